From an optimization exercise on the open Yosys and OpenROAD flow, aimed at small area; shortcuts taken in it are not production practice. At most, simulation tests tie the RTL to the original design; equivalence was not proved. The runs stand in the order in which they began. Some may have run side by side, so a run need not build on the results above it, and the first need not be the original design. Some runs may be left out. An edit can pass the tests and still lose a function that they never use. The RTL of runs 2 to 7, 17, 18, 20, 21 and 28 was laid out without a check of its function. Power and IR drop assume default switching activity. The flow treats the clock pin as an ideal source, which a real chip does not have.

### config.mk
export PLATFORM = sky130hd
export DESIGN_NAME = il_core
export DESIGN_NICKNAME = il_core
export VERILOG_FILES = /design/flow/design.v
export SDC_FILE = /design/flow/constraint.sdc
export NUM_CORES = 4
export LEC_CHECK = 0
export CAP_MARGIN = 20
export CORE_MARGIN = 2
export CORE_UTILIZATION = 40
export SLEW_MARGIN = 20
### constraint.sdc
create_clock -name core_clock -period 8.0 [get_ports {clk}]
set_input_delay 1.6000 -clock core_clock [delete_from_list [all_inputs] [get_ports {clk}]]
set_output_delay 1.6000 -clock core_clock [all_outputs]
set_load 0.01 [all_outputs]
### design.v
module il_core (
    input  wire        clk,
    input  wire        rst,
    input  wire        start,
    input  wire [15:0] prog_len,
    output wire        busy,
    output wire [15:0] acc,
    output wire [15:0] last_line,
    output wire [4:0]  esp,
    output wire [4:0]  csp,
    output wire        prog_valid,
    output wire [15:0] prog_addr,
    input  wire        prog_ready,
    input  wire [15:0] prog_word,
    input  wire [15:0] prog_opr,
    output wire        mem_valid,
    output wire        mem_we,
    output wire [1:0]  mem_region,
    output wire [4:0]  mem_slot,
    output wire [15:0] mem_wdata,
    input  wire        mem_ready,
    input  wire [15:0] mem_rdata
);
    localparam [3:0] S_IDLE  = 4'd0,
                     S_FETCH = 4'd1,
                     S_OPEN  = 4'd2,
                     S_EPOP  = 4'd3,
                     S_MRD   = 4'd4,
                     S_WPREP = 4'd5,
                     S_MWR   = 4'd6,
                     S_ALU1  = 4'd7,
                     S_ALU2  = 4'd8,
                     S_MD    = 4'd9,
                     S_JMP   = 4'd10,
                     S_CPUSH = 4'd11,
                     S_CPOP  = 4'd12;
    localparam [3:0] C_LE = 4'd0, C_LT = 4'd1, C_STOR = 4'd2, C_LOAD = 4'd4,
                     C_AND = 4'd5, C_OR = 4'd6, C_XOR = 4'd7, C_ADD = 4'd8,
                     C_SUB = 4'd9, C_MUL = 4'd10, C_DIV = 4'd11, C_GT = 4'd12,
                     C_GE = 4'd13, C_EQ = 4'd14, C_NE = 4'd15;
    localparam EW = 21;    
    localparam CW = 16;    
    reg [3:0]  state;
    reg [15:0] line;
    reg [15:0] acc_r;
    reg [15:0] t1;         
    reg [15:0] t2;         
    reg        t2x;
    reg [16:0] dep;        
    reg [4:0]  csp_r;
    reg [4:0]  ph;         
    reg [3:0]  code;
    reg        neg;
    reg        grp;
    reg [EW*20-1:0] ering;
    reg [CW*20-1:0] cring;
    wire [EW-1:0] etap = ering[EW*20-1 -: EW];
    wire [CW-1:0] ctap = cring[CW*20-1 -: CW];
    wire [3:0]  e_code = etap[20:17];
    wire        e_neg  = etap[16];
    wire [15:0] e_acc  = etap[15:0];
    wire [15:0] line_inc = line + 16'd1;
    wire        acc_nz   = |acc_r;
    wire [7:0] op_raw = prog_word[7:0];
    wire [7:0] op     = (op_raw > 8'd21) ? 8'd0 : op_raw;
    wire       fi     = prog_word[8];
    wire       fn     = prog_word[9];
    wire       fc     = prog_word[10];
    wire       fg     = prog_word[11];
    wire       cond   = acc_nz ^ fn;
    wire       gate   = !fc || cond;
    wire       is_bin = (op >= 8'd5) && (op <= 8'd17);
    wire [3:0] op_code = (op == 8'd1) ? C_LOAD : op[3:0];
    wire       dep_lt20  = (dep < 17'd20);
    wire       dep_zero  = (dep == 17'd0);
    wire       dep_sat   = (dep == 17'd65555);
    wire       ph_e      = (ph == dep[4:0]);
    wire       ph_c      = (ph == csp_r);
    reg        dec_ok;
    reg [1:0]  dec_rg;
    reg [4:0]  dec_sl;
    reg [15:0] ds;
    always @(*) begin
        dec_ok = 1'b0;
        dec_rg = 2'd0;
        ds     = t1 - 16'd1;
        if (t1 >= 16'd1 && t1 <= 16'd26) begin
            dec_ok = 1'b1; dec_rg = 2'd0; ds = t1 - 16'd1;
        end else if (t1 >= 16'd10001 && t1 <= 16'd10026) begin
            dec_ok = 1'b1; dec_rg = 2'd1; ds = t1 - 16'd10001;
        end else if (t1 >= 16'd30001 && t1 <= 16'd30026) begin
            dec_ok = 1'b1; dec_rg = 2'd2; ds = t1 - 16'd30001;
        end else if (t1 >= 16'd40001 && t1 <= 16'd40026) begin
            dec_ok = 1'b1; dec_rg = 2'd3; ds = t1 - 16'd40001;
        end
        dec_sl = ds[4:0];
    end
    wire dec_bit = !dec_rg[1];
    wire        md_mul  = (code == C_MUL);
    wire        a_inv   = !(state == S_MD ? md_mul : (code == C_ADD));
    wire [15:0] y_g     = t1 & {16{!(state == S_MD && md_mul) || acc_r[0]}};
    wire [16:0] ax      = {t2x, t2};
    wire [16:0] ay      = a_inv ? {1'b1, ~y_g} : {1'b0, y_g};
    wire [17:0] sum     = {1'b0, ax} + {1'b0, ay} + {17'd0, a_inv};
    wire        ge      = sum[17];
    wire        eq      = (t2 == t1);
    reg [15:0] alu_y;
    always @(*) begin
        case (code)
            C_AND:  alu_y = t2 & t1;
            C_OR:   alu_y = t2 | t1;
            C_XOR:  alu_y = t2 ^ t1;
            C_ADD, C_SUB: alu_y = sum[15:0];
            C_GT:   alu_y = {15'd0, ge & !eq};
            C_GE:   alu_y = {15'd0, ge};
            C_EQ:   alu_y = {15'd0, eq};
            C_NE:   alu_y = {15'd0, !eq};
            C_LE:   alu_y = {15'd0, !ge | eq};
            C_LT:   alu_y = {15'd0, !ge};
            default: alu_y = t1;    
        endcase
    end
    wire [15:0] div_r = ge ? sum[15:0] : t2;
    wire [15:0] wfn = dec_bit ? {15'd0, acc_nz ^ neg} : (acc_r ^ {16{neg}});
    wire        rd_load = (code == C_LOAD);
    wire        i_load  = rd_load & neg & dec_ok;
    wire        i_bin   = !rd_load & neg & !grp;
    wire [15:0] rdm     = !dec_ok ? 16'd0 : dec_bit ? {15'd0, mem_rdata[0]} : mem_rdata;
    wire        x_lo    = i_load | i_bin;
    wire        x_hi    = (i_load & !dec_bit) | i_bin;
    wire [15:0] rdv     = rdm ^ {{15{x_hi}}, x_lo};
    wire e_we = (state == S_OPEN) && dep_lt20 && ph_e;
    wire c_we = (state == S_CPUSH) && ph_c;
    always @(posedge clk) begin
        ering <= {ering[EW*19-1:0], e_we ? {code, neg, acc_r} : etap};
        cring <= {cring[CW*19-1:0], c_we ? line_inc : ctap};
    end
    always @(posedge clk) begin
        if (rst) begin
            state <= S_IDLE;
            acc_r <= 16'd0;
            dep   <= 17'd0;
            csp_r <= 5'd0;
            ph    <= 5'd0;
        end else begin
            ph <= (ph == 5'd19) ? 5'd0 : ph + 5'd1;
            case (state)
            S_IDLE: begin
                if (start) begin
                    line  <= 16'd0;
                    state <= S_FETCH;
                end
            end
            S_FETCH: begin
                if (line >= prog_len) begin
                    state <= S_IDLE;
                end else if (prog_ready) begin
                    t1   <= prog_opr ^ {16{is_bin & fi & fn & !fg}};
                    code <= op_code;
                    neg  <= fn;
                    grp  <= fg;
                    line <= line_inc;
                    case (op)
                    8'd1: begin    
                        if (fg)      begin line <= line; state <= S_OPEN; end
                        else if (fi) begin line <= line; state <= S_ALU2; end
                        else         begin line <= line; state <= S_MRD; end
                    end
                    8'd2: begin    
                        line <= line;
                        state <= fg ? S_OPEN : S_WPREP;
                    end
                    8'd3, 8'd4: begin    
                        if (cond) begin
                            line  <= line;
                            t2    <= {15'd0, op == 8'd3};
                            state <= S_MWR;
                        end
                    end
                    8'd18: begin   
                        if (gate) begin line <= line; state <= S_JMP; end
                    end
                    8'd19: begin   
                        if (gate && csp_r != 5'd20) begin line <= line; state <= S_CPUSH; end
                    end
                    8'd20: begin   
                        if (gate) begin
                            if (csp_r != 5'd0) begin
                                line  <= line;
                                csp_r <= csp_r - 5'd1;
                                state <= S_CPOP;
                            end else begin
                                line <= 16'hFFFF;
                            end
                        end
                    end
                    8'd21: begin   
                        if (!dep_zero) begin
                            dep <= dep - 17'd1;
                            if (dep_lt20 || dep == 17'd20) begin
                                line  <= line;
                                state <= S_EPOP;
                            end
                        end
                    end
                    default: begin
                        if (is_bin) begin
                            line <= line;
                            if (!fi) state <= S_MRD;
                            else if (fg) state <= S_OPEN;
                            else state <= S_ALU1;
                        end
                    end
                    endcase
                end
            end
            S_OPEN: begin
                if (!dep_lt20) begin
                    if (!dep_sat) dep <= dep + 17'd1;
                    line  <= line_inc;
                    state <= S_FETCH;
                end else if (ph_e) begin
                    dep   <= dep + 17'd1;
                    acc_r <= t1;
                    line  <= line_inc;
                    state <= S_FETCH;
                end
            end
            S_EPOP: begin
                if (ph_e) begin
                    code <= e_code;
                    neg  <= e_neg;
                    grp  <= 1'b0;
                    t1   <= acc_r ^ {16{e_neg & (e_code != C_LOAD) & (e_code != C_STOR)}};
                    if (e_code == C_LOAD) begin
                        state <= S_MRD;
                    end else if (e_code == C_STOR) begin
                        acc_r <= e_acc;
                        state <= S_WPREP;
                    end else begin
                        acc_r <= e_acc;
                        state <= S_ALU1;
                    end
                end
            end
            S_MRD: begin
                if (!dec_ok || mem_ready) begin
                    t1 <= rdv;
                    if (rd_load) state <= S_ALU2;
                    else if (grp) state <= S_OPEN;
                    else state <= S_ALU1;
                end
            end
            S_WPREP: begin
                t2    <= wfn;
                state <= S_MWR;
            end
            S_MWR: begin
                if (!dec_ok || mem_ready) begin
                    line  <= line_inc;
                    state <= S_FETCH;
                end
            end
            S_ALU1: begin
                t2x <= 1'b0;
                if (code == C_MUL || code == C_DIV) begin
                    t2 <= 16'd0;
                    if (ph == 5'd19) state <= S_MD;
                end else begin
                    t2 <= acc_r;
                    state <= S_ALU2;
                end
            end
            S_ALU2: begin
                acc_r <= alu_y;
                line  <= line_inc;
                state <= S_FETCH;
            end
            S_MD: begin
                if (md_mul) begin
                    t2    <= sum[16:1];
                    t2x   <= 1'b0;
                    acc_r <= {sum[0], acc_r[15:1]};
                    if (ph == 5'd15) begin
                        line  <= line_inc;
                        state <= S_FETCH;
                    end
                end else begin
                    t2x   <= div_r[15];
                    t2    <= {div_r[14:0], acc_r[15]};
                    acc_r <= {acc_r[14:0], ge};
                    if (ph == 5'd0 && eq) begin
                        acc_r <= 16'd0;    
                        line  <= line_inc;
                        state <= S_FETCH;
                    end else if (ph == 5'd16) begin
                        line  <= line_inc;
                        state <= S_FETCH;
                    end
                end
            end
            S_JMP: begin
                line  <= t1;
                state <= S_FETCH;
            end
            S_CPUSH: begin
                if (ph_c) begin
                    csp_r <= csp_r + 5'd1;
                    line  <= t1;
                    state <= S_FETCH;
                end
            end
            S_CPOP: begin
                if (ph_c) begin
                    line  <= ctap;
                    state <= S_FETCH;
                end
            end
            default: state <= S_IDLE;
            endcase
        end
    end
    assign busy       = (state != S_IDLE);
    assign acc        = acc_r;
    assign last_line  = line;
    assign esp        = dep_lt20 ? dep[4:0] : 5'd20;
    assign csp        = csp_r;
    assign prog_valid = (state == S_FETCH) && (line < prog_len);
    assign prog_addr  = line;
    assign mem_valid  = ((state == S_MRD) || (state == S_MWR)) && dec_ok;
    assign mem_we     = (state == S_MWR);
    assign mem_region = dec_rg;
    assign mem_slot   = dec_sl;
    assign mem_wdata  = t2;
endmodule
### run.sh
#!/bin/bash
# synth_recipe.tcl (not shown) runs the flow's synth.tcl, then flattens the netlist and writes it again
# the make line also repeats each setting of config.mk as NAME=value (left out here)
make -C /OpenROAD-flow-scripts/flow DESIGN_CONFIG=/design/flow/config.mk WORK_HOME=/design/flow/orfs CLKGATE_MAP_FILE= SYNTH_SCRIPT=/design/flow/synth_recipe.tcl finish
==> results of run 1 <==
==> final timing paths <==
path | start | end | slack (ns) | cells after the start
worst max-delay path | t1[0]$_DFFE_PP_ | mem_valid | 1.68 | 9
worst min-delay path | ering[181]$_DFF_P_ | ering[202]$_DFF_P_ | 0.32 | 0
worst max register to register | state[0]$_SDFFE_PP0P_ | t2[9]$_DFFE_PP_ | 2.56 | 15
worst min register to register | ering[181]$_DFF_P_ | ering[202]$_DFF_P_ | 0.32 | 0
==> report_power, final <==
part | switching, mW | leakage [nW] | internal [mW]
clock network | 1.63 | 1.34 | 2.14
registers | 0.251 | 6.85 | 4.45
logic | 1.20 | 4.42 | 0.855
==> worst reg2reg max path, cell delays in order (launching register included) <==
cell and delay (ns):
sky130_fd_sc_hd__dfxtp_1 0.64, sky130_fd_sc_hd__and4bb_2 0.46, sky130_fd_sc_hd__xnor2_1 0.15, sky130_fd_sc_hd__nand2_1 0.52, sky130_fd_sc_hd__xnor2_1 0.35, sky130_fd_sc_hd__nor2_1 0.09, sky130_fd_sc_hd__ha_1 0.33, sky130_fd_sc_hd__a211oi_1 0.51
sky130_fd_sc_hd__a21oi_1 0.26, sky130_fd_sc_hd__o21ai_0 0.30, sky130_fd_sc_hd__a211oi_1 0.11, sky130_fd_sc_hd__a211oi_2 0.30, sky130_fd_sc_hd__maj3_2 0.46, sky130_fd_sc_hd__and2_1 0.51, sky130_fd_sc_hd__a221oi_1 0.17, sky130_fd_sc_hd__o21ai_0 0.11
==> synth_stat cells (19+ instances only) <==
| master | number |
|---|---|
| sky130_fd_sc_hd__a21o_1 | 22 |
| sky130_fd_sc_hd__a21oi_1 | 108 |
| sky130_fd_sc_hd__a221oi_1 | 25 |
| sky130_fd_sc_hd__and3_1 | 19 |
| sky130_fd_sc_hd__buf_4 | 21 |
| sky130_fd_sc_hd__clkbuf_1 | 77 |
| sky130_fd_sc_hd__dfxtp_1 | 787 |
| sky130_fd_sc_hd__edfxtp_1 | 55 |
| sky130_fd_sc_hd__ha_1 | 89 |
| sky130_fd_sc_hd__inv_1 | 73 |
| sky130_fd_sc_hd__mux2_2 | 28 |
| sky130_fd_sc_hd__mux2i_1 | 27 |
| sky130_fd_sc_hd__nand2_1 | 130 |
| sky130_fd_sc_hd__nand2b_1 | 19 |
| sky130_fd_sc_hd__nand3_1 | 39 |
| sky130_fd_sc_hd__nor2_1 | 155 |
| sky130_fd_sc_hd__nor3_1 | 28 |
| sky130_fd_sc_hd__nor4_1 | 19 |
| sky130_fd_sc_hd__o211ai_1 | 25 |
| sky130_fd_sc_hd__o21ai_0 | 92 |
| sky130_fd_sc_hd__o21ai_1 | 23 |
| sky130_fd_sc_hd__o221ai_1 | 25 |
| sky130_fd_sc_hd__xnor2_1 | 54 |
| sky130_fd_sc_hd__xor2_1 | 82 |
==> area by class of cell <==
cell class | count | area, µm²
Clock buffer | 116 | 2410
Inverter | 73 | 274
Multi-Input combinational cell | 1205 | 8220
Tap cell | 864 | 1080
Timing Repair Buffer | 180 | 1720
Sequential cell | 842 | 17400
Clock inverter | 34 | 335
Fill cell | 5971 | 34200
==> layout by cell type, fill, tap and decap left out, drive strengths merged, types with 27 or more instances in the layout <==
cell type,n
nor3,28
mux2i,27
a21oi,108
ha,89
mux2,28
xnor2,54
edfxtp,55
nand2,130
o21ai,115
inv,81
clkdlybuf4s50,149
nand3,39
o211ai,27
clkbuf,116
buf,31
xor2,82
nor2,156
dfxtp,787
==> cells by family (layout without fill, tap and decap cells) <==
family,count (synthesis),count (layout)
buffers and inverters,198,403
adder cells (fa/ha/maj),93,93
multiplexers,55,55
AO/OA/AOI/OAI,434,434
XOR/XNOR,136,136
flip-flops,842,842
AND/OR/NAND/NOR,487,487
==> per-layer routing <==
metal / routed length [µm] / GRT usage [%]
met5: 0 / 0
met4: 2240 / 7.67
met3: 3680 / 3.93
met2: 28800 / 29.4
met1: 32700 / 28.3
==> sequential cells by signal, summed over array words and instances (netlist names), 4 cells and up <==
signal and cells:
ering 420, cring 320, dep 17, acc_r 16, line 16, t1 16
t2 16, csp_r 5, ph 5, code 4, state 4
==> stage by stage <==
stage / hold WS (ns) / instances / total power [mW]
global route: 0.322 / 3314 / 11.0
CTS: 0.309 / 3314 / 10.6
detailed placement: 0.312 / 3164 / 6.82
floorplan: 0.310 / 2245 / 6.03
finish: 0.317 / 3314 / 10.5
global placement: 0.310 / 3164 / 6.79
==> impl.org, run 1 <==
** Cells and area
- Fraction of layout instances using a drive strength above 1 :: 8.98%
- The net count of the finished layout is about 2500.
- Area overhead of the layout relative to synthesis :: 19.0%
- The repair_antennas step left the layout with diodes totalling 0.
- After routing the design area is 31400 µm².
- Share of the core filled with cells in the final layout :: a little under half

** Pwr
- Static Leakage :: approximately 13 nW
- VDD sags by at most ~0.18 mV.
- Power Density :: around 330 nW/µm²

** Timing
- Final period utilization :: roughly 79%
- Worst setup skew after layout :: roughly 0.032 ns
- Post-route worst setup slack :: around 1.7 ns
- Worst-margin pin slew :: 1.16 ns
- The final hold violation count is 0.
- Total Negative Setup Slacks :: 0 ns
- Relative slew slack :: 22.6%
- Maximum clock frequency :: 158 MHz
- Max-slew violation count :: 0
- For the finished layout, the period the worst path requires is between 6 and 7 ns.
- Setup violations remaining at the end of the flow were counted as 0.
- Setup repair after global routing left no endpoint under its margin.

** Clock tree
- No sink is reached through more buffers than the 3 on the longest clock path.
- The root buffer cell chosen for the clock tree is sky130_fd_sc_hd__clkbuf_16.
- For the worst-skew pair, the clock arrives at the later sink with an insertion delay of about 0.65 ns.
- TritonCTS built the clock tree.
- Total of hold buffers inserted after clock tree synthesis :: 0
- Clock sink count :: about 840
- Gates resized, CTS repair :: 0
- Once the clock tree was built, the setup fixing pass inserted 0 buffers.
- Number of buffers created by CTS :: a little over 80
- In this run the number of H-tree levels came out at 3.
- Clock-pin slew was measured on the worst setup and hold paths at ~0.070 ns.

** Routing
- Summed over all layers, the routed wires come to 67400 µm.
- After detailed routing, the number of vias per cell comes to just over 5.
- First-iteration detailed-routing DRC count :: between 1000 and 1500
- Across all layers, the routed design uses approximately 17000 vias.
- DRC violation count after routing :: 0
- Routed WL per cell :: 20.4 µm
- Detailed-router iteration count before antenna repair :: 6
- The count of nets left with antenna violations once routing finished came out at 0.

** Global route
- Wire length of the first global-routing pass :: around 100000 µm
- Summed over all layers, the global routing overflow is 0.
- GR Util All Layers :: between 15 and 20%
- The number of global-route vias before repair was about 16000.
- Initial antenna violation count :: 1
- Pin count of the biggest net entering global routing :: roughly 50

** Synthesis
- Adder-Cell Fraction of Synth Area :: under 10%
- After synthesis, the largest family of logic cells by area is compound AO/OA/AOI/OAI gates.
- The synthesized netlist devotes 10.9% of its cell area to compound gates.
- Portion of the post-synthesis area used by sequential elements :: approximately 66%
- Multiplexer cells account for 2.22% of the synthesized area.
- Number of enable-type register cells in the synthesized netlist :: between 50 and 60
- Synthesized area :: 26400 µm²
- Primary flip-flop cell chosen by synthesis mapping :: sky130_fd_sc_hd__dfxtp_1
- The synthesized netlist devotes 4.51% of its cell area to XOR and XNOR gates.
- Most area-hungry cell type in the Yosys netlist :: sky130_fd_sc_hd__dfxtp_1
- Syn Nets :: 2406
- Share of Yosys cell area claimed by the top area cell type :: around 60%
- For this run, asynchronously set or reset flops after synthesis account for 0%.
- After Yosys synthesis, and, or, nand and nor cells account for around 8.8% of the synthesized area.
- Number of distinct library cell variants in the gate-level netlist after synthesis :: 80
- Register bit total from synthesis :: 842
- Yosys synthesis warning count :: 1
- Average cell area after synthesis :: roughly 12 µm²
- After technology mapping, the gate count stands at ~2200.
- Sorting the synthesized cells by area gives the leading types as sky130_fd_sc_hd__dfxtp_1 60%, sky130_fd_sc_hd__edfxtp_1 6.2%, sky130_fd_sc_hd__ha_1 4.2%.

** Setup path
- On the critical path the largest part of the delay comes from compound AO/OA/AOI/OAI gates.
- Among all stages on the critical path, the largest delay is contributed by sky130_fd_sc_hd__edfxtp_1.
- Nature of the critical path endpoint :: primary output
- The worst setup path is launched from a flop.
- The critical path in this run is classified as flop to primary output.
- Critical path, cell by cell :: inv_1, ha_1, or4b_4, a311oi_2, o211ai_2, a31oi_4, o211ai_4, and2_1, clkdlybuf4s50_1
- In this design, the stage delay of the slowest critical-path cell is 0.72 ns.
- Signal arrival time at the worst endpoint :: between 4 and 5 ns
- In this run the worst path has a maximum fanout of 19.
- Data required time at the worst endpoint :: 6.40 ns
- Together, buffers and inverters on the worst path number 2.

** Floorplanning
- Once the floorplan was initialized, standard cells occupied 40.3% of the core.
- Die Y :: 261 µm
- The core region is between 60000 and 70000 µm².
- Die area :: between 60000 and 70000 µm²
- Number of primary I/O pins :: roughly 150
- The floorplan step set the die width to 261 µm.
- Number of rows created at floorplan :: 94

** Placed design
- Port buffer count :: 149
- Hpwl dp :: around 47000 µm
- Post-detailed-placement cell area :: 28700 µm²
- Prior to clock tree synthesis, the placed netlist has a worst setup slack of roughly 2.3 ns.
- Placer congestion estimate :: a little over 0.9

** Status
- Outcome :: no timing/DRC/antenna violations

** Hold path
- Worst hold path type :: flop to flop

** Job
- Max-cap violations in this run came to 0.
==> run 2: changes to the inputs <==
--- a/design.v
+++ b/design.v
@@ -46,7 +46,8 @@
     reg [15:0] t1;         
     reg [15:0] t2;         
     reg        t2x;
-    reg [16:0] dep;        
+    reg [4:0]  esp_r;      
+    reg [15:0] edisc;      
     reg [4:0]  csp_r;
     reg [4:0]  ph;         
     reg [3:0]  code;
@@ -71,46 +72,45 @@
     wire       gate   = !fc || cond;
     wire       is_bin = (op >= 8'd5) && (op <= 8'd17);
     wire [3:0] op_code = (op == 8'd1) ? C_LOAD : op[3:0];
-    wire       dep_lt20  = (dep < 17'd20);
-    wire       dep_zero  = (dep == 17'd0);
-    wire       dep_sat   = (dep == 17'd65555);
-    wire       ph_e      = (ph == dep[4:0]);
+    wire       ed_dn     = (state == S_FETCH);
+    wire [15:0] ed_nx    = edisc + {{15{ed_dn}}, 1'b1};
+    wire       ed_zero   = (edisc == 16'd0);
+    wire       ed_sat    = &edisc;
+    wire       esp_full  = (esp_r == 5'd20);
+    wire       ph_e      = (ph == esp_r);
     wire       ph_c      = (ph == csp_r);
-    reg        dec_ok;
-    reg [1:0]  dec_rg;
-    reg [4:0]  dec_sl;
-    reg [15:0] ds;
-    always @(*) begin
-        dec_ok = 1'b0;
-        dec_rg = 2'd0;
-        ds     = t1 - 16'd1;
-        if (t1 >= 16'd1 && t1 <= 16'd26) begin
-            dec_ok = 1'b1; dec_rg = 2'd0; ds = t1 - 16'd1;
-        end else if (t1 >= 16'd10001 && t1 <= 16'd10026) begin
-            dec_ok = 1'b1; dec_rg = 2'd1; ds = t1 - 16'd10001;
-        end else if (t1 >= 16'd30001 && t1 <= 16'd30026) begin
-            dec_ok = 1'b1; dec_rg = 2'd2; ds = t1 - 16'd30001;
-        end else if (t1 >= 16'd40001 && t1 <= 16'd40026) begin
-            dec_ok = 1'b1; dec_rg = 2'd3; ds = t1 - 16'd40001;
-        end
-        dec_sl = ds[4:0];
-    end
+    wire [10:0] a_hi = t1[15:5];
+    wire [4:0]  a_lo = t1[4:0];
+    wire        lo_1_26  = (a_lo != 5'd0) && (a_lo <= 5'd26);
+    wire        lo_ge17  = (a_lo >= 5'd17);
+    wire        lo_le10  = (a_lo <= 5'd10);
+    wire        r0  = (a_hi == 11'h000) && lo_1_26;
+    wire        r3  = (a_hi == 11'h4E2) && lo_1_26;
+    wire        r1  = ((a_hi == 11'h138) && lo_ge17) || ((a_hi == 11'h139) && lo_le10);
+    wire        r2  = ((a_hi == 11'h3A9) && lo_ge17) || ((a_hi == 11'h3AA) && lo_le10);
+    wire        dec_ok = r0 | r1 | r2 | r3;
+    wire [1:0]  dec_rg = {r2 | r3, r1 | r3};
+    wire [4:0]  lo_m1  = a_lo - 5'd1;
+    wire [4:0]  dec_sl = {lo_m1[4] ^ (r1 | r2), lo_m1[3:0]};
     wire dec_bit = !dec_rg[1];
     wire        md_mul  = (code == C_MUL);
-    wire        a_inv   = !(state == S_MD ? md_mul : (code == C_ADD));
-    wire [15:0] y_g     = t1 & {16{!(state == S_MD && md_mul) || acc_r[0]}};
+    wire        a_inv   = !((code == C_ADD) || md_mul);
+    wire        negb    = neg & !grp;
+    wire [15:0] yb      = t1 ^ {16{negb}};
+    wire [15:0] y_g     = yb & {16{!md_mul || acc_r[15]}};
     wire [16:0] ax      = {t2x, t2};
     wire [16:0] ay      = a_inv ? {1'b1, ~y_g} : {1'b0, y_g};
     wire [17:0] sum     = {1'b0, ax} + {1'b0, ay} + {17'd0, a_inv};
     wire        ge      = sum[17];
-    wire        eq      = (t2 == t1);
+    wire        eq      = (t2 == yb);
     reg [15:0] alu_y;
     always @(*) begin
         case (code)
-            C_AND:  alu_y = t2 & t1;
-            C_OR:   alu_y = t2 | t1;
-            C_XOR:  alu_y = t2 ^ t1;
-            C_ADD, C_SUB: alu_y = sum[15:0];
+            C_AND:  alu_y = t2 & yb;
+            C_OR:   alu_y = t2 | yb;
+            C_XOR:  alu_y = t2 ^ yb;
+            C_ADD, C_SUB, C_MUL: alu_y = sum[15:0];
+            C_DIV:  alu_y = t2 & yb;
             C_GT:   alu_y = {15'd0, ge & !eq};
             C_GE:   alu_y = {15'd0, ge};
             C_EQ:   alu_y = {15'd0, eq};
@@ -120,16 +120,16 @@
             default: alu_y = t1;    
         endcase
     end
-    wire [15:0] div_r = ge ? sum[15:0] : t2;
+    wire [15:0] div_r = (ge | md_mul) ? sum[15:0] : t2;
     wire [15:0] wfn = dec_bit ? {15'd0, acc_nz ^ neg} : (acc_r ^ {16{neg}});
     wire        rd_load = (code == C_LOAD);
     wire        i_load  = rd_load & neg & dec_ok;
-    wire        i_bin   = !rd_load & neg & !grp;
+    wire        i_bin   = 1'b0;
     wire [15:0] rdm     = !dec_ok ? 16'd0 : dec_bit ? {15'd0, mem_rdata[0]} : mem_rdata;
     wire        x_lo    = i_load | i_bin;
     wire        x_hi    = (i_load & !dec_bit) | i_bin;
     wire [15:0] rdv     = rdm ^ {{15{x_hi}}, x_lo};
-    wire e_we = (state == S_OPEN) && dep_lt20 && ph_e;
+    wire e_we = (state == S_OPEN) && !esp_full && ph_e;
     wire c_we = (state == S_CPUSH) && ph_c;
     always @(posedge clk) begin
         ering <= {ering[EW*19-1:0], e_we ? {code, neg, acc_r} : etap};
@@ -139,7 +139,8 @@
         if (rst) begin
             state <= S_IDLE;
             acc_r <= 16'd0;
-            dep   <= 17'd0;
+            esp_r <= 5'd0;
+            edisc <= 16'd0;
             csp_r <= 5'd0;
             ph    <= 5'd0;
         end else begin
@@ -155,7 +156,7 @@
                 if (line >= prog_len) begin
                     state <= S_IDLE;
                 end else if (prog_ready) begin
-                    t1   <= prog_opr ^ {16{is_bin & fi & fn & !fg}};
+                    t1   <= prog_opr;
                     code <= op_code;
                     neg  <= fn;
                     grp  <= fg;
@@ -195,12 +196,12 @@
                         end
                     end
                     8'd21: begin   
-                        if (!dep_zero) begin
-                            dep <= dep - 17'd1;
-                            if (dep_lt20 || dep == 17'd20) begin
-                                line  <= line;
-                                state <= S_EPOP;
-                            end
+                        if (!ed_zero) begin
+                            edisc <= ed_nx;
+                        end else if (esp_r != 5'd0) begin
+                            esp_r <= esp_r - 5'd1;
+                            line  <= line;
+                            state <= S_EPOP;
                         end
                     end
                     default: begin
@@ -215,12 +216,12 @@
                 end
             end
             S_OPEN: begin
-                if (!dep_lt20) begin
-                    if (!dep_sat) dep <= dep + 17'd1;
+                if (esp_full) begin
+                    if (!ed_sat) edisc <= ed_nx;
                     line  <= line_inc;
                     state <= S_FETCH;
                 end else if (ph_e) begin
-                    dep   <= dep + 17'd1;
+                    esp_r <= esp_r + 5'd1;
                     acc_r <= t1;
                     line  <= line_inc;
                     state <= S_FETCH;
@@ -231,7 +232,7 @@
                     code <= e_code;
                     neg  <= e_neg;
                     grp  <= 1'b0;
-                    t1   <= acc_r ^ {16{e_neg & (e_code != C_LOAD) & (e_code != C_STOR)}};
+                    t1   <= acc_r;
                     if (e_code == C_LOAD) begin
                         state <= S_MRD;
                     end else if (e_code == C_STOR) begin
@@ -277,26 +278,16 @@
                 state <= S_FETCH;
             end
             S_MD: begin
-                if (md_mul) begin
-                    t2    <= sum[16:1];
-                    t2x   <= 1'b0;
-                    acc_r <= {sum[0], acc_r[15:1]};
-                    if (ph == 5'd15) begin
-                        line  <= line_inc;
-                        state <= S_FETCH;
-                    end
-                end else begin
-                    t2x   <= div_r[15];
-                    t2    <= {div_r[14:0], acc_r[15]};
-                    acc_r <= {acc_r[14:0], ge};
-                    if (ph == 5'd0 && eq) begin
-                        acc_r <= 16'd0;    
-                        line  <= line_inc;
-                        state <= S_FETCH;
-                    end else if (ph == 5'd16) begin
-                        line  <= line_inc;
-                        state <= S_FETCH;
-                    end
+                t2x   <= div_r[15];
+                t2    <= {div_r[14:0], acc_r[15] & !md_mul};
+                acc_r <= {acc_r[14:0], ge};
+                if ((md_mul && ph == 5'd15) || (!md_mul && ph == 5'd0 && eq)) begin
+                    acc_r <= alu_y;    
+                    line  <= line_inc;
+                    state <= S_FETCH;
+                end else if (ph == 5'd16) begin
+                    line  <= line_inc;
+                    state <= S_FETCH;
                 end
             end
             S_JMP: begin
@@ -323,7 +314,7 @@
     assign busy       = (state != S_IDLE);
     assign acc        = acc_r;
     assign last_line  = line;
-    assign esp        = dep_lt20 ? dep[4:0] : 5'd20;
+    assign esp        = esp_r;
     assign csp        = csp_r;
     assign prog_valid = (state == S_FETCH) && (line < prog_len);
     assign prog_addr  = line;
--- a/config.mk
+++ b/config.mk
@@ -8,4 +8,5 @@
 export CAP_MARGIN = 20
 export CORE_MARGIN = 2
 export CORE_UTILIZATION = 40
+export CTS_BUF_LIST = sky130_fd_sc_hd__clkbuf_4
 export SLEW_MARGIN = 20
==> run 2 against run 1 <==
Power decreased by 6.5%. Global-route usage decreased by 0.86 points. Cell count rose by 3.7%. Clock power down 9.8%. Final area down 1.8%. Register-to-register slack gained 0.04 ns. Synthesized area decreased by 2.0%. Clock skew grew 0.065 ns. Critical path depth unchanged. Still clean. First-iteration DRC count decreased by 5.5%.
==> impl.org, run 2 <==
** Status
- Outcome :: no timing/DRC/antenna violations

** Routing
- The total routed wirelength was 62700 µm (-7.1%).
- The starting DRC count in detailed routing came to 1156 (-5.5%).
- The count of TritonRoute iterations in the first routing pass came to 8 (+2).
- The detail-routed net length per standard cell is 18.2 µm (-10%).
- Post-route antenna net violation count :: 0 (unchanged)
- Number of vias per cell after detailed routing :: 4.95 (-3.2%)
- DRC violation count after routing :: 0 (unchanged)
- The count of vias placed by the detailed router is 17000 (+0.37%).

** Synthesis
- Share of Yosys cell area claimed by the top area cell type :: 61.1% (+1.5 points)
- The register bit total from synthesis came to 846 (+0.48%).
- The synthesized-area fraction occupied by xor and xnor cells came to 4.03% (-0.48 points).
- The post-synthesis adder-cell area fraction is 4.75% (+0.27 points).
- The post-synthesis sequential area ratio came to 67.5% (+1.6 points).
- Ys async rst share :: 0% (unchanged)
- Share of cell area taken by muxes after synthesis :: 2.29% (+0.073 points)
- Number of standard cells after synthesis :: 2150 (-4.2%)
- The basic-gate share of the synthesized area counting and, or, nand and nor cells came to 8.28% (-0.51 points).
- The complex-gate fraction of the synthesized area came to 10.4% (-0.53 points).
- Biggest area contributors in the synthesized netlist :: sky130_fd_sc_hd__dfxtp_1 61%, sky130_fd_sc_hd__edfxtp_1 6.4%, sky130_fd_sc_hd__ha_1 4.4%
- The post-synthesis net count is 2315 (-3.8%).
- The cell area after technology mapping was 25900 µm² (-2.0%).
- Primary flip-flop cell chosen by synthesis mapping :: sky130_fd_sc_hd__dfxtp_1
- Yosys synthesis warning count :: 1 (unchanged)
- Most area-hungry cell type in the Yosys netlist :: sky130_fd_sc_hd__dfxtp_1
- Average cell area after synthesis :: 12.1 µm² (+2.4%)
- Largest family of logic cells by synthesized area :: compound AO/OA/AOI/OAI gates
- Number of distinct library cell variants in the gate-level netlist after synthesis :: 76 (-5.0%)
- Most common cell in the synthesized netlist :: sky130_fd_sc_hd__dfxtp_1
- Leading post-synthesis cells by instance count :: 791 x sky130_fd_sc_hd__dfxtp_1, 156 x sky130_fd_sc_hd__nand2_1, 130 x sky130_fd_sc_hd__nor2_1
- Number of enable-type register cells in the synthesized netlist :: 55 (unchanged)

** Cells and area
- Fin cells :: 3437 (+3.7%)
- The filler cell count in the final layout is 5917 (-0.90%).
- The flip-flop count of the largest register, all copies and words added was 420 (unchanged).
- Leaving out fill and tap cells, the most frequent cells in the layout are 791 x sky130_fd_sc_hd__dfxtp_1, 289 x sky130_fd_sc_hd__clkbuf_4, 156 x sky130_fd_sc_hd__nand2_1.
- Area overhead of the layout relative to synthesis :: 19.2%
- Largest regs :: ering (420), cring (320)
- Biggest register :: ering
- The final net count came to 2590 (+1.7%).
- The fraction of final layout cells sized beyond drive strength 1 was 15.2% (+6.2 points).
- Leaving out fill and tap cells, the most frequent cell in the layout is sky130_fd_sc_hd__dfxtp_1.

** Timing
- The number of pins with negative max-slew slack in the final report is 0 (unchanged).
- Final period utilization :: 71.4% (-7.6 points)
- The accumulated negative setup slack was 0 ns (unchanged).
- Worst setup skew after layout :: 0.0977 ns (+0.0653 ns)
- Setup repair after global routing left no endpoint under its margin.
- Post-route worst setup slack :: 2.29 ns (+0.608 ns)
- The slew at the pin closest to its max-slew limit was 1.10 ns (-0.0588 ns).
- The highest attainable clock frequency was 175 MHz (+11%).
- Total setup violations reported at the end of the flow :: 0 (unchanged)
- The final hold violation count is 0 (unchanged).
- The normalized max-slew margin came to 26.5% (+3.9 points).
- The final critical-path required period came to 5.71 ns (-0.608 ns).

** Setup path
- The startpoint identified for the worst register-to-register timing path is neg$_DFFE_PP_.
- The number of cells traversed by the worst register-to-register path is 11 (-4).
- The setup slack of the worst register-to-register path was 2.60 ns (+0.04 ns).
- In this run the critical register-to-register path is captured at acc_r[9]$_SDFFE_PP0P_.
- The critical path data required time is 6.40 ns (about the same).
- The worst setup path is of the primary input to primary output kind.
- The data arrival time at the worst-slack endpoint was 4.11 ns (-0.61 ns).
- Crit start category :: primary input
- Nature of the critical path endpoint :: primary output
- CP Max Fanout :: 4 (-15)

** Clock tree
- Clock H-tree levels :: 4 (+1)
- The number of buffers created by CTS is 197 (+140%).
- Setup Buffers After CTS :: 0 (unchanged)
- The total clock sinks was 846 (+0.48%).
- Clock tree from TritonCTS :: built
- The cts-stage hold buffer count was 0 (unchanged).
- Gates resized, CTS repair :: 0 (unchanged)
- The maximum root-to-sink buffer count came to 3 (unchanged).
- The CTS clock-pin slew for the worst setup and hold paths is 0.07 ns (about the same).
- Clock latency reported for the late side of the worst-skew pair :: 1.06 ns (+0.41 ns)
- The tree is rooted in a sky130_fd_sc_hd__clkbuf_4.

** Global route
- Wire length of the first global-routing pass :: 96800 µm (-4.2%)
- GR Util All Layers :: 18.9% (-0.86 points)
- Via count of the first global-routing pass :: 17000 (+3.9%)
- The maximum number of pins on one net before global-route repair was 46 (-6.1%).
- The initial antenna violation count came to 2 (+1).
- GR Overflow Total :: 0 (unchanged)

** Placed design
- Port buffer count :: 149 (unchanged)
- Placer congestion estimate :: 0.896 (-2.6%)
- The number of placed cells counting well taps was 3081 (-2.6%).
- The worst setup slack after placement came to 2.25 ns (-0.0923 ns).
- Hpwl dp :: 42700 µm (-9.9%)

** Hold path
- The startpoint identified for the worst hold timing path is ering[367]$_DFF_P_.
- Min-Delay Endpoint :: ering[388]$_DFF_P_
- In this run the worst hold path is classified as flop to flop.
- The number of instances on the worst hold path was 0 (unchanged).

** Floorplanning
- The horizontal die dimension was 259 µm (-0.97%).
- Initial Util :: 40.3% (+0.071 points)
- The placement row count is 93 (-1.1%).
- Area of the core :: 64200 µm² (-2.1%)
- The height of the die was 259 µm (-0.97%).
- Number of primary I/O pins :: 154 (unchanged)
- Die area :: 66800 µm² (-1.9%)

** Job
- The number of max-cap violations was 0 (unchanged).

** Pwr
- The total power per unit cell area was 319 nW/µm² (-4.7%).
- The standby leakage power is 12.4 nW (-1.4%).
- Worst vdd ir :: 0.155 mV (-13%)
run 2: how the worst max path moves through the flow:
| stage | startpoint | end | slack [ns] | cells after the start |
|---|---|---|---|---|
| floorplan | neg$_DFFE_PP_ | line[0]$_DFFE_PP_ | 1.70 | 13 |
| global placement | prog_len[11] | prog_valid | 2.26 | 9 |
| detailed placement | prog_len[11] | prog_valid | 2.25 | 9 |
| CTS | prog_len[11] | prog_valid | 2.24 | 9 |
| global route | t1[0]$_DFFE_PP_ | mem_valid | 2.17 | 7 |
| finish | prog_len[11] | prog_valid | 2.29 | 9 |
run 2: report_power, final:
group	switching [mW]	leakage (nW)	internal, mW
Combinational	0.989	4.01	0.712
Sequential	0.268	6.91	4.48
Clock	1.64	1.53	1.76
Total	2.90	12.4	6.95
run 2: area by class of cell:
class / instances / area [µm²] / share of cell area [%]
flip-flops and latches: 846 / 17500 / 56.6
multi-input cells: 1132 / 7770 / 25.2
clock buffers: 289 / 2170 / 7.03
repair buffers: 170 / 1640 / 5.32
well taps: 855 / 1070 / 3.46
clock inverters: 61 / 427 / 1.38
inverters: 78 / 293 / 0.948
diodes: 6 / 15.0 / 0.0486
run 2: logic make-up (layout without fill, tap and decap cells):
family / Yosys count / count (layout)
DFF: 846 / 846
and+or+nand+nor: 462 / 462
AOI/OAI and AO/OA: 401 / 401
buffers and inverters: 172 / 598
xor gates and xnor gates: 117 / 117
adders and majority gates: 96 / 96
muxes: 56 / 56
other: 0 / 6
run 2: through the flow:
| step | util [%] | hold slack (ns) | area (µm²) | total power [mW] |
|---|---|---|---|---|
| final | 48.1 | 0.274 | 30900 | 9.85 |
| after global routing | 48.1 | 0.292 | 30900 | 10.4 |
| after CTS | 48.0 | 0.269 | 30900 | 9.98 |
| after detailed placement | 44.0 | 0.312 | 28300 | 6.51 |
| after global placement | 44.0 | 0.310 | 28200 | 6.48 |
| after floorplan | - | 0.310 | 25900 | 5.83 |
run 2: per-layer routing:
metal  global-route usage (%)  wire length [µm]  vias to the layer above
li1                         -                 -                     8138
met1                     25.6             28600                     8117
met2                     27.9             27700                      655
met3                     5.73              4840                      104
met4                     8.37              1530                        0
met5                        0                 0                        -
run 2: worst max-delay path, cell delays in order:
cell and delay, ns:
sky130_fd_sc_hd__clkdlybuf4s50_1 0.46, sky130_fd_sc_hd__inv_1 0.04, sky130_fd_sc_hd__ha_1 0.31, sky130_fd_sc_hd__nand4_1 0.11, sky130_fd_sc_hd__nor2_1 0.14, sky130_fd_sc_hd__o211ai_1 0.11, sky130_fd_sc_hd__a32oi_1 0.58, sky130_fd_sc_hd__nor2_1 0.21
sky130_fd_sc_hd__clkdlybuf4s50_1 0.54
==> run 3: changes to the inputs <==
--- a/config.mk
+++ b/config.mk
@@ -7,6 +7,6 @@
 export LEC_CHECK = 0
 export CAP_MARGIN = 20
 export CORE_MARGIN = 2
-export CORE_UTILIZATION = 40
-export CTS_BUF_LIST = sky130_fd_sc_hd__clkbuf_4
+export CORE_UTILIZATION = 60
+export CTS_BUF_LIST = sky130_fd_sc_hd__clkbuf_2 sky130_fd_sc_hd__clkbuf_4
 export SLEW_MARGIN = 20
==> run 3 against run 2 <==
Still clean on timing, DRC and antenna. Sequential power about the same. Wire length decreased by 2.9%. First-iteration DRC count grew 29%. Core utilization increased by 23 points. Via count shrank 0.71%. Non-clock buffer count unchanged. Register-to-register slack improved by 0.31 ns. Sequential cell count is the same. Critical path type unchanged. Largest power group unchanged.
==> impl.org, run 3 <==
** Synthesis
- Primary flip-flop cell chosen by synthesis mapping :: sky130_fd_sc_hd__dfxtp_1
- Leading post-synthesis cells by instance count :: 791 x sky130_fd_sc_hd__dfxtp_1, 156 x sky130_fd_sc_hd__nand2_1, 130 x sky130_fd_sc_hd__nor2_1
- Number of standard cells after synthesis :: 2150 (unchanged)
- Syn Nets :: 2315 (unchanged)
- After synthesis, the cell types taking the most area are sky130_fd_sc_hd__dfxtp_1 61%, sky130_fd_sc_hd__edfxtp_1 6.4%, sky130_fd_sc_hd__ha_1 4.4%.
- Most common cell in the synthesized netlist :: sky130_fd_sc_hd__dfxtp_1
- The average footprint of a synthesized cell is 12.1 µm² (unchanged).
- The count of flip-flops with a built-in enable after synthesis is 55 (unchanged).
- The register bit total from synthesis is 846 (unchanged).
- The post-synthesis sequential area ratio was 67.5% (unchanged).
- The number of different library cells in the post-synthesis netlist came to 76 (unchanged).
- The number of warnings printed during yosys synthesis is 1 (unchanged).
- Of all cell types, the one taking the most synthesized area is sky130_fd_sc_hd__dfxtp_1.
- Ys async rst share :: 0% (unchanged)
- Synthesized area :: 25900 µm² (unchanged)
- The fraction of post-synthesis cell area in the top cell type by area was 61.1% (unchanged).

** Routing
- Number of vias per cell after detailed routing :: 5.36 (+8.3%)
- The count of vias placed by the detailed router was 16900 (-0.71%).
- The total routed wirelength came to 60900 µm (-2.9%).
- DRC violation count after routing :: 0 (unchanged)
- The starting DRC count in detailed routing came to 1486 (+29%).
- Post-route antenna net violation count :: 0 (unchanged)
- Routed WL per cell :: 19.3 µm (+5.9%)
- The count of TritonRoute iterations in the first routing pass is 9 (+1).

** Setup path
- Reg2reg path depth :: 16 (+5)
- The data arrival time at the worst-slack endpoint was 4.12 ns (about the same).
- Nature of the critical path endpoint :: primary output
- The setup slack of the worst register-to-register path is 2.91 ns (+0.31 ns).
- In this run the critical register-to-register path is launched from code[1]$_DFFE_PP_.
- The total buffers and inverters traversed by the critical path came to 3 (unchanged).
- Data required time at the worst endpoint :: 6.40 ns (about the same)
- Crit start category :: primary input
- CP Max Fanout :: 4 (unchanged)
- The delay contributed by the slowest stage of the critical path is 0.60 ns (+0.02 ns).
- Slowest library cell on the worst path :: sky130_fd_sc_hd__a32oi_1
- Broken down by cell family, the worst path's largest delay share belongs to buffers and inverters.
- Setup Crit Path Kind :: primary input to primary output
- Reg2Reg Capture Point :: t2[7]$_DFFE_PP_
- Critical path, cell by cell :: clkdlybuf4s50_1, inv_1, ha_1, nand2_1, o211ai_1, o211ai_1, a32oi_1, nor2_1, clkdlybuf4s50_1

** Cells and area
- Final net count :: 2581 (-0.35%)
- The register with the most flip-flops in the final layout is ering.
- Sequential cell area in the final layout :: 17500 µm² (unchanged)
- Multi-input gate area :: 7770 µm² (about the same)
- Commonest cells after routing, fill and taps aside :: 791 x sky130_fd_sc_hd__dfxtp_1, 278 x sky130_fd_sc_hd__clkbuf_4, 156 x sky130_fd_sc_hd__nand2_1
- Fraction of layout instances using a drive strength above 1 :: 14.5% (-0.74 points)
- Most common cell after layout, fill and taps aside :: sky130_fd_sc_hd__dfxtp_1
- In the final layout, the registers with the most flip-flops are ering (420), cring (320).
- The filler cell count in the final layout came to 3065 (-48%).
- Relative to the synthesized area, the layout overhead comes to 17.3%.
- The final instance count without filler cells was 3152 (-8.3%).
- The flip-flop count of the largest register, all copies and words added is 420 (unchanged).

** Floorplanning
- Die area :: 44900 µm² (-33%)
- The floorplan core area came to 42900 µm² (-33%).
- The effective utilization at floorplan is 60.4% (+20 points).
- Die Y :: 212 µm (-18%)
- Number of rows created at floorplan :: 76 (-18%)
- The top-level port count came to 154 (unchanged).
- Die width :: 212 µm (-18%)

** Global route
- The global-route wire length before repair is 94000 µm (-2.9%).
- Pin count of the biggest net entering global routing :: 47 (+2.2%)
- Via count of the first global-routing pass :: 17100 (+0.61%)
- The final global-route overflow total came to 0 (unchanged).
- Initial antenna violation count :: 4 (+2)
- The overall fraction of global-route tracks in use was 27.9% (+9.0 points).

** Pwr
- Worst vdd ir :: 0.237 mV (+53%)
- The overall power consumption is 9.69 mW (-1.6%).
- Static Leakage :: 12.4 nW (-0.65%)
- Power Density :: 319 nW/µm² (about the same)

** Timing
- Setup repair after global routing left no endpoint under its margin.
- The worst hold slack is 0.283 ns (+0.00939 ns).
- Total Negative Setup Slacks :: 0 ns (unchanged)
- The normalized max-slew margin is 34.0% (+7.5 points).
- Worst setup skew after layout :: 0.0726 ns (-0.0251 ns)
- The number of pins with negative max-slew slack in the final report came to 0 (unchanged).
- The final hold violation count is 0 (unchanged).
- The final critical-path required period is 5.72 ns (+0.00756 ns).
- Final period utilization :: 71.5% (+0.094 points)
- The final-report setup violation count came to 0 (unchanged).
- The highest attainable clock frequency came to 175 MHz (-0.13%).
- The slew at the pin closest to its max-slew limit came to 0.990 ns (-0.112 ns).

** Clock tree
- The maximum root-to-sink buffer count was 3 (unchanged).
- Clock sink count :: 846 (unchanged)
- TritonCTS built the clock tree.
- Gates resized, CTS repair :: 0 (unchanged)
- Clock transition at the register clock pins on the worst setup and hold paths after CTS :: 0.07 ns (about the same)
- Clock latency reported for the late side of the worst-skew pair :: 1.03 ns (-0.03 ns)
- Number of buffers created by CTS :: 188 (-4.6%)
- Clock root buffer :: sky130_fd_sc_hd__clkbuf_4
- The cts-stage hold buffer count was 0 (unchanged).
- Setup Buffers After CTS :: 0 (unchanged)
- Clock H-tree levels :: 4 (unchanged)

** Hold path
- The min-delay analysis places its worst path in the category flop to flop.
- Number of stages on the worst hold path :: 0 (unchanged)
- Min-Delay Endpoint :: ering[308]$_DFF_P_
- The startpoint identified for the worst hold timing path is ering[287]$_DFF_P_.

** Placed design
- The number of placed cells counting well taps was 2811 (-8.8%).
- The number of buffer cells added on primary ports is 149 (unchanged).
- The weighted congestion reported at the end of routability-driven placement came to 0.918 (+2.4%).
- Hpwl dp :: 40700 µm (-4.8%)

** Job
- Max-cap violations :: 0 (unchanged)

** Status
- Outcome :: no timing/DRC/antenna violations
[run 3: power breakdown]
group | total [mW] | internal, mW | switching (mW)
registers | 4.72 | 4.48 | 0.242
clock network | 3.29 | 1.70 | 1.59
logic | 1.69 | 0.713 | 0.975
total | 9.69 | 6.89 | 2.80
[run 3: logic make-up after synthesis]
| kind of cell | after synthesis | synth area share, % |
|---|---|---|
| buf+inv | 172 | 2.77 |
| mux | 56 | 2.29 |
| simple gates | 462 | 8.28 |
| xor+xnor | 117 | 4.03 |
| compound gates | 401 | 10.4 |
| flops | 846 | 67.5 |
| fa+ha+maj | 96 | 4.75 |
[run 3: area by class of cell]
type                            count  area share [%]
Clock inverter                     59            1.19
Timing Repair Buffer              170            5.43
Multi-Input combinational cell   1132            25.6
Antenna cell                        4          0.0329
Tap cell                          585            2.41
Inverter                           78           0.963
Sequential cell                   846            57.5
Clock buffer                      278            6.87
[run 3: worst max-delay path by stage]
stage                       start                end  slack, ns  cells after the start
floorplan           neg$_DFFE_PP_  line[0]$_DFFE_PP_       1.70                     13
global placement      prog_len[2]         prog_valid       2.31                      9
finish               prog_len[11]         prog_valid       2.28                      9
detailed placement    prog_len[2]         prog_valid       2.27                      9
CTS                  prog_len[11]         prog_valid       2.26                      9
global route         prog_len[12]         prog_valid       2.07                      9
[run 3: per-stage QoR]
stage | utilization [%] | worst slack, ns | area [µm²]
CTS | 70.8 | 2.26 | 30400
floorplan | - | 1.70 | 25900
global route | 70.9 | 2.07 | 30400
global placement | 65.1 | 2.31 | 27900
detailed placement | 65.1 | 2.27 | 27900
finish | 70.9 | 2.28 | 30400
[run 3: routing by layer]
metal / wire length [µm] / GRT usage (%) / vias up
li1: - / - / 8115
met1: 26000 / 35.1 / 8020
met2: 28600 / 44.1 / 639
met3: 4070 / 8.06 / 119
met4: 2210 / 13.8 / 0
met5: 0 / 0 / -
==> run 4: changes to the inputs <==
==> design.v (replaced) <==
module il_core (
    input  wire        clk,
    input  wire        rst,
    input  wire        start,
    input  wire [15:0] prog_len,
    output wire        busy,
    output wire [15:0] acc,
    output wire [15:0] last_line,
    output wire [4:0]  esp,
    output wire [4:0]  csp,
    output wire        prog_valid,
    output wire [15:0] prog_addr,
    input  wire        prog_ready,
    input  wire [15:0] prog_word,
    input  wire [15:0] prog_opr,
    output wire        mem_valid,
    output wire        mem_we,
    output wire [1:0]  mem_region,
    output wire [4:0]  mem_slot,
    output wire [15:0] mem_wdata,
    input  wire        mem_ready,
    input  wire [15:0] mem_rdata
);
    localparam [3:0] S_IDLE  = 4'd0,
                     S_FETCH = 4'd1,
                     S_OPEN  = 4'd2,
                     S_EPOP  = 4'd3,
                     S_MRD   = 4'd4,
                     S_WPREP = 4'd5,
                     S_MWR   = 4'd6,
                     S_ALU1  = 4'd7,
                     S_ALU2  = 4'd8,
                     S_MD    = 4'd9,
                     S_JMP   = 4'd10,
                     S_CPUSH = 4'd11,
                     S_CPOP  = 4'd12,
                     S_EWAIT = 4'd13,
                     S_ERUN  = 4'd14,
                     S_MRDG  = 4'd15;
    localparam [3:0] C_LE = 4'd0, C_LT = 4'd1, C_STOR = 4'd2, C_LOAD = 4'd4,
                     C_AND = 4'd5, C_OR = 4'd6, C_XOR = 4'd7, C_ADD = 4'd8,
                     C_SUB = 4'd9, C_MUL = 4'd10, C_DIV = 4'd11, C_GT = 4'd12,
                     C_GE = 4'd13, C_EQ = 4'd14, C_NE = 4'd15;
    localparam EW = 21;    
    localparam CW = 16;    
    reg [3:0]  state;
    reg [15:0] line;
    reg [15:0] acc_r;
    reg [15:0] t1;         
    reg [15:0] t2;         
    reg        t2x;
    reg [4:0]  esp_r;      
    reg [15:0] er;         
    reg [3:0]  q;
    reg        ecar;
    reg        edn;
    reg [4:0]  csp_r;
    reg [4:0]  ph;         
    reg [3:0]  code;
    reg        neg;
    reg [EW*20-1:0] ering;
    reg [CW*20-1:0] cring;
    wire [EW-1:0] etap = ering[EW*20-1 -: EW];
    wire [CW-1:0] ctap = cring[CW*20-1 -: CW];
    wire [3:0]  e_code = etap[20:17];
    wire        e_neg  = etap[16];
    wire [15:0] e_acc  = etap[15:0];
    integer i;
    reg [15:0] line_inc;
    reg [16:0] li_c;
    always @(*) begin
        li_c[0] = 1'b1;
        for (i = 0; i < 16; i = i + 1) begin
            line_inc[i] = line[i] ^ li_c[i];
            li_c[i+1]   = line[i] & li_c[i];
        end
    end
    reg [16:0] lt_c;
    always @(*) begin
        lt_c[0] = 1'b0;
        for (i = 0; i < 16; i = i + 1)
            lt_c[i+1] = (!line[i] & prog_len[i]) | (!(line[i] ^ prog_len[i]) & lt_c[i]);
    end
    wire line_lt = lt_c[16];
    wire ed_zero = ~|er;
    wire ed_sat  = &er;
    wire e_b     = er[15];
    wire e_cin   = ecar | ((state == S_ERUN) && (q == 4'd0));
    assign q_inc = updn5({1'b0, q}, 1'b0);
    function [4:0] updn5;
        input [4:0] v;
        input       dn;
        reg   [5:0] t;
        integer k;
        begin
            t[0] = 1'b1;
            for (k = 0; k < 5; k = k + 1) begin
                updn5[k] = v[k] ^ t[k];
                t[k+1]   = t[k] & (v[k] ^ dn);
            end
        end
    endfunction
    wire [4:0] esp_nx = updn5(esp_r, state == S_FETCH);
    wire [4:0] csp_nx = updn5(csp_r, state == S_FETCH);
    wire [4:0] ph_inc = updn5(ph, 1'b0);
    wire [3:0] q_inc;
    wire       acc_nz = |acc_r;
    wire [7:0] op_raw = prog_word[7:0];
    wire       op_hi  = |op_raw[7:5];
    wire       op_ok  = !op_hi && !(op_raw[4] && (op_raw[3] || (op_raw[2] && op_raw[1])));   
    wire [7:0] op     = op_ok ? op_raw : 8'd0;
    wire       fi     = prog_word[8];
    wire       fn     = prog_word[9];
    wire       fc     = prog_word[10];
    wire       fg     = prog_word[11];
    wire       cond   = acc_nz ^ fn;
    wire       gate   = !fc || cond;
    wire       is_bin = (!op[4] && (op[3] || (op[2] && (op[1] || op[0])))) ||
                        (op[4] && !op[3] && !op[2] && !op[1]);    
    wire [3:0] op_code = (op == 8'd1) ? C_LOAD : op[3:0];
    wire       esp_full = (esp_r == 5'd20);
    wire       ph_e     = (ph == esp_r);
    wire       ph_c     = (ph == csp_r);
    wire [10:0] a_hi = t1[15:5];
    wire [4:0]  a_lo = t1[4:0];
    wire        lo_z     = (a_lo == 5'd0);
    wire        lo_gt26  = (a_lo[4] & a_lo[3] & (a_lo[2] | (a_lo[1] & a_lo[0])));    
    wire        lo_1_26  = !lo_z && !lo_gt26;
    wire        lo_ge17  = a_lo[4] & (|a_lo[3:0]);
    wire        lo_le10  = !a_lo[4] & !(a_lo[3] & (a_lo[2] | (a_lo[1] & a_lo[0])));   
    wire        r0  = (a_hi == 11'h000) && lo_1_26;
    wire        r3  = (a_hi == 11'h4E2) && lo_1_26;
    wire        r1  = ((a_hi == 11'h138) && lo_ge17) || ((a_hi == 11'h139) && lo_le10);
    wire        r2  = ((a_hi == 11'h3A9) && lo_ge17) || ((a_hi == 11'h3AA) && lo_le10);
    wire        dec_ok = r0 | r1 | r2 | r3;
    wire [1:0]  dec_rg = {r2 | r3, r1 | r3};
    reg  [4:0]  lo_m1;
    reg  [5:0]  lm_b;
    always @(*) begin
        lm_b[0] = 1'b1;
        for (i = 0; i < 5; i = i + 1) begin
            lo_m1[i]  = a_lo[i] ^ lm_b[i];
            lm_b[i+1] = lm_b[i] & !a_lo[i];
        end
    end
    wire [4:0]  dec_sl = {lo_m1[4] ^ (r1 | r2), lo_m1[3:0]};
    wire        dec_bit = !dec_rg[1];
    wire        c_mul   = (code == C_MUL);
    wire        c_add   = (code == C_ADD);
    wire        c_logic = (code == C_AND) || (code == C_OR) || (code == C_XOR);
    reg         md_mul, a_inv, y_inv;
    always @(posedge clk) begin
        md_mul <= c_mul;
        a_inv  <= !(c_add || c_mul || c_logic);
        y_inv  <= neg ^ !(c_add || c_mul || c_logic);
    end
    wire [15:0] ay16    = (t1 ^ {16{y_inv}}) & {16{!md_mul || acc_r[15]}};
    wire [16:0] ax      = {t2x, t2};
    wire [16:0] ay      = {a_inv, ay16};
    wire [16:0] ap      = ax ^ ay;
    wire [16:0] ag      = ax & ay;
    reg  [16:0] sum;
    reg  [17:0] ac;
    always @(*) begin
        ac[0] = a_inv;
        for (i = 0; i < 17; i = i + 1) begin
            sum[i]  = ap[i] ^ ac[i];
            ac[i+1] = ag[i] | (ap[i] & ac[i]);
        end
    end
    wire        ge      = ac[17];
    wire        eq      = &ap[15:0];    
    reg [15:0] alu_y;
    always @(*) begin
        case (code)
            C_AND, C_DIV: alu_y = ag[15:0];
            C_OR:   alu_y = ap[15:0] | ag[15:0];
            C_XOR:  alu_y = ap[15:0];
            C_ADD, C_SUB, C_MUL: alu_y = sum[15:0];
            C_GT:   alu_y = {15'd0, ge & !eq};
            C_GE:   alu_y = {15'd0, ge};
            C_EQ:   alu_y = {15'd0, eq};
            C_NE:   alu_y = {15'd0, !eq};
            C_LE:   alu_y = {15'd0, !ge | eq};
            C_LT:   alu_y = {15'd0, !ge};
            default: alu_y = t1;    
        endcase
        if (state == S_OPEN) alu_y = t1;
    end
    wire md_last = (md_mul && ph == 5'd15) || (!md_mul && ph == 5'd0 && eq);
    wire acc_e   = (state == S_EPOP) && ph_e && (e_code != C_LOAD);
    wire acc_sh  = (state == S_MD) && !md_last;
    wire acc_en  = ((state == S_OPEN) && !esp_full && ph_e) || acc_e ||
                   (state == S_ALU2) || (state == S_MD);
    always @(posedge clk) begin
        if (rst)
            acc_r <= 16'd0;
        else if (acc_en)
            acc_r <= acc_e ? e_acc : acc_sh ? {acc_r[14:0], ge} : alu_y;
    end
    wire [15:0] div_r = (ge | md_mul) ? sum[15:0] : t2;
    wire [15:0] wfn = dec_bit ? {15'd0, acc_nz ^ neg} : (acc_r ^ {16{neg}});
    wire        rd_load = (code == C_LOAD);
    wire        i_load  = rd_load & neg & dec_ok;
    wire [15:0] rdm     = !dec_ok ? 16'd0 : dec_bit ? {15'd0, mem_rdata[0]} : mem_rdata;
    wire [15:0] rdv     = rdm ^ {{15{i_load & !dec_bit}}, i_load};
    wire e_we = (state == S_OPEN) && !esp_full && ph_e;
    wire c_we = (state == S_CPUSH) && ph_c;
    always @(posedge clk) begin
        if (rst) begin
            er   <= 16'd0;
            ecar <= 1'b0;
            q    <= 4'd0;
        end else begin
            er   <= {er[14:0], e_b ^ e_cin};
            ecar <= e_cin & (e_b ^ edn) & (q != 4'd15);
            q    <= q_inc;
        end
    end
    always @(posedge clk) begin
        ering <= {ering[EW*19-1:0], e_we ? {code, neg, acc_r} : etap};
        cring <= {cring[CW*19-1:0], c_we ? line_inc : ctap};
    end
    always @(posedge clk) begin
        if (rst) begin
            state <= S_IDLE;
            esp_r <= 5'd0;
            csp_r <= 5'd0;
            ph    <= 5'd0;
        end else begin
            ph <= (ph == 5'd19) ? 5'd0 : ph_inc;
            case (state)
            S_IDLE: begin
                if (start) begin
                    line  <= 16'd0;
                    state <= S_FETCH;
                end
            end
            S_FETCH: begin
                if (!line_lt) begin
                    state <= S_IDLE;
                end else if (prog_ready) begin
                    t1   <= prog_opr;
                    code <= op_code;
                    neg  <= fn;
                    line <= line_inc;
                    case (op)
                    8'd1: begin    
                        line <= line;
                        if (fg)      state <= S_OPEN;
                        else if (fi) state <= S_ALU2;
                        else         state <= S_MRD;
                    end
                    8'd2: begin    
                        line <= line;
                        state <= fg ? S_OPEN : S_WPREP;
                    end
                    8'd3, 8'd4: begin    
                        if (cond) begin
                            line  <= line;
                            t2    <= {15'd0, op == 8'd3};
                            state <= S_MWR;
                        end
                    end
                    8'd18: begin   
                        if (gate) begin line <= line; state <= S_JMP; end
                    end
                    8'd19: begin   
                        if (gate && csp_r != 5'd20) begin line <= line; state <= S_CPUSH; end
                    end
                    8'd20: begin   
                        if (gate) begin
                            if (csp_r != 5'd0) begin
                                line  <= line;
                                csp_r <= csp_nx;
                                state <= S_CPOP;
                            end else begin
                                line <= 16'hFFFF;
                            end
                        end
                    end
                    8'd21: begin   
                        edn <= 1'b1;
                        if (!ed_zero) begin
                            line  <= line;
                            state <= S_EWAIT;
                        end else if (esp_r != 5'd0) begin
                            esp_r <= esp_nx;
                            line  <= line;
                            state <= S_EPOP;
                        end
                    end
                    default: begin
                        if (is_bin) begin
                            line <= line;
                            if (!fi) state <= fg ? S_MRDG : S_MRD;
                            else if (fg) state <= S_OPEN;
                            else state <= S_ALU1;
                        end
                    end
                    endcase
                end
            end
            S_OPEN: begin
                edn <= 1'b0;
                if (esp_full) begin
                    if (!ed_sat) begin
                        state <= S_EWAIT;
                    end else begin
                        line  <= line_inc;
                        state <= S_FETCH;
                    end
                end else if (ph_e) begin
                    esp_r <= esp_nx;
                    line  <= line_inc;
                    state <= S_FETCH;
                end
            end
            S_EPOP: begin
                if (ph_e) begin
                    code <= e_code;
                    neg  <= e_neg;
                    t1   <= acc_r;
                    if (e_code == C_LOAD) begin
                        state <= S_MRD;
                    end else if (e_code == C_STOR) begin
                        state <= S_WPREP;
                    end else begin
                        state <= S_ALU1;
                    end
                end
            end
            S_MRD, S_MRDG: begin
                if (!dec_ok || mem_ready) begin
                    t1 <= rdv;
                    if (rd_load) state <= S_ALU2;
                    else if (state == S_MRDG) state <= S_OPEN;
                    else state <= S_ALU1;
                end
            end
            S_WPREP: begin
                t2    <= wfn;
                state <= S_MWR;
            end
            S_MWR: begin
                if (!dec_ok || mem_ready) begin
                    line  <= line_inc;
                    state <= S_FETCH;
                end
            end
            S_ALU1: begin
                t2x <= 1'b0;
                if (code == C_MUL || code == C_DIV) begin
                    t2 <= 16'd0;
                    if (ph == 5'd19) state <= S_MD;
                end else begin
                    t2 <= acc_r;
                    state <= S_ALU2;
                end
            end
            S_ALU2: begin
                line  <= line_inc;
                state <= S_FETCH;
            end
            S_MD: begin
                t2x   <= div_r[15];
                t2    <= {div_r[14:0], acc_r[15] & !md_mul};
                if (md_last) begin
                    line  <= line_inc;
                    state <= S_FETCH;
                end else if (ph == 5'd16) begin
                    line  <= line_inc;
                    state <= S_FETCH;
                end
            end
            S_EWAIT: begin
                if (q == 4'd15) state <= S_ERUN;
            end
            S_ERUN: begin
                if (q == 4'd15) begin
                    line  <= line_inc;
                    state <= S_FETCH;
                end
            end
            S_JMP: begin
                line  <= t1;
                state <= S_FETCH;
            end
            S_CPUSH: begin
                if (ph_c) begin
                    csp_r <= csp_nx;
                    line  <= t1;
                    state <= S_FETCH;
                end
            end
            S_CPOP: begin
                if (ph_c) begin
                    line  <= ctap;
                    state <= S_FETCH;
                end
            end
            default: state <= S_IDLE;
            endcase
        end
    end
    assign busy       = (state != S_IDLE);
    assign acc        = acc_r;
    assign last_line  = line;
    assign esp        = esp_r;
    assign csp        = csp_r;
    assign prog_valid = (state == S_FETCH) && line_lt;
    assign prog_addr  = line;
    assign mem_valid  = ((state == S_MRD) || (state == S_MRDG) || (state == S_MWR)) && dec_ok;
    assign mem_we     = (state == S_MWR);
    assign mem_region = dec_rg;
    assign mem_slot   = dec_sl;
    assign mem_wdata  = t2;
endmodule
--- a/config.mk
+++ b/config.mk
@@ -7,6 +7,8 @@
 export LEC_CHECK = 0
 export CAP_MARGIN = 20
 export CORE_MARGIN = 2
-export CORE_UTILIZATION = 60
-export CTS_BUF_LIST = sky130_fd_sc_hd__clkbuf_2 sky130_fd_sc_hd__clkbuf_4
+export CORE_UTILIZATION = 40
+export CTS_BUF_LIST = sky130_fd_sc_hd__clkbuf_8
+export CTS_CLUSTER_DIAMETER = 100
+export CTS_CLUSTER_SIZE = 16
 export SLEW_MARGIN = 20
==> run 4 against run 3 <==
Now fails the layout checks on setup timing. First-iteration DRC count shrank 33%. Count of clock-buffer cells in the layout shrank 217. Via count shrank 16%. Combinational power grew 42%. Worst setup slack lost 2.3 ns. Die area grew 43%. Non-clock buffer count grew 23. Core utilization shrank 25 points. Clock skew shrank 0.044 ns. Sequential share of layout area grew 4.4 points. Cell count shrank 7.0%. Critical endpoint is now t2[10]$_DFFE_PP_.
==> impl.org, run 4 <==
** Status
- The flow ran to the end, but the layout failed its checks.
- The checks that failed were setup timing.

** Synthesis
- Syn Nets :: 2080 (-10%)
- Number of standard cells after synthesis :: 1918 (-11%)
- The post-synthesis sequential area ratio was 70.8% (+3.3 points).
- The synthesized-area fraction occupied by xor and xnor cells was 2.07% (-2.0 points).
- The cell area after technology mapping was 24900 µm² (-3.8%).
- The number of warnings printed during yosys synthesis was 1 (unchanged).
- Share of Yosys cell area claimed by the top area cell type :: 64.2% (+3.1 points)
- Leading post-synthesis cells by instance count :: 799 x sky130_fd_sc_hd__dfxtp_1, 115 x sky130_fd_sc_hd__nand2_1, 86 x sky130_fd_sc_hd__inv_1
- Synthesized-area fraction occupied by ao, oa, aoi and oai cells :: 8.54% (-1.9 points)
- Largest family of logic cells by synthesized area :: compound AO/OA/AOI/OAI gates
- The post-synthesis adder-cell area fraction is 5.15% (+0.40 points).
- Yosys instantiated no cell more often than sky130_fd_sc_hd__dfxtp_1.
- Average cell area after synthesis :: 13.0 µm² (+7.8%)
- Most area-hungry cell type in the Yosys netlist :: sky130_fd_sc_hd__dfxtp_1
- Ys async rst share :: 0% (unchanged)
- For this run, the leading register cell type out of synthesis is sky130_fd_sc_hd__dfxtp_1.
- Register bit total from synthesis :: 854 (+0.95%)
- Yosys attributes the largest share of cell area to sky130_fd_sc_hd__dfxtp_1 64%, sky130_fd_sc_hd__edfxtp_1 6.6%, sky130_fd_sc_hd__ha_1 3.9%.
- The share of synthesized area spent on multiplexers came to 2.42% (+0.13 points).
- Number of enable-type register cells in the synthesized netlist :: 55 (unchanged)
- The basic-gate share of the synthesized area counting and, or, nand and nor cells is 7.81% (-0.46 points).
- The number of different library cells in the post-synthesis netlist was 97 (+28%).

** Timing
- Post-route worst setup slack :: -0.0105 ns (-2.29 ns)
- The normalized max-slew margin was 24.2% (-9.8 points).
- Worst setup skew after layout :: 0.0289 ns (-0.0437 ns)
- The worst hold slack is 0.316 ns (+0.0327 ns).
- The highest attainable clock frequency was 125 MHz (-29%).
- Final period utilization :: 100% (+29 points)
- Setup repair after global routing missed its margin :: true
- Total count of hold-check failures in the final report :: 0 (unchanged)
- Max-slew violation count :: 0 (unchanged)
- Worst-margin pin slew :: 1.13 ns (+0.141 ns)
- The final critical-path required period is 8.01 ns (+2.29 ns).
- Total setup violations reported at the end of the flow :: 1 (+1)

** Cells and area
- Fin cells :: 2930 (-7.0%)
- Most common cell after layout, fill and taps aside :: sky130_fd_sc_hd__dfxtp_1
- The largest registers in the layout are ering (420), cring (320).
- The flip-flop count of the largest register, all copies and words added is 420 (unchanged).
- Fraction of layout instances using a drive strength above 1 :: 11.3% (-3.2 points)
- Biggest register :: ering
- Final net count :: 2239 (-13%)
- The cell area after layout came to 28500 µm² (-6.2%).
- The share of the core filled with cells was 46.3% (-25 points).
- Final antenna diode count :: 0 (-4)
- In the layout the commonest cells are 798 x sky130_fd_sc_hd__dfxtp_1, 148 x sky130_fd_sc_hd__clkdlybuf4s50_1, 103 x sky130_fd_sc_hd__nand2_1.
- Fill cell instance count of the final layout :: 5487 (+79%)
- Compared with the post-synthesis result, the final layout area differs by 14.4%.

** Setup path
- Slowest library cell on the worst path :: sky130_fd_sc_hd__fa_2
- Signal arrival time at the worst endpoint :: 8.40 ns (+4.28 ns)
- Among the stages of the critical path, the cell type that occurs most often is sky130_fd_sc_hd__fa_2.
- Setup Crit Path Kind :: flop to flop
- The worst setup path is captured at a flop.
- STA classifies the critical path startpoint as a flop.
- Data required time at the worst endpoint :: 8.39 ns (+1.99 ns)
- The total buffers and inverters traversed by the critical path came to 6 (+3).
- Crit path largest cell delay :: 0.43 ns (-0.17 ns)
- Gate family responsible for the most delay along the worst path :: adder cells
- Critical R2R Launch :: t1[0]$_DFFE_PP_
- The most critical setup path has its startpoint at t1[0]$_DFFE_PP_.
- The critical-path maximum fanout is 6 (+2).

** Global route
- Pin count of the biggest net entering global routing :: 60 (+28%)
- Wire length of the first global-routing pass :: 84400 µm (-10%)
- GR Util All Layers :: 17.4% (-10 points)
- Via count of the first global-routing pass :: 14000 (-18%)
- GR Overflow Total :: 0 (unchanged)
- The initial antenna violation count was 0 (-4).

** Pwr
- The standby leakage power came to 11.4 nW (-7.6%).
- Clock group share of total power :: 20.9% (-13 points)
- The overall power consumption is 9.32 mW (-3.8%).
- The internal portion of total power is 6.42 mW (-6.9%).
- Combinational power share :: 25.8% (+8.4 points)
- The switching power as a share of total power was 31.2% (+2.3 points).
- Worst vdd ir :: 0.169 mV (-29%)
- The total power per unit cell area came to 327 nW/µm² (+2.5%).
- Fraction of power consumed by sequential logic :: 53.3% (+4.6 points)
- The net switching power figure was 2.91 mW (+3.8%).

** Routing
- Post-route antenna net violation count :: 0 (unchanged)
- The count of TritonRoute iterations in the first routing pass came to 5 (-4).
- The final routed DRC violation total was 0 (unchanged).
- Via count of the routed design :: 14100 (-16%)
- The detail-routed net length per standard cell is 19.2 µm (-0.62%).
- The total routed wirelength is 56200 µm (-7.6%).
- First-iteration detailed-routing DRC count :: 1002 (-33%)
- The average vias per placed instance came to 4.83 (-9.9%).

** Floorplanning
- Die width :: 254 µm (+20%)
- The placement row count came to 91 (+20%).
- Die Y :: 254 µm (+20%)
- Number of primary I/O pins :: 154 (unchanged)
- Area of the core :: 61600 µm² (+44%)
- The area of the die was 64300 µm² (+43%).
- The effective utilization at floorplan came to 40.5% (-20 points).

** Clock tree
- Clock transition at the register clock pins on the worst setup and hold paths after CTS :: 0.11 ns (+0.04 ns)
- TritonCTS built the clock tree.
- Clock H-tree levels :: 2 (-2)
- The insertion delay to the later sink of the worst-skew pair came to 0.69 ns (-0.34 ns).
- The total clock sinks is 854 (+0.95%).
- Maximum buffer depth of the clock tree :: 3 (unchanged)
- Clock root buffer :: sky130_fd_sc_hd__clkbuf_8
- The number of buffers created by CTS was 60 (-68%).
- The cts-stage hold buffer count is 0 (unchanged).

** Placed design
- Cell count after placement :: 2847 (+1.3%)
- The weighted congestion reported at the end of routability-driven placement was 0.843 (-8.2%).
- The half-perimeter wire length of the detailed placement result came to 38900 µm (-4.5%).
- The number of buffer cells added on primary ports is 149 (unchanged).
- Post-detailed-placement cell area :: 27300 µm² (-2.1%)

** Hold path
- Worst hold path type :: flop to flop
- The worst hold path begins at cring[254]$_DFF_P_.

** Job
- The number of max-cap violations came to 0 (unchanged).
[run 4: cell count changes after synthesis, sizes merged, moves of 12 or more]
cell	change
a21oi	-56
buf	+15
clkbuf	-13
fa	+12
ha	-15
mux2	+15
mux2i	-16
nand2	-41
nand3	-13
nor2	-50
o211ai	-19
xnor2	-42
xor2	-16
[run 4: kinds of logic after synthesis]
group	count (synthesis)
flops	854
compound gates	300
buf+inv	183
xor+xnor	59
simple gates	374
mux	55
fa+ha+maj	93
[run 4: worst register-to-register path, delay by kind of cell, from the launching register on]
family | cells | cell delay, ns
and+or+nand+nor | 3 | 0.37
adders and majority gates | 16 | 5.93
buffers and inverters | 6 | 0.43
DFF | 1 | 0.42
xor gates and xnor gates | 1 | 0.17
AOI/OAI and AO/OA | 3 | 0.38
[run 4: path summary, 6_finish.rpt]
kind	slack (ns)	to	cells after the start
worst max-delay path	-0.01	t2[10]$_DFFE_PP_	29
worst min-delay path	0.32	cring[270]$_DFF_P_	0
worst max register to register	-0.01	t2[10]$_DFFE_PP_	29
worst min register to register	0.32	cring[270]$_DFF_P_	0
[run 4: power groups by stage]
stage	Combinational, mW	Clock, mW	Sequential (mW)
6_report	2.40	1.95	4.97
5_1_grt	2.64	2.18	5.01
4_1_cts	2.25	2.03	4.97
3_5_place_dp	2.22	0	5.07
3_3_place_gp	2.20	0	5.06
2_1_floorplan	1.37	0	4.95
[run 4: layer usage]
| metal | GRT usage, % | up-vias | routed length, µm |
|---|---|---|---|
| met5 | 0 | - | 0 |
| met4 | 5.12 | 0 | 1210 |
| met3 | 4.09 | 79 | 3550 |
| met2 | 26.7 | 362 | 24500 |
| met1 | 24.4 | 6890 | 26900 |
| li1 | - | 6811 | - |
[run 4: final cells by class]
| type | count | area [µm²] | area share (%) |
|---|---|---|---|
| Sequential cell | 854 | 17700 | 61.9 |
| Inverter | 87 | 327 | 1.15 |
| Tap cell | 837 | 1050 | 3.67 |
| Multi-Input combinational cell | 881 | 6660 | 23.4 |
| Clock buffer | 61 | 840 | 2.95 |
| Clock inverter | 17 | 88.8 | 0.312 |
| Timing Repair Buffer | 193 | 1890 | 6.65 |
[run 4: what timing repair did]
item                                    CTS  global route
pin swaps                                 5            32
endpoints found under the setup margin   19            18
resized for setup                        11            50
gates cloned                              0             3
setup buffers                             0             2
[run 4: per-stage QoR]
step / TNS, ns / setup WS (ns)
global placement: -7.27 / -0.429
floorplan: 0 / 0.0222
global route: -3.31 / -0.223
CTS: 0 / 0.0211
detailed placement: -8.35 / -0.494
finish: -0.0105 / -0.0105
==> run 5: changes to the inputs <==
--- a/config.mk
+++ b/config.mk
@@ -8,7 +8,7 @@
 export CAP_MARGIN = 20
 export CORE_MARGIN = 2
 export CORE_UTILIZATION = 40
-export CTS_BUF_LIST = sky130_fd_sc_hd__clkbuf_8
+export CTS_BUF_LIST = sky130_fd_sc_hd__clkbuf_16
 export CTS_CLUSTER_DIAMETER = 100
-export CTS_CLUSTER_SIZE = 16
+export CTS_CLUSTER_SIZE = 30
 export SLEW_MARGIN = 20
==> run 5 against run 4 <==
The run now finishes clean. Highest routed layer unchanged. Core utilization about the same. Clock skew increased by 0.0074 ns. Register-to-register slack improved by 0.23 ns. Clock power increased by 11%. Global-route usage decreased by 0.23 points. Count of clock-buffer cells in the layout decreased by 23. Worst setup slack improved by 0.23 ns. Worst hold slack got worse by 0.013 ns. Synthesized cell count unchanged. Final area about the same. Synthesized area unchanged.
==> impl.org, run 5 <==
** Setup path
- The data arrival time at the worst-slack endpoint came to 8.07 ns (-0.33 ns).
- The critical path is of the flop to flop type.
- The delay contributed by the slowest stage of the critical path was 0.43 ns (about the same).
- CP Max Fanout :: 11 (+5)
- Slowest library cell on the worst path :: sky130_fd_sc_hd__fa_2
- The worst setup path is launched from a flop.
- The worst setup path is captured at a flop.
- Data required time at the worst endpoint :: 8.29 ns (-0.10 ns)
- Most common cell type on the critical path :: sky130_fd_sc_hd__fa_2

** Cells and area
- The combined area of the multi-input logic cells came to 6580 µm² (-1.1%).
- Counting flops per register, the top entry is ering.
- The cell area after layout is 28500 µm² (about the same).
- The fraction of final layout cells sized beyond drive strength 1 came to 9.39% (-1.9 points).
- The synthesis-to-finish area growth came to 14.5% (about the same).
- Final antenna diode count :: 0 (unchanged)
- Largest regs :: ering (420), cring (320)
- The filler cell count in the final layout came to 5466 (-0.38%).
- Final net count :: 2213 (-1.2%)
- The final instance count without filler cells is 2903 (-0.92%).
- Leaving out fill and tap cells, the most frequent cell in the layout is sky130_fd_sc_hd__dfxtp_1.
- Sequential cell area in the final layout :: 17700 µm² (unchanged)
- Commonest cells after routing, fill and taps aside :: 798 x sky130_fd_sc_hd__dfxtp_1, 148 x sky130_fd_sc_hd__clkdlybuf4s50_1, 114 x sky130_fd_sc_hd__nand2_1
- The flip-flop count of the largest register, all copies and words added was 420 (unchanged).

** Global route
- The maximum number of pins on one net before global-route repair is 60 (unchanged).
- Wire length of the first global-routing pass :: 83300 µm (-1.3%)
- The overall fraction of global-route tracks in use came to 17.2% (-0.23 points).
- The number of global-route vias before repair was 13700 (-2.0%).
- Initial antenna violation count :: 0 (unchanged)
- GR Overflow Total :: 0 (unchanged)

** Floorplanning
- The top-level port count was 154 (unchanged).
- Die width :: 254 µm (unchanged)
- Die Y :: 254 µm (unchanged)
- Area of the core :: 61600 µm² (unchanged)
- Number of rows created at floorplan :: 91 (unchanged)
- The area of the die is 64300 µm² (unchanged).
- The effective utilization at floorplan was 40.5% (unchanged).

** Routing
- Sum of routed wire length over all layers :: 55300 µm (-1.6%)
- First-iteration detailed-routing DRC count :: 884 (-12%)
- Via count of the routed design :: 13900 (-1.6%)
- Detailed-router iteration count before antenna repair :: 7 (+2)
- The average vias per placed instance came to 4.79 (-0.70%).
- Post-route antenna net violation count :: 0 (unchanged)
- The detail-routed net length per standard cell is 19.1 µm (-0.68%).
- DRC violation count after routing :: 0 (unchanged)

** Synthesis
- Number of distinct library cell variants in the gate-level netlist after synthesis :: 97 (unchanged)
- The post-synthesis net count was 2080 (unchanged).
- The most used flip-flop cell after synthesis is sky130_fd_sc_hd__dfxtp_1.
- Counting instances in the post-synthesis netlist gives the leading cell types as 799 x sky130_fd_sc_hd__dfxtp_1, 115 x sky130_fd_sc_hd__nand2_1, 86 x sky130_fd_sc_hd__inv_1.
- Yosys attributes the largest share of cell area to sky130_fd_sc_hd__dfxtp_1 64%, sky130_fd_sc_hd__edfxtp_1 6.6%, sky130_fd_sc_hd__ha_1 3.9%.
- The count of flip-flops with a built-in enable after synthesis is 55 (unchanged).
- Ys async rst share :: 0% (unchanged)
- Number of standard cells after synthesis :: 1918 (unchanged)
- The cell area after technology mapping came to 24900 µm² (unchanged).
- Share of Yosys cell area claimed by the top area cell type :: 64.2% (unchanged)
- The post-synthesis sequential area ratio was 70.8% (unchanged).
- Most area-hungry cell type in the Yosys netlist :: sky130_fd_sc_hd__dfxtp_1
- The number of warnings printed during yosys synthesis is 1 (unchanged).
- Register bit total from synthesis :: 854 (unchanged)
- Most common cell in the synthesized netlist :: sky130_fd_sc_hd__dfxtp_1
- Average cell area after synthesis :: 13.0 µm² (unchanged)

** Timing
- The final worst-path cycle share was 97.3% (-2.9 points).
- The post-route clock skew was 0.0363 ns (+0.00739 ns).
- Worst-margin pin slew :: 1.11 ns (-0.0223 ns)
- The highest attainable clock frequency came to 128 MHz (+2.9%).
- Relative slew slack :: 25.7% (+1.5 points)
- Final worst path period need :: 7.78 ns (-0.228 ns)
- Max-slew violation count :: 0 (unchanged)
- Setup repair after global routing could not meet its margin everywhere.
- Total count of hold-check failures in the final report :: 0 (unchanged)
- The final-report setup violation count was 0 (-1).

** Placed design
- Placer congestion estimate :: 0.843 (unchanged)
- The half-perimeter wire length of the detailed placement result is 38900 µm (unchanged).
- Cell count after placement :: 2847 (unchanged)
- Port buffer count :: 149 (unchanged)
- Post-detailed-placement cell area :: 27300 µm² (unchanged)

** Clock tree
- The cts-stage hold buffer count came to 0 (unchanged).
- The deepest level of the CTS H-tree came to 2 (unchanged).
- The CTS clock-pin slew for the worst setup and hold paths is 0.11 ns (about the same).
- TritonCTS built the clock tree.
- The maximum root-to-sink buffer count is 3 (unchanged).
- Number of buffers created by CTS :: 36 (-40%)
- Clock root buffer :: sky130_fd_sc_hd__clkbuf_16
- The insertion delay to the later sink of the worst-skew pair is 0.60 ns (-0.09 ns).
- Clock sink count :: 854 (unchanged)

** Hold path
- Worst hold path type :: flop to flop

** Job
- Max-cap violations :: 0 (unchanged)

** Pwr
- The total power per unit cell area came to 330 nW/µm² (+0.86%).
- Post-layout total power :: 9.41 mW (+0.94%)
- The standby leakage power is 11.4 nW (-0.26%).
- The peak ir drop on the vdd network is 0.188 mV (+11%).

** Status
- Outcome :: no timing/DRC/antenna violations
[run 5: cell counts after synthesis]
Identical to the previous run, type by type.
[run 5: kinds of logic after synthesis]
logic type      count (synthesis)  synth area share, %
mux                            55                 2.42
buf+inv                       183                 3.18
xor+xnor                       59                 2.07
fa+ha+maj                      93                 5.15
simple gates                  374                 7.81
flops                         854                 70.8
compound gates                300                 8.54
[run 5: report_power, final]
group | total (mW) | switching (mW) | internal [mW] | leakage, nW
sequential | 4.97 | 0.300 | 4.67 | 6.96
combinational | 2.28 | 1.30 | 0.982 | 3.87
clock | 2.16 | 1.27 | 0.894 | 0.561
total | 9.41 | 2.86 | 6.55 | 11.4
[run 5: area by class of cell]
| type | instances | area share [%] |
|---|---|---|
| multi-input cells | 881 | 23.1 |
| well taps | 837 | 3.67 |
| repair buffers | 191 | 6.42 |
| flip-flops and latches | 854 | 61.9 |
| clock inverters | 15 | 0.482 |
| clock buffers | 38 | 3.33 |
| inverters | 87 | 1.14 |
[run 5: worst max-delay path: cells and delay by family, from the launching register on]
family	cells	cell delay, ns
XOR/XNOR	1	0.17
buffers and inverters	6	0.41
adder cells (fa/ha/maj)	16	5.81
flip-flops	1	0.41
AO/OA/AOI/OAI	3	0.39
AND/OR/NAND/NOR	3	0.30
[run 5: timing repair]
action | 4_1_cts | 5_1_grt
gates resized for setup | 10 | 18
endpoints found under the setup margin | 19 | 18
setup buffers | 0 | 3
pin swaps | 5 | 13
[run 5: path summary, 6_finish.rpt]
check / from / end / slack (ns) / cells past startpoint
setup / recovery: t1[0]$_DFFE_PP_ / t2[10]$_DFFE_PP_ / 0.22 / 29
hold / removal: cring[142]$_DFF_P_ / cring[158]$_DFF_P_ / 0.30 / 0
setup reg to reg: t1[0]$_DFFE_PP_ / t2[10]$_DFFE_PP_ / 0.22 / 29
hold reg to reg: cring[142]$_DFF_P_ / cring[158]$_DFF_P_ / 0.30 / 0
[run 5: metal layers]
metal,global-route usage (%),vias up,share of wire [%]
met4,4.56,0,2.3
met1,24.3,6754,48
met2,26.6,314,44
met3,3.57,76,5.9
met5,0,-,0
li1,-,6770,-
[run 5: metrics by stage]
step	hold slack (ns)	util, %	setup WS, ns	setup TNS, ns
2_1_floorplan	0.310	-	0.0222	0
3_3_place_gp	0.310	44.4	-0.429	-7.27
3_5_place_dp	0.312	44.4	-0.494	-8.35
4_1_cts	0.309	46.2	0.0262	0
5_1_grt	0.305	46.3	-0.0459	-0.221
6_report	0.303	46.3	0.218	0
==> run 6: changes to the inputs <==
--- a/design.v
+++ b/design.v
@@ -48,7 +48,8 @@
     reg [15:0] acc_r;
     reg [15:0] t1;         
     reg [15:0] t2;         
-    reg        t2x;
+    reg [1:0]  t2x;        
+    reg        dsign;      
     reg [4:0]  esp_r;      
     reg [15:0] er;         
     reg [3:0]  q;
@@ -154,21 +155,24 @@
         a_inv  <= !(c_add || c_mul || c_logic);
         y_inv  <= neg ^ !(c_add || c_mul || c_logic);
     end
-    wire [15:0] ay16    = (t1 ^ {16{y_inv}}) & {16{!md_mul || acc_r[15]}};
-    wire [16:0] ax      = {t2x, t2};
-    wire [16:0] ay      = {a_inv, ay16};
-    wire [16:0] ap      = ax ^ ay;
-    wire [16:0] ag      = ax & ay;
-    reg  [16:0] sum;
-    reg  [17:0] ac;
+    wire        sub     = a_inv ^ dsign;
+    wire [15:0] ay16    = (t1 ^ {16{y_inv ^ dsign}}) & {16{!md_mul || acc_r[15]}};
+    wire [17:0] ax      = {t2x, t2};
+    wire [17:0] ay      = {sub, sub, ay16};
+    wire [17:0] ap      = ax ^ ay;
+    wire [17:0] ag      = ax & ay;
+    reg  [17:0] sum;
+    reg  [18:0] ac;
     always @(*) begin
-        ac[0] = a_inv;
-        for (i = 0; i < 17; i = i + 1) begin
-            sum[i]  = ap[i] ^ ac[i];
+        ac[0] = sub;
+        for (i = 0; i < 18; i = i + 2) begin
             ac[i+1] = ag[i] | (ap[i] & ac[i]);
+            ac[i+2] = ag[i+1] | (ap[i+1] & ag[i]) | (ap[i+1] & ap[i] & ac[i]);
         end
+        for (i = 0; i < 18; i = i + 1)
+            sum[i] = ap[i] ^ ac[i];
     end
-    wire        ge      = ac[17];
+    wire        ge      = ac[16];    
     wire        eq      = &ap[15:0];    
     reg [15:0] alu_y;
     always @(*) begin
@@ -196,10 +200,30 @@
         if (rst)
             acc_r <= 16'd0;
         else if (acc_en)
-            acc_r <= acc_e ? e_acc : acc_sh ? {acc_r[14:0], ge} : alu_y;
+            acc_r <= acc_e ? e_acc : acc_sh ? {acc_r[14:0], !sum[16]} : alu_y;
+    end
+    wire        md_code = (code == C_MUL) || (code == C_DIV);
+    wire        w_prep  = (state == S_WPREP);
+    wire        w_bit   = w_prep & dec_bit;
+    wire        w_inv   = w_prep & neg;
+    wire [15:0] wv      = w_bit ? {15'd0, acc_nz ^ w_inv} : (acc_r ^ {16{w_inv}});
+    wire        w_ld    = w_prep || ((state == S_ALU1) && !md_code);
+    wire        w_set   = (state == S_FETCH) && (op == 8'd3);
+    wire        t2_en   = (state == S_MD) || w_prep || (state == S_ALU1) ||
+                          ((state == S_FETCH) && prog_ready && line_lt && (op == 8'd3 || op == 8'd4) && cond);
+    always @(posedge clk) begin
+        if (t2_en) begin
+            if (state == S_MD) begin
+                t2x   <= sum[16:15];
+                t2    <= {sum[14:0], acc_r[15] & !md_mul};
+                dsign <= sum[16] & !md_mul;
+            end else begin
+                t2x   <= 2'd0;
+                dsign <= 1'b0;
+                t2  <= (w_ld ? wv : 16'd0) | {15'd0, w_set};
+            end
+        end
     end
-    wire [15:0] div_r = (ge | md_mul) ? sum[15:0] : t2;
-    wire [15:0] wfn = dec_bit ? {15'd0, acc_nz ^ neg} : (acc_r ^ {16{neg}});
     wire        rd_load = (code == C_LOAD);
     wire        i_load  = rd_load & neg & dec_ok;
     wire [15:0] rdm     = !dec_ok ? 16'd0 : dec_bit ? {15'd0, mem_rdata[0]} : mem_rdata;
@@ -258,7 +282,6 @@
                     8'd3, 8'd4: begin    
                         if (cond) begin
                             line  <= line;
-                            t2    <= {15'd0, op == 8'd3};
                             state <= S_MWR;
                         end
                     end
@@ -339,7 +362,6 @@
                 end
             end
             S_WPREP: begin
-                t2    <= wfn;
                 state <= S_MWR;
             end
             S_MWR: begin
@@ -349,12 +371,9 @@
                 end
             end
             S_ALU1: begin
-                t2x <= 1'b0;
-                if (code == C_MUL || code == C_DIV) begin
-                    t2 <= 16'd0;
+                if (md_code) begin
                     if (ph == 5'd19) state <= S_MD;
                 end else begin
-                    t2 <= acc_r;
                     state <= S_ALU2;
                 end
             end
@@ -363,8 +382,6 @@
                 state <= S_FETCH;
             end
             S_MD: begin
-                t2x   <= div_r[15];
-                t2    <= {div_r[14:0], acc_r[15] & !md_mul};
                 if (md_last) begin
                     line  <= line_inc;
                     state <= S_FETCH;
==> flow/run.sh (new file) <==
#!/bin/bash
# The standard layout (standard.sh: standard synthesis, floorplan,
# placement, CTS, routing), with one change: the buffers that placement puts
# on the ports are sky130_fd_sc_hd__buf_1 instead of the default choice.
set -euo pipefail
bash standard.sh finish "BUFFER_PORTS_ARGS=-buffer_cell sky130_fd_sc_hd__buf_1" > standard_flow.log 2>&1
==> standard.sh (new file) <==
#!/bin/bash
# synth_recipe.tcl (not shown) runs the flow's synth.tcl, then flattens the netlist and writes it again
# the make line also repeats each setting of config.mk as NAME=value (left out here)
make -C /OpenROAD-flow-scripts/flow DESIGN_CONFIG=/design/flow/config.mk WORK_HOME=/design/flow/orfs CLKGATE_MAP_FILE= SYNTH_SCRIPT=/design/flow/synth_recipe.tcl "${@:-finish}"
removed: run.sh
==> run 6 against run 5 <==
Highest routed layer unchanged. Sequential power is essentially flat. Still clean. Register-to-register slack gained 2.2 ns. Core utilization shrank 2.1 points. Critical endpoint is now prog_valid. Clock power is essentially flat. Worst setup slack gained 2.0 ns.
==> impl.org, run 6 <==
** Clock tree
- Clock transition at the register clock pins on the worst setup and hold paths after CTS :: 0.10 ns (about the same)
- Setup Buffers After CTS :: 0 (unchanged)
- The maximum root-to-sink buffer count is 3 (unchanged).
- Number of buffers created by CTS :: 36 (unchanged)
- The insertion delay to the later sink of the worst-skew pair came to 0.58 ns (-0.02 ns).
- The cts-stage hold buffer count was 0 (unchanged).
- The deepest level of the CTS H-tree was 2 (unchanged).
- The total clock sinks is 855 (+0.12%).
- The total of cells resized after clock tree synthesis came to 0 (-10).
- CTS placed an instance of sky130_fd_sc_hd__clkbuf_16 at the clock tree root.
- Clock tree from TritonCTS :: built

** Global route
- Pin count of the biggest net entering global routing :: 58 (-3.3%)
- The initial antenna violation count is 0 (unchanged).
- The final global-route overflow total is 0 (unchanged).
- The number of global-route vias before repair is 13600 (-0.88%).
- Wire length of the first global-routing pass :: 81800 µm (-1.8%)
- GR Util All Layers :: 16.8% (-0.38 points)

** Cells and area
- The sequential standard cell area came to 17700 µm² (+0.15%).
- Area overhead of the layout relative to synthesis :: 9.65%
- Commonest cells after routing, fill and taps aside :: 799 x sky130_fd_sc_hd__dfxtp_1, 148 x sky130_fd_sc_hd__buf_1, 131 x sky130_fd_sc_hd__nand2_1
- Share of the core filled with cells in the final layout :: 44.2% (-2.1 points)
- Fill cell instance count of the final layout :: 5623 (+2.9%)
- The fraction of final layout cells sized beyond drive strength 1 came to 5.59% (-3.8 points).
- Most common cell after layout, fill and taps aside :: sky130_fd_sc_hd__dfxtp_1
- The largest registers in the layout are ering (420), cring (320).
- Flip-flop count of the largest register, all copies and words added :: 420 (unchanged)
- The final net count was 2213 (unchanged).
- The combined area of the multi-input logic cells was 6480 µm² (-1.5%).
- Final antenna diode count :: 0 (unchanged)
- Biggest register :: ering

** Routing
- Post-route antenna net violation count :: 0 (unchanged)
- Routed WL per cell :: 18.9 µm (-0.85%)
- The final routed DRC violation total is 0 (unchanged).
- The count of vias placed by the detailed router is 14100 (+1.3%).
- First-iteration detailed-routing DRC count :: 1045 (+18%)
- Sum of routed wire length over all layers :: 54100 µm (-2.2%)
- Detailed-router iteration count before antenna repair :: 5 (-2)
- Number of vias per cell after detailed routing :: 4.92 (+2.7%)

** Timing
- The highest attainable clock frequency was 173 MHz (+34%).
- The number of pins with negative max-slew slack in the final report was 0 (unchanged).
- The slew at the pin closest to its max-slew limit came to 1.12 ns (+0.0127 ns).
- Relative slew slack :: 25.1% (-0.61 points)
- Final worst path period need :: 5.79 ns (-1.99 ns)
- The final hold violation count came to 0 (unchanged).
- Total Negative Setup Slacks :: 0 ns (unchanged)
- The final worst-path cycle share was 72.4% (-25 points).
- Setup repair after global routing left no endpoint under its margin.
- Total setup violations reported at the end of the flow :: 0 (unchanged)
- The post-route clock skew came to 0.0270 ns (-0.00922 ns).
- Minimum hold slack :: 0.298 ns (-0.00552 ns)

** Synthesis
- Number of standard cells after synthesis :: 1945 (+1.4%)
- The post-synthesis net count came to 2099 (+0.91%).
- Ys async rst share :: 0% (unchanged)
- Synthesized area :: 24800 µm² (-0.44%)
- The largest total area in the synthesized netlist belongs to sky130_fd_sc_hd__dfxtp_1.
- Share of Yosys cell area claimed by the top area cell type :: 64.5% (+0.28 points)
- The average footprint of a synthesized cell was 12.8 µm² (-1.8%).
- The register bit total from synthesis came to 855 (+0.12%).
- The number of different library cells in the post-synthesis netlist came to 70 (-28%).
- Leading post-synthesis cells by instance count :: 799 x sky130_fd_sc_hd__dfxtp_1, 131 x sky130_fd_sc_hd__nand2_1, 86 x sky130_fd_sc_hd__nor2_1
- Yosys instantiated no cell more often than sky130_fd_sc_hd__dfxtp_1.
- Primary flip-flop cell chosen by synthesis mapping :: sky130_fd_sc_hd__dfxtp_1
- The count of flip-flops with a built-in enable after synthesis was 56 (+1.8%).
- Portion of the post-synthesis area used by sequential elements :: 71.3% (+0.44 points)
- Yosys synthesis warning count :: 1 (unchanged)
- Ranked by total cell area, the synthesized netlist is headed by sky130_fd_sc_hd__dfxtp_1 64%, sky130_fd_sc_hd__edfxtp_1 6.8%, sky130_fd_sc_hd__ha_1 3.9%.

** Setup path
- Critical path, cell by cell :: buf_1, ha_1, nand2_1, a21o_1, a211o_1, a2111oi_1, or2_2, buf_1
- The number of cells on the critical path was 8 (-72%).
- Counting stages on the worst path, the most repeated cell is sky130_fd_sc_hd__buf_1.
- Following the worst setup path forward leads to its endpoint at prog_valid.
- The endpoint identified for the worst register-to-register timing path is acc_r[14]$_SDFFE_PP0P_.
- The worst register-to-register path begins at acc_r[15]$_SDFFE_PP0P_.
- On the critical path the largest part of the delay comes from compound AO/OA/AOI/OAI gates.
- Crit path largest cell delay :: 0.95 ns (+0.52 ns)
- The setup slack of the worst register-to-register path came to 2.40 ns (+2.18 ns).
- The total buffers and inverters traversed by the critical path is 2 (-4).
- STA classifies the critical path startpoint as a primary input.
- Start point of the critical path :: prog_len[4]
- The critical path data required time is 6.40 ns (-1.89 ns).
- Nature of the critical path endpoint :: primary output
- Signal arrival time at the worst endpoint :: 4.19 ns (-3.88 ns)
- The critical path is of the primary input to primary output type.
- The critical-path maximum fanout was 9 (-2).
- On the critical path, the stage with the largest delay is an instance of sky130_fd_sc_hd__a2111oi_1.
- The number of cells traversed by the worst register-to-register path was 16 (-45%).

** Pwr
- The standby leakage power was 10.8 nW (-5.5%).
- Power Density :: 339 nW/µm² (+2.7%)
- The overall power consumption is 9.21 mW (-2.1%).
- The peak ir drop on the vdd network is 0.141 mV (-25%).

** Floorplanning
- The floorplan core area is 61500 µm² (-0.18%).
- The placement row count came to 91 (unchanged).
- The top-level port count is 154 (unchanged).
- The height of the die is 253 µm (-0.22%).
- The horizontal die dimension was 253 µm (-0.22%).
- The area of the die came to 64000 µm² (-0.43%).
- Initial Util :: 40.3% (-0.10 points)

** Hold path
- The path class of the tightest hold or removal check is flop to flop.
- The number of instances on the worst hold path is 0 (unchanged).

** Status
- The flow ran to the end and the layout has no timing, DRC or antenna violations.

** Placed design
- The half-perimeter wire length of the detailed placement result is 37900 µm (-2.6%).
- Placer congestion estimate :: 0.873 (+3.6%)
- The number of buffer cells added on primary ports is 149 (unchanged).

** Job
- Max-cap violations :: 0 (unchanged)
[run 6: cell type report]
type,count,area share [%]
multi-input cells,926,23.8
inverters,77,1.06
flip-flops and latches,855,65.0
repair buffers,163,2.45
clock buffers,38,3.50
well taps,790,3.63
clock inverters,16,0.543
[run 6: report_power, final]
| group | total (mW) | switching (mW) | internal (mW) | leakage, nW |
|---|---|---|---|---|
| sequential | 4.99 | 0.312 | 4.68 | 6.97 |
| clock | 2.15 | 1.26 | 0.892 | 0.567 |
| combinational | 2.07 | 1.29 | 0.777 | 3.23 |
[run 6: per-layer routing]
| metal | part of all wire (%) | wire [µm] | global-route usage, % |
|---|---|---|---|
| met5 | 0 | 0 | 0 |
| met1 | 48 | 26100 | 23.7 |
| met3 | 7.1 | 3850 | 4.22 |
| met2 | 43 | 23000 | 25.5 |
| met4 | 2.1 | 1110 | 4.45 |
[run 6: cells by family after synthesis]
logic type | synth area share, %
compound gates | 8.68
flops | 71.3
buf+inv | 2.74
fa+ha+maj | 4.53
xor+xnor | 3.18
simple gates | 7.81
mux | 1.80
[run 6: worst reg2reg max path: stages, from the launching register on]
cell and delay, ns:
sky130_fd_sc_hd__dfxtp_1 0.65, sky130_fd_sc_hd__nand2b_1 0.78, sky130_fd_sc_hd__nand2_1 0.16, sky130_fd_sc_hd__ha_1 0.42, sky130_fd_sc_hd__and3_1 0.20, sky130_fd_sc_hd__a221o_1 0.38, sky130_fd_sc_hd__a21o_1 0.26, sky130_fd_sc_hd__a2111oi_0 0.60
sky130_fd_sc_hd__nor3_1 0.17, sky130_fd_sc_hd__a21o_1 0.22, sky130_fd_sc_hd__a21oi_1 0.19, sky130_fd_sc_hd__fa_1 0.49, sky130_fd_sc_hd__o22ai_1 0.19, sky130_fd_sc_hd__a221oi_1 0.08, sky130_fd_sc_hd__a211oi_1 0.27, sky130_fd_sc_hd__a211oi_1 0.07
sky130_fd_sc_hd__a2111oi_0 0.36
[run 6: per-stage QoR]
| stage | cell area, µm² | instances | worst slack, ns |
|---|---|---|---|
| 2_1_floorplan | 24800 | 1945 | 2.89 |
| 3_3_place_gp | 26100 | 2811 | 1.97 |
| 3_5_place_dp | 26100 | 2811 | 2.19 |
| 4_1_cts | 27200 | 2865 | 2.17 |
| 5_1_grt | 27200 | 2865 | 2.09 |
| 6_report | 27200 | 2865 | 2.21 |
[run 6: how the worst min path moves through the flow]
stage          slack, ns                 end          startpoint
2_1_floorplan       0.31  cring[100]$_DFF_P_   cring[84]$_DFF_P_
3_3_place_gp        0.31  ering[383]$_DFF_P_  ering[362]$_DFF_P_
3_5_place_dp        0.31  cring[248]$_DFF_P_  cring[232]$_DFF_P_
4_1_cts             0.30   ering[56]$_DFF_P_   ering[35]$_DFF_P_
5_1_grt             0.30   ering[56]$_DFF_P_   ering[35]$_DFF_P_
6_report            0.30   ering[84]$_DFF_P_   ering[63]$_DFF_P_
==> run 7: changes to the inputs <==
==> run.sh (new file) <==
#!/bin/bash
# synth_recipe.tcl (not shown) runs the flow's synth.tcl, then flattens the netlist and writes it again
# the make line also repeats each setting of config.mk as NAME=value (left out here)
make -C /OpenROAD-flow-scripts/flow DESIGN_CONFIG=/design/flow/config.mk WORK_HOME=/design/flow/orfs CLKGATE_MAP_FILE= SYNTH_SCRIPT=/design/flow/synth_recipe.tcl finish
removed: flow/run.sh
removed: standard.sh
==> run 7 against run 6 <==
Wire length is 1.4% higher. Non-clock buffer count is 1 lower. Worst setup slack worse by 0.65 ns. Clock skew is 0.0034 ns lower. Final area is 3.1% higher. Critical path depth stayed put. Combinational power is 7% higher. Power is 0.91% higher. Largest cell class unchanged. Clock power is 3% lower. Worst hold slack better by 0.025 ns. Die area stayed put.
==> impl.org, run 7 <==
** Synthesis
- The complex-gate fraction of the synthesized area is 8.68% (unchanged).
- After synthesis, the most frequently instantiated cells are 799 x sky130_fd_sc_hd__dfxtp_1, 131 x sky130_fd_sc_hd__nand2_1, 86 x sky130_fd_sc_hd__nor2_1.
- The average footprint of a synthesized cell was 12.8 µm² (unchanged).
- In the synthesized netlist the dominant register cell turns out to be sky130_fd_sc_hd__dfxtp_1.
- The count of flip-flops with a built-in enable after synthesis came to 56 (unchanged).
- The number of different library cells in the post-synthesis netlist was 70 (unchanged).
- The largest total area in the synthesized netlist belongs to sky130_fd_sc_hd__dfxtp_1.
- Ys async rst share :: 0% (unchanged)
- The post-synthesis sequential area ratio is 71.3% (unchanged).
- In the post-synthesis netlist, the biggest area contributors are sky130_fd_sc_hd__dfxtp_1 64%, sky130_fd_sc_hd__edfxtp_1 6.8%, sky130_fd_sc_hd__ha_1 3.9%.
- The most common cell in the synthesized netlist is sky130_fd_sc_hd__dfxtp_1.
- The post-synthesis net count came to 2099 (unchanged).
- The number of warnings printed during yosys synthesis was 1 (unchanged).
- Register bit total from synthesis :: 855 (unchanged)
- Largest family of logic cells by synthesized area :: compound AO/OA/AOI/OAI gates
- Synthesized area :: 24800 µm² (unchanged)
- The number of cells produced by synthesis is 1945 (unchanged).
- Adder-Cell Fraction of Synth Area :: 4.53% (unchanged)
- Post-synthesis simple-gate area fraction :: 7.81% (unchanged)
- Xor/xnor cell area share of the yosys netlist :: 3.18% (unchanged)
- Share of Yosys cell area claimed by the top area cell type :: 64.5% (unchanged)
- The share of synthesized area spent on multiplexers is 1.80% (unchanged).

** Global route
- Wire length of the first global-routing pass :: 83200 µm (+1.7%)
- Pin count of the biggest net entering global routing :: 58 (unchanged)
- Initial antenna violation count :: 0 (unchanged)
- GR Util All Layers :: 17.0% (+0.27 points)
- Via count of the first global-routing pass :: 13900 (+2.3%)
- GR Overflow Total :: 0 (unchanged)

** Timing
- Relative slew slack :: 27.7% (+2.6 points)
- Worst setup skew after layout :: 0.0237 ns (-0.00336 ns)
- The highest attainable clock frequency was 155 MHz (-10%).
- The accumulated negative setup slack is 0 ns (unchanged).
- Final period utilization :: 80.4% (+8.1 points)
- Setup repair after global routing left no endpoint under its margin.
- The worst hold slack came to 0.323 ns (+0.0254 ns).
- Worst-margin pin slew :: 1.09 ns (-0.0361 ns)
- Final worst path period need :: 6.43 ns (+0.646 ns)
- The final hold violation count was 0 (unchanged).
- The final-report setup violation count is 0 (unchanged).
- Max-slew violation count :: 0 (unchanged)

** Placed design
- The number of buffer cells added on primary ports is 149 (unchanged).
- Cell count after placement :: 2810 (-0.036%)
- The weighted congestion reported at the end of routability-driven placement came to 0.859 (-1.7%).
- Hpwl dp :: 38000 µm (+0.40%)

** Pwr
- The total power per unit cell area was 332 nW/µm² (-2.1%).
- Switching portion of total power :: 30.5% (-0.58 points)
- Static Leakage :: 11.1 nW (+3.3%)
- Fraction of power consumed by sequential logic :: 53.8% (-0.4 points)
- Combinational power share :: 23.9% (+1.4 points)
- The internal portion of total power came to 6.46 mW (+1.8%).
- The net switching power figure is 2.84 mW (-0.96%).
- The peak ir drop on the vdd network came to 0.124 mV (-13%).
- The power share of the clock group is 22.3% (-1.1 points).

** Hold path
- The path class of the tightest hold or removal check is flop to flop.

** Setup path
- CP Max Fanout :: 9 (unchanged)
- Nature of the critical path endpoint :: primary output
- The critical path data required time is 6.40 ns (about the same).
- Setup Crit Path Kind :: primary input to primary output
- Signal arrival time at the worst endpoint :: 4.83 ns (+0.64 ns)
- The worst setup path is launched from a primary input.

** Floorplanning
- The effective utilization at floorplan was 40.3% (unchanged).
- Die Y :: 253 µm (unchanged)
- The area of the die is 64000 µm² (unchanged).
- Die width :: 253 µm (unchanged)
- Area of the core :: 61500 µm² (unchanged)
- Number of primary I/O pins :: 154 (unchanged)
- The placement row count was 91 (unchanged).

** Clock tree
- Clock sink count :: 855 (unchanged)
- Clock root buffer :: sky130_fd_sc_hd__clkbuf_16
- TritonCTS built the clock tree.
- Clock transition at the register clock pins on the worst setup and hold paths after CTS :: 0.11 ns (about the same)
- The cts-stage hold buffer count was 0 (unchanged).
- The post-CTS setup-driven buffer insertion count is 0 (unchanged).
- Number of buffers created by CTS :: 35 (-2.8%)
- The insertion delay to the later sink of the worst-skew pair came to 0.59 ns (about the same).
- Maximum buffer depth of the clock tree :: 3 (unchanged)
- Gates resized, CTS repair :: 0 (unchanged)
- The deepest level of the CTS H-tree came to 2 (unchanged).

** Cells and area
- Area overhead of the layout relative to synthesis :: 13.0%
- Final antenna diode count :: 0 (unchanged)
- The flip-flop count of the largest register, all copies and words added came to 420 (unchanged).
- Final net count :: 2211 (-0.090%)
- The library cell used most frequently in the layout, excluding fill and tap cells, is sky130_fd_sc_hd__dfxtp_1.
- The top cell types in the final layout, fill and taps aside, are 799 x sky130_fd_sc_hd__dfxtp_1, 148 x sky130_fd_sc_hd__clkdlybuf4s50_1, 131 x sky130_fd_sc_hd__nand2_1.
- Largest regs :: ering (420), cring (320)
- The fraction of final layout cells sized beyond drive strength 1 was 5.59% (about the same).
- Fin cells :: 2864 (-0.035%)
- The sequential standard cell area came to 17700 µm² (unchanged).
- The combined area of the multi-input logic cells was 6480 µm² (about the same).
- Fill cell instance count of the final layout :: 5571 (-0.92%)
- Counting flops per register, the top entry is ering.

** Routing
- DRC violation count after routing :: 0 (unchanged)
- The count of vias placed by the detailed router was 14200 (+0.57%).
- Detailed-router iteration count before antenna repair :: 7 (+2)
- The total routed wirelength was 54900 µm (+1.4%).
- First-iteration detailed-routing DRC count :: 1089 (+4.2%)
- Post-route antenna net violation count :: 0 (unchanged)
- Number of vias per cell after detailed routing :: 4.95 (+0.60%)
- Routed WL per cell :: 19.2 µm (+1.4%)

** Job
- The number of max-cap violations came to 0 (unchanged).

** Status
- The flow ran to the end and the layout has no timing, DRC or antenna violations.
-- run 7: through the flow --
step                      instance area [µm²]  power, mW  setup slack, ns  utilization, %
after floorplan                         24800       6.43             2.89               -
after global placement                  27000       7.28             1.44            43.9
after detailed placement                27000       7.30             1.41            43.9
after CTS                               28000       9.38             1.38            45.6
after global routing                    28000       9.81             1.44            45.6
final                                   28000       9.30             1.57            45.6
-- run 7: cells by family (layout without fill, tap and decap cells) --
| family | Yosys count | count (layout) |
|---|---|---|
| adder cells (fa/ha/maj) | 85 | 85 |
| XOR/XNOR | 90 | 90 |
| multiplexers | 40 | 40 |
| AO/OA/AOI/OAI | 312 | 312 |
| flip-flops | 855 | 855 |
| AND/OR/NAND/NOR | 399 | 399 |
| buffers and inverters | 164 | 293 |
-- run 7: power groups by stage --
stage / Clock [mW] / Combinational (mW) / Sequential (mW)
after global placement: 0 / 2.18 / 5.09
after floorplan: 0 / 1.49 / 4.94
after CTS: 2.15 / 2.22 / 5.01
after detailed placement: 0 / 2.20 / 5.10
after global routing: 2.30 / 2.46 / 5.05
final: 2.08 / 2.22 / 5.00
-- run 7: final cells by class --
cell class	instances	share of cell area, %
flip-flops and latches	855	63.0
multi-input cells	926	23.1
repair buffers	162	5.65
well taps	790	3.53
clock buffers	36	3.21
inverters	77	1.03
clock inverters	18	0.433
-- run 7: worst paths after layout --
path,start,endpoint,slack [ns],cells past startpoint
setup / recovery,prog_len[4],prog_valid,1.57,8
hold / removal,cring[235]$_DFF_P_,cring[251]$_DFF_P_,0.32,0
setup reg to reg,acc_r[15]$_SDFFE_PP0P_,acc_r[14]$_SDFFE_PP0P_,2.36,16
hold reg to reg,cring[235]$_DFF_P_,cring[251]$_DFF_P_,0.32,0
-- run 7: worst max-delay path, stage by stage --
cell and delay [ns]:
sky130_fd_sc_hd__clkdlybuf4s50_1 0.41, sky130_fd_sc_hd__ha_1 0.30, sky130_fd_sc_hd__nand2_1 0.12, sky130_fd_sc_hd__a21o_1 0.24
sky130_fd_sc_hd__a211o_1 0.32, sky130_fd_sc_hd__a2111oi_1 0.83, sky130_fd_sc_hd__or2_2 0.38, sky130_fd_sc_hd__clkdlybuf4s50_1 0.61
-- run 7: per-layer routing --
layer	GRT usage [%]	routed length, µm	part of all wire, %
met1	24.4	26800	49
met2	26.0	23500	43
met3	3.76	3430	6.3
met4	4.60	1180	2.2
met5	0	0	0
==> run 8: changes to the inputs <==
--- a/design.v
+++ b/design.v
@@ -243,7 +243,7 @@
     end
     always @(posedge clk) begin
         ering <= {ering[EW*19-1:0], e_we ? {code, neg, acc_r} : etap};
-        cring <= {cring[CW*19-1:0], c_we ? line_inc : ctap};
+        cring <= {cring[CW*19-1:0], c_we ? line : ctap};
     end
     always @(posedge clk) begin
         if (rst) begin
@@ -267,34 +267,30 @@
                     t1   <= prog_opr;
                     code <= op_code;
                     neg  <= fn;
-                    line <= line_inc;
+                    line <= line_inc;    
                     case (op)
                     8'd1: begin    
-                        line <= line;
                         if (fg)      state <= S_OPEN;
                         else if (fi) state <= S_ALU2;
                         else         state <= S_MRD;
                     end
                     8'd2: begin    
-                        line <= line;
                         state <= fg ? S_OPEN : S_WPREP;
                     end
                     8'd3, 8'd4: begin    
                         if (cond) begin
-                            line  <= line;
                             state <= S_MWR;
                         end
                     end
                     8'd18: begin   
-                        if (gate) begin line <= line; state <= S_JMP; end
+                        if (gate) begin state <= S_JMP; end
                     end
                     8'd19: begin   
-                        if (gate && csp_r != 5'd20) begin line <= line; state <= S_CPUSH; end
+                        if (gate && csp_r != 5'd20) begin state <= S_CPUSH; end
                     end
                     8'd20: begin   
                         if (gate) begin
                             if (csp_r != 5'd0) begin
-                                line  <= line;
                                 csp_r <= csp_nx;
                                 state <= S_CPOP;
                             end else begin
@@ -305,17 +301,14 @@
                     8'd21: begin   
                         edn <= 1'b1;
                         if (!ed_zero) begin
-                            line  <= line;
                             state <= S_EWAIT;
                         end else if (esp_r != 5'd0) begin
                             esp_r <= esp_nx;
-                            line  <= line;
                             state <= S_EPOP;
                         end
                     end
                     default: begin
                         if (is_bin) begin
-                            line <= line;
                             if (!fi) state <= fg ? S_MRDG : S_MRD;
                             else if (fg) state <= S_OPEN;
                             else state <= S_ALU1;
@@ -330,12 +323,10 @@
                     if (!ed_sat) begin
                         state <= S_EWAIT;
                     end else begin
-                        line  <= line_inc;
                         state <= S_FETCH;
                     end
                 end else if (ph_e) begin
                     esp_r <= esp_nx;
-                    line  <= line_inc;
                     state <= S_FETCH;
                 end
             end
@@ -366,7 +357,6 @@
             end
             S_MWR: begin
                 if (!dec_ok || mem_ready) begin
-                    line  <= line_inc;
                     state <= S_FETCH;
                 end
             end
@@ -378,15 +368,12 @@
                 end
             end
             S_ALU2: begin
-                line  <= line_inc;
                 state <= S_FETCH;
             end
             S_MD: begin
                 if (md_last) begin
-                    line  <= line_inc;
                     state <= S_FETCH;
                 end else if (ph == 5'd16) begin
-                    line  <= line_inc;
                     state <= S_FETCH;
                 end
             end
@@ -395,7 +382,6 @@
             end
             S_ERUN: begin
                 if (q == 4'd15) begin
-                    line  <= line_inc;
                     state <= S_FETCH;
                 end
             end
==> flow/run.sh (new file) <==
#!/bin/bash
# The standard layout (standard.sh: standard synthesis, floorplan,
# placement, CTS, routing), with one change: the buffers that placement puts
# on the ports are sky130_fd_sc_hd__buf_1 instead of the default choice.
set -euo pipefail
bash standard.sh finish "BUFFER_PORTS_ARGS=-buffer_cell sky130_fd_sc_hd__buf_1" > standard_flow.log 2>&1
==> standard.sh (new file) <==
#!/bin/bash
# synth_recipe.tcl (not shown) runs the flow's synth.tcl, then flattens the netlist and writes it again
# the make line also repeats each setting of config.mk as NAME=value (left out here)
make -C /OpenROAD-flow-scripts/flow DESIGN_CONFIG=/design/flow/config.mk WORK_HOME=/design/flow/orfs CLKGATE_MAP_FILE= SYNTH_SCRIPT=/design/flow/synth_recipe.tcl "${@:-finish}"
removed: run.sh
==> run 8 against run 7 <==
First-iteration DRC count shrank 3.1%. Sequential share of layout area increased by 1.9 points. Fmax up 14%. Non-clock buffer count up 8. Synthesized cell count hardly changed. Synthesized area hardly changed. Cell count rose by 0.14%. Sequential power fell by 12%. Critical path depth rose by 1. Worst setup slack improved by 0.80 ns. Critical endpoint unchanged. Largest power group unchanged.
==> impl.org, run 8 <==
** Clock tree
- Clock H-tree levels :: 2 (unchanged)
- Total of hold buffers inserted after clock tree synthesis :: 0 (unchanged)
- The total clock sinks is 855 (unchanged).
- Maximum buffer depth of the clock tree :: 3 (unchanged)
- The CTS clock-pin slew for the worst setup and hold paths is 0.12 ns (about the same).
- Number of buffers created by CTS :: 36 (+2.9%)
- TritonCTS built the clock tree.
- Gates resized, CTS repair :: 0 (unchanged)
- The insertion delay to the later sink of the worst-skew pair is 0.59 ns (about the same).
- The post-CTS setup-driven buffer insertion count is 0 (unchanged).
- Clock root buffer :: sky130_fd_sc_hd__clkbuf_16

** Routing
- The detail-routed net length per standard cell came to 19.2 µm (+0.31%).
- Sum of routed wire length over all layers :: 55100 µm (+0.45%)
- The final routed DRC violation total was 0 (unchanged).
- Detailed-router iteration count before antenna repair :: 5 (-2)
- Via count of the routed design :: 14100 (-0.82%)
- Number of vias per cell after detailed routing :: 4.90 (-0.96%)
- First-iteration detailed-routing DRC count :: 1055 (-3.1%)
- Post-route antenna net violation count :: 0 (unchanged)

** Pwr
- Switching power summed over all nets :: 1.82 mW (-36%)
- Combinational power share :: 10.3% (-14 points)
- Fraction of power consumed by sequential logic :: 60.6% (+6.8 points)
- Static Leakage :: 10.7 nW (-3.9%)
- The peak ir drop on the vdd network was 0.158 mV (+27%).
- The total power per unit cell area was 268 nW/µm² (-19%).
- Switching portion of total power :: 24.9% (-5.6 points)
- Clock group share of total power :: 29.1% (+6.8 points)
- The internal portion of total power is 5.48 mW (-15%).

** Timing
- The final worst-path cycle share is 70.4% (-10 points).
- Relative slew slack :: 26.4% (-1.3 points)
- Total setup violations reported at the end of the flow :: 0 (unchanged)
- The highest attainable clock frequency is 178 MHz (+14%).
- The slew at the pin closest to its max-slew limit was 1.09 ns (+0.00903 ns).
- Total Negative Setup Slacks :: 0 ns (unchanged)
- Worst setup skew after layout :: 0.0414 ns (+0.0177 ns)
- Total count of hold-check failures in the final report :: 0 (unchanged)
- The number of pins with negative max-slew slack in the final report was 0 (unchanged).
- Setup repair after global routing left no endpoint under its margin.
- Final worst path period need :: 5.63 ns (-0.803 ns)

** Status
- Outcome :: no timing/DRC/antenna violations

** Setup path
- The critical path is of the primary input to primary output type.
- STA classifies the critical path startpoint as a primary input.
- The data arrival time at the worst-slack endpoint came to 4.03 ns (-0.80 ns).
- Nature of the critical path endpoint :: primary output
- The critical path data required time came to 6.40 ns (about the same).
- CP Max Fanout :: 6 (-3)

** Cells and area
- The number of diodes added for antenna fixing is 0 (unchanged).
- The sequential standard cell area is 17700 µm² (unchanged).
- Fill cell instance count of the final layout :: 5649 (+1.4%)
- The fraction of final layout cells sized beyond drive strength 1 was 6.45% (+0.86 points).
- Fin cells :: 2868 (+0.14%)
- The combined area of the multi-input logic cells is 6470 µm² (-0.21%).
- The final net count came to 2216 (+0.23%).
- Largest regs :: ering (420), cring (320)
- The flip-flop count of the largest register, all copies and words added is 420 (unchanged).
- Compared with the post-synthesis result, the final layout area differs by 9.61%.
- Biggest register :: ering
- Commonest cells after routing, fill and taps aside :: 799 x sky130_fd_sc_hd__dfxtp_1, 148 x sky130_fd_sc_hd__buf_1, 114 x sky130_fd_sc_hd__nand2_1
- The library cell used most frequently in the layout, excluding fill and tap cells, is sky130_fd_sc_hd__dfxtp_1.

** Placed design
- Hpwl dp :: 39000 µm (+2.6%)
- Port buffer count :: 149 (unchanged)
- Cell count after placement :: 2814 (+0.14%)
- The weighted congestion reported at the end of routability-driven placement is 0.881 (+2.7%).

** Synthesis
- The most used flip-flop cell after synthesis is sky130_fd_sc_hd__dfxtp_1.
- Yosys synthesis warning count :: 1 (unchanged)
- By instance count, the leading cell after synthesis is sky130_fd_sc_hd__dfxtp_1.
- The average footprint of a synthesized cell was 12.8 µm² (+0.10%).
- Number of distinct library cell variants in the gate-level netlist after synthesis :: 78 (+11%)
- Synthesized area :: 24800 µm² (about the same)
- The post-synthesis sequential area ratio was 71.2% (about the same).
- The share of synthesized registers carrying an async set or reset came to 0% (unchanged).
- Leading post-synthesis cells by instance count :: 799 x sky130_fd_sc_hd__dfxtp_1, 114 x sky130_fd_sc_hd__nand2_1, 80 x sky130_fd_sc_hd__inv_1
- Register bit total from synthesis :: 855 (unchanged)
- The number of cells produced by synthesis came to 1944 (-0.051%).
- After synthesis, the cell types taking the most area are sky130_fd_sc_hd__dfxtp_1 64%, sky130_fd_sc_hd__edfxtp_1 6.8%, sky130_fd_sc_hd__ha_1 3.9%.
- The post-synthesis net count came to 2098 (-0.048%).
- The fraction of post-synthesis cell area in the top cell type by area was 64.4% (about the same).
- The count of flip-flops with a built-in enable after synthesis is 56 (unchanged).
- Most area-hungry cell type in the Yosys netlist :: sky130_fd_sc_hd__dfxtp_1

** Global route
- Via count of the first global-routing pass :: 13800 (-0.35%)
- The global-route wire length before repair was 83400 µm (+0.27%).
- Pin count of the biggest net entering global routing :: 58 (unchanged)
- The initial antenna violation count was 0 (unchanged).
- The overall fraction of global-route tracks in use was 17.2% (+0.14 points).
- GR Overflow Total :: 0 (unchanged)

** Job
- The number of max-cap violations is 0 (unchanged).

** Floorplanning
- Number of rows created at floorplan :: 91 (unchanged)
- The height of the die was 253 µm (about the same).
- The floorplan core area came to 61500 µm² (unchanged).
- The effective utilization at floorplan is 40.4% (about the same).
- The horizontal die dimension is 253 µm (about the same).
- Number of primary I/O pins :: 154 (unchanged)
- Die area :: 64100 µm² (about the same)

** Hold path
- The worst hold path belongs to the class flop to flop.
run 8: kinds of logic (layout without fill, tap and decap cells):
kind of cell    count (synthesis)  after routing  share of synthesized area [%]
xor+xnor                       92             92                           3.25
fa+ha+maj                      85             85                           4.53
mux                            44             44                           1.97
buf+inv                       170            304                           2.97
flops                         855            855                           71.2
simple gates                  374            374                           7.60
compound gates                324            324                           8.46
run 8: stage by stage:
stage	cell area (µm²)	power, mW	setup WS (ns)	utilization, %	hold WS [ns]
global placement	26100	5.25	2.48	42.5	0.310
detailed placement	26100	5.26	2.44	42.5	0.312
finish	27200	7.30	2.37	44.2	0.304
floorplan	24800	5.01	1.99	-	0.310
CTS	27200	7.38	2.43	44.2	0.305
global route	27200	7.63	2.21	44.2	0.313
run 8: critical path, stage by stage:
cell and delay (ns):
sky130_fd_sc_hd__buf_1 0.07, sky130_fd_sc_hd__ha_1 0.29, sky130_fd_sc_hd__o221ai_1 0.12, sky130_fd_sc_hd__a21oi_1 0.30, sky130_fd_sc_hd__o2111ai_1 0.16, sky130_fd_sc_hd__o21ai_0 0.73
sky130_fd_sc_hd__nand2_1 0.36, sky130_fd_sc_hd__inv_1 0.21, sky130_fd_sc_hd__buf_1 0.18
run 8: cell type report:
type	count	share of cell area, %
clock buffers	36	3.31
clock inverters	18	0.566
inverters	80	1.10
multi-input cells	919	23.8
flip-flops and latches	855	65.0
well taps	790	3.63
repair buffers	170	2.64
run 8: worst paths after layout:
| kind | from | endpoint | slack [ns] | cells after the start |
|---|---|---|---|---|
| hold / removal | ering[395]$_DFF_P_ | ering[416]$_DFF_P_ | 0.30 | 0 |
| setup / recovery | prog_len[15] | prog_valid | 2.37 | 9 |
| hold reg to reg | ering[395]$_DFF_P_ | ering[416]$_DFF_P_ | 0.30 | 0 |
| setup reg to reg | acc_r[15]$_SDFFE_PP0P_ | acc_r[15]$_SDFFE_PP0P_ | 2.77 | 16 |
run 8: power by group through the flow:
| stage | combinational [mW] | clock, mW | sequential [mW] |
|---|---|---|---|
| 5_1_grt | 0.833 | 2.36 | 4.43 |
| 3_3_place_gp | 0.730 | 0 | 4.52 |
| 2_1_floorplan | 0.521 | 0 | 4.49 |
| 3_5_place_dp | 0.740 | 0 | 4.52 |
| 6_report | 0.749 | 2.13 | 4.42 |
| 4_1_cts | 0.745 | 2.21 | 4.43 |
run 8: metal layers:
| metal | vias up | GRT usage, % | part of all wire (%) | wire length [µm] |
|---|---|---|---|---|
| met3 | 75 | 3.44 | 6.1 | 3380 |
| met5 | - | 0 | 0 | 0 |
| met1 | 6823 | 23.8 | 47 | 26000 |
| met2 | 360 | 26.9 | 44 | 24200 |
| li1 | 6806 | - | - | - |
| met4 | 0 | 5.75 | 2.8 | 1560 |
==> run 9: changes to the inputs <==
==> run.sh (new file) <==
#!/bin/bash
# synth_recipe.tcl (not shown) runs the flow's synth.tcl, then flattens the netlist and writes it again
# the make line also repeats each setting of config.mk as NAME=value (left out here)
make -C /OpenROAD-flow-scripts/flow DESIGN_CONFIG=/design/flow/config.mk WORK_HOME=/design/flow/orfs CLKGATE_MAP_FILE= SYNTH_SCRIPT=/design/flow/synth_recipe.tcl finish
removed: flow/run.sh
removed: standard.sh
==> run 9 against run 8 <==
Count of clock-buffer cells in the layout grew 1. Power up 1.2%. First-iteration DRC count up 2.4%. Clock skew decreased by 0.010 ns. Worst hold slack improved by 0.017 ns. Cell count decreased by 0.38%. Critical path depth did not move. Global-route usage rose by 0.26 points.
==> impl.org, run 9 <==
** Status
- Outcome :: no timing/DRC/antenna violations

** Pwr
- Combinational power share :: 10.9% (+0.6 points)
- Internal power consumption :: 5.56 mW (+1.5%)
- The peak ir drop on the vdd network was 0.197 mV (+25%).
- Power Density :: 263 nW/µm² (-1.9%)
- Switching portion of total power :: 24.7% (-0.21 points)
- The standby leakage power was 11.0 nW (+3.1%).
- Clock group share of total power :: 29.2% (about the same)
- Switching power summed over all nets :: 1.83 mW (+0.36%)
- Fraction of power consumed by sequential logic :: 60.0% (-0.6 points)

** Placed design
- Hpwl dp :: 39400 µm (+0.98%)
- Placer congestion estimate :: 0.892 (+1.2%)
- The number of buffer cells added on primary ports was 149 (unchanged).
- Cell count after placement :: 2802 (-0.43%)

** Cells and area
- The fraction of final layout cells sized beyond drive strength 1 is 6.14% (-0.30 points).
- Leaving out fill and tap cells, the most frequent cell in the layout is sky130_fd_sc_hd__dfxtp_1.
- The final instance count without filler cells is 2857 (-0.38%).
- Share of the core filled with cells in the final layout :: 45.6% (+1.4 points)
- Biggest register :: ering
- The flip-flop count of the largest register, all copies and words added came to 420 (unchanged).
- Final antenna diode count :: 0 (unchanged)
- Largest regs :: ering (420), cring (320)
- The final net count is 2204 (-0.54%).
- In the layout the commonest cells are 799 x sky130_fd_sc_hd__dfxtp_1, 148 x sky130_fd_sc_hd__clkdlybuf4s50_1, 114 x sky130_fd_sc_hd__nand2_1.
- Area overhead of the layout relative to synthesis :: 13.1%

** Synthesis
- Leading post-synthesis cells by instance count :: 799 x sky130_fd_sc_hd__dfxtp_1, 114 x sky130_fd_sc_hd__nand2_1, 80 x sky130_fd_sc_hd__inv_1
- The number of warnings printed during yosys synthesis is 1 (unchanged).
- The register bit total from synthesis came to 855 (unchanged).
- Number of distinct library cell variants in the gate-level netlist after synthesis :: 78 (unchanged)
- Portion of the post-synthesis area used by sequential elements :: 71.2% (unchanged)
- Synthesized-area fraction occupied by ao, oa, aoi and oai cells :: 8.46% (unchanged)
- Xor/xnor cell area share of the yosys netlist :: 3.25% (unchanged)
- The fraction of post-synthesis cell area in the top cell type by area came to 64.4% (unchanged).
- Ranked by total cell area, the synthesized netlist is headed by sky130_fd_sc_hd__dfxtp_1 64%, sky130_fd_sc_hd__edfxtp_1 6.8%, sky130_fd_sc_hd__ha_1 3.9%.
- By area, the combinational part of the netlist is dominated by compound AO/OA/AOI/OAI gates.
- The basic-gate share of the synthesized area counting and, or, nand and nor cells came to 7.60% (unchanged).
- The post-synthesis net count came to 2098 (unchanged).
- Ys async rst share :: 0% (unchanged)
- The number of cells produced by synthesis came to 1944 (unchanged).
- Most area-hungry cell type in the Yosys netlist :: sky130_fd_sc_hd__dfxtp_1
- Synthesized area :: 24800 µm² (unchanged)
- Among all flip-flop cells after synthesis, the most frequent one is sky130_fd_sc_hd__dfxtp_1.
- Number of enable-type register cells in the synthesized netlist :: 56 (unchanged)
- Share of cell area taken by muxes after synthesis :: 1.97% (unchanged)
- The average footprint of a synthesized cell is 12.8 µm² (unchanged).
- Most common cell in the synthesized netlist :: sky130_fd_sc_hd__dfxtp_1
- Adder-Cell Fraction of Synth Area :: 4.53% (unchanged)

** Setup path
- Crit path largest cell delay :: 0.67 ns (-0.06 ns)
- The critical-path maximum fanout was 6 (unchanged).
- Data required time at the worst endpoint :: 6.40 ns (about the same)
- Reg2Reg Capture Point :: acc_r[9]$_SDFFE_PP0P_
- Nature of the critical path endpoint :: primary output
- Critical path, cell by cell :: clkdlybuf4s50_1, ha_1, o221ai_1, a21oi_1, o2111ai_1, o21ai_0, nand2_1, inv_1, clkdlybuf4s50_1
- The data arrival time at the worst-slack endpoint was 4.65 ns (+0.62 ns).
- The number of cells traversed by the worst register-to-register path came to 18 (+2).
- The startpoint identified for the worst register-to-register timing path is acc_r[15]$_SDFFE_PP0P_.
- Slowest library cell on the worst path :: sky130_fd_sc_hd__o21ai_0
- Setup Crit Path Kind :: primary input to primary output
- Crit start category :: primary input
- The cell that appears most often on the critical path is sky130_fd_sc_hd__clkdlybuf4s50_1.
- The setup slack of the worst register-to-register path is 2.67 ns (-0.10 ns).

** Timing
- Total count of hold-check failures in the final report :: 0 (unchanged)
- Minimum hold slack :: 0.321 ns (+0.0173 ns)
- Relative slew slack :: 24.7% (-1.6 points)
- Total Negative Setup Slacks :: 0 ns (unchanged)
- Max-slew violation count :: 0 (unchanged)
- Worst setup skew after layout :: 0.0311 ns (-0.0103 ns)
- Final period utilization :: 78.1% (+7.7 points)
- Final worst path period need :: 6.25 ns (+0.618 ns)
- Setup repair after global routing left no endpoint under its margin.
- The slew at the pin closest to its max-slew limit was 1.13 ns (+0.0325 ns).
- The final-report setup violation count is 0 (unchanged).
- The highest attainable clock frequency came to 160 MHz (-9.9%).

** Floorplanning
- Number of primary I/O pins :: 154 (unchanged)
- Die Y :: 253 µm (unchanged)
- Area of the core :: 61500 µm² (unchanged)
- The effective utilization at floorplan came to 40.4% (unchanged).
- The placement row count came to 91 (unchanged).
- Die width :: 253 µm (unchanged)
- The area of the die is 64100 µm² (unchanged).

** Job
- The number of max-cap violations was 0 (unchanged).

** Global route
- The maximum number of pins on one net before global-route repair came to 58 (unchanged).
- Initial antenna violation count :: 2 (+2)
- Wire length of the first global-routing pass :: 84500 µm (+1.3%)
- The overall fraction of global-route tracks in use is 17.5% (+0.26 points).
- GR Overflow Total :: 0 (unchanged)
- The number of global-route vias before repair is 13900 (+0.46%).

** Routing
- The count of TritonRoute iterations in the first routing pass was 5 (unchanged).
- Post-route antenna net violation count :: 0 (unchanged)
- Routed WL per cell :: 19.5 µm (+1.2%)
- DRC violation count after routing :: 0 (unchanged)
- The count of vias placed by the detailed router was 14200 (+0.63%).
- The total routed wirelength was 55600 µm (+0.78%).
- The starting DRC count in detailed routing came to 1080 (+2.4%).
- The average vias per placed instance came to 4.95 (+1.0%).

** Clock tree
- Maximum buffer depth of the clock tree :: 3 (unchanged)
- The deepest level of the CTS H-tree came to 2 (unchanged).
- Clock transition at the register clock pins on the worst setup and hold paths after CTS :: 0.11 ns (about the same)
- Total of hold buffers inserted after clock tree synthesis :: 0 (unchanged)
- Clock tree from TritonCTS :: built
- The total of cells resized after clock tree synthesis is 0 (unchanged).
- Setup Buffers After CTS :: 0 (unchanged)
- The number of buffers created by CTS came to 36 (unchanged).
- Clock sink count :: 855 (unchanged)
- Clock latency reported for the late side of the worst-skew pair :: 0.60 ns (about the same)
- The tree is rooted in a sky130_fd_sc_hd__clkbuf_16.

** Hold path
- Worst hold path type :: flop to flop
- Number of stages on the worst hold path :: 0 (unchanged)
- The startpoint identified for the worst hold timing path is ering[315]$_DFF_P_.
- Min-Delay Endpoint :: ering[336]$_DFF_P_
## run 9: cell counts after synthesis
No cell type changed its count.
## run 9: worst max-delay path, delay by kind of cell
kind / cells / cell delay (ns)
AOI/OAI and AO/OA: 4 / 1.22
buffers and inverters: 3 / 1.18
and+or+nand+nor: 1 / 0.35
adders and majority gates: 1 / 0.30
## run 9: worst max path at each step
| stage | start | end | slack, ns | cells after the start |
|---|---|---|---|---|
| after CTS | prog_len[15] | prog_valid | 1.74 | 9 |
| after global placement | prog_len[15] | prog_valid | 1.75 | 9 |
| final | prog_len[15] | prog_valid | 1.75 | 9 |
| after global routing | prog_len[15] | prog_valid | 1.54 | 9 |
| after floorplan | prog_len[15] | line[0]$_DFFE_PP_ | 1.99 | 8 |
| after detailed placement | prog_len[15] | prog_valid | 1.76 | 9 |
## run 9: logic make-up after synthesis
family          count (synthesis)
compound gates                324
xor+xnor                       92
buf+inv                       170
simple gates                  374
mux                            44
flops                         855
fa+ha+maj                      85
## run 9: routing by layer
metal	global-route usage [%]	part of all wire [%]	up-vias
li1	-	-	6787
met1	24.3	46	6889
met2	27.3	44	393
met3	3.61	6.6	82
met4	5.41	2.4	2
met5	0	0.023	-
## run 9: power by group through the flow
stage               Clock (mW)  Combinational (mW)  Sequential, mW
floorplan                    0               0.521            4.49
global placement             0               0.783            4.53
detailed placement           0               0.794            4.53
CTS                       2.23               0.800            4.43
global route              2.37               0.883            4.44
finish                    2.16               0.802            4.43
## run 9: final cells by class
| cell class | instances | area (µm²) |
|---|---|---|
| Clock buffer | 37 | 926 |
| Clock inverter | 18 | 140 |
| Fill cell | 5552 | 33400 |
| Inverter | 80 | 300 |
| Multi-Input combinational cell | 919 | 6480 |
| Sequential cell | 855 | 17700 |
| Tap cell | 790 | 988 |
| Timing Repair Buffer | 158 | 1550 |
## run 9: through the flow
stage / area, µm² / worst slack [ns] / total power, mW
after floorplan: 24800 / 1.99 / 5.01
after global placement: 27000 / 1.75 / 5.31
after detailed placement: 27000 / 1.76 / 5.32
after CTS: 28100 / 1.74 / 7.46
after global routing: 28100 / 1.54 / 7.70
final: 28100 / 1.75 / 7.39
==> run 10: changes to the inputs <==
==> flow/run.sh (new file) <==
#!/bin/bash
# The standard layout (standard.sh), with two changes: the port
# buffers are sky130_fd_sc_hd__buf_1, and clock tree synthesis gets its own
# clustering arguments and no dummy loads.
set -euo pipefail
bash standard.sh finish "BUFFER_PORTS_ARGS=-buffer_cell sky130_fd_sc_hd__buf_1" \
  "CTS_ARGS=-sink_clustering_enable -repair_clock_nets -sink_clustering_size 30 -sink_clustering_max_diameter 100 -buf_list sky130_fd_sc_hd__clkbuf_16 -dont_use_dummy_load" \
  > standard_flow.log 2>&1
==> standard.sh (new file) <==
#!/bin/bash
# synth_recipe.tcl (not shown) runs the flow's synth.tcl, then flattens the netlist and writes it again
# the make line also repeats each setting of config.mk as NAME=value (left out here)
make -C /OpenROAD-flow-scripts/flow DESIGN_CONFIG=/design/flow/config.mk WORK_HOME=/design/flow/orfs CLKGATE_MAP_FILE= SYNTH_SCRIPT=/design/flow/synth_recipe.tcl "${@:-finish}"
--- a/config.mk
+++ b/config.mk
@@ -8,7 +8,4 @@
 export CAP_MARGIN = 20
 export CORE_MARGIN = 2
 export CORE_UTILIZATION = 40
-export CTS_BUF_LIST = sky130_fd_sc_hd__clkbuf_16
-export CTS_CLUSTER_DIAMETER = 100
-export CTS_CLUSTER_SIZE = 30
 export SLEW_MARGIN = 20
removed: run.sh
==> run 10 against run 9 <==
Critical endpoint unchanged. Still clean on timing, DRC and antenna. Fmax increased by 11%. Sequential power about the same. Highest routed layer is now met4. Die area unchanged. Wire length decreased by 0.91%. Non-clock buffer count increased by 12. Cell count decreased by 0.25%.
==> impl.org, run 10 <==
** Clock tree
- The total of cells resized after clock tree synthesis came to 0 (unchanged).
- The CTS clock-pin slew for the worst setup and hold paths is 0.12 ns (about the same).
- Clock tree from TritonCTS :: built
- Clock H-tree levels :: 2 (unchanged)
- Setup Buffers After CTS :: 0 (unchanged)
- Clock latency reported for the late side of the worst-skew pair :: 0.60 ns (about the same)
- The maximum root-to-sink buffer count was 3 (unchanged).
- Total of hold buffers inserted after clock tree synthesis :: 0 (unchanged)
- Clock sink count :: 855 (unchanged)
- The tree is rooted in a sky130_fd_sc_hd__clkbuf_16.
- The number of buffers created by CTS came to 36 (unchanged).

** Timing
- The final critical-path required period was 5.64 ns (-0.607 ns).
- Setup repair after global routing missed its margin :: false
- Total count of hold-check failures in the final report :: 0 (unchanged)
- The final-report setup violation count was 0 (unchanged).
- The slew at the pin closest to its max-slew limit was 1.12 ns (-0.0108 ns).
- Total Negative Setup Slacks :: 0 ns (unchanged)
- Worst setup skew after layout :: 0.0801 ns (+0.0490 ns)
- The number of pins with negative max-slew slack in the final report was 0 (unchanged).
- The normalized max-slew margin came to 25.2% (+0.45 points).
- Final period utilization :: 70.5% (-7.6 points)
- Maximum clock frequency :: 177 MHz (+11%)

** Cells and area
- From synthesis to final layout, the design area changed by 8.99%.
- Leaving out fill and tap cells, the most frequent cell in the layout is sky130_fd_sc_hd__dfxtp_1.
- Largest regs :: ering (420), cring (320)
- The final net count is 2216 (+0.54%).
- Final antenna diode count :: 0 (unchanged)
- Biggest register :: ering
- Flip-flop count of the largest register, all copies and words added :: 420 (unchanged)
- The fraction of final layout cells sized beyond drive strength 1 was 6.17% (+0.021 points).
- In the layout the commonest cells are 799 x sky130_fd_sc_hd__dfxtp_1, 148 x sky130_fd_sc_hd__buf_1, 114 x sky130_fd_sc_hd__nand2_1.

** Setup path
- Data required time at the worst endpoint :: 6.40 ns (about the same)
- The number of cells traversed by the worst register-to-register path was 16 (-2).
- CP Max Fanout :: 6 (unchanged)
- Nature of the critical path endpoint :: primary output
- Crit start category :: primary input
- The setup slack of the worst register-to-register path is 2.76 ns (+0.09 ns).
- Signal arrival time at the worst endpoint :: 4.04 ns (-0.61 ns)
- Setup Crit Path Kind :: primary input to primary output
- Start point of the critical path :: prog_len[15]
- In this run the critical register-to-register path is captured at acc_r[15]$_SDFFE_PP0P_.
- Critical R2R Launch :: acc_r[15]$_SDFFE_PP0P_

** Status
- Outcome :: no timing/DRC/antenna violations

** Hold path
- Number of stages on the worst hold path :: 0 (unchanged)
- For hold timing, the worst endpoint is ering[416]$_DFF_P_.
- The tightest min-delay check is of the flop to flop type.
- In this run the most critical hold path is launched from ering[395]$_DFF_P_.

** Global route
- Pin count of the biggest net entering global routing :: 58 (unchanged)
- Via count of the first global-routing pass :: 13800 (-0.50%)
- The global-route wire length before repair was 83400 µm (-1.4%).
- GR Util All Layers :: 17.2% (-0.27 points)
- Initial antenna violation count :: 0 (-2)
- GR Overflow Total :: 0 (unchanged)

** Synthesis
- Primary flip-flop cell chosen by synthesis mapping :: sky130_fd_sc_hd__dfxtp_1
- Most area-hungry cell type in the Yosys netlist :: sky130_fd_sc_hd__dfxtp_1
- Portion of the post-synthesis area used by sequential elements :: 71.2% (unchanged)
- The fraction of post-synthesis cell area in the top cell type by area came to 64.4% (unchanged).
- Biggest area contributors in the synthesized netlist :: sky130_fd_sc_hd__dfxtp_1 64%, sky130_fd_sc_hd__edfxtp_1 6.8%, sky130_fd_sc_hd__ha_1 3.9%
- Yosys synthesis warning count :: 1 (unchanged)
- Number of standard cells after synthesis :: 1944 (unchanged)
- Most common cell in the synthesized netlist :: sky130_fd_sc_hd__dfxtp_1
- Register bit total from synthesis :: 855 (unchanged)
- Leading post-synthesis cells by instance count :: 799 x sky130_fd_sc_hd__dfxtp_1, 114 x sky130_fd_sc_hd__nand2_1, 80 x sky130_fd_sc_hd__inv_1
- The average footprint of a synthesized cell is 12.8 µm² (unchanged).
- Number of distinct library cell variants in the gate-level netlist after synthesis :: 78 (unchanged)
- Number of enable-type register cells in the synthesized netlist :: 56 (unchanged)
- The post-synthesis net count was 2098 (unchanged).
- Ys async rst share :: 0% (unchanged)
- Synthesized area :: 24800 µm² (unchanged)

** Routing
- The starting DRC count in detailed routing is 1099 (+1.8%).
- The detail-routed net length per standard cell came to 19.3 µm (-0.67%).
- Post-route antenna net violation count :: 0 (unchanged)
- The total routed wirelength was 55100 µm (-0.91%).
- Number of vias per cell after detailed routing :: 4.92 (-0.64%)
- The count of TritonRoute iterations in the first routing pass was 5 (unchanged).
- The final routed DRC violation total was 0 (unchanged).
- Via count of the routed design :: 14000 (-0.88%)

** Floorplanning
- The placement row count is 91 (unchanged).
- The height of the die came to 253 µm (unchanged).
- The floorplan core area came to 61500 µm² (unchanged).
- The effective utilization at floorplan came to 40.4% (unchanged).
- The area of the die is 64100 µm² (unchanged).
- Die width :: 253 µm (unchanged)
- Number of primary I/O pins :: 154 (unchanged)

** Pwr
- The internal portion of total power is 5.44 mW (-2.2%).
- Static Leakage :: 10.6 nW (-4.0%)
- The peak ir drop on the vdd network was 0.153 mV (-22%).
- The overall power consumption came to 7.18 mW (-2.8%).
- The net switching power figure was 1.74 mW (-4.7%).
- The sequential fraction of design power is 61.6% (+1.6 points).
- Combinational power share :: 10.4% (-0.5 points)
- The switching power as a share of total power came to 24.2% (-0.47 points).
- Power Density :: 266 nW/µm² (+0.82%)
- Clock group share of total power :: 28.0% (-1.2 points)

** Placed design
- The half-perimeter wire length of the detailed placement result is 39000 µm (-0.97%).
- The number of buffer cells added on primary ports came to 149 (unchanged).
- The weighted congestion reported at the end of routability-driven placement came to 0.881 (-1.2%).

** Job
- The number of max-cap violations is 0 (unchanged).
run 10: cell counts after synthesis:
No cell type changed its count.
run 10: power groups by stage:
stage          registers, mW  clock network, mW  logic [mW]
3_3_place_gp            4.52                  0       0.730
6_report                4.42               2.01       0.749
2_1_floorplan           4.49                  0       0.521
5_1_grt                 4.43               2.23       0.833
4_1_cts                 4.43               2.09       0.745
3_5_place_dp            4.52                  0       0.740
run 10: final cells by class:
| type | instances | area [µm²] |
|---|---|---|
| Clock buffer | 36 | 901 |
| Fill cell | 5656 | 34400 |
| Inverter | 80 | 300 |
| Multi-Input combinational cell | 919 | 6470 |
| Sequential cell | 855 | 17700 |
| Tap cell | 790 | 988 |
| Timing Repair Buffer | 170 | 718 |
run 10: metrics by stage:
stage / cells / cell area (µm²) / hold slack [ns] / setup WS (ns) / util (%)
6_report: 2850 / 27100 / 0.276 / 2.36 / 44.0
5_1_grt: 2850 / 27100 / 0.287 / 2.21 / 44.0
4_1_cts: 2850 / 27000 / 0.277 / 2.43 / 44.0
3_5_place_dp: 2814 / 26100 / 0.312 / 2.44 / 42.5
3_3_place_gp: 2814 / 26100 / 0.310 / 2.48 / 42.5
2_1_floorplan: 1944 / 24800 / 0.310 / 1.99 / -
run 10: worst max path at each step:
stage                                    to  cells past startpoint
after floorplan           line[0]$_DFFE_PP_                      8
after global placement           prog_valid                      9
after detailed placement         prog_valid                      9
after CTS                        prog_valid                      9
after global routing             prog_valid                      9
final                            prog_valid                      9
run 10: logic make-up after synthesis:
family / Yosys count / synth area share [%]
adders and majority gates: 85 / 4.53
DFF: 855 / 71.2
buffers and inverters: 170 / 2.97
xor gates and xnor gates: 92 / 3.25
and+or+nand+nor: 374 / 7.60
AOI/OAI and AO/OA: 324 / 8.46
muxes: 44 / 1.97
run 10: critical path: stages:
cell,delay (ns)
sky130_fd_sc_hd__buf_1,0.07
sky130_fd_sc_hd__ha_1,0.29
sky130_fd_sc_hd__o221ai_1,0.12
sky130_fd_sc_hd__a21oi_1,0.31
sky130_fd_sc_hd__o2111ai_1,0.16
sky130_fd_sc_hd__o21ai_0,0.74
sky130_fd_sc_hd__nand2_1,0.36
sky130_fd_sc_hd__inv_1,0.21
sky130_fd_sc_hd__buf_1,0.18
run 10: per-layer routing:
metal  track usage [%]  wire, µm  vias up
met4              5.93      1580        0
met1              23.8     25700     6811
met5                 0         0        -
li1                  -         -     6786
met2              26.8     24300      355
met3              3.39      3460       76
==> run 11: changes to the inputs <==
==> flow/run.sh (replaced) <==
#!/bin/bash
# The standard layout (standard.sh), with two changes: the port
# buffers are sky130_fd_sc_hd__buf_1, and clock tree synthesis gets its own
# clustering arguments and no dummy loads.
set -euo pipefail
bash standard.sh finish "BUFFER_PORTS_ARGS=-buffer_cell sky130_fd_sc_hd__buf_1" \
  "CTS_ARGS=-sink_clustering_enable -repair_clock_nets -sink_clustering_size 32 -sink_clustering_max_diameter 80 -buf_list sky130_fd_sc_hd__clkbuf_16 -dont_use_dummy_load" \
  > standard_flow.log 2>&1
==> run 11 against run 10 <==
Cell count unchanged. Count of clock-buffer cells in the layout is the same. First-iteration DRC count is 2.5% lower. Fmax up 1.2%. Final area unchanged. Wire length fell by 0.29%. Register-to-register slack worse by 0.04 ns. Largest power group unchanged. Critical path depth unchanged. Non-clock buffer count is the same. Core utilization did not move. Via count decreased by 0.13%. Power barely moved. Largest cell class unchanged. Critical endpoint unchanged. Still clean.
==> impl.org, run 11 <==
** Status
- The flow ran to the end and the layout has no timing, DRC or antenna violations.

** Routing
- Via count of the routed design :: 14000 (-0.13%)
- The count of TritonRoute iterations in the first routing pass came to 7 (+2).
- The total routed wirelength is 54900 µm (-0.29%).
- The detail-routed net length per standard cell is 19.3 µm (-0.29%).
- The starting DRC count in detailed routing is 1071 (-2.5%).
- The post-detailed-route count of antenna-violating nets is 0 (unchanged).
- DRC violation count after routing :: 0 (unchanged)
- The average vias per placed instance is 4.92 (-0.13%).

** Cells and area
- Final net count :: 2216 (unchanged)
- The library cell used most frequently in the layout, excluding fill and tap cells, is sky130_fd_sc_hd__dfxtp_1.
- The cell area after layout is 27100 µm² (unchanged).
- The fraction of final layout cells sized beyond drive strength 1 was 6.17% (unchanged).
- Biggest register :: ering
- Fin cells :: 2850 (unchanged)
- Area overhead of the layout relative to synthesis :: 8.99% (unchanged)
- Largest regs :: ering (420), cring (320)
- Commonest cells after routing, fill and taps aside :: 799 x sky130_fd_sc_hd__dfxtp_1, 148 x sky130_fd_sc_hd__buf_1, 114 x sky130_fd_sc_hd__nand2_1
- Flip-flop count of the largest register, all copies and words added :: 420 (unchanged)
- Final antenna diode count :: 0 (unchanged)

** Pwr
- Worst vdd ir :: 0.170 mV (+10%)
- Power Density :: 265 nW/µm² (about the same)
- Static Leakage :: 10.6 nW (unchanged)
- The overall power consumption came to 7.18 mW (about the same).

** Floorplanning
- The horizontal die dimension was 253 µm (unchanged).
- Die area :: 64100 µm² (unchanged)
- Initial Util :: 40.4% (unchanged)
- Number of primary I/O pins :: 154 (unchanged)
- The floorplan core area came to 61500 µm² (unchanged).
- The placement row count came to 91 (unchanged).
- Die Y :: 253 µm (unchanged)

** Synthesis
- Share of Yosys cell area claimed by the top area cell type :: 64.4% (unchanged)
- In the synthesized netlist the dominant register cell turns out to be sky130_fd_sc_hd__dfxtp_1.
- Ys async rst share :: 0% (unchanged)
- The register bit total from synthesis came to 855 (unchanged).
- Yosys instantiated no cell more often than sky130_fd_sc_hd__dfxtp_1.
- The cell area after technology mapping was 24800 µm² (unchanged).
- Leading post-synthesis cells by instance count :: 799 x sky130_fd_sc_hd__dfxtp_1, 114 x sky130_fd_sc_hd__nand2_1, 80 x sky130_fd_sc_hd__inv_1
- The number of cells produced by synthesis came to 1944 (unchanged).
- Number of enable-type register cells in the synthesized netlist :: 56 (unchanged)
- Biggest area contributors in the synthesized netlist :: sky130_fd_sc_hd__dfxtp_1 64%, sky130_fd_sc_hd__edfxtp_1 6.8%, sky130_fd_sc_hd__ha_1 3.9%
- The synthesized design spends more area on one cell type than any other, namely sky130_fd_sc_hd__dfxtp_1.
- The number of warnings printed during yosys synthesis is 1 (unchanged).
- The post-synthesis net count came to 2098 (unchanged).
- Portion of the post-synthesis area used by sequential elements :: 71.2% (unchanged)
- Number of distinct library cell variants in the gate-level netlist after synthesis :: 78 (unchanged)
- The average footprint of a synthesized cell was 12.8 µm² (unchanged).

** Timing
- The accumulated negative setup slack was 0 ns (unchanged).
- Minimum hold slack :: 0.268 ns (-0.00804 ns)
- The post-route clock skew came to 0.0808 ns (+0.000760 ns).
- The slew at the pin closest to its max-slew limit was 1.12 ns (-0.000369 ns).
- Total setup violations reported at the end of the flow :: 0 (unchanged)
- Final period utilization :: 69.7% (-0.81 points)
- The highest attainable clock frequency is 179 MHz (+1.2%).
- The final hold violation count was 0 (unchanged).
- Max-slew violation count :: 0 (unchanged)
- Final worst path period need :: 5.58 ns (-0.0652 ns)
- The normalized max-slew margin was 25.2% (about the same).
- Setup repair after global routing left no endpoint under its margin.

** Global route
- Via count of the first global-routing pass :: 13800 (-0.49%)
- GR Overflow Total :: 0 (unchanged)
- The maximum number of pins on one net before global-route repair is 58 (unchanged).
- The overall fraction of global-route tracks in use is 17.2% (-0.030 points).
- Wire length of the first global-routing pass :: 83200 µm (-0.17%)
- The initial antenna violation count was 1 (+1).

** Clock tree
- Clock sink count :: 855 (unchanged)
- Clock root buffer :: sky130_fd_sc_hd__clkbuf_16
- The number of buffers created by CTS is 36 (unchanged).
- The post-CTS setup-driven buffer insertion count is 0 (unchanged).
- Maximum buffer depth of the clock tree :: 3 (unchanged)
- The cts-stage hold buffer count came to 0 (unchanged).
- Clock latency reported for the late side of the worst-skew pair :: 0.60 ns (about the same)
- The deepest level of the CTS H-tree is 2 (unchanged).
- Clock tree from TritonCTS :: built
- The CTS clock-pin slew for the worst setup and hold paths came to 0.11 ns (about the same).
- Gates resized, CTS repair :: 0 (unchanged)

** Hold path
- Hold_sp :: cring[109]$_DFF_P_
- Worst hold path type :: flop to flop

** Setup path
- The largest individual stage delay along the critical path comes from the cell sky130_fd_sc_hd__o21ai_0.
- The data arrival time at the worst-slack endpoint came to 3.98 ns (-0.06 ns).
- STA classifies the critical path endpoint as a primary output.
- Setup Crit Path Kind :: primary input to primary output
- The delay contributed by the slowest stage of the critical path is 0.69 ns (-0.05 ns).
- The signal on the critical path passes through buf_1, ha_1, o221ai_1, a21oi_1, o2111ai_1, o21ai_0, nand2_1, inv_1, buf_1.
- The critical-path maximum fanout came to 6 (unchanged).
- Start point of the critical path :: prog_len[15]
- The critical path data required time is 6.40 ns (about the same).
- Gate family responsible for the most delay along the worst path :: compound AO/OA/AOI/OAI gates
- Bufs and invs on worst path :: 3 (unchanged)
- STA classifies the critical path startpoint as a primary input.
- In this run the critical register-to-register path is launched from acc_r[15]$_SDFFE_PP0P_.
- The most numerous cell type found on the critical path is sky130_fd_sc_hd__buf_1.

** Placed design
- The weighted congestion reported at the end of routability-driven placement came to 0.881 (unchanged).
- The half-perimeter wire length of the detailed placement result is 39000 µm (unchanged).
- The number of buffer cells added on primary ports was 149 (unchanged).
- Post-detailed-placement cell area :: 26100 µm² (unchanged)
- Cell count after placement :: 2814 (unchanged)

** Job
- Max-cap violations :: 0 (unchanged)
[run 11: worst paths after layout]
| check | cells past startpoint | slack (ns) | to |
|---|---|---|---|
| setup / recovery | 9 | 2.42 | prog_valid |
| hold / removal | 0 | 0.27 | cring[125]$_DFF_P_ |
| setup reg to reg | 16 | 2.72 | acc_r[15]$_SDFFE_PP0P_ |
| hold reg to reg | 0 | 0.27 | cring[125]$_DFF_P_ |
[run 11: stage by stage]
step / util [%] / worst slack [ns]
floorplan: - / 1.99
global placement: 42.5 / 2.48
detailed placement: 42.5 / 2.44
CTS: 44.0 / 2.43
global route: 44.0 / 2.21
finish: 44.0 / 2.42
[run 11: power breakdown]
part	switching (mW)	internal, mW
logic	0.475	0.275
clock network	1.19	0.813
registers	0.0718	4.35
total	1.73	5.44
[run 11: per-layer routing]
metal	up-vias	wire, µm	track usage, %	part of all wire [%]
li1	6787	-	-	-
met1	6790	25700	23.8	47
met2	344	24100	26.7	44
met3	89	3490	3.38	6.3
met4	0	1660	5.80	3.0
met5	-	0	0	0
[run 11: cell families after synthesis]
| kind of cell | share of synthesized area [%] |
|---|---|
| compound gates | 8.46 |
| simple gates | 7.60 |
| mux | 1.97 |
| xor+xnor | 3.25 |
| buf+inv | 2.97 |
| flops | 71.2 |
| fa+ha+maj | 4.53 |
[run 11: final cells by class]
class | count | area [µm²]
Fill cell | 5662 | 34400
Timing Repair Buffer | 170 | 718
Multi-Input combinational cell | 919 | 6470
Sequential cell | 855 | 17700
Inverter | 80 | 300
Clock buffer | 36 | 901
Tap cell | 790 | 988
==> run 12: changes to the inputs <==
--- a/design.v
+++ b/design.v
@@ -40,7 +40,8 @@
     localparam [3:0] C_LE = 4'd0, C_LT = 4'd1, C_STOR = 4'd2, C_LOAD = 4'd4,
                      C_AND = 4'd5, C_OR = 4'd6, C_XOR = 4'd7, C_ADD = 4'd8,
                      C_SUB = 4'd9, C_MUL = 4'd10, C_DIV = 4'd11, C_GT = 4'd12,
-                     C_GE = 4'd13, C_EQ = 4'd14, C_NE = 4'd15;
+                     C_GE = 4'd13, C_EQ = 4'd14, C_NE = 4'd15,
+                     C_CLOSE = 4'd3;    
     localparam EW = 21;    
     localparam CW = 16;    
     reg [3:0]  state;
@@ -51,10 +52,8 @@
     reg [1:0]  t2x;        
     reg        dsign;      
     reg [4:0]  esp_r;      
-    reg [15:0] er;         
-    reg [3:0]  q;
+    reg [19:0] er;         
     reg        ecar;
-    reg        edn;
     reg [4:0]  csp_r;
     reg [4:0]  ph;         
     reg [3:0]  code;
@@ -85,9 +84,10 @@
     wire line_lt = lt_c[16];
     wire ed_zero = ~|er;
     wire ed_sat  = &er;
-    wire e_b     = er[15];
-    wire e_cin   = ecar | ((state == S_ERUN) && (q == 4'd0));
-    assign q_inc = updn5({1'b0, q}, 1'b0);
+    wire edn     = (code == C_CLOSE);    
+    wire e_b     = er[19];
+    wire e_cin   = ecar | ((state == S_ERUN) && (ph == 5'd0));
+    wire ph_hi   = ph[4] || (ph == 5'd15);    
     function [4:0] updn5;
         input [4:0] v;
         input       dn;
@@ -104,7 +104,6 @@
     wire [4:0] esp_nx = updn5(esp_r, state == S_FETCH);
     wire [4:0] csp_nx = updn5(csp_r, state == S_FETCH);
     wire [4:0] ph_inc = updn5(ph, 1'b0);
-    wire [3:0] q_inc;
     wire       acc_nz = |acc_r;
     wire [7:0] op_raw = prog_word[7:0];
     wire       op_hi  = |op_raw[7:5];
@@ -118,7 +117,7 @@
     wire       gate   = !fc || cond;
     wire       is_bin = (!op[4] && (op[3] || (op[2] && (op[1] || op[0])))) ||
                         (op[4] && !op[3] && !op[2] && !op[1]);    
-    wire [3:0] op_code = (op == 8'd1) ? C_LOAD : op[3:0];
+    wire [3:0] op_code = (op == 8'd1) ? C_LOAD : (op == 8'd21) ? C_CLOSE : op[3:0];
     wire       esp_full = (esp_r == 5'd20);
     wire       ph_e     = (ph == esp_r);
     wire       ph_c     = (ph == csp_r);
@@ -149,12 +148,9 @@
     wire        c_mul   = (code == C_MUL);
     wire        c_add   = (code == C_ADD);
     wire        c_logic = (code == C_AND) || (code == C_OR) || (code == C_XOR);
-    reg         md_mul, a_inv, y_inv;
-    always @(posedge clk) begin
-        md_mul <= c_mul;
-        a_inv  <= !(c_add || c_mul || c_logic);
-        y_inv  <= neg ^ !(c_add || c_mul || c_logic);
-    end
+    wire        md_mul  = c_mul;
+    wire        a_inv   = !(c_add || c_mul || c_logic);
+    wire        y_inv   = neg ^ a_inv;
     wire        sub     = a_inv ^ dsign;
     wire [15:0] ay16    = (t1 ^ {16{y_inv ^ dsign}}) & {16{!md_mul || acc_r[15]}};
     wire [17:0] ax      = {t2x, t2};
@@ -232,13 +228,11 @@
     wire c_we = (state == S_CPUSH) && ph_c;
     always @(posedge clk) begin
         if (rst) begin
-            er   <= 16'd0;
+            er   <= 20'd0;
             ecar <= 1'b0;
-            q    <= 4'd0;
         end else begin
-            er   <= {er[14:0], e_b ^ e_cin};
-            ecar <= e_cin & (e_b ^ edn) & (q != 4'd15);
-            q    <= q_inc;
+            er   <= {er[18:0], e_b ^ e_cin};
+            ecar <= e_cin & (ph_hi ? (ph != 5'd19) : (e_b ^ edn));
         end
     end
     always @(posedge clk) begin
@@ -299,7 +293,6 @@
                         end
                     end
                     8'd21: begin   
-                        edn <= 1'b1;
                         if (!ed_zero) begin
                             state <= S_EWAIT;
                         end else if (esp_r != 5'd0) begin
@@ -318,7 +311,6 @@
                 end
             end
             S_OPEN: begin
-                edn <= 1'b0;
                 if (esp_full) begin
                     if (!ed_sat) begin
                         state <= S_EWAIT;
@@ -378,10 +370,10 @@
                 end
             end
             S_EWAIT: begin
-                if (q == 4'd15) state <= S_ERUN;
+                if (ph == 5'd19) state <= S_ERUN;
             end
             S_ERUN: begin
-                if (q == 4'd15) begin
+                if (ph == 5'd19) begin
                     state <= S_FETCH;
                 end
             end
==> flow/run.sh (replaced) <==
#!/bin/bash
# The standard layout (standard.sh), with two changes: the port
# buffers are sky130_fd_sc_hd__buf_1, and clock tree synthesis gets its own
# clustering arguments and no dummy loads.
set -euo pipefail
bash standard.sh finish "BUFFER_PORTS_ARGS=-buffer_cell sky130_fd_sc_hd__buf_1" \
  "CTS_ARGS=-sink_clustering_enable -repair_clock_nets -sink_clustering_size 36 -sink_clustering_max_diameter 60 -buf_list sky130_fd_sc_hd__clkbuf_16 -dont_use_dummy_load" \
  > standard_flow.log 2>&1
==> run 12 against run 11 <==
Still clean. Sequential share of layout area is 0.29 points lower. Worst hold slack better by 0.013 ns. Sequential power increased by 9.5%. Power is 21% higher. Clock skew is 0.0098 ns higher. Final area hardly changed. Combinational power is 120% higher. Via count rose by 0.55%. Critical path type is now flop to flop. Largest cell class unchanged.
==> impl.org, run 12 <==
** Status
- Outcome :: no timing/DRC/antenna violations

** Floorplanning
- The area of the die was 63800 µm² (-0.43%).
- The top-level port count is 154 (unchanged).
- Die width :: 253 µm (-0.22%)
- The effective utilization at floorplan came to 40.3% (-0.10 points).
- Die Y :: 253 µm (-0.22%)
- The floorplan core area is 61400 µm² (-0.19%).
- Number of rows created at floorplan :: 91 (unchanged)

** Placed design
- Placer congestion estimate :: 0.897 (+1.8%)
- Post-detailed-placement cell area :: 26000 µm² (-0.73%)
- The half-perimeter wire length of the detailed placement result was 37300 µm (-4.3%).
- Port buffer count :: 149 (unchanged)

** Synthesis
- The count of flip-flops with a built-in enable after synthesis was 55 (-1.8%).
- Summed over all instances, the cell type with the most area after synthesis is sky130_fd_sc_hd__dfxtp_1.
- The number of cells produced by synthesis came to 1929 (-0.77%).
- In the post-synthesis netlist, the biggest area contributors are sky130_fd_sc_hd__dfxtp_1 64%, sky130_fd_sc_hd__edfxtp_1 6.7%, sky130_fd_sc_hd__ha_1 3.7%.
- Number of distinct library cell variants in the gate-level netlist after synthesis :: 85 (+9.0%)
- The cell area after technology mapping is 24700 µm² (-0.44%).
- Most common cell in the synthesized netlist :: sky130_fd_sc_hd__dfxtp_1
- The number of warnings printed during yosys synthesis was 1 (unchanged).
- Register bit total from synthesis :: 851 (-0.47%)
- The post-synthesis sequential area ratio came to 71.2% (about the same).
- The share of synthesized registers carrying an async set or reset was 0% (unchanged).
- The post-synthesis net count is 2080 (-0.86%).
- The fraction of post-synthesis cell area in the top cell type by area is 64.5% (about the same).
- Average cell area after synthesis :: 12.8 µm² (+0.34%)
- Leading post-synthesis cells by instance count :: 796 x sky130_fd_sc_hd__dfxtp_1, 119 x sky130_fd_sc_hd__nand2_1, 81 x sky130_fd_sc_hd__nor2_1
- Primary flip-flop cell chosen by synthesis mapping :: sky130_fd_sc_hd__dfxtp_1

** Setup path
- The number of cells traversed by the worst register-to-register path was 22 (+6).
- The data arrival time at the worst-slack endpoint came to 6.75 ns (+2.77 ns).
- Nature of the critical path endpoint :: flop
- Reg2Reg Capture Point :: acc_r[14]$_SDFFE_PP0P_
- The delay contributed by the slowest stage of the critical path is 0.68 ns (about the same).
- Slowest library cell on the worst path :: sky130_fd_sc_hd__xor2_4
- CP Max Fanout :: 16 (+10)
- The critical path is of the flop to flop type.
- Crit start category :: flop
- The critical path data required time came to 8.46 ns (+2.06 ns).
- Critical R2R Launch :: code[2]$_DFFE_PP_
- The setup slack of the worst register-to-register path came to 1.71 ns (-1.01 ns).
- The signal on the critical path passes through nand2b_1, o22ai_2, xor2_4, xor2_4, xor2_1, or2_2, ha_1, nand4_1, or2_1, o21a_1, o21bai_1, a21o_1, a21o_1, a31oi_1, fa_1, nor3_1, a211oi_1, a211oi_1, a21oi_1, nor2_1, a221oi_1, nor2_1.

** Clock tree
- The number of buffers created by CTS is 43 (+19%).
- The deepest level of the CTS H-tree came to 2 (unchanged).
- Clock sink count :: 851 (-0.47%)
- Clock latency reported for the late side of the worst-skew pair :: 0.62 ns (+0.02 ns)
- The tree is rooted in a sky130_fd_sc_hd__clkbuf_16.
- Total of hold buffers inserted after clock tree synthesis :: 0 (unchanged)
- The maximum root-to-sink buffer count came to 3 (unchanged).
- TritonCTS built the clock tree.
- The CTS clock-pin slew for the worst setup and hold paths was 0.11 ns (about the same).
- Gates resized, CTS repair :: 0 (unchanged)
- The post-CTS setup-driven buffer insertion count came to 0 (unchanged).

** Timing
- The normalized max-slew margin was 28.9% (+3.7 points).
- Worst-margin pin slew :: 1.06 ns (-0.0513 ns)
- The number of pins with negative max-slew slack in the final report was 0 (unchanged).
- The highest attainable clock frequency came to 159 MHz (-11%).
- The final critical-path required period came to 6.29 ns (+0.713 ns).
- Total Negative Setup Slacks :: 0 ns (unchanged)
- Setup repair after global routing missed its margin :: false
- Final period utilization :: 78.6% (+8.9 points)
- The post-route clock skew is 0.0907 ns (+0.00983 ns).
- Minimum hold slack :: 0.281 ns (+0.0127 ns)
- Total count of hold-check failures in the final report :: 0 (unchanged)
- The final-report setup violation count was 0 (unchanged).

** Cells and area
- The fraction of final layout cells sized beyond drive strength 1 was 6.01% (-0.15 points).
- Most common cell after layout, fill and taps aside :: sky130_fd_sc_hd__dfxtp_1
- The final net count was 2198 (-0.81%).
- The largest registers in the layout are ering (420), cring (320), er (20).
- The cell area after layout came to 27000 µm² (about the same).
- Commonest cells after routing, fill and taps aside :: 796 x sky130_fd_sc_hd__dfxtp_1, 148 x sky130_fd_sc_hd__buf_1, 119 x sky130_fd_sc_hd__nand2_1
- Area overhead of the layout relative to synthesis :: 9.41%
- Flip-flop count of the largest register, all copies and words added :: 420 (unchanged)
- Biggest register :: ering

** Global route
- The number of global-route vias before repair is 13700 (-0.83%).
- The final global-route overflow total is 0 (unchanged).
- The initial antenna violation count is 1 (unchanged).
- Wire length of the first global-routing pass :: 82100 µm (-1.4%)
- GR Util All Layers :: 16.9% (-0.23 points)
- Pin count of the biggest net entering global routing :: 57 (-1.7%)

** Job
- Max-cap violations :: 0 (unchanged)

** Routing
- Number of vias per cell after detailed routing :: 4.97 (+1.0%)
- Post-route antenna net violation count :: 0 (unchanged)
- The count of TritonRoute iterations in the first routing pass is 5 (-2).
- The total routed wirelength is 53600 µm (-2.3%).
- The final routed DRC violation total was 0 (unchanged).
- Routed WL per cell :: 18.9 µm (-1.8%)
- The starting DRC count in detailed routing came to 1038 (-3.1%).
- The count of vias placed by the detailed router came to 14100 (+0.55%).

** Hold path
- Worst hold path type :: flop to flop
- The number of instances on the worst hold path came to 0 (unchanged).
- In this run the most critical hold path is launched from cring[101]$_DFF_P_.
- Min-Delay Endpoint :: cring[117]$_DFF_P_

** Pwr
- Static Leakage :: 10.5 nW (-0.46%)
- Worst vdd ir :: 0.218 mV (+28%)
- Power Density :: 321 nW/µm² (+21%)
- The overall power consumption was 8.67 mW (+21%).
## run 12: per-stage QoR
stage | util (%) | instances | worst slack (ns)
floorplan | - | 1929 | 3.07
global placement | 42.3 | 2792 | 1.74
detailed placement | 42.3 | 2792 | 1.73
CTS | 44.0 | 2835 | 1.68
global route | 44.0 | 2835 | 1.23
finish | 44.1 | 2836 | 1.71
## run 12: logic make-up after synthesis
| kind of cell | after synthesis | synth area share, % |
|---|---|---|
| xor gates and xnor gates | 88 | 3.27 |
| AOI/OAI and AO/OA | 310 | 8.52 |
| adders and majority gates | 82 | 4.40 |
| muxes | 25 | 1.13 |
| and+or+nand+nor | 410 | 8.58 |
| DFF | 851 | 71.2 |
| buffers and inverters | 163 | 2.93 |
## run 12: worst max-delay path by stage
stage / start / end / slack (ns)
final: code[2]$_DFFE_PP_ / acc_r[14]$_SDFFE_PP0P_ / 1.71
after global routing: code[3]$_DFFE_PP_ / acc_r[14]$_SDFFE_PP0P_ / 1.23
after detailed placement: code[2]$_DFFE_PP_ / acc_r[14]$_SDFFE_PP0P_ / 1.73
after floorplan: prog_len[2] / line[0]$_DFFE_PP_ / 3.07
after global placement: code[2]$_DFFE_PP_ / acc_r[14]$_SDFFE_PP0P_ / 1.74
after CTS: code[2]$_DFFE_PP_ / acc_r[14]$_SDFFE_PP0P_ / 1.68
## run 12: worst max-delay path: cells and delay by family (launching register included)
| kind | cells | cell delay (ns) |
|---|---|---|
| xor gates and xnor gates | 3 | 1.12 |
| adders and majority gates | 2 | 0.92 |
| and+or+nand+nor | 7 | 1.50 |
| DFF | 1 | 0.57 |
| AOI/OAI and AO/OA | 10 | 2.03 |
## run 12: layout make-up
| cell class | count | area, µm² |
|---|---|---|
| tap | 790 | 988 |
| sequential | 851 | 17600 |
| multi-input combinational | 915 | 6430 |
| antenna | 1 | 2.50 |
| inverter | 71 | 267 |
| fill | 5564 | 34300 |
| timing repair buffer | 165 | 681 |
| clock buffer | 43 | 1080 |
## run 12: report_power, final
group	leakage, nW	internal (mW)	switching (mW)
sequential	6.95	4.57	0.281
clock	0.530	0.959	1.21
combinational	3.06	0.634	1.02
total	10.5	6.17	2.50
## run 12: per-layer routing
layer  track usage [%]  routed length (µm)  vias up
li1                  -                   -     6737
met1              24.0               25600     6781
met2              25.9               23100      463
met3              2.97                3110      106
met4              6.14                1730        0
met5                 0                   0        -
==> run 13: changes to the inputs <==
==> flow/run.sh (replaced) <==
#!/bin/bash
# The standard layout (standard.sh), with two changes: the port
# buffers are sky130_fd_sc_hd__buf_1, and clock tree synthesis gets its own
# clustering arguments and no dummy loads.
set -euo pipefail
bash standard.sh finish "BUFFER_PORTS_ARGS=-buffer_cell sky130_fd_sc_hd__buf_1" \
  "CTS_ARGS=-sink_clustering_enable -repair_clock_nets -sink_clustering_size 45 -sink_clustering_max_diameter 50 -buf_list sky130_fd_sc_hd__clkbuf_16 -dont_use_dummy_load" \
  > standard_flow.log 2>&1
==> run 13 against run 12 <==
Worst hold slack got worse by 0.020 ns. Count of clock-buffer cells in the layout increased by 15. Cell count grew 0.56%. Final area grew 1.4%. Synthesized cell count unchanged. Synthesized area is the same. Largest cell class unchanged. Register-to-register slack improved by 0.02 ns. Core utilization rose by 0.62 points. Combinational power about the same. Still clean. Clock power grew 17%. First-iteration DRC count is 1.5% lower. Largest power group unchanged.
==> impl.org, run 13 <==
** Clock tree
- The deepest level of the CTS H-tree is 2 (unchanged).
- Total of hold buffers inserted after clock tree synthesis :: 0 (unchanged)
- Number of buffers created by CTS :: 58 (+35%)
- Setup Buffers After CTS :: 0 (unchanged)
- The insertion delay to the later sink of the worst-skew pair was 0.66 ns (+0.04 ns).
- Clock root buffer :: sky130_fd_sc_hd__clkbuf_16
- The CTS clock-pin slew for the worst setup and hold paths is 0.09 ns (-0.02 ns).
- The maximum root-to-sink buffer count came to 3 (unchanged).
- Clock sink count :: 851 (unchanged)
- Clock tree from TritonCTS :: built
- The total of cells resized after clock tree synthesis is 0 (unchanged).

** Routing
- The starting DRC count in detailed routing was 1022 (-1.5%).
- DRC violation count after routing :: 0 (unchanged)
- Via count of the routed design :: 14100 (+0.40%)
- The total routed wirelength came to 54000 µm (+0.65%).
- Routed WL per cell :: 18.9 µm (about the same)
- The average vias per placed instance was 4.96 (-0.16%).
- Detailed-router iteration count before antenna repair :: 5 (unchanged)
- Post-route antenna net violation count :: 0 (unchanged)

** Floorplanning
- The area of the die came to 63800 µm² (unchanged).
- Die width :: 253 µm (unchanged)
- The placement row count came to 91 (unchanged).
- Die Y :: 253 µm (unchanged)
- The floorplan core area was 61400 µm² (unchanged).
- The effective utilization at floorplan is 40.3% (unchanged).
- The top-level port count is 154 (unchanged).

** Timing
- Total Negative Setup Slacks :: 0 ns (unchanged)
- The final worst-path cycle share was 78.4% (-0.26 points).
- Final worst path period need :: 6.27 ns (-0.0206 ns)
- Relative slew slack :: 29.5% (+0.60 points)
- Setup repair after global routing missed its margin :: false
- Total count of hold-check failures in the final report :: 0 (unchanged)
- The slew at the pin closest to its max-slew limit was 1.06 ns (-0.00903 ns).
- Max-slew violation count :: 0 (unchanged)
- Worst setup skew after layout :: 0.109 ns (+0.0181 ns)
- Maximum clock frequency :: 159 MHz (+0.33%)
- The final-report setup violation count came to 0 (unchanged).

** Job
- Max-cap violations :: 0 (unchanged)

** Synthesis
- The post-synthesis sequential area ratio was 71.2% (unchanged).
- The register bit total from synthesis came to 851 (unchanged).
- The number of warnings printed during yosys synthesis is 1 (unchanged).
- By area, the combinational part of the netlist is dominated by simple AND/OR/NAND/NOR gates.
- By instance count, the leading cell after synthesis is sky130_fd_sc_hd__dfxtp_1.
- Ys async rst share :: 0% (unchanged)
- Average cell area after synthesis :: 12.8 µm² (unchanged)
- The cell area after technology mapping came to 24700 µm² (unchanged).
- Share of cell area taken by muxes after synthesis :: 1.13% (unchanged)
- The basic-gate share of the synthesized area counting and, or, nand and nor cells was 8.58% (unchanged).
- Number of standard cells after synthesis :: 1929 (unchanged)
- The count of flip-flops with a built-in enable after synthesis was 55 (unchanged).
- Share of Yosys cell area claimed by the top area cell type :: 64.5% (unchanged)
- The complex-gate fraction of the synthesized area was 8.52% (unchanged).
- The number of different library cells in the post-synthesis netlist came to 85 (unchanged).
- Adder-Cell Fraction of Synth Area :: 4.40% (unchanged)
- The post-synthesis net count is 2080 (unchanged).
- Xor/xnor cell area share of the yosys netlist :: 3.27% (unchanged)
- Most area-hungry cell type in the Yosys netlist :: sky130_fd_sc_hd__dfxtp_1
- Counting instances in the post-synthesis netlist gives the leading cell types as 796 x sky130_fd_sc_hd__dfxtp_1, 119 x sky130_fd_sc_hd__nand2_1, 81 x sky130_fd_sc_hd__nor2_1.
- By area the synthesized netlist is led by sky130_fd_sc_hd__dfxtp_1 64%, sky130_fd_sc_hd__edfxtp_1 6.7%, sky130_fd_sc_hd__ha_1 3.7%.
- Primary flip-flop cell chosen by synthesis mapping :: sky130_fd_sc_hd__dfxtp_1

** Status
- The flow ran to the end and the layout has no timing, DRC or antenna violations.

** Cells and area
- Ranked by flip-flop count, first place goes to ering.
- Fill cell instance count of the final layout :: 5516 (-0.86%)
- Final net count :: 2213 (+0.68%)
- The largest registers in the layout are ering (420), cring (320), er (20).
- The fraction of final layout cells sized beyond drive strength 1 is 6.70% (+0.68 points).
- In the layout the commonest cells are 796 x sky130_fd_sc_hd__dfxtp_1, 148 x sky130_fd_sc_hd__buf_1, 119 x sky130_fd_sc_hd__nand2_1.
- Most common cell after layout, fill and taps aside :: sky130_fd_sc_hd__dfxtp_1
- The flip-flop count of the largest register, all copies and words added came to 420 (unchanged).
- Fin cells :: 2852 (+0.56%)
- Area overhead of the layout relative to synthesis :: 10.9%
- Design Area, Final :: 27400 µm² (+1.4%)

** Pwr
- The relative contribution of combinational cells to total power came to 18.3% (-0.7 points).
- Worst vdd ir :: 0.174 mV (-20%)
- The internal portion of total power was 6.48 mW (+5.0%).
- The overall power consumption came to 9.04 mW (+4.3%).
- Static Leakage :: 10.7 nW (+1.8%)
- Switching power summed over all nets :: 2.57 mW (+2.5%)
- The switching power as a share of total power was 28.4% (-0.50 points).
- Clock group share of total power :: 28.0% (+3.0 points)
- The sequential fraction of design power was 53.7% (-2.3 points).
- The total power per unit cell area came to 330 nW/µm² (+2.9%).

** Global route
- The number of global-route vias before repair was 13900 (+1.5%).
- Pin count of the biggest net entering global routing :: 57 (unchanged)
- The final global-route overflow total was 0 (unchanged).
- Wire length of the first global-routing pass :: 82700 µm (+0.77%)
- GR Util All Layers :: 17.1% (+0.14 points)
- Initial antenna violation count :: 1 (unchanged)

** Placed design
- The weighted congestion reported at the end of routability-driven placement is 0.897 (unchanged).
- Port buffer count :: 149 (unchanged)
- The number of placed cells counting well taps was 2792 (unchanged).
- Post-detailed-placement cell area :: 26000 µm² (unchanged)
- Hpwl dp :: 37300 µm (unchanged)

** Setup path
- STA classifies the critical path startpoint as a flop.
- CP Max Fanout :: 16 (unchanged)
- The critical path data required time came to 8.48 ns (+0.02 ns).
- Setup Crit Path Kind :: flop to flop
- Nature of the critical path endpoint :: flop
- The data arrival time at the worst-slack endpoint came to 6.75 ns (about the same).
- The setup slack of the worst register-to-register path came to 1.73 ns (+0.02 ns).

** Hold path
- The tightest min-delay check is of the flop to flop type.
-- run 13: power by group through the flow --
| stage | logic, mW | registers [mW] | clock network, mW |
|---|---|---|---|
| after global routing | 1.85 | 4.88 | 2.77 |
| after global placement | 1.61 | 4.94 | 0 |
| after detailed placement | 1.64 | 4.94 | 0 |
| after floorplan | 1.21 | 4.79 | 0 |
| final | 1.65 | 4.86 | 2.53 |
| after CTS | 1.65 | 4.85 | 2.62 |
-- run 13: layout make-up --
cell class	count	area (µm²)	area share [%]
flip-flops and latches	851	17600	64.2
multi-input cells	915	6430	23.5
clock buffers	58	1450	5.29
well taps	790	988	3.61
repair buffers	165	681	2.48
inverters	71	267	0.972
diodes	2	5.00	0.0183
-- run 13: stage by stage --
stage	util (%)	hold WS (ns)	setup slack (ns)
after CTS	44.7	0.260	1.69
final	44.7	0.261	1.73
after detailed placement	42.3	0.312	1.73
after global routing	44.7	0.266	1.26
after floorplan	-	0.310	3.07
after global placement	42.3	0.310	1.74
-- run 13: worst max-delay path, cell delays in order (launching register included) --
cell                       delay (ns)
sky130_fd_sc_hd__edfxtp_1        0.56
sky130_fd_sc_hd__nand2b_1        0.52
sky130_fd_sc_hd__o22ai_2         0.35
sky130_fd_sc_hd__xor2_4          0.32
sky130_fd_sc_hd__xor2_4          0.69
sky130_fd_sc_hd__xor2_1          0.12
sky130_fd_sc_hd__or2_2           0.32
sky130_fd_sc_hd__ha_1            0.36
sky130_fd_sc_hd__nand4_1         0.20
sky130_fd_sc_hd__or2_1           0.30
sky130_fd_sc_hd__o21a_1          0.24
sky130_fd_sc_hd__o21bai_1        0.28
sky130_fd_sc_hd__a21o_1          0.16
sky130_fd_sc_hd__a21o_1          0.15
sky130_fd_sc_hd__a31oi_1         0.13
sky130_fd_sc_hd__fa_1            0.56
sky130_fd_sc_hd__nor3_1          0.06
sky130_fd_sc_hd__a211oi_1        0.26
sky130_fd_sc_hd__a211oi_1        0.12
sky130_fd_sc_hd__a21oi_1         0.13
sky130_fd_sc_hd__nor2_1          0.06
sky130_fd_sc_hd__a221oi_1        0.20
sky130_fd_sc_hd__nor2_1          0.06
-- run 13: cells by family (layout without fill, tap and decap cells) --
| group | Yosys count | after routing |
|---|---|---|
| compound gates | 310 | 310 |
| other cells | 0 | 2 |
| simple gates | 410 | 410 |
| flops | 851 | 851 |
| fa+ha+maj | 82 | 82 |
| mux | 25 | 25 |
| xor+xnor | 88 | 88 |
| buf+inv | 163 | 294 |
-- run 13: path summary, 6_finish.rpt --
path / start / endpoint / depth (start not counted)
setup reg to reg: code[2]$_DFFE_PP_ / acc_r[14]$_SDFFE_PP0P_ / 22
hold reg to reg: ering[29]$_DFF_P_ / ering[50]$_DFF_P_ / 0
setup / recovery: code[2]$_DFFE_PP_ / acc_r[14]$_SDFFE_PP0P_ / 22
hold / removal: ering[29]$_DFF_P_ / ering[50]$_DFF_P_ / 0
-- run 13: per-layer routing --
layer / global-route usage (%) / wire length (µm)
met1: 24.3 / 25600
met2: 25.8 / 23200
met3: 3.21 / 3260
met4: 6.32 / 1930
met5: 0 / 0
==> run 14: changes to the inputs <==
==> flow/run.sh (replaced) <==
#!/bin/bash
# The standard layout (standard.sh), with two changes: the port
# buffers are sky130_fd_sc_hd__buf_1, and clock tree synthesis gets its own
# clustering arguments and no dummy loads.
set -euo pipefail
bash standard.sh finish "BUFFER_PORTS_ARGS=-buffer_cell sky130_fd_sc_hd__buf_1" \
  "CTS_ARGS=-sink_clustering_enable -repair_clock_nets -sink_clustering_size 35 -sink_clustering_max_diameter 80 -buf_list sky130_fd_sc_hd__clkbuf_16 -dont_use_dummy_load" \
  > standard_flow.log 2>&1
--- a/config.mk
+++ b/config.mk
@@ -7,5 +7,5 @@
 export LEC_CHECK = 0
 export CAP_MARGIN = 20
 export CORE_MARGIN = 2
-export CORE_UTILIZATION = 40
+export CORE_UTILIZATION = 65
 export SLEW_MARGIN = 20
==> run 14 against run 13 <==
Critical endpoint unchanged. Synthesized area unchanged. Highest routed layer unchanged. Worst hold slack improved by 0.034 ns. Still clean on timing, DRC and antenna. Clock skew decreased by 0.044 ns. Critical path type unchanged. Largest cell class unchanged.
==> impl.org, run 14 <==
** Timing
- Setup repair after global routing left no endpoint under its margin.
- The highest attainable clock frequency came to 158 MHz (-0.86%).
- Worst-margin pin slew :: 1.15 ns (+0.0930 ns)
- Relative slew slack :: 23.2% (-6.3 points)
- The final hold violation count is 0 (unchanged).
- The final critical-path required period is 6.32 ns (+0.0545 ns).
- The final-report setup violation count was 0 (unchanged).
- Max-slew violation count :: 0 (unchanged)
- Total Negative Setup Slacks :: 0 ns (unchanged)
- The final worst-path cycle share came to 79.1% (+0.68 points).
- The post-route clock skew was 0.0647 ns (-0.0441 ns).

** Pwr
- Combinational power share :: 19.6% (+1.3 points)
- The peak ir drop on the vdd network was 0.300 mV (+72%).
- The switching power as a share of total power is 29.1% (+0.68 points).
- Static Leakage :: 10.4 nW (-3.1%)
- Switching power summed over all nets :: 2.42 mW (-5.7%)
- Internal power consumption :: 5.91 mW (-8.8%)
- Clock group share of total power :: 22.2% (-5.8 points)
- The total power per unit cell area is 316 nW/µm² (-4.3%).
- Fraction of power consumed by sequential logic :: 58.2% (+4.5 points)

** Synthesis
- Portion of the post-synthesis area used by sequential elements :: 71.2% (unchanged)
- Syn Nets :: 2080 (unchanged)
- Biggest area contributors in the synthesized netlist :: sky130_fd_sc_hd__dfxtp_1 64%, sky130_fd_sc_hd__edfxtp_1 6.7%, sky130_fd_sc_hd__ha_1 3.7%
- Number of enable-type register cells in the synthesized netlist :: 55 (unchanged)
- In the synthesized netlist the dominant register cell turns out to be sky130_fd_sc_hd__dfxtp_1.
- The fraction of post-synthesis cell area in the top cell type by area came to 64.5% (unchanged).
- Register bit total from synthesis :: 851 (unchanged)
- The synthesized design spends more area on one cell type than any other, namely sky130_fd_sc_hd__dfxtp_1.
- The number of cells produced by synthesis came to 1929 (unchanged).
- Number of distinct library cell variants in the gate-level netlist after synthesis :: 85 (unchanged)
- Ys async rst share :: 0% (unchanged)
- Most common cell in the synthesized netlist :: sky130_fd_sc_hd__dfxtp_1
- Leading post-synthesis cells by instance count :: 796 x sky130_fd_sc_hd__dfxtp_1, 119 x sky130_fd_sc_hd__nand2_1, 81 x sky130_fd_sc_hd__nor2_1
- Yosys synthesis warning count :: 1 (unchanged)
- The cell area after technology mapping is 24700 µm² (unchanged).
- The average footprint of a synthesized cell is 12.8 µm² (unchanged).

** Clock tree
- The cts-stage hold buffer count is 0 (unchanged).
- Maximum buffer depth of the clock tree :: 3 (unchanged)
- The total of cells resized after clock tree synthesis is 0 (unchanged).
- The insertion delay to the later sink of the worst-skew pair was 0.62 ns (-0.04 ns).
- Clock sink count :: 851 (unchanged)
- Setup Buffers After CTS :: 0 (unchanged)
- Clock root buffer :: sky130_fd_sc_hd__clkbuf_16
- The deepest level of the CTS H-tree was 1 (-1).
- The number of buffers created by CTS is 31 (-47%).
- TritonCTS built the clock tree.
- Clock transition at the register clock pins on the worst setup and hold paths after CTS :: 0.12 ns (+0.03 ns)

** Routing
- The count of vias placed by the detailed router came to 14000 (-0.71%).
- Detailed-router iteration count before antenna repair :: 7 (+2)
- Post-route antenna net violation count :: 0 (unchanged)
- The wire length on met1 came to 24300 µm (-5.1%).
- The detail-routed net length per standard cell is 20.6 µm (+8.7%).
- The met2 routed wirelength is 24000 µm (+3.4%).
- Metal3 WL :: 3040 µm (-6.5%)
- DRC violation count after routing :: 0 (unchanged)
- The total routed wirelength is 52300 µm (-3.1%).
- The highest layer touched by signal routing is met4.
- The average vias per placed instance was 5.52 (+11%).
- First-iteration detailed-routing DRC count :: 954 (-6.7%)

** Setup path
- Crit start category :: flop
- The most critical setup path has its endpoint at acc_r[14]$_SDFFE_PP0P_.
- In this run the worst setup path begins at code[2]$_DFFE_PP_.
- Data required time at the worst endpoint :: 8.49 ns (about the same)
- Nature of the critical path endpoint :: flop
- The setup slack of the worst register-to-register path came to 1.68 ns (-0.05 ns).
- The worst register-to-register path begins at code[2]$_DFFE_PP_.
- Reg2reg path depth :: 22 (unchanged)
- Signal arrival time at the worst endpoint :: 6.82 ns (+0.07 ns)
- The worst register-to-register path ends at acc_r[14]$_SDFFE_PP0P_.
- The critical path in this run is classified as flop to flop.
- CP Max Fanout :: 16 (unchanged)

** Floorplanning
- The height of the die came to 199 µm (-21%).
- Die area :: 39600 µm² (-38%)
- Area of the core :: 37600 µm² (-39%)
- Number of rows created at floorplan :: 71 (-22%)
- Number of primary I/O pins :: 154 (unchanged)
- Die width :: 199 µm (-21%)
- The effective utilization at floorplan was 65.8% (+25 points).

** Cells and area
- Most common cell after layout, fill and taps aside :: sky130_fd_sc_hd__dfxtp_1
- Biggest register :: ering
- Final net count :: 2185 (-1.3%)
- The number of diodes added for antenna fixing was 0 (-2).
- The library cells used most frequently in the layout, excluding fill and tap cells, are 796 x sky130_fd_sc_hd__dfxtp_1, 148 x sky130_fd_sc_hd__buf_1, 119 x sky130_fd_sc_hd__nand2_1.
- The cell area after layout came to 26400 µm² (-3.8%).
- Fraction of layout instances using a drive strength above 1 :: 5.36% (-1.3 points)
- Flip-flop count of the largest register, all copies and words added :: 420 (unchanged)
- The largest registers in the layout are ering (420), cring (320), er (20).
- Area overhead of the layout relative to synthesis :: 6.73%

** Global route
- The final global-route overflow total is 0 (unchanged).
- The global-route wire length before repair is 79500 µm (-3.9%).
- Via count of the first global-routing pass :: 13500 (-2.4%)
- The initial antenna violation count was 0 (-1).
- The overall fraction of global-route tracks in use was 26.5% (+9.5 points).
- The maximum number of pins on one net before global-route repair is 57 (unchanged).

** Placed design
- Port buffer count :: 149 (unchanged)
- Post-detailed-placement cell area :: 25600 µm² (-1.4%)
- The weighted congestion reported at the end of routability-driven placement is 0.900 (+0.26%).
- The half-perimeter wire length of the detailed placement result was 35800 µm (-4.1%).

** Job
- Max-cap violations :: 0 (unchanged)

** Hold path
- Hold_sp :: ering[122]$_DFF_P_
- Worst hold path type :: flop to flop

** Status
- Outcome :: no timing/DRC/antenna violations
[run 14: cell counts after synthesis]
No cell type changed its count.
[run 14: power groups by stage]
stage	combinational, mW	clock, mW	sequential (mW)
floorplan	1.21	0	4.79
global placement	1.57	0	4.92
detailed placement	1.60	0	4.94
CTS	1.62	1.87	4.85
global route	1.80	2.01	4.88
finish	1.63	1.84	4.85
[run 14: worst min-delay path by stage]
stage,endpoint,slack (ns),cells after the start
global placement,ering[256]$_DFF_P_,0.31,0
CTS,ering[143]$_DFF_P_,0.30,0
detailed placement,cring[50]$_DFF_P_,0.31,0
floorplan,cring[100]$_DFF_P_,0.31,0
finish,ering[143]$_DFF_P_,0.29,0
global route,ering[185]$_DFF_P_,0.29,0
[run 14: per-stage QoR]
step	cells	total power [mW]	hold slack, ns	utilization (%)	setup slack, ns
after floorplan	1929	6.01	0.310	-	3.07
after global placement	2512	6.49	0.310	68.1	1.76
after detailed placement	2512	6.54	0.312	68.1	1.76
after CTS	2543	8.34	0.298	70.2	1.73
after global routing	2543	8.69	0.294	70.2	1.23
final	2543	8.33	0.295	70.2	1.68
[run 14: layer usage]
metal  global-route usage [%]  vias up
met2                     43.4      446
met3                     3.22       74
li1                         -     6718
met5                        0        -
met4                     5.28        0
met1                     38.3     6806
[run 14: area by class of cell]
class | count | area, µm²
sequential | 851 | 17600
fill | 2610 | 11200
multi-input combinational | 915 | 6430
clock buffer | 31 | 776
timing repair buffer | 164 | 673
tap | 511 | 639
inverter | 71 | 267
[run 14: worst max-delay path, stage by stage, from the launching register on]
cell                       delay, ns
sky130_fd_sc_hd__edfxtp_1       0.59
sky130_fd_sc_hd__nand2b_1       0.56
sky130_fd_sc_hd__o22ai_2        0.38
sky130_fd_sc_hd__xor2_4         0.33
sky130_fd_sc_hd__xor2_4         0.68
sky130_fd_sc_hd__xor2_1         0.11
sky130_fd_sc_hd__or2_2          0.32
sky130_fd_sc_hd__ha_1           0.36
sky130_fd_sc_hd__nand4_1        0.17
sky130_fd_sc_hd__or2_1          0.28
sky130_fd_sc_hd__o21a_1         0.23
sky130_fd_sc_hd__o21bai_1       0.24
sky130_fd_sc_hd__a21o_1         0.15
sky130_fd_sc_hd__a21o_1         0.17
sky130_fd_sc_hd__a31oi_1        0.14
sky130_fd_sc_hd__fa_1           0.55
sky130_fd_sc_hd__nor3_1         0.06
sky130_fd_sc_hd__a211oi_1       0.20
sky130_fd_sc_hd__a211oi_1       0.11
sky130_fd_sc_hd__a21oi_1        0.22
sky130_fd_sc_hd__nor2_1         0.06
sky130_fd_sc_hd__a221oi_1       0.22
sky130_fd_sc_hd__nor2_1         0.06
[run 14: kinds of logic (layout without fill, tap and decap cells)]
group	after synthesis	in the layout	share of synthesized area, %
and+or+nand+nor	410	410	8.58
AOI/OAI and AO/OA	310	310	8.52
DFF	851	851	71.2
muxes	25	25	1.13
xor gates and xnor gates	88	88	3.27
buffers and inverters	163	266	2.93
adders and majority gates	82	82	4.40
==> run 15: changes to the inputs <==
==> flow/run.sh (replaced) <==
#!/bin/bash
# The standard layout (standard.sh), with two changes: the port
# buffers are sky130_fd_sc_hd__buf_1, and clock tree synthesis gets its own
# clustering arguments and no dummy loads.
set -euo pipefail
bash standard.sh finish "BUFFER_PORTS_ARGS=-buffer_cell sky130_fd_sc_hd__buf_1" \
  "CTS_ARGS=-sink_clustering_enable -repair_clock_nets -sink_clustering_size 32 -sink_clustering_max_diameter 80 -buf_list sky130_fd_sc_hd__clkbuf_16 -dont_use_dummy_load" \
  > standard_flow.log 2>&1
--- a/config.mk
+++ b/config.mk
@@ -7,5 +7,5 @@
 export LEC_CHECK = 0
 export CAP_MARGIN = 20
 export CORE_MARGIN = 2
-export CORE_UTILIZATION = 65
+export CORE_UTILIZATION = 80
 export SLEW_MARGIN = 20
==> run 15 against run 14 <==
Final area shrank 0.64%. Largest power group unchanged. Register-to-register slack lost 0.28 ns. Sequential cell count is the same. Via count grew 11%. Global-route usage grew 13 points. First-iteration DRC count grew 140%. Power grew 2.6%. Worst hold slack gained 0.0035 ns. Count of clock-buffer cells in the layout is the same.
==> impl.org, run 15 <==
** Timing
- The number of pins with negative max-slew slack in the final report came to 0 (unchanged).
- Total setup violations reported at the end of the flow :: 0 (unchanged)
- Total Negative Setup Slacks :: 0 ns (unchanged)
- The normalized max-slew margin was 20.6% (-2.6 points).
- The final worst-path cycle share is 82.6% (+3.5 points).
- Maximum clock frequency :: 151 MHz (-4.3%)
- Worst-margin pin slew :: 1.18 ns (+0.0358 ns)
- The worst hold slack came to 0.298 ns (+0.00351 ns).
- Final worst path period need :: 6.61 ns (+0.283 ns)
- Setup repair after global routing missed its margin :: false
- Total count of hold-check failures in the final report :: 0 (unchanged)
- Worst setup skew after layout :: 0.0428 ns (-0.0219 ns)

** Global route
- The maximum number of pins on one net before global-route repair was 57 (unchanged).
- The final global-route overflow total was 0 (unchanged).
- The initial antenna violation count was 1 (+1).
- GR Util All Layers :: 39.7% (+13 points)
- Wire length of the first global-routing pass :: 97000 µm (+22%)
- The number of global-route vias before repair was 15700 (+16%).

** Placed design
- The number of buffer cells added on primary ports is 149 (unchanged).
- Hpwl dp :: 41100 µm (+15%)
- Placer congestion estimate :: 0.935 (+3.9%)

** Synthesis
- The commonest cells after synthesis are 796 x sky130_fd_sc_hd__dfxtp_1, 119 x sky130_fd_sc_hd__nand2_1, 81 x sky130_fd_sc_hd__nor2_1.
- Biggest area contributors in the synthesized netlist :: sky130_fd_sc_hd__dfxtp_1 64%, sky130_fd_sc_hd__edfxtp_1 6.7%, sky130_fd_sc_hd__ha_1 3.7%
- The post-synthesis net count is 2080 (unchanged).
- Average cell area after synthesis :: 12.8 µm² (unchanged)
- The post-synthesis sequential area ratio came to 71.2% (unchanged).
- The most used flip-flop cell after synthesis is sky130_fd_sc_hd__dfxtp_1.
- Most common cell in the synthesized netlist :: sky130_fd_sc_hd__dfxtp_1
- The cell area after technology mapping came to 24700 µm² (unchanged).
- The share of synthesized registers carrying an async set or reset was 0% (unchanged).
- Register bit total from synthesis :: 851 (unchanged)
- Number of enable-type register cells in the synthesized netlist :: 55 (unchanged)
- Yosys synthesis warning count :: 1 (unchanged)
- Most area-hungry cell type in the Yosys netlist :: sky130_fd_sc_hd__dfxtp_1
- The fraction of post-synthesis cell area in the top cell type by area was 64.5% (unchanged).
- Number of standard cells after synthesis :: 1929 (unchanged)
- The number of different library cells in the post-synthesis netlist came to 85 (unchanged).

** Routing
- The detail-routed net length per standard cell came to 26.8 µm (+30%).
- The total routed wirelength was 65000 µm (+24%).
- The starting DRC count in detailed routing is 2271 (+140%).
- Via count of the routed design :: 15500 (+11%)
- Post-route antenna net violation count :: 0 (unchanged)
- Detailed-router iteration count before antenna repair :: 8 (+1)
- DRC violation count after routing :: 0 (unchanged)
- Number of vias per cell after detailed routing :: 6.41 (+16%)

** Hold path
- In this run the worst hold path is classified as flop to flop.

** Setup path
- Data required time at the worst endpoint :: 8.51 ns (+0.02 ns)
- The critical-path maximum fanout is 16 (unchanged).
- For this design, the slowest cell found on the critical path is sky130_fd_sc_hd__xor2_4.
- Setup Crit Path Kind :: flop to flop
- Traced cell by cell, the critical path runs through nand2b_1, o22ai_2, xor2_4, xor2_4, xnor2_1, or2_1, ha_1, nand4_1, or2_1, o21a_1, o21bai_1, a21o_1, a21o_1, a31oi_1, fa_1, nor3_1, a211oi_1, a211oi_1, a21oi_1, nor2_1, a221oi_1, nor2_1.
- Nature of the critical path endpoint :: flop
- The delay contributed by the slowest stage of the critical path is 0.70 ns (+0.02 ns).
- Signal arrival time at the worst endpoint :: 7.11 ns (+0.29 ns)
- Crit start category :: flop

** Cells and area
- Counting flops per register, the top entry is ering.
- Most common cell after layout, fill and taps aside :: sky130_fd_sc_hd__dfxtp_1
- Largest regs :: ering (420), cring (320), er (20)
- Fraction of layout instances using a drive strength above 1 :: 5.42% (+0.060 points)
- Final antenna diode count :: 0 (unchanged)
- Relative to the synthesized area, the layout overhead comes to 6.05%.
- Final net count :: 2181 (-0.18%)
- Flip-flop count of the largest register, all copies and words added :: 420 (unchanged)
- Fill cell instance count of the final layout :: 1271 (-51%)
- Commonest cells after routing, fill and taps aside :: 796 x sky130_fd_sc_hd__dfxtp_1, 148 x sky130_fd_sc_hd__buf_1, 118 x sky130_fd_sc_hd__nand2_1

** Floorplanning
- Initial Util :: 81.0% (+15 points)
- Number of rows created at floorplan :: 64 (-9.9%)
- Die area :: 32300 µm² (-18%)
- Area of the core :: 30500 µm² (-19%)
- Number of primary I/O pins :: 154 (unchanged)
- Die Y :: 180 µm (-9.7%)
- Die width :: 180 µm (-9.7%)

** Clock tree
- The total of cells resized after clock tree synthesis is 0 (unchanged).
- Clock latency reported for the late side of the worst-skew pair :: 0.63 ns (about the same)
- Clock H-tree levels :: 1 (unchanged)
- The CTS clock-pin slew for the worst setup and hold paths is 0.12 ns (about the same).
- Clock tree from TritonCTS :: built
- Clock root buffer :: sky130_fd_sc_hd__clkbuf_16
- The cts-stage hold buffer count came to 0 (unchanged).
- The number of buffers created by CTS came to 31 (unchanged).
- Maximum buffer depth of the clock tree :: 3 (unchanged)
- Setup Buffers After CTS :: 0 (unchanged)
- The total clock sinks was 851 (unchanged).

** Pwr
- Static Leakage :: 10.4 nW (-0.21%)
- The overall power consumption was 8.54 mW (+2.6%).
- Worst vdd ir :: 0.308 mV (+2.7%)
- Power Density :: 326 nW/µm² (+3.3%)

** Status
- Outcome :: no timing/DRC/antenna violations

** Job
- The number of max-cap violations came to 0 (unchanged).
-- run 15: worst max-delay path: cells and delay by family, from the launching register on --
| kind | cells | cell delay, ns |
|---|---|---|
| fa+ha+maj | 2 | 1.02 |
| flops | 1 | 0.64 |
| xor+xnor | 3 | 1.26 |
| compound gates | 10 | 2.06 |
| simple gates | 7 | 1.45 |
-- run 15: kinds of logic after synthesis --
| kind of cell | share of synthesized area (%) |
|---|---|
| compound gates | 8.52 |
| xor+xnor | 3.27 |
| fa+ha+maj | 4.40 |
| buf+inv | 2.93 |
| flops | 71.2 |
| mux | 1.13 |
| simple gates | 8.58 |
-- run 15: worst paths after layout --
check                          start                     end  slack, ns  cells after the start
setup reg to reg   code[3]$_DFFE_PP_  acc_r[14]$_SDFFE_PP0P_       1.39                     22
setup / recovery   code[3]$_DFFE_PP_  acc_r[14]$_SDFFE_PP0P_       1.39                     22
hold reg to reg   ering[229]$_DFF_P_      ering[250]$_DFF_P_       0.30                      0
hold / removal    ering[229]$_DFF_P_      ering[250]$_DFF_P_       0.30                      0
-- run 15: layout make-up --
cell class	count	area [µm²]	share of cell area, %
timing repair buffer	160	643	2.45
tap	396	495	1.89
sequential	851	17600	67.1
inverter	71	267	1.02
multi-input combinational	915	6440	24.6
clock buffer	31	776	2.96
-- run 15: routing by layer --
metal,routed length [µm],global-route usage (%)
met5,16,0
met4,4170,19.9
met3,6260,7.05
met1,24100,51.7
met2,30500,64.8
-- run 15: power by group --
| group | internal, mW | total, mW | switching, mW | leakage [nW] |
|---|---|---|---|---|
| logic | 0.648 | 1.77 | 1.12 | 3.03 |
| registers | 4.57 | 4.89 | 0.317 | 6.95 |
| clock network | 0.697 | 1.89 | 1.19 | 0.382 |
-- run 15: through the flow --
stage / instances / util (%) / instance area, µm² / setup WS (ns)
global route: 2424 / 85.9 / 26200 / 1.15
finish: 2424 / 85.9 / 26200 / 1.39
floorplan: 1929 / - / 24700 / 3.07
CTS: 2424 / 85.9 / 26200 / 1.59
global placement: 2393 / 83.3 / 25400 / 1.92
detailed placement: 2393 / 83.3 / 25400 / 1.82
==> run 16: changes to the inputs <==
--- a/config.mk
+++ b/config.mk
@@ -7,5 +7,5 @@
 export LEC_CHECK = 0
 export CAP_MARGIN = 20
 export CORE_MARGIN = 2
-export CORE_UTILIZATION = 80
+export CORE_UTILIZATION = 65
 export SLEW_MARGIN = 20
==> run 16 against run 15 <==
Fmax up 3.8%. Via count decreased by 9.3%. Sequential power decreased by 0.8%. Synthesized cell count unchanged.
==> impl.org, run 16 <==
** Status
- Outcome :: no timing/DRC/antenna violations

** Placed design
- Port buffer count :: 149 (unchanged)
- Placer congestion estimate :: 0.900 (-3.7%)
- The half-perimeter wire length of the detailed placement result was 35800 µm (-13%).
- The worst setup slack after placement came to 1.76 ns (-0.0645 ns).
- Cell count after placement :: 2512 (+5.0%)

** Global route
- The overall fraction of global-route tracks in use came to 26.8% (-13 points).
- The final global-route overflow total was 0 (unchanged).
- Wire length of the first global-routing pass :: 79300 µm (-18%)
- Pin count of the biggest net entering global routing :: 57 (unchanged)
- The number of global-route vias before repair is 13700 (-12%).
- The initial antenna violation count came to 0 (-1).

** Clock tree
- Clock tree from TritonCTS :: built
- Clock H-tree levels :: 2 (+1)
- The CTS clock-pin slew for the worst setup and hold paths was 0.11 ns (about the same).
- The total of cells resized after clock tree synthesis is 0 (unchanged).
- The number of buffers created by CTS came to 34 (+9.7%).
- Clock latency reported for the late side of the worst-skew pair :: 0.57 ns (-0.06 ns)
- Clock root buffer :: sky130_fd_sc_hd__clkbuf_16
- Maximum buffer depth of the clock tree :: 3 (unchanged)
- Setup Buffers After CTS :: 0 (unchanged)
- The total clock sinks is 851 (unchanged).
- Total of hold buffers inserted after clock tree synthesis :: 0 (unchanged)

** Hold path
- Worst hold path type :: flop to flop
- The number of instances on the worst hold path was 0 (unchanged).
- For hold timing, the worst endpoint is ering[269]$_DFF_P_.
- The startpoint identified for the worst hold timing path is ering[248]$_DFF_P_.

** Routing
- Detailed-router iteration count before antenna repair :: 5 (-3)
- First-iteration detailed-routing DRC count :: 1171 (-48%)
- Post-route antenna net violation count :: 0 (unchanged)
- The detail-routed net length per standard cell came to 20.5 µm (-23%).
- The total routed wirelength came to 52300 µm (-20%).
- DRC violation count after routing :: 0 (unchanged)
- The average vias per placed instance came to 5.53 (-14%).
- The count of vias placed by the detailed router came to 14100 (-9.3%).

** Cells and area
- The area growth from synthesis to layout is 7.10%.
- The final net count came to 2189 (+0.37%).
- Flip-flop count of the largest register, all copies and words added :: 420 (unchanged)
- The fraction of final layout cells sized beyond drive strength 1 came to 5.55% (+0.13 points).
- In the layout the commonest cells are 796 x sky130_fd_sc_hd__dfxtp_1, 148 x sky130_fd_sc_hd__buf_1, 119 x sky130_fd_sc_hd__nand2_1.
- Largest regs :: ering (420), cring (320), er (20)
- The register with the most flip-flops in the final layout is ering.
- The library cell used most frequently in the layout, excluding fill and tap cells, is sky130_fd_sc_hd__dfxtp_1.
- The final instance count without filler cells is 2548 (+5.1%).

** Synthesis
- Leading post-synthesis cells by instance count :: 796 x sky130_fd_sc_hd__dfxtp_1, 119 x sky130_fd_sc_hd__nand2_1, 81 x sky130_fd_sc_hd__nor2_1
- The fraction of post-synthesis cell area in the top cell type by area was 64.5% (unchanged).
- Synthesized area :: 24700 µm² (unchanged)
- Number of distinct library cell variants in the gate-level netlist after synthesis :: 85 (unchanged)
- The post-synthesis sequential area ratio was 71.2% (unchanged).
- The number of cells produced by synthesis was 1929 (unchanged).
- Summed over all instances, the cell type with the most area after synthesis is sky130_fd_sc_hd__dfxtp_1.
- The register bit total from synthesis was 851 (unchanged).
- Yosys synthesis warning count :: 1 (unchanged)
- The share of synthesized registers carrying an async set or reset came to 0% (unchanged).
- By area the synthesized netlist is led by sky130_fd_sc_hd__dfxtp_1 64%, sky130_fd_sc_hd__edfxtp_1 6.7%, sky130_fd_sc_hd__ha_1 3.7%.
- In the synthesized netlist the dominant register cell turns out to be sky130_fd_sc_hd__dfxtp_1.
- Average cell area after synthesis :: 12.8 µm² (unchanged)
- The post-synthesis net count was 2080 (unchanged).
- By instance count, the leading cell after synthesis is sky130_fd_sc_hd__dfxtp_1.
- Number of enable-type register cells in the synthesized netlist :: 55 (unchanged)

** Floorplanning
- The area of the die came to 39600 µm² (+23%).
- The placement row count was 71 (+11%).
- The floorplan core area was 37600 µm² (+23%).
- Die width :: 199 µm (+11%)
- Initial Util :: 65.8% (-15 points)
- The height of the die came to 199 µm (+11%).
- Number of primary I/O pins :: 154 (unchanged)

** Timing
- The accumulated negative setup slack was 0 ns (unchanged).
- The number of pins with negative max-slew slack in the final report came to 0 (unchanged).
- The post-route clock skew is 0.0572 ns (+0.0144 ns).
- The final critical-path required period is 6.37 ns (-0.242 ns).
- Total setup violations reported at the end of the flow :: 0 (unchanged)
- Maximum clock frequency :: 157 MHz (+3.8%)
- The normalized max-slew margin came to 23.9% (+3.3 points).
- The final worst-path cycle share is 79.6% (-3.0 points).
- Worst-margin pin slew :: 1.13 ns (-0.0490 ns)
- Minimum hold slack :: 0.303 ns (+0.00445 ns)
- Post-route worst setup slack :: 1.63 ns (+0.242 ns)
- The final hold violation count came to 0 (unchanged).
- Setup repair after global routing missed its margin :: false

** Setup path
- Signal arrival time at the worst endpoint :: 6.81 ns (-0.30 ns)
- The number of cells traversed by the worst register-to-register path came to 22 (unchanged).
- The startpoint identified for the worst register-to-register timing path is code[2]$_DFFE_PP_.
- Setup slack, reg-to-reg :: 1.63 ns (+0.24 ns)
- Crit start category :: flop
- CP Max Fanout :: 16 (unchanged)
- Data required time at the worst endpoint :: 8.44 ns (-0.07 ns)
- Nature of the critical path endpoint :: flop
- Setup Crit Path Kind :: flop to flop
- In this run the critical register-to-register path is captured at acc_r[14]$_SDFFE_PP0P_.

** Pwr
- Switching power summed over all nets :: 2.44 mW (-7.1%)
- The sequential fraction of design power was 57.6% (+0.4 points).
- The standby leakage power came to 10.4 nW (+0.64%).
- Clock group share of total power :: 23.0% (+0.9 points)
- The peak ir drop on the vdd network came to 0.270 mV (-12%).
- Combinational power share :: 19.4% (-1.3 points)
- The switching power as a share of total power was 29.0% (-1.8 points).
- Internal power consumption :: 5.98 mW (+1.0%)
- Power Density :: 318 nW/µm² (-2.5%)

** Job
- The number of max-cap violations is 0 (unchanged).
-- run 16: cell count changes in the layout (fill, tap and decap cells not counted), sizes merged --
| cell | delta |
|---|---|
| clkbuf | +3 |
| diode | +1 |
| buf | +5 |
-- run 16: cell type report --
type                            instances  area (µm²)
Antenna cell                            1        2.50
Inverter                               71         267
Timing Repair Buffer                  165         688
Clock buffer                           34         851
Multi-Input combinational cell        915        6430
Sequential cell                       851       17600
Fill cell                            2620       11100
Tap cell                              511         639
-- run 16: worst max path at each step --
stage / endpoint / slack (ns) / from
6_report: acc_r[14]$_SDFFE_PP0P_ / 1.63 / code[2]$_DFFE_PP_
5_1_grt: acc_r[14]$_SDFFE_PP0P_ / 1.24 / code[2]$_DFFE_PP_
4_1_cts: acc_r[14]$_SDFFE_PP0P_ / 1.73 / code[2]$_DFFE_PP_
3_5_place_dp: acc_r[14]$_SDFFE_PP0P_ / 1.76 / code[2]$_DFFE_PP_
3_3_place_gp: acc_r[14]$_SDFFE_PP0P_ / 1.76 / code[2]$_DFFE_PP_
2_1_floorplan: line[0]$_DFFE_PP_ / 3.07 / prog_len[2]
-- run 16: layer usage --
layer  vias up  global-route usage [%]  part of all wire (%)
met5         -                       0                     0
li1       6715                       -                     -
met4         0                    9.26                   2.9
met3        96                    3.68                   6.4
met1      6807                    37.9                    46
met2       485                    42.5                    45
-- run 16: logic make-up after synthesis --
kind of cell	count (synthesis)	synth area share, %
buffers and inverters	163	2.93
XOR/XNOR	88	3.27
multiplexers	25	1.13
AND/OR/NAND/NOR	410	8.58
AO/OA/AOI/OAI	310	8.52
flip-flops	851	71.2
adder cells (fa/ha/maj)	82	4.40
-- run 16: stage by stage --
| step | power [mW] | utilization [%] | area (µm²) |
|---|---|---|---|
| floorplan | 6.01 | - | 24700 |
| global placement | 6.49 | 68.1 | 25600 |
| detailed placement | 6.54 | 68.1 | 25600 |
| CTS | 8.44 | 70.4 | 26400 |
| global route | 8.79 | 70.4 | 26500 |
| finish | 8.42 | 70.4 | 26500 |
-- run 16: power groups by stage --
stage               Sequential, mW  Combinational (mW)  Clock, mW
CTS                           4.85                1.62       1.98
finish                        4.85                1.63       1.94
global route                  4.88                1.80       2.11
global placement              4.92                1.57          0
detailed placement            4.94                1.60          0
floorplan                     4.79                1.21          0
-- run 16: critical path, cell delays in order, from the launching register on --
cell and delay [ns]:
sky130_fd_sc_hd__edfxtp_1 0.58, sky130_fd_sc_hd__nand2b_1 0.57, sky130_fd_sc_hd__o22ai_2 0.39, sky130_fd_sc_hd__xor2_4 0.33, sky130_fd_sc_hd__xor2_4 0.67, sky130_fd_sc_hd__xor2_1 0.11, sky130_fd_sc_hd__or2_2 0.31, sky130_fd_sc_hd__ha_1 0.37
sky130_fd_sc_hd__nand4_1 0.18, sky130_fd_sc_hd__or2_1 0.28, sky130_fd_sc_hd__o21a_1 0.24, sky130_fd_sc_hd__o21bai_1 0.24, sky130_fd_sc_hd__a21o_1 0.15, sky130_fd_sc_hd__a21o_1 0.17, sky130_fd_sc_hd__a31oi_1 0.15, sky130_fd_sc_hd__fa_1 0.55
sky130_fd_sc_hd__nor3_1 0.06, sky130_fd_sc_hd__a211oi_1 0.20, sky130_fd_sc_hd__a211oi_1 0.12, sky130_fd_sc_hd__a21oi_1 0.22, sky130_fd_sc_hd__nor2_1 0.06, sky130_fd_sc_hd__a221oi_1 0.22, sky130_fd_sc_hd__nor2_1 0.06
==> run 17: changes to the inputs <==
--- a/design.v
+++ b/design.v
@@ -408,6 +408,6 @@
     assign mem_valid  = ((state == S_MRD) || (state == S_MRDG) || (state == S_MWR)) && dec_ok;
     assign mem_we     = (state == S_MWR);
     assign mem_region = dec_rg;
-    assign mem_slot   = dec_sl;
+    assign mem_slot   = dec_sl & {5{dec_ok}};    
     assign mem_wdata  = t2;
 endmodule
==> run 17 against run 16 <==
Wire length increased by 6.0%. Clock power about the same. Register-to-register slack improved by 0.22 ns.
==> impl.org, run 17 <==
** Synthesis
- The post-synthesis net count was 2083 (+0.14%).
- Average cell area after synthesis :: 12.9 µm² (+1.0%)
- Yosys instantiated no cell more often than sky130_fd_sc_hd__dfxtp_1.
- The basic-gate share of the synthesized area counting and, or, nand and nor cells was 7.94% (-0.64 points).
- The number of different library cells in the post-synthesis netlist is 91 (+7.1%).
- The post-synthesis adder-cell area fraction came to 4.34% (-0.051 points).
- The count of flip-flops with a built-in enable after synthesis was 55 (unchanged).
- The post-synthesis sequential area ratio was 70.3% (-0.83 points).
- The fraction of post-synthesis cell area in the top cell type by area is 63.7% (-0.75 points).
- Synthesized-area fraction occupied by ao, oa, aoi and oai cells :: 9.37% (+0.85 points)
- Among all flip-flop cells after synthesis, the most frequent one is sky130_fd_sc_hd__dfxtp_1.
- Yosys synthesis warning count :: 1 (unchanged)
- Share of cell area taken by muxes after synthesis :: 2.00% (+0.87 points)
- The cell area after technology mapping is 25000 µm² (+1.2%).
- Number of standard cells after synthesis :: 1932 (+0.16%)
- Sorting the synthesized cells by area gives the leading types as sky130_fd_sc_hd__dfxtp_1 64%, sky130_fd_sc_hd__edfxtp_1 6.6%, sky130_fd_sc_hd__ha_1 3.7%.
- Leading post-synthesis cells by instance count :: 796 x sky130_fd_sc_hd__dfxtp_1, 85 x sky130_fd_sc_hd__nand2_1, 74 x sky130_fd_sc_hd__ha_1
- The register bit total from synthesis came to 851 (unchanged).
- Most area-hungry cell type in the Yosys netlist :: sky130_fd_sc_hd__dfxtp_1
- The synthesized-area fraction occupied by xor and xnor cells was 3.19% (-0.083 points).
- After synthesis, the largest family of logic cells by area is compound AO/OA/AOI/OAI gates.
- Ys async rst share :: 0% (unchanged)

** Pwr
- Worst vdd ir :: 0.237 mV (-12%)
- Power Density :: 264 nW/µm² (-17%)
- The standby leakage power came to 10.6 nW (+1.9%).

** Global route
- The met1 global-route usage is 37.8% (-0.15 points).
- GR Util All Layers :: 27.6% (+0.85 points)
- The global-route wire length before repair came to 84500 µm (+6.5%).
- The number of global-route vias before repair is 14200 (+3.5%).
- The maximum number of pins on one net before global-route repair came to 59 (+3.5%).
- GR Overflow Total :: 0 (unchanged)
- Initial antenna violation count :: 1 (+1)
- Met2 track demand over resource :: 44.0% (+1.5 points)
- The global routing stage identified its most utilized layer as met2.
- GR Layer Usage met3 :: 4.57% (+0.89 points)

** Cells and area
- Final net count :: 2196 (+0.32%)
- Area overhead of the layout relative to synthesis :: 7.23%
- The library cells used most frequently in the layout, excluding fill and tap cells, are 796 x sky130_fd_sc_hd__dfxtp_1, 148 x sky130_fd_sc_hd__buf_1, 85 x sky130_fd_sc_hd__nand2_1.
- Ranked by flip-flop count, first place goes to ering.
- Share of the core filled with cells in the final layout :: 71.0% (+0.57 points)
- The filler cell count in the final layout came to 2596 (-0.92%).
- In the final layout, the registers with the most flip-flops are ering (420), cring (320), er (20).
- Most common cell after layout, fill and taps aside :: sky130_fd_sc_hd__dfxtp_1
- The number of diodes added for antenna fixing is 0 (-1).
- Fraction of layout instances using a drive strength above 1 :: 6.61% (+1.1 points)
- Flip-flop count of the largest register, all copies and words added :: 420 (unchanged)

** Timing
- Final period utilization :: 76.9% (-2.7 points)
- The final-report setup violation count came to 0 (unchanged).
- Final worst path period need :: 6.15 ns (-0.216 ns)
- The highest attainable clock frequency was 163 MHz (+3.5%).
- Setup repair after global routing left no endpoint under its margin.
- The final hold violation count was 0 (unchanged).
- The number of pins with negative max-slew slack in the final report was 0 (unchanged).
- The normalized max-slew margin came to 27.4% (+3.5 points).
- The worst hold slack was 0.267 ns (-0.0358 ns).
- The slew at the pin closest to its max-slew limit came to 1.08 ns (-0.0501 ns).
- Total Negative Setup Slacks :: 0 ns (unchanged)
- Worst setup skew after layout :: 0.0832 ns (+0.0260 ns)

** Setup path
- Crit. path cell count :: 21 (-4.5%)
- Data required time at the worst endpoint :: 8.41 ns (-0.03 ns)
- Critical path, cell by cell :: nor2_1, a2bb2oi_2, xnor2_2, xnor2_4, xnor2_1, or2_1, ha_1, and3b_1, o221ai_1, o211a_1, inv_2, a211oi_1, o31ai_1, a21o_1, a21o_1, fa_1, a221oi_1, a211oi_1, a211o_1, o211ai_1, a21oi_1
- Nature of the critical path endpoint :: flop
- The setup slack of the worst register-to-register path came to 1.85 ns (+0.22 ns).
- The critical path is of the flop to flop type.
- Bufs and invs on worst path :: 1 (+1)
- CP Max Fanout :: 16 (unchanged)
- Crit start category :: flop
- The number of cells traversed by the worst register-to-register path is 21 (-4.5%).
- Among all stages on the critical path, the largest delay is contributed by sky130_fd_sc_hd__xnor2_4.
- The delay contributed by the slowest stage of the critical path came to 0.73 ns (+0.06 ns).
- Signal arrival time at the worst endpoint :: 6.56 ns (-0.25 ns)
- The worst register-to-register path ends at acc_r[12]$_SDFFE_PP0P_.
- Critical R2R Launch :: code[1]$_DFFE_PP_
- Gate family responsible for the most delay along the worst path :: compound AO/OA/AOI/OAI gates

** Status
- Outcome :: no timing/DRC/antenna violations

** Placed design
- Port buffer count :: 149 (unchanged)
- The half-perimeter wire length of the detailed placement result is 36800 µm (+2.8%).
- The weighted congestion reported at the end of routability-driven placement is 0.924 (+2.7%).

** Clock tree
- Clock transition at the register clock pins on the worst setup and hold paths after CTS :: 0.11 ns (about the same)
- Clock tree from TritonCTS :: built
- The insertion delay to the later sink of the worst-skew pair is 0.59 ns (+0.02 ns).
- The tree is rooted in a sky130_fd_sc_hd__clkbuf_16.
- Setup Buffers After CTS :: 0 (unchanged)
- Gates resized, CTS repair :: 0 (unchanged)
- Maximum buffer depth of the clock tree :: 3 (unchanged)
- The total clock sinks came to 851 (unchanged).
- Total of hold buffers inserted after clock tree synthesis :: 0 (unchanged)
- The number of buffers created by CTS came to 35 (+2.9%).
- The deepest level of the CTS H-tree is 2 (unchanged).

** Hold path
- Hold_sp :: ering[11]$_DFF_P_
- Worst hold path type :: flop to flop
- Number of stages on the worst hold path :: 0 (unchanged)
- The path with the worst hold slack has its endpoint at ering[32]$_DFF_P_.

** Routing
- The final routed DRC violation total came to 0 (unchanged).
- The average vias per placed instance was 5.66 (+2.2%).
- The total routed wirelength came to 55500 µm (+6.0%).
- Routed WL per cell :: 21.7 µm (+5.8%)
- First-iteration detailed-routing DRC count :: 1160 (-0.94%)
- The count of vias placed by the detailed router was 14500 (+2.5%).
- The post-detailed-route count of antenna-violating nets is 0 (unchanged).
- The count of TritonRoute iterations in the first routing pass is 6 (+1).

** Floorplanning
- The horizontal die dimension came to 200 µm (+0.57%).
- The effective utilization at floorplan is 66.2% (+0.46 points).
- Die area :: 40000 µm² (+1.1%)
- Number of primary I/O pins :: 154 (unchanged)
- The floorplan core area is 37800 µm² (+0.47%).
- The height of the die came to 200 µm (+0.57%).
- The placement row count is 71 (unchanged).

** Job
- The number of max-cap violations is 0 (unchanged).
==> run 17: worst max path at each step <==
| stage | startpoint | to | slack (ns) |
|---|---|---|---|
| CTS | code[1]$_DFFE_PP_ | acc_r[15]$_SDFFE_PP0P_ | 1.93 |
| detailed placement | code[1]$_DFFE_PP_ | acc_r[15]$_SDFFE_PP0P_ | 1.97 |
| global route | code[1]$_DFFE_PP_ | acc_r[15]$_SDFFE_PP0P_ | 1.51 |
| floorplan | prog_len[13] | t1[0]$_DFFE_PP_ | 3.00 |
| global placement | code[1]$_DFFE_PP_ | acc_r[15]$_SDFFE_PP0P_ | 2.04 |
| finish | code[1]$_DFFE_PP_ | acc_r[12]$_SDFFE_PP0P_ | 1.85 |
==> run 17: cells by family (layout without fill, tap and decap cells) <==
kind of cell | count (synthesis) | count (layout)
adders and majority gates | 82 | 82
DFF | 851 | 851
and+or+nand+nor | 364 | 364
xor gates and xnor gates | 88 | 88
muxes | 45 | 45
buffers and inverters | 162 | 273
AOI/OAI and AO/OA | 340 | 340
==> run 17: cell type report <==
class | count | area [µm²] | share of cell area, %
inverters | 70 | 263 | 0.980
multi-input cells | 919 | 6740 | 25.1
well taps | 511 | 639 | 2.39
clock buffers | 35 | 876 | 3.27
flip-flops and latches | 851 | 17600 | 65.6
repair buffers | 168 | 703 | 2.62
==> run 17: worst register-to-register path, delay by kind of cell (launching register included) <==
family	cells	cell delay, ns
AO/OA/AOI/OAI	12	2.58
XOR/XNOR	3	1.02
adder cells (fa/ha/maj)	2	0.88
buffers and inverters	1	0.12
flip-flops	1	0.59
AND/OR/NAND/NOR	3	0.80
==> run 17: stage by stage <==
step / area, µm² / std cells / setup WS [ns] / total power [mW]
floorplan: 25000 / 1932 / 3.00 / 4.98
global placement: 25900 / 2519 / 2.04 / 5.17
detailed placement: 25900 / 2519 / 1.97 / 5.18
CTS: 26800 / 2554 / 1.93 / 7.10
global route: 26800 / 2554 / 1.51 / 7.32
finish: 26800 / 2554 / 1.85 / 7.08
==> run 17: report_power, final <==
part           internal [mW]  total (mW)  switching, mW  leakage, nW
registers               4.33        4.40         0.0735         6.90
logic                  0.277       0.706          0.429         3.29
clock network          0.793        1.97           1.18        0.431
total                   5.40        7.08           1.68         10.6
==> run 17: per-layer routing <==
metal	up-vias	part of all wire [%]	wire length, µm
met5	-	0	0
met4	0	3.8	2140
met3	137	6.4	3580
met2	526	46	25600
met1	6967	44	24100
li1	6821	-	-
==> run 18: changes to the inputs <==
==> flow/run.sh (replaced) <==
#!/bin/bash
# The standard layout (standard.sh), with two changes: the port
# buffers are sky130_fd_sc_hd__buf_1, and clock tree synthesis gets its own
# clustering arguments and no dummy loads.
set -euo pipefail
bash standard.sh finish "BUFFER_PORTS_ARGS=-buffer_cell sky130_fd_sc_hd__buf_1" \
  "CTS_ARGS=-sink_clustering_enable -repair_clock_nets -sink_clustering_size 20 -sink_clustering_max_diameter 80 -buf_list sky130_fd_sc_hd__clkbuf_16 -sink_clustering_buffer sky130_fd_sc_hd__clkbuf_8 -dont_use_dummy_load" \
  > standard_flow.log 2>&1
==> run 18 against run 17 <==
First-iteration DRC count fell by 11%. Largest power group unchanged. Cell count rose by 0.59%. Core utilization shrank 0.35 points. Sequential cell count unchanged. Synthesized cell count stayed put. Still clean on timing, DRC and antenna. Worst setup slack better by 0.046 ns. Via count hardly changed. Critical endpoint unchanged. Non-clock buffer count unchanged.
==> impl.org, run 18 <==
** Setup path
- The data arrival time at the worst-slack endpoint was 6.51 ns (-0.05 ns).
- Reg2Reg Capture Point :: acc_r[12]$_SDFFE_PP0P_
- STA classifies the critical path endpoint as a flop.
- Data required time at the worst endpoint :: 8.41 ns (about the same)
- Crit. path cell count :: 21 (unchanged)
- Setup slack, reg-to-reg :: 1.90 ns (+0.05 ns)
- The worst setup path is launched from a flop.
- In this run the critical register-to-register path is launched from code[3]$_DFFE_PP_.
- CP Max Fanout :: 18 (+2)
- Reg2reg path depth :: 21 (unchanged)
- Crit path largest cell delay :: 0.71 ns (-0.02 ns)
- The total buffers and inverters traversed by the critical path came to 1 (unchanged).
- Walking the worst path, the cells encountered are nand2b_1, a2bb2oi_2, xnor2_2, xnor2_4, xnor2_1, or2_1, ha_1, and3b_1, o221ai_1, o211a_1, inv_2, a211oi_1, o31ai_1, a21o_1, a21o_1, fa_1, a221oi_1, a211oi_1, a211o_1, o211ai_1, a21oi_1.
- Worst setup path endpoint :: acc_r[12]$_SDFFE_PP0P_
- Slowest library cell on the worst path :: sky130_fd_sc_hd__xnor2_4
- Setup Crit Path Kind :: flop to flop
- Tracing the worst setup path back leads to its startpoint at code[3]$_DFFE_PP_.
- Gate family responsible for the most delay along the worst path :: compound AO/OA/AOI/OAI gates

** Pwr
- The internal portion of total power is 5.23 mW (-3.1%).
- Combinational power share :: 10.2% (+0.2 points)
- Fraction of power consumed by sequential logic :: 63.8% (+1.7 points)
- Switching portion of total power :: 24.1% (+0.35 points)
- Post-layout total power :: 6.89 mW (-2.7%)
- The total power per unit cell area came to 258 nW/µm² (-2.2%).
- The standby leakage power came to 10.6 nW (-0.44%).
- The net switching power figure is 1.66 mW (-1.3%).
- The peak ir drop on the vdd network is 0.252 mV (+6.1%).
- Clock group share of total power :: 26.0% (-1.9 points)

** Clock tree
- Total of hold buffers inserted after clock tree synthesis :: 0 (unchanged)
- The maximum root-to-sink buffer count came to 3 (unchanged).
- Number of buffers created by CTS :: 50 (+43%)
- Clock latency reported for the late side of the worst-skew pair :: 0.58 ns (about the same)
- Clock transition at the register clock pins on the worst setup and hold paths after CTS :: 0.11 ns (about the same)
- The deepest level of the CTS H-tree came to 2 (unchanged).
- Clock tree from TritonCTS :: built
- The total clock sinks was 851 (unchanged).
- The tree is rooted in a sky130_fd_sc_hd__clkbuf_16.
- The post-CTS setup-driven buffer insertion count is 0 (unchanged).
- Gates resized, CTS repair :: 0 (unchanged)

** Synthesis
- The post-synthesis sequential area ratio was 70.3% (unchanged).
- Share of Yosys cell area claimed by the top area cell type :: 63.7% (unchanged)
- The count of flip-flops with a built-in enable after synthesis is 55 (unchanged).
- In the synthesized netlist the dominant register cell turns out to be sky130_fd_sc_hd__dfxtp_1.
- The number of cells produced by synthesis was 1932 (unchanged).
- Biggest area contributors in the synthesized netlist :: sky130_fd_sc_hd__dfxtp_1 64%, sky130_fd_sc_hd__edfxtp_1 6.6%, sky130_fd_sc_hd__ha_1 3.7%
- Synthesized area :: 25000 µm² (unchanged)
- Leading post-synthesis cells by instance count :: 796 x sky130_fd_sc_hd__dfxtp_1, 85 x sky130_fd_sc_hd__nand2_1, 74 x sky130_fd_sc_hd__ha_1
- By instance count, the leading cell after synthesis is sky130_fd_sc_hd__dfxtp_1.
- The largest total area in the synthesized netlist belongs to sky130_fd_sc_hd__dfxtp_1.
- Syn Nets :: 2083 (unchanged)
- Number of distinct library cell variants in the gate-level netlist after synthesis :: 91 (unchanged)
- Register bit total from synthesis :: 851 (unchanged)
- The number of warnings printed during yosys synthesis was 1 (unchanged).
- The share of synthesized registers carrying an async set or reset is 0% (unchanged).
- Average cell area after synthesis :: 12.9 µm² (unchanged)

** Cells and area
- Design Area, Final :: 26700 µm² (-0.49%)
- The final net count is 2211 (+0.68%).
- Biggest register :: ering
- Fill cell instance count of the final layout :: 2624 (+1.1%)
- Multi-input gate area :: 6740 µm² (unchanged)
- The share of the core filled with cells came to 70.7% (-0.35 points).
- Largest regs :: ering (420), cring (320), er (20)
- Fin cells :: 2569 (+0.59%)
- Flip-flop count of the largest register, all copies and words added :: 420 (unchanged)
- The library cells used most frequently in the layout, excluding fill and tap cells, are 796 x sky130_fd_sc_hd__dfxtp_1, 148 x sky130_fd_sc_hd__buf_1, 85 x sky130_fd_sc_hd__nand2_1.
- Relative to the synthesized area, the layout overhead comes to 6.70%.
- Most common cell after layout, fill and taps aside :: sky130_fd_sc_hd__dfxtp_1
- The fraction of final layout cells sized beyond drive strength 1 is 7.29% (+0.68 points).
- Final antenna diode count :: 0 (unchanged)
- The sequential standard cell area was 17600 µm² (unchanged).

** Global route
- The initial antenna violation count came to 1 (unchanged).
- GR Overflow Total :: 0 (unchanged)
- The overall fraction of global-route tracks in use came to 26.6% (-0.95 points).
- The maximum number of pins on one net before global-route repair came to 59 (unchanged).
- Via count of the first global-routing pass :: 14100 (-0.77%)
- The global-route wire length before repair was 81800 µm (-3.1%).

** Placed design
- Port buffer count :: 149 (unchanged)
- Post-detailed-placement cell area :: 25900 µm² (unchanged)
- The weighted congestion reported at the end of routability-driven placement was 0.924 (unchanged).
- Worst setup slack before clock tree synthesis :: 1.97 ns (unchanged)
- Cell count after placement :: 2519 (unchanged)
- The half-perimeter wire length of the detailed placement result is 36800 µm (unchanged).

** Timing
- The slew at the pin closest to its max-slew limit came to 1.07 ns (-0.00991 ns).
- Final period utilization :: 76.3% (-0.58 points)
- Total Negative Setup Slacks :: 0 ns (unchanged)
- Setup repair after global routing missed its margin :: false
- The normalized max-slew margin came to 28.1% (+0.66 points).
- Worst setup skew after layout :: 0.0438 ns (-0.0394 ns)
- The final hold violation count came to 0 (unchanged).
- The final critical-path required period was 6.10 ns (-0.0465 ns).
- The final-report setup violation count came to 0 (unchanged).
- Minimum hold slack :: 0.278 ns (+0.0109 ns)
- Max-slew violation count :: 0 (unchanged)
- Maximum clock frequency :: 164 MHz (+0.76%)
- Post-route worst setup slack :: 1.90 ns (+0.0465 ns)

** Routing
- Detailed-router iteration count before antenna repair :: 5 (-1)
- The detail-routed net length per standard cell was 20.9 µm (-3.7%).
- Post-route antenna net violation count :: 0 (unchanged)
- The total routed wirelength was 53800 µm (-3.1%).
- The average vias per placed instance came to 5.63 (-0.52%).
- First-iteration detailed-routing DRC count :: 1030 (-11%)
- DRC violation count after routing :: 0 (unchanged)
- The count of vias placed by the detailed router is 14500 (+0.062%).

** Floorplanning
- The placement row count is 71 (unchanged).
- Number of primary I/O pins :: 154 (unchanged)
- Area of the core :: 37800 µm² (unchanged)
- Die Y :: 200 µm (unchanged)
- Initial Util :: 66.2% (unchanged)
- The area of the die was 40000 µm² (unchanged).
- The horizontal die dimension was 200 µm (unchanged).

** Status
- The flow ran to the end and the layout has no timing, DRC or antenna violations.

** Hold path
- Worst hold path type :: flop to flop

** Job
- The number of max-cap violations came to 0 (unchanged).
==> run 18: cell counts after synthesis <==
Identical to the previous run, type by type.
==> run 18: logic make-up (layout without fill, tap and decap cells) <==
logic type | after synthesis | after routing | share of synthesized area (%)
AND/OR/NAND/NOR | 364 | 364 | 7.94
multiplexers | 45 | 45 | 2.00
XOR/XNOR | 88 | 88 | 3.19
AO/OA/AOI/OAI | 340 | 340 | 9.37
adder cells (fa/ha/maj) | 82 | 82 | 4.34
flip-flops | 851 | 851 | 70.3
buffers and inverters | 162 | 288 | 2.81
==> run 18: cell type report <==
type                            instances  share of cell area [%]
Sequential cell                       851                    65.9
Multi-Input combinational cell        919                    25.3
Inverter                               70                   0.985
Tap cell                              511                    2.40
Clock buffer                           50                    2.79
Timing Repair Buffer                  168                    2.64
==> run 18: worst min path at each step <==
| stage | startpoint | end | cells past startpoint |
|---|---|---|---|
| floorplan | cring[84]$_DFF_P_ | cring[100]$_DFF_P_ | 0 |
| CTS | ering[59]$_DFF_P_ | ering[80]$_DFF_P_ | 0 |
| finish | ering[124]$_DFF_P_ | ering[145]$_DFF_P_ | 0 |
| global placement | ering[251]$_DFF_P_ | ering[272]$_DFF_P_ | 0 |
| detailed placement | cring[262]$_DFF_P_ | cring[278]$_DFF_P_ | 0 |
| global route | ering[124]$_DFF_P_ | ering[145]$_DFF_P_ | 0 |
==> run 18: power by group through the flow <==
stage / Sequential, mW / Combinational, mW / Clock [mW]
2_1_floorplan: 4.46 / 0.520 / 0
3_3_place_gp: 4.49 / 0.674 / 0
3_5_place_dp: 4.49 / 0.687 / 0
4_1_cts: 4.40 / 0.692 / 1.83
5_1_grt: 4.41 / 0.769 / 1.97
6_report: 4.40 / 0.701 / 1.79
==> run 18: worst register-to-register path: stages, from the launching register on <==
cell	delay (ns)
sky130_fd_sc_hd__edfxtp_1	0.64
sky130_fd_sc_hd__nand2b_1	0.32
sky130_fd_sc_hd__a2bb2oi_2	0.20
sky130_fd_sc_hd__xnor2_2	0.23
sky130_fd_sc_hd__xnor2_4	0.71
sky130_fd_sc_hd__xnor2_1	0.12
sky130_fd_sc_hd__or2_1	0.25
sky130_fd_sc_hd__ha_1	0.40
sky130_fd_sc_hd__and3b_1	0.22
sky130_fd_sc_hd__o221ai_1	0.06
sky130_fd_sc_hd__o211a_1	0.26
sky130_fd_sc_hd__inv_2	0.09
sky130_fd_sc_hd__a211oi_1	0.29
sky130_fd_sc_hd__o31ai_1	0.16
sky130_fd_sc_hd__a21o_1	0.24
sky130_fd_sc_hd__a21o_1	0.20
sky130_fd_sc_hd__fa_1	0.47
sky130_fd_sc_hd__a221oi_1	0.50
sky130_fd_sc_hd__a211oi_1	0.15
sky130_fd_sc_hd__a211o_1	0.28
sky130_fd_sc_hd__o211ai_1	0.08
sky130_fd_sc_hd__a21oi_1	0.10
==> run 18: metal layers <==
metal | wire length, µm | global-route usage, %
met5 | 0 | 0
met4 | 2060 | 11.0
met3 | 3740 | 5.37
met2 | 24500 | 41.8
met1 | 23500 | 36.4
==> run 19: changes to the inputs <==
--- a/design.v
+++ b/design.v
@@ -108,7 +108,7 @@
     wire [7:0] op_raw = prog_word[7:0];
     wire       op_hi  = |op_raw[7:5];
     wire       op_ok  = !op_hi && !(op_raw[4] && (op_raw[3] || (op_raw[2] && op_raw[1])));   
-    wire [7:0] op     = op_ok ? op_raw : 8'd0;
+    wire [4:0] op     = op_ok ? op_raw[4:0] : 5'd0;    
     wire       fi     = prog_word[8];
     wire       fn     = prog_word[9];
     wire       fc     = prog_word[10];
@@ -117,7 +117,7 @@
     wire       gate   = !fc || cond;
     wire       is_bin = (!op[4] && (op[3] || (op[2] && (op[1] || op[0])))) ||
                         (op[4] && !op[3] && !op[2] && !op[1]);    
-    wire [3:0] op_code = (op == 8'd1) ? C_LOAD : (op == 8'd21) ? C_CLOSE : op[3:0];
+    wire [3:0] op_code = (op == 5'd1) ? C_LOAD : (op == 5'd21) ? C_CLOSE : op[3:0];
     wire       esp_full = (esp_r == 5'd20);
     wire       ph_e     = (ph == esp_r);
     wire       ph_c     = (ph == csp_r);
@@ -204,9 +204,9 @@
     wire        w_inv   = w_prep & neg;
     wire [15:0] wv      = w_bit ? {15'd0, acc_nz ^ w_inv} : (acc_r ^ {16{w_inv}});
     wire        w_ld    = w_prep || ((state == S_ALU1) && !md_code);
-    wire        w_set   = (state == S_FETCH) && (op == 8'd3);
+    wire        w_set   = (state == S_FETCH) && (op == 5'd3);
     wire        t2_en   = (state == S_MD) || w_prep || (state == S_ALU1) ||
-                          ((state == S_FETCH) && prog_ready && line_lt && (op == 8'd3 || op == 8'd4) && cond);
+                          ((state == S_FETCH) && prog_ready && line_lt && (op == 5'd3 || op == 5'd4) && cond);
     always @(posedge clk) begin
         if (t2_en) begin
             if (state == S_MD) begin
@@ -263,26 +263,26 @@
                     neg  <= fn;
                     line <= line_inc;    
                     case (op)
-                    8'd1: begin    
+                    5'd1: begin    
                         if (fg)      state <= S_OPEN;
                         else if (fi) state <= S_ALU2;
                         else         state <= S_MRD;
                     end
-                    8'd2: begin    
+                    5'd2: begin    
                         state <= fg ? S_OPEN : S_WPREP;
                     end
-                    8'd3, 8'd4: begin    
+                    5'd3, 5'd4: begin    
                         if (cond) begin
                             state <= S_MWR;
                         end
                     end
-                    8'd18: begin   
+                    5'd18: begin   
                         if (gate) begin state <= S_JMP; end
                     end
-                    8'd19: begin   
+                    5'd19: begin   
                         if (gate && csp_r != 5'd20) begin state <= S_CPUSH; end
                     end
-                    8'd20: begin   
+                    5'd20: begin   
                         if (gate) begin
                             if (csp_r != 5'd0) begin
                                 csp_r <= csp_nx;
@@ -292,7 +292,7 @@
                             end
                         end
                     end
-                    8'd21: begin   
+                    5'd21: begin   
                         if (!ed_zero) begin
                             state <= S_EWAIT;
                         end else if (esp_r != 5'd0) begin
@@ -408,6 +408,6 @@
     assign mem_valid  = ((state == S_MRD) || (state == S_MRDG) || (state == S_MWR)) && dec_ok;
     assign mem_we     = (state == S_MWR);
     assign mem_region = dec_rg;
-    assign mem_slot   = dec_sl & {5{dec_ok}};    
+    assign mem_slot   = {dec_sl[4] & dec_ok, dec_sl[3:0]};    
     assign mem_wdata  = t2;
 endmodule
==> flow/run.sh (replaced) <==
#!/bin/bash
# The standard layout (standard.sh), with two changes: the port
# buffers are sky130_fd_sc_hd__buf_1, and clock tree synthesis gets its own
# clustering arguments and no dummy loads.
set -euo pipefail
bash standard.sh finish "BUFFER_PORTS_ARGS=-buffer_cell sky130_fd_sc_hd__buf_1" \
  "CTS_ARGS=-sink_clustering_enable -repair_clock_nets -sink_clustering_size 32 -sink_clustering_max_diameter 80 -buf_list sky130_fd_sc_hd__clkbuf_16 -dont_use_dummy_load" \
  > standard_flow.log 2>&1
==> run 19 against run 18 <==
Still clean on timing, DRC and antenna. Die area increased by 0.37%. Clock skew up 0.018 ns. Synthesized area up 0.37%. Power up 11%. Critical path type unchanged. Highest routed layer unchanged.
==> impl.org, run 19 <==
** Cells and area
- Design Area, Final :: 26800 µm² (+0.44%)
- Most common cell after layout, fill and taps aside :: sky130_fd_sc_hd__dfxtp_1
- Largest regs :: ering (420), cring (320), er (20)
- The final net count is 2205 (-0.27%).
- Biggest register :: ering
- Fraction of layout instances using a drive strength above 1 :: 6.58% (-0.71 points)
- Commonest cells after routing, fill and taps aside :: 796 x sky130_fd_sc_hd__dfxtp_1, 148 x sky130_fd_sc_hd__buf_1, 89 x sky130_fd_sc_hd__nor2_1
- The final instance count without filler cells was 2563 (-0.23%).
- The synthesis-to-finish area growth is 6.77% (about the same).
- The number of diodes added for antenna fixing came to 0 (unchanged).
- The flip-flop count of the largest register, all copies and words added is 420 (unchanged).

** Hold path
- Hold_sp :: ering[2]$_DFF_P_
- In this run the worst hold path is classified as flop to flop.

** Clock tree
- Total of hold buffers inserted after clock tree synthesis :: 0 (unchanged)
- The insertion delay to the later sink of the worst-skew pair came to 0.59 ns (about the same).
- The total clock sinks is 851 (unchanged).
- The deepest level of the CTS H-tree is 2 (unchanged).
- Clock root buffer :: sky130_fd_sc_hd__clkbuf_16
- Number of buffers created by CTS :: 34 (-32%)
- The CTS clock-pin slew for the worst setup and hold paths is 0.10 ns (about the same).
- The post-CTS setup-driven buffer insertion count came to 0 (unchanged).
- Gates resized, CTS repair :: 0 (unchanged)
- TritonCTS built the clock tree.
- Maximum buffer depth of the clock tree :: 3 (unchanged)

** Synthesis
- Ys async rst share :: 0% (unchanged)
- Register bit total from synthesis :: 851 (unchanged)
- Yosys synthesis warning count :: 1 (unchanged)
- The number of cells produced by synthesis is 1948 (+0.83%).
- Syn Nets :: 2099 (+0.77%)
- Primary flip-flop cell chosen by synthesis mapping :: sky130_fd_sc_hd__dfxtp_1
- The average footprint of a synthesized cell was 12.9 µm² (-0.45%).
- The cell area after technology mapping is 25100 µm² (+0.37%).
- Sorting the synthesized cells by how often they occur yields 796 x sky130_fd_sc_hd__dfxtp_1, 89 x sky130_fd_sc_hd__nor2_1, 79 x sky130_fd_sc_hd__nand2_1.
- Most common cell in the synthesized netlist :: sky130_fd_sc_hd__dfxtp_1
- By area the synthesized netlist is led by sky130_fd_sc_hd__dfxtp_1 64%, sky130_fd_sc_hd__edfxtp_1 6.6%, sky130_fd_sc_hd__ha_1 3.7%.
- The number of different library cells in the post-synthesis netlist came to 97 (+6.6%).
- Portion of the post-synthesis area used by sequential elements :: 70.1% (-0.26 points)
- Summed over all instances, the cell type with the most area after synthesis is sky130_fd_sc_hd__dfxtp_1.
- The count of flip-flops with a built-in enable after synthesis was 55 (unchanged).
- The fraction of post-synthesis cell area in the top cell type by area is 63.5% (-0.24 points).

** Placed design
- The half-perimeter wire length of the detailed placement result is 35400 µm (-3.7%).
- The number of placed cells counting well taps came to 2529 (+0.40%).
- The weighted congestion reported at the end of routability-driven placement came to 0.910 (-1.5%).
- The worst setup slack after placement came to 2.07 ns (+0.0934 ns).
- Post-detailed-placement cell area :: 25900 µm² (about the same)
- Port buffer count :: 149 (unchanged)

** Setup path
- Crit start category :: flop
- The critical path data required time came to 8.46 ns (+0.05 ns).
- The worst setup path is of the flop to flop kind.
- STA classifies the critical path endpoint as a flop.
- Start point of the critical path :: code[3]$_DFFE_PP_
- The data arrival time at the worst-slack endpoint is 6.55 ns (+0.04 ns).
- Critical R2R Launch :: code[3]$_DFFE_PP_
- CP Max Fanout :: 15 (-3)

** Pwr
- The total power per unit cell area came to 286 nW/µm² (+11%).
- Clock group share of total power :: 25.3% (-0.7 points)
- The internal portion of total power is 5.62 mW (+7.5%).
- The relative contribution of combinational cells to total power was 15.9% (+5.7 points).
- Switching portion of total power :: 26.7% (+2.5 points)
- Fraction of power consumed by sequential logic :: 58.9% (-4.9 points)
- Static Leakage :: 10.6 nW (+0.19%)
- The net switching power figure was 2.04 mW (+23%).
- The peak ir drop on the vdd network was 0.255 mV (+1.4%).

** Global route
- Via count of the first global-routing pass :: 14000 (-0.25%)
- GR Overflow Total :: 0 (unchanged)
- The overall fraction of global-route tracks in use came to 26.7% (+0.095 points).
- Initial antenna violation count :: 0 (-1)
- Pin count of the biggest net entering global routing :: 68 (+15%)
- Wire length of the first global-routing pass :: 82600 µm (+0.90%)

** Routing
- Post-route antenna net violation count :: 0 (unchanged)
- The total routed wirelength was 53700 µm (about the same).
- First-iteration detailed-routing DRC count :: 1349 (+31%)
- The average vias per placed instance is 5.62 (-0.14%).
- The count of vias placed by the detailed router came to 14400 (-0.37%).
- The count of TritonRoute iterations in the first routing pass came to 8 (+3).
- The detail-routed net length per standard cell came to 21.0 µm (+0.20%).
- DRC violation count after routing :: 0 (unchanged)

** Timing
- Total count of hold-check failures in the final report :: 0 (unchanged)
- The normalized max-slew margin was 26.0% (-2.0 points).
- Setup repair after global routing left no endpoint under its margin.
- The highest attainable clock frequency came to 164 MHz (+0.13%).
- Worst setup skew after layout :: 0.0617 ns (+0.0180 ns)
- Worst-margin pin slew :: 1.11 ns (+0.0309 ns)
- Total setup violations reported at the end of the flow :: 0 (unchanged)
- Final period utilization :: 76.2% (-0.098 points)
- Post-route worst setup slack :: 1.90 ns (+0.00786 ns)
- Max-slew violation count :: 0 (unchanged)
- Final worst path period need :: 6.10 ns (-0.00786 ns)
- The accumulated negative setup slack was 0 ns (unchanged).

** Status
- The run finished with no timing, DRC or antenna violations.

** Floorplanning
- Initial Util :: 66.3% (+0.089 points)
- Die Y :: 200 µm (+0.18%)
- The floorplan core area was 37800 µm² (+0.24%).
- The area of the die came to 40200 µm² (+0.37%).
- Die width :: 200 µm (+0.18%)
- Number of primary I/O pins :: 154 (unchanged)
- Number of rows created at floorplan :: 71 (unchanged)

** Job
- The number of max-cap violations was 0 (unchanged).
## run 19: cell types whose count changed after synthesis, moves of 7 or more
cell,previous run,this run
sky130_fd_sc_hd__xor2_1,44,66
sky130_fd_sc_hd__a221oi_1,16,7
sky130_fd_sc_hd__a211oi_1,16,25
sky130_fd_sc_hd__xnor2_1,42,16
sky130_fd_sc_hd__o211ai_1,20,3
sky130_fd_sc_hd__o21ai_1,25,5
sky130_fd_sc_hd__a21o_1,15,8
sky130_fd_sc_hd__o21ai_0,59,76
sky130_fd_sc_hd__o41ai_2,0,9
sky130_fd_sc_hd__nor2_1,71,89
## run 19: area by class of cell
type                       count  area (µm²)
sequential                   851       17600
inverter                      76         285
timing repair buffer         164         673
tap                          511         639
clock buffer                  34         851
fill                        2624       11100
multi-input combinational    927        6760
## run 19: final timing paths
kind	to	depth (start not counted)	slack [ns]
worst min register to register	ering[23]$_DFF_P_	0	0.29
worst max register to register	acc_r[15]$_SDFFE_PP0P_	19	1.90
worst min-delay path	ering[23]$_DFF_P_	0	0.29
worst max-delay path	acc_r[15]$_SDFFE_PP0P_	19	1.90
## run 19: critical path: stages (launching register included)
cell and delay (ns):
sky130_fd_sc_hd__edfxtp_1 0.67, sky130_fd_sc_hd__nor2b_1 0.40, sky130_fd_sc_hd__a2bb2oi_2 0.17, sky130_fd_sc_hd__xnor2_2 0.23, sky130_fd_sc_hd__xnor2_2 0.48, sky130_fd_sc_hd__xor2_1 0.11
sky130_fd_sc_hd__or2_2 0.31, sky130_fd_sc_hd__ha_1 0.44, sky130_fd_sc_hd__nand4_2 0.22, sky130_fd_sc_hd__o311a_1 0.41, sky130_fd_sc_hd__a21oi_1 0.22, sky130_fd_sc_hd__o221ai_1 0.22
sky130_fd_sc_hd__a21oi_1 0.27, sky130_fd_sc_hd__a31oi_1 0.17, sky130_fd_sc_hd__fa_1 0.48, sky130_fd_sc_hd__o32ai_1 0.29, sky130_fd_sc_hd__a2111oi_0 0.11, sky130_fd_sc_hd__o311a_1 0.33
sky130_fd_sc_hd__or3_1 0.34, sky130_fd_sc_hd__a21oi_1 0.14
## run 19: metrics by stage
step | total power [mW] | util (%) | hold slack (ns)
2_1_floorplan | 5.47 | - | 0.310
4_1_cts | 7.67 | 70.8 | 0.274
6_report | 7.67 | 70.8 | 0.287
3_5_place_dp | 5.79 | 68.5 | 0.312
3_3_place_gp | 5.77 | 68.5 | 0.310
5_1_grt | 7.97 | 70.8 | 0.293
## run 19: cells by family (layout without fill, tap and decap cells)
logic type	Yosys count	count (layout)	synth area share, %
flip-flops	851	851	70.1
AND/OR/NAND/NOR	392	392	8.41
AO/OA/AOI/OAI	327	327	9.25
buffers and inverters	170	274	3.06
XOR/XNOR	84	84	2.99
adder cells (fa/ha/maj)	83	83	4.37
multiplexers	41	41	1.83
## run 19: layer usage
| layer | wire [µm] | vias up | share of wire, % | track usage, % |
|---|---|---|---|---|
| li1 | - | 6833 | - | - |
| met1 | 23800 | 6900 | 44 | 37.7 |
| met2 | 24400 | 563 | 45 | 42.6 |
| met3 | 3820 | 110 | 7.1 | 4.37 |
| met4 | 1690 | 0 | 3.1 | 8.76 |
| met5 | 0 | - | 0 | 0 |
## run 19: power by group through the flow
stage	clock, mW	combinational, mW	sequential, mW
2_1_floorplan	0	0.946	4.52
6_report	1.94	1.22	4.51
3_5_place_dp	0	1.19	4.60
3_3_place_gp	0	1.17	4.60
4_1_cts	1.96	1.20	4.51
5_1_grt	2.10	1.35	4.52
==> run 20: changes to the inputs <==
--- a/design.v
+++ b/design.v
@@ -54,6 +54,7 @@
     reg [4:0]  esp_r;      
     reg [19:0] er;         
     reg        ecar;
+    reg        eclr;       
     reg [4:0]  csp_r;
     reg [4:0]  ph;         
     reg [3:0]  code;
@@ -82,8 +83,8 @@
             lt_c[i+1] = (!line[i] & prog_len[i]) | (!(line[i] ^ prog_len[i]) & lt_c[i]);
     end
     wire line_lt = lt_c[16];
-    wire ed_zero = ~|er;
-    wire ed_sat  = &er;
+    wire ed_zero = eclr || ~|er;
+    wire ed_sat  = !eclr && &er;
     wire edn     = (code == C_CLOSE);    
     wire e_b     = er[19];
     wire e_cin   = ecar | ((state == S_ERUN) && (ph == 5'd0));
@@ -228,12 +229,13 @@
     wire c_we = (state == S_CPUSH) && ph_c;
     always @(posedge clk) begin
         if (rst) begin
-            er   <= 20'd0;
+            eclr <= 1'b1;
             ecar <= 1'b0;
         end else begin
-            er   <= {er[18:0], e_b ^ e_cin};
+            if (ph == 5'd19) eclr <= 1'b0;
             ecar <= e_cin & (ph_hi ? (ph != 5'd19) : (e_b ^ edn));
         end
+        er <= {er[18:0], (e_b ^ e_cin) & !(rst || eclr)};
     end
     always @(posedge clk) begin
         ering <= {ering[EW*19-1:0], e_we ? {code, neg, acc_r} : etap};
==> flow/run.sh (replaced) <==
#!/bin/bash
# The standard layout (standard.sh), with two changes: the port
# buffers are sky130_fd_sc_hd__buf_1, and clock tree synthesis gets its own
# clustering arguments and no dummy loads.
set -euo pipefail
bash standard.sh finish "BUFFER_PORTS_ARGS=-buffer_cell sky130_fd_sc_hd__buf_1" \
  "CTS_ARGS=-sink_clustering_enable -repair_clock_nets -sink_clustering_size 30 -sink_clustering_max_diameter 70 -buf_list sky130_fd_sc_hd__clkbuf_16 -dont_use_dummy_load" \
  > standard_flow.log 2>&1
==> run 20 against run 19 <==
Sequential cell count increased by 1. Synthesized area decreased by 1.3%. Clock power increased by 5%. Combinational power decreased by 66%. Critical path depth increased by 3. Wire length decreased by 0.34%. Largest power group unchanged. Via count decreased by 1.1%. Cell count decreased by 0.20%. Fmax decreased by 5.1%. Global-route usage increased by 0.39 points. Worst setup slack got worse by 0.32 ns. Core utilization increased by 0.086 points. Highest routed layer unchanged.
==> impl.org, run 20 <==
** Status
- Outcome :: no timing/DRC/antenna violations

** Synthesis
- Synthesized area :: 24800 µm² (-1.3%)
- Counting instances in the post-synthesis netlist gives the leading cell types as 797 x sky130_fd_sc_hd__dfxtp_1, 104 x sky130_fd_sc_hd__nand2_1, 93 x sky130_fd_sc_hd__nor2_1.
- sky130_fd_sc_hd__dfxtp_1 is the most common cell in the netlist.
- The count of flip-flops with a built-in enable after synthesis is 55 (unchanged).
- The average footprint of a synthesized cell came to 12.8 µm² (-0.47%).
- Largest family of logic cells by synthesized area :: compound AO/OA/AOI/OAI gates
- The synthesized-area fraction occupied by xor and xnor cells was 2.84% (-0.15 points).
- Register bit total from synthesis :: 852 (+0.12%)
- The number of different library cells in the post-synthesis netlist is 85 (-12%).
- Portion of the post-synthesis area used by sequential elements :: 71.1% (+1.0 points)
- Post-synthesis simple-gate area fraction :: 7.72% (-0.69 points)
- Share of cell area taken by muxes after synthesis :: 2.38% (+0.55 points)
- The number of warnings printed during yosys synthesis is 1 (unchanged).
- The number of cells produced by synthesis is 1931 (-0.87%).
- Syn Nets :: 2082 (-0.81%)
- Adder-Cell Fraction of Synth Area :: 4.39% (+0.019 points)
- Summed over all instances, the cell type with the most area after synthesis is sky130_fd_sc_hd__dfxtp_1.
- Synthesized-area fraction occupied by ao, oa, aoi and oai cells :: 8.51% (-0.74 points)
- The share of synthesized registers carrying an async set or reset came to 0% (unchanged).
- Biggest area contributors in the synthesized netlist :: sky130_fd_sc_hd__dfxtp_1 64%, sky130_fd_sc_hd__edfxtp_1 6.7%, sky130_fd_sc_hd__ha_1 3.7%
- Share of Yosys cell area claimed by the top area cell type :: 64.4% (+0.94 points)
- The most used flip-flop cell after synthesis is sky130_fd_sc_hd__dfxtp_1.

** Timing
- Final worst path period need :: 6.42 ns (+0.325 ns)
- Setup repair after global routing missed its margin :: false
- The number of pins with negative max-slew slack in the final report was 0 (unchanged).
- The final-report setup violation count was 0 (unchanged).
- Minimum hold slack :: 0.274 ns (-0.0133 ns)
- Relative slew slack :: 23.4% (-2.7 points)
- The highest attainable clock frequency came to 156 MHz (-5.1%).
- The post-route worst setup slack was 1.58 ns (-0.325 ns).
- The slew at the pin closest to its max-slew limit is 1.14 ns (+0.0351 ns).
- The accumulated negative setup slack came to 0 ns (unchanged).
- The post-route clock skew was 0.0683 ns (+0.00662 ns).
- The final hold violation count came to 0 (unchanged).
- Final period utilization :: 80.3% (+4.1 points)

** Routing
- The count of TritonRoute iterations in the first routing pass was 7 (-1).
- Sum of routed wire length over all layers :: 53600 µm (-0.34%)
- The average vias per placed instance came to 5.57 (-0.91%).
- Post-route antenna net violation count :: 0 (unchanged)
- First-iteration detailed-routing DRC count :: 1005 (-26%)
- The detail-routed net length per standard cell is 20.9 µm (-0.14%).
- The count of vias placed by the detailed router came to 14200 (-1.1%).
- The final routed DRC violation total is 0 (unchanged).

** Clock tree
- The post-CTS setup-driven buffer insertion count was 0 (unchanged).
- Number of buffers created by CTS :: 38 (+12%)
- Gates resized, CTS repair :: 0 (unchanged)
- Clock tree from TritonCTS :: built
- Clock sink count :: 852 (+0.12%)
- The insertion delay to the later sink of the worst-skew pair came to 0.59 ns (about the same).
- Clock H-tree levels :: 2 (unchanged)
- The cts-stage hold buffer count is 0 (unchanged).
- The maximum root-to-sink buffer count is 3 (unchanged).
- In this run the clock root is driven by a sky130_fd_sc_hd__clkbuf_16.
- The CTS clock-pin slew for the worst setup and hold paths came to 0.10 ns (about the same).

** Cells and area
- Biggest register :: ering
- Commonest cells after routing, fill and taps aside :: 797 x sky130_fd_sc_hd__dfxtp_1, 149 x sky130_fd_sc_hd__buf_1, 104 x sky130_fd_sc_hd__nand2_1
- The largest registers in the layout are ering (420), cring (320), er (20).
- The final net count was 2200 (-0.23%).
- The flip-flop count of the largest register, all copies and words added is 420 (unchanged).
- The number of diodes added for antenna fixing was 0 (unchanged).
- Fraction of layout instances using a drive strength above 1 :: 6.79% (+0.21 points)
- Area overhead of the layout relative to synthesis :: 7.59%
- The library cell used most frequently in the layout, excluding fill and tap cells, is sky130_fd_sc_hd__dfxtp_1.
- Design Area, Final :: 26600 µm² (-0.58%)

** Placed design
- Worst setup slack before clock tree synthesis :: 1.65 ns (-0.421 ns)
- The number of buffer cells added on primary ports was 149 (unchanged).
- The weighted congestion reported at the end of routability-driven placement came to 0.923 (+1.4%).
- The half-perimeter wire length of the detailed placement result was 36000 µm (+1.6%).
- The placement-stage cell area was 25700 µm² (-0.99%).

** Global route
- The maximum number of pins on one net before global-route repair came to 33 (-51%).
- The number of global-route vias before repair is 13700 (-2.2%).
- GR Overflow Total :: 0 (unchanged)
- GR Util All Layers :: 27.1% (+0.39 points)
- The global-route wire length before repair is 80200 µm (-2.9%).
- Initial antenna violation count :: 0 (unchanged)

** Setup path
- Crit path largest cell delay :: 0.69 ns (+0.02 ns)
- Among all stages on the critical path, the largest delay is contributed by sky130_fd_sc_hd__xor2_4.
- The critical path is of the flop to flop type.
- The startpoint identified for the worst register-to-register timing path is code[2]$_DFFE_PP_.
- Data required time at the worst endpoint :: 8.52 ns (+0.06 ns)
- The number of cells traversed by the worst register-to-register path is 22 (+3).
- The total buffers and inverters traversed by the critical path is 0 (unchanged).
- Critical path, cell by cell :: nand2b_1, o22ai_4, xor2_4, xor2_4, xnor2_1, or2_1, ha_1, a21oi_1, o22ai_1, a211oi_1, o21ai_1, o21ai_0, nand2b_1, a21o_1, a211oi_1, fa_1, o22ai_1, a221oi_1, a211oi_1, a21oi_1, a21oi_1, a22o_1
- STA classifies the critical path startpoint as a flop.
- Grouping stages by cell kind, the critical path spends the most delay in compound AO/OA/AOI/OAI gates.
- Signal arrival time at the worst endpoint :: 6.94 ns (+0.39 ns)
- The critical-path maximum fanout is 16 (+1).
- STA classifies the critical path endpoint as a flop.
- Start point of the critical path :: code[2]$_DFFE_PP_
- Setup slack, reg-to-reg :: 1.58 ns (-0.32 ns)
- In this run the critical register-to-register path is captured at acc_r[14]$_SDFFE_PP0P_.

** Pwr
- Post-layout total power :: 6.81 mW (-11%)
- The peak ir drop on the vdd network came to 0.239 mV (-6.1%).
- Static Leakage :: 10.7 nW (+0.80%)
- Power Density :: 256 nW/µm² (-11%)

** Floorplanning
- The height of the die was 199 µm (-0.66%).
- The placement row count is 71 (unchanged).
- Number of primary I/O pins :: 154 (unchanged)
- The floorplan core area was 37600 µm² (-0.70%).
- The effective utilization at floorplan came to 65.9% (-0.43 points).
- The horizontal die dimension was 199 µm (-0.66%).
- The area of the die came to 39700 µm² (-1.3%).

** Job
- Max-cap violations :: 0 (unchanged)

** Hold path
- Hold_sp :: ering[75]$_DFF_P_
- In this run the worst hold path is classified as flop to flop.
- The number of instances on the worst hold path came to 0 (unchanged).
- Min-Delay Endpoint :: ering[96]$_DFF_P_
[run 20: cell count changes in the layout (fill, tap and decap cells not counted), moves of 12 or more]
| cell | change |
|---|---|
| sky130_fd_sc_hd__nor2b_1 | -33 |
| sky130_fd_sc_hd__nand2_1 | +25 |
| sky130_fd_sc_hd__xor2_1 | -23 |
| sky130_fd_sc_hd__a21oi_1 | +17 |
| sky130_fd_sc_hd__xnor2_1 | +15 |
| sky130_fd_sc_hd__mux2i_1 | +14 |
| sky130_fd_sc_hd__a211oi_1 | -12 |
| sky130_fd_sc_hd__a22oi_1 | -12 |
[run 20: report_power, final]
part | internal [mW] | switching [mW] | total [mW] | leakage [nW]
clock network | 0.856 | 1.18 | 2.04 | 0.468
registers | 4.32 | 0.0462 | 4.36 | 6.90
logic | 0.157 | 0.253 | 0.410 | 3.31
[run 20: logic make-up (layout without fill, tap and decap cells)]
family / Yosys count / count (layout)
buf+inv: 171 / 287
simple gates: 375 / 375
flops: 852 / 852
compound gates: 321 / 321
mux: 54 / 54
fa+ha+maj: 82 / 82
xor+xnor: 76 / 76
[run 20: worst max-delay path by stage]
| stage | endpoint | slack, ns | cells past startpoint |
|---|---|---|---|
| floorplan | line[0]$_DFFE_PP_ | 2.27 | 6 |
| global placement | acc_r[13]$_SDFFE_PP0P_ | 1.84 | 23 |
| detailed placement | acc_r[14]$_SDFFE_PP0P_ | 1.65 | 22 |
| CTS | acc_r[14]$_SDFFE_PP0P_ | 1.64 | 22 |
| global route | acc_r[14]$_SDFFE_PP0P_ | 1.17 | 22 |
| finish | acc_r[14]$_SDFFE_PP0P_ | 1.58 | 22 |
[run 20: layout make-up]
type                    count  area [µm²]
repair buffers            168         709
fillers                  2532       10900
inverters                  81         304
clock buffers              38         951
multi-input cells         908        6420
flip-flops and latches    852       17600
well taps                 511         639
[run 20: metrics by stage]
stage / std cells / util [%]
3_5_place_dp: 2520 / 68.4
5_1_grt: 2558 / 70.9
6_report: 2558 / 70.9
2_1_floorplan: 1931 / -
3_3_place_gp: 2519 / 68.3
4_1_cts: 2558 / 70.9
[run 20: metal layers]
| layer | wire [µm] | vias to the layer above | track usage [%] |
|---|---|---|---|
| met5 | 0 | - | 0 |
| met4 | 2060 | 0 | 11.6 |
| met3 | 3170 | 124 | 4.39 |
| met2 | 24800 | 499 | 43.6 |
| met1 | 23500 | 6864 | 36.7 |
| li1 | - | 6760 | - |
==> run 21: changes to the inputs <==
==> flow/run.sh (replaced) <==
#!/bin/bash
# The standard layout (standard.sh), with two changes: the port
# buffers are sky130_fd_sc_hd__buf_1, and clock tree synthesis gets its own
# clustering arguments and no dummy loads.
set -euo pipefail
bash standard.sh finish "BUFFER_PORTS_ARGS=-buffer_cell sky130_fd_sc_hd__buf_1" \
  "CTS_ARGS=-sink_clustering_enable -repair_clock_nets -sink_clustering_size 32 -sink_clustering_max_diameter 80 -buf_list sky130_fd_sc_hd__clkbuf_16 -dont_use_dummy_load" \
  > standard_flow.log 2>&1
==> run 21 against run 20 <==
Sequential share of layout area grew 0.25 points. Power down 1.5%. Synthesized cell count is the same. Sequential power about the same. First-iteration DRC count up 3.8%. Clock skew grew 0.015 ns.
==> impl.org, run 21 <==
** Setup path
- The data arrival time at the worst-slack endpoint is 6.95 ns (about the same).
- The critical path is of the flop to flop type.
- The number of cells traversed by the worst register-to-register path is 22 (unchanged).
- STA classifies the critical path endpoint as a flop.
- The most critical setup path has its startpoint at code[2]$_DFFE_PP_.
- Reg2Reg Capture Point :: acc_r[14]$_SDFFE_PP0P_
- Critical R2R Launch :: code[2]$_DFFE_PP_
- In this run the worst setup path terminates at acc_r[14]$_SDFFE_PP0P_.
- CP Max Fanout :: 16 (unchanged)
- Setup slack, reg-to-reg :: 1.57 ns (about the same)
- Data required time at the worst endpoint :: 8.52 ns (about the same)
- Crit start category :: flop

** Routing
- The total routed wirelength is 53600 µm (about the same).
- Number of vias per cell after detailed routing :: 5.62 (+0.95%)
- The post-detailed-route count of antenna-violating nets came to 0 (unchanged).
- Signal routing reaches up to met4.
- The count of TritonRoute iterations in the first routing pass came to 5 (-2).
- Routed metal-1 wire length :: 23100 µm (-1.6%)
- The met2 routed wirelength came to 24900 µm (+0.20%).
- Metal3 WL :: 3430 µm (+8.5%)
- The final routed DRC violation total came to 0 (unchanged).
- The starting DRC count in detailed routing was 1043 (+3.8%).
- The detail-routed net length per standard cell is 21.0 µm (+0.21%).
- Via count of the routed design :: 14400 (+0.79%)

** Synthesis
- The number of warnings printed during yosys synthesis was 1 (unchanged).
- By count the netlist is led by 797 x sky130_fd_sc_hd__dfxtp_1, 104 x sky130_fd_sc_hd__nand2_1, 93 x sky130_fd_sc_hd__nor2_1.
- The count of flip-flops with a built-in enable after synthesis came to 55 (unchanged).
- Register bit total from synthesis :: 852 (unchanged)
- The cell area after technology mapping came to 24800 µm² (unchanged).
- Syn Nets :: 2082 (unchanged)
- Sorting the synthesized cells by area gives the leading types as sky130_fd_sc_hd__dfxtp_1 64%, sky130_fd_sc_hd__edfxtp_1 6.7%, sky130_fd_sc_hd__ha_1 3.7%.
- The average footprint of a synthesized cell is 12.8 µm² (unchanged).
- Number of distinct library cell variants in the gate-level netlist after synthesis :: 85 (unchanged)
- Ys async rst share :: 0% (unchanged)
- The number of cells produced by synthesis came to 1931 (unchanged).
- The most used flip-flop cell after synthesis is sky130_fd_sc_hd__dfxtp_1.
- In the post-synthesis netlist, the cell with the most instances is sky130_fd_sc_hd__dfxtp_1.
- Most area-hungry cell type in the Yosys netlist :: sky130_fd_sc_hd__dfxtp_1
- Portion of the post-synthesis area used by sequential elements :: 71.1% (unchanged)
- Share of Yosys cell area claimed by the top area cell type :: 64.4% (unchanged)

** Floorplanning
- Die Y :: 199 µm (unchanged)
- The horizontal die dimension was 199 µm (unchanged).
- Initial Util :: 65.9% (unchanged)
- Area of the core :: 37600 µm² (unchanged)
- The top-level port count is 154 (unchanged).
- Number of rows created at floorplan :: 71 (unchanged)
- The area of the die was 39700 µm² (unchanged).

** Pwr
- Power Density :: 253 nW/µm² (-1.1%)
- Static Leakage :: 10.6 nW (-0.46%)
- The peak ir drop on the vdd network came to 0.260 mV (+8.6%).

** Status
- Outcome :: no timing/DRC/antenna violations

** Global route
- Initial antenna violation count :: 0 (unchanged)
- The number of global-route vias before repair was 13600 (-1.2%).
- The maximum number of pins on one net before global-route repair came to 33 (unchanged).
- Wire length of the first global-routing pass :: 80300 µm (+0.10%)
- GR Util All Layers :: 27.3% (+0.12 points)
- The final global-route overflow total is 0 (unchanged).

** Timing
- The final hold violation count was 0 (unchanged).
- Total setup violations reported at the end of the flow :: 0 (unchanged)
- Worst setup skew after layout :: 0.0836 ns (+0.0153 ns)
- Maximum clock frequency :: 156 MHz (-0.11%)
- The normalized max-slew margin is 23.2% (-0.18 points).
- The final critical-path required period is 6.43 ns (+0.00738 ns).
- Final period utilization :: 80.3% (+0.092 points)
- The slew at the pin closest to its max-slew limit was 1.14 ns (+0.00265 ns).
- The number of pins with negative max-slew slack in the final report is 0 (unchanged).
- Setup repair after global routing missed its margin :: false
- Post-route worst setup slack :: 1.57 ns (-0.00738 ns)
- Total Negative Setup Slacks :: 0 ns (unchanged)

** Clock tree
- Setup Buffers After CTS :: 0 (unchanged)
- The number of buffers created by CTS is 34 (-11%).
- The insertion delay to the later sink of the worst-skew pair came to 0.60 ns (about the same).
- The maximum root-to-sink buffer count came to 3 (unchanged).
- Gates resized, CTS repair :: 0 (unchanged)
- Clock H-tree levels :: 2 (unchanged)
- TritonCTS built the clock tree.
- The total clock sinks came to 852 (unchanged).
- CTS placed an instance of sky130_fd_sc_hd__clkbuf_16 at the clock tree root.
- The cts-stage hold buffer count came to 0 (unchanged).
- Clock transition at the register clock pins on the worst setup and hold paths after CTS :: 0.11 ns (about the same)

** Cells and area
- Biggest register :: ering
- The top cell types in the final layout, fill and taps aside, are 797 x sky130_fd_sc_hd__dfxtp_1, 149 x sky130_fd_sc_hd__buf_1, 104 x sky130_fd_sc_hd__nand2_1.
- Most common cell after layout, fill and taps aside :: sky130_fd_sc_hd__dfxtp_1
- Flip-flop count of the largest register, all copies and words added :: 420 (unchanged)
- Fraction of layout instances using a drive strength above 1 :: 6.61% (-0.18 points)
- Final net count :: 2196 (-0.18%)
- The number of diodes added for antenna fixing is 0 (unchanged).
- The largest registers in the layout are ering (420), cring (320), er (20).
- Relative to the synthesized area, the layout overhead comes to 7.19%.

** Placed design
- Placer congestion estimate :: 0.923 (unchanged)
- Port buffer count :: 149 (unchanged)
- The half-perimeter wire length of the detailed placement result was 36000 µm (unchanged).
- The worst setup slack after placement is 1.65 ns (unchanged).

** Job
- The number of max-cap violations was 0 (unchanged).

** Hold path
- Worst hold path type :: flop to flop
- The number of instances on the worst hold path is 0 (unchanged).
run 21: cell counts after synthesis:
No cell type changed its count.
run 21: layout make-up:
cell class | count | area [µm²]
timing repair buffer | 168 | 709
tap | 511 | 639
multi-input combinational | 908 | 6420
fill | 2552 | 11000
sequential | 852 | 17600
inverter | 81 | 304
clock buffer | 34 | 851
run 21: power by group:
part	internal, mW	switching, mW
logic	0.156	0.252
registers	4.32	0.0460
clock network	0.772	1.17
total	5.25	1.47
run 21: worst min-delay path by stage:
| stage | start | end | slack, ns |
|---|---|---|---|
| finish | ering[116]$_DFF_P_ | ering[137]$_DFF_P_ | 0.28 |
| floorplan | cring[84]$_DFF_P_ | cring[100]$_DFF_P_ | 0.31 |
| global route | ering[116]$_DFF_P_ | ering[137]$_DFF_P_ | 0.27 |
| global placement | cring[26]$_DFF_P_ | cring[42]$_DFF_P_ | 0.31 |
| detailed placement | ering[347]$_DFF_P_ | ering[368]$_DFF_P_ | 0.31 |
| CTS | ering[116]$_DFF_P_ | ering[137]$_DFF_P_ | 0.27 |
run 21: stage by stage:
step / hold slack [ns] / total power, mW / area [µm²] / std cells / utilization [%]
6_report: 0.277 / 6.71 / 26500 / 2554 / 70.6
5_1_grt: 0.274 / 6.94 / 26500 / 2554 / 70.6
4_1_cts: 0.274 / 6.75 / 26500 / 2554 / 70.6
3_5_place_dp: 0.312 / 4.86 / 25700 / 2520 / 68.4
3_3_place_gp: 0.310 / 4.85 / 25700 / 2519 / 68.3
2_1_floorplan: 0.310 / 4.74 / 24800 / 1931 / -
run 21: critical path, stage by stage, from the launching register on:
cell                       delay, ns
sky130_fd_sc_hd__edfxtp_1       0.56
sky130_fd_sc_hd__nand2b_1       0.42
sky130_fd_sc_hd__o22ai_4        0.30
sky130_fd_sc_hd__xor2_4         0.32
sky130_fd_sc_hd__xor2_4         0.68
sky130_fd_sc_hd__xnor2_1        0.11
sky130_fd_sc_hd__or2_1          0.25
sky130_fd_sc_hd__ha_1           0.37
sky130_fd_sc_hd__a21oi_1        0.27
sky130_fd_sc_hd__o22ai_1        0.10
sky130_fd_sc_hd__a211oi_1       0.34
sky130_fd_sc_hd__o21ai_1        0.24
sky130_fd_sc_hd__o21ai_0        0.21
sky130_fd_sc_hd__nand2b_1       0.12
sky130_fd_sc_hd__a21o_1         0.21
sky130_fd_sc_hd__a211oi_1       0.33
sky130_fd_sc_hd__fa_1           0.50
sky130_fd_sc_hd__o22ai_1        0.23
sky130_fd_sc_hd__a221oi_1       0.11
sky130_fd_sc_hd__a211oi_1       0.33
sky130_fd_sc_hd__a21oi_1        0.07
sky130_fd_sc_hd__a21oi_1        0.16
sky130_fd_sc_hd__a22o_1         0.15
run 21: logic make-up (layout without fill, tap and decap cells):
logic type	count (synthesis)	count (layout)	synth area share, %
buf+inv	171	283	3.04
compound gates	321	321	8.51
simple gates	375	375	7.72
fa+ha+maj	82	82	4.39
mux	54	54	2.38
xor+xnor	76	76	2.84
flops	852	852	71.1
run 21: per-layer routing:
| layer | vias up | GRT usage [%] |
|---|---|---|
| li1 | 6750 | - |
| met1 | 6944 | 37.0 |
| met2 | 536 | 43.9 |
| met3 | 130 | 4.20 |
| met4 | 0 | 11.5 |
| met5 | - | 0 |
==> run 22: changes to the inputs <==
--- a/design.v
+++ b/design.v
@@ -149,9 +149,11 @@
     wire        c_mul   = (code == C_MUL);
     wire        c_add   = (code == C_ADD);
     wire        c_logic = (code == C_AND) || (code == C_OR) || (code == C_XOR);
-    wire        md_mul  = c_mul;
-    wire        a_inv   = !(c_add || c_mul || c_logic);
-    wire        y_inv   = neg ^ a_inv;
+    wire        s_open  = (state == S_OPEN);
+    wire        c_pass  = (code == C_LOAD) || s_open;
+    wire        md_mul  = c_mul && !s_open;
+    wire        a_inv   = !(c_add || c_mul || c_logic || c_pass);
+    wire        y_inv   = (neg && !s_open) ^ a_inv;
     wire        sub     = a_inv ^ dsign;
     wire [15:0] ay16    = (t1 ^ {16{y_inv ^ dsign}}) & {16{!md_mul || acc_r[15]}};
     wire [17:0] ax      = {t2x, t2};
@@ -184,11 +186,12 @@
             C_NE:   alu_y = {15'd0, !eq};
             C_LE:   alu_y = {15'd0, !ge | eq};
             C_LT:   alu_y = {15'd0, !ge};
-            default: alu_y = t1;    
+            default: alu_y = ay16;    
         endcase
-        if (state == S_OPEN) alu_y = t1;
+        if (s_open) alu_y = ay16;
     end
     wire md_last = (md_mul && ph == 5'd15) || (!md_mul && ph == 5'd0 && eq);
+    wire md_exit = md_last || (ph == 5'd16);
     wire acc_e   = (state == S_EPOP) && ph_e && (e_code != C_LOAD);
     wire acc_sh  = (state == S_MD) && !md_last;
     wire acc_en  = ((state == S_OPEN) && !esp_full && ph_e) || acc_e ||
@@ -209,22 +212,28 @@
     wire        t2_en   = (state == S_MD) || w_prep || (state == S_ALU1) ||
                           ((state == S_FETCH) && prog_ready && line_lt && (op == 5'd3 || op == 5'd4) && cond);
     always @(posedge clk) begin
+        if (rst)
+            dsign <= 1'b0;    
+        else if (t2_en && state == S_MD)
+            dsign <= sum[16] & !md_mul & !md_exit;    
+        else if (t2_en)
+            dsign <= 1'b0;
+    end
+    always @(posedge clk) begin
         if (t2_en) begin
             if (state == S_MD) begin
                 t2x   <= sum[16:15];
                 t2    <= {sum[14:0], acc_r[15] & !md_mul};
-                dsign <= sum[16] & !md_mul;
             end else begin
                 t2x   <= 2'd0;
-                dsign <= 1'b0;
                 t2  <= (w_ld ? wv : 16'd0) | {15'd0, w_set};
             end
         end
     end
     wire        rd_load = (code == C_LOAD);
-    wire        i_load  = rd_load & neg & dec_ok;
-    wire [15:0] rdm     = !dec_ok ? 16'd0 : dec_bit ? {15'd0, mem_rdata[0]} : mem_rdata;
-    wire [15:0] rdv     = rdm ^ {{15{i_load & !dec_bit}}, i_load};
+    wire        i_load  = rd_load & neg;
+    wire [15:0] rdv     = !dec_ok ? {16{i_load}} :
+                          dec_bit ? {{15{i_load}}, mem_rdata[0]} : mem_rdata;
     wire e_we = (state == S_OPEN) && !esp_full && ph_e;
     wire c_we = (state == S_CPUSH) && ph_c;
     always @(posedge clk) begin
@@ -262,7 +271,7 @@
                 end else if (prog_ready) begin
                     t1   <= prog_opr;
                     code <= op_code;
-                    neg  <= fn;
+                    neg  <= fn && !(op == 5'd1 && fi && !fg);    
                     line <= line_inc;    
                     case (op)
                     5'd1: begin    
@@ -365,11 +374,7 @@
                 state <= S_FETCH;
             end
             S_MD: begin
-                if (md_last) begin
-                    state <= S_FETCH;
-                end else if (ph == 5'd16) begin
-                    state <= S_FETCH;
-                end
+                if (md_exit) state <= S_FETCH;
             end
             S_EWAIT: begin
                 if (ph == 5'd19) state <= S_ERUN;
==> run 22 against run 21 <==
Highest routed layer unchanged. Sequential cell count did not move. Critical endpoint is now acc_r[13]$_SDFFE_PP0P_. Cell count fell by 1.1%. Still clean on timing, DRC and antenna. Critical path type unchanged. Critical path depth did not move. Wire length rose by 6.2%.
==> impl.org, run 22 <==
** Status
- The flow ran to the end and the layout has no timing, DRC or antenna violations.

** Pwr
- The peak ir drop on the vdd network is 0.309 mV (+19%).
- The total power per unit cell area was 268 nW/µm² (+5.8%).
- Post-layout total power :: 7.05 mW (+5.0%)
- Static Leakage :: 10.6 nW (-0.64%)

** Timing
- Worst-margin pin slew :: 1.17 ns (+0.0291 ns)
- The final worst-path cycle share came to 77.7% (-2.7 points).
- Post-route worst setup slack :: 1.79 ns (+0.213 ns)
- Worst setup skew after layout :: 0.0620 ns (-0.0216 ns)
- Maximum clock frequency :: 161 MHz (+3.4%)
- The final-report setup violation count came to 0 (unchanged).
- Final worst path period need :: 6.21 ns (-0.213 ns)
- The final hold violation count came to 0 (unchanged).
- The normalized max-slew margin is 21.8% (-1.4 points).
- Setup repair after global routing missed its margin :: false
- Max-slew violation count :: 0 (unchanged)
- The accumulated negative setup slack came to 0 ns (unchanged).

** Synthesis
- The commonest cells after synthesis are 798 x sky130_fd_sc_hd__dfxtp_1, 115 x sky130_fd_sc_hd__nand2_1, 82 x sky130_fd_sc_hd__o21ai_0.
- The largest total area in the synthesized netlist belongs to sky130_fd_sc_hd__dfxtp_1.
- Biggest area contributors in the synthesized netlist :: sky130_fd_sc_hd__dfxtp_1 65%, sky130_fd_sc_hd__edfxtp_1 6.6%, sky130_fd_sc_hd__ha_1 3.8%
- Number of standard cells after synthesis :: 1893 (-2.0%)
- Share of Yosys cell area claimed by the top area cell type :: 65.3% (+0.86 points)
- For this run, the leading register cell type out of synthesis is sky130_fd_sc_hd__dfxtp_1.
- The post-synthesis sequential area ratio came to 71.9% (+0.82 points).
- The post-synthesis net count was 2044 (-1.8%).
- Ys async rst share :: 0% (unchanged)
- The cell area after technology mapping came to 24500 µm² (-1.2%).
- The register bit total from synthesis was 852 (unchanged).
- Yosys instantiated no cell more often than sky130_fd_sc_hd__dfxtp_1.
- The count of flip-flops with a built-in enable after synthesis is 54 (-1.8%).
- Number of distinct library cell variants in the gate-level netlist after synthesis :: 81 (-4.7%)
- The average footprint of a synthesized cell came to 12.9 µm² (+0.79%).
- Yosys synthesis warning count :: 1 (unchanged)

** Placed design
- Hpwl dp :: 37900 µm (+5.2%)
- The placement-stage cell area was 25400 µm² (-1.1%).
- The number of buffer cells added on primary ports was 149 (unchanged).
- Placer congestion estimate :: 0.908 (-1.6%)
- The worst setup slack after placement is 1.86 ns (+0.212 ns).

** Cells and area
- The sequential standard cell area came to 17600 µm² (about the same).
- The final net count was 2168 (-1.3%).
- The combined area of the multi-input logic cells came to 6220 µm² (-3.2%).
- Ranked by flip-flop count, first place goes to ering.
- The library cell used most frequently in the layout, excluding fill and tap cells, is sky130_fd_sc_hd__dfxtp_1.
- Commonest cells after routing, fill and taps aside :: 798 x sky130_fd_sc_hd__dfxtp_1, 149 x sky130_fd_sc_hd__buf_1, 115 x sky130_fd_sc_hd__nand2_1
- Area overhead of the layout relative to synthesis :: 7.59%
- Final antenna diode count :: 0 (unchanged)
- The fraction of final layout cells sized beyond drive strength 1 was 6.50% (-0.11 points).
- The cell area after layout was 26300 µm² (-0.82%).
- The filler cell count in the final layout is 2482 (-2.7%).
- Flip-flop count of the largest register, all copies and words added :: 420 (unchanged)
- Largest regs :: ering (420), cring (320), er (20)

** Routing
- The total routed wirelength was 56900 µm (+6.2%).
- Routed WL per cell :: 22.5 µm (+7.4%)
- The final routed DRC violation total came to 0 (unchanged).
- The count of TritonRoute iterations in the first routing pass is 5 (unchanged).
- Via count of the routed design :: 14300 (-0.21%)
- The post-detailed-route count of antenna-violating nets came to 0 (unchanged).
- The starting DRC count in detailed routing was 1231 (+18%).
- The average vias per placed instance is 5.67 (+0.90%).

** Setup path
- Signal arrival time at the worst endpoint :: 6.69 ns (-0.26 ns)
- STA classifies the critical path endpoint as a flop.
- Setup Crit Path Kind :: flop to flop
- The critical path data required time is 8.47 ns (-0.05 ns).
- STA classifies the critical path startpoint as a flop.
- The critical-path maximum fanout was 21 (+5).

** Clock tree
- Clock H-tree levels :: 2 (unchanged)
- Number of buffers created by CTS :: 36 (+5.9%)
- The maximum root-to-sink buffer count was 3 (unchanged).
- The tree is rooted in a sky130_fd_sc_hd__clkbuf_16.
- TritonCTS built the clock tree.
- Total of hold buffers inserted after clock tree synthesis :: 0 (unchanged)
- The post-CTS setup-driven buffer insertion count is 0 (unchanged).
- Clock transition at the register clock pins on the worst setup and hold paths after CTS :: 0.11 ns (about the same)
- Clock latency reported for the late side of the worst-skew pair :: 0.59 ns (about the same)
- The total of cells resized after clock tree synthesis was 0 (unchanged).
- Clock sink count :: 852 (unchanged)

** Global route
- Via count of the first global-routing pass :: 14400 (+5.9%)
- Initial antenna violation count :: 0 (unchanged)
- GR Util All Layers :: 29.3% (+2.0 points)
- Wire length of the first global-routing pass :: 85100 µm (+6.0%)
- The maximum number of pins on one net before global-route repair came to 33 (unchanged).
- GR Overflow Total :: 0 (unchanged)

** Job
- The number of max-cap violations came to 0 (unchanged).

** Floorplanning
- Initial Util :: 65.4% (-0.48 points)
- Area of the core :: 37400 µm² (-0.47%)
- Die width :: 198 µm (-0.58%)
- The height of the die came to 198 µm (-0.58%).
- Die area :: 39200 µm² (-1.2%)
- The placement row count is 71 (unchanged).
- The top-level port count was 154 (unchanged).

** Hold path
- The tightest min-delay check is of the flop to flop type.
run 22: changes by cell type after synthesis, moves of 13 or more:
| cell | previous run | this run |
|---|---|---|
| sky130_fd_sc_hd__nand3_1 | 15 | 58 |
| sky130_fd_sc_hd__nor2_1 | 93 | 79 |
| sky130_fd_sc_hd__a21oi_1 | 78 | 46 |
| sky130_fd_sc_hd__mux2i_1 | 15 | 2 |
| sky130_fd_sc_hd__a22oi_1 | 19 | 33 |
run 22: layer usage:
metal	part of all wire, %	global-route usage (%)	vias to the layer above	wire, µm
li1	-	-	6668	-
met1	42	38.1	6933	23700
met2	48	49.8	597	27500
met3	6.7	4.91	132	3800
met4	3.4	10.0	0	1920
met5	0	0	-	0
run 22: cell families (layout without fill, tap and decap cells):
group	Yosys count	count (layout)	synth area share, %
buffers and inverters	154	276	2.72
and+or+nand+nor	406	406	8.53
muxes	45	45	2.11
DFF	852	852	71.9
AOI/OAI and AO/OA	285	285	7.64
adders and majority gates	82	82	4.44
xor gates and xnor gates	69	69	2.62
run 22: critical path, stage by stage (launching register included):
cell	delay [ns]
sky130_fd_sc_hd__dfxtp_1	0.91
sky130_fd_sc_hd__nor4b_4	0.14
sky130_fd_sc_hd__nor3_4	0.30
sky130_fd_sc_hd__xnor2_4	0.15
sky130_fd_sc_hd__xnor2_4	0.60
sky130_fd_sc_hd__xnor2_1	0.11
sky130_fd_sc_hd__or2_2	0.32
sky130_fd_sc_hd__ha_1	0.39
sky130_fd_sc_hd__nand3_1	0.14
sky130_fd_sc_hd__o21ba_2	0.16
sky130_fd_sc_hd__nor3_1	0.65
sky130_fd_sc_hd__nand2_1	0.11
sky130_fd_sc_hd__nand2_1	0.10
sky130_fd_sc_hd__nand2_1	0.10
sky130_fd_sc_hd__a21o_1	0.21
sky130_fd_sc_hd__a21o_1	0.19
sky130_fd_sc_hd__fa_1	0.42
sky130_fd_sc_hd__xnor2_1	0.22
sky130_fd_sc_hd__o22ai_1	0.12
sky130_fd_sc_hd__a221oi_1	0.31
sky130_fd_sc_hd__a22oi_1	0.18
sky130_fd_sc_hd__a22oi_1	0.23
sky130_fd_sc_hd__nor2_1	0.06
run 22: layout make-up:
type	instances	share of cell area, %
inverter	76	1.08
multi-input combinational	887	23.6
clock buffer	36	3.42
tap	511	2.43
sequential	852	66.9
timing repair buffer	164	2.55
run 22: stage by stage:
step                      util (%)  hold WS (ns)  instances
final                         70.4         0.277       2526
after global routing          70.4         0.273       2526
after CTS                     70.3         0.278       2526
after detailed placement      67.9         0.312       2490
after global placement        67.9         0.310       2490
after floorplan                  -         0.310       1893
run 22: path summary, 6_finish.rpt:
check / endpoint / slack, ns / depth (start not counted) / startpoint
setup / recovery: acc_r[13]$_SDFFE_PP0P_ / 1.79 / 22 / state[2]$_SDFFE_PP0P_
hold / removal: cring[64]$_DFF_P_ / 0.28 / 0 / cring[48]$_DFF_P_
setup reg to reg: acc_r[13]$_SDFFE_PP0P_ / 1.79 / 22 / state[2]$_SDFFE_PP0P_
hold reg to reg: cring[64]$_DFF_P_ / 0.28 / 0 / cring[48]$_DFF_P_
run 22: where the power goes:
part | switching [mW] | internal (mW)
Combinational | 0.401 | 0.242
Sequential | 0.0622 | 4.33
Clock | 1.19 | 0.815
==> run 23: changes to the inputs <==
==> flow/run.sh (replaced) <==
#!/bin/bash
# The standard layout (standard.sh), with two changes: the port
# buffers are sky130_fd_sc_hd__buf_1, and clock tree synthesis gets its own
# clustering arguments and no dummy loads.
set -euo pipefail
bash standard.sh finish "BUFFER_PORTS_ARGS=-buffer_cell sky130_fd_sc_hd__buf_1" \
  "CTS_ARGS=-sink_clustering_enable -repair_clock_nets -sink_clustering_size 30 -sink_clustering_max_diameter 70 -buf_list sky130_fd_sc_hd__clkbuf_16 -dont_use_dummy_load" \
  > standard_flow.log 2>&1
==> run 23 against run 22 <==
Largest power group unchanged. Clock skew up 0.022 ns. Fmax decreased by 0.46%. Wire length is essentially flat. Count of clock-buffer cells in the layout grew 3. Largest cell class unchanged. Global-route usage hardly changed. Power grew 1.1%. Clock power increased by 4%. Die area did not move. Sequential share of layout area is 0.19 points lower. Highest routed layer unchanged. Sequential cell count stayed put.
==> impl.org, run 23 <==
** Timing
- Final period utilization :: 78.0% (+0.36 points)
- The post-route worst setup slack was 1.76 ns (-0.0286 ns).
- Maximum clock frequency :: 160 MHz (-0.46%)
- Final worst path period need :: 6.24 ns (+0.0286 ns)
- Relative slew slack :: 22.7% (+0.86 points)
- The worst hold slack was 0.249 ns (-0.0285 ns).
- Worst-margin pin slew :: 1.16 ns (-0.0130 ns)
- Setup repair after global routing missed its margin :: false
- The final-report setup violation count came to 0 (unchanged).
- The final hold violation count came to 0 (unchanged).
- The post-route clock skew came to 0.0837 ns (+0.0217 ns).
- The accumulated negative setup slack is 0 ns (unchanged).
- The number of pins with negative max-slew slack in the final report came to 0 (unchanged).

** Placed design
- Port buffer count :: 149 (unchanged)
- Hpwl dp :: 37900 µm (unchanged)
- The worst setup slack after placement came to 1.86 ns (unchanged).
- The weighted congestion reported at the end of routability-driven placement is 0.908 (unchanged).
- The placement-stage cell area came to 25400 µm² (unchanged).
- Cell count after placement :: 2490 (unchanged)

** Synthesis
- The cell area after technology mapping is 24500 µm² (unchanged).
- Syn Nets :: 2044 (unchanged)
- sky130_fd_sc_hd__dfxtp_1 takes more of the synthesized area than any other cell.
- Among all cell types in the netlist, the one instantiated most often is sky130_fd_sc_hd__dfxtp_1.
- Number of standard cells after synthesis :: 1893 (unchanged)
- Primary flip-flop cell chosen by synthesis mapping :: sky130_fd_sc_hd__dfxtp_1
- Register bit total from synthesis :: 852 (unchanged)
- Biggest area contributors in the synthesized netlist :: sky130_fd_sc_hd__dfxtp_1 65%, sky130_fd_sc_hd__edfxtp_1 6.6%, sky130_fd_sc_hd__ha_1 3.8%
- Portion of the post-synthesis area used by sequential elements :: 71.9% (unchanged)
- Average cell area after synthesis :: 12.9 µm² (unchanged)
- In the synthesized netlist, the cells that appear most often are 798 x sky130_fd_sc_hd__dfxtp_1, 115 x sky130_fd_sc_hd__nand2_1, 82 x sky130_fd_sc_hd__o21ai_0.
- Yosys synthesis warning count :: 1 (unchanged)
- Share of Yosys cell area claimed by the top area cell type :: 65.3% (unchanged)
- Number of distinct library cell variants in the gate-level netlist after synthesis :: 81 (unchanged)
- Ys async rst share :: 0% (unchanged)
- Number of enable-type register cells in the synthesized netlist :: 54 (unchanged)

** Clock tree
- The maximum root-to-sink buffer count was 3 (unchanged).
- Clock transition at the register clock pins on the worst setup and hold paths after CTS :: 0.11 ns (about the same)
- The post-CTS setup-driven buffer insertion count was 0 (unchanged).
- Clock root buffer :: sky130_fd_sc_hd__clkbuf_16
- Clock sink count :: 852 (unchanged)
- Gates resized, CTS repair :: 0 (unchanged)
- Clock H-tree levels :: 2 (unchanged)
- Clock latency reported for the late side of the worst-skew pair :: 0.62 ns (+0.03 ns)
- Number of buffers created by CTS :: 39 (+8.3%)
- Clock tree from TritonCTS :: built
- The cts-stage hold buffer count is 0 (unchanged).

** Floorplanning
- Number of rows created at floorplan :: 71 (unchanged)
- The floorplan core area is 37400 µm² (unchanged).
- Die width :: 198 µm (unchanged)
- The height of the die was 198 µm (unchanged).
- Die area :: 39200 µm² (unchanged)
- The top-level port count was 154 (unchanged).
- Initial Util :: 65.4% (unchanged)

** Routing
- The detail-routed net length per standard cell is 22.5 µm (about the same).
- The final routed DRC violation total was 0 (unchanged).
- The starting DRC count in detailed routing came to 1257 (+2.1%).
- Via count of the routed design :: 14300 (-0.41%)
- The average vias per placed instance was 5.64 (-0.53%).
- The post-detailed-route count of antenna-violating nets was 0 (unchanged).
- The total routed wirelength was 57000 µm (about the same).
- The count of TritonRoute iterations in the first routing pass came to 6 (+1).

** Cells and area
- Area overhead of the layout relative to synthesis :: 7.89%
- The final instance count without filler cells came to 2529 (+0.12%).
- Biggest register :: ering
- The share of the core filled with cells is 70.6% (+0.20 points).
- The fraction of final layout cells sized beyond drive strength 1 is 6.64% (+0.14 points).
- The cell area after layout is 26400 µm² (+0.29%).
- Final net count :: 2171 (+0.14%)
- The combined area of the multi-input logic cells came to 6220 µm² (unchanged).
- Sequential cell area in the final layout :: 17600 µm² (unchanged)
- The largest registers in the layout are ering (420), cring (320), er (20).
- Fill cell instance count of the final layout :: 2491 (+0.36%)
- Leaving out fill and tap cells, the most frequent cell in the layout is sky130_fd_sc_hd__dfxtp_1.
- Commonest cells after routing, fill and taps aside :: 798 x sky130_fd_sc_hd__dfxtp_1, 149 x sky130_fd_sc_hd__buf_1, 115 x sky130_fd_sc_hd__nand2_1
- Flip-flop count of the largest register, all copies and words added :: 420 (unchanged)
- The number of diodes added for antenna fixing is 0 (unchanged).

** Global route
- The final global-route overflow total was 0 (unchanged).
- The number of global-route vias before repair is 14200 (-1.0%).
- Initial antenna violation count :: 0 (unchanged)
- The global-route wire length before repair is 85000 µm (-0.10%).
- The overall fraction of global-route tracks in use is 29.3% (about the same).
- The maximum number of pins on one net before global-route repair is 31 (-6.1%).

** Status
- The flow ran to the end and the layout has no timing, DRC or antenna violations.

** Job
- The number of max-cap violations was 0 (unchanged).

** Pwr
- Static Leakage :: 10.6 nW (+0.35%)
- Worst vdd ir :: 0.263 mV (-15%)
- Post-layout total power :: 7.13 mW (+1.1%)
- Power Density :: 270 nW/µm² (+0.86%)

** Setup path
- Setup Crit Path Kind :: flop to flop
- Data required time at the worst endpoint :: 8.47 ns (about the same)
- The setup slack of the worst register-to-register path was 1.76 ns (-0.03 ns).
- The worst setup path is launched from a flop.
- The worst setup path is captured at a flop.
- Signal arrival time at the worst endpoint :: 6.71 ns (+0.02 ns)
- The critical-path maximum fanout came to 17 (-19%).

** Hold path
- The min-delay analysis places its worst path in the category flop to flop.
-- run 23: layer usage --
metal	vias up	GRT usage (%)	share of wire, %
met5	-	0	0
met4	0	11.3	3.8
met3	143	4.24	6.0
met2	554	49.8	48
met1	6911	38.1	42
li1	6663	-	-
-- run 23: kinds of logic (layout without fill, tap and decap cells) --
family	Yosys count	count (layout)	synth area share (%)
muxes	45	45	2.11
xor gates and xnor gates	69	69	2.62
buffers and inverters	154	279	2.72
AOI/OAI and AO/OA	285	285	7.64
and+or+nand+nor	406	406	8.53
adders and majority gates	82	82	4.44
DFF	852	852	71.9
-- run 23: power by group --
| group | internal, mW | leakage [nW] | switching, mW | total, mW |
|---|---|---|---|---|
| Clock | 0.877 | 0.481 | 1.21 | 2.09 |
| Sequential | 4.33 | 6.94 | 0.0622 | 4.39 |
| Combinational | 0.241 | 3.18 | 0.400 | 0.641 |
-- run 23: path summary, 6_finish.rpt --
check | from | end | cells past startpoint
setup / recovery | state[1]$_SDFFE_PP0P_ | acc_r[13]$_SDFFE_PP0P_ | 22
hold / removal | ering[60]$_DFF_P_ | ering[81]$_DFF_P_ | 0
setup reg to reg | state[1]$_SDFFE_PP0P_ | acc_r[13]$_SDFFE_PP0P_ | 22
hold reg to reg | ering[60]$_DFF_P_ | ering[81]$_DFF_P_ | 0
-- run 23: final cells by class --
type	instances	share of cell area, %
repair buffers	164	2.55
multi-input cells	887	23.6
clock buffers	39	3.70
well taps	511	2.42
inverters	76	1.08
flip-flops and latches	852	66.7
-- run 23: critical path: stages (launching register included) --
cell	delay (ns)
sky130_fd_sc_hd__dfxtp_1	0.74
sky130_fd_sc_hd__nor4b_4	0.48
sky130_fd_sc_hd__nor3_4	0.11
sky130_fd_sc_hd__xnor2_4	0.20
sky130_fd_sc_hd__xnor2_4	0.60
sky130_fd_sc_hd__xnor2_1	0.11
sky130_fd_sc_hd__or2_2	0.31
sky130_fd_sc_hd__ha_1	0.38
sky130_fd_sc_hd__nand3_1	0.13
sky130_fd_sc_hd__o21ba_2	0.16
sky130_fd_sc_hd__nor3_1	0.66
sky130_fd_sc_hd__nand2_1	0.11
sky130_fd_sc_hd__nand2_1	0.10
sky130_fd_sc_hd__nand2_1	0.10
sky130_fd_sc_hd__a21o_1	0.21
sky130_fd_sc_hd__a21o_1	0.19
sky130_fd_sc_hd__fa_1	0.42
sky130_fd_sc_hd__xnor2_1	0.22
sky130_fd_sc_hd__o22ai_1	0.12
sky130_fd_sc_hd__a221oi_1	0.32
sky130_fd_sc_hd__a22oi_1	0.18
sky130_fd_sc_hd__a22oi_1	0.23
sky130_fd_sc_hd__nor2_1	0.06
==> run 24: changes to the inputs <==
==> flow/run.sh (replaced) <==
#!/bin/bash
# The standard layout (standard.sh), with two changes: the port
# buffers are sky130_fd_sc_hd__buf_1, and clock tree synthesis gets its own
# clustering arguments and no dummy loads.
set -euo pipefail
bash standard.sh finish "BUFFER_PORTS_ARGS=-buffer_cell sky130_fd_sc_hd__buf_1" \
  "CTS_ARGS=-sink_clustering_enable -repair_clock_nets -sink_clustering_size 32 -sink_clustering_max_diameter 80 -buf_list sky130_fd_sc_hd__clkbuf_16 -dont_use_dummy_load" \
  > standard_flow.log 2>&1
--- a/config.mk
+++ b/config.mk
@@ -5,7 +5,7 @@
 export SDC_FILE = /design/flow/constraint.sdc
 export NUM_CORES = 4
 export LEC_CHECK = 0
-export CAP_MARGIN = 20
+export CAP_MARGIN = 0
 export CORE_MARGIN = 2
 export CORE_UTILIZATION = 65
-export SLEW_MARGIN = 20
+export SLEW_MARGIN = 0
==> run 24 against run 23 <==
First-iteration DRC count up 0.48%. Critical path depth is the same. Global-route usage hardly changed. Largest cell class unchanged. Final area shrank 0.31%. Non-clock buffer count is the same. Register-to-register slack improved by 0.05 ns. Die area stayed put. Combinational power barely moved. Synthesized area unchanged. Highest routed layer unchanged. Sequential power barely moved. Power shrank 1.1%. Clock skew down 0.019 ns. Critical endpoint unchanged.
==> impl.org, run 24 <==
** Status
- Outcome :: no timing/DRC/antenna violations

** Global route
- The met1 global-route usage came to 38.1% (+0.063 points).
- The number of global-route vias before repair is 14400 (+1.0%).
- The global-route wire length before repair came to 85100 µm (+0.10%).
- The global-route met2 utilization is 49.8% (about the same).
- The overall fraction of global-route tracks in use is 29.3% (about the same).
- The global routing stage identified its most utilized layer as met2.
- The initial antenna violation count is 0 (unchanged).
- GR Overflow Total :: 0 (unchanged)
- Pin count of the biggest net entering global routing :: 33 (+6.5%)
- GR Layer Usage met3 :: 4.91% (+0.66 points)

** Floorplanning
- Number of rows created at floorplan :: 71 (unchanged)
- The height of the die came to 198 µm (unchanged).
- Die area :: 39200 µm² (unchanged)
- Initial Util :: 65.4% (unchanged)
- Area of the core :: 37400 µm² (unchanged)
- The horizontal die dimension is 198 µm (unchanged).
- The top-level port count came to 154 (unchanged).

** Timing
- Setup repair after global routing left no endpoint under its margin.
- The highest attainable clock frequency came to 162 MHz (+0.84%).
- The slew at the pin closest to its max-slew limit is 1.36 ns (+0.203 ns).
- The normalized max-slew margin was 9.19% (-14 points).
- The final critical-path required period is 6.19 ns (-0.0523 ns).
- Total setup violations reported at the end of the flow :: 0 (unchanged)
- Final period utilization :: 77.4% (-0.65 points)
- The number of pins with negative max-slew slack in the final report came to 0 (unchanged).
- The accumulated negative setup slack is 0 ns (unchanged).
- Total count of hold-check failures in the final report :: 0 (unchanged)
- Worst setup skew after layout :: 0.0644 ns (-0.0194 ns)

** Routing
- Sum of routed wire length over all layers :: 57000 µm (about the same)
- The detail-routed net length per standard cell was 22.5 µm (+0.12%).
- The final routed DRC violation total was 0 (unchanged).
- Via count of the routed design :: 14300 (-0.15%)
- First-iteration detailed-routing DRC count :: 1263 (+0.48%)
- The count of TritonRoute iterations in the first routing pass came to 5 (-1).
- Post-route antenna net violation count :: 0 (unchanged)
- Number of vias per cell after detailed routing :: 5.64 (about the same)

** Clock tree
- Setup Buffers After CTS :: 0 (unchanged)
- The maximum root-to-sink buffer count came to 3 (unchanged).
- Number of buffers created by CTS :: 36 (-7.7%)
- The cts-stage hold buffer count is 0 (unchanged).
- Clock latency reported for the late side of the worst-skew pair :: 0.59 ns (-0.03 ns)
- Clock root buffer :: sky130_fd_sc_hd__clkbuf_16
- The total of cells resized after clock tree synthesis was 0 (unchanged).
- Clock transition at the register clock pins on the worst setup and hold paths after CTS :: 0.11 ns (about the same)
- TritonCTS built the clock tree.
- Clock H-tree levels :: 2 (unchanged)
- The total clock sinks was 852 (unchanged).

** Synthesis
- The post-synthesis sequential area ratio came to 71.9% (unchanged).
- Average cell area after synthesis :: 12.9 µm² (unchanged)
- The count of flip-flops with a built-in enable after synthesis came to 54 (unchanged).
- After synthesis, the largest family of logic cells by area is simple AND/OR/NAND/NOR gates.
- Synthesized area :: 24500 µm² (unchanged)
- The share of synthesized area spent on multiplexers is 2.11% (unchanged).
- Most area-hungry cell type in the Yosys netlist :: sky130_fd_sc_hd__dfxtp_1
- Synthesized-area fraction occupied by ao, oa, aoi and oai cells :: 7.64% (unchanged)
- Post-synthesis simple-gate area fraction :: 8.53% (unchanged)
- The commonest cells after synthesis are 798 x sky130_fd_sc_hd__dfxtp_1, 115 x sky130_fd_sc_hd__nand2_1, 82 x sky130_fd_sc_hd__o21ai_0.
- The number of warnings printed during yosys synthesis was 1 (unchanged).
- Register bit total from synthesis :: 852 (unchanged)
- Share of Yosys cell area claimed by the top area cell type :: 65.3% (unchanged)
- The post-synthesis net count came to 2044 (unchanged).
- Adder-Cell Fraction of Synth Area :: 4.44% (unchanged)
- Primary flip-flop cell chosen by synthesis mapping :: sky130_fd_sc_hd__dfxtp_1
- Ys async rst share :: 0% (unchanged)
- Xor/xnor cell area share of the yosys netlist :: 2.62% (unchanged)
- Biggest area contributors in the synthesized netlist :: sky130_fd_sc_hd__dfxtp_1 65%, sky130_fd_sc_hd__edfxtp_1 6.6%, sky130_fd_sc_hd__ha_1 3.8%
- The number of cells produced by synthesis was 1893 (unchanged).
- Number of distinct library cell variants in the gate-level netlist after synthesis :: 81 (unchanged)
- By instance count, the leading cell after synthesis is sky130_fd_sc_hd__dfxtp_1.

** Placed design
- Placer congestion estimate :: 0.908 (unchanged)
- The placement-stage cell area came to 25400 µm² (unchanged).
- The number of buffer cells added on primary ports came to 149 (unchanged).
- Hpwl dp :: 37900 µm (unchanged)

** Job
- The number of max-cap violations came to 0 (unchanged).

** Hold path
- The startpoint identified for the worst hold timing path is cring[48]$_DFF_P_.
- The number of instances on the worst hold path was 0 (unchanged).
- Min-Delay Endpoint :: cring[64]$_DFF_P_
- The path class of the tightest hold or removal check is flop to flop.

** Cells and area
- Leaving out fill and tap cells, the most frequent cells in the layout are 798 x sky130_fd_sc_hd__dfxtp_1, 149 x sky130_fd_sc_hd__buf_1, 115 x sky130_fd_sc_hd__nand2_1.
- Most common cell after layout, fill and taps aside :: sky130_fd_sc_hd__dfxtp_1
- The share of the core filled with cells is 70.3% (-0.22 points).
- ering holds more flip-flops than any other register.
- Final net count :: 2168 (-0.14%)
- Area overhead of the layout relative to synthesis :: 7.56%
- Final antenna diode count :: 0 (unchanged)
- Design Area, Final :: 26300 µm² (-0.31%)
- The flip-flop count of the largest register, all copies and words added came to 420 (unchanged).
- In the final layout, the registers with the most flip-flops are ering (420), cring (320), er (20).
- Fraction of layout instances using a drive strength above 1 :: 6.40% (-0.24 points)

** Setup path
- STA classifies the critical path endpoint as a flop.
- The number of cells traversed by the worst register-to-register path was 22 (unchanged).
- Tracing the worst setup path back leads to its startpoint at state[1]$_SDFFE_PP0P_.
- The startpoint identified for the worst register-to-register timing path is state[1]$_SDFFE_PP0P_.
- STA classifies the critical path startpoint as a flop.
- Data required time at the worst endpoint :: 8.47 ns (about the same)
- Signal arrival time at the worst endpoint :: 6.67 ns (-0.04 ns)
- The critical-path maximum fanout came to 17 (unchanged).
- The setup slack of the worst register-to-register path came to 1.81 ns (+0.05 ns).
- Setup Crit Path Kind :: flop to flop
- The endpoint identified for the worst register-to-register timing path is acc_r[13]$_SDFFE_PP0P_.

** Pwr
- Combinational power share :: 9.1% (about the same)
- The power share of the clock group was 28.6% (-0.8 points).
- Static Leakage :: 10.6 nW (-0.34%)
- Internal power consumption :: 5.39 mW (-1.1%)
- The total power per unit cell area came to 268 nW/µm² (-0.78%).
- Post-layout total power :: 7.05 mW (-1.1%)
- Switching portion of total power :: 23.6% (+0.038 points)
- Fraction of power consumed by sequential logic :: 62.3% (+0.7 points)
- Switching power summed over all nets :: 1.66 mW (-0.93%)
- The peak ir drop on the vdd network is 0.309 mV (+17%).
run 24: cell counts after synthesis:
No cell type changed its count.
run 24: per-stage QoR:
step / setup WS, ns / hold slack (ns) / std cells
global route: 1.41 / 0.273 / 2526
floorplan: 3.08 / 0.310 / 1893
global placement: 1.93 / 0.310 / 2490
detailed placement: 1.86 / 0.312 / 2490
finish: 1.81 / 0.279 / 2526
CTS: 1.83 / 0.278 / 2526
run 24: critical path, cell delays in order, from the launching register on:
cell and delay [ns]:
sky130_fd_sc_hd__dfxtp_1 0.71, sky130_fd_sc_hd__nor4b_4 0.47, sky130_fd_sc_hd__nor3_4 0.11, sky130_fd_sc_hd__xnor2_4 0.20
sky130_fd_sc_hd__xnor2_4 0.61, sky130_fd_sc_hd__xnor2_1 0.11, sky130_fd_sc_hd__or2_2 0.32, sky130_fd_sc_hd__ha_1 0.39
sky130_fd_sc_hd__nand3_1 0.14, sky130_fd_sc_hd__o21ba_2 0.16, sky130_fd_sc_hd__nor3_1 0.65, sky130_fd_sc_hd__nand2_1 0.11
sky130_fd_sc_hd__nand2_1 0.10, sky130_fd_sc_hd__nand2_1 0.10, sky130_fd_sc_hd__a21o_1 0.21, sky130_fd_sc_hd__a21o_1 0.19
sky130_fd_sc_hd__fa_1 0.42, sky130_fd_sc_hd__xnor2_1 0.22, sky130_fd_sc_hd__o22ai_1 0.12, sky130_fd_sc_hd__a221oi_1 0.31
sky130_fd_sc_hd__a22oi_1 0.17, sky130_fd_sc_hd__a22oi_1 0.23, sky130_fd_sc_hd__nor2_1 0.06
run 24: layout make-up:
cell class                 instances  area (µm²)
inverter                          76         285
fill                            2484       11100
tap                              511         639
multi-input combinational        887        6220
clock buffer                      36         901
sequential                       852       17600
timing repair buffer             164         672
run 24: metal layers:
metal  up-vias  share of wire (%)
li1       6661                  -
met1      6898                 42
met2       558                 49
met3       133                6.3
met4         0                3.3
met5         -                  0
run 24: cells by family (layout without fill, tap and decap cells):
group | count (synthesis) | after routing
AO/OA/AOI/OAI | 285 | 285
flip-flops | 852 | 852
AND/OR/NAND/NOR | 406 | 406
adder cells (fa/ha/maj) | 82 | 82
buffers and inverters | 154 | 276
multiplexers | 45 | 45
XOR/XNOR | 69 | 69
run 24: power groups by stage:
stage                     Combinational, mW  Clock [mW]  Sequential (mW)
after floorplan                       0.456           0             4.46
after global placement                0.612           0             4.49
after detailed placement              0.627           0             4.49
after CTS                             0.634        2.04             4.39
after global routing                  0.705        2.18             4.40
final                                 0.643        2.01             4.39
run 24: how the worst max path moves through the flow:
stage	to	depth (start not counted)
2_1_floorplan	acc_r[13]$_SDFFE_PP0P_	24
3_3_place_gp	acc_r[13]$_SDFFE_PP0P_	22
3_5_place_dp	acc_r[13]$_SDFFE_PP0P_	22
4_1_cts	acc_r[13]$_SDFFE_PP0P_	22
5_1_grt	acc_r[13]$_SDFFE_PP0P_	20
6_report	acc_r[13]$_SDFFE_PP0P_	22
==> run 25: changes to the inputs <==
--- a/config.mk
+++ b/config.mk
@@ -5,7 +5,8 @@
 export SDC_FILE = /design/flow/constraint.sdc
 export NUM_CORES = 4
 export LEC_CHECK = 0
-export CAP_MARGIN = 0
+export CAP_MARGIN = 20
 export CORE_MARGIN = 2
 export CORE_UTILIZATION = 65
-export SLEW_MARGIN = 0
+export GPL_TIMING_DRIVEN = 0
+export SLEW_MARGIN = 20
==> run 25 against run 24 <==
Highest routed layer unchanged. Final area up 0.99%. Synthesized area stayed put. Via count rose by 3.1%. Critical path depth increased by 2. Clock power about the same. Clock skew up 0.035 ns. Worst hold slack worse by 0.00098 ns. Power up 0.31%. Fmax is 1.7% higher. Synthesized cell count is the same. Sequential share of layout area down 0.66 points. Wire length is 5.3% higher.
==> impl.org, run 25 <==
** Timing
- Setup repair after global routing left no endpoint under its margin.
- Final period utilization :: 76.1% (-1.3 points)
- Total Negative Setup Slacks :: 0 ns (unchanged)
- Final worst path period need :: 6.09 ns (-0.105 ns)
- The normalized max-slew margin came to 17.4% (+8.2 points).
- The final hold violation count was 0 (unchanged).
- The slew at the pin closest to its max-slew limit was 1.24 ns (-0.123 ns).
- The number of pins with negative max-slew slack in the final report is 0 (unchanged).
- Total setup violations reported at the end of the flow :: 0 (unchanged)
- The post-route clock skew was 0.0992 ns (+0.0349 ns).
- Maximum clock frequency :: 164 MHz (+1.7%)

** Placed design
- Post-detailed-placement cell area :: 25700 µm² (+1.1%)
- The number of buffer cells added on primary ports came to 147 (-1.3%).
- Hpwl dp :: 41100 µm (+8.6%)
- Placer congestion estimate :: 0.940 (+3.5%)
- Cell count after placement :: 2554 (+2.6%)

** Synthesis
- The post-synthesis adder-cell area fraction came to 4.44% (unchanged).
- Largest family of logic cells by synthesized area :: simple AND/OR/NAND/NOR gates
- Post-synthesis simple-gate area fraction :: 8.53% (unchanged)
- Leading post-synthesis cells by instance count :: 798 x sky130_fd_sc_hd__dfxtp_1, 115 x sky130_fd_sc_hd__nand2_1, 82 x sky130_fd_sc_hd__o21ai_0
- The number of warnings printed during yosys synthesis came to 1 (unchanged).
- In the post-synthesis netlist, the biggest area contributors are sky130_fd_sc_hd__dfxtp_1 65%, sky130_fd_sc_hd__edfxtp_1 6.6%, sky130_fd_sc_hd__ha_1 3.8%.
- The post-synthesis net count is 2044 (unchanged).
- Primary flip-flop cell chosen by synthesis mapping :: sky130_fd_sc_hd__dfxtp_1
- The register bit total from synthesis came to 852 (unchanged).
- Share of Yosys cell area claimed by the top area cell type :: 65.3% (unchanged)
- Synthesized-area fraction occupied by ao, oa, aoi and oai cells :: 7.64% (unchanged)
- Most common cell in the synthesized netlist :: sky130_fd_sc_hd__dfxtp_1
- The share of synthesized area spent on multiplexers was 2.11% (unchanged).
- The count of flip-flops with a built-in enable after synthesis is 54 (unchanged).
- The share of synthesized registers carrying an async set or reset was 0% (unchanged).
- The number of different library cells in the post-synthesis netlist was 81 (unchanged).
- Portion of the post-synthesis area used by sequential elements :: 71.9% (unchanged)
- Synthesized area :: 24500 µm² (unchanged)
- Average cell area after synthesis :: 12.9 µm² (unchanged)
- The synthesized-area fraction occupied by xor and xnor cells was 2.62% (unchanged).
- The synthesized design spends more area on one cell type than any other, namely sky130_fd_sc_hd__dfxtp_1.
- Number of standard cells after synthesis :: 1893 (unchanged)

** Clock tree
- The cts-stage hold buffer count came to 0 (unchanged).
- Number of buffers created by CTS :: 35 (-2.8%)
- Clock H-tree levels :: 2 (unchanged)
- The insertion delay to the later sink of the worst-skew pair is 0.61 ns (+0.02 ns).
- The total of cells resized after clock tree synthesis came to 0 (unchanged).
- Setup Buffers After CTS :: 0 (unchanged)
- TritonCTS built the clock tree.
- The total clock sinks came to 852 (unchanged).
- Clock transition at the register clock pins on the worst setup and hold paths after CTS :: 0.12 ns (about the same)
- The maximum root-to-sink buffer count came to 3 (unchanged).
- Clock root buffer :: sky130_fd_sc_hd__clkbuf_16

** Floorplanning
- Die area :: 39200 µm² (unchanged)
- The floorplan core area is 37400 µm² (unchanged).
- The top-level port count was 154 (unchanged).
- Number of rows created at floorplan :: 71 (unchanged)
- The effective utilization at floorplan came to 65.4% (unchanged).
- Die Y :: 198 µm (unchanged)
- The horizontal die dimension came to 198 µm (unchanged).

** Cells and area
- The share of the core filled with cells is 71.0% (+0.70 points).
- Area overhead of the layout relative to synthesis :: 8.62%
- Biggest register :: ering
- Fill cell instance count of the final layout :: 2478 (-0.24%)
- Final net count :: 2231 (+2.9%)
- Flip-flop count of the largest register, all copies and words added :: 420 (unchanged)
- The fraction of final layout cells sized beyond drive strength 1 came to 6.79% (+0.38 points).
- Most common cell after layout, fill and taps aside :: sky130_fd_sc_hd__dfxtp_1
- The largest registers in the layout are ering (420), cring (320), er (20).
- Commonest cells after routing, fill and taps aside :: 798 x sky130_fd_sc_hd__dfxtp_1, 152 x sky130_fd_sc_hd__buf_1, 115 x sky130_fd_sc_hd__nand2_1
- Fin cells :: 2590 (+2.5%)
- Design Area, Final :: 26600 µm² (+0.99%)

** Pwr
- The total power per unit cell area was 266 nW/µm² (-0.67%).
- Worst vdd ir :: 0.258 mV (-16%)
- Static Leakage :: 10.7 nW (+1.0%)

** Routing
- DRC violation count after routing :: 0 (unchanged)
- Number of vias per cell after detailed routing :: 5.67 (+0.58%)
- Via count of the routed design :: 14700 (+3.1%)
- The total routed wirelength is 60000 µm (+5.3%).
- The post-detailed-route count of antenna-violating nets came to 0 (unchanged).
- Routed WL per cell :: 23.2 µm (+2.7%)
- First-iteration detailed-routing DRC count :: 1199 (-5.1%)
- The count of TritonRoute iterations in the first routing pass was 5 (unchanged).

** Global route
- GR Util All Layers :: 31.1% (+1.9 points)
- GR Overflow Total :: 0 (unchanged)
- Via count of the first global-routing pass :: 14700 (+2.0%)
- The global-route wire length before repair came to 89400 µm (+5.1%).
- Pin count of the biggest net entering global routing :: 33 (unchanged)
- The initial antenna violation count came to 1 (+1).

** Setup path
- The worst setup path is launched from a flop.
- The setup slack of the worst register-to-register path was 1.91 ns (+0.10 ns).
- The worst setup path is captured at a flop.
- Reg2Reg Capture Point :: acc_r[9]$_SDFFE_PP0P_
- Data required time at the worst endpoint :: 8.44 ns (-0.03 ns)
- The worst register-to-register path begins at state[1]$_SDFFE_PP0P_.
- CP Max Fanout :: 10 (-7)
- Setup Crit Path Kind :: flop to flop
- The number of cells traversed by the worst register-to-register path is 24 (+9.1%).
- Signal arrival time at the worst endpoint :: 6.53 ns (-0.14 ns)

** Hold path
- Worst hold path type :: flop to flop
- Number of stages on the worst hold path :: 0 (unchanged)
- Hold_sp :: ering[177]$_DFF_P_
- The path with the worst hold slack has its endpoint at ering[198]$_DFF_P_.

** Job
- Max-cap violations :: 0 (unchanged)

** Status
- Outcome :: no timing/DRC/antenna violations
==> run 25: stage by stage <==
stage	hold slack, ns	worst slack (ns)	power [mW]
final	0.278	1.91	7.07
after detailed placement	0.312	2.04	5.15
after CTS	0.285	2.00	7.08
after global routing	0.278	1.57	7.30
after floorplan	0.310	3.08	4.92
after global placement	0.310	1.87	5.14
==> run 25: kinds of logic after synthesis <==
family / count (synthesis)
simple gates: 406
compound gates: 285
xor+xnor: 69
flops: 852
mux: 45
buf+inv: 154
fa+ha+maj: 82
==> run 25: worst max path at each step <==
stage                                      from                      to  slack [ns]  cells after the start
after global routing      state[1]$_SDFFE_PP0P_   acc_r[9]$_SDFFE_PP0P_        1.57                     24
after detailed placement  state[1]$_SDFFE_PP0P_   acc_r[9]$_SDFFE_PP0P_        2.04                     24
after floorplan               code[0]$_DFFE_PP_  acc_r[13]$_SDFFE_PP0P_        3.08                     24
after CTS                 state[1]$_SDFFE_PP0P_   acc_r[9]$_SDFFE_PP0P_        2.00                     24
final                     state[1]$_SDFFE_PP0P_   acc_r[9]$_SDFFE_PP0P_        1.91                     24
after global placement              prog_len[9]      line[10]$_DFFE_PP_        1.87                     10
==> run 25: critical path, cell delays in order (launching register included) <==
cell                       delay [ns]
sky130_fd_sc_hd__dfxtp_1         0.52
sky130_fd_sc_hd__nor4b_4         0.54
sky130_fd_sc_hd__nor3_4          0.12
sky130_fd_sc_hd__xnor2_4         0.35
sky130_fd_sc_hd__xnor2_4         0.23
sky130_fd_sc_hd__buf_6           0.23
sky130_fd_sc_hd__xnor2_1         0.08
sky130_fd_sc_hd__or2_2           0.33
sky130_fd_sc_hd__ha_1            0.28
sky130_fd_sc_hd__clkbuf_1        0.19
sky130_fd_sc_hd__nand3_1         0.14
sky130_fd_sc_hd__o21ba_2         0.16
sky130_fd_sc_hd__nor3_1          0.57
sky130_fd_sc_hd__nor2b_1         0.09
sky130_fd_sc_hd__o21ai_0         0.32
sky130_fd_sc_hd__a21oi_1         0.21
sky130_fd_sc_hd__a21o_1          0.22
sky130_fd_sc_hd__a21o_1          0.19
sky130_fd_sc_hd__fa_1            0.47
sky130_fd_sc_hd__inv_1           0.08
sky130_fd_sc_hd__o32ai_1         0.09
sky130_fd_sc_hd__a21oi_1         0.16
sky130_fd_sc_hd__a32oi_1         0.13
sky130_fd_sc_hd__a22oi_1         0.21
sky130_fd_sc_hd__nor2_1          0.06
==> run 25: power breakdown <==
group	internal (mW)	leakage (nW)	total, mW	switching, mW
sequential	4.33	6.94	4.38	0.0504
clock	0.794	0.431	2.00	1.20
combinational	0.260	3.30	0.691	0.431
==> run 25: area by class of cell <==
class	count	area, µm²	area share (%)
repair buffers	150	574	2.16
multi-input cells	887	6220	23.4
plain buffers	78	379	1.43
flip-flops and latches	852	17600	66.2
well taps	511	639	2.41
diodes	1	2.50	0.00942
inverters	76	285	1.07
clock buffers	35	876	3.30
==> run 25: metal layers <==
metal / up-vias / track usage [%] / wire [µm]
met5: - / 0 / 0
met1: 7101 / 40.9 / 24700
met2: 654 / 52.1 / 28800
li1: 6779 / - / -
met4: 0 / 13.1 / 2530
met3: 162 / 4.48 / 4000
==> run 26: changes to the inputs <==
--- a/design.v
+++ b/design.v
@@ -234,6 +234,13 @@
     wire        i_load  = rd_load & neg;
     wire [15:0] rdv     = !dec_ok ? {16{i_load}} :
                           dec_bit ? {{15{i_load}}, mem_rdata[0]} : mem_rdata;
+    wire t1_f = (state == S_FETCH) && line_lt && prog_ready;
+    wire t1_e = (state == S_EPOP) && ph_e;
+    wire t1_m = ((state == S_MRD) || (state == S_MRDG)) && (!dec_ok || mem_ready);
+    wire t1_h = !(t1_f || t1_e || t1_m);
+    always @(posedge clk)
+        t1 <= ({16{t1_f}} & prog_opr) | ({16{t1_e}} & acc_r) |
+              ({16{t1_m}} & rdv) | ({16{t1_h}} & t1);
     wire e_we = (state == S_OPEN) && !esp_full && ph_e;
     wire c_we = (state == S_CPUSH) && ph_c;
     always @(posedge clk) begin
@@ -269,7 +276,6 @@
                 if (!line_lt) begin
                     state <= S_IDLE;
                 end else if (prog_ready) begin
-                    t1   <= prog_opr;
                     code <= op_code;
                     neg  <= fn && !(op == 5'd1 && fi && !fg);    
                     line <= line_inc;    
@@ -337,7 +343,6 @@
                 if (ph_e) begin
                     code <= e_code;
                     neg  <= e_neg;
-                    t1   <= acc_r;
                     if (e_code == C_LOAD) begin
                         state <= S_MRD;
                     end else if (e_code == C_STOR) begin
@@ -349,7 +354,6 @@
             end
             S_MRD, S_MRDG: begin
                 if (!dec_ok || mem_ready) begin
-                    t1 <= rdv;
                     if (rd_load) state <= S_ALU2;
                     else if (state == S_MRDG) state <= S_OPEN;
                     else state <= S_ALU1;
--- a/config.mk
+++ b/config.mk
@@ -8,5 +8,4 @@
 export CAP_MARGIN = 20
 export CORE_MARGIN = 2
 export CORE_UTILIZATION = 65
-export GPL_TIMING_DRIVEN = 0
 export SLEW_MARGIN = 20
==> run 26 against run 25 <==
Synthesized cell count fell by 0.58%. Critical path type unchanged. Core utilization barely moved. Sequential cell count did not move. Final area fell by 1.9%.
==> impl.org, run 26 <==
** Pwr
- Power Density :: 341 nW/µm² (+28%)
- The overall power consumption is 8.89 mW (+26%).
- Worst vdd ir :: 0.218 mV (-16%)
- The standby leakage power is 10.4 nW (-2.1%).

** Floorplanning
- Die area :: 39000 µm² (-0.56%)
- The height of the die was 197 µm (-0.28%).
- Number of primary I/O pins :: 154 (unchanged)
- Initial Util :: 66.3% (+0.87 points)
- The floorplan core area was 36700 µm² (-1.9%).
- The horizontal die dimension was 197 µm (-0.28%).
- The placement row count came to 70 (-1.4%).

** Timing
- Total count of hold-check failures in the final report :: 0 (unchanged)
- Total setup violations reported at the end of the flow :: 0 (unchanged)
- Max-slew violation count :: 0 (unchanged)
- The post-route worst setup slack came to 1.82 ns (-0.0928 ns).
- Final worst path period need :: 6.18 ns (+0.0928 ns)
- Relative slew slack :: 25.9% (+8.5 points)
- Maximum clock frequency :: 162 MHz (-1.5%)
- The slew at the pin closest to its max-slew limit was 1.11 ns (-0.133 ns).
- Final period utilization :: 77.2% (+1.2 points)
- Total Negative Setup Slacks :: 0 ns (unchanged)
- Setup repair after global routing left no endpoint under its margin.
- Worst setup skew after layout :: 0.0783 ns (-0.0209 ns)

** Global route
- Pin count of the biggest net entering global routing :: 33 (unchanged)
- Initial antenna violation count :: 0 (-1)
- GR Overflow Total :: 0 (unchanged)
- The global-route wire length before repair was 81000 µm (-9.4%).
- GR Util All Layers :: 27.9% (-3.2 points)
- The number of global-route vias before repair came to 13600 (-7.3%).

** Clock tree
- Gates resized, CTS repair :: 0 (unchanged)
- The number of buffers created by CTS was 35 (unchanged).
- The cts-stage hold buffer count came to 0 (unchanged).
- The maximum root-to-sink buffer count came to 3 (unchanged).
- Clock H-tree levels :: 2 (unchanged)
- Clock tree from TritonCTS :: built
- Clock latency reported for the late side of the worst-skew pair :: 0.58 ns (-0.03 ns)
- Clock root buffer :: sky130_fd_sc_hd__clkbuf_16
- The post-CTS setup-driven buffer insertion count came to 0 (unchanged).
- Clock sink count :: 852 (unchanged)
- The CTS clock-pin slew for the worst setup and hold paths is 0.11 ns (about the same).

** Synthesis
- Share of Yosys cell area claimed by the top area cell type :: 67.0% (+1.7 points)
- Syn Nets :: 2033 (-0.54%)
- The complex-gate fraction of the synthesized area is 9.20% (+1.6 points).
- Largest family of logic cells by synthesized area :: compound AO/OA/AOI/OAI gates
- Leading post-synthesis cells by instance count :: 814 x sky130_fd_sc_hd__dfxtp_1, 88 x sky130_fd_sc_hd__nor2_1, 85 x sky130_fd_sc_hd__nand2_1, 85 x sky130_fd_sc_hd__o21ai_0, 78 x sky130_fd_sc_hd__inv_1
- Synthesized area :: 24300 µm² (-0.57%)
- Number of standard cells after synthesis :: 1882 (-0.58%)
- The number of warnings printed during yosys synthesis is 1 (unchanged).
- The number of different library cells in the post-synthesis netlist was 80 (-1.2%).
- Post-synthesis simple-gate area fraction :: 7.32% (-1.2 points)
- The share of synthesized registers carrying an async set or reset came to 0% (unchanged).
- Share of cell area taken by muxes after synthesis :: 2.01% (-0.096 points)
- Most area-hungry cell type in the Yosys netlist :: sky130_fd_sc_hd__dfxtp_1
- Among all flip-flop cells after synthesis, the most frequent one is sky130_fd_sc_hd__dfxtp_1.
- The synthesized-area fraction occupied by xor and xnor cells was 2.47% (-0.15 points).
- Adder-Cell Fraction of Synth Area :: 4.47% (+0.026 points)
- Biggest area contributors in the synthesized netlist :: sky130_fd_sc_hd__dfxtp_1 67%, sky130_fd_sc_hd__edfxtp_1 4.7%, sky130_fd_sc_hd__ha_1 3.8%
- Portion of the post-synthesis area used by sequential elements :: 71.7% (-0.24 points)
- The average footprint of a synthesized cell is 12.9 µm² (about the same).
- Register bit total from synthesis :: 852 (unchanged)
- The count of flip-flops with a built-in enable after synthesis came to 38 (-30%).
- The most common cell in the synthesized netlist is sky130_fd_sc_hd__dfxtp_1.

** Routing
- The count of TritonRoute iterations in the first routing pass is 7 (+2).
- The final routed DRC violation total came to 0 (unchanged).
- Sum of routed wire length over all layers :: 54300 µm (-9.5%)
- The post-detailed-route count of antenna-violating nets was 0 (unchanged).
- The average vias per placed instance came to 5.67 (-0.12%).
- The starting DRC count in detailed routing came to 1077 (-10%).
- The count of vias placed by the detailed router is 14000 (-5.0%).
- Routed WL per cell :: 22.0 µm (-4.9%)

** Cells and area
- Area overhead of the layout relative to synthesis :: 7.20%
- Design Area, Final :: 26100 µm² (-1.9%)
- Most common cell after layout, fill and taps aside :: sky130_fd_sc_hd__dfxtp_1
- Flip-flop count of the largest register, all copies and words added :: 420 (unchanged)
- Final antenna diode count :: 0 (-1)
- Final net count :: 2148 (-3.7%)
- Share of the core filled with cells in the final layout :: 71.0% (about the same)
- The fraction of final layout cells sized beyond drive strength 1 is 6.67% (-0.12 points).
- The filler cell count in the final layout came to 2530 (+2.1%).
- Commonest cells after routing, fill and taps aside :: 814 x sky130_fd_sc_hd__dfxtp_1, 149 x sky130_fd_sc_hd__buf_1, 85 x sky130_fd_sc_hd__nand2_1
- Largest regs :: ering (420), cring (320), er (20)
- Biggest register :: ering

** Placed design
- Port buffer count :: 149 (+1.4%)
- The worst setup slack after placement is 1.94 ns (-0.104 ns).
- Hpwl dp :: 37100 µm (-9.8%)
- The weighted congestion reported at the end of routability-driven placement is 0.952 (+1.2%).
- Post-detailed-placement cell area :: 25200 µm² (-2.0%)

** Setup path
- The worst setup path is captured at a flop.
- The critical path data required time came to 8.44 ns (about the same).
- Signal arrival time at the worst endpoint :: 6.62 ns (+0.09 ns)
- Setup Crit Path Kind :: flop to flop
- CP Max Fanout :: 19 (+9)
- The worst setup path is launched from a flop.

** Hold path
- Worst hold path type :: flop to flop

** Job
- Max-cap violations :: 0 (unchanged)

** Status
- Outcome :: no timing/DRC/antenna violations
-- run 26: cell types whose count changed after synthesis, sizes merged, moves of 14 or more --
cell | before | now
nand3 | 59 | 24
nand2 | 115 | 85
a22oi | 33 | 17
dfxtp | 798 | 814
edfxtp | 54 | 38
a21oi | 46 | 60
a221o | 2 | 16
-- run 26: report_power, final --
group | leakage (nW) | internal [mW] | switching (mW) | total, mW
sequential | 6.93 | 4.56 | 0.298 | 4.86
combinational | 3.08 | 0.794 | 1.28 | 2.07
clock | 0.431 | 0.793 | 1.18 | 1.97
total | 10.4 | 6.14 | 2.75 | 8.89
-- run 26: cell families (layout without fill, tap and decap cells) --
family / count (synthesis) / in the layout
compound gates: 324 / 324
simple gates: 352 / 352
buf+inv: 161 / 274
xor+xnor: 67 / 67
flops: 852 / 852
mux: 44 / 44
fa+ha+maj: 82 / 82
-- run 26: critical path, stage by stage (launching register included) --
cell	delay, ns
sky130_fd_sc_hd__dfxtp_1	0.74
sky130_fd_sc_hd__nor4b_4	0.66
sky130_fd_sc_hd__nor3_1	0.16
sky130_fd_sc_hd__xnor3_1	0.89
sky130_fd_sc_hd__xnor2_1	0.13
sky130_fd_sc_hd__nor2_1	0.24
sky130_fd_sc_hd__inv_1	0.08
sky130_fd_sc_hd__ha_1	0.37
sky130_fd_sc_hd__a2111o_1	0.43
sky130_fd_sc_hd__o32a_1	0.40
sky130_fd_sc_hd__nand3_1	0.13
sky130_fd_sc_hd__or4b_2	0.63
sky130_fd_sc_hd__fa_1	0.48
sky130_fd_sc_hd__inv_1	0.08
sky130_fd_sc_hd__o32ai_1	0.08
sky130_fd_sc_hd__a21oi_1	0.18
sky130_fd_sc_hd__nand3_1	0.09
sky130_fd_sc_hd__o21ai_0	0.17
sky130_fd_sc_hd__o21ai_0	0.11
-- run 26: per-stage QoR --
stage               instances  hold WS [ns]
floorplan                1882         0.310
global placement         2428         0.309
detailed placement       2428         0.312
CTS                      2463         0.277
global route             2463         0.279
finish                   2463         0.276
-- run 26: cell type report --
class | instances | area, µm² | area share, %
multi-input cells | 869 | 6230 | 23.9
well taps | 468 | 586 | 2.25
inverters | 78 | 293 | 1.12
repair buffers | 161 | 649 | 2.49
clock buffers | 35 | 876 | 3.36
flip-flops and latches | 852 | 17400 | 66.9
-- run 26: worst paths after layout --
path | cells after the start | slack (ns) | to | startpoint
max | 18 | 1.82 | acc_r[11]$_SDFFE_PP0P_ | state[1]$_SDFFE_PP0P_
max reg2reg | 18 | 1.82 | acc_r[11]$_SDFFE_PP0P_ | state[1]$_SDFFE_PP0P_
min | 0 | 0.28 | ering[233]$_DFF_P_ | ering[212]$_DFF_P_
min reg2reg | 0 | 0.28 | ering[233]$_DFF_P_ | ering[212]$_DFF_P_
-- run 26: routing by layer --
metal / global-route usage, % / vias up / routed length (µm)
li1: - / 6626 / -
met1: 38.4 / 6692 / 23600
met2: 44.5 / 544 / 25100
met3: 4.42 / 97 / 3780
met4: 11.1 / 0 / 1770
met5: 0 / - / 0
==> run 27: changes to the inputs <==
==> run.sh (new file) <==
#!/bin/bash
# synth_recipe.tcl (not shown) runs the flow's synth.tcl, then flattens the netlist and writes it again
# the make line also repeats each setting of config.mk as NAME=value (left out here)
make -C /OpenROAD-flow-scripts/flow DESIGN_CONFIG=/design/flow/config.mk WORK_HOME=/design/flow/orfs CLKGATE_MAP_FILE= SYNTH_SCRIPT=/design/flow/synth_recipe.tcl finish
--- a/config.mk
+++ b/config.mk
@@ -8,4 +8,7 @@
 export CAP_MARGIN = 20
 export CORE_MARGIN = 2
 export CORE_UTILIZATION = 65
+export CTS_BUF_LIST = sky130_fd_sc_hd__clkbuf_16
+export CTS_CLUSTER_DIAMETER = 80
+export CTS_CLUSTER_SIZE = 30
 export SLEW_MARGIN = 20
removed: flow/run.sh
removed: standard.sh
==> run 27 against run 26 <==
Synthesized cell count stayed put. Cell count is 0.85% higher. Clock skew shrank 0.044 ns. Still clean. Critical path type unchanged. Final area increased by 4.7%. Worst setup slack lost 0.018 ns. Critical path depth stayed put. Largest cell class unchanged. Sequential cell count unchanged. Global-route usage increased by 2.4 points. Sequential power about the same.
==> impl.org, run 27 <==
** Routing
- First-iteration detailed-routing DRC count :: 1088 (+1.0%)
- Detailed-router iteration count before antenna repair :: 6 (-1)
- Sum of routed wire length over all layers :: 58700 µm (+8.1%)
- Routed WL per cell :: 23.6 µm (+7.2%)
- The post-detailed-route count of antenna-violating nets is 0 (unchanged).
- The count of vias placed by the detailed router is 14500 (+3.9%).
- The average vias per placed instance was 5.84 (+3.0%).
- The final routed DRC violation total was 0 (unchanged).

** Synthesis
- Most area-hungry cell type in the Yosys netlist :: sky130_fd_sc_hd__dfxtp_1
- Share of Yosys cell area claimed by the top area cell type :: 67.0% (unchanged)
- Average cell area after synthesis :: 12.9 µm² (unchanged)
- The number of warnings printed during yosys synthesis came to 1 (unchanged).
- The cell area after technology mapping is 24300 µm² (unchanged).
- In the synthesized netlist the dominant register cell turns out to be sky130_fd_sc_hd__dfxtp_1.
- Most common cell in the synthesized netlist :: sky130_fd_sc_hd__dfxtp_1
- Register bit total from synthesis :: 852 (unchanged)
- The commonest cells after synthesis are 814 x sky130_fd_sc_hd__dfxtp_1, 88 x sky130_fd_sc_hd__nor2_1, 85 x sky130_fd_sc_hd__nand2_1, 85 x sky130_fd_sc_hd__o21ai_0, 78 x sky130_fd_sc_hd__inv_1.
- Number of distinct library cell variants in the gate-level netlist after synthesis :: 80 (unchanged)
- The count of flip-flops with a built-in enable after synthesis is 38 (unchanged).
- Ys async rst share :: 0% (unchanged)
- The number of cells produced by synthesis was 1882 (unchanged).
- Biggest area contributors in the synthesized netlist :: sky130_fd_sc_hd__dfxtp_1 67%, sky130_fd_sc_hd__edfxtp_1 4.7%, sky130_fd_sc_hd__ha_1 3.8%
- Syn Nets :: 2033 (unchanged)
- Portion of the post-synthesis area used by sequential elements :: 71.7% (unchanged)

** Cells and area
- From synthesis to final layout, the design area changed by 12.2%.
- The register with the most flip-flops in the final layout is ering.
- In the layout the commonest cells are 814 x sky130_fd_sc_hd__dfxtp_1, 149 x sky130_fd_sc_hd__clkdlybuf4s50_1, 85 x sky130_fd_sc_hd__nand2_1.
- Final antenna diode count :: 0 (unchanged)
- The fraction of final layout cells sized beyond drive strength 1 is 7.34% (+0.67 points).
- Largest regs :: ering (420), cring (320), er (20)
- The flip-flop count of the largest register, all copies and words added came to 420 (unchanged).
- The library cell used most frequently in the layout, excluding fill and tap cells, is sky130_fd_sc_hd__dfxtp_1.
- The cell area after layout was 27300 µm² (+4.7%).
- Final net count :: 2151 (+0.14%)

** Setup path
- The worst setup path is launched from a flop.
- Slowest library cell on the worst path :: sky130_fd_sc_hd__xnor3_1
- CP Max Fanout :: 19 (unchanged)
- Setup Crit Path Kind :: flop to flop
- Reg2reg path depth :: 18 (unchanged)
- Data required time at the worst endpoint :: 8.47 ns (+0.03 ns)
- Bufs and invs on worst path :: 2 (unchanged)
- The startpoint identified for the worst register-to-register timing path is state[1]$_SDFFE_PP0P_.
- Signal arrival time at the worst endpoint :: 6.67 ns (+0.05 ns)
- Setup slack, reg-to-reg :: 1.80 ns (-0.02 ns)
- In this run the critical register-to-register path is captured at acc_r[11]$_SDFFE_PP0P_.
- STA classifies the critical path endpoint as a flop.
- Crit path largest cell delay :: 0.88 ns (about the same)
- Traced cell by cell, the critical path runs through nor4b_4, nor3_1, xnor3_1, xnor2_1, nor2_1, inv_1, ha_1, a2111o_1, o32a_1, nand3_1, or4b_2, fa_1, inv_1, o32ai_1, a21oi_1, nand3_1, o21ai_0, o21ai_0.
- Gate family responsible for the most delay along the worst path :: simple AND/OR/NAND/NOR gates

** Floorplanning
- Die width :: 197 µm (unchanged)
- The effective utilization at floorplan was 66.3% (unchanged).
- The area of the die came to 39000 µm² (unchanged).
- The height of the die was 197 µm (unchanged).
- Number of rows created at floorplan :: 70 (unchanged)
- The top-level port count is 154 (unchanged).
- The floorplan core area was 36700 µm² (unchanged).

** Hold path
- The worst hold path begins at cring[223]$_DFF_P_.
- The min-delay analysis places its worst path in the category flop to flop.
- The path with the worst hold slack has its endpoint at cring[239]$_DFF_P_.
- Number of stages on the worst hold path :: 0 (unchanged)

** Clock tree
- The total clock sinks came to 852 (unchanged).
- Clock transition at the register clock pins on the worst setup and hold paths after CTS :: 0.11 ns (about the same)
- The cts-stage hold buffer count was 0 (unchanged).
- The insertion delay to the later sink of the worst-skew pair is 0.61 ns (+0.03 ns).
- Setup Buffers After CTS :: 0 (unchanged)
- The number of buffers created by CTS was 37 (+5.7%).
- Gates resized, CTS repair :: 0 (unchanged)
- TritonCTS built the clock tree.
- Clock tree synthesis selected as its root buffer the cell sky130_fd_sc_hd__clkbuf_16.
- Maximum buffer depth of the clock tree :: 3 (unchanged)
- Clock H-tree levels :: 2 (unchanged)

** Placed design
- The placement-stage cell area is 26100 µm² (+3.7%).
- The number of buffer cells added on primary ports is 149 (unchanged).
- The half-perimeter wire length of the detailed placement result is 38300 µm (+3.3%).
- The weighted congestion reported at the end of routability-driven placement came to 0.955 (+0.39%).

** Timing
- Total count of hold-check failures in the final report :: 0 (unchanged)
- The accumulated negative setup slack is 0 ns (unchanged).
- The post-route clock skew is 0.0347 ns (-0.0436 ns).
- Worst-margin pin slew :: 1.05 ns (-0.0571 ns)
- Final worst path period need :: 6.20 ns (+0.0177 ns)
- The final-report setup violation count came to 0 (unchanged).
- The highest attainable clock frequency is 161 MHz (-0.29%).
- Final period utilization :: 77.5% (+0.22 points)
- Setup repair after global routing missed its margin :: false
- Max-slew violation count :: 0 (unchanged)
- Relative slew slack :: 30.1% (+4.2 points)
- Minimum hold slack :: 0.310 ns (+0.0335 ns)

** Pwr
- The net switching power figure came to 2.97 mW (+7.8%).
- The total power per unit cell area is 344 nW/µm² (+0.92%).
- The power share of the clock group is 24.2% (+2.1 points).
- Worst vdd ir :: 0.255 mV (+17%)
- Internal power consumption :: 6.43 mW (+4.7%)
- Fraction of power consumed by sequential logic :: 51.8% (-2.8 points)
- The relative contribution of combinational cells to total power came to 24.0% (+0.7 points).
- Switching portion of total power :: 31.6% (+0.64 points)
- Static Leakage :: 11.0 nW (+5.4%)

** Global route
- GR Overflow Total :: 0 (unchanged)
- The initial antenna violation count is 2 (+2).
- The overall fraction of global-route tracks in use is 30.3% (+2.4 points).
- The number of global-route vias before repair is 14700 (+8.3%).
- Wire length of the first global-routing pass :: 88000 µm (+8.6%)
- Pin count of the biggest net entering global routing :: 32 (-3.0%)

** Status
- The flow ran to the end and the layout has no timing, DRC or antenna violations.

** Job
- The number of max-cap violations was 0 (unchanged).
[run 27: worst max path at each step]
stage,startpoint,to,cells after the start
after floorplan,prog_len[6],line[0]$_DFFE_PP_,7
after detailed placement,state[1]$_SDFFE_PP0P_,acc_r[11]$_SDFFE_PP0P_,18
after global placement,state[1]$_SDFFE_PP0P_,acc_r[11]$_SDFFE_PP0P_,18
final,state[1]$_SDFFE_PP0P_,acc_r[11]$_SDFFE_PP0P_,18
after global routing,state[1]$_SDFFE_PP0P_,acc_r[11]$_SDFFE_PP0P_,18
after CTS,state[1]$_SDFFE_PP0P_,acc_r[11]$_SDFFE_PP0P_,18
[run 27: cell type report]
type | instances | area (µm²)
sequential | 852 | 17400
clock buffer | 39 | 976
fill | 2274 | 9400
timing repair buffer | 162 | 1590
inverter | 78 | 293
clock inverter | 16 | 180
multi-input combinational | 869 | 6240
tap | 468 | 586
[run 27: metrics by stage]
| step | cells | setup WS, ns | utilization (%) | power [mW] |
|---|---|---|---|---|
| final | 2484 | 1.80 | 74.4 | 9.40 |
| after global routing | 2484 | 1.50 | 74.4 | 9.76 |
| after CTS | 2484 | 1.90 | 74.3 | 9.37 |
| after detailed placement | 2429 | 1.90 | 71.2 | 7.13 |
| after global placement | 2429 | 1.97 | 71.2 | 7.07 |
| after floorplan | 1882 | 2.28 | - | 6.29 |
[run 27: cell families (layout without fill, tap and decap cells)]
kind of cell    after synthesis  in the layout  share of synthesized area (%)
mux                          44             44                           2.01
xor+xnor                     67             67                           2.47
simple gates                352            352                           7.32
fa+ha+maj                    82             82                           4.47
buf+inv                     161            295                           2.83
compound gates              324            324                           9.20
flops                       852            852                           71.7
[run 27: routing by layer]
metal	vias to the layer above	part of all wire (%)	GRT usage, %
met4	0	3.2	11.8
li1	6646	-	-
met5	-	0	0
met2	612	48	50.5
met1	7121	42	39.9
met3	120	7.1	4.95
[run 27: power groups by stage]
stage	combinational [mW]	sequential [mW]	clock, mW
6_report	2.26	4.87	2.27
2_1_floorplan	1.49	4.80	0
4_1_cts	2.22	4.86	2.29
3_5_place_dp	2.18	4.95	0
3_3_place_gp	2.13	4.94	0
5_1_grt	2.44	4.89	2.43
[run 27: worst reg2reg max path, delay by kind of cell (launching register included)]
kind | cells | cell delay (ns)
buffers and inverters | 2 | 0.17
DFF | 1 | 0.75
AOI/OAI and AO/OA | 6 | 1.27
and+or+nand+nor | 6 | 1.97
adders and majority gates | 2 | 0.88
xor gates and xnor gates | 2 | 1.05
==> run 28: changes to the inputs <==
--- a/design.v
+++ b/design.v
@@ -196,12 +196,11 @@
     wire acc_sh  = (state == S_MD) && !md_last;
     wire acc_en  = ((state == S_OPEN) && !esp_full && ph_e) || acc_e ||
                    (state == S_ALU2) || (state == S_MD);
-    always @(posedge clk) begin
-        if (rst)
-            acc_r <= 16'd0;
-        else if (acc_en)
-            acc_r <= acc_e ? e_acc : acc_sh ? {acc_r[14:0], !sum[16]} : alu_y;
-    end
+    wire acc_y = acc_en && !acc_e && !acc_sh;
+    always @(posedge clk)
+        acc_r <= {16{!rst}} & (({16{acc_e}} & e_acc) |
+                               ({16{acc_sh}} & {acc_r[14:0], !sum[16]}) |
+                               ({16{acc_y}} & alu_y) | ({16{!acc_en}} & acc_r));
     wire        md_code = (code == C_MUL) || (code == C_DIV);
     wire        w_prep  = (state == S_WPREP);
     wire        w_bit   = w_prep & dec_bit;
==> flow/run.sh (new file) <==
#!/bin/bash
# The standard layout (standard.sh), with two changes: the port
# buffers are sky130_fd_sc_hd__buf_1, and clock tree synthesis gets its own
# clustering arguments and no dummy loads.
set -euo pipefail
bash standard.sh finish "BUFFER_PORTS_ARGS=-buffer_cell sky130_fd_sc_hd__buf_1" \
  "CTS_ARGS=-sink_clustering_enable -repair_clock_nets -sink_clustering_size 32 -sink_clustering_max_diameter 80 -buf_list sky130_fd_sc_hd__clkbuf_16 -dont_use_dummy_load" \
  > standard_flow.log 2>&1
==> standard.sh (new file) <==
#!/bin/bash
# synth_recipe.tcl (not shown) runs the flow's synth.tcl, then flattens the netlist and writes it again
# the make line also repeats each setting of config.mk as NAME=value (left out here)
make -C /OpenROAD-flow-scripts/flow DESIGN_CONFIG=/design/flow/config.mk WORK_HOME=/design/flow/orfs CLKGATE_MAP_FILE= SYNTH_SCRIPT=/design/flow/synth_recipe.tcl "${@:-finish}"
--- a/config.mk
+++ b/config.mk
@@ -8,7 +8,4 @@
 export CAP_MARGIN = 20
 export CORE_MARGIN = 2
 export CORE_UTILIZATION = 65
-export CTS_BUF_LIST = sky130_fd_sc_hd__clkbuf_16
-export CTS_CLUSTER_DIAMETER = 80
-export CTS_CLUSTER_SIZE = 30
 export SLEW_MARGIN = 20
removed: run.sh
==> run 28 against run 27 <==
Die area shrank 0.23%. Worst hold slack lost 0.019 ns. Via count shrank 2.7%. Clock power shrank 12%. Final area shrank 4.5%. Register-to-register slack gained 0.12 ns. Critical path depth shrank 3. Synthesized cell count shrank 0.48%. Wire length shrank 8.8%. Clock skew grew 0.042 ns. Worst setup slack gained 0.12 ns. Combinational power is essentially flat.
==> impl.org, run 28 <==
** Timing
- The accumulated negative setup slack is 0 ns (unchanged).
- The post-route worst setup slack came to 1.93 ns (+0.124 ns).
- Setup repair after global routing left no endpoint under its margin.
- The slew at the pin closest to its max-slew limit came to 1.09 ns (+0.0365 ns).
- Final period utilization :: 75.9% (-1.5 points)
- The highest attainable clock frequency was 165 MHz (+2.0%).
- Total setup violations reported at the end of the flow :: 0 (unchanged)
- The post-route clock skew came to 0.0771 ns (+0.0425 ns).
- Final worst path period need :: 6.07 ns (-0.124 ns)
- Relative slew slack :: 27.7% (-2.4 points)
- Total count of hold-check failures in the final report :: 0 (unchanged)
- Max-slew violation count :: 0 (unchanged)

** Synthesis
- The largest total area in the synthesized netlist belongs to sky130_fd_sc_hd__dfxtp_1.
- The count of flip-flops with a built-in enable after synthesis was 38 (unchanged).
- Most common cell in the synthesized netlist :: sky130_fd_sc_hd__dfxtp_1
- The number of cells produced by synthesis was 1873 (-0.48%).
- The average footprint of a synthesized cell is 13.0 µm² (+0.25%).
- Leading post-synthesis cells by instance count :: 814 x sky130_fd_sc_hd__dfxtp_1, 87 x sky130_fd_sc_hd__inv_1, 84 x sky130_fd_sc_hd__o21ai_0
- Syn Nets :: 2024 (-0.44%)
- Register bit total from synthesis :: 852 (unchanged)
- The cell area after technology mapping is 24300 µm² (-0.23%).
- Number of distinct library cell variants in the gate-level netlist after synthesis :: 82 (+2.5%)
- The number of warnings printed during yosys synthesis came to 1 (unchanged).
- The fraction of post-synthesis cell area in the top cell type by area came to 67.2% (+0.16 points).
- Biggest area contributors in the synthesized netlist :: sky130_fd_sc_hd__dfxtp_1 67%, sky130_fd_sc_hd__edfxtp_1 4.7%, sky130_fd_sc_hd__ha_1 3.8%
- Primary flip-flop cell chosen by synthesis mapping :: sky130_fd_sc_hd__dfxtp_1
- The share of synthesized registers carrying an async set or reset was 0% (unchanged).
- The post-synthesis sequential area ratio came to 71.9% (+0.17 points).

** Hold path
- In this run the worst hold path is classified as flop to flop.
- Min-Delay Endpoint :: ering[37]$_DFF_P_
- The worst hold path begins at ering[16]$_DFF_P_.
- Number of stages on the worst hold path :: 0 (unchanged)

** Global route
- GR Util All Layers :: 27.5% (-2.8 points)
- The final global-route overflow total is 0 (unchanged).
- Pin count of the biggest net entering global routing :: 37 (+16%)
- The initial antenna violation count came to 1 (-1).
- The global-route wire length before repair was 80400 µm (-8.7%).
- Via count of the first global-routing pass :: 13700 (-6.8%)

** Floorplanning
- The floorplan core area came to 36700 µm² (unchanged).
- Number of rows created at floorplan :: 70 (unchanged)
- Die Y :: 197 µm (-0.11%)
- Initial Util :: 66.1% (-0.15 points)
- Number of primary I/O pins :: 154 (unchanged)
- The horizontal die dimension was 197 µm (-0.11%).
- The area of the die was 38900 µm² (-0.23%).

** Setup path
- The setup path with the least slack is of type flop to flop.
- The worst register-to-register path ends at acc_r[0]$_DFF_P_.
- The data arrival time at the worst-slack endpoint was 6.51 ns (-0.16 ns).
- CP Max Fanout :: 22 (+3)
- Setup slack, reg-to-reg :: 1.93 ns (+0.12 ns)
- Slowest library cell on the worst path :: sky130_fd_sc_hd__or3_1
- The delay contributed by the slowest stage of the critical path came to 0.81 ns (-0.07 ns).
- The critical path data required time was 8.44 ns (-0.03 ns).
- In this run the critical register-to-register path is launched from state[2]$_SDFFE_PP0P_.
- The worst setup path is launched from a flop.
- Critical path, cell by cell :: or4b_1, nand2_1, xor3_1, xnor2_1, nor2_1, inv_1, ha_1, nand2_1, nor2_1, a311oi_1, a21o_1, or3_1, a21oi_1, a311oi_1, a311oi_1
- Most common cell type on the critical path :: sky130_fd_sc_hd__a311oi_1
- The number of cells traversed by the worst register-to-register path is 15 (-3).
- The worst setup path is captured at a flop.

** Clock tree
- The insertion delay to the later sink of the worst-skew pair was 0.58 ns (-0.03 ns).
- Setup Buffers After CTS :: 0 (unchanged)
- Total of hold buffers inserted after clock tree synthesis :: 0 (unchanged)
- Clock H-tree levels :: 2 (unchanged)
- Maximum buffer depth of the clock tree :: 3 (unchanged)
- The cell sitting at the root of the clock tree is a sky130_fd_sc_hd__clkbuf_16.
- The number of buffers created by CTS is 36 (-2.7%).
- Gates resized, CTS repair :: 0 (unchanged)
- Clock tree from TritonCTS :: built
- The total clock sinks is 852 (unchanged).
- Clock transition at the register clock pins on the worst setup and hold paths after CTS :: 0.11 ns (about the same)

** Routing
- Routed WL per cell :: 21.8 µm (-7.9%)
- The final routed DRC violation total was 0 (unchanged).
- Post-route antenna net violation count :: 0 (unchanged)
- Detailed-router iteration count before antenna repair :: 8 (+2)
- The total routed wirelength came to 53500 µm (-8.8%).
- First-iteration detailed-routing DRC count :: 1314 (+21%)
- The count of vias placed by the detailed router is 14100 (-2.7%).
- Number of vias per cell after detailed routing :: 5.74 (-1.7%)

** Pwr
- Power Density :: 351 nW/µm² (+2.0%)
- The power share of the clock group was 21.9% (-2.3 points).
- Worst vdd ir :: 0.251 mV (-1.5%)
- The switching power as a share of total power was 31.6% (about the same).
- The sequential fraction of design power is 53.1% (+1.3 points).
- Combinational power share :: 25.0% (+1.0 points)
- Static Leakage :: 10.3 nW (-6.7%)
- Switching power summed over all nets :: 2.89 mW (-2.6%)
- Internal power consumption :: 6.26 mW (-2.7%)

** Cells and area
- The flip-flop count of the largest register, all copies and words added is 420 (unchanged).
- Share of the core filled with cells in the final layout :: 71.0% (-3.4 points)
- Largest regs :: ering (420), cring (320), er (20)
- The final net count is 2140 (-0.51%).
- Fraction of layout instances using a drive strength above 1 :: 5.28% (-2.1 points)
- Sequential cell area in the final layout :: 17400 µm² (unchanged)
- The combined area of the multi-input logic cells was 6120 µm² (-1.8%).
- The library cells used most frequently in the layout, excluding fill and tap cells, are 814 x sky130_fd_sc_hd__dfxtp_1, 148 x sky130_fd_sc_hd__buf_1, 87 x sky130_fd_sc_hd__inv_1.
- The area growth from synthesis to layout is 7.39%.
- Biggest register :: ering
- The filler cell count in the final layout was 2446 (+7.6%).
- Most common cell after layout, fill and taps aside :: sky130_fd_sc_hd__dfxtp_1

** Placed design
- Hpwl dp :: 36000 µm (-6.0%)
- The worst setup slack after placement is 2.16 ns (+0.256 ns).
- The number of buffer cells added on primary ports is 149 (unchanged).
- The weighted congestion reported at the end of routability-driven placement was 0.879 (-8.0%).

** Job
- The number of max-cap violations came to 0 (unchanged).

** Status
- The flow ran to the end and the layout has no timing, DRC or antenna violations.
## run 28: cell types whose count changed after synthesis, sizes merged, moves of 12 or more
| cell | change |
|---|---|
| or2 | -25 |
| xor2 | -19 |
| xnor2 | +18 |
| o211ai | +17 |
| nor2 | -12 |
| nand2 | -14 |
| a221o | -13 |
| a22oi | +20 |
| a22o | -15 |
## run 28: power by group through the flow
stage,logic [mW],registers [mW],clock network (mW)
2_1_floorplan,1.68,4.82,0
3_3_place_gp,2.19,4.93,0
3_5_place_dp,2.24,4.94,0
4_1_cts,2.26,4.85,2.04
5_1_grt,2.51,4.88,2.18
6_report,2.29,4.86,2.00
## run 28: final cells by class
class,count,area share [%]
clock buffer,36,3.46
antenna,3,0.0288
tap,468,2.25
timing repair buffer,164,2.58
multi-input combinational,847,23.5
sequential,852,66.9
inverter,88,1.27
## run 28: worst max-delay path, delay by kind of cell (launching register included)
| kind | cells | cell delay (ns) |
|---|---|---|
| AOI/OAI and AO/OA | 5 | 1.26 |
| adders and majority gates | 1 | 0.39 |
| DFF | 1 | 0.60 |
| buffers and inverters | 1 | 0.09 |
| xor gates and xnor gates | 2 | 0.94 |
| and+or+nand+nor | 6 | 2.63 |
## run 28: routing by layer
metal  GRT usage, %  wire, µm
met1           38.5     23700
met2           42.7     23900
met3           4.92      3860
met4           10.9      2100
met5              0         0
## run 28: per-stage QoR
stage               cells  power, mW  hold WS, ns  area (µm²)
finish               2458       9.15        0.291       26100
global route         2456       9.57        0.282       26100
CTS                  2455       9.14        0.287       26000
detailed placement   2419       7.18        0.312       25100
global placement     2418       7.12        0.310       25100
floorplan            1873       6.50        0.310       24300
## run 28: worst max-delay path by stage
stage	from	end	slack, ns	cells after the start
finish	state[2]$_SDFFE_PP0P_	acc_r[0]$_DFF_P_	1.93	15
global route	state[2]$_SDFFE_PP0P_	acc_r[0]$_DFF_P_	1.54	15
CTS	state[2]$_SDFFE_PP0P_	acc_r[0]$_DFF_P_	2.09	15
detailed placement	state[2]$_SDFFE_PP0P_	acc_r[0]$_DFF_P_	2.16	15
global placement	state[0]$_SDFFE_PP0P_	acc_r[0]$_DFF_P_	2.26	15
floorplan	code[2]$_DFFE_PP_	acc_r[8]$_DFF_P_	3.31	24
## run 28: logic make-up (layout without fill, tap and decap cells)
kind of cell             after synthesis  in the layout  share of synthesized area [%]
flip-flops                           852            852                           71.9
AO/OA/AOI/OAI                        353            353                           9.72
AND/OR/NAND/NOR                      296            296                           6.19
buffers and inverters                174            288                           3.05
adder cells (fa/ha/maj)               82             82                           4.48
XOR/XNOR                              66             66                           2.44
multiplexers                          50             50                           2.26
other                                  0              3                              0
==> run 29: changes to the inputs <==
--- a/design.v
+++ b/design.v
@@ -196,11 +196,12 @@
     wire acc_sh  = (state == S_MD) && !md_last;
     wire acc_en  = ((state == S_OPEN) && !esp_full && ph_e) || acc_e ||
                    (state == S_ALU2) || (state == S_MD);
-    wire acc_y = acc_en && !acc_e && !acc_sh;
-    always @(posedge clk)
-        acc_r <= {16{!rst}} & (({16{acc_e}} & e_acc) |
-                               ({16{acc_sh}} & {acc_r[14:0], !sum[16]}) |
-                               ({16{acc_y}} & alu_y) | ({16{!acc_en}} & acc_r));
+    always @(posedge clk) begin
+        if (rst)
+            acc_r <= 16'd0;
+        else if (acc_en)
+            acc_r <= acc_e ? e_acc : acc_sh ? {acc_r[14:0], !sum[16]} : alu_y;
+    end
     wire        md_code = (code == C_MUL) || (code == C_DIV);
     wire        w_prep  = (state == S_WPREP);
     wire        w_bit   = w_prep & dec_bit;
==> flow/run.sh (replaced) <==
#!/bin/bash
# The standard layout (standard.sh), with two changes: the port
# buffers are sky130_fd_sc_hd__buf_1, and clock tree synthesis gets its own
# clustering arguments and no dummy loads.
set -euo pipefail
bash standard.sh finish "BUFFER_PORTS_ARGS=-buffer_cell sky130_fd_sc_hd__buf_1" \
  "CTS_ARGS=-sink_clustering_enable -repair_clock_nets -sink_clustering_size 16 -sink_clustering_max_diameter 80 -buf_list sky130_fd_sc_hd__clkbuf_16 -sink_clustering_buffer sky130_fd_sc_hd__clkbuf_8 -dont_use_dummy_load" \
  > standard_flow.log 2>&1
==> run 29 against run 28 <==
Still clean on timing, DRC and antenna. Wire length rose by 0.91%. Worst setup slack got worse by 0.085 ns. Combinational power fell by 9.6%. Clock skew fell by 0.026 ns. Die area rose by 0.23%. Fmax fell by 1.4%. Critical path type unchanged. Critical endpoint is now acc_r[11]$_SDFFE_PP0P_. Highest routed layer unchanged.
==> impl.org, run 29 <==
** Cells and area
- The cell area after layout came to 26100 µm² (about the same).
- Final antenna diode count :: 0 (-3)
- Fill cell instance count of the final layout :: 2511 (+2.7%)
- In the layout the commonest cells are 814 x sky130_fd_sc_hd__dfxtp_1, 149 x sky130_fd_sc_hd__buf_1, 85 x sky130_fd_sc_hd__nand2_1.
- Largest regs :: ering (420), cring (320), er (20)
- Biggest register :: ering
- Final net count :: 2173 (+1.5%)
- Leaving out fill and tap cells, the most frequent cell in the layout is sky130_fd_sc_hd__dfxtp_1.
- The flip-flop count of the largest register, all copies and words added was 420 (unchanged).
- The final instance count without filler cells is 2488 (+1.2%).
- Relative to the synthesized area, the layout overhead comes to 7.23%.
- Fraction of layout instances using a drive strength above 1 :: 7.82% (+2.5 points)

** Synthesis
- The fraction of post-synthesis cell area in the top cell type by area is 67.0% (-0.16 points).
- The register bit total from synthesis came to 852 (unchanged).
- The number of cells produced by synthesis came to 1882 (+0.48%).
- Xor/xnor cell area share of the yosys netlist :: 2.47% (+0.025 points)
- Most area-hungry cell type in the Yosys netlist :: sky130_fd_sc_hd__dfxtp_1
- Yosys synthesis warning count :: 1 (unchanged)
- The share of synthesized registers carrying an async set or reset was 0% (unchanged).
- The post-synthesis net count came to 2033 (+0.44%).
- The average footprint of a synthesized cell is 12.9 µm² (-0.25%).
- The count of flip-flops with a built-in enable after synthesis was 38 (unchanged).
- The share of synthesized area spent on multiplexers is 2.01% (-0.25 points).
- The post-synthesis sequential area ratio was 71.7% (-0.17 points).
- The cell area after technology mapping was 24300 µm² (+0.23%).
- Synthesized-area fraction occupied by ao, oa, aoi and oai cells :: 9.20% (-0.52 points)
- The basic-gate share of the synthesized area counting and, or, nand and nor cells is 7.32% (+1.1 points).
- Primary flip-flop cell chosen by synthesis mapping :: sky130_fd_sc_hd__dfxtp_1
- Largest family of logic cells by synthesized area :: compound AO/OA/AOI/OAI gates
- Biggest area contributors in the synthesized netlist :: sky130_fd_sc_hd__dfxtp_1 67%, sky130_fd_sc_hd__edfxtp_1 4.7%, sky130_fd_sc_hd__ha_1 3.8%
- Adder-Cell Fraction of Synth Area :: 4.47% (-0.010 points)
- Most common cell in the synthesized netlist :: sky130_fd_sc_hd__dfxtp_1
- The number of different library cells in the post-synthesis netlist is 80 (-2.4%).
- In the synthesized netlist, the cells that appear most often are 814 x sky130_fd_sc_hd__dfxtp_1, 88 x sky130_fd_sc_hd__nor2_1, 85 x sky130_fd_sc_hd__nand2_1, 85 x sky130_fd_sc_hd__o21ai_0, 78 x sky130_fd_sc_hd__inv_1.

** Setup path
- The number of cells traversed by the worst register-to-register path was 18 (+3).
- The worst setup path is launched from a flop.
- Crit path largest cell delay :: 0.89 ns (+0.08 ns)
- Crit. path cell count :: 18 (+3)
- Data required time at the worst endpoint :: 8.43 ns (about the same)
- The cell family contributing the most delay on the critical path is simple AND/OR/NAND/NOR gates.
- The total buffers and inverters traversed by the critical path came to 2 (+1).
- The slowest stage of the critical path is the sky130_fd_sc_hd__xnor3_1 cell.
- Setup Crit Path Kind :: flop to flop
- Traced cell by cell, the critical path runs through nor4b_4, nor3_1, xnor3_1, xnor2_1, nor2_1, inv_1, ha_1, a2111o_1, o32a_1, nand3_1, or4b_2, fa_1, inv_1, o32ai_1, a21oi_1, nand3_1, o21ai_0, o21ai_0.
- Nature of the critical path endpoint :: flop
- The critical-path maximum fanout was 19 (-14%).
- The data arrival time at the worst-slack endpoint came to 6.59 ns (+0.08 ns).

** Pwr
- The total power per unit cell area is 339 nW/µm² (-3.4%).
- Switching portion of total power :: 31.2% (-0.35 points)
- Internal power consumption :: 6.08 mW (-2.9%)
- Static Leakage :: 10.5 nW (+2.0%)
- The net switching power figure came to 2.76 mW (-4.4%).
- The power share of the clock group was 21.8% (about the same).
- Fraction of power consumed by sequential logic :: 54.9% (+1.8 points)
- Combinational power share :: 23.4% (-1.6 points)
- The peak ir drop on the vdd network came to 0.232 mV (-7.8%).

** Timing
- The post-route clock skew is 0.0513 ns (-0.0258 ns).
- Max-slew violation count :: 0 (unchanged)
- The slew at the pin closest to its max-slew limit came to 1.11 ns (+0.0241 ns).
- Total count of hold-check failures in the final report :: 0 (unchanged)
- The worst hold slack came to 0.310 ns (+0.0194 ns).
- The final worst-path cycle share is 77.0% (+1.1 points).
- The accumulated negative setup slack is 0 ns (unchanged).
- Maximum clock frequency :: 162 MHz (-1.4%)
- The post-route worst setup slack came to 1.84 ns (-0.0853 ns).
- The final critical-path required period was 6.16 ns (+0.0853 ns).
- Total setup violations reported at the end of the flow :: 0 (unchanged)
- The normalized max-slew margin is 25.6% (-2.0 points).
- Setup repair after global routing left no endpoint under its margin.

** Clock tree
- The post-CTS setup-driven buffer insertion count came to 0 (unchanged).
- The insertion delay to the later sink of the worst-skew pair was 0.57 ns (about the same).
- Clock transition at the register clock pins on the worst setup and hold paths after CTS :: 0.09 ns (-0.02 ns)
- The cts-stage hold buffer count was 0 (unchanged).
- The deepest level of the CTS H-tree is 2 (unchanged).
- The total clock sinks is 852 (unchanged).
- The number of buffers created by CTS is 60 (+67%).
- The tree is rooted in a sky130_fd_sc_hd__clkbuf_16.
- TritonCTS built the clock tree.
- The maximum root-to-sink buffer count is 3 (unchanged).
- Gates resized, CTS repair :: 0 (unchanged)

** Global route
- The final global-route overflow total is 0 (unchanged).
- Initial antenna violation count :: 0 (-1)
- GR Util All Layers :: 27.8% (+0.37 points)
- Wire length of the first global-routing pass :: 81300 µm (+1.1%)
- Pin count of the biggest net entering global routing :: 31 (-16%)
- The number of global-route vias before repair is 13900 (+1.1%).

** Hold path
- Number of stages on the worst hold path :: 0 (unchanged)
- Worst hold path type :: flop to flop

** Routing
- Post-route antenna net violation count :: 0 (unchanged)
- The final routed DRC violation total was 0 (unchanged).
- Number of vias per cell after detailed routing :: 5.63 (-2.0%)
- Routed WL per cell :: 21.7 µm (-0.30%)
- First-iteration detailed-routing DRC count :: 1014 (-23%)
- The total routed wirelength is 54000 µm (+0.91%).
- Detailed-router iteration count before antenna repair :: 5 (-3)
- Via count of the routed design :: 14000 (-0.78%)

** Placed design
- The number of buffer cells added on primary ports is 149 (unchanged).
- The placement-stage cell area is 25200 µm² (+0.17%).
- The number of placed cells counting well taps was 2428 (+0.37%).
- Placer congestion estimate :: 0.952 (+8.3%)
- The half-perimeter wire length of the detailed placement result is 37100 µm (+3.0%).
- Worst setup slack before clock tree synthesis :: 1.94 ns (-0.220 ns)

** Floorplanning
- Number of rows created at floorplan :: 70 (unchanged)
- The top-level port count is 154 (unchanged).
- The horizontal die dimension is 197 µm (+0.11%).
- Die area :: 39000 µm² (+0.23%)
- Initial Util :: 66.3% (+0.15 points)
- The height of the die came to 197 µm (+0.11%).
- Area of the core :: 36700 µm² (unchanged)

** Job
- The number of max-cap violations is 0 (unchanged).

** Status
- The run finished with no timing, DRC or antenna violations.
==> run 29: final cells by class <==
type	count	area [µm²]	area share (%)
timing repair buffer	161	649	2.49
sequential	852	17400	66.9
inverter	78	293	1.12
multi-input combinational	869	6230	23.9
clock buffer	60	882	3.38
tap	468	586	2.25
==> run 29: final timing paths <==
check                         from                      to  slack (ns)
min reg2reg      ering[38]$_DFF_P_       ering[59]$_DFF_P_        0.31
max reg2reg  state[1]$_SDFFE_PP0P_  acc_r[11]$_SDFFE_PP0P_        1.84
max          state[1]$_SDFFE_PP0P_  acc_r[11]$_SDFFE_PP0P_        1.84
min              ering[38]$_DFF_P_       ering[59]$_DFF_P_        0.31
==> run 29: metal layers <==
layer	share of wire (%)	GRT usage (%)
met1	44	38.0
met2	46	44.5
met3	7.0	4.78
met4	3.3	11.2
met5	0	0
==> run 29: stage by stage <==
stage	power [mW]	util, %
floorplan	6.29	-
global placement	6.91	68.6
detailed placement	6.95	68.6
CTS	8.85	71.0
global route	9.26	71.1
finish	8.84	71.1
==> run 29: power by group through the flow <==
stage,Clock (mW),Sequential (mW),Combinational (mW)
after floorplan,0,4.80,1.49
after global placement,0,4.93,1.97
after detailed placement,0,4.94,2.01
after CTS,1.97,4.85,2.03
after global routing,2.11,4.88,2.26
final,1.93,4.85,2.07
==> run 29: cells by family (layout without fill, tap and decap cells) <==
| logic type | after synthesis | after routing |
|---|---|---|
| compound gates | 324 | 324 |
| flops | 852 | 852 |
| mux | 44 | 44 |
| fa+ha+maj | 82 | 82 |
| xor+xnor | 67 | 67 |
| buf+inv | 161 | 299 |
| simple gates | 352 | 352 |
==> run 30: changes to the inputs <==
==> flow/run.sh (replaced) <==
#!/bin/bash
# The standard layout (standard.sh), with two changes: the port
# buffers are sky130_fd_sc_hd__buf_1, and clock tree synthesis gets its own
# clustering arguments and no dummy loads.
set -euo pipefail
bash standard.sh finish "BUFFER_PORTS_ARGS=-buffer_cell sky130_fd_sc_hd__buf_1" \
  "CTS_ARGS=-sink_clustering_enable -repair_clock_nets -sink_clustering_size 32 -sink_clustering_max_diameter 80 -buf_list sky130_fd_sc_hd__clkbuf_16 -dont_use_dummy_load" \
  > standard_flow.log 2>&1
--- a/config.mk
+++ b/config.mk
@@ -7,5 +7,5 @@
 export LEC_CHECK = 0
 export CAP_MARGIN = 20
 export CORE_MARGIN = 2
-export CORE_UTILIZATION = 65
+export CORE_UTILIZATION = 60
 export SLEW_MARGIN = 20
==> run 30 against run 29 <==
Fmax up 2.6%. Via count down 1.9%. Critical path type unchanged. Power is 0.29% lower. Sequential share of layout area down 0.15 points. Still clean on timing, DRC and antenna. Worst setup slack improved by 0.15 ns. Synthesized cell count stayed put.
==> impl.org, run 30 <==
** Floorplanning
- The area of the die came to 42200 µm² (+8.2%).
- Area of the core :: 39900 µm² (+8.8%)
- The top-level port count was 154 (unchanged).
- Die width :: 205 µm (+4.0%)
- The effective utilization at floorplan is 60.9% (-5.3 points).
- The placement row count was 73 (+4.3%).
- The height of the die was 205 µm (+4.0%).

** Setup path
- Crit path largest cell delay :: 0.89 ns (about the same)
- Broken down by cell family, the worst path's largest delay share belongs to simple AND/OR/NAND/NOR gates.
- Critical path, cell by cell :: nor4b_4, nor3_1, xnor3_1, xnor2_1, nor2_1, inv_1, ha_1, a2111o_1, o32a_1, nand3_1, or4b_2, fa_1, a221oi_1, nand2_1, o21ai_0, o21ai_0
- The worst register-to-register path ends at acc_r[10]$_SDFFE_PP0P_.
- Crit start category :: flop
- Among the stages of the critical path, the cell type that occurs most often is sky130_fd_sc_hd__o21ai_0.
- The setup slack of the worst register-to-register path came to 2.00 ns (+0.15 ns).
- The number of cells traversed by the worst register-to-register path was 16 (-2).
- The worst setup path is of the flop to flop kind.
- In this run the critical register-to-register path is launched from state[1]$_SDFFE_PP0P_.
- Signal arrival time at the worst endpoint :: 6.45 ns (-0.14 ns)
- Bufs and invs on worst path :: 1 (-1)
- CP Max Fanout :: 19 (unchanged)
- Data required time at the worst endpoint :: 8.45 ns (+0.02 ns)
- The largest individual stage delay along the critical path comes from the cell sky130_fd_sc_hd__xnor3_1.
- STA classifies the critical path endpoint as a flop.

** Placed design
- The worst setup slack after placement was 2.00 ns (+0.0564 ns).
- The placement-stage cell area came to 25300 µm² (+0.27%).
- Hpwl dp :: 35200 µm (-5.2%)
- The number of buffer cells added on primary ports is 149 (unchanged).
- The weighted congestion reported at the end of routability-driven placement is 0.910 (-4.4%).

** Pwr
- The internal portion of total power is 6.13 mW (+0.80%).
- The standby leakage power came to 10.4 nW (-0.29%).
- Clock group share of total power :: 22.2% (+0.4 points)
- Fraction of power consumed by sequential logic :: 54.8% (about the same)
- Combinational power share :: 23.0% (-0.4 points)
- Worst vdd ir :: 0.256 mV (+10%)
- Switching power summed over all nets :: 2.69 mW (-2.7%)
- The overall power consumption came to 8.82 mW (-0.29%).
- The switching power as a share of total power is 30.5% (-0.75 points).
- The total power per unit cell area is 337 nW/µm² (-0.52%).

** Global route
- The maximum number of pins on one net before global-route repair was 33 (+6.5%).
- The number of global-route vias before repair came to 13300 (-4.4%).
- GR Util All Layers :: 24.3% (-3.5 points)
- The initial antenna violation count is 0 (unchanged).
- Wire length of the first global-routing pass :: 77200 µm (-5.0%)
- The final global-route overflow total was 0 (unchanged).

** Cells and area
- Most common cell after layout, fill and taps aside :: sky130_fd_sc_hd__dfxtp_1
- The cell area after layout was 26100 µm² (+0.23%).
- Final antenna diode count :: 0 (unchanged)
- Final net count :: 2147 (-1.2%)
- More flip-flops sit in one register than any other, and that register is ering.
- Commonest cells after routing, fill and taps aside :: 814 x sky130_fd_sc_hd__dfxtp_1, 149 x sky130_fd_sc_hd__buf_1, 85 x sky130_fd_sc_hd__nand2_1
- The flip-flop count of the largest register, all copies and words added was 420 (unchanged).
- The fraction of final layout cells sized beyond drive strength 1 was 6.67% (-1.2 points).
- Area overhead of the layout relative to synthesis :: 7.47%
- The largest registers in the layout are ering (420), cring (320), er (20).

** Synthesis
- The count of flip-flops with a built-in enable after synthesis is 38 (unchanged).
- Counting instances in the post-synthesis netlist gives the leading cell types as 814 x sky130_fd_sc_hd__dfxtp_1, 88 x sky130_fd_sc_hd__nor2_1, 85 x sky130_fd_sc_hd__nand2_1, 85 x sky130_fd_sc_hd__o21ai_0, 78 x sky130_fd_sc_hd__inv_1.
- The post-synthesis sequential area ratio is 71.7% (unchanged).
- Among all cell types in the netlist, the one instantiated most often is sky130_fd_sc_hd__dfxtp_1.
- The number of warnings printed during yosys synthesis is 1 (unchanged).
- Syn Nets :: 2033 (unchanged)
- The fraction of post-synthesis cell area in the top cell type by area is 67.0% (unchanged).
- The share of synthesized registers carrying an async set or reset was 0% (unchanged).
- The number of different library cells in the post-synthesis netlist came to 80 (unchanged).
- The cell area after technology mapping is 24300 µm² (unchanged).
- The register bit total from synthesis was 852 (unchanged).
- Of all cell types, the one taking the most synthesized area is sky130_fd_sc_hd__dfxtp_1.
- Biggest area contributors in the synthesized netlist :: sky130_fd_sc_hd__dfxtp_1 67%, sky130_fd_sc_hd__edfxtp_1 4.7%, sky130_fd_sc_hd__ha_1 3.8%
- For this run, the leading register cell type out of synthesis is sky130_fd_sc_hd__dfxtp_1.
- The average footprint of a synthesized cell is 12.9 µm² (unchanged).
- The number of cells produced by synthesis came to 1882 (unchanged).

** Routing
- The average vias per placed instance is 5.45 (-3.1%).
- Routed WL per cell :: 20.2 µm (-6.9%)
- DRC violation count after routing :: 0 (unchanged)
- Via count of the routed design :: 13700 (-1.9%)
- The post-detailed-route count of antenna-violating nets was 0 (unchanged).
- Detailed-router iteration count before antenna repair :: 7 (+2)
- Sum of routed wire length over all layers :: 50900 µm (-5.7%)
- First-iteration detailed-routing DRC count :: 1064 (+4.9%)

** Timing
- The final hold violation count was 0 (unchanged).
- Minimum hold slack :: 0.287 ns (-0.0226 ns)
- The post-route worst setup slack is 2.00 ns (+0.155 ns).
- Worst-margin pin slew :: 0.986 ns (-0.123 ns)
- The highest attainable clock frequency was 167 MHz (+2.6%).
- Total Negative Setup Slacks :: 0 ns (unchanged)
- The number of pins with negative max-slew slack in the final report was 0 (unchanged).
- The final worst-path cycle share came to 75.0% (-1.9 points).
- The final-report setup violation count is 0 (unchanged).
- Relative slew slack :: 33.7% (+8.1 points)
- Final worst path period need :: 6.00 ns (-0.155 ns)
- Setup repair after global routing missed its margin :: false
- The post-route clock skew was 0.0869 ns (+0.0356 ns).

** Clock tree
- The CTS clock-pin slew for the worst setup and hold paths was 0.10 ns (about the same).
- Gates resized, CTS repair :: 0 (unchanged)
- The deepest level of the CTS H-tree is 2 (unchanged).
- Total of hold buffers inserted after clock tree synthesis :: 0 (unchanged)
- Clock sink count :: 852 (unchanged)
- Maximum buffer depth of the clock tree :: 3 (unchanged)
- Setup Buffers After CTS :: 0 (unchanged)
- The number of buffers created by CTS was 35 (-42%).
- TritonCTS built the clock tree.
- The cell sitting at the root of the clock tree is a sky130_fd_sc_hd__clkbuf_16.
- The insertion delay to the later sink of the worst-skew pair was 0.60 ns (+0.03 ns).

** Job
- Max-cap violations :: 0 (unchanged)

** Hold path
- The worst hold path terminates at cring[44]$_DFF_P_.
- The min-delay analysis places its worst path in the category flop to flop.
- The startpoint identified for the worst hold timing path is cring[28]$_DFF_P_.
- The number of instances on the worst hold path is 0 (unchanged).

** Status
- The run finished with no timing, DRC or antenna violations.
## run 30: cell type report
class	instances	area [µm²]
fill	2989	13800
timing repair buffer	160	642
tap	525	657
sequential	852	17400
multi-input combinational	869	6230
clock buffer	35	876
inverter	78	293
## run 30: worst reg2reg max path, delay by kind of cell (launching register included)
kind	cells	cell delay (ns)
compound gates	5	1.35
fa+ha+maj	2	0.88
buf+inv	1	0.09
flops	1	0.71
xor+xnor	2	1.04
simple gates	6	1.88
## run 30: worst max-delay path by stage
stage	from	endpoint	slack [ns]	depth (start not counted)
floorplan	prog_len[6]	line[0]$_DFFE_PP_	2.28	7
global placement	state[1]$_SDFFE_PP0P_	acc_r[11]$_SDFFE_PP0P_	2.07	18
detailed placement	state[1]$_SDFFE_PP0P_	acc_r[10]$_SDFFE_PP0P_	2.00	16
CTS	state[1]$_SDFFE_PP0P_	acc_r[10]$_SDFFE_PP0P_	2.03	16
global route	state[3]$_SDFFE_PP0P_	acc_r[11]$_SDFFE_PP0P_	1.55	18
finish	state[1]$_SDFFE_PP0P_	acc_r[10]$_SDFFE_PP0P_	2.00	16
## run 30: power by group through the flow
stage / Sequential [mW] / Clock, mW / Combinational [mW]
after floorplan: 4.80 / 0 / 1.49
after global placement: 4.92 / 0 / 1.95
after detailed placement: 4.93 / 0 / 1.99
after CTS: 4.84 / 2.01 / 2.00
after global routing: 4.87 / 2.15 / 2.25
final: 4.84 / 1.96 / 2.03
## run 30: per-layer routing
layer	global-route usage, %	up-vias	share of wire (%)
met1	34.8	6573	46
met5	0	-	0
met4	8.14	0	2.9
met2	37.4	461	44
met3	4.32	80	7.1
li1	-	6624	-
## run 30: metrics by stage
step | instances | util (%)
2_1_floorplan | 1882 | -
3_3_place_gp | 2484 | 63.2
3_5_place_dp | 2484 | 63.3
4_1_cts | 2519 | 65.5
5_1_grt | 2519 | 65.5
6_report | 2519 | 65.5
## run 30: kinds of logic after synthesis
family / synth area share, %
simple gates: 7.32
xor+xnor: 2.47
fa+ha+maj: 4.47
compound gates: 9.20
mux: 2.01
buf+inv: 2.83
flops: 71.7
==> run 31: changes to the inputs <==
--- a/config.mk
+++ b/config.mk
@@ -7,5 +7,5 @@
 export LEC_CHECK = 0
 export CAP_MARGIN = 20
 export CORE_MARGIN = 2
-export CORE_UTILIZATION = 60
+export CORE_UTILIZATION = 72
 export SLEW_MARGIN = 20
==> run 31 against run 30 <==
Combinational power increased by 4%. Non-clock buffer count down 2. Synthesized area is the same. Largest power group unchanged. Critical endpoint is now acc_r[11]$_SDFFE_PP0P_.
==> impl.org, run 31 <==
** Job
- Max-cap violations :: 0 (unchanged)

** Clock tree
- Clock transition at the register clock pins on the worst setup and hold paths after CTS :: 0.11 ns (about the same)
- TritonCTS built the clock tree.
- The insertion delay to the later sink of the worst-skew pair is 0.55 ns (-0.05 ns).
- Clock sink count :: 852 (unchanged)
- The total of cells resized after clock tree synthesis is 0 (unchanged).
- Number of buffers created by CTS :: 35 (unchanged)
- Setup Buffers After CTS :: 0 (unchanged)
- The cts-stage hold buffer count was 0 (unchanged).
- Clock H-tree levels :: 2 (unchanged)
- In this run the clock root is driven by a sky130_fd_sc_hd__clkbuf_16.
- The maximum root-to-sink buffer count was 3 (unchanged).

** Setup path
- Critical path, cell by cell :: nor4b_4, nor3_1, xnor3_1, xnor2_1, nor2_1, inv_1, ha_1, a2111o_1, o32a_1, nand3_1, or4b_2, fa_1, inv_1, o32ai_1, a21oi_1, nand3_1, o21ai_0, o21ai_0
- Nature of the critical path endpoint :: flop
- The critical-path maximum fanout was 19 (unchanged).
- In this run the worst setup path begins at state[1]$_SDFFE_PP0P_.
- The delay contributed by the slowest stage of the critical path is 0.91 ns (+0.02 ns).
- Gate family responsible for the most delay along the worst path :: simple AND/OR/NAND/NOR gates
- Signal arrival time at the worst endpoint :: 6.50 ns (+0.05 ns)
- In this run the critical register-to-register path is captured at acc_r[11]$_SDFFE_PP0P_.
- Worst setup path endpoint :: acc_r[11]$_SDFFE_PP0P_
- Setup Crit Path Kind :: flop to flop
- The slowest stage of the critical path is the sky130_fd_sc_hd__xnor3_1 cell.
- Bufs and invs on worst path :: 2 (+1)
- The worst setup path is launched from a flop.
- The number of cells traversed by the worst register-to-register path was 18 (+2).
- The number of cells on the critical path is 18 (+2).
- The startpoint identified for the worst register-to-register timing path is state[1]$_SDFFE_PP0P_.
- The setup slack of the worst register-to-register path came to 1.89 ns (-0.10 ns).
- The critical path data required time is 8.40 ns (-0.05 ns).

** Placed design
- Placer congestion estimate :: 0.909 (-0.14%)
- Port buffer count :: 149 (unchanged)
- The half-perimeter wire length of the detailed placement result is 38300 µm (+8.9%).
- The placement-stage cell area is 25100 µm² (-0.45%).
- The worst setup slack after placement is 2.01 ns (+0.0150 ns).
- Cell count after placement :: 2405 (-3.2%)

** Timing
- Minimum hold slack :: 0.286 ns (-0.00177 ns)
- The final worst-path cycle share is 76.3% (+1.3 points).
- The final-report setup violation count is 0 (unchanged).
- The final hold violation count was 0 (unchanged).
- The normalized max-slew margin was 26.6% (-7.2 points).
- The post-route clock skew was 0.0791 ns (-0.00781 ns).
- The highest attainable clock frequency was 164 MHz (-1.7%).
- Setup repair after global routing left no endpoint under its margin.
- The number of pins with negative max-slew slack in the final report is 0 (unchanged).
- The post-route worst setup slack was 1.89 ns (-0.103 ns).
- The slew at the pin closest to its max-slew limit was 1.09 ns (+0.105 ns).
- Total Negative Setup Slacks :: 0 ns (unchanged)
- The final critical-path required period came to 6.11 ns (+0.103 ns).

** Floorplanning
- Area of the core :: 33400 µm² (-16%)
- The placement row count was 67 (-8.2%).
- Die area :: 35300 µm² (-16%)
- The effective utilization at floorplan was 72.9% (+12 points).
- Die Y :: 188 µm (-8.5%)
- The top-level port count is 154 (unchanged).
- Die width :: 188 µm (-8.5%)

** Synthesis
- For this run, the leading register cell type out of synthesis is sky130_fd_sc_hd__dfxtp_1.
- Share of Yosys cell area claimed by the top area cell type :: 67.0% (unchanged)
- Yosys synthesis warning count :: 1 (unchanged)
- Average cell area after synthesis :: 12.9 µm² (unchanged)
- The share of synthesized registers carrying an async set or reset is 0% (unchanged).
- Number of distinct library cell variants in the gate-level netlist after synthesis :: 80 (unchanged)
- The register bit total from synthesis is 852 (unchanged).
- Portion of the post-synthesis area used by sequential elements :: 71.7% (unchanged)
- By instance count, the leading cell after synthesis is sky130_fd_sc_hd__dfxtp_1.
- Most area-hungry cell type in the Yosys netlist :: sky130_fd_sc_hd__dfxtp_1
- Leading post-synthesis cells by instance count :: 814 x sky130_fd_sc_hd__dfxtp_1, 88 x sky130_fd_sc_hd__nor2_1, 85 x sky130_fd_sc_hd__nand2_1, 85 x sky130_fd_sc_hd__o21ai_0, 78 x sky130_fd_sc_hd__inv_1
- The cell area after technology mapping came to 24300 µm² (unchanged).
- Biggest area contributors in the synthesized netlist :: sky130_fd_sc_hd__dfxtp_1 67%, sky130_fd_sc_hd__edfxtp_1 4.7%, sky130_fd_sc_hd__ha_1 3.8%
- Number of standard cells after synthesis :: 1882 (unchanged)
- The post-synthesis net count was 2033 (unchanged).
- The count of flip-flops with a built-in enable after synthesis came to 38 (unchanged).

** Cells and area
- Fraction of layout instances using a drive strength above 1 :: 6.58% (-0.094 points)
- Final antenna diode count :: 0 (unchanged)
- The area growth from synthesis to layout is 7.02%.
- The library cell used most frequently in the layout, excluding fill and tap cells, is sky130_fd_sc_hd__dfxtp_1.
- Commonest cells after routing, fill and taps aside :: 814 x sky130_fd_sc_hd__dfxtp_1, 149 x sky130_fd_sc_hd__buf_1, 85 x sky130_fd_sc_hd__nand2_1
- The cell area after layout was 26000 µm² (-0.43%).
- In the final layout, the registers with the most flip-flops are ering (420), cring (320), er (20).
- ering holds more flip-flops than any other register.
- Fin cells :: 2440 (-3.1%)
- Share of the core filled with cells in the final layout :: 78.0% (+13 points)
- Flip-flop count of the largest register, all copies and words added :: 420 (unchanged)
- Final net count :: 2145 (-0.093%)

** Routing
- The total routed wirelength came to 56600 µm (+11%).
- The starting DRC count in detailed routing came to 1461 (+37%).
- The count of vias placed by the detailed router was 14400 (+4.7%).
- Routed WL per cell :: 23.2 µm (+15%)
- Post-route antenna net violation count :: 0 (unchanged)
- The final routed DRC violation total is 0 (unchanged).
- The average vias per placed instance came to 5.90 (+8.1%).
- The count of TritonRoute iterations in the first routing pass was 7 (unchanged).

** Global route
- GR Overflow Total :: 0 (unchanged)
- The initial antenna violation count was 2 (+2).
- Wire length of the first global-routing pass :: 85700 µm (+11%)
- The number of global-route vias before repair came to 14600 (+9.9%).
- GR Util All Layers :: 32.0% (+7.7 points)
- The maximum number of pins on one net before global-route repair came to 33 (unchanged).

** Status
- The flow ran to the end and the layout has no timing, DRC or antenna violations.

** Pwr
- The peak ir drop on the vdd network is 0.274 mV (+7.0%).
- Power Density :: 345 nW/µm² (+2.2%)
- The standby leakage power was 10.4 nW (about the same).
- The overall power consumption was 8.98 mW (+1.8%).

** Hold path
- Worst hold path type :: flop to flop
-- run 31: worst min-delay path by stage --
stage | start | endpoint | slack [ns] | cells after the start
floorplan | cring[84]$_DFF_P_ | cring[100]$_DFF_P_ | 0.31 | 0
global placement | cring[6]$_DFF_P_ | cring[22]$_DFF_P_ | 0.31 | 0
detailed placement | ering[276]$_DFF_P_ | ering[297]$_DFF_P_ | 0.31 | 0
CTS | ering[102]$_DFF_P_ | ering[123]$_DFF_P_ | 0.29 | 0
global route | ering[39]$_DFF_P_ | ering[60]$_DFF_P_ | 0.29 | 0
finish | ering[102]$_DFF_P_ | ering[123]$_DFF_P_ | 0.29 | 0
-- run 31: area by class of cell --
type	count	area, µm²
fillers	1918	7340
well taps	448	561
clock buffers	35	876
flip-flops and latches	852	17400
inverters	78	293
repair buffers	158	627
multi-input cells	869	6230
-- run 31: report_power, final --
part           internal [mW]  leakage (nW)  switching, mW  total [mW]
Clock                  0.794         0.431           1.20        1.99
Combinational          0.794          3.07           1.32        2.12
Sequential              4.56          6.93          0.310        4.87
-- run 31: logic make-up after synthesis --
family	share of synthesized area [%]
muxes	2.01
xor gates and xnor gates	2.47
and+or+nand+nor	7.32
buffers and inverters	2.83
adders and majority gates	4.47
AOI/OAI and AO/OA	9.20
DFF	71.7
-- run 31: layer usage --
layer,vias up,global-route usage [%],routed length [µm]
met5,-,0,27
met4,4,11.6,2140
met3,139,4.90,4270
met2,645,53.8,27000
met1,6974,42.3,23200
li1,6623,-,-

==> port drivers added, routing unchanged <==
Ports are ideal in the flow. The routed layouts listed here were re-timed in OpenROAD. Step 1 (the two cells are an assumption about what drives the block):
set clk [get_ports {clk}]
set_driving_cell -lib_cell sky130_fd_sc_hd__clkbuf_16 $clk
set_driving_cell -lib_cell sky130_fd_sc_hd__buf_2 [delete_from_list [all_inputs] $clk]
Step 2 adds t to the input delays and takes it off the output delays; t is the mean of the earliest and latest rising clock arrival at the registers after step 1. Input paths then give back, and output paths get back, about the clock's delay inside the block. a / b / c = ideal / step 1 / step 2; a / b = the first two.
| run | t (ns) | setup WS [ns] | clock arrival spread, ns | slew at the worst register clock pin (ns) | cell pins on the clock port's net |
|---|---|---|---|---|---|
| run 1 | 0.691 | 1.681 / 1.621 / 2.312 | 0.033 / 0.032 | 0.07 / 0.07 | 1 |
| run 2 | 1.064 | 2.289 / 2.264 / 2.264 | 0.105 / 0.106 | 0.08 / 0.08 | 1 |
| run 3 | 1.048 | 2.281 / 2.239 / 2.239 | 0.078 / 0.077 | 0.08 / 0.08 | 1 |
| run 4 | 0.728 | -0.010 / -0.010 / -0.010 | 0.039 / 0.040 | 0.11 / 0.11 | 1 |
| run 5 | 0.627 | 0.218 / 0.218 / 0.218 | 0.063 / 0.062 | 0.12 / 0.12 | 1 |
| run 6 | 0.631 | 2.212 / 2.189 / 2.189 | 0.037 / 0.037 | 0.11 / 0.11 | 1 |
| run 7 | 0.631 | 1.566 / 1.536 / 1.536 | 0.025 / 0.025 | 0.11 / 0.11 | 1 |
| run 8 | 0.635 | 2.369 / 2.347 / 2.347 | 0.043 / 0.042 | 0.12 / 0.12 | 1 |
| run 9 | 0.646 | 1.750 / 1.726 / 1.726 | 0.033 / 0.034 | 0.11 / 0.11 | 1 |
| run 10 | 0.617 | 2.357 / 2.335 / 2.335 | 0.081 / 0.081 | 0.12 / 0.12 | 1 |
| run 11 | 0.621 | 2.422 / 2.401 / 2.401 | 0.081 / 0.081 | 0.11 / 0.11 | 1 |
| run 12 | 0.623 | 1.709 / 1.709 / 1.709 | 0.115 / 0.116 | 0.12 / 0.12 | 1 |
| run 13 | 0.660 | 1.730 / 1.730 / 1.730 | 0.121 / 0.121 | 0.11 / 0.11 | 1 |
| run 14 | 0.642 | 1.675 / 1.675 / 1.675 | 0.068 / 0.068 | 0.12 / 0.12 | 1 |
| run 15 | 0.661 | 1.392 / 1.392 / 1.392 | 0.043 / 0.043 | 0.12 / 0.12 | 1 |
| run 16 | 0.599 | 1.634 / 1.634 / 1.634 | 0.058 / 0.058 | 0.11 / 0.11 | 1 |
| run 17 | 0.602 | 1.850 / 1.850 / 1.850 | 0.084 / 0.084 | 0.11 / 0.11 | 1 |
| run 18 | 0.599 | 1.897 / 1.897 / 1.897 | 0.067 / 0.067 | 0.12 / 0.12 | 1 |
| run 19 | 0.613 | 1.905 / 1.905 / 1.905 | 0.069 / 0.069 | 0.11 / 0.11 | 1 |
| run 20 | 0.615 | 1.580 / 1.580 / 1.580 | 0.069 / 0.069 | 0.11 / 0.11 | 1 |
| run 21 | 0.610 | 1.572 / 1.572 / 1.572 | 0.087 / 0.086 | 0.12 / 0.12 | 1 |
| run 22 | 0.616 | 1.785 / 1.785 / 1.785 | 0.066 / 0.066 | 0.11 / 0.11 | 1 |
| run 23 | 0.631 | 1.757 / 1.757 / 1.757 | 0.084 / 0.085 | 0.11 / 0.11 | 1 |
| run 24 | 0.617 | 1.809 / 1.809 / 1.809 | 0.067 / 0.066 | 0.12 / 0.12 | 1 |
| run 25 | 0.614 | 1.914 / 1.914 / 1.914 | 0.100 / 0.100 | 0.12 / 0.12 | 1 |
| run 26 | 0.601 | 1.821 / 1.821 / 1.821 | 0.078 / 0.078 | 0.11 / 0.11 | 1 |
| run 27 | 0.645 | 1.803 / 1.803 / 1.803 | 0.039 / 0.039 | 0.12 / 0.12 | 1 |
| run 28 | 0.596 | 1.927 / 1.927 / 1.927 | 0.077 / 0.078 | 0.12 / 0.12 | 1 |
| run 29 | 0.602 | 1.842 / 1.842 / 1.842 | 0.052 / 0.052 | 0.10 / 0.10 | 1 |
| run 30 | 0.611 | 1.997 / 1.997 / 1.997 | 0.087 / 0.087 | 0.11 / 0.11 | 1 |
| run 31 | 0.574 | 1.893 / 1.893 / 1.893 | 0.079 / 0.079 | 0.11 / 0.11 | 1 |
The setup slack of run 3, which loses most, moves by -0.042 ns with the drivers and by -0.042 ns with both steps.
